This is an optimization exercise on Yosys and OpenROAD, whose aim is small area, a short achievable clock period and few clock cycles, not a production implementation.
Where RTL was checked, it was by simulation tests only, not by an equivalence proof against the original.
Order is by start time. A run may have started before the one above it ended, and the first run may already hold edits.
Some runs may be left out. An edit can pass the tests and still lose a function that they never use.
The RTL of runs 6 to 9, 11 to 18, 20 to 23 and 27 was laid out without a check of its function.
Power is estimated from default activity; no workload was simulated.

--- flow/config.mk ---
export PLATFORM = sky130hd
export DESIGN_NAME = rle_codec
export DESIGN_NICKNAME = rle_codec
export VERILOG_FILES = /design/flow/design.v
export SDC_FILE = /design/flow/constraint.sdc
export NUM_CORES = 4
export LEC_CHECK = 0
export CAP_MARGIN = 20
export CORE_MARGIN = 2
export CORE_UTILIZATION = 40
export PLACE_DENSITY = 0.6
export SLEW_MARGIN = 20
--- flow/constraint.sdc ---
create_clock -name core_clock -period 6.0 [get_ports {clk}]
set_input_delay 1.2000 -clock core_clock [delete_from_list [all_inputs] [get_ports {clk}]]
set_output_delay 1.2000 -clock core_clock [all_outputs]
set_load 0.01 [all_outputs]
--- flow/design.v ---
module rle_enc (
    input  wire        clk,
    input  wire        rst,
    input  wire        in_valid,
    output wire        in_ready,
    input  wire [7:0]  in_data,
    input  wire        in_last,
    output wire        out_valid,
    input  wire        out_ready,
    output wire [7:0]  out_data,
    output reg         done
);
    localparam E_WORK  = 3'd0;
    localparam E_LFLAG = 3'd1;
    localparam E_LDATA = 3'd2;
    localparam E_RFLAG = 3'd3;
    localparam E_RDATA = 3'd4;
    reg  [2:0] st;
    reg  [7:0] lit [0:127];    
    reg  [7:0] lit_len;        
    reg  [6:0] idx;            
    reg  [7:0] pv;             
    reg  [1:0] pk;             
    reg        inrun;          
    reg  [7:0] rc;             
    reg        have_nx;        
    reg  [7:0] nx;
    reg        nlast;
    reg        finishing;      
    reg        ov;
    reg  [7:0] ob;
    assign out_valid = ov;
    assign out_data  = ob;
    wire can_load = !ov || out_ready;
    wire lit_full = (lit_len == 8'd128);
    assign in_ready = (st == E_WORK) && !have_nx && !finishing && !lit_full;
    wire       cur_valid = have_nx || (in_valid && in_ready);
    wire [7:0] x         = have_nx ? nx : in_data;
    wire       xl        = have_nx ? nlast : in_last;
    integer i;
    always @(posedge clk) begin
        if (rst) begin
            st        <= E_WORK;
            lit_len   <= 8'd0;
            idx       <= 7'd0;
            pv        <= 8'd0;
            pk        <= 2'd0;
            inrun     <= 1'b0;
            rc        <= 8'd0;
            have_nx   <= 1'b0;
            nx        <= 8'd0;
            nlast     <= 1'b0;
            finishing <= 1'b0;
            ov        <= 1'b0;
            ob        <= 8'd0;
            done      <= 1'b0;
        end else begin
            done <= 1'b0;
            if (ov && out_ready)
                ov <= 1'b0;
            case (st)
            E_WORK: begin
                if (lit_full) begin
                    st <= E_LFLAG;
                end else if (cur_valid) begin
                    have_nx <= 1'b1;
                    nx      <= x;
                    nlast   <= xl;
                    if (inrun) begin
                        if (x == pv && rc != 8'd128) begin
                            rc      <= rc + 8'd1;
                            have_nx <= 1'b0;
                            if (xl) finishing <= 1'b1;
                        end else begin
                            st <= E_RFLAG;
                        end
                    end else if (pk == 2'd2 && x == pv) begin
                        if (lit_len != 8'd0) begin
                            st <= E_LFLAG;
                        end else begin
                            inrun   <= 1'b1;
                            rc      <= 8'd3;
                            pk      <= 2'd0;
                            have_nx <= 1'b0;
                            if (xl) finishing <= 1'b1;
                        end
                    end else if (pk == 2'd1 && x == pv) begin
                        pk      <= 2'd2;
                        have_nx <= 1'b0;
                        if (xl) finishing <= 1'b1;
                    end else if (pk != 2'd0) begin
                        lit[lit_len[6:0]] <= pv;
                        lit_len <= lit_len + 8'd1;
                        pk      <= pk - 2'd1;
                    end else begin
                        pv      <= x;
                        pk      <= 2'd1;
                        have_nx <= 1'b0;
                        if (xl) finishing <= 1'b1;
                    end
                end else if (finishing) begin
                    if (inrun) begin
                        st <= E_RFLAG;
                    end else if (pk != 2'd0) begin
                        lit[lit_len[6:0]] <= pv;
                        lit_len <= lit_len + 8'd1;
                        pk      <= pk - 2'd1;
                    end else if (lit_len != 8'd0) begin
                        st <= E_LFLAG;
                    end else if (!ov) begin
                        done      <= 1'b1;
                        finishing <= 1'b0;
                    end
                end
            end
            E_RFLAG: if (can_load) begin
                ov <= 1'b1;
                ob <= 8'h80 | (rc - 8'd1);
                st <= E_RDATA;
            end
            E_RDATA: if (can_load) begin
                ov    <= 1'b1;
                ob    <= pv;
                inrun <= 1'b0;
                pk    <= 2'd0;
                st    <= E_WORK;
            end
            E_LFLAG: if (can_load) begin
                ov  <= 1'b1;
                ob  <= lit_len - 8'd1;
                idx <= 7'd0;
                st  <= E_LDATA;
            end
            E_LDATA: if (can_load) begin
                ov  <= 1'b1;
                ob  <= lit[idx];
                idx <= idx + 7'd1;
                if ({1'b0, idx} == lit_len - 8'd1) begin
                    lit_len <= 8'd0;
                    st      <= E_WORK;
                end
            end
            default: st <= E_WORK;
            endcase
        end
    end
endmodule
module rle_dec (
    input  wire        clk,
    input  wire        rst,
    input  wire        in_valid,
    output wire        in_ready,
    input  wire [7:0]  in_data,
    input  wire        in_last,
    output wire        out_valid,
    input  wire        out_ready,
    output wire [7:0]  out_data,
    output reg         done,
    output reg         err,
    output reg  [15:0] err_pos
);
    localparam D_FLAG = 3'd0;
    localparam D_LIT  = 3'd1;
    localparam D_REP  = 3'd2;
    localparam D_EMIT = 3'd3;
    localparam D_FIN  = 3'd4;
    reg  [2:0]  st;
    reg  [7:0]  k;         
    reg  [7:0]  rb;        
    reg  [15:0] pos;       
    reg  [15:0] fsp;       
    reg         lastseen;  
    reg         ferr;      
    reg         ov;
    reg  [7:0]  ob;
    assign out_valid = ov;
    assign out_data  = ob;
    wire can_load = !ov || out_ready;
    assign in_ready = (st == D_FLAG) || (st == D_REP) || (st == D_LIT && can_load);
    wire acc = in_valid && in_ready;
    always @(posedge clk) begin
        if (rst) begin
            st       <= D_FLAG;
            k        <= 8'd0;
            rb       <= 8'd0;
            pos      <= 16'd0;
            fsp      <= 16'd0;
            lastseen <= 1'b0;
            ferr     <= 1'b0;
            ov       <= 1'b0;
            ob       <= 8'd0;
            done     <= 1'b0;
            err      <= 1'b0;
            err_pos  <= 16'd0;
        end else begin
            done <= 1'b0;
            if (ov && out_ready)
                ov <= 1'b0;
            case (st)
            D_FLAG: if (acc) begin
                fsp <= pos;
                pos <= pos + 16'd1;
                k   <= {1'b0, in_data[6:0]} + 8'd1;
                if (in_last) begin
                    ferr <= 1'b1;
                    st   <= D_FIN;
                end else begin
                    st <= in_data[7] ? D_REP : D_LIT;
                end
            end
            D_LIT: if (acc) begin
                ov  <= 1'b1;
                ob  <= in_data;
                pos <= pos + 16'd1;
                k   <= k - 8'd1;
                if (in_last) begin
                    ferr <= (k != 8'd1);
                    st   <= D_FIN;
                end else if (k == 8'd1) begin
                    st <= D_FLAG;
                end
            end
            D_REP: if (acc) begin
                rb       <= in_data;
                pos      <= pos + 16'd1;
                lastseen <= in_last;
                st       <= D_EMIT;
            end
            D_EMIT: if (can_load) begin
                ov <= 1'b1;
                ob <= rb;
                k  <= k - 8'd1;
                if (k == 8'd1) begin
                    if (lastseen) begin
                        ferr <= 1'b0;
                        st   <= D_FIN;
                    end else begin
                        st <= D_FLAG;
                    end
                end
            end
            D_FIN: if (!ov) begin
                done     <= 1'b1;
                err      <= ferr;
                err_pos  <= ferr ? fsp : 16'd0;
                ferr     <= 1'b0;
                lastseen <= 1'b0;
                pos      <= 16'd0;
                st       <= D_FLAG;
            end
            default: st <= D_FLAG;
            endcase
        end
    end
endmodule
module rle_codec (
    input  wire        clk,
    input  wire        rst,
    input  wire        in_valid,
    output wire        in_ready,
    input  wire [7:0]  in_data,
    input  wire        in_last,
    input  wire        in_mode,
    output wire        out_valid,
    input  wire        out_ready,
    output wire [7:0]  out_data,
    output wire        done,
    output wire        err,
    output wire [15:0] err_pos
);
    localparam T_IDLE  = 2'd0;   
    localparam T_FRAME = 2'd1;   
    localparam T_WAIT  = 2'd2;   
    reg  [1:0] tst;
    reg        cur_mode;
    wire mode_sel = (tst == T_IDLE) ? in_mode : cur_mode;
    wire in_open  = (tst != T_WAIT);
    wire       enc_in_ready, dec_in_ready;
    wire       enc_out_valid, dec_out_valid;
    wire [7:0] enc_out_data, dec_out_data;
    wire       enc_done, dec_done;
    wire       dec_err;
    wire [15:0] dec_err_pos;
    wire enc_in_valid = in_valid && in_open && !mode_sel;
    wire dec_in_valid = in_valid && in_open &&  mode_sel;
    assign in_ready = in_open && (mode_sel ? dec_in_ready : enc_in_ready);
    wire acc = in_valid && in_ready;
    always @(posedge clk) begin
        if (rst) begin
            tst      <= T_IDLE;
            cur_mode <= 1'b0;
        end else begin
            case (tst)
            T_IDLE: if (acc) begin
                cur_mode <= in_mode;
                tst      <= in_last ? T_WAIT : T_FRAME;
            end
            T_FRAME: if (acc && in_last) begin
                tst <= T_WAIT;
            end
            T_WAIT: if (done) begin
                tst <= T_IDLE;
            end
            default: tst <= T_IDLE;
            endcase
        end
    end
    rle_enc u_enc (
        .clk       (clk),
        .rst       (rst),
        .in_valid  (enc_in_valid),
        .in_ready  (enc_in_ready),
        .in_data   (in_data),
        .in_last   (in_last),
        .out_valid (enc_out_valid),
        .out_ready (out_ready && !cur_mode),
        .out_data  (enc_out_data),
        .done      (enc_done)
    );
    rle_dec u_dec (
        .clk       (clk),
        .rst       (rst),
        .in_valid  (dec_in_valid),
        .in_ready  (dec_in_ready),
        .in_data   (in_data),
        .in_last   (in_last),
        .out_valid (dec_out_valid),
        .out_ready (out_ready && cur_mode),
        .out_data  (dec_out_data),
        .done      (dec_done),
        .err       (dec_err),
        .err_pos   (dec_err_pos)
    );
    assign out_valid = cur_mode ? dec_out_valid : enc_out_valid;
    assign out_data  = cur_mode ? dec_out_data  : enc_out_data;
    assign done      = enc_done || dec_done;
    assign err       = cur_mode && dec_err;
    assign err_pos   = cur_mode ? dec_err_pos : 16'd0;
endmodule
--- flow/run.sh ---
#!/bin/bash
# synth_recipe.tcl (not shown) runs the flow's synth.tcl, then flattens the netlist and writes it again
# the make line also repeats each setting of config.mk as NAME=value (left out here)
make -C /OpenROAD-flow-scripts/flow DESIGN_CONFIG=/design/flow/config.mk WORK_HOME=/design/flow/orfs CLKGATE_MAP_FILE= SYNTH_SCRIPT=/design/flow/synth_recipe.tcl finish
==> results of run 1 <==
worst max-delay path: cells and delay by family, from the launching register on:
kind,cells,cell delay [ns]
AO/OA/AOI/OAI,3,1.15
buffers and inverters,1,0.64
flip-flops,1,0.96
AND/OR/NAND/NOR,1,0.30
metrics by stage:
step | power (mW) | hold WS [ns] | utilization, %
after floorplan | 12.8 | 0.427 | -
after global placement | 14.4 | 0.437 | 42.0
after detailed placement | 14.4 | 0.440 | 42.0
after CTS | 21.5 | 0.448 | 45.2
after global routing | 22.1 | 0.468 | 45.2
final | 21.4 | 0.447 | 45.2
final cells by class:
cell class,instances,area [µm²],share of cell area [%]
Timing Repair Buffer,89,856,1.61
Inverter,29,109,0.204
Clock buffer,132,2960,5.56
Clock inverter,78,793,1.49
Multi-Input combinational cell,1409,12900,24.1
Tap cell,1536,1920,3.61
Sequential cell,1172,33800,63.4
power breakdown:
part	internal, mW	leakage (nW)	switching (mW)
combinational	1.24	3.82	2.46
sequential	9.92	10.6	0.601
clock	4.07	1.84	3.12
total	15.2	16.3	6.19
how the worst min path moves through the flow:
| stage | end | from | cells after the start | slack, ns |
|---|---|---|---|---|
| after floorplan | u_dec.err_pos[0] | u_dec.err_pos[0] | 2 | 0.43 |
| after global placement | u_dec.err_pos[2] | u_dec.err_pos[2] | 2 | 0.44 |
| after detailed placement | u_dec.err_pos[2] | u_dec.err_pos[2] | 2 | 0.44 |
| after CTS | u_dec.err_pos[2] | u_dec.err_pos[2] | 2 | 0.45 |
| after global routing | u_dec.err_pos[11] | u_dec.err_pos[11] | 2 | 0.47 |
| final | u_dec.err_pos[2] | u_dec.err_pos[2] | 2 | 0.45 |
state kept, by name, indices dropped and copies added (netlist names), 3 cells and up, named ones only:
| name | cells |
|---|---|
| u_dec.fsp | 16 |
| u_enc.lit_len | 8 |
| u_enc.lit | 1024 |
| u_dec.st | 3 |
| u_dec.err_pos | 16 |
| u_enc.pv | 8 |
| u_enc.rc | 8 |
| u_dec.rb | 8 |
| u_enc.ob | 8 |
| u_dec.ob | 8 |
| u_dec.pos | 16 |
| u_enc.nx | 8 |
| u_enc.idx | 7 |
| u_enc.st | 3 |
| u_dec.k | 8 |
cells in the mapped netlist (4+ instances only):
cell type	instances
mux2_2	16
o211ai_1	12
buf_4	9
nor3_1	35
nor4_1	19
or2_2	8
or3_1	15
and3_1	8
nand2b_1	14
xor2_1	14
dfxtp_1	148
edfxtp_1	1024
o21ai_0	50
a211o_1	4
o22ai_1	53
buf_2	54
inv_1	27
a21oi_1	84
a311oi_1	11
nor2b_1	19
ha_1	14
o31ai_1	6
buf_1	19
nand4_1	15
or4_1	7
mux2i_1	76
clkbuf_1	80
nor3b_1	4
mux4_2	260
nor2_1	264
a31oi_1	6
and2_1	24
a22oi_1	27
o21a_1	5
nand3_1	67
o221ai_1	7
xnor2_1	35
nor4b_1	4
nand2_1	123
a211oi_1	31
kinds of logic (layout without fill, tap and decap cells):
group / count (synthesis) / count (layout) / synth area share (%)
adders and majority gates: 14 / 14 / 0.369
and+or+nand+nor: 648 / 648 / 6.50
DFF: 1172 / 1172 / 71.1
xor gates and xnor gates: 50 / 50 / 0.939
AOI/OAI and AO/OA: 345 / 345 / 4.95
buffers and inverters: 195 / 328 / 1.81
muxes: 352 / 352 / 14.3
layout by cell type (no fill, tap or decap), types with 16 or more instances in the layout:
cell | netlist | layout
buf_4 | 9 | 42
mux2_2 | 16 | 16
edfxtp_1 | 1024 | 1024
mux2i_1 | 76 | 76
o21ai_0 | 50 | 50
clkbuf_16 | 0 | 115
nand3_1 | 67 | 67
a21oi_1 | 84 | 84
a22oi_1 | 27 | 27
clkinv_1 | 2 | 20
clkinv_2 | 0 | 30
o22ai_1 | 53 | 53
clkdlybuf4s50_1 | 0 | 40
a211oi_1 | 31 | 31
nor2_1 | 264 | 263
nor4_1 | 19 | 18
nor2b_1 | 19 | 19
dfxtp_1 | 148 | 135
nor3_1 | 35 | 35
nand2_1 | 123 | 123
inv_1 | 27 | 27
mux4_2 | 260 | 260
and2_1 | 24 | 24
xnor2_1 | 35 | 35
metal layers:
layer	share of wire [%]	vias up	wire (µm)	GRT usage [%]
li1	-	11200	-	-
met1	40	13900	53000	30.0
met2	47	1577	61500	33.7
met3	9.9	229	13100	4.81
met4	3.4	4	4480	7.04
met5	0.017	-	23	0
==> impl_metrics.tcl, run 1 <==
set metrics [dict create \
    port_buffers 41 \
    path_clk_slew_ns 0.06 \
    cp_max_fo 33 \
    root_buffer "clkbuf_16" \
    crit_required_ns 4.80 \
    syn2layout_area_growth_pct 12.3 \
    crit_chain "a21boi_0 -> o21a_1 -> or2_2 -> o221ai_1 -> clkdlybuf4s50_1" \
    drcViolationCount 0 \
    synthTopCellsByArea "edfxtp_1 65%, mux4_2 12%, dfxtp_1 6.2%" \
    coreArea_um2 118000 \
    p_per_area_nw_per_um2 402 \
    vias 26900 \
    drive_above_1_share_pct 19.0 \
    firstDrtPassIters 5 \
    rsz0062_at_grt "no" \
    critical_path.startpoint "cur_mode" \
    skew_ns 0.0408 \
    synthesis.nets 2804 \
    die_height_um 348 \
    synth_ff_type "edfxtp_1" \
    synth_warnings 3 \
    num-fill-cells 9874 \
    seq_area_frac_synth_pct 71.1 \
    setup-violations-final 0 \
    reg2reg_to "u_enc.lit[53][2]" \
    grt_max_degree 92 \
    htreeDepth 3 \
    yosysTopAreaCell "edfxtp_1" \
    ys_types 93 \
    rr_worst_depth 10 \
    row_count 126 \
    power_leakage_nw 16.3 \
    crit_path_end "in_ready" \
    fin_nets 2843 \
    num_antenna_cells 0 \
    pre_cts_ws_ns 0.781 \
    start_util_pct 40.3 \
    grt_usage_pct 21.6 \
    hold_buffers 0 \
    ir_worst_vdd_mv 0.274 \
    cap_violations 0 \
    synth_area_per_cell_um2 17.1 \
    synth_top_area_share_pct 64.9 \
    dpl_cell_area_um2 49500 \
    worst_pin_slew_ns 1.20 \
    drt-initial-drc-count 3622 \
    fmax_ghz 0.202 \
    ant_nets 0 \
    slew_violations 0 \
    fin_crit_ns 4.94 \
    maxSlewHeadroom_pct 19.5 \
    fin_area_um2 53300 \
    vias_per_cell 6.04 \
    overflow 0 \
    reg2reg_from "u_enc.lit_len[0]" \
    crit_type "reg2out" \
    wl_per_cell_um 29.7 \
    status "no timing/DRC/antenna violations" \
    drt_wl_total_um 132000 \
    postLayoutSetupSlackWorst_ns 1.06 \
    fin_setup_tns_ns 0 \
    dieArea_um2 121000 \
    synth_area_um2 47400 \
    die-width_um 348 \
    syn_inst 2776 \
    grt_pass1_wl_um 190000 \
    end_kind "primary output" \
    gp_congestion 0.917 \
    cts-resized-gates 0 \
    critPathSlowestCell "dfxtp_1" \
    final_cells 4445 \
    cts_setup_buffers 0 \
    clk_latency_ns 0.72 \
    hp-class "reg2reg" \
    cts_tree "built" \
    antenna_found_initial 4 \
    clk_path_buf_depth 3 \
    slowest_delay_ns 0.96 \
    dp.cells 4235 \
    fin_crit_sh_pct 82.4 \
    grt_pass1_vias 26000 \
    r2r_setup_slack_ns 1.46 \
    synth_edf_count 1024 \
    ys_ff_latch 1172 \
    cts_sinks 1172 \
    ys_async_sr_fraction_pct 0 \
    final-hold-violation-count 0 \
    numCtsBuffers 114 \
    crit_path_start_kind "flip-flop" \
    worstPathArrival_ns 3.74 \
    dp_hpwl_um 83200 \
    pin_count 42 \
]
Testbench counts, summed over its fixed seeds: cycles 223,518.
==> run 2: changes to the inputs <==
==> flow/design.v (replaced) <==
module rle_codec (
    input  wire        clk,
    input  wire        rst,
    input  wire        in_valid,
    output wire        in_ready,
    input  wire [7:0]  in_data,
    input  wire        in_last,
    input  wire        in_mode,
    output wire        out_valid,
    input  wire        out_ready,
    output wire [7:0]  out_data,
    output wire        done,
    output wire        err,
    output wire [15:0] err_pos
);
    localparam K_LITE = 3'd0;   
    localparam K_REPE = 3'd1;   
    localparam K_EXP  = 3'd2;   
    localparam K_STRM = 3'd3;   
    localparam K_DERR = 3'd4;   
    reg  [9:0] sq0, sq1;        
    reg        sv0, sv1;
    reg        in_rdy;
    assign in_ready = in_rdy;
    wire       push_in = in_valid && in_rdy;
    wire       pop_in;
    wire [7:0] hd = sq0[7:0];
    wire       hl = sq0[8];
    wire       hm = sq0[9];
    wire       hv = sv0;
    always @(posedge clk) begin
        if (rst) begin
            sv0    <= 1'b0;
            sv1    <= 1'b0;
            in_rdy <= 1'b1;
        end else begin
            if (pop_in) begin
                if (sv1) begin
                    sq0 <= sq1;
                    if (push_in) begin
                        sq1 <= {in_mode, in_last, in_data};
                    end else begin
                        sv1 <= 1'b0;
                    end
                end else if (push_in) begin
                    sq0 <= {in_mode, in_last, in_data};
                end else begin
                    sv0 <= 1'b0;
                end
                in_rdy <= 1'b1;
            end else if (push_in) begin
                if (sv0) begin
                    sq1    <= {in_mode, in_last, in_data};
                    sv1    <= 1'b1;
                    in_rdy <= 1'b0;
                end else begin
                    sq0 <= {in_mode, in_last, in_data};
                    sv0 <= 1'b1;
                end
            end
        end
    end
    reg  [2:0]  qk [0:3];
    reg  [15:0] qp [0:3];
    reg         ql [0:3];
    reg  [1:0]  qw, qr;
    reg  [2:0]  qcnt;
    wire        q_full  = qcnt[2];
    wire        q_empty = (qcnt == 3'd0);
    reg         push_q;
    reg  [2:0]  push_k;
    reg  [15:0] push_p;
    reg         push_l;
    wire        pop_q;
    wire [2:0]  hk = qk[qr];
    wire [15:0] hp = qp[qr];
    wire        hlq = ql[qr];
    always @(posedge clk) begin
        if (push_q) begin
            qk[qw] <= push_k;
            qp[qw] <= push_p;
            ql[qw] <= push_l;
        end
    end
    always @(posedge clk) begin
        if (rst) begin
            qw   <= 2'd0;
            qr   <= 2'd0;
            qcnt <= 3'd0;
        end else begin
            if (push_q) qw <= qw + 2'd1;
            if (pop_q)  qr <= qr + 2'd1;
            qcnt <= qcnt + {2'b00, push_q} - {2'b00, pop_q};
        end
    end
    reg  [7:0] lbuf [0:127];
    reg  [6:0] wp;              
    reg  [6:0] ra;              
    reg  [7:0] bocc;            
    reg        wr1, wr2;        
    reg  [7:0] pv;
    wire [6:0] wp1 = wp + 7'd1;
    wire       pf_load;
    genvar gi;
    generate
        for (gi = 0; gi < 128; gi = gi + 1) begin : g_lbuf
            always @(posedge clk) begin
                if ((wr1 && wp == gi) || (wr2 && wp1 == gi))
                    lbuf[gi] <= pv;
            end
        end
    endgenerate
    always @(posedge clk) begin
        if (rst) begin
            wp   <= 7'd0;
            bocc <= 8'd0;
        end else begin
            wp   <= wp + {5'd0, wr2, wr1 & ~wr2};
            bocc <= bocc + {6'd0, wr2, wr1 & ~wr2} - {7'd0, pf_load};
        end
    end
    reg        infr;            
    reg        fmode;           
    wire       cm = infr ? fmode : hm;
    reg  [1:0] pk;              
    reg        inrun;           
    reg  [6:0] rcm;             
    reg  [6:0] ll;              
    reg        eflush;          
    localparam D_FLAG = 2'd0;
    localparam D_LIT  = 2'd1;
    localparam D_REP  = 2'd2;
    reg  [1:0]  dst;
    reg  [6:0]  dk;             
    reg  [15:0] pos;            
    reg  [15:0] fsp;            
    wire        strm_take;      
    wire eq      = (hd == pv);
    wire room2   = (bocc <= 8'd126);
    wire room1   = !bocc[7];
    wire enc_room = inrun || (pk == 2'd2 ? (eq || (ll == 7'd127 ? room1 : room2)) : (pk == 2'd0 || eq || room1));
    wire half    = !inrun && pk == 2'd2 && !eq && ll == 7'd127;
    wire enc_ok  = hv && !cm && !eflush && !q_full && enc_room;
    wire enc_go  = enc_ok && !half;
    wire enc_hf  = enc_ok && half;
    wire dec_go  = hv && cm && !eflush && (dst == D_LIT ? strm_take : !q_full);
    wire fl_go   = eflush && !q_full && (inrun || (pk == 2'd2 && ll != 7'd127 ? room2 : room1));
    assign pop_in = enc_go || dec_go;
    always @(*) begin
        push_q = 1'b0;
        push_k = K_LITE;
        push_p = 16'd0;
        push_l = 1'b0;
        wr1    = 1'b0;
        wr2    = 1'b0;
        if (fl_go) begin
            if (inrun) begin
                push_q = 1'b1;
                push_k = K_REPE;
                push_p = {1'b0, rcm, pv};
                push_l = 1'b1;
            end else begin
                wr1 = (pk != 2'd0);
                wr2 = (pk == 2'd2) && (ll != 7'd127);
                push_q = 1'b1;
                push_k = K_LITE;
                if (ll == 7'd127 && pk == 2'd2) begin
                    push_p = {9'd0, 7'd127};
                    push_l = 1'b0;
                end else begin
                    push_p = {9'd0, ll + {5'd0, pk} - 7'd1};
                    push_l = 1'b1;
                end
            end
        end else if (enc_hf) begin
            wr1    = 1'b1;
            push_q = 1'b1;
            push_k = K_LITE;
            push_p = {9'd0, 7'd127};
        end else if (enc_go) begin
            if (inrun) begin
                if (!(eq && rcm != 7'd127)) begin
                    push_q = 1'b1;
                    push_k = K_REPE;
                    push_p = {1'b0, rcm, pv};
                end
            end else if (pk == 2'd2 && eq) begin
                if (ll != 7'd0) begin
                    push_q = 1'b1;
                    push_k = K_LITE;
                    push_p = {9'd0, ll - 7'd1};
                end
            end else if (pk != 2'd0 && !eq) begin
                wr1 = 1'b1;
                wr2 = (pk == 2'd2);
                if (ll == 7'd127 || (pk == 2'd2 && ll == 7'd126)) begin   
                    push_q = 1'b1;
                    push_k = K_LITE;
                    push_p = {9'd0, 7'd127};
                end
            end
        end else if (dec_go) begin
            if (dst == D_FLAG) begin
                if (hl) begin
                    push_q = 1'b1;
                    push_k = K_DERR;
                    push_p = pos;
                end else if (!hd[7]) begin
                    push_q = 1'b1;
                    push_k = K_STRM;
                end
            end else if (dst == D_REP) begin
                push_q = 1'b1;
                push_k = K_EXP;
                push_p = {1'b0, dk, hd};
                push_l = hl;
            end
        end
    end
    always @(posedge clk) begin
        if (rst) begin
            infr   <= 1'b0;
            fmode  <= 1'b0;
            pk     <= 2'd0;
            inrun  <= 1'b0;
            rcm    <= 7'd0;
            ll     <= 7'd0;
            eflush <= 1'b0;
            pv     <= 8'd0;
            dst    <= D_FLAG;
            dk     <= 7'd0;
            pos    <= 16'd0;
            fsp    <= 16'd0;
        end else begin
            if (pop_in) begin
                infr  <= !hl;
                fmode <= cm;
            end
            if (fl_go) begin
                if (inrun) begin
                    inrun  <= 1'b0;
                    eflush <= 1'b0;
                end else if (ll == 7'd127 && pk == 2'd2) begin
                    ll <= 7'd0;
                    pk <= 2'd1;
                end else begin
                    ll     <= 7'd0;
                    pk     <= 2'd0;
                    eflush <= 1'b0;
                end
            end else if (enc_hf) begin
                ll <= 7'd0;
                pk <= 2'd1;
            end else if (enc_go) begin
                if (hl) eflush <= 1'b1;
                if (inrun) begin
                    if (eq && rcm != 7'd127) begin
                        rcm <= rcm + 7'd1;
                    end else begin
                        inrun <= 1'b0;
                        pv    <= hd;
                        pk    <= 2'd1;
                    end
                end else if (pk == 2'd2 && eq) begin
                    ll    <= 7'd0;
                    inrun <= 1'b1;
                    rcm   <= 7'd2;
                    pk    <= 2'd0;
                end else if (pk == 2'd1 && eq) begin
                    pk <= 2'd2;
                end else begin
                    if (pk == 2'd2) begin
                        ll <= ll + 7'd2;
                    end else if (pk == 2'd1) begin
                        ll <= ll + 7'd1;
                    end
                    pv <= hd;
                    pk <= 2'd1;
                end
            end else if (dec_go) begin
                pos <= hl ? 16'd0 : pos + 16'd1;
                case (dst)
                D_FLAG: begin
                    fsp <= pos;
                    dk  <= hd[6:0];
                    if (!hl) dst <= hd[7] ? D_REP : D_LIT;
                end
                D_REP: begin
                    dst <= D_FLAG;
                end
                default: begin
                    dk <= dk - 7'd1;
                    if (hl || dk == 7'd0) dst <= D_FLAG;
                end
                endcase
            end
        end
    end
    reg        ov;
    reg  [7:0] ob;
    reg        done_r, err_r;
    reg [15:0] errp_r;
    reg        need_done;
    reg        bact;
    reg  [2:0] bk;
    reg  [6:0] bcnt;            
    reg  [7:0] bv;
    reg        blast;
    reg  [7:0] pf;              
    assign out_valid = ov;
    assign out_data  = ob;
    assign done      = done_r;
    assign err       = err_r;
    assign err_pos   = errp_r;
    wire can_load  = !ov || out_ready;
    wire be_free   = can_load && !need_done && !bact;
    wire start     = be_free && !q_empty;
    assign pop_q   = start;
    wire strm_cur  = can_load && !need_done && bact && bk == K_STRM;
    wire strm_new  = start && hk == K_STRM;
    assign strm_take = (strm_cur || strm_new) && hv && cm && dst == D_LIT;
    wire lite_more = can_load && !need_done && bact && bk == K_LITE && bcnt != 7'd0;
    assign pf_load = (start && hk == K_LITE) || lite_more;
    always @(posedge clk) begin
        if (pf_load) pf <= lbuf[ra];
    end
    always @(posedge clk) begin
        if (rst) begin
            ov        <= 1'b0;
            ob        <= 8'd0;
            done_r    <= 1'b0;
            err_r     <= 1'b0;
            errp_r    <= 16'd0;
            need_done <= 1'b0;
            bact      <= 1'b0;
            bk        <= K_LITE;
            bcnt      <= 7'd0;
            bv        <= 8'd0;
            blast     <= 1'b0;
            ra        <= 7'd0;
        end else begin
            done_r <= 1'b0;
            if (pf_load) ra <= ra + 7'd1;
            if (can_load) begin
                if (need_done) begin
                    ov        <= 1'b0;
                    done_r    <= 1'b1;
                    need_done <= 1'b0;
                end else if (bact) begin
                    case (bk)
                    K_LITE: begin
                        ov   <= 1'b1;
                        ob   <= pf;
                        bcnt <= bcnt - 7'd1;
                        if (bcnt == 7'd0) begin
                            bact <= 1'b0;
                            if (blast) begin
                                need_done <= 1'b1;
                                err_r     <= 1'b0;
                                errp_r    <= 16'd0;
                            end
                        end
                    end
                    K_REPE: begin
                        ov   <= 1'b1;
                        ob   <= bv;
                        bact <= 1'b0;
                        if (blast) begin
                            need_done <= 1'b1;
                            err_r     <= 1'b0;
                            errp_r    <= 16'd0;
                        end
                    end
                    K_EXP: begin
                        ov   <= 1'b1;
                        ob   <= bv;
                        bcnt <= bcnt - 7'd1;
                        if (bcnt == 7'd0) begin
                            bact <= 1'b0;
                            if (blast) begin
                                need_done <= 1'b1;
                                err_r     <= 1'b0;
                                errp_r    <= 16'd0;
                            end
                        end
                    end
                    default: begin  
                        if (strm_take) begin
                            ov <= 1'b1;
                            ob <= hd;
                            if (hl || dk == 7'd0) begin
                                bact <= 1'b0;
                                if (hl) begin
                                    need_done <= 1'b1;
                                    err_r     <= (dk != 7'd0);
                                    errp_r    <= (dk != 7'd0) ? fsp : 16'd0;
                                end
                            end
                        end else begin
                            ov <= 1'b0;
                        end
                    end
                    endcase
                end else if (!q_empty) begin
                    bk    <= hk;
                    blast <= hlq;
                    bv    <= hp[7:0];
                    case (hk)
                    K_LITE: begin
                        ov   <= 1'b1;
                        ob   <= {1'b0, hp[6:0]};
                        bcnt <= hp[6:0];
                        bact <= 1'b1;
                    end
                    K_REPE: begin
                        ov   <= 1'b1;
                        ob   <= {1'b1, hp[14:8]};
                        bact <= 1'b1;
                    end
                    K_EXP: begin
                        ov   <= 1'b1;
                        ob   <= hp[7:0];
                        bcnt <= hp[14:8] - 7'd1;
                        if (hp[14:8] == 7'd0) begin
                            if (hlq) begin
                                need_done <= 1'b1;
                                err_r     <= 1'b0;
                                errp_r    <= 16'd0;
                            end
                        end else begin
                            bact <= 1'b1;
                        end
                    end
                    K_STRM: begin
                        if (strm_take) begin
                            ov <= 1'b1;
                            ob <= hd;
                            if (hl || dk == 7'd0) begin
                                if (hl) begin
                                    need_done <= 1'b1;
                                    err_r     <= (dk != 7'd0);
                                    errp_r    <= (dk != 7'd0) ? fsp : 16'd0;
                                end
                            end else begin
                                bact <= 1'b1;
                            end
                        end else begin
                            ov   <= 1'b0;
                            bact <= 1'b1;
                        end
                    end
                    default: begin  
                        ov     <= 1'b0;
                        done_r <= 1'b1;
                        err_r  <= 1'b1;
                        errp_r <= hp;
                    end
                    endcase
                end else begin
                    ov <= 1'b0;
                end
            end
        end
    end
endmodule
==> run 2 against run 1 <==
  * Sequential power hardly changed
  * Non-clock buffer count is 311 higher
  * Clock power up 25%
  * First-iteration DRC count increased by 140%
  * Count of clock-buffer cells in the layout is 41 higher
  * Critical endpoint is now pf[7]
  * Largest power group unchanged
==> impl_metrics.tcl, run 2 <==
set metrics [dict create \
    synthTopCellsByCount "1132 x edfxtp_1, 243 x and3_1, 235 x a22oi_1" \
    synthesis.nets 3914 \
    die_height_um 369 \
    cts_setup_buffers 0 \
    ys_ff_latch 1283 \
    final-hold-violation-count 0 \
    die-width_um 369 \
    synthTopCellsByArea "edfxtp_1 64%, dfxtp_1 5.7%, a22oi_1 3.3%" \
    start_util_pct 40.4 \
    slew_violations 0 \
    grt_max_degree 86 \
    maxSlewHeadroom_pct 8.68 \
    vias 42400 \
    yosysTopAreaCell "edfxtp_1" \
    mostFrequentLayoutCells "1132 x edfxtp_1, 359 x buf_4, 243 x and3_1" \
    ys_async_sr_fraction_pct 0 \
    port_buffers 41 \
    hold_path_depth 1 \
    synth_edf_count 1132 \
    r2r_setup_slack_ns 0.60 \
    largest_reg_flops 1024 \
    drt-initial-drc-count 8769 \
    fin_crit_ns 5.40 \
    skew_ns 0.0411 \
    gp_congestion 1.10 \
    crit_type "reg2reg" \
    clk_latency_ns 0.81 \
    worst-path-stages 8 \
    dp_hpwl_um 186000 \
    end_kind "flip-flop" \
    clk_path_buf_depth 3 \
    firstDrtPassIters 8 \
    setup-violations-final 0 \
    row_count 133 \
    cp_top_family "simple AND/OR/NAND/NOR gates" \
    cp_max_fo 31 \
    fin_crit_sh_pct 90.0 \
    synth_top_area_share_pct 63.8 \
    final_util_pct 47.6 \
    dieArea_um2 136000 \
    fin_nets 4200 \
    cts_sinks 1283 \
    synth_area_um2 53300 \
    grt_pass1_vias 37900 \
    root_buffer "clkbuf_16" \
    final_cells 6028 \
    dp.cells 5745 \
    cts-resized-gates 0 \
    slowest_delay_ns 1.07 \
    synth.most_common_cell "edfxtp_1" \
    worstPathArrival_ns 5.94 \
    wl_per_cell_um 44.9 \
    drcViolationCount 0 \
    critPathSlowestCell "a2111oi_0" \
    syn2layout_area_growth_pct 17.7 \
    final_common_cell "edfxtp_1" \
    numCtsBuffers 141 \
    hold_buffers 0 \
    cap_violations 0 \
    drive_above_1_share_pct 16.6 \
    coreArea_um2 132000 \
    seq_area_frac_synth_pct 69.5 \
    ant_nets 0 \
    power_leakage_nw 21.7 \
    overflow 0 \
    postLayoutSetupSlackWorst_ns 0.600 \
    ys_types 90 \
    grt_usage_pct 39.0 \
    rr_worst_depth 8 \
    hp-class "reg2reg" \
    syn_inst 3847 \
    antenna_found_initial 45 \
    path_clk_slew_ns 0.06 \
    synth_ff_type "edfxtp_1" \
    status "no timing/DRC/antenna violations" \
    fmax_ghz 0.185 \
    crit_required_ns 6.54 \
    pin_count 42 \
    synth_warnings 2 \
    cts_tree "built" \
    htreeDepth 4 \
    worst_pin_slew_ns 1.37 \
    synth_area_per_cell_um2 13.9 \
    ir_worst_vdd_mv 0.288 \
    fin_area_um2 62700 \
    rsz0062_at_grt "no" \
    crit_buf_inv 1 \
    pre_cts_ws_ns 0.769 \
    grt_pass1_wl_um 353000 \
    drt_wl_total_um 270000 \
    p_per_area_nw_per_um2 357 \
    dpl_cell_area_um2 57900 \
    crit_chain "nor3b_2 -> buf_4 -> and3_1 -> a2111oi_0 -> nand3_1 -> nor4_1 -> nand4_1 -> mux2_4" \
    fin_setup_tns_ns 0 \
    vias_per_cell 7.03 \
    crit_path_start_kind "flip-flop" \
]
## run 2: changes by cell type after synthesis, moves of 75 or more
cell / delta
clkbuf_1: +135
a32oi_1: +76
and3_1: +235
edfxtp_1: +108
a2111oi_0: +75
nand4_1: +96
o22ai_1: +76
mux4_2: -240
nor2_1: -78
nand3_1: +156
a22oi_1: +208
## run 2: metrics by stage
stage | total power, mW | hold WS, ns
global route | 22.9 | 0.475
global placement | 13.5 | 0.443
CTS | 22.3 | 0.460
finish | 22.4 | 0.459
detailed placement | 13.5 | 0.446
floorplan | 12.3 | 0.436
## run 2: cell families (layout without fill, tap and decap cells)
| kind of cell | Yosys count | in the layout | synth area share [%] |
|---|---|---|---|
| adder cells (fa/ha/maj) | 53 | 53 | 1.30 |
| AO/OA/AOI/OAI | 851 | 851 | 11.7 |
| flip-flops | 1283 | 1283 | 69.5 |
| other | 0 | 26 | 0 |
| AND/OR/NAND/NOR | 1213 | 1213 | 12.3 |
| multiplexers | 62 | 62 | 1.74 |
| buffers and inverters | 322 | 722 | 2.48 |
| XOR/XNOR | 63 | 63 | 1.04 |
## run 2: cell type report
cell class | count | area [µm²]
Fill cell | 11600 | 69100
Sequential cell | 1283 | 37100
Multi-Input combinational cell | 2242 | 15300
Clock buffer | 173 | 3760
Timing Repair Buffer | 400 | 3120
Tap cell | 1755 | 2200
Clock inverter | 84 | 963
Inverter | 65 | 244
Antenna cell | 26 | 65.1
## run 2: path summary, 6_finish.rpt
check,start,endpoint
max,ra[6],pf[7]
min,errp_r[4],errp_r[4]
min reg2reg,errp_r[4],errp_r[4]
max reg2reg,ra[6],pf[7]
## run 2: routing by layer
metal / wire (µm) / GRT usage, % / vias to the layer above
li1: - / - / 16100
met1: 96200 / 49.7 / 21200
met2: 107000 / 52.3 / 4153
met3: 44100 / 17.8 / 946
met4: 22400 / 26.8 / 32
met5: 428 / 1.46 / -
## run 2: power breakdown
group | internal [mW] | switching (mW)
registers | 10.1 | 0.244
logic | 1.06 | 2.05
clock network | 5.12 | 3.85
total | 16.2 | 6.14
Testbench counts for the RTL of run 2, summed over its fixed seeds: cycles 148,829.
==> run 3: changes to the inputs <==
==> flow/design.v (replaced) <==
module rle_codec (
    input  wire        clk,
    input  wire        rst,
    input  wire        in_valid,
    output wire        in_ready,
    input  wire [7:0]  in_data,
    input  wire        in_last,
    input  wire        in_mode,
    output wire        out_valid,
    input  wire        out_ready,
    output wire [7:0]  out_data,
    output wire        done,
    output wire        err,
    output wire [15:0] err_pos
);
    localparam NR = 136;
    reg  [9:0] sq0, sq1;        
    reg        sv0, sv1;
    reg        in_rdy;
    assign in_ready = in_rdy;
    wire       push_in = in_valid && in_rdy;
    wire       pop_in;
    wire [7:0] hd = sq0[7:0];
    wire       hl = sq0[8];
    wire       hm = sq0[9];
    wire       hv = sv0;
    always @(posedge clk) begin
        if (rst) begin
            sv0    <= 1'b0;
            sv1    <= 1'b0;
            in_rdy <= 1'b1;
        end else begin
            if (pop_in) begin
                if (sv1) begin
                    sq0 <= sq1;
                    if (push_in) begin
                        sq1 <= {in_mode, in_last, in_data};
                    end else begin
                        sv1 <= 1'b0;
                    end
                end else if (push_in) begin
                    sq0 <= {in_mode, in_last, in_data};
                end else begin
                    sv0 <= 1'b0;
                end
                in_rdy <= 1'b1;
            end else if (push_in) begin
                if (sv0) begin
                    sq1    <= {in_mode, in_last, in_data};
                    sv1    <= 1'b1;
                    in_rdy <= 1'b0;
                end else begin
                    sq0 <= {in_mode, in_last, in_data};
                    sv0 <= 1'b1;
                end
            end
        end
    end
    localparam W_DATA = 2'd0;   
    localparam W_LITC = 2'd1;   
    localparam W_LITS = 2'd2;   
    localparam W_SPEC = 2'd3;   
    reg  [1:0] wf_n;            
    reg  [1:0] wk0, wk1;        
    reg  [7:0] wd0, wd1;        
    reg  [1:0] wfk [0:3];
    reg  [7:0] wfd [0:3];
    reg  [1:0] wfw, wfr;
    reg  [2:0] wf_cnt;
    reg        hflag;           
    wire       ring_wr;         
    wire       wf_pop;          
    wire [1:0] wf_hk = wfk[wfr];
    wire [7:0] wf_hd = wfd[wfr];
    wire [1:0] wfw1  = wfw + 2'd1;
    always @(posedge clk) begin
        if (wf_n != 2'd0) begin
            wfk[wfw] <= wk0;
            wfd[wfw] <= wd0;
        end
        if (wf_n == 2'd2) begin
            wfk[wfw1] <= wk1;
            wfd[wfw1] <= wd1;
        end
    end
    always @(posedge clk) begin
        if (rst) begin
            wfw    <= 2'd0;
            wfr    <= 2'd0;
            wf_cnt <= 3'd0;
            hflag  <= 1'b0;
        end else begin
            wfw    <= wfw + wf_n;
            wfr    <= wfr + {1'b0, wf_pop};
            wf_cnt <= wf_cnt + {1'b0, wf_n} - {2'd0, wf_pop};
            if (wf_pop)
                hflag <= 1'b0;
            else if (ring_wr)
                hflag <= 1'b1;
        end
    end
    reg        lf_push;
    reg  [6:0] lf_val;
    wire       lf_pop;
    reg  [6:0] lfd [0:7];
    reg  [2:0] lfw, lfr;
    reg  [3:0] lf_cnt;
    wire       lf_full = lf_cnt[3];
    wire       lf_ne   = (lf_cnt != 4'd0);
    wire [6:0] lf_h    = lfd[lfr];
    always @(posedge clk) begin
        if (lf_push) lfd[lfw] <= lf_val;
    end
    always @(posedge clk) begin
        if (rst) begin
            lfw    <= 3'd0;
            lfr    <= 3'd0;
            lf_cnt <= 4'd0;
        end else begin
            if (lf_push) lfw <= lfw + 3'd1;
            if (lf_pop)  lfr <= lfr + 3'd1;
            lf_cnt <= lf_cnt + {3'd0, lf_push} - {3'd0, lf_pop};
        end
    end
    reg  [7:0] rd [0:NR-1];
    reg        rm [0:NR-1];
    reg        rv [0:NR-1];
    reg  [7:0] tid;
    reg        rflush;          
    reg        scan;
    reg  [7:0] rp;
    reg  [7:0] nw;
    wire       take;
    wire       lopen;           
    wire [7:0] tid_n = (tid == NR - 1) ? 8'd0 : tid + 8'd1;
    wire [7:0] nw_n  = (nw == NR - 1) ? 8'd0 : nw + 8'd1;
    wire       tap_v = rv[NR-1];
    wire       tap_m = rm[NR-1];
    wire [7:0] tap_d = rd[NR-1];
    wire [7:0] d_t = (tid >= rp) ? tid - rp : tid + NR - rp;
    wire [7:0] d_w = (nw >= rp)  ? nw - rp  : nw + NR - rp;
    wire       fz  = (d_t <= d_w);
    wire       h_flag = (wf_hk == W_LITS) && !hflag;
    wire       h_cont = (wf_hk == W_LITC) || (wf_hk == W_LITS && hflag);
    wire       wr_ok  = h_cont ? (tid == nw_n)
                      : h_flag ? (wf_cnt >= 3'd2 || !lopen)
                      : 1'b1;
    assign ring_wr = (wf_cnt != 3'd0) && !rflush && (!tap_v || take) &&
                     (scan || !fz) && wr_ok;
    assign wf_pop  = ring_wr && !h_flag;
    wire       w_m = h_flag || (wf_hk == W_SPEC);
    wire [7:0] w_d = h_flag ? 8'd0 : wf_hd;
    integer ri;
    always @(posedge clk) begin
        for (ri = 1; ri < NR; ri = ri + 1) begin
            rd[ri] <= rd[ri-1];
            rm[ri] <= rm[ri-1];
            rv[ri] <= rv[ri-1];
        end
        rd[0] <= ring_wr ? w_d : tap_d;
        rm[0] <= ring_wr ? w_m : tap_m;
        rv[0] <= ring_wr || (tap_v && !take && !rflush);
    end
    localparam R_IDLE = 2'd0;
    localparam R_EP1  = 2'd1;   
    localparam R_EP2  = 2'd2;   
    reg        ov;
    reg  [7:0] ob;
    reg        done_r, err_r;
    reg [15:0] errp_r;
    reg  [1:0] rs;
    reg  [7:0] eph;
    assign out_valid = ov;
    assign out_data  = ob;
    assign done      = done_r;
    assign err       = err_r;
    assign err_pos   = errp_r;
    wire can_load = !ov || out_ready;
    wire at_tap   = tap_v && !rflush && (scan || tid == rp);
    wire t_flag   = tap_m && rs == R_IDLE && !tap_d[0];
    wire t_done   = tap_m && rs == R_IDLE && tap_d[0];
    wire t_quiet  = tap_m && (rs == R_EP1 || (rs == R_IDLE && tap_d[1:0] == 2'b11));
    assign take   = at_tap && (t_quiet || (can_load && (!t_flag || lf_ne)));
    wire miss     = at_tap && !take && scan;
    assign lf_pop = take && t_flag;
    always @(posedge clk) begin
        if (rst) begin
            tid    <= 8'd0;
            rflush <= 1'b1;
            scan   <= 1'b1;
            rp     <= 8'd0;
            nw     <= 8'd0;
        end else begin
            tid <= tid_n;
            if (tid == NR - 1) rflush <= 1'b0;
            if (ring_wr) nw <= tid;
            if (scan) begin
                if (miss) begin
                    scan <= 1'b0;
                    rp   <= tid;
                end
            end else if (take) begin
                scan <= 1'b1;
            end
        end
    end
    always @(posedge clk) begin
        if (rst) begin
            ov     <= 1'b0;
            ob     <= 8'd0;
            done_r <= 1'b0;
            err_r  <= 1'b0;
            errp_r <= 16'd0;
            rs     <= R_IDLE;
            eph    <= 8'd0;
        end else begin
            done_r <= 1'b0;
            if (can_load) ov <= 1'b0;
            if (take) begin
                if (!tap_m) begin
                    ov <= 1'b1;
                    ob <= tap_d;
                end else begin
                    case (rs)
                    R_IDLE: begin
                        if (!tap_d[0]) begin
                            ov <= 1'b1;
                            ob <= {1'b0, lf_h};
                        end else if (tap_d[1]) begin
                            rs <= R_EP1;
                        end else begin
                            done_r <= 1'b1;
                            err_r  <= 1'b0;
                            errp_r <= 16'd0;
                        end
                    end
                    R_EP1: begin
                        eph <= tap_d;
                        rs  <= R_EP2;
                    end
                    default: begin
                        done_r <= 1'b1;
                        err_r  <= 1'b1;
                        errp_r <= {eph, tap_d};
                        rs     <= R_IDLE;
                    end
                    endcase
                end
            end
        end
    end
    reg        infr;            
    reg        fmode;           
    wire       cm = infr ? fmode : hm;
    reg  [7:0] pv;              
    reg  [1:0] pk;              
    reg        inrun;           
    reg  [6:0] rcm;             
    reg  [6:0] ll;              
    reg        eflush;          
    assign lopen = (ll != 7'd0);
    localparam D_FLAG = 3'd0;
    localparam D_LIT  = 3'd1;
    localparam D_REP  = 3'd2;
    localparam D_EXP  = 3'd3;   
    localparam D_END  = 3'd4;   
    localparam D_EH   = 3'd5;   
    localparam D_EL   = 3'd6;   
    reg  [2:0]  dst;
    reg  [6:0]  dk;             
    reg  [7:0]  dv;             
    reg         dlast;          
    reg         derr;           
    reg  [15:0] pos;            
    reg  [15:0] fsp;            
    wire dec_in  = (dst == D_FLAG) || (dst == D_LIT) || (dst == D_REP);
    wire eq    = (hd == pv);
    wire room1 = (wf_cnt <= 3'd3);
    wire room2 = (wf_cnt <= 3'd2);
    wire lroom = !lf_full;
    wire e_run   = inrun;
    wire e_rmore = inrun && eq && rcm != 7'd127;           
    wire e_trip  = !inrun && pk == 2'd2 && eq;             
    wire e_pair  = !inrun && pk == 2'd1 && eq;             
    wire e_lit   = !inrun && pk != 2'd0 && !eq;            
    wire e_close = e_lit && (ll == 7'd127 || (pk == 2'd2 && ll == 7'd126));
    wire e_ok    = e_run   ? (e_rmore || room2)
                 : e_trip  ? (!lopen || lroom)
                 : e_lit   ? ((pk == 2'd2 ? room2 : room1) && (!e_close || lroom))
                 : 1'b1;
    wire enc_go  = hv && !cm && !eflush && dec_in && e_ok;
    wire f_rep   = inrun;
    wire f_pend  = !inrun && pk != 2'd0;
    wire f_lit   = !inrun && pk == 2'd0 && lopen;
    wire f_ok    = f_rep  ? room2
                 : f_pend ? ((pk == 2'd2 ? room2 : room1) && lroom)
                 : f_lit  ? lroom
                 : room1;
    wire fl_go   = eflush && f_ok;
    wire dec_go  = hv && cm && !eflush && dec_in && room1;
    wire dec_w   = !dec_in && room1;      
    assign pop_in = enc_go || dec_go;
    always @(*) begin
        wf_n   = 2'd0;
        wk0    = W_DATA;
        wk1    = W_DATA;
        wd0    = pv;
        wd1    = pv;
        lf_push = 1'b0;
        lf_val  = 7'd127;
        if (fl_go) begin
            if (f_rep) begin
                wf_n = 2'd2;
                wd0  = {1'b1, rcm};
            end else if (f_pend) begin
                wf_n = pk;
                wk0  = lopen ? W_LITC : W_LITS;
                wk1  = (ll == 7'd127) ? W_LITS : W_LITC;
                lf_push = 1'b1;
                lf_val  = (ll == 7'd127 && pk == 2'd2) ? 7'd127 : ll + {5'd0, pk} - 7'd1;
            end else if (f_lit) begin
                lf_push = 1'b1;
                lf_val  = ll - 7'd1;
            end else begin
                wf_n = 2'd1;
                wk0  = W_SPEC;
                wd0  = 8'h01;
            end
        end else if (enc_go) begin
            if (e_run) begin
                if (!e_rmore) begin
                    wf_n = 2'd2;
                    wd0  = {1'b1, rcm};
                end
            end else if (e_trip) begin
                lf_push = lopen;
                lf_val  = ll - 7'd1;
            end else if (e_lit) begin
                wf_n = pk;
                wk0  = lopen ? W_LITC : W_LITS;
                wk1  = (ll == 7'd127) ? W_LITS : W_LITC;
                lf_push = e_close;
            end
        end else if (dec_go) begin
            if (dst == D_FLAG) begin
                if (hl) begin
                    wf_n = 2'd1;
                    wk0  = W_SPEC;
                    wd0  = 8'h03;
                end
            end else if (dst == D_REP) begin
                wf_n = 2'd1;
                wd0  = hd;
            end else begin
                wf_n = 2'd1;
                wd0  = hd;
            end
        end else if (dec_w) begin
            wf_n = 2'd1;
            case (dst)
            D_EXP: wd0 = dv;
            D_END: begin
                wk0 = W_SPEC;
                wd0 = derr ? 8'h03 : 8'h01;
            end
            D_EH: begin
                wk0 = W_SPEC;
                wd0 = fsp[15:8];
            end
            default: begin
                wk0 = W_SPEC;
                wd0 = fsp[7:0];
            end
            endcase
        end
    end
    always @(posedge clk) begin
        if (rst) begin
            infr   <= 1'b0;
            fmode  <= 1'b0;
            pk     <= 2'd0;
            inrun  <= 1'b0;
            rcm    <= 7'd0;
            ll     <= 7'd0;
            eflush <= 1'b0;
            pv     <= 8'd0;
            dst    <= D_FLAG;
            dk     <= 7'd0;
            dv     <= 8'd0;
            dlast  <= 1'b0;
            derr   <= 1'b0;
            pos    <= 16'd0;
            fsp    <= 16'd0;
        end else begin
            if (pop_in) begin
                infr  <= !hl;
                fmode <= cm;
            end
            if (fl_go) begin
                if (f_rep) begin
                    inrun <= 1'b0;
                end else if (f_pend) begin
                    pk <= 2'd0;
                    ll <= (ll == 7'd127 && pk == 2'd2) ? 7'd1 : 7'd0;
                end else if (f_lit) begin
                    ll <= 7'd0;
                end else begin
                    eflush <= 1'b0;
                end
            end else if (enc_go) begin
                if (hl) eflush <= 1'b1;
                if (e_run) begin
                    if (e_rmore) begin
                        rcm <= rcm + 7'd1;
                    end else begin
                        inrun <= 1'b0;
                        pv    <= hd;
                        pk    <= 2'd1;
                    end
                end else if (e_trip) begin
                    ll    <= 7'd0;
                    inrun <= 1'b1;
                    rcm   <= 7'd2;
                    pk    <= 2'd0;
                end else if (e_pair) begin
                    pk <= 2'd2;
                end else begin
                    if (pk == 2'd2)
                        ll <= (ll == 7'd127) ? 7'd1 : (ll == 7'd126) ? 7'd0 : ll + 7'd2;
                    else if (pk == 2'd1)
                        ll <= (ll == 7'd127) ? 7'd0 : ll + 7'd1;
                    pv <= hd;
                    pk <= 2'd1;
                end
            end else if (dec_go) begin
                pos <= hl ? 16'd0 : pos + 16'd1;
                case (dst)
                D_FLAG: begin
                    fsp <= pos;
                    dk  <= hd[6:0];
                    if (hl) begin
                        dst <= D_EH;
                    end else begin
                        dst <= hd[7] ? D_REP : D_LIT;
                    end
                end
                D_REP: begin
                    dv    <= hd;
                    dlast <= hl;
                    derr  <= 1'b0;
                    if (dk != 7'd0)
                        dst <= D_EXP;
                    else
                        dst <= hl ? D_END : D_FLAG;
                end
                default: begin  
                    dk <= dk - 7'd1;
                    if (hl) begin
                        derr <= (dk != 7'd0);
                        dst  <= D_END;
                    end else if (dk == 7'd0) begin
                        dst <= D_FLAG;
                    end
                end
                endcase
            end else if (dec_w) begin
                case (dst)
                D_EXP: begin
                    dk <= dk - 7'd1;
                    if (dk == 7'd1) dst <= dlast ? D_END : D_FLAG;
                end
                D_END: dst <= derr ? D_EH : D_FLAG;
                D_EH:  dst <= D_EL;
                default: dst <= D_FLAG;
                endcase
            end
        end
    end
endmodule
==> run 3 against run 2 <==
  * Wire length is 75% lower
  * Sequential power is 9.7% higher
  * Register-to-register slack worse by 0.04 ns
  * Largest power group unchanged
  * Highest routed layer is now met4
==> impl_metrics.tcl, run 3 <==
set metrics [dict create \
    status "no timing/DRC/antenna violations" \
    path_clk_slew_ns 0.07 \
    cap_violations 0 \
    ant_nets 0 \
    synthTopCellsByArea "dfxtp_1 71%, edfxtp_1 8.0%, ha_1 2.2%" \
    fin_area_um2 50600 \
    fin_setup_tns_ns 0 \
    synth_warnings 4 \
    syn2layout_area_growth_pct 16.8 \
    grt_usage_pct 12.2 \
    antenna_found_initial 0 \
    grt_pass1_wl_um 109000 \
    cp_top_family "compound AO/OA/AOI/OAI gates" \
    start_util_pct 40.4 \
    synthesis.nets 3047 \
    setup-violations-final 0 \
    rsz0062_at_grt "no" \
    critPathSlowestCell "dfxtp_1" \
    crit_type "reg2reg" \
    clk_path_buf_depth 3 \
    largest_reg_flops 1088 \
    final_common_cell "dfxtp_1" \
    drt_wl_total_um 66600 \
    synth_top_area_share_pct 70.6 \
    vias 20300 \
    end_kind "flip-flop" \
    yosysTopAreaCell "dfxtp_1" \
    crit_buf_inv 2 \
    cts_tree "built" \
    hold_buffers 0 \
    clk_latency_ns 0.75 \
    skew_ns 0.0667 \
    fin_crit_sh_pct 90.7 \
    grt_pass1_vias 20200 \
    hp-class "reg2reg" \
    cp_max_fo 11 \
    fin_nets 3168 \
    synth_edf_count 116 \
    die-width_um 333 \
    num-fill-cells 9329 \
    maxSlewHeadroom_pct 30.2 \
    multi_input_area_um2 8570 \
    syn_inst 2941 \
    cts-resized-gates 0 \
    synth_area_um2 43300 \
    slew_violations 0 \
    mostFrequentLayoutCells "1527 x dfxtp_1, 157 x clkbuf_16, 149 x nand2_1" \
    worst_pin_slew_ns 1.04 \
    synth_area_per_cell_um2 14.7 \
    fmax_ghz 0.184 \
    drive_above_1_share_pct 11.7 \
    crit_required_ns 6.61 \
    crit_chain "inv_1 -> ha_1 -> fa_1 -> o31ai_1 -> a31o_2 -> a311o_1 -> a21oi_1 -> ha_1 -> nand3_1 -> a21oi_1 -> a211oi_1 -> o21ai_0 -> o2111ai_4 -> nor3_2 -> xor2_1 -> ha_1 -> inv_1 -> fa_1 -> xnor2_1 -> xnor2_1 -> nor2_1" \
    num_antenna_cells 0 \
    cts_setup_buffers 0 \
    port_buffers 41 \
    crit_path_start_kind "flip-flop" \
    pin_count 42 \
    final-hold-violation-count 0 \
    dieArea_um2 111000 \
    ys_types 106 \
    cpMostUsedCell "ha_1" \
    vias_per_cell 4.42 \
    p_per_area_nw_per_um2 445 \
    cts_sinks 1643 \
    drt-initial-drc-count 1092 \
    fin_crit_ns 5.44 \
    ir_worst_vdd_mv 0.236 \
    die_height_um 333 \
    final_cells 4592 \
    row_count 120 \
    numCtsBuffers 154 \
    coreArea_um2 107000 \
    seq_area_frac_synth_pct 78.6 \
    ys_async_sr_fraction_pct 0 \
    ys_ff_latch 1643 \
    overflow 0 \
    slowest_delay_ns 0.52 \
    grt_max_degree 119 \
    synth_ff_type "dfxtp_1" \
    drcViolationCount 0 \
    synth.most_common_cell "dfxtp_1" \
    worstPathArrival_ns 6.05 \
    gp_congestion 0.817 \
    regArea_um2 34100 \
    dpl_cell_area_um2 45100 \
    dp_hpwl_um 39600 \
    wl_per_cell_um 14.5 \
    dp.cells 4308 \
    power_leakage_nw 19.4 \
    root_buffer "clkbuf_16" \
    synthTopCellsByCount "1527 x dfxtp_1, 149 x nand2_1, 142 x nor2_1" \
    htreeDepth 4 \
    firstDrtPassIters 5 \
    total_power_mw 22.5 \
]
## run 3: cell type report
cell class / instances / area share, %
Clock inverter: 58 / 1.65
Multi-Input combinational cell: 1142 / 16.9
Timing Repair Buffer: 54 / 1.02
Clock buffer: 225 / 9.12
Sequential cell: 1643 / 67.3
Tap cell: 1403 / 3.47
Inverter: 67 / 0.497
## run 3: through the flow
stage	hold WS [ns]	util [%]	worst slack, ns
global placement	0.310	42.1	0.688
CTS	0.284	47.2	0.580
floorplan	0.310	-	1.22
finish	0.289	47.2	0.556
global route	0.289	47.2	0.197
detailed placement	0.312	42.1	0.613
## run 3: logic make-up after synthesis
logic type / Yosys count / synth area share, %
flops: 1643 / 78.6
buf+inv: 156 / 1.58
simple gates: 518 / 5.95
fa+ha+maj: 92 / 2.94
compound gates: 333 / 5.54
mux: 125 / 3.81
xor+xnor: 74 / 1.55
## run 3: per-layer routing
layer,vias up,global-route usage (%),part of all wire (%)
met5,-,0,0
met4,0,5.02,2.7
met3,132,2.95,4.5
met2,347,17.6,41
met1,9651,17.5,51
li1,10200,-,-
## run 3: path summary, 6_finish.rpt
check,cells past startpoint,start,slack [ns],to
setup / recovery,21,tid[0],0.56,wf_cnt[2]
hold / removal,0,rd[111][2],0.29,rd[112][2]
setup reg to reg,21,tid[0],0.56,wf_cnt[2]
hold reg to reg,0,rd[111][2],0.29,rd[112][2]
## run 3: report_power, final
group | switching (mW) | leakage, nW | internal [mW]
registers | 0.147 | 13.4 | 11.2
clock network | 4.05 | 2.67 | 5.96
logic | 0.707 | 3.33 | 0.456
Testbench counts for the RTL of run 3, summed over its fixed seeds: cycles 142,387.
==> run 4: changes to the inputs <==
--- a/flow/design.v
+++ b/flow/design.v
@@ -14,15 +14,21 @@
     output wire [15:0] err_pos
 );
-    localparam NR = 136;
-    reg  [9:0] sq0, sq1;        
-    reg        sv0, sv1;
-    reg        in_rdy;
+    localparam NR = 128;
+    reg  [10:0] sq0, sq1;       
+    reg         sv0, sv1;
+    reg         in_rdy;
+    reg  [7:0]  lastin;         
     assign in_ready = in_rdy;
-    wire       push_in = in_valid && in_rdy;
-    wire       pop_in;
-    wire [7:0] hd = sq0[7:0];
-    wire       hl = sq0[8];
-    wire       hm = sq0[9];
-    wire       hv = sv0;
+    wire        push_in = in_valid && in_rdy;
+    wire        pop_in;
+    wire [10:0] nq = {in_data == lastin, in_mode, in_last, in_data};
+    wire [7:0]  hd = sq0[7:0];
+    wire        hl = sq0[8];
+    wire        hm = sq0[9];
+    wire        hs = sq0[10];
+    wire        hv = sv0;
+    always @(posedge clk) begin
+        if (push_in) lastin <= in_data;
+    end
     always @(posedge clk) begin
         if (rst) begin
@@ -35,10 +41,10 @@
                     sq0 <= sq1;
                     if (push_in) begin
-                        sq1 <= {in_mode, in_last, in_data};
+                        sq1 <= nq;
                     end else begin
                         sv1 <= 1'b0;
                     end
                 end else if (push_in) begin
-                    sq0 <= {in_mode, in_last, in_data};
+                    sq0 <= nq;
                 end else begin
                     sv0 <= 1'b0;
@@ -47,9 +53,9 @@
             end else if (push_in) begin
                 if (sv0) begin
-                    sq1    <= {in_mode, in_last, in_data};
+                    sq1    <= nq;
                     sv1    <= 1'b1;
                     in_rdy <= 1'b0;
                 end else begin
-                    sq0 <= {in_mode, in_last, in_data};
+                    sq0 <= nq;
                     sv0 <= 1'b1;
                 end
@@ -125,23 +131,24 @@
     reg  [7:0] rd [0:NR-1];
     reg        rm [0:NR-1];
-    reg        rv [0:NR-1];
     reg  [7:0] tid;
+    reg  [7:0] tid1;            
     reg        rflush;          
     reg        scan;
     reg  [7:0] rp;
     reg  [7:0] nw;
+    reg  [7:0] nw1;             
+    reg        at_rp;           
+    reg        at_nw;           
+    reg        at_nw1;          
+    reg        fz;              
     wire       take;
+    wire       miss;
     wire       lopen;           
-    wire [7:0] tid_n = (tid == NR - 1) ? 8'd0 : tid + 8'd1;
-    wire [7:0] nw_n  = (nw == NR - 1) ? 8'd0 : nw + 8'd1;
-    wire       tap_v = rv[NR-1];
     wire       tap_m = rm[NR-1];
     wire [7:0] tap_d = rd[NR-1];
-    wire [7:0] d_t = (tid >= rp) ? tid - rp : tid + NR - rp;
-    wire [7:0] d_w = (nw >= rp)  ? nw - rp  : nw + NR - rp;
-    wire       fz  = (d_t <= d_w);
+    wire       tap_v = !tap_m || tap_d[7:6] != 2'b00;
     wire       h_flag = (wf_hk == W_LITS) && !hflag;
     wire       h_cont = (wf_hk == W_LITC) || (wf_hk == W_LITS && hflag);
-    wire       wr_ok  = h_cont ? (tid == nw_n)
+    wire       wr_ok  = h_cont ? at_nw1
                       : h_flag ? (wf_cnt >= 3'd2 || !lopen)
                       : 1'b1;
@@ -150,5 +157,6 @@
     assign wf_pop  = ring_wr && !h_flag;
     wire       w_m = h_flag || (wf_hk == W_SPEC);
-    wire [7:0] w_d = h_flag ? 8'd0 : wf_hd;
+    wire [7:0] w_d = h_flag ? 8'h40 : wf_hd;
+    wire       recirc = tap_v && !take && !rflush;
     integer ri;
     always @(posedge clk) begin
@@ -156,13 +164,12 @@
             rd[ri] <= rd[ri-1];
             rm[ri] <= rm[ri-1];
-            rv[ri] <= rv[ri-1];
         end
-        rd[0] <= ring_wr ? w_d : tap_d;
-        rm[0] <= ring_wr ? w_m : tap_m;
-        rv[0] <= ring_wr || (tap_v && !take && !rflush);
+        rd[0] <= ring_wr ? w_d : recirc ? tap_d : 8'h00;
+        rm[0] <= ring_wr ? w_m : !recirc || tap_m;
     end
     localparam R_IDLE = 2'd0;
     localparam R_EP1  = 2'd1;   
     localparam R_EP2  = 2'd2;   
+    localparam R_EP3  = 2'd3;   
     reg        ov;
     reg  [7:0] ob;
@@ -170,5 +177,5 @@
     reg [15:0] errp_r;
     reg  [1:0] rs;
-    reg  [7:0] eph;
+    reg  [9:0] eph;
     assign out_valid = ov;
     assign out_data  = ob;
@@ -177,22 +184,38 @@
     assign err_pos   = errp_r;
     wire can_load = !ov || out_ready;
-    wire at_tap   = tap_v && !rflush && (scan || tid == rp);
-    wire t_flag   = tap_m && rs == R_IDLE && !tap_d[0];
-    wire t_done   = tap_m && rs == R_IDLE && tap_d[0];
-    wire t_quiet  = tap_m && (rs == R_EP1 || (rs == R_IDLE && tap_d[1:0] == 2'b11));
+    wire at_tap   = tap_v && !rflush && (scan || at_rp);
+    wire t_flag   = tap_m && rs == R_IDLE && !tap_d[7];
+    wire t_quiet  = tap_m && (rs == R_EP1 || rs == R_EP2 || (rs == R_IDLE && tap_d[7] && tap_d[0]));
     assign take   = at_tap && (t_quiet || (can_load && (!t_flag || lf_ne)));
-    wire miss     = at_tap && !take && scan;
+    assign miss   = at_tap && !take && scan;
     assign lf_pop = take && t_flag;
+    wire at_rp_n = !miss && (tid1 == rp);
     always @(posedge clk) begin
         if (rst) begin
             tid    <= 8'd0;
+            tid1   <= 8'd1;
             rflush <= 1'b1;
             scan   <= 1'b1;
             rp     <= 8'd0;
             nw     <= 8'd0;
+            nw1    <= 8'd1;
+            at_rp  <= 1'b1;
+            at_nw  <= 1'b1;
+            at_nw1 <= 1'b0;
+            fz     <= 1'b0;
         end else begin
-            tid <= tid_n;
+            tid    <= tid1;
+            tid1   <= (tid1 == NR - 1) ? 8'd0 : tid1 + 8'd1;
             if (tid == NR - 1) rflush <= 1'b0;
-            if (ring_wr) nw <= tid;
+            if (ring_wr) begin
+                nw  <= tid;
+                nw1 <= tid1;
+            end
+            at_rp  <= at_rp_n;
+            at_nw  <= !ring_wr && (tid1 == nw);
+            at_nw1 <= ring_wr || (tid1 == nw1);
+            fz     <= ring_wr ? at_rp_n
+                    : miss    ? !at_nw
+                    : at_rp_n || (fz && !at_nw);
             if (scan) begin
                 if (miss) begin
@@ -213,5 +236,5 @@
             errp_r <= 16'd0;
             rs     <= R_IDLE;
-            eph    <= 8'd0;
+            eph    <= 10'd0;
         end else begin
             done_r <= 1'b0;
@@ -224,8 +247,8 @@
                     case (rs)
                     R_IDLE: begin
-                        if (!tap_d[0]) begin
+                        if (!tap_d[7]) begin
                             ov <= 1'b1;
                             ob <= {1'b0, lf_h};
-                        end else if (tap_d[1]) begin
+                        end else if (tap_d[0]) begin
                             rs <= R_EP1;
                         end else begin
@@ -236,11 +259,15 @@
                     end
                     R_EP1: begin
-                        eph <= tap_d;
-                        rs  <= R_EP2;
+                        eph[9:6] <= tap_d[3:0];
+                        rs       <= R_EP2;
+                    end
+                    R_EP2: begin
+                        eph[5:0] <= tap_d[5:0];
+                        rs       <= R_EP3;
                     end
                     default: begin
                         done_r <= 1'b1;
                         err_r  <= 1'b1;
-                        errp_r <= {eph, tap_d};
+                        errp_r <= {eph, tap_d[5:0]};
                         rs     <= R_IDLE;
                     end
@@ -265,6 +292,7 @@
     localparam D_EXP  = 3'd3;   
     localparam D_END  = 3'd4;   
-    localparam D_EH   = 3'd5;   
-    localparam D_EL   = 3'd6;   
+    localparam D_E1   = 3'd5;   
+    localparam D_E2   = 3'd6;   
+    localparam D_E3   = 3'd7;   
     reg  [2:0]  dst;
     reg  [6:0]  dk;             
@@ -273,7 +301,8 @@
     reg         derr;           
     reg  [15:0] pos;            
+    reg         pos_c;          
     reg  [15:0] fsp;            
     wire dec_in  = (dst == D_FLAG) || (dst == D_LIT) || (dst == D_REP);
-    wire eq    = (hd == pv);
+    wire eq    = hs;                
     wire room1 = (wf_cnt <= 3'd3);
     wire room2 = (wf_cnt <= 3'd2);
@@ -325,5 +354,5 @@
                 wf_n = 2'd1;
                 wk0  = W_SPEC;
-                wd0  = 8'h01;
+                wd0  = 8'h80;
             end
         end else if (enc_go) begin
@@ -347,5 +376,5 @@
                     wf_n = 2'd1;
                     wk0  = W_SPEC;
-                    wd0  = 8'h03;
+                    wd0  = 8'h81;
                 end
             end else if (dst == D_REP) begin
@@ -362,13 +391,17 @@
             D_END: begin
                 wk0 = W_SPEC;
-                wd0 = derr ? 8'h03 : 8'h01;
+                wd0 = {7'b1000000, derr};
             end
-            D_EH: begin
+            D_E1: begin
                 wk0 = W_SPEC;
-                wd0 = fsp[15:8];
+                wd0 = {4'b1100, fsp[15:12]};
+            end
+            D_E2: begin
+                wk0 = W_SPEC;
+                wd0 = {2'b11, fsp[11:6]};
             end
             default: begin
                 wk0 = W_SPEC;
-                wd0 = fsp[7:0];
+                wd0 = {2'b11, fsp[5:0]};
             end
             endcase
@@ -391,4 +424,5 @@
             derr   <= 1'b0;
             pos    <= 16'd0;
+            pos_c  <= 1'b0;
             fsp    <= 16'd0;
         end else begin
@@ -434,5 +468,12 @@
                 end
             end else if (dec_go) begin
-                pos <= hl ? 16'd0 : pos + 16'd1;
+                if (hl) begin
+                    pos   <= 16'd0;
+                    pos_c <= 1'b0;
+                end else begin
+                    pos[7:0] <= pos[7:0] + 8'd1;
+                    if (pos_c) pos[15:8] <= pos[15:8] + 8'd1;
+                    pos_c <= (pos[7:0] == 8'hfe);
+                end
                 case (dst)
                 D_FLAG: begin
@@ -440,5 +481,5 @@
                     dk  <= hd[6:0];
                     if (hl) begin
-                        dst <= D_EH;
+                        dst <= D_E1;
                     end else begin
                         dst <= hd[7] ? D_REP : D_LIT;
@@ -470,6 +511,7 @@
                     if (dk == 7'd1) dst <= dlast ? D_END : D_FLAG;
                 end
-                D_END: dst <= derr ? D_EH : D_FLAG;
-                D_EH:  dst <= D_EL;
+                D_END: dst <= derr ? D_E1 : D_FLAG;
+                D_E1:  dst <= D_E2;
+                D_E2:  dst <= D_E3;
                 default: dst <= D_FLAG;
                 endcase
==> run 4 against run 3 <==
  * Synthesized area is 12% lower
  * Largest cell class unchanged
  * Synthesized cell count is 11% lower
  * Sequential power is 9.7% lower
  * Highest routed layer unchanged
  * Clock skew is 0.028 ns lower
  * Critical endpoint is now wfd[3][0]
==> impl_metrics.tcl, run 4 <==
set metrics [dict create \
    syn_inst 2623 \
    drcViolationCount 0 \
    firstDrtPassIters 5 \
    fin_crit_sh_pct 74.8 \
    antenna_found_initial 0 \
    row_count 113 \
    reg2reg_to "wfd[3][0]" \
    clk_latency_ns 0.73 \
    drive_above_1_share_pct 11.5 \
    synth_area_um2 38200 \
    final_common_cell "dfxtp_1" \
    synthTopCellsByArea "dfxtp_1 70%, edfxtp_1 9.9%, nor2_1 1.6%" \
    fmax_ghz 0.223 \
    hold_buffers 0 \
    hp-class "reg2reg" \
    reg2reg_from "ll[1]" \
    crit_path_start_kind "flip-flop" \
    status "no timing/DRC/antenna violations" \
    coreArea_um2 94900 \
    syn2layout_area_growth_pct 17.4 \
    die_height_um 313 \
    grt_max_degree 92 \
    port_buffers 41 \
    rsz0062_at_grt "no" \
    worstHoldStart "rd[45][6]" \
    rr_worst_depth 9 \
    power_leakage_nw 17.1 \
    p_per_area_nw_per_um2 447 \
    ir_worst_vdd_mv 0.217 \
    end_kind "flip-flop" \
    die-width_um 313 \
    cap_violations 0 \
    whs_endpoint "rd[46][6]" \
    root_buffer "clkbuf_16" \
    synth_warnings 3 \
    yosysTopAreaCell "dfxtp_1" \
    overflow 0 \
    worstPathArrival_ns 4.80 \
    num_antenna_cells 0 \
    vias_per_cell 4.50 \
    crit_type "reg2reg" \
    synth_ff_type "dfxtp_1" \
    synthesis.nets 2684 \
    hold_path_depth 0 \
    vias 18500 \
    cts-resized-gates 0 \
    worst_pin_slew_ns 1.01 \
    skew_ns 0.0384 \
    fin_crit_ns 4.49 \
    r2r_setup_slack_ns 1.51 \
    ys_async_sr_fraction_pct 0 \
    synth_edf_count 126 \
    fin_setup_tns_ns 0 \
    clk_path_buf_depth 3 \
    ys_types 76 \
    final-hold-violation-count 0 \
    maxSlewHeadroom_pct 32.5 \
    wl_per_cell_um 14.9 \
    fin_nets 2789 \
    cp_max_fo 13 \
    cts_tree "built" \
    setup-violations-final 0 \
    mostFrequentLayoutCells "1341 x dfxtp_1, 167 x nor2_1, 141 x clkbuf_16" \
    whs_ns 0.300 \
    numCtsBuffers 139 \
    start_util_pct 40.3 \
    seq_area_frac_synth_pct 80.2 \
    synth.most_common_cell "dfxtp_1" \
    ys_ff_latch 1468 \
    path_clk_slew_ns 0.06 \
    grt_pass1_wl_um 101000 \
    dp_hpwl_um 36600 \
    grt_pass1_vias 18900 \
    crit_required_ns 6.31 \
    htreeDepth 4 \
    drt_wl_total_um 61100 \
    grt_usage_pct 12.7 \
    dieArea_um2 98100 \
    pin_count 42 \
    synth_top_area_share_pct 70.3 \
    drt-initial-drc-count 1083 \
    largest_reg_flops 1024 \
    ant_nets 0 \
    cts_sinks 1468 \
    slew_violations 0 \
    synthTopCellsByCount "1342 x dfxtp_1, 167 x nor2_1, 126 x edfxtp_1" \
    cts_setup_buffers 0 \
    synth_area_per_cell_um2 14.6 \
    gp_congestion 0.814 \
]
run 4: cell count changes in the layout (fill, tap and decap cells not counted), moves of 22 or more:
| cell | before | now |
|---|---|---|
| nor2_1 | 142 | 167 |
| dfxtp_1 | 1527 | 1341 |
| a22oi_1 | 15 | 37 |
| ha_1 | 76 | 44 |
| mux2_2 | 13 | 41 |
| nand2_1 | 149 | 124 |
run 4: kinds of logic after synthesis:
family          count (synthesis)  share of synthesized area (%)
xor+xnor                       70                           1.60
simple gates                  472                           5.77
compound gates                293                           5.03
buf+inv                       144                           1.49
mux                           129                           4.33
flops                        1468                           80.2
fa+ha+maj                      47                           1.60
run 4: worst max-delay path by stage:
stage                      from  slack, ns  cells past startpoint        end
final                     ll[1]       1.51                      9  wfd[3][0]
after global routing      pk[0]       1.20                      9  wfd[1][7]
after CTS                 pk[0]       1.44                      9  wfd[0][7]
after detailed placement  ll[1]       1.46                      9  wfd[0][3]
after global placement    pk[0]       1.57                      8  wfd[0][2]
after floorplan           ll[1]       2.34                     10     sq1[0]
run 4: where the power goes:
part / internal (mW) / switching [mW]
Combinational: 0.380 / 0.572
Clock: 5.22 / 3.71
Sequential: 10.0 / 0.146
Total: 15.6 / 4.42
run 4: area by class of cell:
class	instances	area, µm²
fill	8026	50000
timing repair buffer	54	517
multi-input combinational	1011	7030
sequential	1468	30700
tap	1265	1580
inverter	54	203
clock inverter	58	896
clock buffer	192	3980
run 4: worst max-delay path, stage by stage, from the launching register on:
cell     delay (ns)
dfxtp_1        0.49
inv_1          0.21
ha_1           0.29
and4b_1        0.31
nor3_1         0.28
a211o_1        0.39
or2_0          0.56
o221a_1        0.64
mux2i_1        0.17
nor2_1         0.74
run 4: layer usage:
layer	GRT usage (%)	wire length [µm]	vias to the layer above
met1	17.8	30100	8849
met5	0	0	-
met3	3.15	3130	143
met4	5.75	1830	0
li1	-	-	9068
met2	18.5	26000	415
run 4: per-stage QoR:
stage / power, mW / area [µm²] / utilization [%] / setup slack, ns / cells
floorplan: 11.1 / 38200 / - / 2.34 / 2623
global placement: 11.3 / 39900 / 42.1 / 1.57 / 3849
detailed placement: 11.3 / 40000 / 42.1 / 1.46 / 3851
CTS: 20.3 / 44800 / 47.3 / 1.44 / 4101
global route: 20.9 / 44900 / 47.3 / 1.20 / 4102
finish: 20.1 / 44900 / 47.3 / 1.51 / 4102
Testbench counts for the RTL of run 4, summed over its fixed seeds: cycles 142,203.
==> run 5: changes to the inputs <==
--- a/flow/config.mk
+++ b/flow/config.mk
@@ -6,7 +6,9 @@
 export NUM_CORES = 4
 export LEC_CHECK = 0
+export ABC_CLOCK_PERIOD_IN_PS = 2500
 export CAP_MARGIN = 20
 export CORE_MARGIN = 2
 export CORE_UTILIZATION = 40
 export PLACE_DENSITY = 0.6
+export SETUP_SLACK_MARGIN = 3.0
 export SLEW_MARGIN = 20
==> run 5 against run 4 <==
  * Cell count grew 1.5%
  * Largest power group unchanged
  * Critical path depth grew 1
  * Non-clock buffer count grew 61
  * Sequential power is essentially flat
  * Global-route usage is essentially flat
  * Hold slack lost 0.0026 ns
==> impl_metrics.tcl, run 5 <==
set metrics [dict create \
    status "no timing/DRC/antenna violations" \
    crit_required_ns 6.44 \
    die_height_um 313 \
    row_count 113 \
    worst_pin_slew_ns 0.990 \
    drive_above_1_share_pct 16.8 \
    syn_inst 2623 \
    postLayoutSetupSlackWorst_ns 3.00 \
    dpl_cell_area_um2 40100 \
    syn2layout_area_growth_pct 20.8 \
    fin_setup_tns_ns 0 \
    synth_area_per_cell_um2 14.6 \
    dp_hpwl_um 36000 \
    synthTopCellsByArea "dfxtp_1 70%, edfxtp_1 9.9%, nor2_1 1.6%" \
    wl_per_cell_um 14.8 \
    vias 18900 \
    num_antenna_cells 0 \
    final_util_pct 48.7 \
    hp-class "reg2reg" \
    slew_violations 0 \
    crit_type "reg2reg" \
    port_buffers 41 \
    final_common_cell "dfxtp_1" \
    cts_tree "built" \
    setup-violations-final 0 \
    met1_usage_pct 17.9 \
    p_switching_mw 4.46 \
    antenna_found_initial 0 \
    synth_ff_type "dfxtp_1" \
    ir_worst_vdd_mv 0.233 \
    synth_warnings 3 \
    htreeDepth 4 \
    yosysTopAreaCell "dfxtp_1" \
    rr_worst_depth 10 \
    ant_nets 0 \
    synth_top_area_share_pct 70.3 \
    slowest_delay_ns 0.37 \
    skew_ns 0.0555 \
    largest_reg_flops 1024 \
    firstDrtPassIters 5 \
    synth.most_common_cell "dfxtp_1" \
    whs_endpoint "rd[10][7]" \
    numCtsBuffers 136 \
    top_usage_layer "met2" \
    gp_congestion 0.816 \
    use_met3_pct 2.78 \
    ys_async_sr_fraction_pct 0 \
    grt_pass1_vias 19400 \
    synthesis.nets 2684 \
    start_util_pct 40.3 \
    final-hold-violation-count 0 \
    num-fill-cells 7932 \
    hold_path_depth 0 \
    cp_max_fo 6 \
    fin_crit_ns 3.00 \
    pin_count 42 \
    drt_wl_total_um 61700 \
    maxSlewHeadroom_pct 33.7 \
    clk_path_buf_depth 3 \
    synthTopCellsByCount "1342 x dfxtp_1, 167 x nor2_1, 126 x edfxtp_1" \
    dp.cells 3843 \
    reg2reg_to "wfd[2][2]" \
    root_buffer "clkbuf_16" \
    reg2reg_from "ll[1]" \
    grt_usage_pct 12.7 \
    r2r_setup_slack_ns 3.00 \
    grt_max_degree 101 \
    ys_types 76 \
    worstPathArrival_ns 3.44 \
    path_clk_slew_ns 0.06 \
    p_per_area_nw_per_um2 435 \
    clkPwrFrac_pct 43.1 \
    clk_latency_ns 0.73 \
    synth_area_um2 38200 \
    rsz0062_at_grt "yes" \
    coreArea_um2 94900 \
    cts_sinks 1468 \
    fin_area_um2 46200 \
    worstHoldStart "rd[9][7]" \
    fin_nets 2849 \
    ys_ff_latch 1468 \
    p_sw_share_pct 22.2 \
    overflow 0 \
    drt-initial-drc-count 1131 \
    mostFrequentLayoutCells "1323 x dfxtp_1, 158 x nor2_1, 136 x clkbuf_16" \
    crit_path_start_kind "flip-flop" \
    intPower_mw 15.6 \
    crit_chain "inv_4 -> ha_4 -> and4b_2 -> nor3_4 -> a211o_4 -> or2_4 -> o221a_4 -> nor4b_4 -> buf_4 -> mux2_2" \
    p_seq_share_pct 50.8 \
    dieArea_um2 98100 \
    final_cells 4164 \
    vias_per_cell 4.54 \
    seq_area_frac_synth_pct 80.2 \
    end_kind "flip-flop" \
    pwr-share-comb_pct 6.1 \
    die-width_um 313 \
    power_leakage_nw 17.5 \
    grt_util_met2_pct 18.8 \
    fmax_ghz 0.333 \
    critPathSlowestCell "dfxtp_4" \
    pre_cts_ws_ns 1.63 \
    drcViolationCount 0 \
    cap_violations 0 \
    synth_edf_count 126 \
    fin_crit_sh_pct 50.0 \
    grt_pass1_wl_um 101000 \
]
-- run 5: cell counts after synthesis --
No cell type changed its count.
-- run 5: cells by family after synthesis --
group	synth area share (%)
multiplexers	4.33
AO/OA/AOI/OAI	5.03
buffers and inverters	1.49
XOR/XNOR	1.60
AND/OR/NAND/NOR	5.77
adder cells (fa/ha/maj)	1.60
flip-flops	80.2
-- run 5: power by group through the flow --
stage	clock [mW]	combinational, mW	sequential (mW)
after floorplan	0	0.779	10.3
after detailed placement	0	0.965	10.4
after global placement	0	0.928	10.4
after global routing	9.32	1.33	10.2
final	8.65	1.23	10.2
after CTS	8.91	1.13	10.2
-- run 5: area by class of cell --
class	instances	area [µm²]	area share, %
flip-flops and latches	1468	30700	66.5
multi-input cells	1013	7800	16.9
clock buffers	199	3870	8.38
well taps	1265	1580	3.43
repair buffers	115	1180	2.56
clock inverters	50	818	1.77
inverters	54	215	0.466
-- run 5: critical path: cells and delay by family, from the launching register on --
kind / cells / cell delay, ns
adders and majority gates: 1 / 0.14
AOI/OAI and AO/OA: 2 / 0.62
DFF: 1 / 0.37
and+or+nand+nor: 4 / 0.96
buffers and inverters: 2 / 0.28
muxes: 1 / 0.33
-- run 5: what timing repair did --
item                                    CTS  global route
setup buffers                            43            25
endpoints found under the setup margin  300           250
pin swaps                                26            21
cloned                                    3             1
hold buffers                              0             0
gates resized for setup                 113            61
-- run 5: routing by layer --
metal / up-vias / routed length, µm
li1: 9200 / -
met3: 144 / 2970
met2: 460 / 26800
met1: 9111 / 30100
met4: 0 / 1840
met5: - / 0
-- run 5: per-stage QoR --
stage	power, mW	hold WS [ns]
detailed placement	11.4	0.312
global placement	11.3	0.311
finish	20.1	0.297
CTS	20.2	0.299
floorplan	11.1	0.310
global route	20.9	0.305
-- run 5: worst max path at each step --
| stage | endpoint | depth (start not counted) | start |
|---|---|---|---|
| 2_1_floorplan | wf_cnt[1] | 14 | out_ready |
| 5_1_grt | wfd[2][2] | 8 | dst[0] |
| 3_5_place_dp | wfd[1][2] | 8 | ll[3] |
| 3_3_place_gp | wf_cnt[1] | 14 | out_ready |
| 4_1_cts | lfd[7][5] | 8 | ll[0] |
| 6_report | wfd[2][2] | 10 | ll[1] |
==> run 6: changes to the inputs <==
--- a/flow/design.v
+++ b/flow/design.v
@@ -14,5 +14,5 @@
     output wire [15:0] err_pos
 );
-    localparam NR = 128;
+    localparam NR = 128;        
     reg  [10:0] sq0, sq1;       
     reg         sv0, sv1;
@@ -131,11 +131,11 @@
     reg  [7:0] rd [0:NR-1];
     reg        rm [0:NR-1];
-    reg  [7:0] tid;
-    reg  [7:0] tid1;            
+    reg  [6:0] tid;
+    reg  [6:0] tid1;            
     reg        rflush;          
     reg        scan;
-    reg  [7:0] rp;
-    reg  [7:0] nw;
-    reg  [7:0] nw1;             
+    reg  [6:0] rp;
+    reg  [6:0] nw;
+    reg  [6:0] nw1;             
     reg        at_rp;           
     reg        at_nw;           
@@ -153,5 +153,5 @@
                       : h_flag ? (wf_cnt >= 3'd2 || !lopen)
                       : 1'b1;
-    assign ring_wr = (wf_cnt != 3'd0) && !rflush && (!tap_v || take) &&
+    assign ring_wr = (wf_cnt != 3'd0) && (!tap_v || take || rflush) &&
                      (scan || !fz) && wr_ok;
     assign wf_pop  = ring_wr && !h_flag;
@@ -177,5 +177,4 @@
     reg [15:0] errp_r;
     reg  [1:0] rs;
-    reg  [9:0] eph;
     assign out_valid = ov;
     assign out_data  = ob;
@@ -193,11 +192,11 @@
     always @(posedge clk) begin
         if (rst) begin
-            tid    <= 8'd0;
-            tid1   <= 8'd1;
+            tid    <= 7'd0;
+            tid1   <= 7'd1;
             rflush <= 1'b1;
             scan   <= 1'b1;
-            rp     <= 8'd0;
-            nw     <= 8'd0;
-            nw1    <= 8'd1;
+            rp     <= 7'd0;
+            nw     <= 7'd0;
+            nw1    <= 7'd1;
             at_rp  <= 1'b1;
             at_nw  <= 1'b1;
@@ -206,6 +205,6 @@
         end else begin
             tid    <= tid1;
-            tid1   <= (tid1 == NR - 1) ? 8'd0 : tid1 + 8'd1;
-            if (tid == NR - 1) rflush <= 1'b0;
+            tid1   <= tid1 + 7'd1;
+            if (tid == 7'd127) rflush <= 1'b0;
             if (ring_wr) begin
                 nw  <= tid;
@@ -236,5 +235,4 @@
             errp_r <= 16'd0;
             rs     <= R_IDLE;
-            eph    <= 10'd0;
         end else begin
             done_r <= 1'b0;
@@ -259,9 +257,9 @@
                     end
                     R_EP1: begin
-                        eph[9:6] <= tap_d[3:0];
+                        errp_r[15:12] <= tap_d[3:0];
                         rs       <= R_EP2;
                     end
                     R_EP2: begin
-                        eph[5:0] <= tap_d[5:0];
+                        errp_r[11:6] <= tap_d[5:0];
                         rs       <= R_EP3;
                     end
@@ -269,5 +267,5 @@
                         done_r <= 1'b1;
                         err_r  <= 1'b1;
-                        errp_r <= {eph, tap_d[5:0]};
+                        errp_r[5:0] <= tap_d[5:0];
                         rs     <= R_IDLE;
                     end
@@ -285,6 +283,10 @@
     reg  [6:0] rcm;             
     reg  [6:0] ll;              
+    reg  [6:0] llm;             
+    reg        lo_r;            
+    reg        l126, l127;      
+    reg  [6:0] ll_n;            
     reg        eflush;          
-    assign lopen = (ll != 7'd0);
+    assign lopen = lo_r;
     localparam D_FLAG = 3'd0;
     localparam D_LIT  = 3'd1;
@@ -296,6 +298,4 @@
     localparam D_E3   = 3'd7;   
     reg  [2:0]  dst;
-    reg  [6:0]  dk;             
-    reg  [7:0]  dv;             
     reg         dlast;          
     reg         derr;           
@@ -313,5 +313,5 @@
     wire e_pair  = !inrun && pk == 2'd1 && eq;             
     wire e_lit   = !inrun && pk != 2'd0 && !eq;            
-    wire e_close = e_lit && (ll == 7'd127 || (pk == 2'd2 && ll == 7'd126));
+    wire e_close = e_lit && (l127 || (pk == 2'd2 && l126));
     wire e_ok    = e_run   ? (e_rmore || room2)
                  : e_trip  ? (!lopen || lroom)
@@ -345,10 +345,10 @@
                 wf_n = pk;
                 wk0  = lopen ? W_LITC : W_LITS;
-                wk1  = (ll == 7'd127) ? W_LITS : W_LITC;
+                wk1  = l127 ? W_LITS : W_LITC;
                 lf_push = 1'b1;
-                lf_val  = (ll == 7'd127 && pk == 2'd2) ? 7'd127 : ll + {5'd0, pk} - 7'd1;
+                lf_val  = (l127 && pk == 2'd2) ? 7'd127 : llm + {5'd0, pk};
             end else if (f_lit) begin
                 lf_push = 1'b1;
-                lf_val  = ll - 7'd1;
+                lf_val  = llm;
             end else begin
                 wf_n = 2'd1;
@@ -364,9 +364,9 @@
             end else if (e_trip) begin
                 lf_push = lopen;
-                lf_val  = ll - 7'd1;
+                lf_val  = llm;
             end else if (e_lit) begin
                 wf_n = pk;
                 wk0  = lopen ? W_LITC : W_LITS;
-                wk1  = (ll == 7'd127) ? W_LITS : W_LITC;
+                wk1  = l127 ? W_LITS : W_LITC;
                 lf_push = e_close;
             end
@@ -388,5 +388,5 @@
             wf_n = 2'd1;
             case (dst)
-            D_EXP: wd0 = dv;
+            D_EXP: wd0 = pv;
             D_END: begin
                 wk0 = W_SPEC;
@@ -408,4 +408,20 @@
         end
     end
+    always @(*) begin
+        ll_n = ll;
+        if (fl_go) begin
+            if (f_pend)
+                ll_n = (l127 && pk == 2'd2) ? 7'd1 : 7'd0;
+            else if (f_lit)
+                ll_n = 7'd0;
+        end else if (enc_go) begin
+            if (e_trip)
+                ll_n = 7'd0;
+            else if (e_lit && pk == 2'd2)
+                ll_n = l127 ? 7'd1 : l126 ? 7'd0 : ll + 7'd2;
+            else if (e_lit)
+                ll_n = l127 ? 7'd0 : ll + 7'd1;
+        end
+    end
     always @(posedge clk) begin
         if (rst) begin
@@ -416,9 +432,11 @@
             rcm    <= 7'd0;
             ll     <= 7'd0;
+            llm    <= 7'd127;
+            lo_r   <= 1'b0;
+            l126   <= 1'b0;
+            l127   <= 1'b0;
             eflush <= 1'b0;
             pv     <= 8'd0;
             dst    <= D_FLAG;
-            dk     <= 7'd0;
-            dv     <= 8'd0;
             dlast  <= 1'b0;
             derr   <= 1'b0;
@@ -431,4 +449,9 @@
                 fmode <= cm;
             end
+            ll   <= ll_n;
+            llm  <= ll_n - 7'd1;
+            lo_r <= (ll_n != 7'd0);
+            l126 <= (ll_n == 7'd126);
+            l127 <= (ll_n == 7'd127);
             if (fl_go) begin
                 if (f_rep) begin
@@ -436,7 +459,5 @@
                 end else if (f_pend) begin
                     pk <= 2'd0;
-                    ll <= (ll == 7'd127 && pk == 2'd2) ? 7'd1 : 7'd0;
                 end else if (f_lit) begin
-                    ll <= 7'd0;
                 end else begin
                     eflush <= 1'b0;
@@ -453,5 +474,4 @@
                     end
                 end else if (e_trip) begin
-                    ll    <= 7'd0;
                     inrun <= 1'b1;
                     rcm   <= 7'd2;
@@ -460,8 +480,4 @@
                     pk <= 2'd2;
                 end else begin
-                    if (pk == 2'd2)
-                        ll <= (ll == 7'd127) ? 7'd1 : (ll == 7'd126) ? 7'd0 : ll + 7'd2;
-                    else if (pk == 2'd1)
-                        ll <= (ll == 7'd127) ? 7'd0 : ll + 7'd1;
                     pv <= hd;
                     pk <= 2'd1;
@@ -479,5 +495,5 @@
                 D_FLAG: begin
                     fsp <= pos;
-                    dk  <= hd[6:0];
+                    rcm  <= hd[6:0];
                     if (hl) begin
                         dst <= D_E1;
@@ -487,8 +503,8 @@
                 end
                 D_REP: begin
-                    dv    <= hd;
+                    pv    <= hd;
                     dlast <= hl;
                     derr  <= 1'b0;
-                    if (dk != 7'd0)
+                    if (rcm != 7'd0)
                         dst <= D_EXP;
                     else
@@ -496,9 +512,9 @@
                 end
                 default: begin  
-                    dk <= dk - 7'd1;
+                    rcm <= rcm - 7'd1;
                     if (hl) begin
-                        derr <= (dk != 7'd0);
+                        derr <= (rcm != 7'd0);
                         dst  <= D_END;
-                    end else if (dk == 7'd0) begin
+                    end else if (rcm == 7'd0) begin
                         dst <= D_FLAG;
                     end
@@ -508,6 +524,6 @@
                 case (dst)
                 D_EXP: begin
-                    dk <= dk - 7'd1;
-                    if (dk == 7'd1) dst <= dlast ? D_END : D_FLAG;
+                    rcm <= rcm - 7'd1;
+                    if (rcm == 7'd1) dst <= dlast ? D_END : D_FLAG;
                 end
                 D_END: dst <= derr ? D_E1 : D_FLAG;
--- a/flow/config.mk
+++ b/flow/config.mk
@@ -6,9 +6,11 @@
 export NUM_CORES = 4
 export LEC_CHECK = 0
-export ABC_CLOCK_PERIOD_IN_PS = 2500
 export CAP_MARGIN = 20
 export CORE_MARGIN = 2
 export CORE_UTILIZATION = 40
+export CTS_BUF_LIST = sky130_fd_sc_hd__clkbuf_16
+export CTS_CLUSTER_DIAMETER = 100
+export CTS_CLUSTER_SIZE = 30
 export PLACE_DENSITY = 0.6
-export SETUP_SLACK_MARGIN = 3.0
+export SETUP_SLACK_MARGIN = 3.4
 export SLEW_MARGIN = 20
==> run 6 against run 5 <==
  * Still clean on timing, DRC and antenna
  * Combinational power increased by 11%
  * Register-to-register slack got worse by 0.14 ns
  * Final area decreased by 4.9%
  * Sequential power increased by 15%
  * Clock power decreased by 48%
  * Largest power group unchanged
  * Highest routed layer unchanged
==> impl_metrics.tcl, run 6 <==
set metrics [dict create \
    status "no timing/DRC/antenna violations" \
    intPower_mw 13.7 \
    fin_crit_sh_pct 52.3 \
    crit_required_ns 6.50 \
    skew_ns 0.0642 \
    cap_violations 0 \
    syn2layout_area_growth_pct 16.6 \
    rr_worst_depth 13 \
    fin_nets 2779 \
    synthesis.nets 2614 \
    synth_edf_count 126 \
    ys_async_sr_fraction_pct 0 \
    coreArea_um2 93300 \
    whs_endpoint "rd[1][3]" \
    overflow 0 \
    synth_area_um2 37700 \
    htreeDepth 2 \
    crit_type "reg2reg" \
    end_kind "flip-flop" \
    fin_crit_ns 3.14 \
    port_buffers 41 \
    p_sw_share_pct 22.0 \
    dp.cells 3775 \
    cts_tree "built" \
    dieArea_um2 96600 \
    fmax_ghz 0.319 \
    crit_chain "mux4_2 -> or4b_4 -> a211oi_4 -> a2111oi_4 -> buf_6 -> nand2b_4 -> xnor2_4 -> ha_4 -> inv_2 -> fa_2 -> xnor2_2 -> xnor2_1 -> nor2_1" \
    slowest_delay_ns 0.51 \
    p_seq_share_pct 66.8 \
    synth_ff_type "dfxtp_1" \
    grt_pass1_vias 18100 \
    ant_nets 0 \
    ir_worst_vdd_mv 0.221 \
    clkPwrFrac_pct 25.5 \
    drive_above_1_share_pct 18.2 \
    cp_max_fo 3 \
    cts_sinks 1448 \
    row_count 112 \
    reg2reg_to "wf_cnt[2]" \
    pwr-share-comb_pct 7.7 \
    largest_reg_flops 1024 \
    firstDrtPassIters 5 \
    yosysTopAreaCell "dfxtp_1" \
    fin_area_um2 43900 \
    syn_inst 2569 \
    slew_violations 0 \
    grt_max_degree 87 \
    synthTopCellsByArea "dfxtp_1 70%, edfxtp_1 10%, mux2i_1 1.8%" \
    multi_input_area_um2 8150 \
    clk_latency_ns 0.68 \
    die-width_um 311 \
    ys_ff_latch 1448 \
    power_leakage_nw 16.7 \
    start_util_pct 40.3 \
    drt-initial-drc-count 1108 \
    dp_hpwl_um 35400 \
    crit_path_start_kind "flip-flop" \
    worst_pin_slew_ns 0.975 \
    setup-violations-final 0 \
    fin_setup_tns_ns 0 \
    vias_per_cell 4.57 \
    drcViolationCount 0 \
    path_clk_slew_ns 0.12 \
    synthTopCellsByCount "1322 x dfxtp_1, 150 x nor2_1, 126 x edfxtp_1" \
    final_common_cell "dfxtp_1" \
    num-fill-cells 8002 \
    wl_per_cell_um 15.5 \
    worstPathArrival_ns 3.63 \
    antenna_found_initial 0 \
    final_util_pct 47.1 \
    num_antenna_cells 0 \
    hold_path_depth 0 \
    seq_area_frac_synth_pct 80.3 \
    final_cells 4000 \
    clk_path_buf_depth 3 \
    p_per_area_nw_per_um2 400 \
    hp-class "reg2reg" \
    gp_congestion 0.807 \
    regArea_um2 30300 \
    final-hold-violation-count 0 \
    mostFrequentLayoutCells "1289 x dfxtp_1, 136 x nor2_1, 126 x edfxtp_1" \
    drt_wl_total_um 61900 \
    ys_types 86 \
    reg2reg_from "wfr[0]" \
    die_height_um 311 \
    r2r_setup_slack_ns 2.86 \
    worstHoldStart "rd[0][3]" \
    synth.most_common_cell "dfxtp_1" \
    grt_pass1_wl_um 98000 \
    total_power_mw 17.5 \
    synth_top_area_share_pct 70.3 \
    grt_usage_pct 12.3 \
    synth_area_per_cell_um2 14.7 \
    maxSlewHeadroom_pct 35.0 \
    dpl_cell_area_um2 39600 \
    numCtsBuffers 55 \
    critPathSlowestCell "or4b_4" \
    pin_count 42 \
    root_buffer "clkbuf_16" \
    p_switching_mw 3.86 \
    synth_warnings 3 \
    rsz0062_at_grt "yes" \
    vias 18300 \
]
[run 6: power groups by stage]
stage / Clock (mW) / Combinational (mW) / Sequential [mW]
after floorplan: 0 / 0.788 / 11.7
after global placement: 0 / 0.877 / 11.9
after detailed placement: 0 / 0.895 / 11.9
after CTS: 4.67 / 1.17 / 11.8
after global routing: 5.00 / 1.47 / 11.9
final: 4.47 / 1.36 / 11.7
[run 6: worst max-delay path by stage]
stage / start / to / slack (ns)
floorplan: out_ready / wf_cnt[2] / 2.71
CTS: wfr[0] / wf_cnt[2] / 2.76
detailed placement: out_ready / wf_cnt[2] / 1.71
global placement: out_ready / wf_cnt[2] / 1.68
finish: wfr[0] / wf_cnt[2] / 2.86
global route: wfr[0] / wf_cnt[2] / 2.72
[run 6: routing by layer]
metal | global-route usage [%] | part of all wire, % | vias up
met5 | 0 | 0 | -
met2 | 19.2 | 44 | 316
met1 | 17.4 | 49 | 8927
li1 | - | - | 8904
met4 | 4.27 | 2.9 | 0
met3 | 2.08 | 4.0 | 122
[run 6: final cells by class]
type | count | area share (%)
Multi-Input combinational cell | 987 | 18.6
Sequential cell | 1448 | 69.1
Inverter | 42 | 0.385
Tap cell | 1254 | 3.57
Timing Repair Buffer | 200 | 4.86
Clock inverter | 14 | 0.430
Clock buffer | 55 | 3.13
[run 6: logic make-up (layout without fill, tap and decap cells)]
group | after synthesis | count (layout) | synth area share, %
buffers and inverters | 139 | 311 | 1.52
AO/OA/AOI/OAI | 270 | 271 | 4.79
multiplexers | 136 | 136 | 4.59
AND/OR/NAND/NOR | 471 | 475 | 5.96
flip-flops | 1448 | 1448 | 80.3
adder cells (fa/ha/maj) | 31 | 31 | 1.09
XOR/XNOR | 74 | 74 | 1.72
[run 6: through the flow]
step	setup slack [ns]	hold WS (ns)
4_1_cts	2.76	0.277
2_1_floorplan	2.71	0.310
5_1_grt	2.72	0.288
6_report	2.86	0.281
3_5_place_dp	1.71	0.312
3_3_place_gp	1.68	0.312
[run 6: worst max-delay path: cells and delay by family (launching register included)]
family,cells,cell delay [ns]
AO/OA/AOI/OAI,2,0.36
XOR/XNOR,3,0.40
adder cells (fa/ha/maj),2,0.49
buffers and inverters,2,0.16
flip-flops,1,0.38
multiplexers,1,0.50
AND/OR/NAND/NOR,3,0.65
[run 6: what timing repair did]
| action | in CTS | in global routing |
|---|---|---|
| cloned | 9 | 4 |
| endpoints found under the setup margin | 392 | 332 |
| setup buffers | 84 | 59 |
| resized for setup | 229 | 148 |
| hold buffers | 0 | 0 |
| pin swaps | 48 | 59 |
==> run 7: changes to the inputs <==
--- a/flow/design.v
+++ b/flow/design.v
@@ -70,34 +70,48 @@
     reg  [1:0] wk0, wk1;        
     reg  [7:0] wd0, wd1;        
-    reg  [1:0] wfk [0:3];
+    reg  [1:0] wfk [0:3];       
     reg  [7:0] wfd [0:3];
-    reg  [1:0] wfw, wfr;
     reg  [2:0] wf_cnt;
     reg        hflag;           
     wire       ring_wr;         
     wire       wf_pop;          
-    wire [1:0] wf_hk = wfk[wfr];
-    wire [7:0] wf_hd = wfd[wfr];
-    wire [1:0] wfw1  = wfw + 2'd1;
-    always @(posedge clk) begin
-        if (wf_n != 2'd0) begin
-            wfk[wfw] <= wk0;
-            wfd[wfw] <= wd0;
-        end
-        if (wf_n == 2'd2) begin
-            wfk[wfw1] <= wk1;
-            wfd[wfw1] <= wd1;
+    wire [1:0] wf_hk = wfk[0];
+    wire [7:0] wf_hd = wfd[0];
+    genvar gw;
+    generate
+        for (gw = 0; gw < 4; gw = gw + 1) begin : g_wf
+            wire [9:0] up = (gw < 3) ? {wfk[(gw + 1) % 4], wfd[(gw + 1) % 4]} : 10'd0;
+            wire [9:0] cur = {wfk[gw], wfd[gw]};
+            reg  [9:0] nxt;
+            always @(*) begin
+                if (wf_pop) begin
+                    if (gw + 1 < wf_cnt)
+                        nxt = up;
+                    else if (gw + 1 == wf_cnt)
+                        nxt = {wk0, wd0};
+                    else
+                        nxt = {wk1, wd1};
+                end else begin
+                    if (gw < wf_cnt)
+                        nxt = cur;
+                    else if (gw == wf_cnt)
+                        nxt = {wk0, wd0};
+                    else
+                        nxt = {wk1, wd1};
+                end
+            end
+            always @(posedge clk) begin
+                {wfk[gw], wfd[gw]} <= nxt;
+            end
         end
-    end
+    endgenerate
+    wire [2:0] wf_cnt_a = wf_cnt + {1'b0, wf_n};
+    wire [2:0] wf_cnt_b = wf_cnt + {1'b0, wf_n} - 3'd1;
     always @(posedge clk) begin
         if (rst) begin
-            wfw    <= 2'd0;
-            wfr    <= 2'd0;
             wf_cnt <= 3'd0;
             hflag  <= 1'b0;
         end else begin
-            wfw    <= wfw + wf_n;
-            wfr    <= wfr + {1'b0, wf_pop};
-            wf_cnt <= wf_cnt + {1'b0, wf_n} - {2'd0, wf_pop};
+            wf_cnt <= wf_pop ? wf_cnt_b : wf_cnt_a;
             if (wf_pop)
                 hflag <= 1'b0;
@@ -173,5 +187,7 @@
     localparam R_EP3  = 2'd3;   
     reg        ov;
-    reg  [7:0] ob;
+    reg  [7:0] ob, ob2;
+    reg        ol, ol2;
+    reg  [1:0] ocnt;
     reg        done_r, err_r;
     reg [15:0] errp_r;
@@ -182,11 +198,19 @@
     assign err       = err_r;
     assign err_pos   = errp_r;
-    wire can_load = !ov || out_ready;
+    wire dpend    = ol || ol2;
     wire at_tap   = tap_v && !rflush && (scan || at_rp);
     wire t_flag   = tap_m && rs == R_IDLE && !tap_d[7];
-    wire t_quiet  = tap_m && (rs == R_EP1 || rs == R_EP2 || (rs == R_IDLE && tap_d[7] && tap_d[0]));
-    assign take   = at_tap && (t_quiet || (can_load && (!t_flag || lf_ne)));
+    wire t_mark   = tap_m && (rs == R_EP3 || (rs == R_IDLE && tap_d[7] && !tap_d[0]));
+    assign take   = at_tap && (tap_m && rs != R_IDLE ||
+                               !dpend && (!(tap_m && !t_flag) ? (ocnt != 2'd2 && (!t_flag || lf_ne)) : 1'b1));
     assign miss   = at_tap && !take && scan;
     assign lf_pop = take && t_flag;
+    wire       o_pop  = ov && out_ready;
+    wire       o_push = take && (!tap_m || t_flag);
+    wire [7:0] o_pb   = tap_m ? {1'b0, lf_h} : tap_d;
+    wire       o_mark = take && t_mark;
+    wire [1:0] o_keep = ocnt - {1'b0, o_pop};
+    wire       ol_m   = ol  || (o_mark && ocnt == 2'd1);
+    wire       ol2_m  = ol2 || (o_mark && ocnt == 2'd2);
     wire at_rp_n = !miss && (tid1 == rp);
     always @(posedge clk) begin
@@ -228,7 +252,17 @@
     end
     always @(posedge clk) begin
+        if (o_pop && ocnt == 2'd2)
+            ob <= ob2;
+        else if (o_push && o_keep == 2'd0)
+            ob <= o_pb;
+        if (o_push && o_keep == 2'd1)
+            ob2 <= o_pb;
+    end
+    always @(posedge clk) begin
         if (rst) begin
             ov     <= 1'b0;
-            ob     <= 8'd0;
+            ocnt   <= 2'd0;
+            ol     <= 1'b0;
+            ol2    <= 1'b0;
             done_r <= 1'b0;
             err_r  <= 1'b0;
@@ -236,40 +270,35 @@
             rs     <= R_IDLE;
         end else begin
-            done_r <= 1'b0;
-            if (can_load) ov <= 1'b0;
-            if (take) begin
-                if (!tap_m) begin
-                    ov <= 1'b1;
-                    ob <= tap_d;
-                end else begin
-                    case (rs)
-                    R_IDLE: begin
-                        if (!tap_d[7]) begin
-                            ov <= 1'b1;
-                            ob <= {1'b0, lf_h};
-                        end else if (tap_d[0]) begin
+            ocnt   <= o_keep + {1'b0, o_push};
+            ov     <= (o_keep != 2'd0) || o_push;
+            ol     <= (o_pop && ocnt == 2'd2) ? ol2_m : (o_keep == 2'd0) ? 1'b0 : ol_m;
+            ol2    <= (!o_pop && ocnt == 2'd2) ? ol2_m : 1'b0;
+            done_r <= (o_pop && ol_m) || (o_mark && ocnt == 2'd0);
+            if (take && tap_m) begin
+                case (rs)
+                R_IDLE: begin
+                    if (tap_d[7]) begin
+                        if (tap_d[0]) begin
                             rs <= R_EP1;
                         end else begin
-                            done_r <= 1'b1;
                             err_r  <= 1'b0;
                             errp_r <= 16'd0;
                         end
                     end
-                    R_EP1: begin
-                        errp_r[15:12] <= tap_d[3:0];
-                        rs       <= R_EP2;
-                    end
-                    R_EP2: begin
-                        errp_r[11:6] <= tap_d[5:0];
-                        rs       <= R_EP3;
-                    end
-                    default: begin
-                        done_r <= 1'b1;
-                        err_r  <= 1'b1;
-                        errp_r[5:0] <= tap_d[5:0];
-                        rs     <= R_IDLE;
-                    end
-                    endcase
                 end
+                R_EP1: begin
+                    errp_r[15:12] <= tap_d[3:0];
+                    rs            <= R_EP2;
+                end
+                R_EP2: begin
+                    errp_r[11:6] <= tap_d[5:0];
+                    rs           <= R_EP3;
+                end
+                default: begin
+                    err_r       <= 1'b1;
+                    errp_r[5:0] <= tap_d[5:0];
+                    rs          <= R_IDLE;
+                end
+                endcase
             end
         end
@@ -329,5 +358,7 @@
     wire dec_go  = hv && cm && !eflush && dec_in && room1;
     wire dec_w   = !dec_in && room1;      
-    assign pop_in = enc_go || dec_go;
+    wire dec_ov  = hv && dst == D_EXP && rcm == 7'd1 && !dlast && room2;
+    wire d_flag  = (dec_go && dst == D_FLAG) || dec_ov;
+    assign pop_in = enc_go || dec_go || dec_ov;
     always @(*) begin
         wf_n   = 2'd0;
@@ -388,5 +419,12 @@
             wf_n = 2'd1;
             case (dst)
-            D_EXP: wd0 = pv;
+            D_EXP: begin
+                wd0 = pv;
+                if (dec_ov && hl) begin
+                    wf_n = 2'd2;
+                    wk1  = W_SPEC;
+                    wd1  = 8'h81;
+                end
+            end
             D_END: begin
                 wk0 = W_SPEC;
@@ -483,5 +521,5 @@
                     pk <= 2'd1;
                 end
-            end else if (dec_go) begin
+            end else if (dec_go || dec_ov) begin
                 if (hl) begin
                     pos   <= 16'd0;
@@ -492,8 +530,7 @@
                     pos_c <= (pos[7:0] == 8'hfe);
                 end
-                case (dst)
-                D_FLAG: begin
+                if (d_flag) begin
                     fsp <= pos;
-                    rcm  <= hd[6:0];
+                    rcm <= hd[6:0];
                     if (hl) begin
                         dst <= D_E1;
@@ -501,5 +538,5 @@
                         dst <= hd[7] ? D_REP : D_LIT;
                     end
-                end
+                end else case (dst)
                 D_REP: begin
                     pv    <= hd;
--- a/flow/config.mk
+++ b/flow/config.mk
@@ -9,8 +9,8 @@
 export CORE_MARGIN = 2
 export CORE_UTILIZATION = 40
-export CTS_BUF_LIST = sky130_fd_sc_hd__clkbuf_16
-export CTS_CLUSTER_DIAMETER = 100
-export CTS_CLUSTER_SIZE = 30
+export CTS_BUF_LIST = sky130_fd_sc_hd__clkbuf_8
+export CTS_CLUSTER_DIAMETER = 60
+export CTS_CLUSTER_SIZE = 18
 export PLACE_DENSITY = 0.6
-export SETUP_SLACK_MARGIN = 3.4
+export SETUP_SLACK_MARGIN = 3.6
 export SLEW_MARGIN = 20
==> run 7 against run 6 <==
  * Still clean
  * Synthesized area increased by 1.7%
  * Clock power rose by 4%
  * Cell count rose by 6.3%
  * Wire length up 12%
  * Combinational power grew 130%
  * Worst setup slack got worse by 0.10 ns
  * Die area is 1.6% higher
  * Highest routed layer unchanged
  * First-iteration DRC count up 27%
  * Hold slack improved by 0.027 ns
  * Register-to-register slack got worse by 0.10 ns
  * Power rose by 12%
==> impl_metrics.tcl, run 7 <==
set metrics [dict create \
    syn2layout_area_growth_pct 19.4 \
    crit_chain "buf_6 -> or2_4 -> a211oi_4 -> o21a_4 -> nor3_4 -> a2111oi_4 -> ha_4 -> inv_2 -> fa_1 -> ha_1 -> nand2_1 -> xnor2_1 -> nor2_1" \
    firstDrtPassIters 6 \
    dp.cells 3933 \
    cap_violations 0 \
    row_count 113 \
    vias_per_cell 4.74 \
    p_per_area_nw_per_um2 428 \
    root_buffer "clkbuf_8" \
    rr_worst_depth 13 \
    clk_path_buf_depth 3 \
    critPathSlowestCell "edfxtp_1" \
    coreArea_um2 94900 \
    seq_area_frac_synth_pct 79.1 \
    grt_pass1_vias 20600 \
    worst_pin_slew_ns 1.09 \
    drcViolationCount 0 \
    cp_max_fo 4 \
    power_leakage_nw 17.5 \
    clk_latency_ns 0.75 \
    slowest_delay_ns 0.54 \
    hold_buffers 0 \
    dieArea_um2 98200 \
    dp_hpwl_um 39500 \
    drive_above_1_share_pct 23.7 \
    setup-violations-final 0 \
    yosysTopAreaCell "dfxtp_1" \
    slew_violations 0 \
    ys_types 93 \
    skew_ns 0.0288 \
    reg2reg_to "wf_cnt[2]" \
    synthesis.nets 2763 \
    ys_async_sr_fraction_pct 0 \
    fin_setup_tns_ns 0 \
    crit_path_start_kind "flip-flop" \
    grt_usage_pct 13.8 \
    status "no timing/DRC/antenna violations" \
    crit_required_ns 6.61 \
    fin_crit_ns 3.24 \
    synth_warnings 5 \
    ir_worst_vdd_mv 0.223 \
    end_kind "flip-flop" \
    synthTopCellsByCount "1344 x dfxtp_1, 220 x nor2_1, 112 x edfxtp_1, 112 x nand2_1, 104 x a21oi_1" \
    antenna_found_initial 2 \
    cts_tree "built" \
    dr.max_layer_used "met4" \
    crit_type "reg2reg" \
    final_common_cell "dfxtp_1" \
    ys_ff_latch 1456 \
    synth_area_um2 38300 \
    drt_wl_total_um 69300 \
    synth_ff_type "dfxtp_1" \
    fmax_ghz 0.309 \
    vias 20200 \
    postLayoutSetupSlackWorst_ns 2.76 \
    mostFrequentLayoutCells "1300 x dfxtp_1, 183 x nor2_1, 112 x edfxtp_1" \
    synth.most_common_cell "dfxtp_1" \
    htreeDepth 3 \
    cts_sinks 1456 \
    r2r_setup_slack_ns 2.76 \
    synth_top_area_share_pct 70.3 \
    hold_path_depth 0 \
    largest_reg_flops 1024 \
    wl_per_cell_um 16.3 \
    wl_met2_um 31300 \
    synth_edf_count 112 \
    final-hold-violation-count 0 \
    grt_max_degree 78 \
    worstHoldStart "rd[89][5]" \
    fin_nets 3000 \
    whs_endpoint "rd[90][5]" \
    hp-class "reg2reg" \
    drt-met1-wl_um 32400 \
    reg2reg_from "sq0[10]" \
    die-width_um 313 \
    start_util_pct 40.3 \
    wl_met3_um 3310 \
    worstPathArrival_ns 3.85 \
    overflow 0 \
    maxSlewHeadroom_pct 27.0 \
    ant_nets 0 \
    synthTopCellsByArea "dfxtp_1 70%, edfxtp_1 8.8%, nor2_1 2.2%" \
    syn_inst 2715 \
    pin_count 42 \
    fin_crit_sh_pct 54.0 \
    synth_area_per_cell_um2 14.1 \
    pre_cts_ws_ns 1.76 \
    path_clk_slew_ns 0.10 \
    drt-initial-drc-count 1411 \
    die_height_um 313 \
    final_cells 4251 \
    gp_congestion 0.856 \
    grt_pass1_wl_um 111000 \
    rsz0062_at_grt "yes" \
    numCtsBuffers 99 \
    port_buffers 41 \
    final_util_pct 48.2 \
]
-- run 7: cell families (layout without fill, tap and decap cells) --
logic type                 Yosys count  after routing  share of synthesized area, %
and+or+nand+nor                    549            552                          6.81
muxes                              106            106                          3.34
buffers and inverters              137            401                          1.43
adders and majority gates           34             34                          1.17
AOI/OAI and AO/OA                  366            369                          6.65
DFF                               1456           1456                          79.1
xor gates and xnor gates            67             67                          1.53
other                                0              1                             0
-- run 7: area by class of cell --
class                           count  area, µm²
Inverter                           40        171
Multi-Input combinational cell   1128       9440
Antenna cell                        1       2.50
Tap cell                         1265       1580
Clock buffer                      102       1400
Timing Repair Buffer              227       2390
Fill cell                        8057      49200
Clock inverter                     32        365
Sequential cell                  1456      30400
-- run 7: critical path, delay by kind of cell (launching register included) --
| family | cells | cell delay (ns) |
|---|---|---|
| AO/OA/AOI/OAI | 3 | 0.88 |
| AND/OR/NAND/NOR | 4 | 0.44 |
| XOR/XNOR | 1 | 0.15 |
| flip-flops | 1 | 0.54 |
| buffers and inverters | 2 | 0.22 |
| adder cells (fa/ha/maj) | 3 | 0.86 |
-- run 7: power breakdown --
group	switching (mW)	internal [mW]	leakage (nW)	total [mW]
Clock	2.94	1.73	0.930	4.67
Sequential	0.530	11.2	12.1	11.7
Combinational	1.72	1.47	4.46	3.19
-- run 7: what timing repair did --
action	in CTS	in global routing
gates cloned	8	5
setup buffers	125	45
pin swaps	92	75
resized for setup	467	151
hold endpoints to repair	0	0
endpoints found under the setup margin	396	372
-- run 7: metrics by stage --
| stage | area [µm²] | hold slack [ns] | power, mW |
|---|---|---|---|
| finish | 45700 | 0.308 | 19.6 |
| global route | 45700 | 0.315 | 20.5 |
| CTS | 44600 | 0.303 | 19.4 |
| detailed placement | 40200 | 0.312 | 13.8 |
| global placement | 40200 | 0.311 | 13.8 |
| floorplan | 38600 | 0.310 | 13.2 |
-- run 7: worst max path at each step --
stage                     slack (ns)         to  cells after the start  startpoint
final                           2.76  wf_cnt[2]                     13     sq0[10]
after global routing            2.70  wf_cnt[2]                     14     sq0[10]
after CTS                       2.79  wf_cnt[2]                     13     sq0[10]
after detailed placement        1.76  wf_cnt[2]                     14       inrun
after global placement          1.80  wf_cnt[2]                     14       inrun
after floorplan                 2.76  wf_cnt[1]                     15     sq0[10]
-- run 7: layer usage --
layer | track usage, % | vias to the layer above
met2 | 21.6 | 486
met5 | 0 | -
met3 | 2.53 | 177
met4 | 5.57 | 0
met1 | 19.1 | 9802
li1 | - | 9704
==> run 8: changes to the inputs <==
--- a/flow/config.mk
+++ b/flow/config.mk
@@ -13,4 +13,4 @@
 export CTS_CLUSTER_SIZE = 18
 export PLACE_DENSITY = 0.6
-export SETUP_SLACK_MARGIN = 3.6
+export SETUP_SLACK_MARGIN = 3.4
 export SLEW_MARGIN = 20
==> run 8 against run 7 <==
  * Combinational power rose by 3%
  * Cell count about the same
  * Critical path type unchanged
  * Register-to-register slack improved by 0.10 ns
  * Largest power group unchanged
  * Sequential power about the same
  * Highest routed layer unchanged
==> impl_metrics.tcl, run 8 <==
set metrics [dict create \
    worstPathArrival_ns 3.79 \
    met1_usage_pct 19.1 \
    hp-class "reg2reg" \
    ys_async_sr_fraction_pct 0 \
    drt_wl_total_um 67800 \
    end_kind "flip-flop" \
    slew_violations 0 \
    row_count 113 \
    p_switching_mw 5.16 \
    power_leakage_nw 17.5 \
    p_sw_share_pct 26.3 \
    die_height_um 313 \
    hold_buffers 0 \
    fmax_ghz 0.319 \
    setup-violations-final 0 \
    root_buffer "clkbuf_8" \
    final-hold-violation-count 0 \
    synth_area_um2 38300 \
    synth.most_common_cell "dfxtp_1" \
    fin_nets 3001 \
    crit_required_ns 6.65 \
    wl_per_cell_um 15.9 \
    dp.cells 3932 \
    seq_area_frac_synth_pct 79.1 \
    cp_max_fo 4 \
    maxSlewHeadroom_pct 35.3 \
    synthTopCellsByCount "1344 x dfxtp_1, 220 x nor2_1, 112 x edfxtp_1, 112 x nand2_1, 104 x a21oi_1" \
    status "no timing/DRC/antenna violations" \
    fin_setup_tns_ns 0 \
    synthesis.nets 2763 \
    coreArea_um2 94900 \
    yosysTopAreaCell "dfxtp_1" \
    ys_types 93 \
    dp_hpwl_um 38600 \
    grt_pass1_vias 19700 \
    overflow 0 \
    pin_count 42 \
    p_per_area_nw_per_um2 433 \
    final_common_cell "dfxtp_1" \
    crit_path_end "wf_cnt[1]" \
    cts_sinks 1456 \
    synth_edf_count 112 \
    drive_above_1_share_pct 22.3 \
    use_met3_pct 2.63 \
    ir_worst_vdd_mv 0.217 \
    syn_inst 2715 \
    dieArea_um2 98200 \
    top_usage_layer "met2" \
    final_cells 4255 \
    rsz0062_at_grt "yes" \
    gp_congestion 0.846 \
    drcViolationCount 0 \
    synth_warnings 5 \
    cap_violations 0 \
    synth_area_per_cell_um2 14.1 \
    grt_usage_pct 13.4 \
    fin_crit_sh_pct 52.3 \
    whs_ns 0.323 \
    crit_path_start_kind "flip-flop" \
    critPathSlowestCell "edfxtp_1" \
    grt_max_degree 79 \
    path_clk_slew_ns 0.10 \
    worst_pin_slew_ns 0.970 \
    htreeDepth 3 \
    port_buffers 41 \
    mostFrequentLayoutCells "1304 x dfxtp_1, 183 x nor2_1, 117 x buf_4" \
    vias_per_cell 4.72 \
    die-width_um 313 \
    synthTopCellsByArea "dfxtp_1 70%, edfxtp_1 8.8%, nor2_1 2.2%" \
    numCtsBuffers 100 \
    rr_worst_depth 13 \
    fin_crit_ns 3.14 \
    crit_chain "buf_6 -> or2_4 -> a211oi_4 -> o21a_4 -> nor3_4 -> buf_12 -> a2111oi_4 -> ha_2 -> inv_2 -> fa_1 -> ha_1 -> nand2_1 -> and3_1" \
    reg2reg_to "wf_cnt[1]" \
    ant_nets 0 \
    skew_ns 0.0510 \
    synth_top_area_share_pct 70.3 \
    ys_ff_latch 1456 \
    start_util_pct 40.3 \
    largest_reg_flops 1024 \
    cts_tree "built" \
    antenna_found_initial 3 \
    intPower_mw 14.5 \
    firstDrtPassIters 7 \
    grt_util_met2_pct 20.4 \
    r2r_setup_slack_ns 2.86 \
    critical_path.startpoint "sq0[10]" \
    reg2reg_from "sq0[10]" \
    crit_type "reg2reg" \
    clk_path_buf_depth 3 \
    pwr-share-comb_pct 16.7 \
    syn2layout_area_growth_pct 18.5 \
    slowest_delay_ns 0.45 \
    grt_pass1_wl_um 107000 \
    synth_ff_type "dfxtp_1" \
    p_seq_share_pct 59.5 \
    vias 20100 \
    clkPwrFrac_pct 23.8 \
    clk_latency_ns 0.76 \
    drt-initial-drc-count 1333 \
]
## run 8: area by class of cell
class	instances	area [µm²]
well taps	1265	1580
multi-input cells	1127	9210
clock inverters	34	378
flip-flops and latches	1456	30400
diodes	2	5.00
clock buffers	103	1420
inverters	40	165
fillers	8148	49500
repair buffers	228	2230
## run 8: logic make-up after synthesis
family | share of synthesized area (%)
and+or+nand+nor | 6.81
muxes | 3.34
xor gates and xnor gates | 1.53
DFF | 79.1
AOI/OAI and AO/OA | 6.65
buffers and inverters | 1.43
adders and majority gates | 1.17
## run 8: how the worst min path moves through the flow
stage                     startpoint    endpoint  slack (ns)  cells after the start
after global routing       rd[96][6]   rd[97][6]        0.33                      0
after floorplan            rd[99][0]  rd[100][0]        0.31                      0
final                      rd[19][5]   rd[20][5]        0.32                      0
after detailed placement   rd[18][0]   rd[19][0]        0.31                      0
after CTS                  rd[96][6]   rd[97][6]        0.32                      0
after global placement        rm[57]      rm[58]        0.31                      0
## run 8: metrics by stage
stage                     total power [mW]  cell area, µm²  util [%]  setup slack [ns]
after floorplan                       13.2           38500         -              2.76
after detailed placement              13.8           40100      42.3              1.81
final                                 19.6           45300      47.8              2.86
after global routing                  20.6           45300      47.8              2.70
after CTS                             19.2           43500      45.8              2.83
after global placement                13.8           40100      42.3              1.84
## run 8: critical path, delay by kind of cell (launching register included)
family	cells	cell delay, ns
buffers and inverters	3	0.34
adder cells (fa/ha/maj)	3	0.97
flip-flops	1	0.45
AO/OA/AOI/OAI	3	0.81
AND/OR/NAND/NOR	4	0.47
## run 8: per-layer routing
layer  vias up  part of all wire [%]
met1      9766                    49
met5         -                     0
met2       450                    44
met4         0                   3.0
li1       9712                     -
met3       140                   4.3
## run 8: power groups by stage
stage          Sequential (mW)  Combinational, mW  Clock (mW)
6_report                  11.7               3.27        4.67
4_1_cts                   11.7               2.63        4.89
3_3_place_gp              11.9               1.89           0
2_1_floorplan             11.6               1.56           0
5_1_grt                   11.9               3.49        5.26
3_5_place_dp              11.9               1.91           0
## run 8: timing repair
item / 4_1_cts / 5_1_grt
pin swaps: 50 / 83
endpoints found under the setup margin: 384 / 313
resized for setup: 316 / 230
gates cloned: 7 / 3
setup buffers: 84 / 90
==> run 9: changes to the inputs <==
--- a/flow/design.v
+++ b/flow/design.v
@@ -106,6 +106,19 @@
         end
     endgenerate
-    wire [2:0] wf_cnt_a = wf_cnt + {1'b0, wf_n};
-    wire [2:0] wf_cnt_b = wf_cnt + {1'b0, wf_n} - 3'd1;
+    wire [2:0] wf_cm1 = wf_cnt - 3'd1;
+    wire [2:0] wf_cp1 = wf_cnt + 3'd1;
+    wire [2:0] wf_cp2 = wf_cnt + 3'd2;
+    reg  [2:0] wf_cnt_n;
+    always @(*) begin
+        case ({wf_pop, wf_n})
+        3'b000:  wf_cnt_n = wf_cnt;
+        3'b001:  wf_cnt_n = wf_cp1;
+        3'b010:  wf_cnt_n = wf_cp2;
+        3'b100:  wf_cnt_n = wf_cm1;
+        3'b101:  wf_cnt_n = wf_cnt;
+        3'b110:  wf_cnt_n = wf_cp1;
+        default: wf_cnt_n = wf_cnt;
+        endcase
+    end
     always @(posedge clk) begin
         if (rst) begin
@@ -113,5 +126,5 @@
             hflag  <= 1'b0;
         end else begin
-            wf_cnt <= wf_pop ? wf_cnt_b : wf_cnt_a;
+            wf_cnt <= wf_cnt_n;
             if (wf_pop)
                 hflag <= 1'b0;
@@ -129,4 +142,6 @@
     wire       lf_ne   = (lf_cnt != 4'd0);
     wire [6:0] lf_h    = lfd[lfr];
+    wire [3:0] lf_cp1  = lf_cnt + 4'd1;
+    wire [3:0] lf_cm1  = lf_cnt - 4'd1;
     always @(posedge clk) begin
         if (lf_push) lfd[lfw] <= lf_val;
@@ -140,5 +155,9 @@
             if (lf_push) lfw <= lfw + 3'd1;
             if (lf_pop)  lfr <= lfr + 3'd1;
-            lf_cnt <= lf_cnt + {3'd0, lf_push} - {3'd0, lf_pop};
+            case ({lf_push, lf_pop})
+            2'b10:   lf_cnt <= lf_cp1;
+            2'b01:   lf_cnt <= lf_cm1;
+            default: lf_cnt <= lf_cnt;
+            endcase
         end
     end
==> run 9 against run 8 <==
  * Global-route usage grew 0.95 points
  * Via count grew 2.4%
  * Die area grew 0.91%
  * Wire length grew 6.5%
  * Maximum frequency grew 0.13%
  * Combinational power shrank 19%
  * Worst setup slack gained 0.0039 ns
  * Still clean
==> impl_metrics.tcl, run 9 <==
set metrics [dict create \
    status "no timing/DRC/antenna violations" \
    rsz0062_at_grt "yes" \
    mostFrequentLayoutCells "1308 x dfxtp_1, 174 x nor2_1, 126 x nand2_1" \
    largest_reg_flops 1024 \
    ys_types 96 \
    crit_chain "buf_6 -> clkinvlp_4 -> a41o_1 -> and3_4 -> buf_6 -> buf_6 -> nor3_4 -> buf_4 -> buf_6 -> mux2i_4 -> a221oi_4 -> ha_2 -> nand2_2 -> nor3_1 -> o21ai_1" \
    fin_area_um2 46100 \
    port_buffers 41 \
    gp_congestion 0.887 \
    coreArea_um2 95300 \
    crit_buf_inv 6 \
    power_leakage_nw 17.7 \
    ant_nets 0 \
    vias 20600 \
    yosys.area_share.simple_pct 7.21 \
    drt_wl_total_um 72200 \
    firstDrtPassIters 7 \
    maxSlewHeadroom_pct 23.2 \
    synth.most_common_cell "dfxtp_1" \
    worst_pin_slew_ns 1.15 \
    dieArea_um2 99100 \
    synth_area_per_cell_um2 13.9 \
    synth_adder_area_share_pct 1.22 \
    grt_max_degree 79 \
    critPathSlowestCell "edfxtp_1" \
    r2r_setup_slack_ns 2.87 \
    synth_ff_type "dfxtp_1" \
    end_kind "flip-flop" \
    numCtsBuffers 99 \
    worst-path-stages 15 \
    hold_buffers 0 \
    htreeDepth 3 \
    synthesis.nets 2835 \
    synth_area_um2 38600 \
    hp-class "reg2reg" \
    drcViolationCount 0 \
    fin_crit_sh_pct 52.2 \
    rr_worst_depth 15 \
    overflow 0 \
    final-hold-violation-count 0 \
    cpMostUsedCell "buf_6" \
    final_util_pct 48.4 \
    setup-violations-final 0 \
    worstHoldStart "rd[97][7]" \
    root_buffer "clkbuf_8" \
    crit_type "reg2reg" \
    yosysTopAreaCell "dfxtp_1" \
    pin_count 42 \
    syn_inst 2784 \
    skew_ns 0.0840 \
    die-width_um 315 \
    synth-compound-area-share_pct 7.02 \
    die_height_um 315 \
    row_count 113 \
    grt_pass1_vias 20500 \
    fin_setup_tns_ns 0 \
    synth_warnings 5 \
    crit_path_start_kind "flip-flop" \
    clk_latency_ns 0.79 \
    ys_ff_latch 1456 \
    synth_comb_area_leader "simple AND/OR/NAND/NOR gates" \
    synth-xor-area-share_pct 1.59 \
    dp_hpwl_um 42300 \
    ir_worst_vdd_mv 0.315 \
    reg2reg_to "llm[4]" \
    slowest_delay_ns 0.55 \
    grt_usage_pct 14.3 \
    path_clk_slew_ns 0.11 \
    fin_crit_ns 3.13 \
    drt-initial-drc-count 1402 \
    drive_above_1_share_pct 23.7 \
    cp_max_fo 5 \
    final_common_cell "dfxtp_1" \
    syn2layout_area_growth_pct 19.4 \
    synthTopCellsByArea "dfxtp_1 70%, edfxtp_1 8.7%, nor2_1 2.0%" \
    antenna_found_initial 2 \
    total_power_mw 19.0 \
    post_synth_mux_area_share_pct 3.03 \
    hold_path_depth 0 \
    synthTopCellsByCount "1344 x dfxtp_1, 204 x nor2_1, 156 x nand2_1" \
    fin_nets 3097 \
    slew_violations 0 \
    cts_sinks 1456 \
    p_per_area_nw_per_um2 413 \
    worstPathArrival_ns 3.78 \
    cp_top_family "buffers and inverters" \
    grt_pass1_wl_um 113000 \
    whs_ns 0.288 \
    start_util_pct 40.5 \
    vias_per_cell 4.73 \
    cts_tree "built" \
    synth_edf_count 112 \
    num-fill-cells 8207 \
    fmax_ghz 0.319 \
    clk_path_buf_depth 3 \
    crit_required_ns 6.65 \
    wl_per_cell_um 16.6 \
    whs_endpoint "rd[98][7]" \
    reg2reg_from "sq0[10]" \
    seq_area_frac_synth_pct 78.3 \
    cap_violations 0 \
    synth_top_area_share_pct 69.6 \
    ys_async_sr_fraction_pct 0 \
    dpl_cell_area_um2 40500 \
]
[run 9: cell count changes in the layout (fill, tap and decap cells not counted), moves of 10 or more]
cell / previous run / this run
buf_6: 41 / 74
nand2_2: 6 / 16
mux2i_1: 66 / 52
nand2_1: 99 / 126
[run 9: worst max path at each step]
stage               startpoint         to
floorplan            wf_cnt[2]  lf_cnt[2]
global placement     wf_cnt[2]  lf_cnt[2]
detailed placement   wf_cnt[2]  lf_cnt[2]
CTS                    sq0[10]  lf_cnt[2]
global route           sq0[10]     llm[4]
finish                 sq0[10]     llm[4]
[run 9: report_power, final]
| group | internal [mW] | leakage [nW] | switching, mW |
|---|---|---|---|
| logic | 1.12 | 4.71 | 1.54 |
| registers | 11.2 | 12.1 | 0.501 |
| clock network | 1.77 | 0.958 | 2.93 |
| total | 14.1 | 17.7 | 4.96 |
[run 9: layout make-up]
cell class | count | area [µm²] | share of cell area, %
diodes | 2 | 5.00 | 0.0108
clock buffers | 101 | 1390 | 3.01
clock inverters | 35 | 413 | 0.895
inverters | 47 | 193 | 0.418
multi-input cells | 1185 | 9740 | 21.1
flip-flops and latches | 1456 | 30300 | 65.8
well taps | 1265 | 1580 | 3.43
repair buffers | 257 | 2470 | 5.36
[run 9: cells by family (layout without fill, tap and decap cells)]
group                    after synthesis  after routing
flip-flops                          1456           1456
AND/OR/NAND/NOR                      579            582
AO/OA/AOI/OAI                        401            402
buffers and inverters                147            440
multiplexers                          94             94
XOR/XNOR                              70             70
adder cells (fa/ha/maj)               37             37
other                                  0              2
[run 9: per-layer routing]
| metal | global-route usage (%) | part of all wire [%] | up-vias |
|---|---|---|---|
| li1 | - | - | 9989 |
| met1 | 20.3 | 48 | 9990 |
| met2 | 21.7 | 44 | 437 |
| met3 | 3.10 | 5.1 | 142 |
| met4 | 4.89 | 2.8 | 0 |
| met5 | 0 | 0 | - |
[run 9: repair_timing]
item,4_1_cts,5_1_grt
setup buffers,155,48
pin swaps,132,83
endpoints found under the setup margin,370,331
gates cloned,6,0
resized for setup,512,111
[run 9: metrics by stage]
| step | instances | worst slack (ns) |
|---|---|---|
| 6_report | 4348 | 2.87 |
| 3_5_place_dp | 4001 | 1.69 |
| 4_1_cts | 4298 | 2.91 |
| 3_3_place_gp | 4001 | 1.74 |
| 2_1_floorplan | 2784 | 2.69 |
| 5_1_grt | 4347 | 2.76 |
==> run 10: changes to the inputs <==
--- a/flow/design.v
+++ b/flow/design.v
@@ -14,5 +14,5 @@
     output wire [15:0] err_pos
 );
-    localparam NR = 128;        
+    localparam NR = 128;
     reg  [10:0] sq0, sq1;       
     reg         sv0, sv1;
@@ -70,61 +70,34 @@
     reg  [1:0] wk0, wk1;        
     reg  [7:0] wd0, wd1;        
-    reg  [1:0] wfk [0:3];       
+    reg  [1:0] wfk [0:3];
     reg  [7:0] wfd [0:3];
+    reg  [1:0] wfw, wfr;
     reg  [2:0] wf_cnt;
     reg        hflag;           
     wire       ring_wr;         
     wire       wf_pop;          
-    wire [1:0] wf_hk = wfk[0];
-    wire [7:0] wf_hd = wfd[0];
-    genvar gw;
-    generate
-        for (gw = 0; gw < 4; gw = gw + 1) begin : g_wf
-            wire [9:0] up = (gw < 3) ? {wfk[(gw + 1) % 4], wfd[(gw + 1) % 4]} : 10'd0;
-            wire [9:0] cur = {wfk[gw], wfd[gw]};
-            reg  [9:0] nxt;
-            always @(*) begin
-                if (wf_pop) begin
-                    if (gw + 1 < wf_cnt)
-                        nxt = up;
-                    else if (gw + 1 == wf_cnt)
-                        nxt = {wk0, wd0};
-                    else
-                        nxt = {wk1, wd1};
-                end else begin
-                    if (gw < wf_cnt)
-                        nxt = cur;
-                    else if (gw == wf_cnt)
-                        nxt = {wk0, wd0};
-                    else
-                        nxt = {wk1, wd1};
-                end
-            end
-            always @(posedge clk) begin
-                {wfk[gw], wfd[gw]} <= nxt;
-            end
+    wire [1:0] wf_hk = wfk[wfr];
+    wire [7:0] wf_hd = wfd[wfr];
+    wire [1:0] wfw1  = wfw + 2'd1;
+    always @(posedge clk) begin
+        if (wf_n != 2'd0) begin
+            wfk[wfw] <= wk0;
+            wfd[wfw] <= wd0;
+        end
+        if (wf_n == 2'd2) begin
+            wfk[wfw1] <= wk1;
+            wfd[wfw1] <= wd1;
         end
-    endgenerate
-    wire [2:0] wf_cm1 = wf_cnt - 3'd1;
-    wire [2:0] wf_cp1 = wf_cnt + 3'd1;
-    wire [2:0] wf_cp2 = wf_cnt + 3'd2;
-    reg  [2:0] wf_cnt_n;
-    always @(*) begin
-        case ({wf_pop, wf_n})
-        3'b000:  wf_cnt_n = wf_cnt;
-        3'b001:  wf_cnt_n = wf_cp1;
-        3'b010:  wf_cnt_n = wf_cp2;
-        3'b100:  wf_cnt_n = wf_cm1;
-        3'b101:  wf_cnt_n = wf_cnt;
-        3'b110:  wf_cnt_n = wf_cp1;
-        default: wf_cnt_n = wf_cnt;
-        endcase
     end
     always @(posedge clk) begin
         if (rst) begin
+            wfw    <= 2'd0;
+            wfr    <= 2'd0;
             wf_cnt <= 3'd0;
             hflag  <= 1'b0;
         end else begin
-            wf_cnt <= wf_cnt_n;
+            wfw    <= wfw + wf_n;
+            wfr    <= wfr + {1'b0, wf_pop};
+            wf_cnt <= wf_cnt + {1'b0, wf_n} - {2'd0, wf_pop};
             if (wf_pop)
                 hflag <= 1'b0;
@@ -142,6 +115,4 @@
     wire       lf_ne   = (lf_cnt != 4'd0);
     wire [6:0] lf_h    = lfd[lfr];
-    wire [3:0] lf_cp1  = lf_cnt + 4'd1;
-    wire [3:0] lf_cm1  = lf_cnt - 4'd1;
     always @(posedge clk) begin
         if (lf_push) lfd[lfw] <= lf_val;
@@ -155,20 +126,16 @@
             if (lf_push) lfw <= lfw + 3'd1;
             if (lf_pop)  lfr <= lfr + 3'd1;
-            case ({lf_push, lf_pop})
-            2'b10:   lf_cnt <= lf_cp1;
-            2'b01:   lf_cnt <= lf_cm1;
-            default: lf_cnt <= lf_cnt;
-            endcase
+            lf_cnt <= lf_cnt + {3'd0, lf_push} - {3'd0, lf_pop};
         end
     end
     reg  [7:0] rd [0:NR-1];
     reg        rm [0:NR-1];
-    reg  [6:0] tid;
-    reg  [6:0] tid1;            
+    reg  [7:0] tid;
+    reg  [7:0] tid1;            
     reg        rflush;          
     reg        scan;
-    reg  [6:0] rp;
-    reg  [6:0] nw;
-    reg  [6:0] nw1;             
+    reg  [7:0] rp;
+    reg  [7:0] nw;
+    reg  [7:0] nw1;             
     reg        at_rp;           
     reg        at_nw;           
@@ -206,10 +173,9 @@
     localparam R_EP3  = 2'd3;   
     reg        ov;
-    reg  [7:0] ob, ob2;
-    reg        ol, ol2;
-    reg  [1:0] ocnt;
+    reg  [7:0] ob;
     reg        done_r, err_r;
     reg [15:0] errp_r;
     reg  [1:0] rs;
+    reg  [9:0] eph;
     assign out_valid = ov;
     assign out_data  = ob;
@@ -217,29 +183,21 @@
     assign err       = err_r;
     assign err_pos   = errp_r;
-    wire dpend    = ol || ol2;
+    wire can_load = !ov || out_ready;
     wire at_tap   = tap_v && !rflush && (scan || at_rp);
     wire t_flag   = tap_m && rs == R_IDLE && !tap_d[7];
-    wire t_mark   = tap_m && (rs == R_EP3 || (rs == R_IDLE && tap_d[7] && !tap_d[0]));
-    assign take   = at_tap && (tap_m && rs != R_IDLE ||
-                               !dpend && (!(tap_m && !t_flag) ? (ocnt != 2'd2 && (!t_flag || lf_ne)) : 1'b1));
+    wire t_quiet  = tap_m && (rs == R_EP1 || rs == R_EP2 || (rs == R_IDLE && tap_d[7] && tap_d[0]));
+    assign take   = at_tap && (t_quiet || (can_load && (!t_flag || lf_ne)));
     assign miss   = at_tap && !take && scan;
     assign lf_pop = take && t_flag;
-    wire       o_pop  = ov && out_ready;
-    wire       o_push = take && (!tap_m || t_flag);
-    wire [7:0] o_pb   = tap_m ? {1'b0, lf_h} : tap_d;
-    wire       o_mark = take && t_mark;
-    wire [1:0] o_keep = ocnt - {1'b0, o_pop};
-    wire       ol_m   = ol  || (o_mark && ocnt == 2'd1);
-    wire       ol2_m  = ol2 || (o_mark && ocnt == 2'd2);
     wire at_rp_n = !miss && (tid1 == rp);
     always @(posedge clk) begin
         if (rst) begin
-            tid    <= 7'd0;
-            tid1   <= 7'd1;
+            tid    <= 8'd0;
+            tid1   <= 8'd1;
             rflush <= 1'b1;
             scan   <= 1'b1;
-            rp     <= 7'd0;
-            nw     <= 7'd0;
-            nw1    <= 7'd1;
+            rp     <= 8'd0;
+            nw     <= 8'd0;
+            nw1    <= 8'd1;
             at_rp  <= 1'b1;
             at_nw  <= 1'b1;
@@ -248,6 +206,6 @@
         end else begin
             tid    <= tid1;
-            tid1   <= tid1 + 7'd1;
-            if (tid == 7'd127) rflush <= 1'b0;
+            tid1   <= (tid1 == NR - 1) ? 8'd0 : tid1 + 8'd1;
+            if (tid == NR - 1) rflush <= 1'b0;
             if (ring_wr) begin
                 nw  <= tid;
@@ -271,53 +229,49 @@
     end
     always @(posedge clk) begin
-        if (o_pop && ocnt == 2'd2)
-            ob <= ob2;
-        else if (o_push && o_keep == 2'd0)
-            ob <= o_pb;
-        if (o_push && o_keep == 2'd1)
-            ob2 <= o_pb;
-    end
-    always @(posedge clk) begin
         if (rst) begin
             ov     <= 1'b0;
-            ocnt   <= 2'd0;
-            ol     <= 1'b0;
-            ol2    <= 1'b0;
+            ob     <= 8'd0;
             done_r <= 1'b0;
             err_r  <= 1'b0;
             errp_r <= 16'd0;
             rs     <= R_IDLE;
+            eph    <= 10'd0;
         end else begin
-            ocnt   <= o_keep + {1'b0, o_push};
-            ov     <= (o_keep != 2'd0) || o_push;
-            ol     <= (o_pop && ocnt == 2'd2) ? ol2_m : (o_keep == 2'd0) ? 1'b0 : ol_m;
-            ol2    <= (!o_pop && ocnt == 2'd2) ? ol2_m : 1'b0;
-            done_r <= (o_pop && ol_m) || (o_mark && ocnt == 2'd0);
-            if (take && tap_m) begin
-                case (rs)
-                R_IDLE: begin
-                    if (tap_d[7]) begin
-                        if (tap_d[0]) begin
+            done_r <= 1'b0;
+            if (can_load) ov <= 1'b0;
+            if (take) begin
+                if (!tap_m) begin
+                    ov <= 1'b1;
+                    ob <= tap_d;
+                end else begin
+                    case (rs)
+                    R_IDLE: begin
+                        if (!tap_d[7]) begin
+                            ov <= 1'b1;
+                            ob <= {1'b0, lf_h};
+                        end else if (tap_d[0]) begin
                             rs <= R_EP1;
                         end else begin
+                            done_r <= 1'b1;
                             err_r  <= 1'b0;
                             errp_r <= 16'd0;
                         end
                     end
+                    R_EP1: begin
+                        eph[9:6] <= tap_d[3:0];
+                        rs       <= R_EP2;
+                    end
+                    R_EP2: begin
+                        eph[5:0] <= tap_d[5:0];
+                        rs       <= R_EP3;
+                    end
+                    default: begin
+                        done_r <= 1'b1;
+                        err_r  <= 1'b1;
+                        errp_r <= {eph, tap_d[5:0]};
+                        rs     <= R_IDLE;
+                    end
+                    endcase
                 end
-                R_EP1: begin
-                    errp_r[15:12] <= tap_d[3:0];
-                    rs            <= R_EP2;
-                end
-                R_EP2: begin
-                    errp_r[11:6] <= tap_d[5:0];
-                    rs           <= R_EP3;
-                end
-                default: begin
-                    err_r       <= 1'b1;
-                    errp_r[5:0] <= tap_d[5:0];
-                    rs          <= R_IDLE;
-                end
-                endcase
             end
         end
@@ -346,4 +300,6 @@
     localparam D_E3   = 3'd7;   
     reg  [2:0]  dst;
+    reg  [6:0]  dk;             
+    reg  [7:0]  dv;             
     reg         dlast;          
     reg         derr;           
@@ -377,7 +333,5 @@
     wire dec_go  = hv && cm && !eflush && dec_in && room1;
     wire dec_w   = !dec_in && room1;      
-    wire dec_ov  = hv && dst == D_EXP && rcm == 7'd1 && !dlast && room2;
-    wire d_flag  = (dec_go && dst == D_FLAG) || dec_ov;
-    assign pop_in = enc_go || dec_go || dec_ov;
+    assign pop_in = enc_go || dec_go;
     always @(*) begin
         wf_n   = 2'd0;
@@ -438,12 +392,5 @@
             wf_n = 2'd1;
             case (dst)
-            D_EXP: begin
-                wd0 = pv;
-                if (dec_ov && hl) begin
-                    wf_n = 2'd2;
-                    wk1  = W_SPEC;
-                    wd1  = 8'h81;
-                end
-            end
+            D_EXP: wd0 = dv;
             D_END: begin
                 wk0 = W_SPEC;
@@ -496,4 +443,6 @@
             pv     <= 8'd0;
             dst    <= D_FLAG;
+            dk     <= 7'd0;
+            dv     <= 8'd0;
             dlast  <= 1'b0;
             derr   <= 1'b0;
@@ -540,5 +489,5 @@
                     pk <= 2'd1;
                 end
-            end else if (dec_go || dec_ov) begin
+            end else if (dec_go) begin
                 if (hl) begin
                     pos   <= 16'd0;
@@ -549,7 +498,8 @@
                     pos_c <= (pos[7:0] == 8'hfe);
                 end
-                if (d_flag) begin
+                case (dst)
+                D_FLAG: begin
                     fsp <= pos;
-                    rcm <= hd[6:0];
+                    dk  <= hd[6:0];
                     if (hl) begin
                         dst <= D_E1;
@@ -557,10 +507,10 @@
                         dst <= hd[7] ? D_REP : D_LIT;
                     end
-                end else case (dst)
+                end
                 D_REP: begin
-                    pv    <= hd;
+                    dv    <= hd;
                     dlast <= hl;
                     derr  <= 1'b0;
-                    if (rcm != 7'd0)
+                    if (dk != 7'd0)
                         dst <= D_EXP;
                     else
@@ -568,9 +518,9 @@
                 end
                 default: begin  
-                    rcm <= rcm - 7'd1;
+                    dk <= dk - 7'd1;
                     if (hl) begin
-                        derr <= (rcm != 7'd0);
+                        derr <= (dk != 7'd0);
                         dst  <= D_END;
-                    end else if (rcm == 7'd0) begin
+                    end else if (dk == 7'd0) begin
                         dst <= D_FLAG;
                     end
@@ -580,6 +530,6 @@
                 case (dst)
                 D_EXP: begin
-                    rcm <= rcm - 7'd1;
-                    if (rcm == 7'd1) dst <= dlast ? D_END : D_FLAG;
+                    dk <= dk - 7'd1;
+                    if (dk == 7'd1) dst <= dlast ? D_END : D_FLAG;
                 end
                 D_END: dst <= derr ? D_E1 : D_FLAG;
==> run 10 against run 9 <==
  * Flip-flop and latch count grew 22
  * Synthesized area grew 0.26%
  * Sequential power is 3% lower
  * Largest power group unchanged
  * Highest routed layer unchanged
==> impl_metrics.tcl, run 10 <==
set metrics [dict create \
    status "no timing/DRC/antenna violations" \
    reg2reg_from "wfr[0]" \
    vias 19200 \
    vias_per_cell 4.59 \
    synthTopCellsByCount "1352 x dfxtp_1, 191 x nor2_1, 126 x edfxtp_1" \
    power_leakage_nw 17.3 \
    worst_pin_slew_ns 0.946 \
    port_buffers 41 \
    grt_pass1_vias 19600 \
    synth.most_common_cell "dfxtp_1" \
    crit_chain "mux4_2 -> buf_6 -> or3b_2 -> nand2_4 -> or2_4 -> nand2_4 -> ha_4 -> fa_2 -> xnor2_2 -> xnor2_1 -> nor2_1" \
    overflow 0 \
    maxSlewHeadroom_pct 36.8 \
    dpl_cell_area_um2 40600 \
    setup-violations-final 0 \
    worstHoldStart "rd[10][5]" \
    ys_ff_latch 1478 \
    ys_async_sr_fraction_pct 0 \
    synth_top_area_share_pct 69.9 \
    rsz0062_at_grt "yes" \
    pin_count 42 \
    synth_warnings 3 \
    grt_pass1_wl_um 105000 \
    fmax_ghz 0.342 \
    seq_area_frac_synth_pct 79.6 \
    path_clk_slew_ns 0.11 \
    ant_nets 0 \
    synthTopCellsByArea "dfxtp_1 70%, edfxtp_1 9.8%, mux2i_1 1.9%" \
    worstPathArrival_ns 3.56 \
    slew_violations 0 \
    die_height_um 315 \
    grt_max_degree 179 \
    rr_worst_depth 11 \
    numCtsBuffers 99 \
    firstDrtPassIters 5 \
    cts_sinks 1478 \
    row_count 114 \
    coreArea_um2 96300 \
    cpMostUsedCell "nand2_4" \
    dieArea_um2 99300 \
    cp_max_fo 9 \
    fin_nets 2918 \
    ys_types 85 \
    largest_reg_flops 1024 \
    clk_path_buf_depth 3 \
    yosysTopAreaCell "dfxtp_1" \
    root_buffer "clkbuf_8" \
    hp-class "reg2reg" \
    fin_area_um2 44600 \
    synth_area_per_cell_um2 14.5 \
    reg2reg_to "wf_cnt[2]" \
    slowest_delay_ns 0.57 \
    grt_usage_pct 13.1 \
    cts_tree "built" \
    synth_edf_count 126 \
    cap_violations 0 \
    syn2layout_area_growth_pct 15.0 \
    whs_endpoint "rd[11][5]" \
    p_per_area_nw_per_um2 394 \
    drive_above_1_share_pct 19.5 \
    fin_crit_sh_pct 48.8 \
    fin_setup_tns_ns 0 \
    end_kind "flip-flop" \
    clk_latency_ns 0.77 \
    skew_ns 0.0685 \
    syn_inst 2669 \
    drcViolationCount 0 \
    start_util_pct 40.2 \
    htreeDepth 3 \
    die-width_um 315 \
    ir_worst_vdd_mv 0.192 \
    hold_path_depth 0 \
    wl_per_cell_um 15.6 \
    drt-initial-drc-count 965 \
    final-hold-violation-count 0 \
    synth_ff_type "dfxtp_1" \
    crit_path_start_kind "flip-flop" \
    r2r_setup_slack_ns 3.07 \
    gp_congestion 0.831 \
    synthesis.nets 2714 \
    crit_required_ns 6.64 \
    critPathSlowestCell "or3b_2" \
    dp_hpwl_um 37300 \
    synth_area_um2 38700 \
    drt_wl_total_um 65300 \
    antenna_found_initial 1 \
    mostFrequentLayoutCells "1309 x dfxtp_1, 177 x nor2_1, 126 x edfxtp_1" \
    crit_type "reg2reg" \
    fin_crit_ns 2.93 \
    final_common_cell "dfxtp_1" \
    hold_buffers 0 \
]
-- run 10: report_power, final --
group	internal (mW)	total, mW	switching [mW]
sequential	11.0	11.3	0.345
clock	1.67	4.60	2.93
combinational	0.847	1.65	0.807
total	13.5	17.5	4.08
-- run 10: per-stage QoR --
step / setup WS [ns] / utilization [%] / hold slack, ns / instances / power [mW]
finish: 3.07 / 46.3 / 0.286 / 4180 / 17.5
detailed placement: 1.71 / 42.2 / 0.312 / 3897 / 12.6
CTS: 3.09 / 45.7 / 0.297 / 4152 / 17.6
global placement: 1.68 / 42.2 / 0.311 / 3897 / 12.6
floorplan: 2.86 / - / 0.310 / 2669 / 12.2
global route: 2.95 / 46.3 / 0.310 / 4180 / 18.4
-- run 10: how the worst max path moves through the flow --
stage / slack, ns / cells past startpoint / to / from
final: 3.07 / 11 / wf_cnt[2] / wfr[0]
after global routing: 2.95 / 13 / wf_cnt[2] / wfr[0]
after CTS: 3.09 / 11 / wf_cnt[1] / wfr[0]
after detailed placement: 1.71 / 14 / wf_cnt[2] / out_ready
after global placement: 1.68 / 14 / wf_cnt[2] / out_ready
after floorplan: 2.86 / 10 / wf_cnt[1] / out_ready
-- run 10: layout make-up --
type	count	area, µm²
clock inverters	29	298
fillers	8385	51700
well taps	1276	1600
repair buffers	195	1840
flip-flops and latches	1478	30900
clock buffers	102	1400
inverters	37	141
multi-input cells	1062	8330
diodes	1	2.50
-- run 10: layer usage --
metal	global-route usage, %	vias to the layer above	part of all wire (%)
li1	-	9378	-
met1	18.3	9315	49
met2	20.1	376	44
met3	2.86	125	4.6
met4	4.35	0	2.5
met5	0	-	0
-- run 10: kinds of logic (layout without fill, tap and decap cells) --
| group | after synthesis | in the layout | synth area share [%] |
|---|---|---|---|
| fa+ha+maj | 31 | 31 | 1.06 |
| mux | 147 | 147 | 4.82 |
| simple gates | 509 | 513 | 6.24 |
| buf+inv | 135 | 363 | 1.50 |
| other cells | 0 | 1 | 0 |
| compound gates | 298 | 300 | 5.13 |
| flops | 1478 | 1478 | 79.6 |
| xor+xnor | 71 | 71 | 1.61 |
-- run 10: critical path: cells and delay by family, from the launching register on --
kind | cells | cell delay (ns)
xor+xnor | 2 | 0.28
fa+ha+maj | 2 | 0.52
buf+inv | 1 | 0.15
flops | 1 | 0.39
mux | 1 | 0.52
simple gates | 5 | 0.94
-- run 10: what timing repair did --
action / 4_1_cts / 5_1_grt
pin swaps: 34 / 23
setup buffers: 115 / 25
endpoints found under the setup margin: 395 / 180
cloned: 9 / 2
resized for setup: 295 / 64
Testbench counts for the RTL of run 10, summed over its fixed seeds: cycles 141,241.
==> run 11: changes to the inputs <==
--- a/flow/design.v
+++ b/flow/design.v
@@ -14,5 +14,5 @@
     output wire [15:0] err_pos
 );
-    localparam NR = 128;
+    localparam NR = 128;        
     reg  [10:0] sq0, sq1;       
     reg         sv0, sv1;
@@ -70,34 +70,61 @@
     reg  [1:0] wk0, wk1;        
     reg  [7:0] wd0, wd1;        
-    reg  [1:0] wfk [0:3];
+    reg  [1:0] wfk [0:3];       
     reg  [7:0] wfd [0:3];
-    reg  [1:0] wfw, wfr;
     reg  [2:0] wf_cnt;
     reg        hflag;           
     wire       ring_wr;         
     wire       wf_pop;          
-    wire [1:0] wf_hk = wfk[wfr];
-    wire [7:0] wf_hd = wfd[wfr];
-    wire [1:0] wfw1  = wfw + 2'd1;
-    always @(posedge clk) begin
-        if (wf_n != 2'd0) begin
-            wfk[wfw] <= wk0;
-            wfd[wfw] <= wd0;
-        end
-        if (wf_n == 2'd2) begin
-            wfk[wfw1] <= wk1;
-            wfd[wfw1] <= wd1;
+    wire [1:0] wf_hk = wfk[0];
+    wire [7:0] wf_hd = wfd[0];
+    genvar gw;
+    generate
+        for (gw = 0; gw < 4; gw = gw + 1) begin : g_wf
+            wire [9:0] up = (gw < 3) ? {wfk[(gw + 1) % 4], wfd[(gw + 1) % 4]} : 10'd0;
+            wire [9:0] cur = {wfk[gw], wfd[gw]};
+            reg  [9:0] nxt;
+            always @(*) begin
+                if (wf_pop) begin
+                    if (gw + 1 < wf_cnt)
+                        nxt = up;
+                    else if (gw + 1 == wf_cnt)
+                        nxt = {wk0, wd0};
+                    else
+                        nxt = {wk1, wd1};
+                end else begin
+                    if (gw < wf_cnt)
+                        nxt = cur;
+                    else if (gw == wf_cnt)
+                        nxt = {wk0, wd0};
+                    else
+                        nxt = {wk1, wd1};
+                end
+            end
+            always @(posedge clk) begin
+                {wfk[gw], wfd[gw]} <= nxt;
+            end
         end
+    endgenerate
+    wire [2:0] wf_cm1 = wf_cnt - 3'd1;
+    wire [2:0] wf_cp1 = wf_cnt + 3'd1;
+    wire [2:0] wf_cp2 = wf_cnt + 3'd2;
+    reg  [2:0] wf_cnt_n;
+    always @(*) begin
+        case ({wf_pop, wf_n})
+        3'b000:  wf_cnt_n = wf_cnt;
+        3'b001:  wf_cnt_n = wf_cp1;
+        3'b010:  wf_cnt_n = wf_cp2;
+        3'b100:  wf_cnt_n = wf_cm1;
+        3'b101:  wf_cnt_n = wf_cnt;
+        3'b110:  wf_cnt_n = wf_cp1;
+        default: wf_cnt_n = wf_cnt;
+        endcase
     end
     always @(posedge clk) begin
         if (rst) begin
-            wfw    <= 2'd0;
-            wfr    <= 2'd0;
             wf_cnt <= 3'd0;
             hflag  <= 1'b0;
         end else begin
-            wfw    <= wfw + wf_n;
-            wfr    <= wfr + {1'b0, wf_pop};
-            wf_cnt <= wf_cnt + {1'b0, wf_n} - {2'd0, wf_pop};
+            wf_cnt <= wf_cnt_n;
             if (wf_pop)
                 hflag <= 1'b0;
@@ -106,5 +133,5 @@
         end
     end
-    reg        lf_push;
+    reg        lf_push;         
     reg  [6:0] lf_val;
     wire       lf_pop;
@@ -115,4 +142,6 @@
     wire       lf_ne   = (lf_cnt != 4'd0);
     wire [6:0] lf_h    = lfd[lfr];
+    wire [3:0] lf_cp1  = lf_cnt + 4'd1;
+    wire [3:0] lf_cm1  = lf_cnt - 4'd1;
     always @(posedge clk) begin
         if (lf_push) lfd[lfw] <= lf_val;
@@ -126,16 +155,20 @@
             if (lf_push) lfw <= lfw + 3'd1;
             if (lf_pop)  lfr <= lfr + 3'd1;
-            lf_cnt <= lf_cnt + {3'd0, lf_push} - {3'd0, lf_pop};
+            case ({lf_push, lf_pop})
+            2'b10:   lf_cnt <= lf_cp1;
+            2'b01:   lf_cnt <= lf_cm1;
+            default: lf_cnt <= lf_cnt;
+            endcase
         end
     end
     reg  [7:0] rd [0:NR-1];
     reg        rm [0:NR-1];
-    reg  [7:0] tid;
-    reg  [7:0] tid1;            
+    reg  [6:0] tid;
+    reg  [6:0] tid1;            
     reg        rflush;          
     reg        scan;
-    reg  [7:0] rp;
-    reg  [7:0] nw;
-    reg  [7:0] nw1;             
+    reg  [6:0] rp;
+    reg  [6:0] nw;
+    reg  [6:0] nw1;             
     reg        at_rp;           
     reg        at_nw;           
@@ -173,9 +206,10 @@
     localparam R_EP3  = 2'd3;   
     reg        ov;
-    reg  [7:0] ob;
+    reg  [7:0] ob, ob2;
+    reg        ol, ol2;
+    reg  [1:0] ocnt;
     reg        done_r, err_r;
     reg [15:0] errp_r;
     reg  [1:0] rs;
-    reg  [9:0] eph;
     assign out_valid = ov;
     assign out_data  = ob;
@@ -183,21 +217,29 @@
     assign err       = err_r;
     assign err_pos   = errp_r;
-    wire can_load = !ov || out_ready;
+    wire dpend    = ol || ol2;
     wire at_tap   = tap_v && !rflush && (scan || at_rp);
     wire t_flag   = tap_m && rs == R_IDLE && !tap_d[7];
-    wire t_quiet  = tap_m && (rs == R_EP1 || rs == R_EP2 || (rs == R_IDLE && tap_d[7] && tap_d[0]));
-    assign take   = at_tap && (t_quiet || (can_load && (!t_flag || lf_ne)));
+    wire t_mark   = tap_m && (rs == R_EP3 || (rs == R_IDLE && tap_d[7] && !tap_d[0]));
+    assign take   = at_tap && (tap_m && rs != R_IDLE ||
+                               !dpend && (!(tap_m && !t_flag) ? (ocnt != 2'd2 && (!t_flag || lf_ne)) : 1'b1));
     assign miss   = at_tap && !take && scan;
     assign lf_pop = take && t_flag;
+    wire       o_pop  = ov && out_ready;
+    wire       o_push = take && (!tap_m || t_flag);
+    wire [7:0] o_pb   = tap_m ? {1'b0, lf_h} : tap_d;
+    wire       o_mark = take && t_mark;
+    wire [1:0] o_keep = ocnt - {1'b0, o_pop};
+    wire       ol_m   = ol  || (o_mark && ocnt == 2'd1);
+    wire       ol2_m  = ol2 || (o_mark && ocnt == 2'd2);
     wire at_rp_n = !miss && (tid1 == rp);
     always @(posedge clk) begin
         if (rst) begin
-            tid    <= 8'd0;
-            tid1   <= 8'd1;
+            tid    <= 7'd0;
+            tid1   <= 7'd1;
             rflush <= 1'b1;
             scan   <= 1'b1;
-            rp     <= 8'd0;
-            nw     <= 8'd0;
-            nw1    <= 8'd1;
+            rp     <= 7'd0;
+            nw     <= 7'd0;
+            nw1    <= 7'd1;
             at_rp  <= 1'b1;
             at_nw  <= 1'b1;
@@ -206,6 +248,6 @@
         end else begin
             tid    <= tid1;
-            tid1   <= (tid1 == NR - 1) ? 8'd0 : tid1 + 8'd1;
-            if (tid == NR - 1) rflush <= 1'b0;
+            tid1   <= tid1 + 7'd1;
+            if (tid == 7'd127) rflush <= 1'b0;
             if (ring_wr) begin
                 nw  <= tid;
@@ -229,49 +271,53 @@
     end
     always @(posedge clk) begin
+        if (o_pop && ocnt == 2'd2)
+            ob <= ob2;
+        else if (o_push && o_keep == 2'd0)
+            ob <= o_pb;
+        if (o_push && o_keep == 2'd1)
+            ob2 <= o_pb;
+    end
+    always @(posedge clk) begin
         if (rst) begin
             ov     <= 1'b0;
-            ob     <= 8'd0;
+            ocnt   <= 2'd0;
+            ol     <= 1'b0;
+            ol2    <= 1'b0;
             done_r <= 1'b0;
             err_r  <= 1'b0;
             errp_r <= 16'd0;
             rs     <= R_IDLE;
-            eph    <= 10'd0;
         end else begin
-            done_r <= 1'b0;
-            if (can_load) ov <= 1'b0;
-            if (take) begin
-                if (!tap_m) begin
-                    ov <= 1'b1;
-                    ob <= tap_d;
-                end else begin
-                    case (rs)
-                    R_IDLE: begin
-                        if (!tap_d[7]) begin
-                            ov <= 1'b1;
-                            ob <= {1'b0, lf_h};
-                        end else if (tap_d[0]) begin
+            ocnt   <= o_keep + {1'b0, o_push};
+            ov     <= (o_keep != 2'd0) || o_push;
+            ol     <= (o_pop && ocnt == 2'd2) ? ol2_m : (o_keep == 2'd0) ? 1'b0 : ol_m;
+            ol2    <= (!o_pop && ocnt == 2'd2) ? ol2_m : 1'b0;
+            done_r <= (o_pop && ol_m) || (o_mark && ocnt == 2'd0);
+            if (take && tap_m) begin
+                case (rs)
+                R_IDLE: begin
+                    if (tap_d[7]) begin
+                        if (tap_d[0]) begin
                             rs <= R_EP1;
                         end else begin
-                            done_r <= 1'b1;
                             err_r  <= 1'b0;
                             errp_r <= 16'd0;
                         end
                     end
-                    R_EP1: begin
-                        eph[9:6] <= tap_d[3:0];
-                        rs       <= R_EP2;
-                    end
-                    R_EP2: begin
-                        eph[5:0] <= tap_d[5:0];
-                        rs       <= R_EP3;
-                    end
-                    default: begin
-                        done_r <= 1'b1;
-                        err_r  <= 1'b1;
-                        errp_r <= {eph, tap_d[5:0]};
-                        rs     <= R_IDLE;
-                    end
-                    endcase
                 end
+                R_EP1: begin
+                    errp_r[15:12] <= tap_d[3:0];
+                    rs            <= R_EP2;
+                end
+                R_EP2: begin
+                    errp_r[11:6] <= tap_d[5:0];
+                    rs           <= R_EP3;
+                end
+                default: begin
+                    err_r       <= 1'b1;
+                    errp_r[5:0] <= tap_d[5:0];
+                    rs          <= R_IDLE;
+                end
+                endcase
             end
         end
@@ -288,5 +334,4 @@
     reg        lo_r;            
     reg        l126, l127;      
-    reg  [6:0] ll_n;            
     reg        eflush;          
     assign lopen = lo_r;
@@ -300,6 +345,4 @@
     localparam D_E3   = 3'd7;   
     reg  [2:0]  dst;
-    reg  [6:0]  dk;             
-    reg  [7:0]  dv;             
     reg         dlast;          
     reg         derr;           
@@ -309,7 +352,13 @@
     wire dec_in  = (dst == D_FLAG) || (dst == D_LIT) || (dst == D_REP);
     wire eq    = hs;                
-    wire room1 = (wf_cnt <= 3'd3);
-    wire room2 = (wf_cnt <= 3'd2);
-    wire lroom = !lf_full;
+    reg  [1:0] a_n;
+    reg  [1:0] a_k0, a_k1;
+    reg  [7:0] a_d0, a_d1;
+    reg        a_lf;
+    reg  [6:0] a_lv;
+    wire [2:0] wf_eff = wf_cnt + {1'b0, wf_n};
+    wire room1 = (wf_eff <= 3'd3);
+    wire room2 = (wf_eff <= 3'd2);
+    wire lroom = !lf_full && !(lf_cnt == 4'd7 && lf_push);
     wire e_run   = inrun;
     wire e_rmore = inrun && eq && rcm != 7'd127;           
@@ -333,99 +382,132 @@
     wire dec_go  = hv && cm && !eflush && dec_in && room1;
     wire dec_w   = !dec_in && room1;      
-    assign pop_in = enc_go || dec_go;
+    wire dec_ov  = hv && dst == D_EXP && rcm == 7'd1 && !dlast && room2;
+    wire d_flag  = (dec_go && dst == D_FLAG) || dec_ov;
+    assign pop_in = enc_go || dec_go || dec_ov;
     always @(*) begin
-        wf_n   = 2'd0;
-        wk0    = W_DATA;
-        wk1    = W_DATA;
-        wd0    = pv;
-        wd1    = pv;
-        lf_push = 1'b0;
-        lf_val  = 7'd127;
+        a_n   = 2'd0;
+        a_k0    = W_DATA;
+        a_k1    = W_DATA;
+        a_d0    = pv;
+        a_d1    = pv;
+        a_lf = 1'b0;
+        a_lv  = 7'd127;
         if (fl_go) begin
             if (f_rep) begin
-                wf_n = 2'd2;
-                wd0  = {1'b1, rcm};
+                a_n = 2'd2;
+                a_d0  = {1'b1, rcm};
             end else if (f_pend) begin
-                wf_n = pk;
-                wk0  = lopen ? W_LITC : W_LITS;
-                wk1  = l127 ? W_LITS : W_LITC;
-                lf_push = 1'b1;
-                lf_val  = (l127 && pk == 2'd2) ? 7'd127 : llm + {5'd0, pk};
+                a_n = pk;
+                a_k0  = lopen ? W_LITC : W_LITS;
+                a_k1  = l127 ? W_LITS : W_LITC;
+                a_lf = 1'b1;
+                a_lv  = (l127 && pk == 2'd2) ? 7'd127 : llm + {5'd0, pk};
             end else if (f_lit) begin
-                lf_push = 1'b1;
-                lf_val  = llm;
+                a_lf = 1'b1;
+                a_lv  = llm;
             end else begin
-                wf_n = 2'd1;
-                wk0  = W_SPEC;
-                wd0  = 8'h80;
+                a_n = 2'd1;
+                a_k0  = W_SPEC;
+                a_d0  = 8'h80;
             end
         end else if (enc_go) begin
             if (e_run) begin
                 if (!e_rmore) begin
-                    wf_n = 2'd2;
-                    wd0  = {1'b1, rcm};
+                    a_n = 2'd2;
+                    a_d0  = {1'b1, rcm};
                 end
             end else if (e_trip) begin
-                lf_push = lopen;
-                lf_val  = llm;
+                a_lf = lopen;
+                a_lv  = llm;
             end else if (e_lit) begin
-                wf_n = pk;
-                wk0  = lopen ? W_LITC : W_LITS;
-                wk1  = l127 ? W_LITS : W_LITC;
-                lf_push = e_close;
+                a_n = pk;
+                a_k0  = lopen ? W_LITC : W_LITS;
+                a_k1  = l127 ? W_LITS : W_LITC;
+                a_lf = e_close;
             end
         end else if (dec_go) begin
             if (dst == D_FLAG) begin
                 if (hl) begin
-                    wf_n = 2'd1;
-                    wk0  = W_SPEC;
-                    wd0  = 8'h81;
+                    a_n = 2'd1;
+                    a_k0  = W_SPEC;
+                    a_d0  = 8'h81;
                 end
             end else if (dst == D_REP) begin
-                wf_n = 2'd1;
-                wd0  = hd;
+                a_n = 2'd1;
+                a_d0  = hd;
             end else begin
-                wf_n = 2'd1;
-                wd0  = hd;
+                a_n = 2'd1;
+                a_d0  = hd;
             end
         end else if (dec_w) begin
-            wf_n = 2'd1;
+            a_n = 2'd1;
             case (dst)
-            D_EXP: wd0 = dv;
+            D_EXP: begin
+                a_d0 = pv;
+                if (dec_ov && hl) begin
+                    a_n = 2'd2;
+                    a_k1  = W_SPEC;
+                    a_d1  = 8'h81;
+                end
+            end
             D_END: begin
-                wk0 = W_SPEC;
-                wd0 = {7'b1000000, derr};
+                a_k0 = W_SPEC;
+                a_d0 = {7'b1000000, derr};
             end
             D_E1: begin
-                wk0 = W_SPEC;
-                wd0 = {4'b1100, fsp[15:12]};
+                a_k0 = W_SPEC;
+                a_d0 = {4'b1100, fsp[15:12]};
             end
             D_E2: begin
-                wk0 = W_SPEC;
-                wd0 = {2'b11, fsp[11:6]};
+                a_k0 = W_SPEC;
+                a_d0 = {2'b11, fsp[11:6]};
             end
             default: begin
-                wk0 = W_SPEC;
-                wd0 = {2'b11, fsp[5:0]};
+                a_k0 = W_SPEC;
+                a_d0 = {2'b11, fsp[5:0]};
             end
             endcase
         end
     end
+    always @(posedge clk) begin
+        if (rst) begin
+            wf_n    <= 2'd0;
+            lf_push <= 1'b0;
+        end else begin
+            wf_n    <= a_n;
+            lf_push <= a_lf;
+        end
+        wk0    <= a_k0;
+        wk1    <= a_k1;
+        wd0    <= a_d0;
+        wd1    <= a_d1;
+        lf_val <= a_lv;
+    end
+    localparam L_KEEP = 3'd0;
+    localparam L_ZERO = 3'd1;
+    localparam L_ONE  = 3'd2;
+    localparam L_INC1 = 3'd3;
+    localparam L_INC2 = 3'd4;
+    reg  [2:0] lsel;
     always @(*) begin
-        ll_n = ll;
+        lsel = L_KEEP;
         if (fl_go) begin
             if (f_pend)
-                ll_n = (l127 && pk == 2'd2) ? 7'd1 : 7'd0;
+                lsel = (l127 && pk == 2'd2) ? L_ONE : L_ZERO;
             else if (f_lit)
-                ll_n = 7'd0;
+                lsel = L_ZERO;
         end else if (enc_go) begin
             if (e_trip)
-                ll_n = 7'd0;
+                lsel = L_ZERO;
             else if (e_lit && pk == 2'd2)
-                ll_n = l127 ? 7'd1 : l126 ? 7'd0 : ll + 7'd2;
+                lsel = l127 ? L_ONE : l126 ? L_ZERO : L_INC2;
             else if (e_lit)
-                ll_n = l127 ? 7'd0 : ll + 7'd1;
+                lsel = l127 ? L_ZERO : L_INC1;
         end
     end
+    wire [6:0] ll_p1 = ll + 7'd1;
+    wire [6:0] ll_p2 = ll + 7'd2;
+    wire       l125  = (ll == 7'd125);
+    wire       l124  = (ll == 7'd124);
     always @(posedge clk) begin
         if (rst) begin
@@ -443,6 +525,4 @@
             pv     <= 8'd0;
             dst    <= D_FLAG;
-            dk     <= 7'd0;
-            dv     <= 8'd0;
             dlast  <= 1'b0;
             derr   <= 1'b0;
@@ -455,9 +535,19 @@
                 fmode <= cm;
             end
-            ll   <= ll_n;
-            llm  <= ll_n - 7'd1;
-            lo_r <= (ll_n != 7'd0);
-            l126 <= (ll_n == 7'd126);
-            l127 <= (ll_n == 7'd127);
+            case (lsel)
+            L_ZERO: begin
+                ll <= 7'd0; llm <= 7'd127; lo_r <= 1'b0; l126 <= 1'b0; l127 <= 1'b0;
+            end
+            L_ONE: begin
+                ll <= 7'd1; llm <= 7'd0; lo_r <= 1'b1; l126 <= 1'b0; l127 <= 1'b0;
+            end
+            L_INC1: begin
+                ll <= ll_p1; llm <= ll; lo_r <= 1'b1; l126 <= l125; l127 <= l126;
+            end
+            L_INC2: begin
+                ll <= ll_p2; llm <= ll_p1; lo_r <= 1'b1; l126 <= l124; l127 <= l125;
+            end
+            default: ;
+            endcase
             if (fl_go) begin
                 if (f_rep) begin
@@ -489,5 +579,5 @@
                     pk <= 2'd1;
                 end
-            end else if (dec_go) begin
+            end else if (dec_go || dec_ov) begin
                 if (hl) begin
                     pos   <= 16'd0;
@@ -498,8 +588,7 @@
                     pos_c <= (pos[7:0] == 8'hfe);
                 end
-                case (dst)
-                D_FLAG: begin
+                if (d_flag) begin
                     fsp <= pos;
-                    dk  <= hd[6:0];
+                    rcm <= hd[6:0];
                     if (hl) begin
                         dst <= D_E1;
@@ -507,10 +596,10 @@
                         dst <= hd[7] ? D_REP : D_LIT;
                     end
-                end
+                end else case (dst)
                 D_REP: begin
-                    dv    <= hd;
+                    pv    <= hd;
                     dlast <= hl;
                     derr  <= 1'b0;
-                    if (dk != 7'd0)
+                    if (rcm != 7'd0)
                         dst <= D_EXP;
                     else
@@ -518,9 +607,9 @@
                 end
                 default: begin  
-                    dk <= dk - 7'd1;
+                    rcm <= rcm - 7'd1;
                     if (hl) begin
-                        derr <= (dk != 7'd0);
+                        derr <= (rcm != 7'd0);
                         dst  <= D_END;
-                    end else if (dk == 7'd0) begin
+                    end else if (rcm == 7'd0) begin
                         dst <= D_FLAG;
                     end
@@ -530,6 +619,6 @@
                 case (dst)
                 D_EXP: begin
-                    dk <= dk - 7'd1;
-                    if (dk == 7'd1) dst <= dlast ? D_END : D_FLAG;
+                    rcm <= rcm - 7'd1;
+                    if (rcm == 7'd1) dst <= dlast ? D_END : D_FLAG;
                 end
                 D_END: dst <= derr ? D_E1 : D_FLAG;
==> run 11 against run 10 <==
  * Still clean on timing, DRC and antenna
  * First-iteration DRC count rose by 21%
  * Synthesized area rose by 2.0%
  * Count of clock-buffer cells in the layout rose by 4
  * Flip-flop and latch count rose by 8
  * Via count rose by 7.6%
  * Non-clock buffer count fell by 13
  * Cell count rose by 3.4%
  * Power rose by 8.5%
  * Register-to-register slack got worse by 0.06 ns
  * Die area rose by 2.0%
  * Critical endpoint is now sq1[9]
  * Largest power group unchanged
  * Highest routed layer unchanged
==> impl_metrics.tcl, run 11 <==
set metrics [dict create \
    dieArea_um2 101000 \
    power_leakage_nw 17.3 \
    cp_max_fo 7 \
    skew_ns 0.0458 \
    final-hold-violation-count 0 \
    overflow 0 \
    start_util_pct 40.3 \
    dp_hpwl_um 39300 \
    numCtsBuffers 101 \
    worstHoldStart "rm[45]" \
    root_buffer "clkbuf_8" \
    synthTopCellsByArea "dfxtp_1 70%, edfxtp_1 8.5%, mux2i_1 2.3%" \
    synth_area_per_cell_um2 14.0 \
    synth_top_area_share_pct 69.6 \
    intPower_mw 14.1 \
    crit_chain "ha_4 -> inv_2 -> fa_2 -> nand4bb_4 -> nand2_4 -> a21o_4 -> or3_4 -> nand2_8 -> nand2_8 -> a21oi_4 -> clkbuf_16" \
    clkPwrFrac_pct 24.7 \
    synth.most_common_cell "dfxtp_1" \
    synth_warnings 5 \
    synth_ff_type "dfxtp_1" \
    coreArea_um2 98100 \
    ir_worst_vdd_mv 0.212 \
    drt-initial-drc-count 1166 \
    antenna_found_initial 1 \
    total_power_mw 19.0 \
    row_count 115 \
    status "no timing/DRC/antenna violations" \
    rr_worst_depth 11 \
    post_synth_mux_area_share_pct 4.36 \
    end_kind "flip-flop" \
    cpMostUsedCell "nand2_8" \
    critPathSlowestCell "fa_2" \
    gp_congestion 0.843 \
    ant_nets 0 \
    fin_crit_sh_pct 49.9 \
    setup-violations-final 0 \
    p_seq_share_pct 61.9 \
    crit_type "reg2reg" \
    p_sw_share_pct 25.8 \
    htreeDepth 3 \
    drcViolationCount 0 \
    final_util_pct 46.5 \
    crit_path_start_kind "flip-flop" \
    cts_sinks 1486 \
    grt_usage_pct 13.3 \
    cts_tree "built" \
    clk_path_buf_depth 3 \
    slowest_delay_ns 0.56 \
    yosysTopAreaCell "dfxtp_1" \
    syn2layout_area_growth_pct 15.4 \
    hp-class "reg2reg" \
    drive_above_1_share_pct 20.4 \
    slew_violations 0 \
    reg2reg_from "wf_n[0]" \
    mostFrequentLayoutCells "1339 x dfxtp_1, 145 x nor2_1, 112 x edfxtp_1" \
    synth_adder_area_share_pct 1.26 \
    rsz0062_at_grt "yes" \
    firstDrtPassIters 5 \
    final_cells 4323 \
    yosys.area_share.simple_pct 6.87 \
    hold_buffers 0 \
    synth-compound-area-share_pct 6.41 \
    dp.cells 4048 \
    die-width_um 318 \
    synth_comb_area_leader "simple AND/OR/NAND/NOR gates" \
    synth-xor-area-share_pct 1.38 \
    fmax_ghz 0.334 \
    fin_crit_ns 2.99 \
    port_buffers 41 \
    fin_nets 3053 \
    synthesis.nets 2867 \
    num-fill-cells 8509 \
    vias 20600 \
    r2r_setup_slack_ns 3.01 \
    pin_count 42 \
    pwr-share-comb_pct 13.3 \
    path_clk_slew_ns 0.10 \
    clk_latency_ns 0.75 \
    seq_area_frac_synth_pct 78.1 \
    ys_types 89 \
    grt_pass1_vias 20600 \
    whs_endpoint "rm[46]" \
    syn_inst 2815 \
    ys_ff_latch 1486 \
    vias_per_cell 4.78 \
    largest_reg_flops 1024 \
    cap_violations 0 \
    reg2reg_to "sq1[9]" \
    cp_top_family "simple AND/OR/NAND/NOR gates" \
    drt_wl_total_um 68500 \
    synth_edf_count 112 \
    worstPathArrival_ns 3.43 \
    grt_pass1_wl_um 110000 \
    fin_setup_tns_ns 0 \
    worst_pin_slew_ns 0.900 \
    ys_async_sr_fraction_pct 0 \
    synthTopCellsByCount "1374 x dfxtp_1, 160 x nor2_1, 143 x nand2_1" \
    final_common_cell "dfxtp_1" \
    crit_required_ns 6.44 \
    maxSlewHeadroom_pct 40.0 \
    p_per_area_nw_per_um2 418 \
    hold_path_depth 0 \
    grt_max_degree 91 \
    die_height_um 318 \
    crit_buf_inv 2 \
    wl_per_cell_um 15.9 \
    p_switching_mw 4.91 \
    synth_area_um2 39500 \
]
run 11: cell types whose count changed after synthesis, sizes merged, moves of 11 or more:
| cell | previous run | this run |
|---|---|---|
| a22oi | 24 | 9 |
| a21oi | 109 | 141 |
| o21ai | 56 | 75 |
| edfxtp | 126 | 112 |
| a22o | 5 | 21 |
| nor3 | 27 | 39 |
| nand2 | 108 | 149 |
| dfxtp | 1352 | 1374 |
| mux2i | 75 | 89 |
| xor2 | 50 | 29 |
| buf | 24 | 36 |
| a21o | 7 | 18 |
| nor2 | 193 | 161 |
run 11: final cells by class:
type	instances	area [µm²]	area share (%)
antenna	2	5.00	0.0110
clock buffer	106	1460	3.20
clock inverter	30	310	0.681
inverter	44	178	0.390
multi-input combinational	1186	9320	20.4
sequential	1486	30900	67.9
tap	1287	1610	3.53
timing repair buffer	182	1770	3.88
run 11: worst max path at each step:
stage | end | depth (start not counted) | start
6_report | sq1[9] | 11 | wf_n[0]
2_1_floorplan | sq0[0] | 13 | wf_cnt[1]
4_1_cts | pos[4] | 11 | wf_cnt[0]
5_1_grt | pos[4] | 11 | wf_cnt[0]
3_5_place_dp | wfd[0][1] | 8 | wf_cnt[0]
3_3_place_gp | pos[3] | 10 | wf_cnt[0]
run 11: logic make-up (layout without fill, tap and decap cells):
group,Yosys count,count (layout)
buf+inv,149,362
other cells,0,2
fa+ha+maj,38,38
xor+xnor,60,60
simple gates,552,556
compound gates,382,384
mux,148,148
flops,1486,1486
run 11: per-stage QoR:
step | setup WS [ns] | hold slack, ns | area, µm²
2_1_floorplan | 2.95 | 0.310 | 39800
3_3_place_gp | 1.97 | 0.311 | 41400
3_5_place_dp | 1.89 | 0.312 | 41400
4_1_cts | 3.10 | 0.278 | 45000
5_1_grt | 2.97 | 0.305 | 45600
6_report | 3.01 | 0.297 | 45600
run 11: routing by layer:
layer / track usage, % / up-vias / share of wire (%)
met2: 20.6 / 504 / 44
met3: 2.35 / 185 / 4.2
met5: 0 / - / 0
li1: - / 9913 / -
met4: 5.91 / 0 / 3.7
met1: 18.2 / 10000 / 48
run 11: repair_timing:
action                     in CTS  in global routing
cloned                          9                  1
gates resized for setup       352                 74
setup endpoints to repair     304                213
hold endpoints to repair        0                  0
pin swaps                      96                 45
setup buffers                  96                 31
run 11: power groups by stage:
stage,logic [mW],clock network [mW],registers [mW]
floorplan,1.54,0,11.7
global placement,1.75,0,12.0
detailed placement,1.79,0,12.0
CTS,2.35,4.93,11.8
global route,2.72,5.27,11.9
finish,2.54,4.70,11.8
==> run 12: changes to the inputs <==
--- a/flow/design.v
+++ b/flow/design.v
@@ -133,5 +133,5 @@
         end
     end
-    reg        lf_push;         
+    reg        lf_push;
     reg  [6:0] lf_val;
     wire       lf_pop;
@@ -357,8 +357,7 @@
     reg        a_lf;
     reg  [6:0] a_lv;
-    wire [2:0] wf_eff = wf_cnt + {1'b0, wf_n};
-    wire room1 = (wf_eff <= 3'd3);
-    wire room2 = (wf_eff <= 3'd2);
-    wire lroom = !lf_full && !(lf_cnt == 4'd7 && lf_push);
+    wire room1 = (wf_cnt <= 3'd3);
+    wire room2 = (wf_cnt <= 3'd2);
+    wire lroom = !lf_full;
     wire e_run   = inrun;
     wire e_rmore = inrun && eq && rcm != 7'd127;           
@@ -470,17 +469,12 @@
         end
     end
-    always @(posedge clk) begin
-        if (rst) begin
-            wf_n    <= 2'd0;
-            lf_push <= 1'b0;
-        end else begin
-            wf_n    <= a_n;
-            lf_push <= a_lf;
-        end
-        wk0    <= a_k0;
-        wk1    <= a_k1;
-        wd0    <= a_d0;
-        wd1    <= a_d1;
-        lf_val <= a_lv;
+    always @(*) begin
+        wf_n    = a_n;
+        lf_push = a_lf;
+        wk0     = a_k0;
+        wk1     = a_k1;
+        wd0     = a_d0;
+        wd1     = a_d1;
+        lf_val  = a_lv;
     end
     localparam L_KEEP = 3'd0;
==> run 12 against run 11 <==
  * Critical path depth decreased by 1
  * Utilization increased by 0.94 points
  * Via count decreased by 0.24%
  * Sequential power about the same
  * First-iteration DRC count increased by 8.6%
  * Critical endpoint is now wfd[0][1]
  * Still clean
  * Register-to-register slack improved by 0.04 ns
  * Synthesized cell count decreased by 1.1%
  * Synthesized area decreased by 2.1%
  * Maximum frequency increased by 1.5%
==> impl_metrics.tcl, run 12 <==
set metrics [dict create \
    status "no timing/DRC/antenna violations" \
    slowest_delay_ns 0.43 \
    cap_violations 0 \
    drt_wl_total_um 70200 \
    numCtsBuffers 101 \
    firstDrtPassIters 11 \
    vias_per_cell 4.74 \
    synthesis.nets 2833 \
    yosysTopAreaCell "dfxtp_1" \
    ys_ff_latch 1456 \
    overflow 0 \
    seq_area_frac_synth_pct 78.3 \
    row_count 114 \
    crit_path_start_kind "flip-flop" \
    num-fill-cells 8318 \
    fin_setup_tns_ns 0 \
    use_met3_pct 2.64 \
    path_clk_slew_ns 0.10 \
    dp_hpwl_um 40000 \
    largest_reg_flops 1024 \
    vias 20600 \
    met1_usage_pct 19.7 \
    syn2layout_area_growth_pct 18.0 \
    final-hold-violation-count 0 \
    crit_required_ns 6.48 \
    ant_nets 0 \
    crit_chain "or3_4 -> mux2i_4 -> and3_4 -> buf_4 -> buf_6 -> a22o_4 -> a222oi_1 -> buf_4 -> nand2_2 -> a32o_1" \
    gp_congestion 0.833 \
    clk_latency_ns 0.76 \
    rsz0062_at_grt "yes" \
    die_height_um 315 \
    cp_top_family "compound AO/OA/AOI/OAI gates" \
    cp_max_fo 6 \
    port_buffers 41 \
    htreeDepth 3 \
    dieArea_um2 99200 \
    drive_above_1_share_pct 21.8 \
    grt_usage_pct 13.8 \
    synth_top_area_share_pct 69.6 \
    setup-violations-final 0 \
    critPathSlowestCell "a222oi_1" \
    grt_pass1_vias 20000 \
    wl_per_cell_um 16.1 \
    fin_nets 3085 \
    fin_crit_sh_pct 49.1 \
    worst_pin_slew_ns 1.10 \
    crit_type "reg2reg" \
    grt_pass1_wl_um 110000 \
    syn_inst 2784 \
    synth_area_um2 38700 \
    hp-class "reg2reg" \
    drcViolationCount 0 \
    die-width_um 315 \
    skew_ns 0.0398 \
    grt_max_degree 94 \
    multi_input_area_um2 9240 \
    clk_path_buf_depth 3 \
    coreArea_um2 96300 \
    mostFrequentLayoutCells "1307 x dfxtp_1, 156 x nor2_1, 150 x buf_4" \
    synth_ff_type "dfxtp_1" \
    fmax_ghz 0.339 \
    ys_types 99 \
    end_kind "flip-flop" \
    synth_area_per_cell_um2 13.9 \
    maxSlewHeadroom_pct 26.7 \
    antenna_found_initial 1 \
    fin_crit_ns 2.95 \
    ir_worst_vdd_mv 0.200 \
    grt_util_met2_pct 20.7 \
    crit_buf_inv 3 \
    worstPathArrival_ns 3.43 \
    fin_area_um2 45600 \
    synth_warnings 5 \
    synth_edf_count 112 \
    root_buffer "clkbuf_8" \
    dpl_cell_area_um2 40600 \
    power_leakage_nw 17.5 \
    final_common_cell "dfxtp_1" \
    hold_buffers 0 \
    cts_tree "built" \
    drt-initial-drc-count 1266 \
    synthTopCellsByCount "1344 x dfxtp_1, 175 x nor2_1, 147 x nand2_1" \
    regArea_um2 30400 \
    cts_sinks 1456 \
    cpMostUsedCell "buf_4" \
    ys_async_sr_fraction_pct 0 \
    slew_violations 0 \
    synthTopCellsByArea "dfxtp_1 70%, edfxtp_1 8.7%, a21oi_1 1.7%" \
    start_util_pct 40.2 \
    p_per_area_nw_per_um2 444 \
    pin_count 42 \
    top_usage_layer "met2" \
    synth.most_common_cell "dfxtp_1" \
]
==> run 12: cell count changes after synthesis, sizes merged, moves of 9 or more <==
cell / change
nand4: -11
dfxtp: -30
nand3: +33
inv: -9
nor2: +14
a21o: -10
a31oi: +16
mux2i: -23
mux2: -19
==> run 12: cell families after synthesis <==
family | Yosys count | synth area share (%)
AOI/OAI and AO/OA | 400 | 6.97
adders and majority gates | 36 | 1.18
DFF | 1456 | 78.3
muxes | 106 | 3.36
buffers and inverters | 148 | 1.60
and+or+nand+nor | 573 | 7.15
xor gates and xnor gates | 65 | 1.47
==> run 12: final timing paths <==
| path | startpoint | to | slack, ns | cells after the start |
|---|---|---|---|---|
| worst max-delay path | pk[1] | wfd[0][1] | 3.05 | 10 |
| worst min-delay path | rd[1][1] | rd[2][1] | 0.31 | 0 |
| worst max register to register | pk[1] | wfd[0][1] | 3.05 | 10 |
| worst min register to register | rd[1][1] | rd[2][1] | 0.31 | 0 |
==> run 12: timing repair <==
| action | 4_1_cts | 5_1_grt |
|---|---|---|
| setup buffers | 116 | 76 |
| endpoints found under the setup margin | 384 | 248 |
| gates resized for setup | 287 | 148 |
| pin swaps | 50 | 74 |
| gates cloned | 10 | 6 |
==> run 12: layout make-up <==
cell class | count | share of cell area [%]
antenna | 2 | 0.0110
clock inverter | 34 | 0.718
multi-input combinational | 1188 | 20.3
clock buffer | 103 | 3.11
tap | 1276 | 3.50
timing repair buffer | 253 | 5.54
sequential | 1456 | 66.5
inverter | 36 | 0.362
==> run 12: report_power, final <==
| group | total (mW) | switching (mW) | leakage [nW] | internal [mW] |
|---|---|---|---|---|
| Sequential | 11.7 | 0.511 | 12.1 | 11.2 |
| Combinational | 3.94 | 2.10 | 4.48 | 1.84 |
| Clock | 4.63 | 2.91 | 0.931 | 1.72 |
==> run 12: per-stage QoR <==
stage | hold WS (ns) | instances | utilization (%) | total power, mW | setup WS [ns]
after detailed placement | 0.312 | 4001 | 42.2 | 14.3 | 1.93
after CTS | 0.300 | 4264 | 46.0 | 19.8 | 3.11
after global routing | 0.298 | 4347 | 47.4 | 21.2 | 3.01
final | 0.313 | 4348 | 47.4 | 20.2 | 3.05
after global placement | 0.311 | 4001 | 42.2 | 14.3 | 1.97
after floorplan | 0.310 | 2784 | - | 13.6 | 2.87
==> run 12: worst reg2reg max path: stages, from the launching register on <==
cell	delay (ns)
dfxtp_4	0.35
or3_4	0.42
mux2i_4	0.21
and3_4	0.20
buf_4	0.14
buf_6	0.12
a22o_4	0.29
a222oi_1	0.43
buf_4	0.24
nand2_2	0.05
a32o_1	0.22
==> run 12: per-layer routing <==
metal	vias to the layer above	part of all wire (%)
met5	-	0
met1	9962	49
met4	0	2.9
li1	9983	-
met2	494	43
met3	157	5.1
==> run 13: changes to the inputs <==
--- a/flow/design.v
+++ b/flow/design.v
@@ -70,61 +70,34 @@
     reg  [1:0] wk0, wk1;        
     reg  [7:0] wd0, wd1;        
-    reg  [1:0] wfk [0:3];       
+    reg  [1:0] wfk [0:3];
     reg  [7:0] wfd [0:3];
+    reg  [1:0] wfw, wfr;
     reg  [2:0] wf_cnt;
     reg        hflag;           
     wire       ring_wr;         
     wire       wf_pop;          
-    wire [1:0] wf_hk = wfk[0];
-    wire [7:0] wf_hd = wfd[0];
-    genvar gw;
-    generate
-        for (gw = 0; gw < 4; gw = gw + 1) begin : g_wf
-            wire [9:0] up = (gw < 3) ? {wfk[(gw + 1) % 4], wfd[(gw + 1) % 4]} : 10'd0;
-            wire [9:0] cur = {wfk[gw], wfd[gw]};
-            reg  [9:0] nxt;
-            always @(*) begin
-                if (wf_pop) begin
-                    if (gw + 1 < wf_cnt)
-                        nxt = up;
-                    else if (gw + 1 == wf_cnt)
-                        nxt = {wk0, wd0};
-                    else
-                        nxt = {wk1, wd1};
-                end else begin
-                    if (gw < wf_cnt)
-                        nxt = cur;
-                    else if (gw == wf_cnt)
-                        nxt = {wk0, wd0};
-                    else
-                        nxt = {wk1, wd1};
-                end
-            end
-            always @(posedge clk) begin
-                {wfk[gw], wfd[gw]} <= nxt;
-            end
+    wire [1:0] wf_hk = wfk[wfr];
+    wire [7:0] wf_hd = wfd[wfr];
+    wire [1:0] wfw1  = wfw + 2'd1;
+    always @(posedge clk) begin
+        if (wf_n != 2'd0) begin
+            wfk[wfw] <= wk0;
+            wfd[wfw] <= wd0;
+        end
+        if (wf_n == 2'd2) begin
+            wfk[wfw1] <= wk1;
+            wfd[wfw1] <= wd1;
         end
-    endgenerate
-    wire [2:0] wf_cm1 = wf_cnt - 3'd1;
-    wire [2:0] wf_cp1 = wf_cnt + 3'd1;
-    wire [2:0] wf_cp2 = wf_cnt + 3'd2;
-    reg  [2:0] wf_cnt_n;
-    always @(*) begin
-        case ({wf_pop, wf_n})
-        3'b000:  wf_cnt_n = wf_cnt;
-        3'b001:  wf_cnt_n = wf_cp1;
-        3'b010:  wf_cnt_n = wf_cp2;
-        3'b100:  wf_cnt_n = wf_cm1;
-        3'b101:  wf_cnt_n = wf_cnt;
-        3'b110:  wf_cnt_n = wf_cp1;
-        default: wf_cnt_n = wf_cnt;
-        endcase
     end
     always @(posedge clk) begin
         if (rst) begin
+            wfw    <= 2'd0;
+            wfr    <= 2'd0;
             wf_cnt <= 3'd0;
             hflag  <= 1'b0;
         end else begin
-            wf_cnt <= wf_cnt_n;
+            wfw    <= wfw + wf_n;
+            wfr    <= wfr + {1'b0, wf_pop};
+            wf_cnt <= wf_cnt + {1'b0, wf_n} - {2'd0, wf_pop};
             if (wf_pop)
                 hflag <= 1'b0;
@@ -142,6 +115,4 @@
     wire       lf_ne   = (lf_cnt != 4'd0);
     wire [6:0] lf_h    = lfd[lfr];
-    wire [3:0] lf_cp1  = lf_cnt + 4'd1;
-    wire [3:0] lf_cm1  = lf_cnt - 4'd1;
     always @(posedge clk) begin
         if (lf_push) lfd[lfw] <= lf_val;
@@ -155,9 +126,5 @@
             if (lf_push) lfw <= lfw + 3'd1;
             if (lf_pop)  lfr <= lfr + 3'd1;
-            case ({lf_push, lf_pop})
-            2'b10:   lf_cnt <= lf_cp1;
-            2'b01:   lf_cnt <= lf_cm1;
-            default: lf_cnt <= lf_cnt;
-            endcase
+            lf_cnt <= lf_cnt + {3'd0, lf_push} - {3'd0, lf_pop};
         end
     end
@@ -206,7 +173,5 @@
     localparam R_EP3  = 2'd3;   
     reg        ov;
-    reg  [7:0] ob, ob2;
-    reg        ol, ol2;
-    reg  [1:0] ocnt;
+    reg  [7:0] ob;
     reg        done_r, err_r;
     reg [15:0] errp_r;
@@ -217,19 +182,11 @@
     assign err       = err_r;
     assign err_pos   = errp_r;
-    wire dpend    = ol || ol2;
+    wire can_load = !ov || out_ready;
     wire at_tap   = tap_v && !rflush && (scan || at_rp);
     wire t_flag   = tap_m && rs == R_IDLE && !tap_d[7];
-    wire t_mark   = tap_m && (rs == R_EP3 || (rs == R_IDLE && tap_d[7] && !tap_d[0]));
-    assign take   = at_tap && (tap_m && rs != R_IDLE ||
-                               !dpend && (!(tap_m && !t_flag) ? (ocnt != 2'd2 && (!t_flag || lf_ne)) : 1'b1));
+    wire t_quiet  = tap_m && (rs == R_EP1 || rs == R_EP2 || (rs == R_IDLE && tap_d[7] && tap_d[0]));
+    assign take   = at_tap && (t_quiet || (can_load && (!t_flag || lf_ne)));
     assign miss   = at_tap && !take && scan;
     assign lf_pop = take && t_flag;
-    wire       o_pop  = ov && out_ready;
-    wire       o_push = take && (!tap_m || t_flag);
-    wire [7:0] o_pb   = tap_m ? {1'b0, lf_h} : tap_d;
-    wire       o_mark = take && t_mark;
-    wire [1:0] o_keep = ocnt - {1'b0, o_pop};
-    wire       ol_m   = ol  || (o_mark && ocnt == 2'd1);
-    wire       ol2_m  = ol2 || (o_mark && ocnt == 2'd2);
     wire at_rp_n = !miss && (tid1 == rp);
     always @(posedge clk) begin
@@ -271,17 +228,7 @@
     end
     always @(posedge clk) begin
-        if (o_pop && ocnt == 2'd2)
-            ob <= ob2;
-        else if (o_push && o_keep == 2'd0)
-            ob <= o_pb;
-        if (o_push && o_keep == 2'd1)
-            ob2 <= o_pb;
-    end
-    always @(posedge clk) begin
         if (rst) begin
             ov     <= 1'b0;
-            ocnt   <= 2'd0;
-            ol     <= 1'b0;
-            ol2    <= 1'b0;
+            ob     <= 8'd0;
             done_r <= 1'b0;
             err_r  <= 1'b0;
@@ -289,35 +236,40 @@
             rs     <= R_IDLE;
         end else begin
-            ocnt   <= o_keep + {1'b0, o_push};
-            ov     <= (o_keep != 2'd0) || o_push;
-            ol     <= (o_pop && ocnt == 2'd2) ? ol2_m : (o_keep == 2'd0) ? 1'b0 : ol_m;
-            ol2    <= (!o_pop && ocnt == 2'd2) ? ol2_m : 1'b0;
-            done_r <= (o_pop && ol_m) || (o_mark && ocnt == 2'd0);
-            if (take && tap_m) begin
-                case (rs)
-                R_IDLE: begin
-                    if (tap_d[7]) begin
-                        if (tap_d[0]) begin
+            done_r <= 1'b0;
+            if (can_load) ov <= 1'b0;
+            if (take) begin
+                if (!tap_m) begin
+                    ov <= 1'b1;
+                    ob <= tap_d;
+                end else begin
+                    case (rs)
+                    R_IDLE: begin
+                        if (!tap_d[7]) begin
+                            ov <= 1'b1;
+                            ob <= {1'b0, lf_h};
+                        end else if (tap_d[0]) begin
                             rs <= R_EP1;
                         end else begin
+                            done_r <= 1'b1;
                             err_r  <= 1'b0;
                             errp_r <= 16'd0;
                         end
                     end
+                    R_EP1: begin
+                        errp_r[15:12] <= tap_d[3:0];
+                        rs       <= R_EP2;
+                    end
+                    R_EP2: begin
+                        errp_r[11:6] <= tap_d[5:0];
+                        rs       <= R_EP3;
+                    end
+                    default: begin
+                        done_r <= 1'b1;
+                        err_r  <= 1'b1;
+                        errp_r[5:0] <= tap_d[5:0];
+                        rs     <= R_IDLE;
+                    end
+                    endcase
                 end
-                R_EP1: begin
-                    errp_r[15:12] <= tap_d[3:0];
-                    rs            <= R_EP2;
-                end
-                R_EP2: begin
-                    errp_r[11:6] <= tap_d[5:0];
-                    rs           <= R_EP3;
-                end
-                default: begin
-                    err_r       <= 1'b1;
-                    errp_r[5:0] <= tap_d[5:0];
-                    rs          <= R_IDLE;
-                end
-                endcase
             end
         end
@@ -352,9 +304,4 @@
     wire dec_in  = (dst == D_FLAG) || (dst == D_LIT) || (dst == D_REP);
     wire eq    = hs;                
-    reg  [1:0] a_n;
-    reg  [1:0] a_k0, a_k1;
-    reg  [7:0] a_d0, a_d1;
-    reg        a_lf;
-    reg  [6:0] a_lv;
     wire room1 = (wf_cnt <= 3'd3);
     wire room2 = (wf_cnt <= 3'd2);
@@ -385,97 +332,88 @@
     assign pop_in = enc_go || dec_go || dec_ov;
     always @(*) begin
-        a_n   = 2'd0;
-        a_k0    = W_DATA;
-        a_k1    = W_DATA;
-        a_d0    = pv;
-        a_d1    = pv;
-        a_lf = 1'b0;
-        a_lv  = 7'd127;
+        wf_n   = 2'd0;
+        wk0    = W_DATA;
+        wk1    = W_DATA;
+        wd0    = pv;
+        wd1    = pv;
+        lf_push = 1'b0;
+        lf_val  = 7'd127;
         if (fl_go) begin
             if (f_rep) begin
-                a_n = 2'd2;
-                a_d0  = {1'b1, rcm};
+                wf_n = 2'd2;
+                wd0  = {1'b1, rcm};
             end else if (f_pend) begin
-                a_n = pk;
-                a_k0  = lopen ? W_LITC : W_LITS;
-                a_k1  = l127 ? W_LITS : W_LITC;
-                a_lf = 1'b1;
-                a_lv  = (l127 && pk == 2'd2) ? 7'd127 : llm + {5'd0, pk};
+                wf_n = pk;
+                wk0  = lopen ? W_LITC : W_LITS;
+                wk1  = l127 ? W_LITS : W_LITC;
+                lf_push = 1'b1;
+                lf_val  = (l127 && pk == 2'd2) ? 7'd127 : llm + {5'd0, pk};
             end else if (f_lit) begin
-                a_lf = 1'b1;
-                a_lv  = llm;
+                lf_push = 1'b1;
+                lf_val  = llm;
             end else begin
-                a_n = 2'd1;
-                a_k0  = W_SPEC;
-                a_d0  = 8'h80;
+                wf_n = 2'd1;
+                wk0  = W_SPEC;
+                wd0  = 8'h80;
             end
         end else if (enc_go) begin
             if (e_run) begin
                 if (!e_rmore) begin
-                    a_n = 2'd2;
-                    a_d0  = {1'b1, rcm};
+                    wf_n = 2'd2;
+                    wd0  = {1'b1, rcm};
                 end
             end else if (e_trip) begin
-                a_lf = lopen;
-                a_lv  = llm;
+                lf_push = lopen;
+                lf_val  = llm;
             end else if (e_lit) begin
-                a_n = pk;
-                a_k0  = lopen ? W_LITC : W_LITS;
-                a_k1  = l127 ? W_LITS : W_LITC;
-                a_lf = e_close;
+                wf_n = pk;
+                wk0  = lopen ? W_LITC : W_LITS;
+                wk1  = l127 ? W_LITS : W_LITC;
+                lf_push = e_close;
             end
         end else if (dec_go) begin
             if (dst == D_FLAG) begin
                 if (hl) begin
-                    a_n = 2'd1;
-                    a_k0  = W_SPEC;
-                    a_d0  = 8'h81;
+                    wf_n = 2'd1;
+                    wk0  = W_SPEC;
+                    wd0  = 8'h81;
                 end
             end else if (dst == D_REP) begin
-                a_n = 2'd1;
-                a_d0  = hd;
+                wf_n = 2'd1;
+                wd0  = hd;
             end else begin
-                a_n = 2'd1;
-                a_d0  = hd;
+                wf_n = 2'd1;
+                wd0  = hd;
             end
         end else if (dec_w) begin
-            a_n = 2'd1;
+            wf_n = 2'd1;
             case (dst)
             D_EXP: begin
-                a_d0 = pv;
+                wd0 = pv;
                 if (dec_ov && hl) begin
-                    a_n = 2'd2;
-                    a_k1  = W_SPEC;
-                    a_d1  = 8'h81;
+                    wf_n = 2'd2;
+                    wk1  = W_SPEC;
+                    wd1  = 8'h81;
                 end
             end
             D_END: begin
-                a_k0 = W_SPEC;
-                a_d0 = {7'b1000000, derr};
+                wk0 = W_SPEC;
+                wd0 = {7'b1000000, derr};
             end
             D_E1: begin
-                a_k0 = W_SPEC;
-                a_d0 = {4'b1100, fsp[15:12]};
+                wk0 = W_SPEC;
+                wd0 = {4'b1100, fsp[15:12]};
             end
             D_E2: begin
-                a_k0 = W_SPEC;
-                a_d0 = {2'b11, fsp[11:6]};
+                wk0 = W_SPEC;
+                wd0 = {2'b11, fsp[11:6]};
             end
             default: begin
-                a_k0 = W_SPEC;
-                a_d0 = {2'b11, fsp[5:0]};
+                wk0 = W_SPEC;
+                wd0 = {2'b11, fsp[5:0]};
             end
             endcase
         end
     end
-    always @(*) begin
-        wf_n    = a_n;
-        lf_push = a_lf;
-        wk0     = a_k0;
-        wk1     = a_k1;
-        wd0     = a_d0;
-        wd1     = a_d1;
-        lf_val  = a_lv;
-    end
     localparam L_KEEP = 3'd0;
     localparam L_ZERO = 3'd1;
==> run 13 against run 12 <==
  * Non-clock buffer count down 26
  * Largest power group unchanged
  * Combinational power down 63%
  * Clock skew up 0.030 ns
  * Critical path type unchanged
  * Synthesized area down 1.7%
  * Final area down 1.7%
  * Sequential power about the same
  * First-iteration DRC count down 10%
  * Hold slack worse by 0.040 ns
  * Flip-flop and latch count down 8
==> impl_metrics.tcl, run 13 <==
set metrics [dict create \
    status "no timing/DRC/antenna violations" \
    ys_ff_latch 1448 \
    cp_max_fo 2 \
    path_clk_slew_ns 0.10 \
    port_buffers 41 \
    rsz0062_at_grt "yes" \
    drive_above_1_share_pct 22.7 \
    numCtsBuffers 100 \
    slew_violations 0 \
    p_per_area_nw_per_um2 401 \
    fin_crit_sh_pct 52.2 \
    dr.max_layer_used "met4" \
    fin_nets 2906 \
    ant_nets 0 \
    grt_pass1_wl_um 104000 \
    cts_sinks 1448 \
    grt_max_degree 88 \
    drt-initial-drc-count 1136 \
    dp_hpwl_um 37800 \
    clk_path_buf_depth 3 \
    vias_per_cell 4.63 \
    clk_latency_ns 0.77 \
    ys_types 93 \
    htreeDepth 3 \
    dieArea_um2 97500 \
    pin_count 42 \
    grt_pass1_vias 19200 \
    synth_area_per_cell_um2 14.5 \
    crit_chain "mux4_2 -> or4b_4 -> a211oi_4 -> a2111oi_4 -> nand2b_4 -> or2_4 -> nand2_2 -> ha_4 -> fa_2 -> xor2_2 -> xnor2_1 -> nor2_1" \
    rr_worst_depth 12 \
    gp_congestion 0.823 \
    setup-violations-final 0 \
    largest_reg_flops 1024 \
    fin_crit_ns 3.13 \
    crit_type "reg2reg" \
    synthTopCellsByCount "1322 x dfxtp_1, 162 x nor2_1, 126 x edfxtp_1" \
    synth_top_area_share_pct 69.6 \
    die-width_um 312 \
    hp-class "reg2reg" \
    row_count 113 \
    skew_ns 0.0702 \
    cap_violations 0 \
    final_common_cell "dfxtp_1" \
    synthTopCellsByArea "dfxtp_1 70%, edfxtp_1 10%, mux2i_1 2.2%" \
    maxSlewHeadroom_pct 24.8 \
    slowest_delay_ns 0.57 \
    final_util_pct 47.4 \
    fin_area_um2 44900 \
    synth_edf_count 126 \
    end_kind "flip-flop" \
    ir_worst_vdd_mv 0.178 \
    syn_inst 2627 \
    yosysTopAreaCell "dfxtp_1" \
    die_height_um 312 \
    mostFrequentLayoutCells "1269 x dfxtp_1, 140 x nor2_1, 126 x edfxtp_1" \
    crit_path_start_kind "flip-flop" \
    wl_met3_um 3420 \
    synthesis.nets 2671 \
    final-hold-violation-count 0 \
    worst-path-stages 12 \
    synth_ff_type "dfxtp_1" \
    cts_tree "built" \
    synth_area_um2 38000 \
    crit_buf_inv 0 \
    hold_path_depth 0 \
    fmax_ghz 0.319 \
    synth.most_common_cell "dfxtp_1" \
    crit_required_ns 6.59 \
    num-fill-cells 8061 \
    overflow 0 \
    ys_async_sr_fraction_pct 0 \
    grt_usage_pct 13.1 \
    wl_met2_um 28900 \
    dpl_cell_area_um2 39800 \
    worstPathArrival_ns 3.72 \
    power_leakage_nw 17.1 \
    final_cells 4166 \
    cp_top_family "simple AND/OR/NAND/NOR gates" \
    dp.cells 3848 \
    vias 19300 \
    firstDrtPassIters 5 \
    worst_pin_slew_ns 1.13 \
    drcViolationCount 0 \
    whs_ns 0.272 \
    start_util_pct 40.2 \
    wl_per_cell_um 15.7 \
    fin_setup_tns_ns 0 \
    postLayoutSetupSlackWorst_ns 2.87 \
    root_buffer "clkbuf_8" \
    syn2layout_area_growth_pct 18.1 \
    critPathSlowestCell "or4b_4" \
    seq_area_frac_synth_pct 79.6 \
    drt_wl_total_um 65400 \
    antenna_found_initial 3 \
    pre_cts_ws_ns 1.75 \
    coreArea_um2 94600 \
    total_power_mw 18.0 \
    drt-met1-wl_um 31700 \
    synth_warnings 3 \
]
## run 13: kinds of logic after synthesis
group	count (synthesis)	share of synthesized area (%)
flops	1448	79.6
simple gates	515	6.64
mux	124	4.14
buf+inv	148	1.71
xor+xnor	69	1.59
compound gates	293	5.29
fa+ha+maj	30	1.05
## run 13: routing by layer
layer	vias to the layer above	global-route usage, %
met3	106	2.81
met4	0	4.13
met2	417	19.8
met1	9405	18.7
met5	-	0
li1	9347	-
## run 13: layout make-up
class	instances	area [µm²]	share of cell area, %
Timing Repair Buffer	227	2370	5.28
Antenna cell	3	7.51	0.0167
Clock buffer	102	1400	3.13
Sequential cell	1448	30300	67.6
Clock inverter	36	403	0.898
Multi-Input combinational cell	1036	8570	19.1
Tap cell	1265	1580	3.53
Inverter	49	196	0.438
## run 13: worst paths after layout
check | to | from | slack, ns
hold reg to reg | rd[18][7] | rd[17][7] | 0.27
setup / recovery | wf_cnt[2] | wfk[2][0] | 2.87
hold / removal | rd[18][7] | rd[17][7] | 0.27
setup reg to reg | wf_cnt[2] | wfk[2][0] | 2.87
## run 13: worst register-to-register path, stage by stage (launching register included)
cell       delay, ns
edfxtp_1        0.42
mux4_2          0.50
or4b_4          0.57
a211oi_4        0.28
a2111oi_4       0.10
nand2b_4        0.10
or2_4           0.12
nand2_2         0.05
ha_4            0.16
fa_2            0.35
xor2_2          0.16
xnor2_1         0.14
nor2_1          0.06
## run 13: power by group
group,switching (mW),internal (mW)
Sequential,0.514,11.3
Combinational,0.777,0.697
Clock,2.92,1.80
## run 13: repair_timing
action                                  in CTS  in global routing
endpoints found under the setup margin     381                332
setup buffers                              101                 66
pin swaps                                   68                 91
gates resized for setup                    336                182
gates cloned                                 4                  6
hold endpoints to repair                     0                  0
hold buffers                                 0                  0
==> run 14: changes to the inputs <==
--- a/flow/design.v
+++ b/flow/design.v
@@ -77,5 +77,5 @@
     wire       ring_wr;         
     wire       wf_pop;          
-    wire [1:0] wf_hk = wfk[wfr];
+    reg  [1:0] wf_hk;           
     wire [7:0] wf_hd = wfd[wfr];
     wire [1:0] wfw1  = wfw + 2'd1;
@@ -90,4 +90,26 @@
         end
     end
+    wire [2:0] wf_cm1 = wf_cnt - 3'd1;
+    wire [2:0] wf_cp1 = wf_cnt + 3'd1;
+    wire [2:0] wf_cp2 = wf_cnt + 3'd2;
+    reg  [2:0] wf_cnt_n;
+    always @(*) begin
+        case ({wf_pop, wf_n})
+        3'b001:  wf_cnt_n = wf_cp1;
+        3'b010:  wf_cnt_n = wf_cp2;
+        3'b100:  wf_cnt_n = wf_cm1;
+        3'b110:  wf_cnt_n = wf_cp1;
+        default: wf_cnt_n = wf_cnt;
+        endcase
+    end
+    wire [1:0] wf_hk1 = wfk[wfr + 2'd1];
+    wire       wf_e0  = (wf_cnt == 3'd0);
+    wire       wf_e1  = (wf_cnt == 3'd1);
+    always @(posedge clk) begin
+        if (wf_pop ? wf_e1 : wf_e0)
+            wf_hk <= wk0;
+        else if (wf_pop)
+            wf_hk <= wf_hk1;
+    end
     always @(posedge clk) begin
         if (rst) begin
@@ -99,5 +121,5 @@
             wfw    <= wfw + wf_n;
             wfr    <= wfr + {1'b0, wf_pop};
-            wf_cnt <= wf_cnt + {1'b0, wf_n} - {2'd0, wf_pop};
+            wf_cnt <= wf_cnt_n;
             if (wf_pop)
                 hflag <= 1'b0;
@@ -126,5 +148,9 @@
             if (lf_push) lfw <= lfw + 3'd1;
             if (lf_pop)  lfr <= lfr + 3'd1;
-            lf_cnt <= lf_cnt + {3'd0, lf_push} - {3'd0, lf_pop};
+            case ({lf_push, lf_pop})
+            2'b10:   lf_cnt <= lf_cnt + 4'd1;
+            2'b01:   lf_cnt <= lf_cnt - 4'd1;
+            default: lf_cnt <= lf_cnt;
+            endcase
         end
     end
@@ -147,5 +173,10 @@
     wire       tap_m = rm[NR-1];
     wire [7:0] tap_d = rd[NR-1];
-    wire       tap_v = !tap_m || tap_d[7:6] != 2'b00;
+    reg        tap_v, tap_f, tap_e;
+    always @(posedge clk) begin
+        tap_v <= !rm[NR-2] || rd[NR-2][7:6] != 2'b00;
+        tap_f <= rm[NR-2] && rd[NR-2][7:6] == 2'b01;
+        tap_e <= rm[NR-2] && rd[NR-2][7:6] == 2'b10 && rd[NR-2][0];
+    end
     wire       h_flag = (wf_hk == W_LITS) && !hflag;
     wire       h_cont = (wf_hk == W_LITC) || (wf_hk == W_LITS && hflag);
@@ -184,6 +215,6 @@
     wire can_load = !ov || out_ready;
     wire at_tap   = tap_v && !rflush && (scan || at_rp);
-    wire t_flag   = tap_m && rs == R_IDLE && !tap_d[7];
-    wire t_quiet  = tap_m && (rs == R_EP1 || rs == R_EP2 || (rs == R_IDLE && tap_d[7] && tap_d[0]));
+    wire t_flag   = tap_f && rs == R_IDLE;
+    wire t_quiet  = tap_m && (rs == R_EP1 || rs == R_EP2) || (tap_e && rs == R_IDLE);
     assign take   = at_tap && (t_quiet || (can_load && (!t_flag || lf_ne)));
     assign miss   = at_tap && !take && scan;
@@ -191,4 +222,17 @@
     wire at_rp_n = !miss && (tid1 == rp);
     always @(posedge clk) begin
+        if (ring_wr) begin
+            nw  <= tid;
+            nw1 <= tid1;
+        end
+        if (scan && miss) rp <= tid;
+        at_rp  <= at_rp_n;
+        at_nw  <= !ring_wr && (tid1 == nw);
+        at_nw1 <= ring_wr || (tid1 == nw1);
+        fz     <= ring_wr ? at_rp_n
+                : miss    ? !at_nw
+                : at_rp_n || (fz && !at_nw);
+    end
+    always @(posedge clk) begin
         if (rst) begin
             tid    <= 7'd0;
@@ -196,30 +240,10 @@
             rflush <= 1'b1;
             scan   <= 1'b1;
-            rp     <= 7'd0;
-            nw     <= 7'd0;
-            nw1    <= 7'd1;
-            at_rp  <= 1'b1;
-            at_nw  <= 1'b1;
-            at_nw1 <= 1'b0;
-            fz     <= 1'b0;
         end else begin
             tid    <= tid1;
             tid1   <= tid1 + 7'd1;
             if (tid == 7'd127) rflush <= 1'b0;
-            if (ring_wr) begin
-                nw  <= tid;
-                nw1 <= tid1;
-            end
-            at_rp  <= at_rp_n;
-            at_nw  <= !ring_wr && (tid1 == nw);
-            at_nw1 <= ring_wr || (tid1 == nw1);
-            fz     <= ring_wr ? at_rp_n
-                    : miss    ? !at_nw
-                    : at_rp_n || (fz && !at_nw);
             if (scan) begin
-                if (miss) begin
-                    scan <= 1'b0;
-                    rp   <= tid;
-                end
+                if (miss) scan <= 1'b0;
             end else if (take) begin
                 scan <= 1'b1;
@@ -442,18 +466,40 @@
     wire       l125  = (ll == 7'd125);
     wire       l124  = (ll == 7'd124);
+    wire d_dec  = dec_go || dec_ov;
+    always @(posedge clk) begin
+        if (pop_in) fmode <= cm;
+        if (rst) llm <= 7'd127;
+        else case (lsel)
+        L_ZERO:  llm <= 7'd127;
+        L_ONE:   llm <= 7'd0;
+        L_INC1:  llm <= ll;
+        L_INC2:  llm <= ll_p1;
+        default: ;
+        endcase
+        if (enc_go && (e_run ? !e_rmore : (!e_trip && !e_pair)))
+            pv <= hd;
+        else if (d_dec && !d_flag && dst == D_REP)
+            pv <= hd;
+        if (enc_go && e_rmore)
+            rcm <= rcm + 7'd1;
+        else if (enc_go && e_trip)
+            rcm <= 7'd2;
+        else if (d_dec && d_flag)
+            rcm <= hd[6:0];
+        else if ((d_dec && dst == D_LIT) || (dec_w && dst == D_EXP))
+            rcm <= rcm - 7'd1;
+        if (d_dec && d_flag)
+            fsp <= pos;
+    end
     always @(posedge clk) begin
         if (rst) begin
             infr   <= 1'b0;
-            fmode  <= 1'b0;
             pk     <= 2'd0;
             inrun  <= 1'b0;
-            rcm    <= 7'd0;
             ll     <= 7'd0;
-            llm    <= 7'd127;
             lo_r   <= 1'b0;
             l126   <= 1'b0;
             l127   <= 1'b0;
             eflush <= 1'b0;
-            pv     <= 8'd0;
             dst    <= D_FLAG;
             dlast  <= 1'b0;
@@ -461,22 +507,18 @@
             pos    <= 16'd0;
             pos_c  <= 1'b0;
-            fsp    <= 16'd0;
         end else begin
-            if (pop_in) begin
-                infr  <= !hl;
-                fmode <= cm;
-            end
+            if (pop_in) infr <= !hl;
             case (lsel)
             L_ZERO: begin
-                ll <= 7'd0; llm <= 7'd127; lo_r <= 1'b0; l126 <= 1'b0; l127 <= 1'b0;
+                ll <= 7'd0; lo_r <= 1'b0; l126 <= 1'b0; l127 <= 1'b0;
             end
             L_ONE: begin
-                ll <= 7'd1; llm <= 7'd0; lo_r <= 1'b1; l126 <= 1'b0; l127 <= 1'b0;
+                ll <= 7'd1; lo_r <= 1'b1; l126 <= 1'b0; l127 <= 1'b0;
             end
             L_INC1: begin
-                ll <= ll_p1; llm <= ll; lo_r <= 1'b1; l126 <= l125; l127 <= l126;
+                ll <= ll_p1; lo_r <= 1'b1; l126 <= l125; l127 <= l126;
             end
             L_INC2: begin
-                ll <= ll_p2; llm <= ll_p1; lo_r <= 1'b1; l126 <= l124; l127 <= l125;
+                ll <= ll_p2; lo_r <= 1'b1; l126 <= l124; l127 <= l125;
             end
             default: ;
@@ -494,19 +536,14 @@
                 if (hl) eflush <= 1'b1;
                 if (e_run) begin
-                    if (e_rmore) begin
-                        rcm <= rcm + 7'd1;
-                    end else begin
+                    if (!e_rmore) begin
                         inrun <= 1'b0;
-                        pv    <= hd;
                         pk    <= 2'd1;
                     end
                 end else if (e_trip) begin
                     inrun <= 1'b1;
-                    rcm   <= 7'd2;
                     pk    <= 2'd0;
                 end else if (e_pair) begin
                     pk <= 2'd2;
                 end else begin
-                    pv <= hd;
                     pk <= 2'd1;
                 end
@@ -521,6 +558,4 @@
                 end
                 if (d_flag) begin
-                    fsp <= pos;
-                    rcm <= hd[6:0];
                     if (hl) begin
                         dst <= D_E1;
@@ -530,5 +565,4 @@
                 end else case (dst)
                 D_REP: begin
-                    pv    <= hd;
                     dlast <= hl;
                     derr  <= 1'b0;
@@ -539,5 +573,4 @@
                 end
                 default: begin  
-                    rcm <= rcm - 7'd1;
                     if (hl) begin
                         derr <= (rcm != 7'd0);
@@ -551,5 +584,4 @@
                 case (dst)
                 D_EXP: begin
-                    rcm <= rcm - 7'd1;
                     if (rcm == 7'd1) dst <= dlast ? D_END : D_FLAG;
                 end
==> run 14 against run 13 <==
  * Flip-flop and latch count grew 5
  * Clock skew shrank 0.029 ns
  * First-iteration DRC count shrank 14%
  * Synthesized cell count shrank 4.7%
  * Critical path depth shrank 3
  * Final area shrank 1.0%
  * Worst setup slack lost 0.20 ns
  * Wire length shrank 5.1%
  * Critical endpoint is now wfk[2][1]
==> impl_metrics.tcl, run 14 <==
set metrics [dict create \
    dp.cells 3725 \
    dp_hpwl_um 35200 \
    mostFrequentLayoutCells "1232 x dfxtp_1, 181 x edfxtp_1, 126 x buf_4" \
    clk_path_buf_depth 3 \
    cp_max_fo 6 \
    yosysTopAreaCell "dfxtp_1" \
    synthTopCellsByCount "1272 x dfxtp_1, 181 x edfxtp_1, 147 x nor2_1" \
    fin_nets 2815 \
    crit_path_end "wfk[2][1]" \
    path_clk_slew_ns 0.12 \
    cts_sinks 1453 \
    synth.most_common_cell "dfxtp_1" \
    drive_above_1_share_pct 23.3 \
    final_common_cell "dfxtp_1" \
    r2r_setup_slack_ns 2.67 \
    dieArea_um2 96900 \
    crit_path_start_kind "flip-flop" \
    synthTopCellsByArea "dfxtp_1 67%, edfxtp_1 14%, mux4_2 1.5%" \
    synth_warnings 3 \
    synth_area_per_cell_um2 15.1 \
    drcViolationCount 0 \
    rsz0062_at_grt "yes" \
    regArea_um2 31000 \
    drt_wl_total_um 62000 \
    grt_usage_pct 12.7 \
    largest_reg_flops 1024 \
    final_cells 4053 \
    die-width_um 311 \
    syn_inst 2503 \
    start_util_pct 40.4 \
    worst_pin_slew_ns 0.787 \
    ant_nets 0 \
    grt_pass1_wl_um 101000 \
    root_buffer "clkbuf_8" \
    status "no timing/DRC/antenna violations" \
    reg2reg_to "wfk[2][1]" \
    ir_worst_vdd_mv 0.206 \
    pin_count 42 \
    power_leakage_nw 16.8 \
    maxSlewHeadroom_pct 47.4 \
    synth_edf_count 181 \
    reg2reg_from "rcm[5]" \
    synthesis.nets 2551 \
    syn2layout_area_growth_pct 17.5 \
    worstPathArrival_ns 3.85 \
    numCtsBuffers 95 \
    ys_types 85 \
    ys_ff_latch 1453 \
    crit_type "reg2reg" \
    antenna_found_initial 1 \
    grt_pass1_vias 19000 \
    num-fill-cells 7994 \
    fin_crit_sh_pct 55.5 \
    fin_setup_tns_ns 0 \
    p_per_area_nw_per_um2 419 \
    synth_area_um2 37800 \
    htreeDepth 3 \
    firstDrtPassIters 5 \
    wl_per_cell_um 15.3 \
    ys_async_sr_fraction_pct 0 \
    multi_input_area_um2 7930 \
    cap_violations 0 \
    cts_tree "built" \
    rr_worst_depth 9 \
    row_count 112 \
    critPathSlowestCell "or4b_4" \
    crit_required_ns 6.51 \
    synth_top_area_share_pct 67.4 \
    fin_crit_ns 3.33 \
    critical_path.startpoint "rcm[5]" \
    slew_violations 0 \
    skew_ns 0.0411 \
    final-hold-violation-count 0 \
    seq_area_frac_synth_pct 81.8 \
    slowest_delay_ns 0.58 \
    cpMostUsedCell "buf_6" \
    vias_per_cell 4.59 \
    vias 18600 \
    total_power_mw 18.6 \
    grt_max_degree 61 \
    port_buffers 41 \
    overflow 0 \
    die_height_um 311 \
    clk_latency_ns 0.76 \
    fmax_ghz 0.300 \
    setup-violations-final 0 \
    end_kind "flip-flop" \
    crit_chain "or4_4 -> a2111oi_4 -> a211o_1 -> and2_4 -> a211oi_4 -> buf_6 -> buf_6 -> or4b_4 -> mux2_4" \
    synth_ff_type "dfxtp_1" \
    hp-class "reg2reg" \
    drt-initial-drc-count 972 \
    coreArea_um2 93500 \
    gp_congestion 0.842 \
]
[run 14: changes by cell type in the layout (fill, tap and decap cells not counted), moves of 11 or more]
cell      delta
nor3_1      -16
o21ai_2     +14
inv_1       -13
buf_6       -14
dfxtp_2     -11
edfxtp_1    +55
nor2_1      -22
nand3_1     -26
dfxtp_1     -37
mux2i_1     -37
buf_4       +35
nand2_1     -25
[run 14: cell families after synthesis]
family / after synthesis / synth area share (%)
DFF: 1453 / 81.8
and+or+nand+nor: 442 / 5.82
AOI/OAI and AO/OA: 308 / 5.31
buffers and inverters: 115 / 1.26
muxes: 81 / 3.06
xor gates and xnor gates: 70 / 1.62
adders and majority gates: 34 / 1.15
[run 14: how the worst min path moves through the flow]
stage / from / to / slack [ns] / cells past startpoint
after floorplan: rd[99][0] / rd[100][0] / 0.31 / 0
final: rd[101][5] / rd[102][5] / 0.31 / 0
after detailed placement: rd[116][3] / rd[117][3] / 0.31 / 0
after global routing: rd[31][0] / rd[32][0] / 0.30 / 0
after CTS: rd[101][5] / rd[102][5] / 0.29 / 0
after global placement: rm[37] / rm[38] / 0.31 / 0
[run 14: timing repair]
item / CTS / global route
pin swaps: 67 / 54
hold buffers: 0 / 0
endpoints found under the setup margin: 392 / 320
setup buffers: 127 / 56
gates cloned: 14 / 2
resized for setup: 369 / 109
[run 14: through the flow]
| stage | area, µm² | hold slack [ns] | util [%] | setup WS [ns] |
|---|---|---|---|---|
| final | 44400 | 0.308 | 47.5 | 2.67 |
| after floorplan | 38200 | 0.310 | - | 2.62 |
| after CTS | 43600 | 0.289 | 46.6 | 2.67 |
| after global routing | 44400 | 0.300 | 47.5 | 2.59 |
| after detailed placement | 39800 | 0.312 | 42.6 | 1.77 |
| after global placement | 39800 | 0.310 | 42.6 | 1.91 |
[run 14: critical path, delay by kind of cell (launching register included)]
family          cells  cell delay [ns]
buf+inv             2             0.24
simple gates        3             1.31
flops               1             0.50
mux                 1             0.33
compound gates      3             0.70
[run 14: power breakdown]
part	switching (mW)	internal (mW)
Sequential	0.447	11.2
Combinational	1.33	1.29
Clock	2.81	1.53
[run 14: cell type report]
class                           instances  share of cell area [%]
Tap cell                             1254                    3.53
Antenna cell                            2                  0.0113
Timing Repair Buffer                  239                    4.98
Clock inverter                         31                   0.572
Multi-Input combinational cell        944                    17.9
Sequential cell                      1453                    69.7
Clock buffer                           96                    2.98
Inverter                               34                   0.316
[run 14: per-layer routing]
metal  global-route usage [%]  vias to the layer above  part of all wire [%]
li1                         -                     9055                     -
met1                     17.4                     9033                    47
met2                     19.5                      384                    45
met3                     2.60                      139                   4.8
met4                     5.45                        0                   3.4
met5                        0                        -                     0
==> run 15: changes to the inputs <==
--- a/flow/design.v
+++ b/flow/design.v
@@ -77,5 +77,5 @@
     wire       ring_wr;         
     wire       wf_pop;          
-    reg  [1:0] wf_hk;           
+    wire [1:0] wf_hk = wfk[wfr];
     wire [7:0] wf_hd = wfd[wfr];
     wire [1:0] wfw1  = wfw + 2'd1;
@@ -90,26 +90,4 @@
         end
     end
-    wire [2:0] wf_cm1 = wf_cnt - 3'd1;
-    wire [2:0] wf_cp1 = wf_cnt + 3'd1;
-    wire [2:0] wf_cp2 = wf_cnt + 3'd2;
-    reg  [2:0] wf_cnt_n;
-    always @(*) begin
-        case ({wf_pop, wf_n})
-        3'b001:  wf_cnt_n = wf_cp1;
-        3'b010:  wf_cnt_n = wf_cp2;
-        3'b100:  wf_cnt_n = wf_cm1;
-        3'b110:  wf_cnt_n = wf_cp1;
-        default: wf_cnt_n = wf_cnt;
-        endcase
-    end
-    wire [1:0] wf_hk1 = wfk[wfr + 2'd1];
-    wire       wf_e0  = (wf_cnt == 3'd0);
-    wire       wf_e1  = (wf_cnt == 3'd1);
-    always @(posedge clk) begin
-        if (wf_pop ? wf_e1 : wf_e0)
-            wf_hk <= wk0;
-        else if (wf_pop)
-            wf_hk <= wf_hk1;
-    end
     always @(posedge clk) begin
         if (rst) begin
@@ -121,5 +99,5 @@
             wfw    <= wfw + wf_n;
             wfr    <= wfr + {1'b0, wf_pop};
-            wf_cnt <= wf_cnt_n;
+            wf_cnt <= wf_cnt + {1'b0, wf_n} - {2'd0, wf_pop};
             if (wf_pop)
                 hflag <= 1'b0;
@@ -148,9 +126,5 @@
             if (lf_push) lfw <= lfw + 3'd1;
             if (lf_pop)  lfr <= lfr + 3'd1;
-            case ({lf_push, lf_pop})
-            2'b10:   lf_cnt <= lf_cnt + 4'd1;
-            2'b01:   lf_cnt <= lf_cnt - 4'd1;
-            default: lf_cnt <= lf_cnt;
-            endcase
+            lf_cnt <= lf_cnt + {3'd0, lf_push} - {3'd0, lf_pop};
         end
     end
@@ -173,10 +147,5 @@
     wire       tap_m = rm[NR-1];
     wire [7:0] tap_d = rd[NR-1];
-    reg        tap_v, tap_f, tap_e;
-    always @(posedge clk) begin
-        tap_v <= !rm[NR-2] || rd[NR-2][7:6] != 2'b00;
-        tap_f <= rm[NR-2] && rd[NR-2][7:6] == 2'b01;
-        tap_e <= rm[NR-2] && rd[NR-2][7:6] == 2'b10 && rd[NR-2][0];
-    end
+    wire       tap_v = !tap_m || tap_d[7:6] != 2'b00;
     wire       h_flag = (wf_hk == W_LITS) && !hflag;
     wire       h_cont = (wf_hk == W_LITC) || (wf_hk == W_LITS && hflag);
@@ -215,6 +184,6 @@
     wire can_load = !ov || out_ready;
     wire at_tap   = tap_v && !rflush && (scan || at_rp);
-    wire t_flag   = tap_f && rs == R_IDLE;
-    wire t_quiet  = tap_m && (rs == R_EP1 || rs == R_EP2) || (tap_e && rs == R_IDLE);
+    wire t_flag   = tap_m && rs == R_IDLE && !tap_d[7];
+    wire t_quiet  = tap_m && (rs == R_EP1 || rs == R_EP2 || (rs == R_IDLE && tap_d[7] && tap_d[0]));
     assign take   = at_tap && (t_quiet || (can_load && (!t_flag || lf_ne)));
     assign miss   = at_tap && !take && scan;
==> run 15 against run 14 <==
  * Via count shrank 2.4%
  * Critical path depth shrank 1
  * Global-route usage shrank 0.092 points
  * Critical path type unchanged
  * Clock power grew 9.7%
  * Non-clock buffer count shrank 47
  * Critical endpoint is now wfd[3][4]
  * Synthesized cell count shrank 2.0%
==> impl_metrics.tcl, run 15 <==
set metrics [dict create \
    pre_cts_ws_ns 1.47 \
    synth_edf_count 179 \
    die-width_um 310 \
    grt_pass1_vias 18300 \
    total_power_mw 17.8 \
    maxSlewHeadroom_pct 36.8 \
    synthesis.nets 2497 \
    cp_max_fo 14 \
    postLayoutSetupSlackWorst_ns 2.87 \
    syn_inst 2452 \
    path_clk_slew_ns 0.11 \
    yosys.area_share.simple_pct 5.66 \
    seq_area_frac_synth_pct 82.2 \
    htreeDepth 3 \
    coreArea_um2 93000 \
    crit_type "reg2reg" \
    drive_above_1_share_pct 21.9 \
    drcViolationCount 0 \
    mostFrequentLayoutCells "1226 x dfxtp_1, 179 x edfxtp_1, 114 x nor2_1" \
    synth-xor-area-share_pct 1.59 \
    power_leakage_nw 16.6 \
    drt-initial-drc-count 866 \
    regArea_um2 30900 \
    hold_path_depth 0 \
    synthTopCellsByCount "1269 x dfxtp_1, 179 x edfxtp_1, 145 x nor2_1" \
    vias 18200 \
    final_cells 3978 \
    skew_ns 0.0383 \
    worst_pin_slew_ns 0.947 \
    dp.cells 3679 \
    reg2reg_from "wf_cnt[2]" \
    row_count 112 \
    fmax_ghz 0.319 \
    pin_count 42 \
    root_buffer "clkbuf_8" \
    hold_buffers 0 \
    multi_input_area_um2 7410 \
    ys_ff_latch 1448 \
    largest_reg_flops 1024 \
    r2r_setup_slack_ns 2.87 \
    synth_top_area_share_pct 67.8 \
    cts_sinks 1448 \
    fin_nets 2724 \
    dp_hpwl_um 34400 \
    clk_latency_ns 0.78 \
    vias_per_cell 4.57 \
    slew_violations 0 \
    end_kind "flip-flop" \
    ys_types 76 \
    overflow 0 \
    synth_warnings 3 \
    firstDrtPassIters 5 \
    dieArea_um2 96100 \
    port_buffers 41 \
    clk_path_buf_depth 3 \
    numCtsBuffers 101 \
    cts_tree "built" \
    rr_worst_depth 8 \
    ir_worst_vdd_mv 0.180 \
    ant_nets 0 \
    wl_per_cell_um 15.3 \
    crit_chain "a21oi_1 -> nand2b_1 -> o21a_2 -> o21ai_0 -> o221a_4 -> or3b_4 -> buf_6 -> mux2_4" \
    worstHoldStart "rd[25][6]" \
    synth_area_um2 37500 \
    final_common_cell "dfxtp_1" \
    synth_area_per_cell_um2 15.3 \
    yosysTopAreaCell "dfxtp_1" \
    synth_comb_area_leader "simple AND/OR/NAND/NOR gates" \
    synth_ff_type "dfxtp_1" \
    grt_pass1_wl_um 97600 \
    die_height_um 310 \
    reg2reg_to "wfd[3][4]" \
    gp_congestion 0.814 \
    crit_required_ns 6.52 \
    hp-class "reg2reg" \
    synth.most_common_cell "dfxtp_1" \
    syn2layout_area_growth_pct 17.0 \
    crit_path_start_kind "flip-flop" \
    fin_crit_ns 3.13 \
    grt_usage_pct 12.6 \
    worstPathArrival_ns 3.65 \
    cp_top_family "compound AO/OA/AOI/OAI gates" \
    synth_adder_area_share_pct 1.10 \
    rsz0062_at_grt "yes" \
    ys_async_sr_fraction_pct 0 \
    antenna_found_initial 2 \
    grt_max_degree 69 \
    worst-path-stages 8 \
    fin_crit_sh_pct 52.2 \
    cap_violations 0 \
    synthTopCellsByArea "dfxtp_1 68%, edfxtp_1 14%, mux4_2 1.5%" \
    start_util_pct 40.3 \
    whs_endpoint "rd[26][6]" \
    synth-compound-area-share_pct 4.51 \
    slowest_delay_ns 0.43 \
    critPathSlowestCell "dfxtp_4" \
    setup-violations-final 0 \
    post_synth_mux_area_share_pct 3.65 \
    num-fill-cells 8045 \
    fin_setup_tns_ns 0 \
    crit_buf_inv 1 \
    status "no timing/DRC/antenna violations" \
    drt_wl_total_um 60900 \
    p_per_area_nw_per_um2 405 \
    final-hold-violation-count 0 \
]
## run 15: what timing repair did
action | CTS | global route
pin swaps | 55 | 61
setup endpoints to repair | 367 | 302
setup buffers | 99 | 39
gates cloned | 11 | 2
gates resized for setup | 293 | 117
## run 15: layout make-up
| type | count | share of cell area [%] |
|---|---|---|
| clock buffer | 104 | 3.27 |
| inverter | 51 | 0.460 |
| multi-input combinational | 885 | 16.9 |
| tap | 1254 | 3.58 |
| timing repair buffer | 192 | 4.42 |
| antenna | 7 | 0.0400 |
| clock inverter | 37 | 0.928 |
| sequential | 1448 | 70.4 |
## run 15: kinds of logic after synthesis
family / Yosys count
flip-flops: 1448
XOR/XNOR: 68
buffers and inverters: 126
AO/OA/AOI/OAI: 257
AND/OR/NAND/NOR: 426
adder cells (fa/ha/maj): 31
multiplexers: 96
## run 15: report_power, final
part	switching [mW]	total, mW	internal (mW)	leakage, nW
registers	0.380	11.4	11.0	12.1
clock network	2.95	4.76	1.81	0.970
logic	0.792	1.62	0.831	3.49
total	4.12	17.8	13.6	16.6
## run 15: per-stage QoR
stage / hold WS [ns] / cell area [µm²] / util (%)
6_report: 0.311 / 43800 / 47.1
5_1_grt: 0.303 / 43800 / 47.1
4_1_cts: 0.305 / 43000 / 46.2
3_5_place_dp: 0.312 / 39500 / 42.5
3_3_place_gp: 0.310 / 39500 / 42.5
2_1_floorplan: 0.310 / 37900 / -
## run 15: worst max path at each step
stage | startpoint | end | slack [ns]
floorplan | out_ready | wf_cnt[1] | 2.08
global placement | out_ready | wf_cnt[1] | 1.47
global route | sv0 | wfd[1][5] | 2.80
detailed placement | out_ready | wf_cnt[1] | 1.47
finish | wf_cnt[2] | wfd[3][4] | 2.87
CTS | rcm[2] | wf_cnt[2] | 2.81
## run 15: metal layers
| layer | part of all wire (%) | routed length [µm] | vias up | global-route usage [%] |
|---|---|---|---|---|
| met1 | 48 | 29000 | 8881 | 17.2 |
| met4 | 3.1 | 1890 | 0 | 5.42 |
| li1 | - | - | 8760 | - |
| met3 | 4.5 | 2770 | 146 | 2.60 |
| met2 | 45 | 27300 | 376 | 19.5 |
| met5 | 0 | 0 | - | 0 |
==> run 16: changes to the inputs <==
--- a/flow/config.mk
+++ b/flow/config.mk
@@ -13,4 +13,4 @@
 export CTS_CLUSTER_SIZE = 18
 export PLACE_DENSITY = 0.6
-export SETUP_SLACK_MARGIN = 3.4
+export SETUP_SLACK_MARGIN = 3.8
 export SLEW_MARGIN = 20
==> run 16 against run 15 <==
  * Hold slack lost 0.017 ns
  * Combinational power grew 15%
  * Final area grew 1.6%
  * Clock skew grew 0.018 ns
  * Die area is the same
  * Count of clock-buffer cells in the layout grew 4
  * Register-to-register slack is essentially flat
  * Critical endpoint is now wfd[2][2]
  * Highest routed layer unchanged
==> impl_metrics.tcl, run 16 <==
set metrics [dict create \
    final_cells 4008 \
    p_per_area_nw_per_um2 403 \
    path_clk_slew_ns 0.10 \
    fin_crit_sh_pct 52.4 \
    rr_worst_depth 8 \
    clk_latency_ns 0.78 \
    cts_sinks 1448 \
    coreArea_um2 93000 \
    final_util_pct 47.9 \
    row_count 112 \
    synth_warnings 3 \
    cpMostUsedCell "or3_4" \
    worst_pin_slew_ns 0.858 \
    synth_top_area_share_pct 67.8 \
    worstPathArrival_ns 3.64 \
    dp.cells 3678 \
    dpl_cell_area_um2 39600 \
    crit_type "reg2reg" \
    worstHoldStart "rd[82][6]" \
    cap_violations 0 \
    gp_congestion 0.844 \
    fin_setup_tns_ns 0 \
    crit_required_ns 6.50 \
    dieArea_um2 96100 \
    status "no timing/DRC/antenna violations" \
    end_kind "flip-flop" \
    seq_area_frac_synth_pct 82.2 \
    ys_ff_latch 1448 \
    ir_worst_vdd_mv 0.244 \
    synthTopCellsByCount "1269 x dfxtp_1, 179 x edfxtp_1, 145 x nor2_1" \
    pre_cts_ws_ns 1.45 \
    whs_ns 0.294 \
    clk_path_buf_depth 3 \
    drcViolationCount 0 \
    r2r_setup_slack_ns 2.86 \
    port_buffers 41 \
    slowest_delay_ns 0.41 \
    vias 18400 \
    synthesis.nets 2497 \
    critical_path.startpoint "eflush" \
    start_util_pct 40.3 \
    power_leakage_nw 16.9 \
    final-hold-violation-count 0 \
    crit_path_start_kind "flip-flop" \
    critPathSlowestCell "and4b_4" \
    grt_usage_pct 12.7 \
    vias_per_cell 4.59 \
    fmax_ghz 0.318 \
    ys_async_sr_fraction_pct 0 \
    final_common_cell "dfxtp_1" \
    root_buffer "clkbuf_8" \
    synth_ff_type "dfxtp_1" \
    synth_area_per_cell_um2 15.3 \
    grt_max_degree 71 \
    dp_hpwl_um 34600 \
    grt_pass1_vias 18000 \
    synthTopCellsByArea "dfxtp_1 68%, edfxtp_1 14%, mux4_2 1.5%" \
    reg2reg_from "eflush" \
    rsz0062_at_grt "yes" \
    reg2reg_to "wfd[2][2]" \
    htreeDepth 3 \
    syn2layout_area_growth_pct 18.9 \
    synth_edf_count 179 \
    cp_top_family "simple AND/OR/NAND/NOR gates" \
    largest_reg_flops 1024 \
    crit_path_end "wfd[2][2]" \
    cts_tree "built" \
    hp-class "reg2reg" \
    yosysTopAreaCell "dfxtp_1" \
    syn_inst 2452 \
    drt-initial-drc-count 1302 \
    postLayoutSetupSlackWorst_ns 2.86 \
    ys_types 76 \
    cp_max_fo 7 \
    setup-violations-final 0 \
    firstDrtPassIters 5 \
    numCtsBuffers 100 \
    fin_crit_ns 3.14 \
    hold_buffers 0 \
    fin_area_um2 44600 \
    maxSlewHeadroom_pct 42.8 \
    grt_pass1_wl_um 97400 \
    overflow 0 \
    slew_violations 0 \
    crit_buf_inv 1 \
    drive_above_1_share_pct 24.3 \
    fin_nets 2753 \
    antenna_found_initial 4 \
    worst-path-stages 8 \
    die_height_um 310 \
    total_power_mw 18.0 \
    crit_chain "or3b_4 -> or2_4 -> or3_4 -> or3_4 -> o221a_4 -> buf_6 -> and4b_4 -> mux2_4" \
    skew_ns 0.0559 \
    die-width_um 310 \
    synth.most_common_cell "dfxtp_1" \
    pin_count 42 \
    synth_area_um2 37500 \
    mostFrequentLayoutCells "1223 x dfxtp_1, 179 x edfxtp_1, 114 x nor2_1" \
    drt_wl_total_um 62000 \
    wl_per_cell_um 15.5 \
    ant_nets 0 \
]
==> run 16: changes by cell type in the layout (fill, tap and decap cells not counted), sizes merged, moves of 2 or more <==
cell / delta
clkinv: +3
clkdlybuf4s15: -9
diode: -6
bufinv: -2
clkbuf: +5
buf: +39
==> run 16: report_power, final <==
group          switching (mW)  internal [mW]
Clock                    2.93           1.77
Sequential              0.399           11.0
Combinational           0.856           1.01
==> run 16: cells by family after synthesis <==
family / Yosys count / share of synthesized area, %
adder cells (fa/ha/maj): 31 / 1.10
buffers and inverters: 126 / 1.34
AO/OA/AOI/OAI: 257 / 4.51
XOR/XNOR: 68 / 1.59
AND/OR/NAND/NOR: 426 / 5.66
multiplexers: 96 / 3.65
flip-flops: 1448 / 82.2
==> run 16: what timing repair did <==
item | CTS | global route
pin swaps | 54 | 60
setup buffers | 118 | 49
gates cloned | 13 | 2
setup endpoints to repair | 411 | 410
gates resized for setup | 361 | 146
==> run 16: worst reg2reg max path, delay by kind of cell (launching register included) <==
family,cells,cell delay (ns)
and+or+nand+nor,5,1.78
AOI/OAI and AO/OA,1,0.28
buffers and inverters,1,0.13
muxes,1,0.32
DFF,1,0.37
==> run 16: worst min-delay path by stage <==
stage	to	cells past startpoint	slack, ns
after floorplan	rd[100][0]	0	0.31
after global placement	rd[47][0]	0	0.31
after detailed placement	rd[117][2]	0	0.31
after CTS	rd[3][4]	0	0.29
after global routing	rd[3][4]	0	0.31
final	rd[83][6]	0	0.29
==> run 16: cell type report <==
cell class	instances	area (µm²)
sequential	1448	30900
antenna	1	2.50
timing repair buffer	223	2500
clock buffer	108	1490
fill	7967	48500
multi-input combinational	884	7580
tap	1254	1570
inverter	51	206
clock inverter	39	345
==> run 16: routing by layer <==
| metal | track usage [%] | vias to the layer above | part of all wire, % |
|---|---|---|---|
| met5 | 0 | - | 0 |
| met4 | 5.44 | 0 | 3.2 |
| met3 | 2.81 | 153 | 5.3 |
| met2 | 18.9 | 471 | 44 |
| met1 | 17.8 | 8961 | 48 |
| li1 | - | 8803 | - |
==> run 17: changes to the inputs <==
--- a/flow/config.mk
+++ b/flow/config.mk
@@ -13,4 +13,4 @@
 export CTS_CLUSTER_SIZE = 18
 export PLACE_DENSITY = 0.6
-export SETUP_SLACK_MARGIN = 3.8
+export SETUP_SLACK_MARGIN = 3.0
 export SLEW_MARGIN = 20
==> run 17 against run 16 <==
  * Clock power is 3% lower
  * Sequential share of layout area rose by 3.0 points
  * Combinational power decreased by 22%
  * Critical path depth is 1 higher
  * Largest power group unchanged
  * Flip-flop and latch count unchanged
  * Utilization shrank 2.1 points
  * Hold slack better by 0.013 ns
  * First-iteration DRC count down 7.8%
  * Via count down 3.8%
  * Register-to-register slack gained 0.04 ns
==> impl_metrics.tcl, run 17 <==
set metrics [dict create \
    grt_max_degree 77 \
    synthesis.nets 2497 \
    cp_max_fo 6 \
    wl_per_cell_um 15.2 \
    hold_buffers 0 \
    fin_setup_tns_ns 0 \
    synthTopCellsByArea "dfxtp_1 68%, edfxtp_1 14%, mux4_2 1.5%" \
    htreeDepth 3 \
    die_height_um 310 \
    syn_inst 2452 \
    rr_worst_depth 9 \
    drt_wl_total_um 59500 \
    ys_async_sr_fraction_pct 0 \
    maxSlewHeadroom_pct 35.0 \
    final-hold-violation-count 0 \
    skew_ns 0.0539 \
    crit_path_start_kind "flip-flop" \
    start_util_pct 40.3 \
    firstDrtPassIters 5 \
    ys_types 76 \
    ant_nets 0 \
    cts_sinks 1448 \
    worstPathArrival_ns 3.61 \
    dp_hpwl_um 34400 \
    port_buffers 41 \
    synth_area_um2 37500 \
    path_clk_slew_ns 0.11 \
    pre_cts_ws_ns 1.41 \
    slew_violations 0 \
    dp.cells 3681 \
    overflow 0 \
    gp_congestion 0.843 \
    synth_edf_count 179 \
    dpl_cell_area_um2 39400 \
    regArea_um2 30800 \
    drcViolationCount 0 \
    synthTopCellsByCount "1269 x dfxtp_1, 179 x edfxtp_1, 145 x nor2_1" \
    vias 17700 \
    status "no timing/DRC/antenna violations" \
    vias_per_cell 4.51 \
    final_cells 3921 \
    num-fill-cells 8194 \
    mostFrequentLayoutCells "1251 x dfxtp_1, 179 x edfxtp_1, 128 x nor2_1" \
    multi_input_area_um2 7000 \
    synth_ff_type "dfxtp_1" \
    row_count 112 \
    crit_required_ns 6.50 \
    synth_area_per_cell_um2 15.3 \
    worst_pin_slew_ns 0.974 \
    fmax_ghz 0.322 \
    rsz0062_at_grt "yes" \
    crit_type "reg2reg" \
    synth_top_area_share_pct 67.8 \
    root_buffer "clkbuf_8" \
    fin_nets 2671 \
    fin_crit_sh_pct 51.8 \
    postLayoutSetupSlackWorst_ns 2.89 \
    drive_above_1_share_pct 16.2 \
    antenna_found_initial 2 \
    grt_usage_pct 12.5 \
    synth.most_common_cell "dfxtp_1" \
    p_per_area_nw_per_um2 408 \
    total_power_mw 17.4 \
    pin_count 42 \
    numCtsBuffers 99 \
    coreArea_um2 93000 \
    hold_path_depth 0 \
    dieArea_um2 96100 \
    seq_area_frac_synth_pct 82.2 \
    clk_path_buf_depth 3 \
    grt_pass1_vias 17800 \
    setup-violations-final 0 \
    power_leakage_nw 16.1 \
    fin_crit_ns 3.11 \
    clk_latency_ns 0.78 \
    cts_tree "built" \
    ys_ff_latch 1448 \
    fin_area_um2 42600 \
    end_kind "flip-flop" \
    syn2layout_area_growth_pct 13.7 \
    cap_violations 0 \
    drt-initial-drc-count 1201 \
    final_common_cell "dfxtp_1" \
    hp-class "reg2reg" \
    ir_worst_vdd_mv 0.225 \
    largest_reg_flops 1024 \
    grt_pass1_wl_um 96400 \
    yosysTopAreaCell "dfxtp_1" \
    die-width_um 310 \
    synth_warnings 3 \
]
[run 17: cell types whose count changed in the layout (fill, tap and decap cells not counted), moves of 15 or more]
cell / delta
o21ai_0: +15
dfxtp_1: +28
a21oi_1: +15
clkdlybuf4s50_1: +20
buf_6: -77
dfxtp_2: -23
[run 17: report_power, final]
part / internal [mW] / switching (mW)
registers: 11.0 / 0.398
logic: 0.716 / 0.733
clock network: 1.63 / 2.93
[run 17: final timing paths]
path,slack (ns),end,from
max,2.89,wfd[0][1],dst[2]
max reg2reg,2.89,wfd[0][1],dst[2]
min reg2reg,0.31,rd[48][6],rd[47][6]
min,0.31,rd[48][6],rd[47][6]
[run 17: cell type report]
cell class / instances / share of cell area, %
Clock buffer: 101 / 3.26
Multi-Input combinational cell: 886 / 16.4
Sequential cell: 1448 / 72.3
Inverter: 51 / 0.473
Timing Repair Buffer: 140 / 3.01
Clock inverter: 37 / 0.790
Antenna cell: 4 / 0.0235
Tap cell: 1254 / 3.68
[run 17: routing by layer]
metal / routed length [µm] / share of wire (%) / GRT usage, %
met5: 0 / 0 / 0
met4: 1730 / 2.9 / 4.73
met3: 2620 / 4.4 / 2.53
met2: 25600 / 43 / 18.6
met1: 29600 / 50 / 17.9
[run 17: stage by stage]
stage | utilization, % | hold WS [ns]
CTS | 45.2 | 0.306
global route | 45.8 | 0.308
global placement | 42.3 | 0.310
detailed placement | 42.3 | 0.312
finish | 45.8 | 0.306
floorplan | - | 0.310
[run 17: kinds of logic (layout without fill, tap and decap cells)]
group / Yosys count / after routing / synth area share, %
adder cells (fa/ha/maj): 31 / 31 / 1.10
AO/OA/AOI/OAI: 257 / 260 / 4.51
AND/OR/NAND/NOR: 426 / 431 / 5.66
buffers and inverters: 126 / 329 / 1.34
other: 0 / 4 / 0
flip-flops: 1448 / 1448 / 82.2
multiplexers: 96 / 96 / 3.65
XOR/XNOR: 68 / 68 / 1.59
[run 17: critical path: stages (launching register included)]
cell and delay, ns:
dfxtp_4 0.36, or3b_4 0.39, or2_4 0.24, or3_4 0.34, buf_6 0.13, o31ai_4 0.28, buf_6 0.18, o221a_4 0.30
and4b_2 0.31, mux2_4 0.31
[run 17: repair_timing]
action                                  in CTS  in global routing
gates resized for setup                    109                 63
gates cloned                                 9                  1
pin swaps                                   27                 24
endpoints found under the setup margin     325                164
endpoints found under the hold margin        0                  0
setup buffers                               54                 34
==> run 18: changes to the inputs <==
--- a/flow/config.mk
+++ b/flow/config.mk
@@ -8,9 +8,9 @@
 export CAP_MARGIN = 20
 export CORE_MARGIN = 2
-export CORE_UTILIZATION = 40
+export CORE_UTILIZATION = 55
 export CTS_BUF_LIST = sky130_fd_sc_hd__clkbuf_8
-export CTS_CLUSTER_DIAMETER = 60
-export CTS_CLUSTER_SIZE = 18
-export PLACE_DENSITY = 0.6
+export CTS_CLUSTER_DIAMETER = 50
+export CTS_CLUSTER_SIZE = 20
+export PLACE_DENSITY = 0.7
 export SETUP_SLACK_MARGIN = 3.0
 export SLEW_MARGIN = 20
==> run 18 against run 17 <==
  * Highest routed layer unchanged
  * Sequential power is essentially flat
  * Final area fell by 0.46%
  * Synthesized cell count is the same
==> impl_metrics.tcl, run 18 <==
set metrics [dict create \
    dieArea_um2 70200 \
    synthTopCellsByCount "1269 x dfxtp_1, 179 x edfxtp_1, 145 x nor2_1" \
    synth.most_common_cell "dfxtp_1" \
    numCtsBuffers 99 \
    worstPathArrival_ns 3.66 \
    ant_nets 0 \
    yosysTopAreaCell "dfxtp_1" \
    largest_reg_flops 1024 \
    slew_violations 0 \
    crit_required_ns 6.47 \
    coreArea_um2 67300 \
    fin_nets 2663 \
    ir_worst_vdd_mv 0.241 \
    rr_worst_depth 8 \
    hp-class "reg2reg" \
    setup-violations-final 0 \
    grt_usage_pct 16.2 \
    final_cells 3552 \
    final_common_cell "dfxtp_1" \
    wl_per_cell_um 15.9 \
    drcViolationCount 0 \
    port_buffers 41 \
    htreeDepth 3 \
    skew_ns 0.0367 \
    synth_edf_count 179 \
    root_buffer "clkbuf_8" \
    dp_hpwl_um 32600 \
    cts_sinks 1448 \
    synth_area_um2 37500 \
    synth_ff_type "dfxtp_1" \
    num-fill-cells 4797 \
    multi_input_area_um2 6840 \
    p_per_area_nw_per_um2 421 \
    clk_latency_ns 0.73 \
    grt_pass1_vias 17800 \
    fin_setup_tns_ns 0 \
    crit_path_start_kind "flip-flop" \
    clk_path_buf_depth 3 \
    ys_async_sr_fraction_pct 0 \
    drt_wl_total_um 56400 \
    cp_max_fo 7 \
    synth_warnings 3 \
    vias_per_cell 4.96 \
    fin_crit_ns 3.19 \
    maxSlewHeadroom_pct 36.6 \
    fin_crit_sh_pct 53.1 \
    cap_violations 0 \
    die-width_um 265 \
    status "no timing/DRC/antenna violations" \
    grt_pass1_wl_um 92300 \
    ys_types 76 \
    rsz0062_at_grt "yes" \
    hold_path_depth 0 \
    path_clk_slew_ns 0.10 \
    drt-initial-drc-count 1268 \
    dp.cells 3299 \
    drive_above_1_share_pct 15.6 \
    row_count 95 \
    crit_type "reg2reg" \
    synth_top_area_share_pct 67.8 \
    end_kind "flip-flop" \
    die_height_um 265 \
    final-hold-violation-count 0 \
    start_util_pct 55.7 \
    mostFrequentLayoutCells "1256 x dfxtp_1, 179 x edfxtp_1, 131 x nor2_1" \
    worst_pin_slew_ns 0.950 \
    syn_inst 2452 \
    antenna_found_initial 1 \
    pin_count 42 \
    cts_tree "built" \
    ys_ff_latch 1448 \
    overflow 0 \
    total_power_mw 17.9 \
    grt_max_degree 74 \
    firstDrtPassIters 6 \
    regArea_um2 30800 \
    seq_area_frac_synth_pct 82.2 \
    vias 17600 \
    synth_area_per_cell_um2 15.3 \
    synthesis.nets 2497 \
    gp_congestion 0.806 \
    synthTopCellsByArea "dfxtp_1 68%, edfxtp_1 14%, mux4_2 1.5%" \
    fmax_ghz 0.314 \
    power_leakage_nw 16.2 \
    syn2layout_area_growth_pct 13.2 \
]
==> run 18: metrics by stage <==
| stage | hold slack [ns] | area, µm² | worst slack [ns] | utilization (%) |
|---|---|---|---|---|
| finish | 0.318 | 42400 | 2.81 | 63.1 |
| global route | 0.311 | 42400 | 2.79 | 63.1 |
| CTS | 0.305 | 42100 | 2.83 | 62.6 |
| detailed placement | 0.312 | 38900 | 1.50 | 57.8 |
| global placement | 0.312 | 38900 | 1.55 | 57.8 |
| floorplan | 0.310 | 37700 | 2.08 | - |
==> run 18: repair_timing <==
item,4_1_cts,5_1_grt
setup buffers,62,21
setup endpoints to repair,300,206
hold buffers,0,0
cloned,7,1
pin swaps,26,18
gates resized for setup,109,24
==> run 18: logic make-up (layout without fill, tap and decap cells) <==
group,after synthesis,count (layout),synth area share (%)
AO/OA/AOI/OAI,257,258,4.51
XOR/XNOR,68,68,1.59
adder cells (fa/ha/maj),31,31,1.10
buffers and inverters,126,348,1.34
flip-flops,1448,1448,82.2
multiplexers,96,96,3.65
other,0,1,0
AND/OR/NAND/NOR,426,429,5.66
==> run 18: where the power goes <==
| part | internal [mW] | total (mW) | switching (mW) |
|---|---|---|---|
| clock | 2.10 | 5.10 | 3.00 |
| combinational | 0.694 | 1.38 | 0.689 |
| sequential | 11.0 | 11.4 | 0.393 |
| total | 13.8 | 17.9 | 4.08 |
==> run 18: worst paths after layout <==
path         startpoint   endpoint  slack, ns
max                 sv0  wfd[3][5]       2.81
min           rd[32][0]  rd[33][0]       0.32
max reg2reg         sv0  wfd[3][5]       2.81
min reg2reg   rd[32][0]  rd[33][0]       0.32
==> run 18: worst max-delay path, cell delays in order (launching register included) <==
cell	delay, ns
dfxtp_4	0.37
or3b_4	0.37
or2_4	0.26
or3_4	0.34
or3_4	0.43
o221a_4	0.29
or3b_4	0.41
buf_6	0.15
mux2_4	0.29
==> run 18: per-layer routing <==
layer  GRT usage (%)  up-vias  wire length [µm]
li1                -     8648                 -
met1            23.0     8498             27000
met2            24.9      349             25400
met3            3.18      124              2500
met4            5.96        0              1530
met5               0        -                 0
==> run 18: final cells by class <==
cell class                      count  area share [%]
Antenna cell                        1         0.00590
Clock buffer                      111            3.60
Tap cell                          873            2.58
Timing Repair Buffer              136            3.14
Inverter                           51           0.475
Clock inverter                     50            1.45
Multi-Input combinational cell    882            16.1
Sequential cell                  1448            72.6
==> run 19: changes to the inputs <==
--- a/flow/design.v
+++ b/flow/design.v
@@ -77,5 +77,5 @@
     wire       ring_wr;         
     wire       wf_pop;          
-    wire [1:0] wf_hk = wfk[wfr];
+    reg  [1:0] wf_hk;           
     wire [7:0] wf_hd = wfd[wfr];
     wire [1:0] wfw1  = wfw + 2'd1;
@@ -90,4 +90,35 @@
         end
     end
+    wire [2:0] wf_cm1 = wf_cnt - 3'd1;
+    wire [2:0] wf_cp1 = wf_cnt + 3'd1;
+    wire [2:0] wf_cp2 = wf_cnt + 3'd2;
+    reg  [2:0] wf_cnt_n;
+    reg        wf_r1_n, wf_r2_n;
+    reg        wf_r1, wf_r2;    
+    always @(*) begin
+        case ({wf_pop, wf_n})
+        3'b001, 3'b110: begin
+            wf_cnt_n = wf_cp1; wf_r1_n = wf_cnt <= 3'd2; wf_r2_n = wf_cnt <= 3'd1;
+        end
+        3'b010: begin
+            wf_cnt_n = wf_cp2; wf_r1_n = wf_cnt <= 3'd1; wf_r2_n = wf_cnt == 3'd0;
+        end
+        3'b100: begin
+            wf_cnt_n = wf_cm1; wf_r1_n = 1'b1;          wf_r2_n = wf_cnt <= 3'd3;
+        end
+        default: begin
+            wf_cnt_n = wf_cnt; wf_r1_n = wf_r1;         wf_r2_n = wf_r2;
+        end
+        endcase
+    end
+    wire [1:0] wf_hk1 = wfk[wfr + 2'd1];
+    wire       wf_e0  = (wf_cnt == 3'd0);
+    wire       wf_e1  = (wf_cnt == 3'd1);
+    always @(posedge clk) begin
+        if (wf_pop ? wf_e1 : wf_e0)
+            wf_hk <= wk0;
+        else if (wf_pop)
+            wf_hk <= wf_hk1;
+    end
     always @(posedge clk) begin
         if (rst) begin
@@ -95,9 +126,13 @@
             wfr    <= 2'd0;
             wf_cnt <= 3'd0;
+            wf_r1  <= 1'b1;
+            wf_r2  <= 1'b1;
             hflag  <= 1'b0;
         end else begin
             wfw    <= wfw + wf_n;
             wfr    <= wfr + {1'b0, wf_pop};
-            wf_cnt <= wf_cnt + {1'b0, wf_n} - {2'd0, wf_pop};
+            wf_cnt <= wf_cnt_n;
+            wf_r1  <= wf_r1_n;
+            wf_r2  <= wf_r2_n;
             if (wf_pop)
                 hflag <= 1'b0;
@@ -126,5 +161,9 @@
             if (lf_push) lfw <= lfw + 3'd1;
             if (lf_pop)  lfr <= lfr + 3'd1;
-            lf_cnt <= lf_cnt + {3'd0, lf_push} - {3'd0, lf_pop};
+            case ({lf_push, lf_pop})
+            2'b10:   lf_cnt <= lf_cnt + 4'd1;
+            2'b01:   lf_cnt <= lf_cnt - 4'd1;
+            default: lf_cnt <= lf_cnt;
+            endcase
         end
     end
@@ -147,5 +186,10 @@
     wire       tap_m = rm[NR-1];
     wire [7:0] tap_d = rd[NR-1];
-    wire       tap_v = !tap_m || tap_d[7:6] != 2'b00;
+    reg        tap_v, tap_f, tap_e;
+    always @(posedge clk) begin
+        tap_v <= !rm[NR-2] || rd[NR-2][7:6] != 2'b00;
+        tap_f <= rm[NR-2] && rd[NR-2][7:6] == 2'b01;
+        tap_e <= rm[NR-2] && rd[NR-2][7:6] == 2'b10 && rd[NR-2][0];
+    end
     wire       h_flag = (wf_hk == W_LITS) && !hflag;
     wire       h_cont = (wf_hk == W_LITC) || (wf_hk == W_LITS && hflag);
@@ -184,6 +228,6 @@
     wire can_load = !ov || out_ready;
     wire at_tap   = tap_v && !rflush && (scan || at_rp);
-    wire t_flag   = tap_m && rs == R_IDLE && !tap_d[7];
-    wire t_quiet  = tap_m && (rs == R_EP1 || rs == R_EP2 || (rs == R_IDLE && tap_d[7] && tap_d[0]));
+    wire t_flag   = tap_f && rs == R_IDLE;
+    wire t_quiet  = tap_m && (rs == R_EP1 || rs == R_EP2) || (tap_e && rs == R_IDLE);
     assign take   = at_tap && (t_quiet || (can_load && (!t_flag || lf_ne)));
     assign miss   = at_tap && !take && scan;
@@ -275,4 +319,5 @@
     reg        inrun;           
     reg  [6:0] rcm;             
+    reg        r0, r1, r127;    
     reg  [6:0] ll;              
     reg  [6:0] llm;             
@@ -297,9 +342,9 @@
     wire dec_in  = (dst == D_FLAG) || (dst == D_LIT) || (dst == D_REP);
     wire eq    = hs;                
-    wire room1 = (wf_cnt <= 3'd3);
-    wire room2 = (wf_cnt <= 3'd2);
+    wire room1 = wf_r1;
+    wire room2 = wf_r2;
     wire lroom = !lf_full;
     wire e_run   = inrun;
-    wire e_rmore = inrun && eq && rcm != 7'd127;           
+    wire e_rmore = inrun && eq && !r127;                   
     wire e_trip  = !inrun && pk == 2'd2 && eq;             
     wire e_pair  = !inrun && pk == 2'd1 && eq;             
@@ -321,5 +366,5 @@
     wire dec_go  = hv && cm && !eflush && dec_in && room1;
     wire dec_w   = !dec_in && room1;      
-    wire dec_ov  = hv && dst == D_EXP && rcm == 7'd1 && !dlast && room2;
+    wire dec_ov  = hv && dst == D_EXP && r1 && !dlast && room2;
     wire d_flag  = (dec_go && dst == D_FLAG) || dec_ov;
     assign pop_in = enc_go || dec_go || dec_ov;
@@ -435,4 +480,9 @@
     wire       l125  = (ll == 7'd125);
     wire       l124  = (ll == 7'd124);
+    wire r126  = (rcm == 7'd126);
+    wire r2    = (rcm == 7'd2);
+    wire hd0   = (hd[6:0] == 7'd0);
+    wire hd1   = (hd[6:0] == 7'd1);
+    wire hd127 = (hd[6:0] == 7'd127);
     wire d_dec  = dec_go || dec_ov;
     always @(posedge clk) begin
@@ -450,12 +500,17 @@
         else if (d_dec && !d_flag && dst == D_REP)
             pv <= hd;
-        if (enc_go && e_rmore)
+        if (enc_go && e_rmore) begin
             rcm <= rcm + 7'd1;
-        else if (enc_go && e_trip)
+            r0 <= 1'b0; r1 <= r0; r127 <= r126;
+        end else if (enc_go && e_trip) begin
             rcm <= 7'd2;
-        else if (d_dec && d_flag)
+            r0 <= 1'b0; r1 <= 1'b0; r127 <= 1'b0;
+        end else if (d_dec && d_flag) begin
             rcm <= hd[6:0];
-        else if ((d_dec && dst == D_LIT) || (dec_w && dst == D_EXP))
+            r0 <= hd0; r1 <= hd1; r127 <= hd127;
+        end else if ((d_dec && dst == D_LIT) || (dec_w && dst == D_EXP)) begin
             rcm <= rcm - 7'd1;
+            r0 <= r1; r1 <= r2; r127 <= r0;
+        end
         if (d_dec && d_flag)
             fsp <= pos;
@@ -536,5 +591,5 @@
                     dlast <= hl;
                     derr  <= 1'b0;
-                    if (rcm != 7'd0)
+                    if (!r0)
                         dst <= D_EXP;
                     else
@@ -543,7 +598,7 @@
                 default: begin  
                     if (hl) begin
-                        derr <= (rcm != 7'd0);
+                        derr <= !r0;
                         dst  <= D_END;
-                    end else if (rcm == 7'd0) begin
+                    end else if (r0) begin
                         dst <= D_FLAG;
                     end
@@ -553,5 +608,5 @@
                 case (dst)
                 D_EXP: begin
-                    if (rcm == 7'd1) dst <= dlast ? D_END : D_FLAG;
+                    if (r1) dst <= dlast ? D_END : D_FLAG;
                 end
                 D_END: dst <= derr ? D_E1 : D_FLAG;
--- a/flow/config.mk
+++ b/flow/config.mk
@@ -8,9 +8,9 @@
 export CAP_MARGIN = 20
 export CORE_MARGIN = 2
-export CORE_UTILIZATION = 55
+export CORE_UTILIZATION = 40
 export CTS_BUF_LIST = sky130_fd_sc_hd__clkbuf_8
-export CTS_CLUSTER_DIAMETER = 50
-export CTS_CLUSTER_SIZE = 20
-export PLACE_DENSITY = 0.7
+export CTS_CLUSTER_DIAMETER = 60
+export CTS_CLUSTER_SIZE = 18
+export PLACE_DENSITY = 0.6
 export SETUP_SLACK_MARGIN = 3.0
 export SLEW_MARGIN = 20
==> run 19 against run 18 <==
  * Largest power group unchanged
  * Clock power is 8.8% lower
  * Die area is 39% higher
  * Cell count is 11% higher
  * Wire length is 6.2% higher
  * Highest routed layer unchanged
==> impl_metrics.tcl, run 19 <==
set metrics [dict create \
    largest_reg_flops 1024 \
    synthTopCellsByCount "1275 x dfxtp_1, 183 x edfxtp_1, 145 x nor2_1" \
    dieArea_um2 97500 \
    regArea_um2 31000 \
    pwr-share-comb_pct 10.0 \
    synth_area_per_cell_um2 15.0 \
    maxSlewHeadroom_pct 39.2 \
    num-fill-cells 8236 \
    fin_crit_ns 3.01 \
    fin_nets 2690 \
    grt_usage_pct 12.1 \
    critical_path.startpoint "out_ready" \
    cts_sinks 1458 \
    vias_per_cell 4.57 \
    ys_types 83 \
    path_clk_slew_ns 0.11 \
    drt_wl_total_um 59900 \
    antenna_found_initial 1 \
    skew_ns 0.0665 \
    htreeDepth 3 \
    crit_required_ns 6.67 \
    crit_path_start_kind "input pin" \
    p_switching_mw 4.55 \
    grt_pass1_wl_um 96700 \
    syn_inst 2529 \
    synthTopCellsByArea "dfxtp_1 67%, edfxtp_1 14%, mux4_2 1.5%" \
    status "no timing/DRC/antenna violations" \
    hold_buffers 0 \
    grt_pass1_vias 18100 \
    drt-initial-drc-count 1352 \
    final_util_pct 44.8 \
    multi_input_area_um2 6940 \
    final_common_cell "dfxtp_1" \
    synth_ff_type "dfxtp_1" \
    die-width_um 312 \
    fin_area_um2 42400 \
    fin_setup_tns_ns 0 \
    ys_async_sr_fraction_pct 0 \
    grt_max_degree 48 \
    reg2reg_from "pk[0]" \
    yosysTopAreaCell "dfxtp_1" \
    worstPathArrival_ns 3.68 \
    p_seq_share_pct 64.5 \
    end_kind "flip-flop" \
    wl_per_cell_um 15.2 \
    p_sw_share_pct 25.0 \
    intPower_mw 13.6 \
    ys_ff_latch 1458 \
    crit_chain "clkdlybuf4s50_1 -> nand2b_1 -> nand2_1 -> a21oi_4 -> nor2b_4 -> buf_4 -> ha_1 -> a211oi_2 -> a21oi_1 -> a22oi_1 -> or3_1 -> a21oi_1" \
    dpl_cell_area_um2 39800 \
    total_power_mw 18.2 \
    mostFrequentLayoutCells "1263 x dfxtp_1, 183 x edfxtp_1, 132 x nor2_1" \
    firstDrtPassIters 6 \
    ir_worst_vdd_mv 0.196 \
    clk_latency_ns 0.78 \
    synth_top_area_share_pct 67.2 \
    final-hold-violation-count 0 \
    fin_crit_sh_pct 50.1 \
    seq_area_frac_synth_pct 81.7 \
    p_per_area_nw_per_um2 429 \
    ant_nets 0 \
    synth_area_um2 38000 \
    root_buffer "clkbuf_8" \
    drive_above_1_share_pct 11.8 \
    cts_tree "built" \
    crit_type "in2reg" \
    fmax_ghz 0.333 \
    gp_congestion 0.834 \
    overflow 0 \
    power_leakage_nw 16.0 \
    clkPwrFrac_pct 25.6 \
    hp-class "reg2reg" \
    slowest_delay_ns 0.46 \
    port_buffers 41 \
    worst_pin_slew_ns 0.911 \
    clk_path_buf_depth 3 \
    rsz0062_at_grt "yes" \
    r2r_setup_slack_ns 3.00 \
    start_util_pct 40.2 \
    row_count 113 \
    pin_count 42 \
    dp_hpwl_um 36600 \
    synth_edf_count 183 \
    critPathSlowestCell "clkdlybuf4s50_1" \
    cap_violations 0 \
    setup-violations-final 0 \
    syn2layout_area_growth_pct 11.5 \
    synth_warnings 3 \
    vias 18000 \
    drcViolationCount 0 \
    slew_violations 0 \
    synth.most_common_cell "dfxtp_1" \
    cpMostUsedCell "a21oi_1" \
    numCtsBuffers 101 \
    cp_max_fo 4 \
    synthesis.nets 2577 \
    worstHoldStart "rd[6][4]" \
    coreArea_um2 94600 \
    die_height_um 312 \
]
run 19: changes by cell type in the layout (fill, tap and decap cells not counted), moves of 9 or more:
| cell | delta |
|---|---|
| buf_6 | -14 |
| nand2_1 | +13 |
| nand3_1 | +13 |
| a21oi_1 | +25 |
| nor3_1 | +9 |
| mux2_4 | -24 |
| buf_4 | -31 |
| and3_1 | -13 |
| a31oi_1 | -9 |
| clkbuf_8 | -9 |
| and2_1 | -9 |
| mux2i_1 | +24 |
run 19: power by group through the flow:
| stage | Clock, mW | Combinational (mW) | Sequential [mW] |
|---|---|---|---|
| floorplan | 0 | 1.32 | 11.6 |
| global placement | 0 | 1.59 | 11.9 |
| detailed placement | 0 | 1.63 | 11.9 |
| CTS | 4.85 | 1.76 | 11.7 |
| global route | 5.22 | 2.01 | 11.9 |
| finish | 4.65 | 1.81 | 11.7 |
run 19: worst paths after layout:
path                     to  depth (start not counted)
setup / recovery  lf_cnt[3]                         12
hold / removal     rd[7][4]                          0
setup reg to reg  wfd[3][4]                          8
hold reg to reg    rd[7][4]                          0
run 19: stage by stage:
| step | setup WS [ns] | hold WS (ns) | cells |
|---|---|---|---|
| floorplan | 2.82 | 0.310 | 2529 |
| global placement | 1.98 | 0.310 | 3771 |
| detailed placement | 1.78 | 0.312 | 3771 |
| CTS | 3.00 | 0.278 | 3933 |
| global route | 2.91 | 0.300 | 3949 |
| finish | 2.99 | 0.280 | 3949 |
run 19: per-layer routing:
metal  wire, µm  part of all wire, %  vias up  global-route usage, %
met1      30000                   50     8678                   17.8
met3       3070                  5.1      149                   2.65
met4       1940                  3.2        0                   4.46
li1           -                    -     8804                      -
met5          0                    0        -                      0
met2      25000                   42      417                   17.6
run 19: timing repair:
action | in CTS | in global routing
resized for setup | 69 | 57
setup buffers | 18 | 14
setup endpoints to repair | 302 | 208
pin swaps | 10 | 10
gates cloned | 0 | 1
run 19: logic make-up after synthesis:
group,Yosys count,share of synthesized area (%)
xor gates and xnor gates,68,1.57
buffers and inverters,123,1.32
adders and majority gates,34,1.14
AOI/OAI and AO/OA,305,5.27
DFF,1458,81.7
and+or+nand+nor,447,5.69
muxes,94,3.35
run 19: layout make-up:
cell class / count / share of cell area [%]
Antenna cell: 1 / 0.00591
Clock buffer: 102 / 3.31
Clock inverter: 42 / 0.927
Inverter: 49 / 0.452
Multi-Input combinational cell: 949 / 16.4
Sequential cell: 1458 / 73.3
Tap cell: 1265 / 3.74
Timing Repair Buffer: 83 / 1.90
run 19: worst max-delay path, delay by kind of cell:
family,cells,cell delay [ns]
and+or+nand+nor,4,0.91
buffers and inverters,2,0.63
AOI/OAI and AO/OA,5,0.68
adders and majority gates,1,0.27
Testbench counts for the RTL of run 19, summed over its fixed seeds: cycles 140,343.
==> run 20: changes to the inputs <==
--- a/flow/design.v
+++ b/flow/design.v
@@ -22,5 +22,8 @@
     wire        push_in = in_valid && in_rdy;
     wire        pop_in;
-    wire [10:0] nq = {in_data == lastin, in_mode, in_last, in_data};
+    reg         fst;            
+    reg         lmode;          
+    wire        nmode = fst ? in_mode : lmode;
+    wire [10:0] nq = {in_data == lastin, nmode, in_last, in_data};
     wire [7:0]  hd = sq0[7:0];
     wire        hl = sq0[8];
@@ -29,5 +32,12 @@
     wire        hv = sv0;
     always @(posedge clk) begin
-        if (push_in) lastin <= in_data;
+        if (push_in) begin
+            lastin <= in_data;
+            lmode  <= nmode;
+        end
+        if (rst)
+            fst <= 1'b1;
+        else if (push_in)
+            fst <= in_last;
     end
     always @(posedge clk) begin
@@ -145,25 +155,18 @@
     wire       lf_pop;
     reg  [6:0] lfd [0:7];
-    reg  [2:0] lfw, lfr;
-    reg  [3:0] lf_cnt;
-    wire       lf_full = lf_cnt[3];
-    wire       lf_ne   = (lf_cnt != 4'd0);
-    wire [6:0] lf_h    = lfd[lfr];
+    reg  [3:0] lfw, lfr;        
+    wire       lf_full = (lfw[2:0] == lfr[2:0]) && (lfw[3] != lfr[3]);
+    wire       lf_ne   = (lfw != lfr);
+    wire [6:0] lf_h    = lfd[lfr[2:0]];
     always @(posedge clk) begin
-        if (lf_push) lfd[lfw] <= lf_val;
+        if (lf_push) lfd[lfw[2:0]] <= lf_val;
     end
     always @(posedge clk) begin
         if (rst) begin
-            lfw    <= 3'd0;
-            lfr    <= 3'd0;
-            lf_cnt <= 4'd0;
+            lfw <= 4'd0;
+            lfr <= 4'd0;
         end else begin
-            if (lf_push) lfw <= lfw + 3'd1;
-            if (lf_pop)  lfr <= lfr + 3'd1;
-            case ({lf_push, lf_pop})
-            2'b10:   lf_cnt <= lf_cnt + 4'd1;
-            2'b01:   lf_cnt <= lf_cnt - 4'd1;
-            default: lf_cnt <= lf_cnt;
-            endcase
+            if (lf_push) lfw <= lfw + 4'd1;
+            if (lf_pop)  lfr <= lfr + 4'd1;
         end
     end
@@ -312,7 +315,5 @@
         end
     end
-    reg        infr;            
-    reg        fmode;           
-    wire       cm = infr ? fmode : hm;
+    wire       cm = hm;         
     reg  [7:0] pv;              
     reg  [1:0] pk;              
@@ -487,5 +488,4 @@
     wire d_dec  = dec_go || dec_ov;
     always @(posedge clk) begin
-        if (pop_in) fmode <= cm;
         if (rst) llm <= 7'd127;
         else case (lsel)
@@ -518,5 +518,4 @@
     always @(posedge clk) begin
         if (rst) begin
-            infr   <= 1'b0;
             pk     <= 2'd0;
             inrun  <= 1'b0;
@@ -532,5 +531,4 @@
             pos_c  <= 1'b0;
         end else begin
-            if (pop_in) infr <= !hl;
             case (lsel)
             L_ZERO: begin
==> run 20 against run 19 <==
  * Still clean on timing, DRC and antenna
  * Clock skew decreased by 0.025 ns
  * First-iteration DRC count shrank 12%
  * Final area fell by 0.50%
  * Clock power fell by 3%
  * Hold slack gained 0.018 ns
  * Global-route usage is 0.31 points lower
  * Register-to-register slack got worse by 0.03 ns
  * Synthesized cell count hardly changed
  * Non-clock buffer count grew 15
  * Sequential share of layout area is 0.32 points higher
  * Largest cell class unchanged
==> impl_metrics.tcl, run 20 <==
set metrics [dict create \
    synth_area_um2 37800 \
    htreeDepth 3 \
    fin_area_um2 42200 \
    worst_pin_slew_ns 0.953 \
    ys_async_sr_fraction_pct 0 \
    ant_nets 0 \
    numCtsBuffers 96 \
    vias_per_cell 4.59 \
    worstPathArrival_ns 3.50 \
    slowest_delay_ns 0.60 \
    hold_path_depth 0 \
    seq_area_frac_synth_pct 81.9 \
    fin_crit_sh_pct 50.5 \
    die_height_um 312 \
    whs_endpoint "rd[84][6]" \
    end_kind "flip-flop" \
    final_common_cell "dfxtp_1" \
    port_buffers 41 \
    slew_violations 0 \
    die-width_um 312 \
    synthTopCellsByCount "1273 x dfxtp_1, 183 x edfxtp_1, 153 x nor2_1" \
    ys_ff_latch 1456 \
    synth_ff_type "dfxtp_1" \
    syn_inst 2530 \
    crit_type "reg2reg" \
    synth_warnings 3 \
    final_util_pct 45.1 \
    drt-initial-drc-count 1187 \
    power_leakage_nw 15.9 \
    start_util_pct 40.5 \
    crit_required_ns 6.47 \
    root_buffer "clkbuf_8" \
    grt_pass1_wl_um 94400 \
    p_per_area_nw_per_um2 426 \
    fin_crit_ns 3.03 \
    row_count 112 \
    crit_path_start_kind "flip-flop" \
    critPathSlowestCell "or4_4" \
    r2r_setup_slack_ns 2.97 \
    fin_setup_tns_ns 0 \
    cp_top_family "compound AO/OA/AOI/OAI gates" \
    cap_violations 0 \
    path_clk_slew_ns 0.10 \
    drcViolationCount 0 \
    crit_buf_inv 6 \
    gp_congestion 0.852 \
    syn2layout_area_growth_pct 11.4 \
    dp.cells 3750 \
    rsz0062_at_grt "yes" \
    skew_ns 0.0411 \
    clk_path_buf_depth 3 \
    whs_ns 0.299 \
    status "no timing/DRC/antenna violations" \
    synth.most_common_cell "dfxtp_1" \
    drt-met1-wl_um 28600 \
    largest_reg_flops 1024 \
    wl_met3_um 2810 \
    grt_usage_pct 11.8 \
    cpMostUsedCell "buf_6" \
    fmax_ghz 0.330 \
    wl_met2_um 25000 \
    drive_above_1_share_pct 12.2 \
    synth_top_area_share_pct 67.3 \
    worstHoldStart "rd[83][6]" \
    dr.max_layer_used "met4" \
    total_power_mw 17.9 \
    clk_latency_ns 0.74 \
    vias 18100 \
    postLayoutSetupSlackWorst_ns 2.97 \
    ir_worst_vdd_mv 0.194 \
    grt_pass1_vias 17900 \
    synth_area_per_cell_um2 15.0 \
    reg2reg_from "lfw[1]" \
    yosysTopAreaCell "dfxtp_1" \
    synthTopCellsByArea "dfxtp_1 67%, edfxtp_1 15%, nor2_1 1.5%" \
    grt_max_degree 79 \
    reg2reg_to "wfd[0][1]" \
    antenna_found_initial 1 \
    drt_wl_total_um 58300 \
    final_cells 3932 \
    synthesis.nets 2574 \
    dieArea_um2 97100 \
    dp_hpwl_um 35300 \
    cts_tree "built" \
    cp_max_fo 5 \
    synth_edf_count 183 \
    mostFrequentLayoutCells "1253 x dfxtp_1, 183 x edfxtp_1, 143 x nor2_1" \
    cts_sinks 1456 \
    coreArea_um2 93500 \
    pre_cts_ws_ns 1.65 \
    wl_per_cell_um 14.8 \
    hp-class "reg2reg" \
    final-hold-violation-count 0 \
    setup-violations-final 0 \
    maxSlewHeadroom_pct 36.4 \
    ys_types 81 \
    fin_nets 2688 \
    firstDrtPassIters 5 \
    rr_worst_depth 13 \
    overflow 0 \
    crit_chain "xor2_2 -> or4_4 -> a21oi_4 -> buf_6 -> a211oi_2 -> a311o_2 -> clkinvlp_4 -> buf_6 -> buf_6 -> nor2_4 -> o31ai_4 -> buf_6 -> buf_12" \
    dpl_cell_area_um2 39600 \
    pin_count 42 \
]
run 20: changes by cell type after synthesis, moves of 7 or more:
| cell | change |
|---|---|
| a221o_1 | +7 |
| or3_1 | -10 |
| o21ai_0 | +19 |
| a21oi_1 | -14 |
| nand2b_1 | +9 |
| clkbuf_1 | +13 |
| mux2i_1 | -26 |
| nor2_1 | +8 |
run 20: worst max path at each step:
stage               from        end  slack [ns]  depth (start not counted)
2_1_floorplan     lfw[1]  wfd[0][0]        2.92                         11
3_3_place_gp   out_ready  errp_r[3]        1.87                          8
3_5_place_dp   out_ready      err_r        1.65                          8
4_1_cts            pk[0]  wfd[1][0]        2.95                          8
5_1_grt           eflush  lfd[4][4]        2.92                          8
6_report          lfw[1]  wfd[0][1]        2.97                         13
run 20: area by class of cell:
class	instances	area [µm²]
tap	1254	1570
sequential	1456	31000
inverter	42	165
clock inverter	34	343
fill	8188	51300
timing repair buffer	98	932
multi-input combinational	950	6780
clock buffer	97	1340
antenna	1	2.50
run 20: power by group:
group | switching (mW) | total [mW] | internal, mW
sequential | 0.456 | 11.6 | 11.2
clock | 2.85 | 4.50 | 1.66
combinational | 1.03 | 1.84 | 0.803
total | 4.33 | 17.9 | 13.6
run 20: logic make-up (layout without fill, tap and decap cells):
family,Yosys count,after routing,share of synthesized area [%]
AND/OR/NAND/NOR,464,465,5.94
flip-flops,1456,1456,81.9
multiplexers,74,74,2.87
other,0,1,0
adder cells (fa/ha/maj),30,30,1.01
XOR/XNOR,75,75,1.76
buffers and inverters,125,271,1.33
AO/OA/AOI/OAI,306,306,5.23
run 20: metal layers:
layer  vias to the layer above  track usage (%)
met1                      8688             16.8
met2                       432             17.4
met4                         0             5.18
met5                         -                0
met3                       149             2.47
li1                       8789                -
run 20: repair_timing:
action                                  in CTS  in global routing
hold endpoints to repair                     0                  0
hold buffers                                 0                  0
gates cloned                                 1                  1
gates resized for setup                     79                 51
endpoints found under the setup margin     319                231
pin swaps                                   11                  8
setup buffers                               23                 25
==> run 21: changes to the inputs <==
--- a/flow/design.v
+++ b/flow/design.v
@@ -189,9 +189,10 @@
     wire       tap_m = rm[NR-1];
     wire [7:0] tap_d = rd[NR-1];
-    reg        tap_v, tap_f, tap_e;
+    reg        tap_v, tap_f, tap_e, tap_k;
     always @(posedge clk) begin
         tap_v <= !rm[NR-2] || rd[NR-2][7:6] != 2'b00;
         tap_f <= rm[NR-2] && rd[NR-2][7:6] == 2'b01;
         tap_e <= rm[NR-2] && rd[NR-2][7:6] == 2'b10 && rd[NR-2][0];
+        tap_k <= rm[NR-2] && rd[NR-2][7:6] == 2'b10 && !rd[NR-2][0];
     end
     wire       h_flag = (wf_hk == W_LITS) && !hflag;
@@ -220,5 +221,7 @@
     localparam R_EP3  = 2'd3;   
     reg        ov;
-    reg  [7:0] ob;
+    reg  [7:0] ob, ob2;
+    reg        ol, ol2;
+    reg  [1:0] ocnt;
     reg        done_r, err_r;
     reg [15:0] errp_r;
@@ -229,11 +232,19 @@
     assign err       = err_r;
     assign err_pos   = errp_r;
-    wire can_load = !ov || out_ready;
+    wire dpend    = ol || ol2;
     wire at_tap   = tap_v && !rflush && (scan || at_rp);
     wire t_flag   = tap_f && rs == R_IDLE;
-    wire t_quiet  = tap_m && (rs == R_EP1 || rs == R_EP2) || (tap_e && rs == R_IDLE);
-    assign take   = at_tap && (t_quiet || (can_load && (!t_flag || lf_ne)));
+    wire t_mark   = tap_m && rs == R_EP3 || tap_k && rs == R_IDLE;
+    assign take   = at_tap && (tap_m && rs != R_IDLE ||
+                               !dpend && (tap_m && !tap_f ? 1'b1 : (ocnt != 2'd2 && (!tap_f || lf_ne))));
     assign miss   = at_tap && !take && scan;
     assign lf_pop = take && t_flag;
+    wire       o_pop  = ov && out_ready;
+    wire       o_push = take && (!tap_m || t_flag);
+    wire [7:0] o_pb   = tap_m ? {1'b0, lf_h} : tap_d;
+    wire       o_mark = take && t_mark;
+    wire [1:0] o_keep = ocnt - {1'b0, o_pop};
+    wire       ol_m   = ol  || (o_mark && ocnt == 2'd1);
+    wire       ol2_m  = ol2 || (o_mark && ocnt == 2'd2);
     wire at_rp_n = !miss && (tid1 == rp);
     always @(posedge clk) begin
@@ -268,7 +279,17 @@
     end
     always @(posedge clk) begin
+        if (o_pop && ocnt == 2'd2)
+            ob <= ob2;
+        else if (o_push && o_keep == 2'd0)
+            ob <= o_pb;
+        if (o_push && o_keep == 2'd1)
+            ob2 <= o_pb;
+    end
+    always @(posedge clk) begin
         if (rst) begin
             ov     <= 1'b0;
-            ob     <= 8'd0;
+            ocnt   <= 2'd0;
+            ol     <= 1'b0;
+            ol2    <= 1'b0;
             done_r <= 1'b0;
             err_r  <= 1'b0;
@@ -276,40 +297,35 @@
             rs     <= R_IDLE;
         end else begin
-            done_r <= 1'b0;
-            if (can_load) ov <= 1'b0;
-            if (take) begin
-                if (!tap_m) begin
-                    ov <= 1'b1;
-                    ob <= tap_d;
-                end else begin
-                    case (rs)
-                    R_IDLE: begin
-                        if (!tap_d[7]) begin
-                            ov <= 1'b1;
-                            ob <= {1'b0, lf_h};
-                        end else if (tap_d[0]) begin
+            ocnt   <= o_keep + {1'b0, o_push};
+            ov     <= (o_keep != 2'd0) || o_push;
+            ol     <= (o_pop && ocnt == 2'd2) ? ol2_m : (o_keep == 2'd0) ? 1'b0 : ol_m;
+            ol2    <= (!o_pop && ocnt == 2'd2) ? ol2_m : 1'b0;
+            done_r <= (o_pop && ol_m) || (o_mark && ocnt == 2'd0);
+            if (take && tap_m) begin
+                case (rs)
+                R_IDLE: begin
+                    if (tap_d[7]) begin
+                        if (tap_d[0]) begin
                             rs <= R_EP1;
                         end else begin
-                            done_r <= 1'b1;
                             err_r  <= 1'b0;
                             errp_r <= 16'd0;
                         end
                     end
-                    R_EP1: begin
-                        errp_r[15:12] <= tap_d[3:0];
-                        rs       <= R_EP2;
-                    end
-                    R_EP2: begin
-                        errp_r[11:6] <= tap_d[5:0];
-                        rs       <= R_EP3;
-                    end
-                    default: begin
-                        done_r <= 1'b1;
-                        err_r  <= 1'b1;
-                        errp_r[5:0] <= tap_d[5:0];
-                        rs     <= R_IDLE;
-                    end
-                    endcase
                 end
+                R_EP1: begin
+                    errp_r[15:12] <= tap_d[3:0];
+                    rs            <= R_EP2;
+                end
+                R_EP2: begin
+                    errp_r[11:6] <= tap_d[5:0];
+                    rs           <= R_EP3;
+                end
+                default: begin
+                    err_r       <= 1'b1;
+                    errp_r[5:0] <= tap_d[5:0];
+                    rs          <= R_IDLE;
+                end
+                endcase
             end
         end
==> run 21 against run 20 <==
  * Power increased by 0.61%
  * Cell count increased by 2.2%
  * Wire length rose by 4.5%
  * Final area is 3.7% higher
  * Hold slack got worse by 0.0017 ns
  * Clock skew up 0.012 ns
  * Largest power group unchanged
==> impl_metrics.tcl, run 21 <==
set metrics [dict create \
    fin_nets 2754 \
    ys_async_sr_fraction_pct 0 \
    firstDrtPassIters 7 \
    fmax_ghz 0.320 \
    hold_buffers 0 \
    final_common_cell "dfxtp_1" \
    grt_max_degree 81 \
    synth_ff_type "dfxtp_1" \
    slowest_delay_ns 0.62 \
    wl_met3_um 2870 \
    fin_area_um2 43700 \
    ir_worst_vdd_mv 0.233 \
    crit_type "reg2reg" \
    worstHoldStart "rd[47][4]" \
    drive_above_1_share_pct 15.5 \
    numCtsBuffers 101 \
    synth_top_area_share_pct 66.1 \
    synth_area_per_cell_um2 15.0 \
    ys_ff_latch 1468 \
    clk_path_buf_depth 3 \
    coreArea_um2 95200 \
    end_kind "flip-flop" \
    grt_pass1_wl_um 97900 \
    root_buffer "clkbuf_8" \
    drt-initial-drc-count 1143 \
    skew_ns 0.0532 \
    antenna_found_initial 2 \
    wl_per_cell_um 15.2 \
    synthTopCellsByCount "1269 x dfxtp_1, 199 x edfxtp_1, 143 x nor2_1" \
    fin_crit_sh_pct 52.2 \
    reg2reg_to "wfk[2][1]" \
    gp_congestion 0.813 \
    dp.cells 3788 \
    final_util_pct 46.0 \
    worstPathArrival_ns 3.60 \
    synthTopCellsByArea "dfxtp_1 66%, edfxtp_1 16%, mux4_2 1.5%" \
    hold_path_depth 0 \
    largest_reg_flops 1024 \
    synth.most_common_cell "dfxtp_1" \
    cts_sinks 1468 \
    hp-class "reg2reg" \
    dp_hpwl_um 36200 \
    maxSlewHeadroom_pct 32.9 \
    rsz0062_at_grt "yes" \
    r2r_setup_slack_ns 2.87 \
    seq_area_frac_synth_pct 81.6 \
    overflow 0 \
    synth_warnings 3 \
    setup-violations-final 0 \
    vias 18400 \
    dr.max_layer_used "met4" \
    die_height_um 314 \
    die-width_um 314 \
    crit_path_start_kind "flip-flop" \
    drcViolationCount 0 \
    fin_crit_ns 3.13 \
    clk_latency_ns 0.76 \
    syn2layout_area_growth_pct 13.8 \
    p_per_area_nw_per_um2 413 \
    crit_required_ns 6.47 \
    ant_nets 0 \
    htreeDepth 3 \
    synth_area_um2 38400 \
    synthesis.nets 2606 \
    final-hold-violation-count 0 \
    yosysTopAreaCell "dfxtp_1" \
    crit_chain "xor2_2 -> or4_4 -> a31oi_4 -> nor3_4 -> or3_4 -> o221a_4 -> nor4b_4 -> buf_6 -> mux2_4" \
    ys_types 79 \
    row_count 113 \
    pin_count 42 \
    dpl_cell_area_um2 40200 \
    syn_inst 2559 \
    power_leakage_nw 16.4 \
    rr_worst_depth 9 \
    final_cells 4017 \
    worst_pin_slew_ns 1.01 \
    critPathSlowestCell "or4_4" \
    cp_max_fo 6 \
    cap_violations 0 \
    whs_endpoint "rd[48][4]" \
    start_util_pct 40.4 \
    cts_tree "built" \
    grt_usage_pct 12.2 \
    drt-met1-wl_um 29600 \
    path_clk_slew_ns 0.11 \
    wl_met2_um 26800 \
    port_buffers 41 \
    fin_setup_tns_ns 0 \
    drt_wl_total_um 61000 \
    reg2reg_from "lfw[0]" \
    total_power_mw 18.1 \
    dieArea_um2 98600 \
    vias_per_cell 4.58 \
    synth_edf_count 199 \
    grt_pass1_vias 18300 \
    mostFrequentLayoutCells "1253 x dfxtp_1, 199 x edfxtp_1, 126 x nor2_1" \
    slew_violations 0 \
    status "no timing/DRC/antenna violations" \
]
-- run 21: worst max-delay path by stage --
stage / end / slack (ns) / startpoint / cells after the start
2_1_floorplan: wfd[2][0] / 2.76 / lfw[1] / 11
3_3_place_gp: wfd[0][2] / 1.58 / pk[1] / 9
3_5_place_dp: wfd[0][5] / 1.43 / inrun / 10
4_1_cts: wfk[2][1] / 2.90 / dst[1] / 8
5_1_grt: wf_cnt[2] / 2.80 / lfw[0] / 12
6_report: wfk[2][1] / 2.87 / lfw[0] / 9
-- run 21: worst max-delay path, delay by kind of cell (launching register included) --
family,cells,cell delay (ns)
AO/OA/AOI/OAI,2,0.45
AND/OR/NAND/NOR,4,1.34
multiplexers,1,0.30
flip-flops,1,0.37
XOR/XNOR,1,0.18
buffers and inverters,1,0.19
-- run 21: kinds of logic (layout without fill, tap and decap cells) --
group,after synthesis,count (layout),synth area share [%]
mux,95,95,3.39
compound gates,304,306,5.10
fa+ha+maj,34,34,1.12
buf+inv,118,308,1.19
flops,1468,1468,81.6
other cells,0,1,0
simple gates,471,471,6.00
xor+xnor,69,69,1.57
-- run 21: timing repair --
item / in CTS / in global routing
resized for setup: 105 / 111
pin swaps: 28 / 37
cloned: 3 / 1
setup buffers: 46 / 31
endpoints found under the setup margin: 336 / 281
hold endpoints to repair: 0 / 0
-- run 21: through the flow --
stage | setup slack [ns] | hold slack, ns
global placement | 1.58 | 0.309
floorplan | 2.76 | 0.310
finish | 2.87 | 0.297
global route | 2.80 | 0.294
detailed placement | 1.43 | 0.312
CTS | 2.90 | 0.285
-- run 21: final cells by class --
class                      count  area, µm²
clock buffer                 105       1450
clock inverter                42        418
timing repair buffer         126       1270
multi-input combinational    975       7440
fill                        8228      51400
sequential                  1468      31400
tap                         1265       1580
antenna                        1       2.50
inverter                      35        155
-- run 21: layer usage --
layer	vias up	track usage [%]
li1	8970	-
met1	8883	17.4
met2	419	18.5
met3	140	2.32
met4	0	4.62
met5	-	0
-- run 21: power breakdown --
group | switching [mW] | total (mW) | internal, mW | leakage, nW
combinational | 0.956 | 1.70 | 0.743 | 3.16
sequential | 0.453 | 11.6 | 11.2 | 12.2
clock | 2.94 | 4.75 | 1.81 | 1.01
total | 4.35 | 18.1 | 13.7 | 16.4
==> run 22: changes to the inputs <==
--- a/flow/design.v
+++ b/flow/design.v
@@ -155,18 +155,34 @@
     wire       lf_pop;
     reg  [6:0] lfd [0:7];
-    reg  [3:0] lfw, lfr;        
-    wire       lf_full = (lfw[2:0] == lfr[2:0]) && (lfw[3] != lfr[3]);
-    wire       lf_ne   = (lfw != lfr);
-    wire [6:0] lf_h    = lfd[lfr[2:0]];
+    reg  [2:0] lfw, lfr;
+    reg  [3:0] lf_cnt;
+    reg        lf_full, lf_ne;  
+    wire [6:0] lf_h    = lfd[lfr];
     always @(posedge clk) begin
-        if (lf_push) lfd[lfw[2:0]] <= lf_val;
+        if (lf_push) lfd[lfw] <= lf_val;
     end
     always @(posedge clk) begin
         if (rst) begin
-            lfw <= 4'd0;
-            lfr <= 4'd0;
+            lfw     <= 3'd0;
+            lfr     <= 3'd0;
+            lf_cnt  <= 4'd0;
+            lf_full <= 1'b0;
+            lf_ne   <= 1'b0;
         end else begin
-            if (lf_push) lfw <= lfw + 4'd1;
-            if (lf_pop)  lfr <= lfr + 4'd1;
+            if (lf_push) lfw <= lfw + 3'd1;
+            if (lf_pop)  lfr <= lfr + 3'd1;
+            case ({lf_push, lf_pop})
+            2'b10: begin
+                lf_cnt  <= lf_cnt + 4'd1;
+                lf_full <= (lf_cnt == 4'd7);
+                lf_ne   <= 1'b1;
+            end
+            2'b01: begin
+                lf_cnt  <= lf_cnt - 4'd1;
+                lf_full <= 1'b0;
+                lf_ne   <= (lf_cnt != 4'd1);
+            end
+            default: ;
+            endcase
         end
     end
==> run 22 against run 21 <==
  * Via count down 0.41%
  * Clock skew increased by 0.0091 ns
  * Still clean
  * Clock power about the same
  * Global-route usage up 0.13 points
  * Final area is 1.8% lower
  * Wire length down 1.8%
==> impl_metrics.tcl, run 22 <==
set metrics [dict create \
    clk_path_buf_depth 3 \
    whs_endpoint "rd[17][2]" \
    fin_crit_sh_pct 49.7 \
    worst_pin_slew_ns 0.920 \
    ir_worst_vdd_mv 0.179 \
    reg2reg_from "pk[1]" \
    crit_path_start_kind "flip-flop" \
    grt_util_met2_pct 18.0 \
    grt_usage_pct 12.3 \
    yosysTopAreaCell "dfxtp_1" \
    ant_nets 0 \
    dieArea_um2 99000 \
    synth.most_common_cell "dfxtp_1" \
    hold_path_depth 0 \
    largest_reg_flops 1024 \
    met1_usage_pct 17.8 \
    status "no timing/DRC/antenna violations" \
    path_clk_slew_ns 0.10 \
    die_height_um 315 \
    use_met3_pct 2.68 \
    final-hold-violation-count 0 \
    r2r_setup_slack_ns 3.02 \
    setup-violations-final 0 \
    pre_cts_ws_ns 1.83 \
    multi_input_area_um2 7060 \
    maxSlewHeadroom_pct 38.6 \
    final_common_cell "dfxtp_1" \
    synthTopCellsByArea "dfxtp_1 66%, edfxtp_1 15%, nor2_1 1.4%" \
    cap_violations 0 \
    antenna_found_initial 1 \
    top_usage_layer "met2" \
    drcViolationCount 0 \
    crit_type "reg2reg" \
    fin_crit_ns 2.98 \
    hp-class "reg2reg" \
    row_count 113 \
    pin_count 42 \
    seq_area_frac_synth_pct 81.5 \
    total_power_mw 17.2 \
    cpMostUsedCell "buf_4" \
    vias 18300 \
    wl_per_cell_um 15.0 \
    ys_async_sr_fraction_pct 0 \
    synth_warnings 3 \
    numCtsBuffers 101 \
    hold_buffers 0 \
    skew_ns 0.0623 \
    slowest_delay_ns 0.43 \
    port_buffers 41 \
    rr_worst_depth 10 \
    grt_pass1_wl_um 99100 \
    synth_area_um2 38600 \
    dp_hpwl_um 36900 \
    root_buffer "clkbuf_8" \
    synthesis.nets 2621 \
    cts_sinks 1472 \
    synth_edf_count 199 \
    htreeDepth 3 \
    grt_max_degree 66 \
    syn_inst 2571 \
    ys_types 85 \
    drive_above_1_share_pct 11.5 \
    worstHoldStart "rd[16][2]" \
    ys_ff_latch 1472 \
    final_util_pct 45.1 \
    synth_ff_type "dfxtp_1" \
    cp_max_fo 14 \
    overflow 0 \
    reg2reg_to "wfd[2][4]" \
    synthTopCellsByCount "1273 x dfxtp_1, 199 x edfxtp_1, 145 x nor2_1" \
    regArea_um2 31500 \
    fin_setup_tns_ns 0 \
    crit_chain "or3_4 -> o311ai_4 -> buf_4 -> nor2_4 -> a211o_1 -> and3_4 -> inv_8 -> nor2_1 -> o31ai_2 -> buf_4" \
    power_leakage_nw 16.2 \
    die-width_um 315 \
    vias_per_cell 4.59 \
    synth_area_per_cell_um2 15.0 \
    p_per_area_nw_per_um2 400 \
    critPathSlowestCell "o31ai_2" \
    clk_latency_ns 0.79 \
    gp_congestion 0.821 \
    worstPathArrival_ns 3.42 \
    end_kind "flip-flop" \
    grt_pass1_vias 18600 \
    drt-initial-drc-count 1282 \
    fin_nets 2732 \
    num-fill-cells 8375 \
    start_util_pct 40.5 \
    cts_tree "built" \
    syn2layout_area_growth_pct 11.2 \
    fmax_ghz 0.335 \
    slew_violations 0 \
    whs_ns 0.289 \
    rsz0062_at_grt "yes" \
    coreArea_um2 95300 \
    mostFrequentLayoutCells "1262 x dfxtp_1, 199 x edfxtp_1, 136 x nor2_1" \
    synth_top_area_share_pct 66.0 \
    postLayoutSetupSlackWorst_ns 3.02 \
    drt_wl_total_um 59900 \
    crit_required_ns 6.44 \
    firstDrtPassIters 8 \
]
[run 22: changes by cell type after synthesis, moves of 7 or more]
cell | before | now
mux2i_1 | 39 | 48
nand2_1 | 105 | 119
o22ai_1 | 5 | 12
o21ai_0 | 72 | 60
a221oi_1 | 15 | 8
a21oi_1 | 92 | 100
clkbuf_1 | 73 | 53
nor2b_1 | 36 | 27
nor3_1 | 32 | 25
a222oi_1 | 0 | 7
buf_2 | 5 | 18
[run 22: cells by family after synthesis]
logic type / after synthesis / share of synthesized area (%)
fa+ha+maj: 37 / 1.21
flops: 1472 / 81.5
simple gates: 467 / 5.86
mux: 97 / 3.37
compound gates: 309 / 5.21
buf+inv: 118 / 1.23
xor+xnor: 71 / 1.61
[run 22: layer usage]
layer  part of all wire [%]  routed length, µm
met1                     50              29700
met2                     42              25400
met3                    5.1               3060
met4                    2.8               1680
met5                      0                  0
[run 22: cell type report]
cell class / instances / area share (%)
sequential: 1472 / 73.3
clock inverter: 42 / 0.886
multi-input combinational: 981 / 16.4
antenna: 1 / 0.00583
clock buffer: 107 / 3.43
inverter: 38 / 0.358
timing repair buffer: 88 / 1.86
tap: 1265 / 3.69
[run 22: power by group]
| group | internal (mW) | switching (mW) | leakage [nW] |
|---|---|---|---|
| combinational | 0.401 | 0.517 | 2.87 |
| sequential | 11.1 | 0.379 | 12.3 |
| clock | 1.83 | 2.94 | 1.01 |
[run 22: metrics by stage]
| stage | instance area [µm²] | cells |
|---|---|---|
| floorplan | 38600 | 2571 |
| global placement | 40300 | 3806 |
| detailed placement | 40300 | 3806 |
| CTS | 42700 | 3979 |
| global route | 42900 | 3994 |
| finish | 42900 | 3994 |
[run 22: worst max-delay path, delay by kind of cell, from the launching register on]
kind,cells,cell delay [ns]
AOI/OAI and AO/OA,3,1.02
and+or+nand+nor,4,0.73
DFF,1,0.38
buffers and inverters,3,0.54
[run 22: worst max path at each step]
stage	cells after the start	to	slack, ns	startpoint
floorplan	9	wfd[0][0]	2.89	inrun
detailed placement	7	wfk[2][0]	1.83	inrun
global route	11	lf_cnt[3]	2.91	l127
CTS	7	lfd[6][3]	2.95	dst[0]
finish	10	wfd[2][4]	3.02	pk[1]
global placement	7	wfk[1][0]	1.98	inrun
[run 22: timing repair]
item | in CTS | in global routing
gates cloned | 0 | 1
resized for setup | 63 | 33
hold endpoints to repair | 0 | 0
setup buffers | 24 | 13
setup endpoints to repair | 317 | 247
pin swaps | 9 | 11
==> run 23: changes to the inputs <==
==> flow/design.v: back to that of run 20 <==
--- a/flow/config.mk
+++ b/flow/config.mk
@@ -13,4 +13,4 @@
 export CTS_CLUSTER_SIZE = 18
 export PLACE_DENSITY = 0.6
-export SETUP_SLACK_MARGIN = 3.0
+export SETUP_SLACK_MARGIN = 2.8
 export SLEW_MARGIN = 20
==> run 23 against run 22 <==
  * Synthesized cell count is 1.6% lower
  * Clock power is 4.4% lower
  * Final area is 2.4% lower
  * Register-to-register slack worse by 0.21 ns
  * Still clean on timing, DRC and antenna
  * Worst setup slack worse by 0.21 ns
  * Critical endpoint is now wfd[0][6]
  * Die area is 1.9% lower
  * Clock skew is 0.022 ns lower
  * Critical path type unchanged
  * Largest power group unchanged
==> impl_metrics.tcl, run 23 <==
set metrics [dict create \
    drt-initial-drc-count 1228 \
    drcViolationCount 0 \
    dieArea_um2 97100 \
    die_height_um 312 \
    fin_nets 2678 \
    grt_pass1_wl_um 96800 \
    fin_crit_ns 3.19 \
    grt_max_degree 64 \
    synth_top_area_share_pct 67.3 \
    synth-compound-area-share_pct 5.23 \
    synth_comb_area_leader "simple AND/OR/NAND/NOR gates" \
    ir_worst_vdd_mv 0.177 \
    cts_tree "built" \
    final_util_pct 44.8 \
    p_switching_mw 4.36 \
    hp-class "reg2reg" \
    ys_types 81 \
    worst_pin_slew_ns 0.994 \
    r2r_setup_slack_ns 2.81 \
    met1_usage_pct 17.4 \
    cap_violations 0 \
    synth-xor-area-share_pct 1.76 \
    regArea_um2 31000 \
    port_buffers 41 \
    power_leakage_nw 15.8 \
    hold_buffers 0 \
    crit_type "reg2reg" \
    synth_edf_count 183 \
    yosysTopAreaCell "dfxtp_1" \
    p_per_area_nw_per_um2 427 \
    grt_usage_pct 12.1 \
    path_clk_slew_ns 0.10 \
    final-hold-violation-count 0 \
    synth_area_um2 37800 \
    grt_util_met2_pct 18.0 \
    pin_count 42 \
    critPathSlowestCell "a311o_2" \
    syn_inst 2530 \
    vias 18000 \
    synthTopCellsByCount "1273 x dfxtp_1, 183 x edfxtp_1, 153 x nor2_1" \
    drive_above_1_share_pct 10.9 \
    synth_adder_area_share_pct 1.01 \
    wl_per_cell_um 15.0 \
    rsz0062_at_grt "yes" \
    slew_violations 0 \
    clk_latency_ns 0.76 \
    seq_area_frac_synth_pct 81.9 \
    pwr-share-comb_pct 9.7 \
    syn2layout_area_growth_pct 10.7 \
    final_cells 3928 \
    crit_path_start_kind "flip-flop" \
    coreArea_um2 93500 \
    multi_input_area_um2 6630 \
    fin_crit_sh_pct 53.2 \
    intPower_mw 13.5 \
    vias_per_cell 4.57 \
    yosys.area_share.simple_pct 5.94 \
    skew_ns 0.0400 \
    synth_warnings 3 \
    p_seq_share_pct 64.8 \
    synth.most_common_cell "dfxtp_1" \
    ant_nets 0 \
    top_usage_layer "met2" \
    worstPathArrival_ns 3.65 \
    final_common_cell "dfxtp_1" \
    die-width_um 312 \
    maxSlewHeadroom_pct 33.6 \
    clk_path_buf_depth 3 \
    ys_ff_latch 1456 \
    p_sw_share_pct 24.4 \
    post_synth_mux_area_share_pct 2.87 \
    drt_wl_total_um 59100 \
    dp.cells 3752 \
    gp_congestion 0.796 \
    clkPwrFrac_pct 25.5 \
    row_count 112 \
    firstDrtPassIters 5 \
    synth_ff_type "dfxtp_1" \
    synthTopCellsByArea "dfxtp_1 67%, edfxtp_1 15%, nor2_1 1.5%" \
    dp_hpwl_um 36200 \
    end_kind "flip-flop" \
    numCtsBuffers 99 \
    grt_pass1_vias 18100 \
    overflow 0 \
    start_util_pct 40.5 \
    crit_chain "or3_1 -> nand2b_1 -> nor2_4 -> or2_4 -> a311o_2 -> buf_6 -> clkinvlp_4 -> buf_4 -> nor2_1 -> o31ai_4 -> buf_12" \
    root_buffer "clkbuf_8" \
    htreeDepth 3 \
    ys_async_sr_fraction_pct 0 \
    cts_sinks 1456 \
    slowest_delay_ns 0.45 \
    setup-violations-final 0 \
    largest_reg_flops 1024 \
    synth_area_per_cell_um2 15.0 \
    cp_max_fo 10 \
    fmax_ghz 0.313 \
    status "no timing/DRC/antenna violations" \
    antenna_found_initial 2 \
    num-fill-cells 8119 \
    mostFrequentLayoutCells "1259 x dfxtp_1, 183 x edfxtp_1, 147 x nor2_1" \
    use_met3_pct 2.62 \
    fin_setup_tns_ns 0 \
    crit_required_ns 6.46 \
    synthesis.nets 2574 \
]
## run 23: final cells by class
cell class | instances | share of cell area (%)
Antenna cell | 4 | 0.0239
Clock buffer | 99 | 3.25
Clock inverter | 38 | 0.878
Inverter | 42 | 0.385
Multi-Input combinational cell | 950 | 15.8
Sequential cell | 1456 | 74.0
Tap cell | 1254 | 3.74
Timing Repair Buffer | 85 | 1.88
## run 23: power by group through the flow
stage	logic, mW	clock network, mW	registers [mW]
floorplan	1.20	0	11.6
global placement	1.46	0	11.8
detailed placement	1.50	0	11.8
CTS	1.61	4.77	11.6
global route	1.91	5.14	11.7
finish	1.73	4.56	11.6
## run 23: what timing repair did
item,CTS,global route
endpoints found under the setup margin,233,167
gates cloned,0,1
pin swaps,6,14
hold endpoints to repair,0,0
setup buffers,11,23
resized for setup,40,41
## run 23: kinds of logic (layout without fill, tap and decap cells)
family,count (synthesis),count (layout)
adder cells (fa/ha/maj),30,30
XOR/XNOR,75,75
flip-flops,1456,1456
AND/OR/NAND/NOR,464,465
buffers and inverters,125,264
AO/OA/AOI/OAI,306,306
multiplexers,74,74
other,0,4
## run 23: critical path, delay by kind of cell (launching register included)
kind | cells | cell delay [ns]
AND/OR/NAND/NOR | 5 | 1.19
AO/OA/AOI/OAI | 2 | 0.73
flip-flops | 1 | 0.39
buffers and inverters | 4 | 0.57
## run 23: through the flow
stage	cell area, µm²	hold WS (ns)	power (mW)	setup slack, ns
final	41900	0.302	17.9	2.81
after global routing	41900	0.303	18.8	2.72
after CTS	41500	0.303	18.0	2.79
after detailed placement	39600	0.312	13.3	1.69
after global placement	39600	0.310	13.3	1.87
after floorplan	37900	0.310	12.8	2.81
## run 23: worst paths after layout
kind / startpoint / endpoint / cells after the start
worst max-delay path: pk[0] / wfd[0][6] / 11
worst min-delay path: rm[112] / rm[113] / 0
worst max register to register: pk[0] / wfd[0][6] / 11
worst min register to register: rm[112] / rm[113] / 0
## run 23: metal layers
layer | routed length (µm) | vias to the layer above
met5 | 0 | -
met4 | 1870 | 0
met3 | 2560 | 135
met2 | 25300 | 354
met1 | 29400 | 8698
li1 | - | 8774
==> run 24: changes to the inputs <==
--- a/flow/design.v
+++ b/flow/design.v
@@ -49,13 +49,6 @@
             if (pop_in) begin
                 if (sv1) begin
-                    sq0 <= sq1;
-                    if (push_in) begin
-                        sq1 <= nq;
-                    end else begin
-                        sv1 <= 1'b0;
-                    end
-                end else if (push_in) begin
-                    sq0 <= nq;
-                end else begin
+                    sv1 <= 1'b0;
+                end else if (!push_in) begin
                     sv0 <= 1'b0;
                 end
@@ -63,9 +56,7 @@
             end else if (push_in) begin
                 if (sv0) begin
-                    sq1    <= nq;
                     sv1    <= 1'b1;
                     in_rdy <= 1'b0;
                 end else begin
-                    sq0 <= nq;
                     sv0 <= 1'b1;
                 end
@@ -73,4 +64,8 @@
         end
     end
+    always @(posedge clk) begin
+        if (!sv1) sq1 <= nq;
+        if (pop_in ? 1'b1 : !sv0) sq0 <= (pop_in && sv1) ? sq1 : nq;
+    end
     localparam W_DATA = 2'd0;   
     localparam W_LITC = 2'd1;   
@@ -84,4 +79,5 @@
     reg  [1:0] wfw, wfr;
     reg  [2:0] wf_cnt;
+    reg        wf_r1, wf_r2;    
     reg        hflag;           
     wire       ring_wr;         
@@ -91,9 +87,9 @@
     wire [1:0] wfw1  = wfw + 2'd1;
     always @(posedge clk) begin
-        if (wf_n != 2'd0) begin
+        if (wf_r1) begin
             wfk[wfw] <= wk0;
             wfd[wfw] <= wd0;
         end
-        if (wf_n == 2'd2) begin
+        if (wf_r2) begin
             wfk[wfw1] <= wk1;
             wfd[wfw1] <= wd1;
@@ -105,5 +101,4 @@
     reg  [2:0] wf_cnt_n;
     reg        wf_r1_n, wf_r2_n;
-    reg        wf_r1, wf_r2;    
     always @(*) begin
         case ({wf_pop, wf_n})
@@ -155,18 +150,34 @@
     wire       lf_pop;
     reg  [6:0] lfd [0:7];
-    reg  [3:0] lfw, lfr;        
-    wire       lf_full = (lfw[2:0] == lfr[2:0]) && (lfw[3] != lfr[3]);
-    wire       lf_ne   = (lfw != lfr);
-    wire [6:0] lf_h    = lfd[lfr[2:0]];
+    reg  [2:0] lfw, lfr;
+    reg  [3:0] lf_cnt;
+    reg        lf_full, lf_ne;  
+    wire [6:0] lf_h    = lfd[lfr];
     always @(posedge clk) begin
-        if (lf_push) lfd[lfw[2:0]] <= lf_val;
+        if (!lf_full) lfd[lfw] <= lf_val;
     end
     always @(posedge clk) begin
         if (rst) begin
-            lfw <= 4'd0;
-            lfr <= 4'd0;
+            lfw     <= 3'd0;
+            lfr     <= 3'd0;
+            lf_cnt  <= 4'd0;
+            lf_full <= 1'b0;
+            lf_ne   <= 1'b0;
         end else begin
-            if (lf_push) lfw <= lfw + 4'd1;
-            if (lf_pop)  lfr <= lfr + 4'd1;
+            if (lf_push) lfw <= lfw + 3'd1;
+            if (lf_pop)  lfr <= lfr + 3'd1;
+            case ({lf_push, lf_pop})
+            2'b10: begin
+                lf_cnt  <= lf_cnt + 4'd1;
+                lf_full <= (lf_cnt == 4'd7);
+                lf_ne   <= 1'b1;
+            end
+            2'b01: begin
+                lf_cnt  <= lf_cnt - 4'd1;
+                lf_full <= 1'b0;
+                lf_ne   <= (lf_cnt != 4'd1);
+            end
+            default: ;
+            endcase
         end
     end
@@ -189,9 +200,10 @@
     wire       tap_m = rm[NR-1];
     wire [7:0] tap_d = rd[NR-1];
-    reg        tap_v, tap_f, tap_e;
+    reg        tap_v, tap_f, tap_e, tap_k;
     always @(posedge clk) begin
         tap_v <= !rm[NR-2] || rd[NR-2][7:6] != 2'b00;
         tap_f <= rm[NR-2] && rd[NR-2][7:6] == 2'b01;
         tap_e <= rm[NR-2] && rd[NR-2][7:6] == 2'b10 && rd[NR-2][0];
+        tap_k <= rm[NR-2] && rd[NR-2][7:6] == 2'b10 && !rd[NR-2][0];
     end
     wire       h_flag = (wf_hk == W_LITS) && !hflag;
@@ -220,5 +232,7 @@
     localparam R_EP3  = 2'd3;   
     reg        ov;
-    reg  [7:0] ob;
+    reg  [7:0] ob, ob2;
+    reg        ol, ol2;
+    reg  [1:0] ocnt;
     reg        done_r, err_r;
     reg [15:0] errp_r;
@@ -229,11 +243,19 @@
     assign err       = err_r;
     assign err_pos   = errp_r;
-    wire can_load = !ov || out_ready;
+    wire dpend    = ol || ol2;
     wire at_tap   = tap_v && !rflush && (scan || at_rp);
     wire t_flag   = tap_f && rs == R_IDLE;
-    wire t_quiet  = tap_m && (rs == R_EP1 || rs == R_EP2) || (tap_e && rs == R_IDLE);
-    assign take   = at_tap && (t_quiet || (can_load && (!t_flag || lf_ne)));
+    wire t_mark   = tap_m && rs == R_EP3 || tap_k && rs == R_IDLE;
+    assign take   = at_tap && (tap_m && rs != R_IDLE ||
+                               !dpend && (tap_m && !tap_f ? 1'b1 : (ocnt != 2'd2 && (!tap_f || lf_ne))));
     assign miss   = at_tap && !take && scan;
     assign lf_pop = take && t_flag;
+    wire       o_pop  = ov && out_ready;
+    wire       o_push = take && (!tap_m || t_flag);
+    wire [7:0] o_pb   = tap_m ? {1'b0, lf_h} : tap_d;
+    wire       o_mark = take && t_mark;
+    wire [1:0] o_keep = ocnt - {1'b0, o_pop};
+    wire       ol_m   = ol  || (o_mark && ocnt == 2'd1);
+    wire       ol2_m  = ol2 || (o_mark && ocnt == 2'd2);
     wire at_rp_n = !miss && (tid1 == rp);
     always @(posedge clk) begin
@@ -268,7 +290,17 @@
     end
     always @(posedge clk) begin
+        if (o_pop && ocnt == 2'd2)
+            ob <= ob2;
+        else if (o_push && o_keep == 2'd0)
+            ob <= o_pb;
+        if (o_push && o_keep == 2'd1)
+            ob2 <= o_pb;
+    end
+    always @(posedge clk) begin
         if (rst) begin
             ov     <= 1'b0;
-            ob     <= 8'd0;
+            ocnt   <= 2'd0;
+            ol     <= 1'b0;
+            ol2    <= 1'b0;
             done_r <= 1'b0;
             err_r  <= 1'b0;
@@ -276,40 +308,35 @@
             rs     <= R_IDLE;
         end else begin
-            done_r <= 1'b0;
-            if (can_load) ov <= 1'b0;
-            if (take) begin
-                if (!tap_m) begin
-                    ov <= 1'b1;
-                    ob <= tap_d;
-                end else begin
-                    case (rs)
-                    R_IDLE: begin
-                        if (!tap_d[7]) begin
-                            ov <= 1'b1;
-                            ob <= {1'b0, lf_h};
-                        end else if (tap_d[0]) begin
+            ocnt   <= o_keep + {1'b0, o_push};
+            ov     <= (o_keep != 2'd0) || o_push;
+            ol     <= (o_pop && ocnt == 2'd2) ? ol2_m : (o_keep == 2'd0) ? 1'b0 : ol_m;
+            ol2    <= (!o_pop && ocnt == 2'd2) ? ol2_m : 1'b0;
+            done_r <= (o_pop && ol_m) || (o_mark && ocnt == 2'd0);
+            if (take && tap_m) begin
+                case (rs)
+                R_IDLE: begin
+                    if (tap_d[7]) begin
+                        if (tap_d[0]) begin
                             rs <= R_EP1;
                         end else begin
-                            done_r <= 1'b1;
                             err_r  <= 1'b0;
                             errp_r <= 16'd0;
                         end
                     end
-                    R_EP1: begin
-                        errp_r[15:12] <= tap_d[3:0];
-                        rs       <= R_EP2;
-                    end
-                    R_EP2: begin
-                        errp_r[11:6] <= tap_d[5:0];
-                        rs       <= R_EP3;
-                    end
-                    default: begin
-                        done_r <= 1'b1;
-                        err_r  <= 1'b1;
-                        errp_r[5:0] <= tap_d[5:0];
-                        rs     <= R_IDLE;
-                    end
-                    endcase
                 end
+                R_EP1: begin
+                    errp_r[15:12] <= tap_d[3:0];
+                    rs            <= R_EP2;
+                end
+                R_EP2: begin
+                    errp_r[11:6] <= tap_d[5:0];
+                    rs           <= R_EP3;
+                end
+                default: begin
+                    err_r       <= 1'b1;
+                    errp_r[5:0] <= tap_d[5:0];
+                    rs          <= R_IDLE;
+                end
+                endcase
             end
         end
--- a/flow/config.mk
+++ b/flow/config.mk
@@ -13,4 +13,4 @@
 export CTS_CLUSTER_SIZE = 18
 export PLACE_DENSITY = 0.6
-export SETUP_SLACK_MARGIN = 2.8
+export SETUP_SLACK_MARGIN = 3.2
 export SLEW_MARGIN = 20
==> run 24 against run 23 <==
  * Flip-flop and latch count up 16
  * Critical path type unchanged
  * Register-to-register slack improved by 0.39 ns
  * Cell count is 2.6% higher
  * Still clean
==> impl_metrics.tcl, run 24 <==
set metrics [dict create \
    synthTopCellsByArea "dfxtp_1 66%, edfxtp_1 15%, a21oi_1 1.8%" \
    vias 18700 \
    top_usage_layer "met2" \
    dp_hpwl_um 38300 \
    synth_area_um2 38900 \
    grt_max_degree 62 \
    hold_path_depth 0 \
    r2r_setup_slack_ns 3.19 \
    power_leakage_nw 16.3 \
    crit_path_start_kind "flip-flop" \
    synth_area_per_cell_um2 14.9 \
    ys_ff_latch 1472 \
    synth_edf_count 199 \
    drcViolationCount 0 \
    worstHoldStart "rd[122][6]" \
    dp.cells 3832 \
    met1_usage_pct 17.8 \
    yosysTopAreaCell "dfxtp_1" \
    crit_type "reg2reg" \
    final-hold-violation-count 0 \
    status "no timing/DRC/antenna violations" \
    synth_top_area_share_pct 65.6 \
    cts_tree "built" \
    clk_latency_ns 0.77 \
    row_count 114 \
    firstDrtPassIters 5 \
    skew_ns 0.0429 \
    final_common_cell "dfxtp_1" \
    reg2reg_from "sq0[10]" \
    critical_path.startpoint "sq0[10]" \
    vias_per_cell 4.64 \
    rr_worst_depth 11 \
    reg2reg_to "lf_cnt[3]" \
    grt_usage_pct 12.6 \
    dpl_cell_area_um2 40600 \
    use_met3_pct 2.41 \
    synth_ff_type "dfxtp_1" \
    start_util_pct 40.3 \
    drt_wl_total_um 62400 \
    worst_pin_slew_ns 0.951 \
    htreeDepth 3 \
    fin_crit_ns 2.81 \
    syn2layout_area_growth_pct 11.2 \
    hp-class "reg2reg" \
    cts_sinks 1472 \
    synth.most_common_cell "dfxtp_1" \
    pin_count 42 \
    numCtsBuffers 104 \
    grt_util_met2_pct 19.1 \
    fin_crit_sh_pct 46.8 \
    coreArea_um2 96400 \
    cap_violations 0 \
    whs_ns 0.301 \
    antenna_found_initial 3 \
    whs_endpoint "rd[123][6]" \
    fin_area_um2 43200 \
    synthTopCellsByCount "1273 x dfxtp_1, 199 x edfxtp_1, 143 x a21oi_1" \
    gp_congestion 0.822 \
    slew_violations 0 \
    cp_max_fo 6 \
    drive_above_1_share_pct 12.4 \
    port_buffers 41 \
    setup-violations-final 0 \
    ant_nets 0 \
    fin_setup_tns_ns 0 \
    fin_nets 2764 \
    p_per_area_nw_per_um2 439 \
    final_cells 4032 \
    grt_pass1_wl_um 101000 \
    die_height_um 316 \
    synthesis.nets 2657 \
    fmax_ghz 0.356 \
    crit_required_ns 6.60 \
    grt_pass1_vias 18600 \
    mostFrequentLayoutCells "1256 x dfxtp_1, 199 x edfxtp_1, 138 x a21oi_1" \
    ir_worst_vdd_mv 0.193 \
    dieArea_um2 99700 \
    rsz0062_at_grt "yes" \
    synth_warnings 3 \
    worstPathArrival_ns 3.41 \
    die-width_um 316 \
    drt-initial-drc-count 1168 \
    syn_inst 2606 \
    root_buffer "clkbuf_8" \
    wl_per_cell_um 15.5 \
    seq_area_frac_synth_pct 81.0 \
    end_kind "flip-flop" \
    ys_types 90 \
    path_clk_slew_ns 0.10 \
    clk_path_buf_depth 3 \
    maxSlewHeadroom_pct 35.9 \
    ys_async_sr_fraction_pct 0 \
    overflow 0 \
    largest_reg_flops 1024 \
]
[run 24: cell types whose count changed after synthesis, sizes merged, moves of 7 or more]
cell	previous run	this run
a21oi	95	145
and3	7	16
ha	29	36
edfxtp	183	199
nor2	154	127
a211oi	27	13
a221oi	2	9
nand4	25	18
a221o	8	0
buf	19	30
[run 24: kinds of logic (layout without fill, tap and decap cells)]
logic type | count (synthesis) | in the layout | synth area share [%]
compound gates | 357 | 357 | 5.84
xor+xnor | 76 | 76 | 1.71
fa+ha+maj | 37 | 37 | 1.21
buf+inv | 137 | 281 | 1.49
flops | 1472 | 1472 | 81.0
mux | 83 | 83 | 3.02
other cells | 0 | 5 | 0
simple gates | 444 | 445 | 5.78
[run 24: final cells by class]
class                   count  area, µm²
diodes                      5       12.5
clock buffers             109       1500
clock inverters            35        482
fillers                  8449      53200
inverters                  40        161
multi-input cells         998       7160
flip-flops and latches   1472      31500
well taps                1276       1600
repair buffers             95        802
repair inverters            2       10.0
[run 24: worst max path at each step]
stage	end	slack (ns)	cells past startpoint
floorplan	lf_cnt[3]	3.20	14
global placement	wfk[0][0]	2.14	7
detailed placement	wfk[3][0]	1.98	7
CTS	lf_cnt[3]	3.17	12
global route	lf_cnt[3]	3.09	12
finish	lf_cnt[3]	3.19	11
[run 24: power by group]
| part | switching, mW | total [mW] | internal [mW] |
|---|---|---|---|
| combinational | 1.18 | 2.00 | 0.821 |
| clock | 3.01 | 4.98 | 1.97 |
| sequential | 0.539 | 12.0 | 11.4 |
| total | 4.73 | 19.0 | 14.2 |
[run 24: repair_timing]
item / 4_1_cts / 5_1_grt
cloned: 2 / 1
hold buffers: 0 / 0
pin swaps: 7 / 12
setup endpoints to repair: 277 / 189
setup buffers: 23 / 25
resized for setup: 75 / 30
[run 24: routing by layer]
layer	vias to the layer above	wire length (µm)
met5	-	13
met4	2	1590
met3	120	3200
met2	424	27100
met1	9068	30600
li1	9096	-
[run 24: critical path, stage by stage, from the launching register on]
cell and delay [ns]:
edfxtp_1 0.51, nor2b_4 0.19, o311ai_4 0.35, nor2_4 0.10
and2_4 0.17, a32o_2 0.29, inv_2 0.09, ha_4 0.16
or4b_4 0.47, a21oi_2 0.16, xnor2_1 0.12, nor2_1 0.06
[run 24: per-stage QoR]
step           util [%]  setup slack [ns]  power [mW]
6_report           44.8              3.19        19.0
2_1_floorplan         -              3.20        13.3
3_5_place_dp       42.1              1.98        14.0
3_3_place_gp       42.0              2.14        13.9
4_1_cts            44.4              3.17        19.1
5_1_grt            44.8              3.09        19.9
Testbench counts for the RTL of run 24, summed over its fixed seeds: cycles 140,343.
==> run 25: changes to the inputs <==
--- a/flow/config.mk
+++ b/flow/config.mk
@@ -13,4 +13,4 @@
 export CTS_CLUSTER_SIZE = 18
 export PLACE_DENSITY = 0.6
-export SETUP_SLACK_MARGIN = 3.2
+export SETUP_SLACK_MARGIN = 3.0
 export SLEW_MARGIN = 20
==> run 25 against run 24 <==
  * Highest routed layer unchanged
  * Still clean on timing, DRC and antenna
  * Hold slack better by 0.0018 ns
  * Critical path type unchanged
  * Clock skew is 0.0014 ns lower
  * Power is 1.1% lower
==> impl_metrics.tcl, run 25 <==
set metrics [dict create \
    fin_setup_tns_ns 0 \
    dpl_cell_area_um2 40500 \
    skew_ns 0.0415 \
    ys_ff_latch 1472 \
    synthTopCellsByArea "dfxtp_1 66%, edfxtp_1 15%, a21oi_1 1.8%" \
    grt_pass1_wl_um 101000 \
    crit_path_start_kind "flip-flop" \
    clk_latency_ns 0.76 \
    syn_inst 2606 \
    cap_violations 0 \
    end_kind "flip-flop" \
    drcViolationCount 0 \
    hp-class "reg2reg" \
    dp_hpwl_um 37800 \
    root_buffer "clkbuf_8" \
    synth.most_common_cell "dfxtp_1" \
    crit_type "reg2reg" \
    gp_congestion 0.833 \
    ys_async_sr_fraction_pct 0 \
    synthTopCellsByCount "1273 x dfxtp_1, 199 x edfxtp_1, 143 x a21oi_1" \
    vias 18600 \
    dieArea_um2 99700 \
    ir_worst_vdd_mv 0.178 \
    synth_area_per_cell_um2 14.9 \
    drt-initial-drc-count 1221 \
    firstDrtPassIters 6 \
    grt_pass1_vias 18500 \
    drive_above_1_share_pct 10.6 \
    largest_reg_flops 1024 \
    rsz0062_at_grt "yes" \
    path_clk_slew_ns 0.11 \
    wl_per_cell_um 15.5 \
    die-width_um 316 \
    synth_ff_type "dfxtp_1" \
    synth_top_area_share_pct 65.6 \
    coreArea_um2 96400 \
    regArea_um2 31500 \
    fin_nets 2742 \
    num-fill-cells 8567 \
    clk_path_buf_depth 3 \
    crit_required_ns 6.46 \
    worst_pin_slew_ns 1.09 \
    final-hold-violation-count 0 \
    power_leakage_nw 16.1 \
    synthesis.nets 2657 \
    maxSlewHeadroom_pct 27.0 \
    fin_crit_sh_pct 48.5 \
    mostFrequentLayoutCells "1261 x dfxtp_1, 199 x edfxtp_1, 142 x a21oi_1" \
    yosysTopAreaCell "dfxtp_1" \
    start_util_pct 40.3 \
    cp_max_fo 15 \
    antenna_found_initial 4 \
    cts_sinks 1472 \
    dp.cells 3831 \
    final_common_cell "dfxtp_1" \
    ant_nets 0 \
    worstPathArrival_ns 3.37 \
    multi_input_area_um2 7060 \
    drt_wl_total_um 62000 \
    synth_edf_count 199 \
    grt_max_degree 61 \
    pin_count 42 \
    port_buffers 41 \
    final_cells 4009 \
    fin_area_um2 42900 \
    seq_area_frac_synth_pct 81.0 \
    cts_tree "built" \
    setup-violations-final 0 \
    row_count 114 \
    p_per_area_nw_per_um2 437 \
    fin_crit_ns 2.91 \
    synth_area_um2 38900 \
    overflow 0 \
    die_height_um 316 \
    fmax_ghz 0.344 \
    vias_per_cell 4.63 \
    ys_types 90 \
    synth_warnings 3 \
    status "no timing/DRC/antenna violations" \
    grt_usage_pct 12.6 \
    numCtsBuffers 103 \
    syn2layout_area_growth_pct 10.3 \
    htreeDepth 3 \
    slew_violations 0 \
]
## run 25: cell counts after synthesis
Identical to the previous run, type by type.
## run 25: worst max-delay path: stages, from the launching register on
cell,delay [ns]
dfxtp_2,0.55
and4b_1,0.34
and2_1,0.39
o21ai_0,0.27
a221oi_1,0.35
a21oi_1,0.09
a21oi_1,0.45
a21oi_1,0.16
## run 25: cells by family after synthesis
logic type,after synthesis,share of synthesized area [%]
AOI/OAI and AO/OA,357,5.84
xor gates and xnor gates,76,1.71
adders and majority gates,37,1.21
buffers and inverters,137,1.49
DFF,1472,81.0
muxes,83,3.02
and+or+nand+nor,444,5.78
## run 25: routing by layer
| layer | GRT usage [%] | vias up | share of wire (%) | wire (µm) |
|---|---|---|---|---|
| met4 | 4.92 | 2 | 2.7 | 1670 |
| met2 | 19.1 | 404 | 44 | 27000 |
| met3 | 2.41 | 113 | 5.3 | 3300 |
| met1 | 17.9 | 8979 | 48 | 30100 |
| met5 | 0 | - | 0.021 | 13 |
| li1 | - | 9056 | - | - |
## run 25: area by class of cell
| cell class | count | area share, % |
|---|---|---|
| repair inverters | 1 | 0.0117 |
| repair buffers | 75 | 1.53 |
| clock inverters | 40 | 1.09 |
| diodes | 1 | 0.00584 |
| multi-input cells | 998 | 16.5 |
| clock buffers | 106 | 3.40 |
| inverters | 40 | 0.359 |
| well taps | 1276 | 3.72 |
| flip-flops and latches | 1472 | 73.4 |
## run 25: what timing repair did
item	4_1_cts	5_1_grt
setup buffers	11	17
pin swaps	3	5
hold buffers	0	0
cloned	2	0
gates resized for setup	32	22
endpoints found under the hold margin	0	0
endpoints found under the setup margin	211	126
## run 25: final timing paths
kind              from         to  slack [ns]  cells after the start
max reg2reg      wf_r1  wfd[3][1]        3.09                      7
max              wf_r1  wfd[3][1]        3.09                      7
min reg2reg  rd[77][1]  rd[78][1]        0.30                      0
min          rd[77][1]  rd[78][1]        0.30                      0
## run 25: report_power, final
part / switching (mW) / total, mW / internal, mW
Combinational: 1.16 / 1.91 / 0.759
Sequential: 0.538 / 12.0 / 11.4
Clock: 2.99 / 4.87 / 1.88
## run 25: per-stage QoR
| step | hold slack [ns] | total power [mW] | setup slack [ns] | utilization [%] |
|---|---|---|---|---|
| after global placement | 0.310 | 13.9 | 2.21 | 42.0 |
| after CTS | 0.300 | 18.9 | 2.85 | 44.2 |
| after detailed placement | 0.312 | 13.9 | 1.95 | 42.0 |
| after floorplan | 0.310 | 13.3 | 3.11 | - |
| after global routing | 0.318 | 19.7 | 2.94 | 44.5 |
| final | 0.303 | 18.8 | 3.09 | 44.5 |
==> run 26: changes to the inputs <==
--- a/flow/config.mk
+++ b/flow/config.mk
@@ -13,4 +13,4 @@
 export CTS_CLUSTER_SIZE = 18
 export PLACE_DENSITY = 0.6
-export SETUP_SLACK_MARGIN = 3.0
+export SETUP_SLACK_MARGIN = 3.4
 export SLEW_MARGIN = 20
==> run 26 against run 25 <==
  * Global-route usage increased by 0.34 points
  * Die area stayed put
  * Utilization rose by 0.89 points
  * Sequential share of layout area down 1.3 points
  * Combinational power is 16% higher
  * Sequential power is essentially flat
  * Clock power barely moved
  * Largest cell class unchanged
  * Largest power group unchanged
  * Highest routed layer is now met4
==> impl_metrics.tcl, run 26 <==
set metrics [dict create \
    end_kind "flip-flop" \
    drt-initial-drc-count 1132 \
    whs_ns 0.308 \
    crit_required_ns 6.61 \
    ys_types 90 \
    synth_area_um2 38900 \
    final_common_cell "dfxtp_1" \
    critPathSlowestCell "edfxtp_1" \
    synth_ff_type "dfxtp_1" \
    seq_area_frac_synth_pct 81.0 \
    fin_nets 2808 \
    dpl_cell_area_um2 40500 \
    clk_path_buf_depth 3 \
    final-hold-violation-count 0 \
    numCtsBuffers 104 \
    status "no timing/DRC/antenna violations" \
    synthTopCellsByArea "dfxtp_1 66%, edfxtp_1 15%, a21oi_1 1.8%" \
    cts_tree "built" \
    maxSlewHeadroom_pct 31.1 \
    reg2reg_to "lf_cnt[3]" \
    vias 18800 \
    synth_edf_count 199 \
    largest_reg_flops 1024 \
    cts_sinks 1472 \
    gp_congestion 0.822 \
    grt_usage_pct 13.0 \
    pre_cts_ws_ns 1.85 \
    wl_per_cell_um 15.7 \
    row_count 114 \
    hp-class "reg2reg" \
    setup-violations-final 0 \
    htreeDepth 3 \
    synth_top_area_share_pct 65.6 \
    clk_latency_ns 0.77 \
    die-width_um 316 \
    crit_type "reg2reg" \
    synth_warnings 3 \
    fin_crit_ns 2.74 \
    crit_chain "buf_6 -> buf_6 -> nand2_4 -> nor3_4 -> nor2_4 -> and2_4 -> a32o_2 -> inv_2 -> ha_4 -> or4b_4 -> a21oi_2 -> xnor2_1 -> nor2_1" \
    syn_inst 2606 \
    num-fill-cells 8513 \
    start_util_pct 40.3 \
    pin_count 42 \
    slew_violations 0 \
    dieArea_um2 99700 \
    vias_per_cell 4.62 \
    reg2reg_from "sq0[10]" \
    worst_pin_slew_ns 1.03 \
    drive_above_1_share_pct 16.7 \
    coreArea_um2 96400 \
    firstDrtPassIters 5 \
    fmax_ghz 0.364 \
    grt_pass1_vias 19100 \
    hold_buffers 0 \
    die_height_um 316 \
    cpMostUsedCell "buf_6" \
    crit_path_end "lf_cnt[3]" \
    slowest_delay_ns 0.48 \
    crit_path_start_kind "flip-flop" \
    drcViolationCount 0 \
    worstPathArrival_ns 3.35 \
    worst-path-stages 13 \
    ys_ff_latch 1472 \
    ant_nets 0 \
    path_clk_slew_ns 0.11 \
    ys_async_sr_fraction_pct 0 \
    rr_worst_depth 13 \
    synth.most_common_cell "dfxtp_1" \
    fin_area_um2 43700 \
    drt_wl_total_um 64000 \
    critical_path.startpoint "sq0[10]" \
    port_buffers 41 \
    power_leakage_nw 16.5 \
    ir_worst_vdd_mv 0.201 \
    skew_ns 0.0384 \
    crit_buf_inv 3 \
    grt_pass1_wl_um 104000 \
    cp_top_family "simple AND/OR/NAND/NOR gates" \
    p_per_area_nw_per_um2 436 \
    dp_hpwl_um 38700 \
    root_buffer "clkbuf_8" \
    overflow 0 \
    fin_setup_tns_ns 0 \
    syn2layout_area_growth_pct 12.6 \
    synth_area_per_cell_um2 14.9 \
    cap_violations 0 \
    cp_max_fo 5 \
    grt_max_degree 79 \
    fin_crit_sh_pct 45.7 \
    synthTopCellsByCount "1273 x dfxtp_1, 199 x edfxtp_1, 143 x a21oi_1" \
    antenna_found_initial 1 \
    yosysTopAreaCell "dfxtp_1" \
    rsz0062_at_grt "yes" \
    total_power_mw 19.1 \
    mostFrequentLayoutCells "1234 x dfxtp_1, 199 x edfxtp_1, 133 x a21oi_1" \
    postLayoutSetupSlackWorst_ns 3.26 \
    synthesis.nets 2657 \
    r2r_setup_slack_ns 3.26 \
]
-- run 26: changes by cell type in the layout (fill, tap and decap cells not counted), moves of 9 or more --
| cell | before | now |
|---|---|---|
| a21oi_1 | 142 | 133 |
| a21oi_2 | 1 | 10 |
| buf_2 | 1 | 26 |
| buf_4 | 33 | 87 |
| clkdlybuf4s50_1 | 40 | 12 |
| dfxtp_1 | 1261 | 1234 |
| dfxtp_2 | 7 | 27 |
-- run 26: metrics by stage --
stage,instances,util [%]
after floorplan,2606,-
after global placement,3832,42.0
after detailed placement,3832,42.1
after CTS,4048,44.9
after global routing,4075,45.4
final,4075,45.4
-- run 26: what timing repair did --
action	CTS	global route
setup buffers	66	25
endpoints found under the setup margin	296	185
cloned	3	1
pin swaps	19	31
gates resized for setup	222	55
-- run 26: worst reg2reg max path: stages (launching register included) --
cell and delay [ns]:
edfxtp_1 0.48, buf_6 0.14, buf_6 0.09, nand2_4 0.05, nor3_4 0.26, nor2_4 0.05, and2_4 0.18, a32o_2 0.29
inv_2 0.09, ha_4 0.15, or4b_4 0.46, a21oi_2 0.15, xnor2_1 0.13, nor2_1 0.05
-- run 26: how the worst min path moves through the flow --
| stage | startpoint | to | slack [ns] | cells after the start |
|---|---|---|---|---|
| after floorplan | rd[99][0] | rd[100][0] | 0.31 | 0 |
| after global placement | rd[9][7] | rd[10][7] | 0.31 | 0 |
| after detailed placement | rd[25][3] | rd[26][3] | 0.31 | 0 |
| after CTS | rd[3][0] | rd[4][0] | 0.30 | 0 |
| after global routing | rd[18][6] | rd[19][6] | 0.31 | 0 |
| final | rd[123][6] | rd[124][6] | 0.31 | 0 |
-- run 26: kinds of logic after synthesis --
| group | share of synthesized area [%] |
|---|---|
| simple gates | 5.78 |
| fa+ha+maj | 1.21 |
| buf+inv | 1.49 |
| flops | 81.0 |
| xor+xnor | 1.71 |
| mux | 3.02 |
| compound gates | 5.84 |
-- run 26: routing by layer --
layer  vias up  GRT usage, %  share of wire (%)
met5         -             0                  0
li1       9187             -                  -
met3       121          2.64                4.9
met4         0          4.62                2.4
met1      9119          18.1                 48
met2       413          20.0                 45
-- run 26: cell type report --
class                   count  area (µm²)  area share, %
flip-flops and latches   1472       31500           72.1
clock inverters            40         477           1.09
repair buffers            138        1080           2.46
diodes                      1        2.50        0.00572
multi-input cells        1000        7410           16.9
clock buffers             107        1470           3.37
well taps                1276        1600           3.65
inverters                  40         165          0.378
repair inverters            1        5.00         0.0114
-- run 26: where the power goes --
group	internal, mW	total, mW	switching, mW
clock	1.87	4.88	3.01
combinational	0.944	2.21	1.27
sequential	11.4	12.0	0.543
==> run 27: changes to the inputs <==
--- a/flow/design.v
+++ b/flow/design.v
@@ -151,6 +151,7 @@
     reg  [6:0] lfd [0:7];
     reg  [2:0] lfw, lfr;
-    reg  [3:0] lf_cnt;
-    reg        lf_full, lf_ne;  
+    reg  [7:0] lf_t;            
+    wire       lf_full = lf_t[7];
+    wire       lf_ne   = lf_t[0];
     wire [6:0] lf_h    = lfd[lfr];
     always @(posedge clk) begin
@@ -161,21 +162,11 @@
             lfw     <= 3'd0;
             lfr     <= 3'd0;
-            lf_cnt  <= 4'd0;
-            lf_full <= 1'b0;
-            lf_ne   <= 1'b0;
+            lf_t    <= 8'd0;
         end else begin
             if (lf_push) lfw <= lfw + 3'd1;
             if (lf_pop)  lfr <= lfr + 3'd1;
             case ({lf_push, lf_pop})
-            2'b10: begin
-                lf_cnt  <= lf_cnt + 4'd1;
-                lf_full <= (lf_cnt == 4'd7);
-                lf_ne   <= 1'b1;
-            end
-            2'b01: begin
-                lf_cnt  <= lf_cnt - 4'd1;
-                lf_full <= 1'b0;
-                lf_ne   <= (lf_cnt != 4'd1);
-            end
+            2'b10:   lf_t <= {lf_t[6:0], 1'b1};
+            2'b01:   lf_t <= {1'b0, lf_t[7:1]};
             default: ;
             endcase
--- a/flow/config.mk
+++ b/flow/config.mk
@@ -13,4 +13,4 @@
 export CTS_CLUSTER_SIZE = 18
 export PLACE_DENSITY = 0.6
-export SETUP_SLACK_MARGIN = 3.4
+export SETUP_SLACK_MARGIN = 3.8
 export SLEW_MARGIN = 20
==> run 27 against run 26 <==
  * Non-clock buffer count rose by 95
  * Via count rose by 2.3%
  * Cell count rose by 1.8%
  * Flip-flop and latch count rose by 2
==> impl_metrics.tcl, run 27 <==
set metrics [dict create \
    status "no timing/DRC/antenna violations" \
    cap_violations 0 \
    mostFrequentLayoutCells "1236 x dfxtp_1, 199 x edfxtp_1, 124 x buf_4" \
    path_clk_slew_ns 0.10 \
    ys_types 78 \
    pre_cts_ws_ns 2.37 \
    row_count 113 \
    vias 19300 \
    synth_area_per_cell_um2 15.0 \
    crit_type "reg2reg" \
    syn2layout_area_growth_pct 18.8 \
    synth_area_um2 38600 \
    drt-initial-drc-count 1164 \
    htreeDepth 3 \
    grt_usage_pct 13.2 \
    ys_ff_latch 1474 \
    fmax_ghz 0.378 \
    dieArea_um2 99000 \
    cts_sinks 1474 \
    crit_required_ns 6.49 \
    cp_max_fo 5 \
    cts_tree "built" \
    dp.cells 3798 \
    dpl_cell_area_um2 40500 \
    fin_nets 2882 \
    end_kind "flip-flop" \
    worst_pin_slew_ns 1.10 \
    hp-class "reg2reg" \
    critPathSlowestCell "edfxtp_1" \
    regArea_um2 31600 \
    crit_buf_inv 4 \
    die-width_um 315 \
    num-fill-cells 8126 \
    clk_latency_ns 0.77 \
    largest_reg_flops 1024 \
    die_height_um 315 \
    start_util_pct 40.5 \
    rsz0062_at_grt "yes" \
    numCtsBuffers 106 \
    cp_top_family "compound AO/OA/AOI/OAI gates" \
    dp_hpwl_um 36500 \
    port_buffers 41 \
    crit_path_start_kind "flip-flop" \
    final_cells 4149 \
    crit_chain "nor2b_1 -> o211ai_1 -> buf_4 -> a41o_4 -> o21ai_4 -> buf_4 -> buf_12 -> o21bai_4 -> a222oi_1 -> buf_4 -> a21oi_1" \
    grt_pass1_vias 19500 \
    drcViolationCount 0 \
    fin_area_um2 45900 \
    synth_edf_count 199 \
    pin_count 42 \
    synthesis.nets 2616 \
    antenna_found_initial 2 \
    synth.most_common_cell "dfxtp_1" \
    drt_wl_total_um 65400 \
    drive_above_1_share_pct 24.4 \
    p_per_area_nw_per_um2 408 \
    fin_crit_ns 2.65 \
    synthTopCellsByCount "1275 x dfxtp_1, 199 x edfxtp_1, 137 x nor2_1" \
    fin_setup_tns_ns 0 \
    overflow 0 \
    syn_inst 2568 \
    clk_path_buf_depth 3 \
    hold_buffers 0 \
    slew_violations 0 \
    vias_per_cell 4.64 \
    root_buffer "clkbuf_8" \
    synth_ff_type "dfxtp_1" \
    cpMostUsedCell "buf_4" \
    synthTopCellsByArea "dfxtp_1 66%, edfxtp_1 15%, mux4_2 1.5%" \
    final-hold-violation-count 0 \
    firstDrtPassIters 7 \
    ir_worst_vdd_mv 0.177 \
    fin_crit_sh_pct 44.1 \
    synth_warnings 3 \
    ant_nets 0 \
    skew_ns 0.0412 \
    maxSlewHeadroom_pct 26.2 \
    postLayoutSetupSlackWorst_ns 3.35 \
    gp_congestion 0.820 \
    final_common_cell "dfxtp_1" \
    wl_per_cell_um 15.8 \
    worstPathArrival_ns 3.14 \
    setup-violations-final 0 \
    ys_async_sr_fraction_pct 0 \
    yosysTopAreaCell "dfxtp_1" \
    coreArea_um2 95300 \
    grt_pass1_wl_um 105000 \
    grt_max_degree 82 \
    power_leakage_nw 17.2 \
    seq_area_frac_synth_pct 81.6 \
    multi_input_area_um2 8360 \
    slowest_delay_ns 0.49 \
    synth_top_area_share_pct 66.1 \
]
[run 27: cell types whose count changed in the layout (fill, tap and decap cells not counted), sizes merged, moves of 5 or more]
cell / previous run / this run
buf: 123 / 218
a21oi: 145 / 112
nand2: 96 / 114
inv: 54 / 65
o21ai: 72 / 61
mux2: 25 / 35
mux2i: 33 / 43
nor2: 128 / 137
o22ai: 17 / 10
a2bb2oi: 5 / 0
and4: 6 / 1
nor3: 29 / 24
[run 27: worst paths after layout]
| check | from | end | slack [ns] | cells after the start |
|---|---|---|---|---|
| worst max register to register | r127 | wfd[3][5] | 3.35 | 11 |
| worst min-delay path | rd[96][4] | rd[97][4] | 0.31 | 0 |
| worst max-delay path | r127 | wfd[3][5] | 3.35 | 11 |
| worst min register to register | rd[96][4] | rd[97][4] | 0.31 | 0 |
[run 27: final cells by class]
cell class	count	area share, %
flip-flops and latches	1474	68.9
multi-input cells	977	18.2
repair buffers	233	4.73
well taps	1265	3.45
clock buffers	108	3.24
clock inverters	48	1.04
inverters	40	0.398
repair inverters	2	0.0355
diodes	2	0.0109
[run 27: report_power, final]
| part | switching [mW] | total (mW) | leakage [nW] | internal [mW] |
|---|---|---|---|---|
| registers | 0.444 | 11.7 | 12.3 | 11.2 |
| clock network | 3.06 | 4.91 | 1.03 | 1.85 |
| logic | 1.16 | 2.15 | 3.89 | 0.994 |
[run 27: timing repair]
item	in CTS	in global routing
resized for setup	398	194
cloned	8	1
setup endpoints to repair	364	294
setup buffers	113	71
pin swaps	70	88
[run 27: cells by family (layout without fill, tap and decap cells)]
kind of cell	Yosys count	after routing	share of synthesized area [%]
AND/OR/NAND/NOR	457	462	5.77
flip-flops	1474	1474	81.6
multiplexers	103	103	3.60
XOR/XNOR	69	69	1.57
buffers and inverters	123	431	1.26
AO/OA/AOI/OAI	308	309	5.07
adder cells (fa/ha/maj)	34	34	1.12
other	0	2	0
[run 27: worst register-to-register path, cell delays in order, from the launching register on]
cell and delay (ns):
edfxtp_1 0.49, nor2b_1 0.14, o211ai_1 0.12, buf_4 0.16, a41o_4 0.27, o21ai_4 0.23, buf_4 0.17, buf_12 0.11
o21bai_4 0.08, a222oi_1 0.33, buf_4 0.21, a21oi_1 0.07
[run 27: stage by stage]
stage | utilization (%) | hold WS, ns | power [mW]
2_1_floorplan | - | 0.310 | 12.7
3_3_place_gp | 42.5 | 0.310 | 13.2
3_5_place_dp | 42.5 | 0.312 | 13.2
4_1_cts | 46.7 | 0.315 | 18.6
5_1_grt | 48.1 | 0.315 | 19.6
6_report | 48.1 | 0.315 | 18.7
[run 27: metal layers]
| metal | wire, µm | vias up | GRT usage (%) |
|---|---|---|---|
| met5 | 0 | - | 0 |
| met4 | 1630 | 0 | 4.83 |
| li1 | - | 9273 | - |
| met1 | 31700 | 9455 | 18.5 |
| met2 | 29100 | 407 | 20.2 |
| met3 | 3030 | 132 | 2.64 |
==> run 28: changes to the inputs <==
--- a/flow/design.v
+++ b/flow/design.v
@@ -151,7 +151,6 @@
     reg  [6:0] lfd [0:7];
     reg  [2:0] lfw, lfr;
-    reg  [7:0] lf_t;            
-    wire       lf_full = lf_t[7];
-    wire       lf_ne   = lf_t[0];
+    reg  [3:0] lf_cnt;
+    reg        lf_full, lf_ne;  
     wire [6:0] lf_h    = lfd[lfr];
     always @(posedge clk) begin
@@ -162,11 +161,21 @@
             lfw     <= 3'd0;
             lfr     <= 3'd0;
-            lf_t    <= 8'd0;
+            lf_cnt  <= 4'd0;
+            lf_full <= 1'b0;
+            lf_ne   <= 1'b0;
         end else begin
             if (lf_push) lfw <= lfw + 3'd1;
             if (lf_pop)  lfr <= lfr + 3'd1;
             case ({lf_push, lf_pop})
-            2'b10:   lf_t <= {lf_t[6:0], 1'b1};
-            2'b01:   lf_t <= {1'b0, lf_t[7:1]};
+            2'b10: begin
+                lf_cnt  <= lf_cnt + 4'd1;
+                lf_full <= (lf_cnt == 4'd7);
+                lf_ne   <= 1'b1;
+            end
+            2'b01: begin
+                lf_cnt  <= lf_cnt - 4'd1;
+                lf_full <= 1'b0;
+                lf_ne   <= (lf_cnt != 4'd1);
+            end
             default: ;
             endcase
--- a/flow/config.mk
+++ b/flow/config.mk
@@ -13,4 +13,4 @@
 export CTS_CLUSTER_SIZE = 18
 export PLACE_DENSITY = 0.6
-export SETUP_SLACK_MARGIN = 3.8
+export SETUP_SLACK_MARGIN = 3.6
 export SLEW_MARGIN = 20
==> run 28 against run 27 <==
  * Hold slack better by 0.00076 ns
  * Combinational power is 14% higher
  * Highest routed layer is now met5
  * Cell count is 0.96% lower
  * Critical path depth stayed put
  * Die area is 0.69% higher
  * First-iteration DRC count is 18% higher
  * Critical endpoint is now lf_cnt[3]
  * Maximum frequency is 0.94% higher
  * Synthesized cell count is 1.5% higher
  * Global-route usage hardly changed
  * Sequential power hardly changed
  * Largest cell class unchanged
  * Synthesized area is 0.70% higher
  * Still clean on timing, DRC and antenna
==> impl_metrics.tcl, run 28 <==
set metrics [dict create \
    status "no timing/DRC/antenna violations" \
    synth_ff_type "dfxtp_1" \
    synth_warnings 3 \
    cap_violations 0 \
    rsz0062_at_grt "yes" \
    clk_latency_ns 0.76 \
    synth-xor-area-share_pct 1.71 \
    synth_comb_area_leader "compound AO/OA/AOI/OAI gates" \
    p_switching_mw 4.91 \
    vias 19100 \
    reg2reg_from "sq0[10]" \
    ir_worst_vdd_mv 0.182 \
    gp_congestion 0.829 \
    p_seq_share_pct 62.6 \
    total_power_mw 19.1 \
    setup-violations-final 0 \
    die_height_um 316 \
    synthTopCellsByCount "1273 x dfxtp_1, 199 x edfxtp_1, 143 x a21oi_1" \
    dieArea_um2 99700 \
    critical_path.startpoint "sq0[10]" \
    crit_type "reg2reg" \
    clk_path_buf_depth 3 \
    grt_max_degree 61 \
    num-fill-cells 8436 \
    crit_path_end "lf_cnt[3]" \
    p_sw_share_pct 25.7 \
    crit_required_ns 6.62 \
    p_per_area_nw_per_um2 431 \
    post_synth_mux_area_share_pct 3.02 \
    overflow 0 \
    pre_cts_ws_ns 1.91 \
    ys_types 90 \
    path_clk_slew_ns 0.10 \
    cts_tree "built" \
    ys_async_sr_fraction_pct 0 \
    final-hold-violation-count 0 \
    firstDrtPassIters 5 \
    synth_top_area_share_pct 65.6 \
    grt_pass1_wl_um 105000 \
    slew_violations 0 \
    synth_adder_area_share_pct 1.21 \
    mostFrequentLayoutCells "1232 x dfxtp_1, 199 x edfxtp_1, 127 x a21oi_1" \
    syn2layout_area_growth_pct 14.1 \
    synth_edf_count 199 \
    synth.most_common_cell "dfxtp_1" \
    hp-class "reg2reg" \
    row_count 114 \
    reg2reg_to "lf_cnt[3]" \
    cp_max_fo 4 \
    dp_hpwl_um 39200 \
    synthesis.nets 2657 \
    yosys.area_share.simple_pct 5.78 \
    synth_area_per_cell_um2 14.9 \
    largest_reg_flops 1024 \
    grt_pass1_vias 19100 \
    multi_input_area_um2 7740 \
    drt-initial-drc-count 1372 \
    grt_usage_pct 13.2 \
    seq_area_frac_synth_pct 81.0 \
    fin_setup_tns_ns 0 \
    port_buffers 41 \
    ant_nets 0 \
    die-width_um 316 \
    htreeDepth 3 \
    final_common_cell "dfxtp_1" \
    postLayoutSetupSlackWorst_ns 3.38 \
    worstPathArrival_ns 3.25 \
    maxSlewHeadroom_pct 30.6 \
    intPower_mw 14.2 \
    vias_per_cell 4.66 \
    fmax_ghz 0.381 \
    syn_inst 2606 \
    numCtsBuffers 103 \
    pwr-share-comb_pct 12.8 \
    skew_ns 0.0554 \
    wl_per_cell_um 16.1 \
    drt_wl_total_um 66200 \
    clkPwrFrac_pct 24.5 \
    cts_sinks 1472 \
    regArea_um2 31500 \
    yosysTopAreaCell "dfxtp_1" \
    worst_pin_slew_ns 1.03 \
    drcViolationCount 0 \
    ys_ff_latch 1472 \
    crit_path_start_kind "flip-flop" \
    antenna_found_initial 3 \
    whs_ns 0.315 \
    start_util_pct 40.3 \
    synthTopCellsByArea "dfxtp_1 66%, edfxtp_1 15%, a21oi_1 1.8%" \
    fin_crit_sh_pct 43.7 \
    fin_nets 2838 \
    hold_buffers 0 \
    power_leakage_nw 16.7 \
    rr_worst_depth 11 \
    r2r_setup_slack_ns 3.38 \
    end_kind "flip-flop" \
    synth_area_um2 38900 \
    fin_crit_ns 2.62 \
    drive_above_1_share_pct 19.2 \
    coreArea_um2 96400 \
    pin_count 42 \
    synth-compound-area-share_pct 5.84 \
    root_buffer "clkbuf_8" \
]
-- run 28: changes by cell type after synthesis, moves of 5 or more --
cell / delta
nand2_1: -16
o21ai_0: +7
nor2_1: -11
o22ai_1: +7
mux2_2: -10
buf_2: +8
a21oi_1: +31
nor3_1: +5
mux2i_1: -10
and4_1: +5
-- run 28: power by group through the flow --
stage,Clock [mW],Combinational (mW),Sequential [mW]
2_1_floorplan,0,1.43,11.9
3_3_place_gp,0,1.73,12.2
3_5_place_dp,0,1.79,12.2
4_1_cts,4.91,2.17,12.0
5_1_grt,5.28,2.66,12.1
6_report,4.69,2.45,12.0
-- run 28: metrics by stage --
step / cell area (µm²) / instances / util (%)
2_1_floorplan: 39000 / 2606 / -
3_3_place_gp: 40600 / 3831 / 42.1
3_5_place_dp: 40600 / 3831 / 42.1
4_1_cts: 43500 / 4064 / 45.1
5_1_grt: 44300 / 4108 / 46.0
6_report: 44300 / 4109 / 46.0
-- run 28: logic make-up (layout without fill, tap and decap cells) --
group,Yosys count,after routing
XOR/XNOR,76,76
adder cells (fa/ha/maj),37,37
other,0,5
AND/OR/NAND/NOR,444,446
flip-flops,1472,1472
buffers and inverters,137,356
multiplexers,83,83
AO/OA/AOI/OAI,357,358
-- run 28: worst min path at each step --
stage          slack [ns]       start  cells after the start    endpoint
3_5_place_dp         0.31  rd[104][6]                      0  rd[105][6]
5_1_grt              0.31   rd[28][3]                      0   rd[29][3]
4_1_cts              0.30  rd[101][6]                      0  rd[102][6]
3_3_place_gp         0.31    rd[6][7]                      0    rd[7][7]
2_1_floorplan        0.31   rd[99][0]                      0  rd[100][0]
6_report             0.32   rd[75][6]                      0   rd[76][6]
-- run 28: layout make-up --
cell class                      count  share of cell area (%)
Timing Repair inverter              1                  0.0169
Antenna cell                        5                  0.0282
Multi-Input combinational cell   1000                    17.5
Clock buffer                      105                    3.26
Timing Repair Buffer              169                    3.29
Sequential cell                  1472                    71.2
Tap cell                         1276                    3.60
Inverter                           40                   0.375
Clock inverter                     41                   0.804
-- run 28: timing repair --
item,in CTS,in global routing
endpoints found under the setup margin,335,227
pin swaps,27,50
gates cloned,3,1
setup buffers,84,38
resized for setup,265,110
hold endpoints to repair,0,0
-- run 28: worst max-delay path, cell delays in order (launching register included) --
cell and delay (ns):
edfxtp_1 0.51, nor2b_4 0.19, o311ai_4 0.28, nor2_4 0.08, and2_4 0.15, a32o_2 0.28, inv_2 0.08, ha_4 0.14
or4b_4 0.46, a21oi_2 0.16, xnor2_1 0.13, nor2_1 0.06
-- run 28: per-layer routing --
| layer | share of wire, % | global-route usage [%] | vias to the layer above |
|---|---|---|---|
| met1 | 47 | 18.4 | 9348 |
| met5 | 0.020 | 0 | - |
| met2 | 45 | 20.6 | 411 |
| met3 | 4.6 | 2.51 | 140 |
| met4 | 2.8 | 4.58 | 2 |
| li1 | - | - | 9234 |
Testbench counts for the RTL of run 28, summed over its fixed seeds: cycles 140,343.
==> run 29: changes to the inputs <==
--- a/flow/config.mk
+++ b/flow/config.mk
@@ -13,4 +13,4 @@
 export CTS_CLUSTER_SIZE = 18
 export PLACE_DENSITY = 0.6
-export SETUP_SLACK_MARGIN = 3.6
+export SETUP_SLACK_MARGIN = 3.8
 export SLEW_MARGIN = 20
==> run 29 against run 28 <==
  * Still clean
  * Combinational power rose by 15%
  * Utilization rose by 1.6 points
  * Sequential share of layout area fell by 2.4 points
  * Critical path type unchanged
==> impl_metrics.tcl, run 29 <==
set metrics [dict create \
    synthesis.nets 2657 \
    final-hold-violation-count 0 \
    dieArea_um2 99700 \
    wl_per_cell_um 16.2 \
    synthTopCellsByArea "dfxtp_1 66%, edfxtp_1 15%, a21oi_1 1.8%" \
    overflow 0 \
    grt_pass1_wl_um 107000 \
    cpMostUsedCell "buf_6" \
    fin_setup_tns_ns 0 \
    cp_top_family "simple AND/OR/NAND/NOR gates" \
    critPathSlowestCell "dfxtp_2" \
    crit_chain "nor3b_4 -> o311ai_4 -> nor2_4 -> and2_4 -> a32o_2 -> inv_2 -> ha_4 -> buf_6 -> buf_6 -> nand4b_1 -> a21oi_4 -> xnor2_1 -> nor2_1" \
    crit_type "reg2reg" \
    pin_count 42 \
    slowest_delay_ns 0.47 \
    antenna_found_initial 2 \
    slew_violations 0 \
    synth_top_area_share_pct 65.6 \
    port_buffers 41 \
    drt_wl_total_um 67700 \
    ys_types 90 \
    r2r_setup_slack_ns 3.24 \
    whs_endpoint "rd[78][1]" \
    crit_required_ns 6.62 \
    synth_edf_count 199 \
    setup-violations-final 0 \
    rr_worst_depth 13 \
    skew_ns 0.0394 \
    root_buffer "clkbuf_8" \
    rsz0062_at_grt "yes" \
    end_kind "flip-flop" \
    coreArea_um2 96400 \
    firstDrtPassIters 5 \
    cts_tree "built" \
    seq_area_frac_synth_pct 81.0 \
    syn_inst 2606 \
    hold_path_depth 0 \
    row_count 114 \
    postLayoutSetupSlackWorst_ns 3.24 \
    dp_hpwl_um 39300 \
    path_clk_slew_ns 0.12 \
    cap_violations 0 \
    numCtsBuffers 102 \
    worstPathArrival_ns 3.38 \
    whs_ns 0.310 \
    synthTopCellsByCount "1273 x dfxtp_1, 199 x edfxtp_1, 143 x a21oi_1" \
    ir_worst_vdd_mv 0.208 \
    pre_cts_ws_ns 1.82 \
    die_height_um 316 \
    status "no timing/DRC/antenna violations" \
    crit_path_start_kind "flip-flop" \
    vias_per_cell 4.67 \
    reg2reg_to "lf_cnt[3]" \
    worstHoldStart "rd[77][1]" \
    grt_usage_pct 13.4 \
    num-fill-cells 8258 \
    fin_crit_ns 2.76 \
    maxSlewHeadroom_pct 27.0 \
    p_per_area_nw_per_um2 426 \
    hold_buffers 0 \
    fin_nets 2900 \
    fmax_ghz 0.363 \
    synth_area_per_cell_um2 14.9 \
    hp-class "reg2reg" \
    synth_area_um2 38900 \
    fin_crit_sh_pct 45.9 \
    gp_congestion 0.811 \
    largest_reg_flops 1024 \
    final_common_cell "dfxtp_1" \
    crit_buf_inv 3 \
    grt_max_degree 79 \
    drive_above_1_share_pct 25.0 \
    worst_pin_slew_ns 1.09 \
    synth_warnings 3 \
    drt-initial-drc-count 1190 \
    synth_ff_type "dfxtp_1" \
    cp_max_fo 7 \
    start_util_pct 40.3 \
    htreeDepth 3 \
    clk_latency_ns 0.79 \
    mostFrequentLayoutCells "1232 x dfxtp_1, 199 x edfxtp_1, 118 x buf_4" \
    clk_path_buf_depth 3 \
    power_leakage_nw 17.3 \
    worst-path-stages 13 \
    syn2layout_area_growth_pct 18.1 \
    vias 19500 \
    reg2reg_from "sv0" \
    cts_sinks 1472 \
    ys_async_sr_fraction_pct 0 \
    grt_pass1_vias 19600 \
    synth.most_common_cell "dfxtp_1" \
    yosysTopAreaCell "dfxtp_1" \
    ant_nets 0 \
    die-width_um 316 \
    drcViolationCount 0 \
    ys_ff_latch 1472 \
]
==> run 29: cell types whose count changed in the layout (fill, tap and decap cells not counted), sizes merged, moves of 2 or more <==
| cell | change |
|---|---|
| clkinv | -2 |
| buf | +59 |
| nand2 | +3 |
| clkinvlp | -3 |
| bufinv | +2 |
==> run 29: routing by layer <==
layer	GRT usage (%)	share of wire, %
met5	0	0.019
met4	5.04	2.8
met3	2.58	5.1
met2	21.2	46
met1	18.3	47
==> run 29: cell type report <==
class	count	area (µm²)	share of cell area [%]
sequential	1472	31600	68.7
multi-input combinational	1004	8590	18.7
timing repair buffer	228	2110	4.61
tap	1276	1600	3.48
clock buffer	104	1430	3.12
clock inverter	39	415	0.905
inverter	40	178	0.387
antenna	5	12.5	0.0273
timing repair inverter	1	6.26	0.0136
==> run 29: kinds of logic (layout without fill, tap and decap cells) <==
| logic type | Yosys count | in the layout | synth area share (%) |
|---|---|---|---|
| compound gates | 357 | 357 | 5.84 |
| buf+inv | 137 | 412 | 1.49 |
| flops | 1472 | 1472 | 81.0 |
| fa+ha+maj | 37 | 37 | 1.21 |
| simple gates | 444 | 451 | 5.78 |
| mux | 83 | 83 | 3.02 |
| xor+xnor | 76 | 76 | 1.71 |
| other cells | 0 | 5 | 0 |
==> run 29: per-stage QoR <==
step / instance area [µm²] / cells / total power, mW / utilization [%]
floorplan: 39200 / 2606 / 13.3 / -
global placement: 40700 / 3832 / 13.9 / 42.2
detailed placement: 40700 / 3832 / 14.0 / 42.2
CTS: 44300 / 4097 / 19.3 / 46.0
global route: 45900 / 4169 / 20.5 / 47.6
finish: 45900 / 4169 / 19.5 / 47.6
==> run 29: report_power, final <==
part	internal [mW]	switching [mW]	leakage (nW)
combinational	1.27	1.55	3.98
clock	1.77	3.00	0.969
sequential	11.4	0.529	12.3
total	14.5	5.07	17.3
==> run 29: worst max path at each step <==
stage,start,endpoint,slack [ns]
finish,sv0,lf_cnt[3],3.24
detailed placement,wf_r1,wfk[0][0],1.82
global placement,inrun,wfk[1][0],2.02
CTS,sq0[10],lf_cnt[3],3.25
floorplan,pk[0],lf_cnt[3],3.22
global route,pk[0],lf_cnt[3],3.15
==> run 29: what timing repair did <==
action                                  4_1_cts  5_1_grt
endpoints found under the setup margin      374      299
gates resized for setup                     368      227
setup buffers                               116       64
pin swaps                                    47       98
hold endpoints to repair                      0        0
cloned                                        6        3
==> run 30: changes to the inputs <==
--- a/flow/config.mk
+++ b/flow/config.mk
@@ -13,4 +13,4 @@
 export CTS_CLUSTER_SIZE = 18
 export PLACE_DENSITY = 0.6
-export SETUP_SLACK_MARGIN = 3.8
+export SETUP_SLACK_MARGIN = 3.7
 export SLEW_MARGIN = 20
==> run 30 against run 29 <==
  * Largest cell class unchanged
  * Critical path type unchanged
  * Clock power about the same
  * Register-to-register slack better by 0.06 ns
  * Maximum frequency up 2.3%
  * Still clean on timing, DRC and antenna
==> impl_metrics.tcl, run 30 <==
set metrics [dict create \
    ir_worst_vdd_mv 0.303 \
    ant_nets 0 \
    status "no timing/DRC/antenna violations" \
    whs_ns 0.321 \
    yosysTopAreaCell "dfxtp_1" \
    grt_pass1_vias 19600 \
    path_clk_slew_ns 0.11 \
    end_kind "flip-flop" \
    die-width_um 316 \
    fin_setup_tns_ns 0 \
    wl_per_cell_um 16.1 \
    slew_violations 0 \
    synth_edf_count 199 \
    synth_area_um2 38900 \
    final_cells 4155 \
    fmax_ghz 0.371 \
    drcViolationCount 0 \
    crit_path_start_kind "flip-flop" \
    ys_ff_latch 1472 \
    overflow 0 \
    synth_top_area_share_pct 65.6 \
    worstPathArrival_ns 3.29 \
    grt_max_degree 72 \
    cts_tree "built" \
    coreArea_um2 96400 \
    synthesis.nets 2657 \
    rsz0062_at_grt "yes" \
    synthTopCellsByCount "1273 x dfxtp_1, 199 x edfxtp_1, 143 x a21oi_1" \
    synth_warnings 3 \
    cts_sinks 1472 \
    synth.most_common_cell "dfxtp_1" \
    pin_count 42 \
    crit_type "reg2reg" \
    synth_area_per_cell_um2 14.9 \
    ys_async_sr_fraction_pct 0 \
    ys_types 90 \
    crit_required_ns 6.60 \
    p_per_area_nw_per_um2 431 \
    worst_pin_slew_ns 1.12 \
    drt_wl_total_um 66900 \
    numCtsBuffers 103 \
    htreeDepth 3 \
    clk_latency_ns 0.76 \
    hp-class "reg2reg" \
    start_util_pct 40.3 \
    dp_hpwl_um 38500 \
    rr_worst_depth 11 \
    fin_nets 2886 \
    clk_path_buf_depth 3 \
    power_leakage_nw 17.2 \
    skew_ns 0.0536 \
    num-fill-cells 8303 \
    fin_crit_sh_pct 44.9 \
    dieArea_um2 99700 \
    vias 19500 \
    setup-violations-final 0 \
    vias_per_cell 4.69 \
    drt-initial-drc-count 1192 \
    synthTopCellsByArea "dfxtp_1 66%, edfxtp_1 15%, a21oi_1 1.8%" \
    root_buffer "clkbuf_8" \
    syn_inst 2606 \
    die_height_um 316 \
    mostFrequentLayoutCells "1229 x dfxtp_1, 199 x edfxtp_1, 119 x buf_4" \
    firstDrtPassIters 6 \
    largest_reg_flops 1024 \
    fin_crit_ns 2.69 \
    port_buffers 41 \
    cp_max_fo 3 \
    syn2layout_area_growth_pct 17.4 \
    antenna_found_initial 3 \
    final-hold-violation-count 0 \
    maxSlewHeadroom_pct 25.3 \
    drive_above_1_share_pct 23.8 \
    grt_usage_pct 13.2 \
    row_count 114 \
    hold_buffers 0 \
    dp.cells 3833 \
    hold_path_depth 0 \
    grt_pass1_wl_um 106000 \
    cap_violations 0 \
    gp_congestion 0.860 \
    final_common_cell "dfxtp_1" \
    seq_area_frac_synth_pct 81.0 \
    synth_ff_type "dfxtp_1" \
]
==> run 30: cell counts after synthesis <==
No cell type changed its count.
==> run 30: area by class of cell <==
| class | count | area (µm²) | area share, % |
|---|---|---|---|
| multi-input cells | 1002 | 8400 | 18.4 |
| flip-flops and latches | 1472 | 31600 | 69.1 |
| diodes | 1 | 2.50 | 0.00548 |
| inverters | 40 | 171 | 0.376 |
| repair inverters | 1 | 7.51 | 0.0164 |
| clock buffers | 107 | 1470 | 3.23 |
| clock inverters | 41 | 409 | 0.897 |
| well taps | 1276 | 1600 | 3.50 |
| repair buffers | 215 | 2020 | 4.44 |
==> run 30: what timing repair did <==
item / in CTS / in global routing
pin swaps: 58 / 74
setup buffers: 111 / 53
gates cloned: 4 / 5
endpoints found under the setup margin: 351 / 274
resized for setup: 354 / 194
==> run 30: stage by stage <==
stage	power (mW)	util, %	area [µm²]	setup slack [ns]
2_1_floorplan	13.3	-	39100	3.22
5_1_grt	20.6	47.3	45600	3.21
4_1_cts	19.4	45.9	44200	3.32
3_5_place_dp	14.0	42.2	40700	2.13
6_report	19.7	47.3	45600	3.31
3_3_place_gp	13.9	42.2	40600	2.18
==> run 30: cells by family after synthesis <==
family	count (synthesis)	share of synthesized area (%)
flops	1472	81.0
compound gates	357	5.84
buf+inv	137	1.49
mux	83	3.02
fa+ha+maj	37	1.21
xor+xnor	76	1.71
simple gates	444	5.78
==> run 30: report_power, final <==
group	internal (mW)	switching [mW]	leakage (nW)
clock	1.80	3.00	1.00
combinational	1.32	1.60	3.92
sequential	11.4	0.531	12.3
==> run 30: final timing paths <==
kind / startpoint / end / slack (ns)
setup / recovery: sq0[10] / lf_cnt[3] / 3.31
hold / removal: rd[4][0] / rd[5][0] / 0.32
setup reg to reg: sq0[10] / lf_cnt[3] / 3.31
hold reg to reg: rd[4][0] / rd[5][0] / 0.32
==> run 30: critical path, stage by stage, from the launching register on <==
cell	delay [ns]
edfxtp_1	0.47
nor2b_4	0.18
o311ai_4	0.37
nor2_4	0.07
and2_4	0.15
a32o_2	0.29
inv_2	0.08
ha_4	0.13
or4b_4	0.45
a21oi_2	0.15
xnor2_1	0.14
nor2_1	0.05
==> run 30: metal layers <==
metal	GRT usage, %	share of wire (%)	vias up
li1	-	-	9348
met1	18.2	48	9498
met2	20.2	44	481
met3	2.77	4.9	159
met4	5.75	3.3	4
met5	0	0.043	-
==> run 31: changes to the inputs <==
--- a/flow/config.mk
+++ b/flow/config.mk
@@ -13,4 +13,4 @@
 export CTS_CLUSTER_SIZE = 18
 export PLACE_DENSITY = 0.6
-export SETUP_SLACK_MARGIN = 3.7
+export SETUP_SLACK_MARGIN = 3.5
 export SLEW_MARGIN = 20
==> run 31 against run 30 <==
  * Critical endpoint unchanged
  * Highest routed layer is now met4
  * Wire length decreased by 3.5%
  * Clock skew increased by 0.0071 ns
  * Via count decreased by 2.6%
  * Power decreased by 3.4%
  * Combinational power decreased by 22%
  * Synthesized cell count unchanged
  * Die area unchanged
  * Sequential share of layout area increased by 2.7 points
  * Worst setup slack improved by 0.068 ns
  * Critical path type unchanged
  * Critical path depth unchanged
  * Maximum frequency increased by 2.6%
  * First-iteration DRC count decreased by 2.9%
==> impl_metrics.tcl, run 31 <==
set metrics [dict create \
    final_cells 4089 \
    final-hold-violation-count 0 \
    grt_pass1_vias 18900 \
    pin_count 42 \
    port_buffers 41 \
    dp.cells 3832 \
    fmax_ghz 0.381 \
    synthTopCellsByArea "dfxtp_1 66%, edfxtp_1 15%, a21oi_1 1.8%" \
    pre_cts_ws_ns 1.87 \
    die-width_um 316 \
    cp_max_fo 4 \
    grt_max_degree 61 \
    worstPathArrival_ns 3.26 \
    ir_worst_vdd_mv 0.168 \
    intPower_mw 14.2 \
    crit_required_ns 6.64 \
    cts_tree "built" \
    drt_wl_total_um 64600 \
    dieArea_um2 99700 \
    hold_buffers 0 \
    worstHoldStart "rd[58][0]" \
    start_util_pct 40.3 \
    vias_per_cell 4.64 \
    firstDrtPassIters 5 \
    fin_area_um2 43900 \
    fin_setup_tns_ns 0 \
    synthTopCellsByCount "1273 x dfxtp_1, 199 x edfxtp_1, 143 x a21oi_1" \
    pwr-share-comb_pct 12.0 \
    rsz0062_at_grt "yes" \
    synth.most_common_cell "dfxtp_1" \
    setup-violations-final 0 \
    p_sw_share_pct 25.1 \
    final_common_cell "dfxtp_1" \
    gp_congestion 0.826 \
    fin_crit_sh_pct 43.8 \
    synth_edf_count 199 \
    yosysTopAreaCell "dfxtp_1" \
    row_count 114 \
    synth_area_per_cell_um2 14.9 \
    r2r_setup_slack_ns 3.37 \
    fin_nets 2824 \
    mostFrequentLayoutCells "1233 x dfxtp_1, 199 x edfxtp_1, 128 x a21oi_1" \
    synth_ff_type "dfxtp_1" \
    ys_async_sr_fraction_pct 0 \
    p_seq_share_pct 62.9 \
    hp-class "reg2reg" \
    dpl_cell_area_um2 40600 \
    synth_area_um2 38900 \
    overflow 0 \
    synth_warnings 3 \
    whs_endpoint "rd[59][0]" \
    root_buffer "clkbuf_8" \
    skew_ns 0.0607 \
    path_clk_slew_ns 0.11 \
    postLayoutSetupSlackWorst_ns 3.37 \
    ys_ff_latch 1472 \
    synth_top_area_share_pct 65.6 \
    end_kind "flip-flop" \
    drt-initial-drc-count 1158 \
    syn2layout_area_growth_pct 13.0 \
    status "no timing/DRC/antenna violations" \
    slew_violations 0 \
    ant_nets 0 \
    cap_violations 0 \
    clk_path_buf_depth 3 \
    p_switching_mw 4.78 \
    clkPwrFrac_pct 25.1 \
    dp_hpwl_um 38700 \
    coreArea_um2 96400 \
    antenna_found_initial 1 \
    fin_crit_ns 2.63 \
    grt_pass1_wl_um 102000 \
    p_per_area_nw_per_um2 433 \
    rr_worst_depth 11 \
    wl_per_cell_um 15.8 \
    ys_types 90 \
    num-fill-cells 8483 \
    maxSlewHeadroom_pct 25.8 \
    reg2reg_from "sq0[10]" \
    final_util_pct 45.5 \
    reg2reg_to "lf_cnt[3]" \
    vias 19000 \
    drive_above_1_share_pct 17.6 \
    drcViolationCount 0 \
    worst_pin_slew_ns 1.11 \
    seq_area_frac_synth_pct 81.0 \
    htreeDepth 3 \
    crit_type "reg2reg" \
    whs_ns 0.317 \
    hold_path_depth 0 \
    synthesis.nets 2657 \
    die_height_um 316 \
    syn_inst 2606 \
    cts_sinks 1472 \
    clk_latency_ns 0.76 \
    total_power_mw 19.0 \
    grt_usage_pct 12.8 \
    largest_reg_flops 1024 \
    crit_path_start_kind "flip-flop" \
    power_leakage_nw 16.6 \
    numCtsBuffers 101 \
]
run 31: cell counts after synthesis:
Identical to the previous run, type by type.
run 31: what timing repair did:
action | CTS | global route
setup buffers | 71 | 39
setup endpoints to repair | 313 | 224
gates resized for setup | 238 | 80
gates cloned | 2 | 1
pin swaps | 23 | 35
hold endpoints to repair | 0 | 0
run 31: final cells by class:
class | instances | area (µm²) | area share, %
Sequential cell | 1472 | 31500 | 71.8
Multi-Input combinational cell | 999 | 7420 | 16.9
Tap cell | 1276 | 1600 | 3.64
Clock buffer | 105 | 1450 | 3.29
Timing Repair Buffer | 158 | 1320 | 3.01
Clock inverter | 37 | 405 | 0.923
Inverter | 40 | 164 | 0.373
Timing Repair inverter | 1 | 7.51 | 0.0171
Antenna cell | 1 | 2.50 | 0.00570
run 31: power by group through the flow:
stage | Clock, mW | Combinational (mW) | Sequential [mW]
floorplan | 0 | 1.42 | 11.9
global placement | 0 | 1.73 | 12.2
detailed placement | 0 | 1.77 | 12.2
CTS | 4.98 | 2.10 | 12.0
global route | 5.34 | 2.47 | 12.1
finish | 4.77 | 2.28 | 12.0
run 31: cell families (layout without fill, tap and decap cells):
| family | after synthesis | count (layout) | synth area share [%] |
|---|---|---|---|
| AND/OR/NAND/NOR | 444 | 446 | 5.78 |
| buffers and inverters | 137 | 341 | 1.49 |
| other | 0 | 1 | 0 |
| AO/OA/AOI/OAI | 357 | 357 | 5.84 |
| multiplexers | 83 | 83 | 3.02 |
| flip-flops | 1472 | 1472 | 81.0 |
| XOR/XNOR | 76 | 76 | 1.71 |
| adder cells (fa/ha/maj) | 37 | 37 | 1.21 |
run 31: routing by layer:
metal / up-vias / routed length (µm) / GRT usage, %
li1: 9204 / - / -
met1: 9181 / 30800 / 17.7
met2: 447 / 28500 / 19.6
met3: 145 / 3190 / 2.83
met4: 0 / 2080 / 5.22
met5: - / 0 / 0
run 31: worst max-delay path, stage by stage, from the launching register on:
cell	delay (ns)
edfxtp_1	0.49
buf_6	0.17
buf_6	0.11
a211o_4	0.29
and2_4	0.16
a32o_2	0.29
inv_2	0.09
ha_4	0.14
or4b_4	0.47
a21oi_4	0.14
xnor2_1	0.13
nor2_1	0.05
run 31: worst max-delay path by stage:
stage          slack, ns  startpoint  depth (start not counted)        end
2_1_floorplan       3.22       pk[0]                         14  lf_cnt[3]
3_3_place_gp        2.14       wf_r1                          7  wfk[0][0]
3_5_place_dp        1.87       wf_r1                          7  wfk[0][0]
4_1_cts             3.35     sq0[10]                         11  lf_cnt[3]
5_1_grt             3.29       pk[0]                         11  lf_cnt[3]
6_report            3.37     sq0[10]                         11  lf_cnt[3]

static timing again, ports no longer ideal:
How much do the figures lean on ideal ports? The routed layouts below were timed once more, with nothing changed but the port constraints. Step 1 assumes that a clkbuf_16 drives the clock port and a buf_2 every other input. Step 2 times the ports against the registers' clock, not the clock port: input delays grow and output delays shrink by t, the midpoint of the rising clock arrivals with the driver on. a / b / c = no drivers / after step 1 / after step 2; a / b = the first two.
| run | shift t [ns] | setup slack, ns | hold slack, ns |
|---|---|---|---|
| run 1 | 0.770 | 1.055 / 0.981 / 0.730 | 0.447 / 0.447 / 0.447 |
| run 2 | 0.869 | 0.600 / 0.600 / 0.600 | 0.459 / 0.459 / 0.459 |
| run 3 | 0.785 | 0.556 / 0.556 / 0.556 | 0.289 / 0.289 / 0.289 |
| run 4 | 0.772 | 1.513 / 1.513 / 1.466 | 0.300 / 0.300 / 0.300 |
| run 5 | 0.759 | 2.999 / 2.999 / 2.298 | 0.297 / 0.297 / 0.297 |
| run 6 | 0.717 | 2.862 / 2.862 / 2.431 | 0.281 / 0.281 / 0.281 |
| run 7 | 0.800 | 2.763 / 2.762 / 2.762 | 0.308 / 0.308 / 0.308 |
| run 8 | 0.802 | 2.864 / 2.864 / 2.743 | 0.323 / 0.323 / 0.323 |
| run 9 | 0.800 | 2.868 / 2.868 / 2.777 | 0.288 / 0.288 / 0.288 |
| run 10 | 0.797 | 3.073 / 3.073 / 2.344 | 0.286 / 0.286 / 0.286 |
| run 11 | 0.790 | 3.009 / 3.009 / 2.720 | 0.297 / 0.297 / 0.297 |
| run 12 | 0.799 | 3.053 / 3.053 / 2.831 | 0.313 / 0.313 / 0.313 |
| run 13 | 0.797 | 2.865 / 2.865 / 2.273 | 0.272 / 0.272 / 0.272 |
| run 14 | 0.794 | 2.668 / 2.668 / 2.188 | 0.308 / 0.308 / 0.308 |
| run 15 | 0.823 | 2.867 / 2.867 / 2.303 | 0.311 / 0.311 / 0.311 |
| run 16 | 0.808 | 2.855 / 2.855 / 2.266 | 0.294 / 0.294 / 0.294 |
| run 17 | 0.806 | 2.892 / 2.892 / 2.288 | 0.306 / 0.306 / 0.306 |
| run 18 | 0.772 | 2.812 / 2.812 / 2.128 | 0.318 / 0.318 / 0.318 |
| run 19 | 0.804 | 2.994 / 3.004 / 2.225 | 0.280 / 0.280 / 0.280 |
| run 20 | 0.783 | 2.968 / 2.968 / 2.360 | 0.299 / 0.299 / 0.299 |
| run 21 | 0.790 | 2.871 / 2.871 / 2.731 | 0.297 / 0.297 / 0.297 |
| run 22 | 0.812 | 3.018 / 3.018 / 2.716 | 0.289 / 0.289 / 0.289 |
| run 23 | 0.792 | 2.806 / 2.806 / 2.245 | 0.302 / 0.302 / 0.302 |
| run 24 | 0.811 | 3.192 / 3.192 / 2.539 | 0.301 / 0.301 / 0.301 |
| run 25 | 0.801 | 3.093 / 3.069 / 2.751 | 0.303 / 0.303 / 0.303 |
| run 26 | 0.801 | 3.256 / 3.256 / 2.939 | 0.308 / 0.308 / 0.308 |
| run 27 | 0.805 | 3.351 / 3.351 / 3.080 | 0.315 / 0.315 / 0.315 |
| run 28 | 0.790 | 3.376 / 3.376 / 2.984 | 0.315 / 0.315 / 0.315 |
| run 29 | 0.825 | 3.244 / 3.244 / 3.044 | 0.310 / 0.310 / 0.310 |
| run 30 | 0.791 | 3.306 / 3.306 / 3.029 | 0.321 / 0.321 / 0.321 |
| run 31 | 0.790 | 3.373 / 3.373 / 2.950 | 0.317 / 0.317 / 0.317 |
After both steps setup and hold are still met in every run listed. For run 19, which loses most, drivers alone change the setup slack by +0.010 ns; drivers and shift together by -0.769 ns.
